This is an optimization exercise on Yosys and OpenROAD, whose aim is small area, a short achievable clock period and few clock cycles per item, not a production implementation. At most, simulation tests tie the RTL to the original design; equivalence was not proved. The runs stand in the order in which they began. Some may have run side by side, so a run need not build on the results above it, and the first need not be the original design. The series may have gaps, and a smaller design here may also do less where the tests do not look. No functional check of the RTL was part of runs 1, 8 to 12, 16, 17, 20, 23, 25, 27, 28, 31, 35, 37 to 39 and 42.

### flow/config.mk
export PLATFORM = sky130hd
export DESIGN_NAME = gf_engine
export DESIGN_NICKNAME = gf_engine
export VERILOG_FILES = /design/flow/design.v
export SDC_FILE = /design/flow/constraint.sdc
export NUM_CORES = 4
export LEC_CHECK = 0
export CAP_MARGIN = 20
export CORE_MARGIN = 2
export CORE_UTILIZATION = 40
export PLACE_DENSITY = 0.6
export SLEW_MARGIN = 20
### flow/constraint.sdc
create_clock -name core_clock -period 5.0 [get_ports {clk}]
set_input_delay 1.0000 -clock core_clock [delete_from_list [all_inputs] [get_ports {clk}]]
set_output_delay 1.0000 -clock core_clock [all_outputs]
set_load 0.01 [all_outputs]
### flow/design.v
module gf_engine (
    input  wire        clk,
    input  wire        rst,         
    input  wire        fa_we,
    input  wire [12:0] fa_wdata,
    input  wire        fb_we,
    input  wire [12:0] fb_wdata,
    output wire [12:0] fa,
    output wire [12:0] fb,
    output wire [12:0] fr,
    input  wire        cmd_valid,
    input  wire [31:0] cmd_word,
    output wire [7:0]  status
);
    localparam [7:0] ST_BUSY    = 8'h01;
    localparam [7:0] ST_DONE    = 8'h02;
    localparam [7:0] ST_ILLEGAL = 8'h18;
    reg [12:0] fa_r;
    reg [12:0] fb_r;
    reg [12:0] fr_r;
    reg [7:0]  status_r;
    reg        busy;
    reg [1:0]  steps_left;      
    reg [12:0] op_x;
    reg [12:0] op_y;
    assign fa     = fa_r;
    assign fb     = fb_r;
    assign fr     = fr_r;
    assign status = status_r;
    function [12:0] gf_mul;
        input [12:0] a;
        input [12:0] b;
        reg   [24:0] tmp;
        reg   [24:0] t;
        integer k;
        begin
            tmp = 25'd0;
            for (k = 0; k < 13; k = k + 1)
                if (b[k])
                    tmp = tmp ^ ({12'd0, a} << k);
            t   = tmp & 25'h1FF0000;
            tmp = tmp ^ (t >> 9) ^ (t >> 10) ^ (t >> 12) ^ (t >> 13);
            t   = tmp & 25'h000E000;
            tmp = tmp ^ (t >> 9) ^ (t >> 10) ^ (t >> 12) ^ (t >> 13);
            gf_mul = tmp[12:0];
        end
    endfunction
    wire [12:0] prod = gf_mul(op_x, op_y);
    wire [3:0]  cmd_rsv = cmd_word[31:28];
    wire [23:0] cmd_arg = cmd_word[27:4];
    wire [3:0]  cmd_opc = cmd_word[3:0];
    wire is_gfmul    = (cmd_rsv == 4'd0) && (cmd_arg == 24'd0) && (cmd_opc == 4'h1);
    wire is_gfsq2mul = (cmd_rsv == 4'd0) && (cmd_arg == 24'd0) && (cmd_opc == 4'h2);
    always @(posedge clk) begin
        if (rst) begin
            fa_r       <= 13'd0;
            fb_r       <= 13'd0;
            fr_r       <= 13'd0;
            status_r   <= 8'h00;
            busy       <= 1'b0;
            steps_left <= 2'd0;
            op_x       <= 13'd0;
            op_y       <= 13'd0;
        end else if (!busy) begin
            if (fa_we) fa_r <= fa_wdata;
            if (fb_we) fb_r <= fb_wdata;
            if (cmd_valid) begin
                if (is_gfmul) begin
                    busy       <= 1'b1;
                    status_r   <= ST_BUSY;
                    op_x       <= fa_r;
                    op_y       <= fb_r;
                    steps_left <= 2'd0;
                end else if (is_gfsq2mul) begin
                    busy       <= 1'b1;
                    status_r   <= ST_BUSY;
                    op_x       <= fa_r;
                    op_y       <= fa_r;
                    steps_left <= 2'd2;
                end else begin
                    status_r   <= ST_ILLEGAL;
                end
            end
        end else begin
            if (steps_left == 2'd0) begin
                fr_r     <= prod;
                busy     <= 1'b0;
                status_r <= ST_DONE;
            end else begin
                op_x       <= prod;
                op_y       <= (steps_left == 2'd2) ? prod : fb_r;
                steps_left <= steps_left - 2'd1;
            end
        end
    end
endmodule
### flow/run.sh
#!/bin/bash
# synth_recipe.tcl (not shown) runs the flow's synth.tcl, then flattens the netlist and writes it again
# the make line also repeats each setting of config.mk as NAME=value (left out here)
make -C /OpenROAD-flow-scripts/flow DESIGN_CONFIG=/design/flow/config.mk WORK_HOME=/design/flow/orfs CLKGATE_MAP_FILE= SYNTH_SCRIPT=/design/flow/synth_recipe.tcl finish
==> summary.json, run 1 <==
{
  "status": "no timing/DRC/antenna violations",
  "antenna-diode-count": 0,
  "final_hold_slack_ns": 0.456,
  "unique_cell_type_count_in_the_yosys_netlist": 40,
  "grt_pass1_vias": 5241,
  "slew_violations": 0,
  "min_path_cells": 2,
  "ys_top_cells_by_count": "nand2_1, xnor2_1, dfxtp_1",
  "synth.top_cells.by_area": "dfxtp_1, nand2_1, xnor2_1",
  "yosysSeqAreaShare_pct": 24.9,
  "crit_buf_inv": 0,
  "ioPinCount": 110,
  "max_freq_ghz": 0.285,
  "final_nets": 876,
  "syn2layout_area_growth_pct": 23.3,
  "min_to": "fr_r[5]$_SDFFE_PP0P_",
  "final_period_minus_worst_setup_slack_ns": 3.50,
  "drtAntennaViolNets": 0,
  "worst-endpoint-arrival_ns": 3.75,
  "cts-root-to-sink-buffers": 2,
  "synth_edf_count": 0,
  "drt_pre_antenna_iters": 4,
  "die_h_microns": 123,
  "yosys.cell_count.top_type": "nand2_1",
  "grt_first_pass_wirelength_microns": 28300,
  "grt.met1_usage_pct": 31.3,
  "grt.met3_usage_pct": 5.35,
  "holdBufCountCts": 0,
  "cts_repair_resize_count": 0,
  "delay_contributed_by_the_slowest_stage_of_the_critical_path_ns": 0.76,
  "critical_path.reg2reg.startpoint": "op_y[6]$_SDFFE_PP0P_",
  "initial_core_util_pct": 41.1,
  "synth_top_flop_cell": "dfxtp_1",
  "clkTransAtPathRegs_ns": 0.06,
  "timing.critical_path.to_type": "flop",
  "holdCritStartpoint": "fr_r[5]$_SDFFE_PP0P_",
  "final_core_util_pct": 50.7,
  "gp_congestion": 0.862,
  "initial_antenna_violation_count": 0,
  "cp_cell_sequence": "nand2_1 -> xnor2_1 -> xnor3_1 -> xnor3_2 -> xnor3_1 -> xnor2_1 -> mux2i_1 -> a211oi_1",
  "cts_inserted_buffers": 9,
  "synthesis.instances": 746,
  "drive_gt1_share_pct": 5.51,
  "required_ns": 5.24,
  "port_buffers": 105,
  "final_period_utilization_pct": 70.1,
  "tightestPinTransition_ns": 0.844,
  "grt_max_degree": 36,
  "synthDominantAreaCellType": "dfxtp_1",
  "clkLatencyLatePin_ns": 0.33,
  "hold_path_class": "reg -> reg",
  "hpwlAfterDp_microns": 12800,
  "drt_wl_total_microns": 18100,
  "timing.setup.tns_ns": 0,
  "drc": 0,
  "cts.root.buffer_cell": "clkbuf_16",
  "cts_tree": "done",
  "rr_worst_depth": 8,
  "grt-ovfl-total": 0,
  "cts.htree.levels": 3,
  "worst_path_max_delay_cell": "dfxtp_1",
  "timing.rr.end": "op_x[5]$_SDFFE_PP0P_",
  "n_fill_cell": 1350,
  "path_delay_family": "XOR/XNOR gates",
  "count_of_warnings_emitted_by_yosys": 1,
  "via_per_inst": 5.36,
  "total_routing_usage_gr_pct": 24.6,
  "design.die.area_sq_mm": 0.0152,
  "report.final.hold_viol_count": 0,
  "postSynth.asyncResetShare_pct": 0,
  "core-area_sq_mm": 0.0139,
  "routed_wire_length_per_instance_microns": 18.2,
  "postSynthRegisterBits": 71,
  "chip_width_microns": 123,
  "cp_max_fo": 14,
  "grt_most_used_layer": "met2",
  "cp_launch_type": "flop",
  "synth.cell_area_sq_mm": 0.00570,
  "regToRegSetupSlack_ns": 1.50,
  "setup-violations-final": 0,
  "synth_area_per_cell_sq_um": 7.65,
  "timing.clock.skew_ns": 0.00402,
  "grt_setup_unrepaired": "no",
  "critical_path_class": "reg -> reg",
  "maxCapViolCount": 0,
  "vias": 5335,
  "groute.layer.met2.usage_pct": 40.3,
  "post-cts-setup-buffers": 0,
  "clock-sinks": 71,
  "synth_largest_type_area_fraction_pct": 24.9,
  "drt-initial-drc-count": 454,
  "slew_headroom_pct": 43.6,
  "std_cell_rows": 43
}
per-layer routing:
metal | part of all wire, % | up-vias | routed length, microns
met4 | 2.8 | 0 | 503
li1 | - | 2538 | -
met5 | 0 | - | 0
met3 | 8.0 | 29 | 1460
met2 | 46 | 236 | 8320
met1 | 43 | 2532 | 7850
per-stage QoR:
step	area (sq um)	instances	worst slack [ns]
2_1_floorplan	5720	749	1.97
3_3_place_gp	6750	980	1.29
3_5_place_dp	6750	980	1.25
4_1_cts	7030	996	1.50
5_1_grt	7030	996	1.25
6_report	7030	996	1.50
state kept, by name (all words and copies together), names as in the netlist:
signal      count
op_y           13
fr_r           13
op_x           13
fb_r           13
fa_r           13
busy            1
steps_left      2
status_r        3
placed cells by master (no fill, tap or decap), drive strengths merged, types with 8 or more instances in the layout:
| cell type | count |
|---|---|
| a211oi | 18 |
| a21oi | 50 |
| a22oi | 9 |
| buf | 8 |
| clkbuf | 13 |
| clkdlybuf4s50 | 104 |
| dfxtp | 71 |
| mux2 | 12 |
| mux2i | 12 |
| nand2 | 257 |
| nor2 | 36 |
| nor4 | 9 |
| xnor2 | 111 |
| xnor3 | 22 |
| xor2 | 31 |
kinds of logic (layout without fill, tap and decap cells):
family	count (synthesis)	after routing	share of synthesized area (%)
and+or+nand+nor	318	318	21.9
xor gates and xnor gates	165	165	31.9
AOI/OAI and AO/OA	99	99	10.7
DFF	71	71	24.9
buffers and inverters	66	133	5.55
muxes	24	24	4.47
adders and majority gates	2	2	0.439
other	1	4	0.0657
worst min-delay path: cells and delay by family, from the launching register on:
family	cells	cell delay [ns]
AO/OA/AOI/OAI	1	0.05
flip-flops	1	0.31
AND/OR/NAND/NOR	1	0.05
cell type report:
cell class,instances,area [sq um],area share [%]
sequential,71,1420,20.2
inverter,5,18.8,0.267
multi-input combinational,612,3990,56.7
tap,180,225,3.20
clock buffer,13,260,3.70
timing repair buffer,112,1100,15.6
clock inverter,3,17.5,0.249
worst max-delay path by stage:
stage | slack [ns] | endpoint | depth (start not counted) | start
2_1_floorplan | 1.97 | op_y[2]$_SDFFE_PP0P_ | 7 | cmd_word[12]
3_3_place_gp | 1.29 | op_y[7]$_SDFFE_PP0P_ | 10 | cmd_word[12]
3_5_place_dp | 1.25 | op_y[7]$_SDFFE_PP0P_ | 10 | cmd_word[12]
4_1_cts | 1.50 | op_x[5]$_SDFFE_PP0P_ | 8 | op_y[6]$_SDFFE_PP0P_
5_1_grt | 1.25 | op_y[7]$_SDFFE_PP0P_ | 10 | cmd_word[12]
6_report | 1.50 | op_x[5]$_SDFFE_PP0P_ | 8 | op_y[6]$_SDFFE_PP0P_
Power of run 1 is not shown: the default activity estimate is doubtful for this run.
==> run 2, diff against run 1 <==
==> flow/design.v (replaced) <==
module gf_engine (
    input  wire        clk,
    input  wire        rst,         
    input  wire        fa_we,
    input  wire [12:0] fa_wdata,
    input  wire        fb_we,
    input  wire [12:0] fb_wdata,
    output wire [12:0] fa,
    output wire [12:0] fb,
    output wire [12:0] fr,
    input  wire        cmd_valid,
    input  wire [31:0] cmd_word,
    output wire [7:0]  status
);
    reg [12:0] fa_r;
    reg [12:0] fb_r;
    reg [12:0] fr_r;
    reg        done_r;          
    reg        err_r;           
    assign fa     = fa_r;
    assign fb     = fb_r;
    assign fr     = fr_r;
    assign status = {3'b000, err_r, err_r, 1'b0, done_r, 1'b0};
    function [12:0] xtime;
        input [12:0] a;
        begin
            xtime = {a[11:0], 1'b0} ^ {8'd0, a[12], a[12], 1'b0, a[12], a[12]};
        end
    endfunction
    function [12:0] gf_mul;
        input [12:0] a;
        input [12:0] b;
        reg   [12:0] col;
        reg   [12:0] acc;
        integer i;
        begin
            col = b;
            acc = 13'd0;
            for (i = 0; i < 13; i = i + 1) begin
                acc = acc ^ (col & {13{a[i]}});
                col = xtime(col);
            end
            gf_mul = acc;
        end
    endfunction
    function [12:0] gf_sq;
        input [12:0] a;
        reg   [12:0] col;
        reg   [12:0] acc;
        integer i;
        begin
            col = 13'd1;
            acc = 13'd0;
            for (i = 0; i < 25; i = i + 1) begin
                if (i % 2 == 0)
                    acc = acc ^ (col & {13{a[i/2]}});
                col = xtime(col);
            end
            gf_sq = acc;
        end
    endfunction
    wire [12:0] fa4  = gf_sq(gf_sq(fa_r));
    wire [12:0] opa  = cmd_word[0] ? fa_r : fa4;
    wire [12:0] prod = gf_mul(opa, fb_r);
    wire cmd_hi0     = (cmd_word[31:2] == 30'd0);
    wire is_gfmul    = cmd_hi0 && (cmd_word[1:0] == 2'b01);
    wire is_gfsq2mul = cmd_hi0 && (cmd_word[1:0] == 2'b10);
    wire legal       = is_gfmul | is_gfsq2mul;
    always @(posedge clk) begin
        if (rst) begin
            fa_r   <= 13'd0;
            fb_r   <= 13'd0;
            fr_r   <= 13'd0;
            done_r <= 1'b0;
            err_r  <= 1'b0;
        end else begin
            if (fa_we) fa_r <= fa_wdata;
            if (fb_we) fb_r <= fb_wdata;
            if (cmd_valid) begin
                done_r <= legal;
                err_r  <= !legal;
                if (legal) fr_r <= prod;
            end
        end
    end
endmodule
==> summary.json, run 2 <==
{
  "ys_top_cells_by_count": "nor2_1, xnor2_1, nand2_1",
  "core-area_sq_mm": 0.0126,
  "postPlaceCellArea_sq_mm": 0.00628,
  "ioPinCount": 110,
  "setup-violations-final": 0,
  "critical_path_class": "in -> reg",
  "synth.cell_area_sq_mm": 0.00511,
  "grt_setup_unrepaired": "no",
  "via_per_inst": 5.18,
  "initial_antenna_violation_count": 0,
  "max_freq_ghz": 0.257,
  "drc": 0,
  "drt-initial-drc-count": 305,
  "layout_common_cells": "nor2_1, clkdlybuf4s50_1, xnor2_1",
  "report.final.hold_viol_count": 0,
  "gp_congestion": 0.936,
  "post-cts-setup-buffers": 0,
  "clkLatencyLatePin_ns": 0.30,
  "initial_core_util_pct": 40.7,
  "synth_edf_count": 0,
  "grt-ovfl-total": 0,
  "timing.critical_path.to_type": "flop",
  "postSynth.asyncResetShare_pct": 0,
  "status": "no timing/DRC/antenna violations",
  "port_buffers": 104,
  "maxCapViolCount": 0,
  "final_hold_slack_ns": 0.475,
  "worst-endpoint-arrival_ns": 4.08,
  "clkTransAtPathRegs_ns": 0.07,
  "count_of_warnings_emitted_by_yosys": 1,
  "timing.clock.skew_ns": 0.0114,
  "cts_tree": "done",
  "tightestPinTransition_ns": 0.871,
  "timing.setup.tns_ns": 0,
  "grt_max_degree": 41,
  "slew_headroom_pct": 41.5,
  "chip_width_microns": 117,
  "holdBufCountCts": 0,
  "std_cell_rows": 41,
  "cts.htree.levels": 2,
  "synth.top_cells.by_area": "xnor3_1, xnor2_1, dfxtp_1",
  "cts.root.buffer_cell": "clkbuf_16",
  "grt_first_pass_wirelength_microns": 25700,
  "unique_cell_type_count_in_the_yosys_netlist": 46,
  "hold_path_class": "reg -> reg",
  "required_ns": 5.18,
  "cts_inserted_buffers": 5,
  "final_period_utilization_pct": 77.9,
  "postSynthRegisterBits": 41,
  "cp_max_fo": 15,
  "drive_gt1_share_pct": 5.06,
  "final_common_cell": "nor2_1",
  "n_fill_cell": 1227,
  "vias": 4478,
  "drt_pre_antenna_iters": 4,
  "antenna-diode-count": 0,
  "yosys.cell_count.top_type": "nor2_1",
  "hpwlAfterDp_microns": 12200,
  "cp_launch_type": "primary input",
  "cts-root-to-sink-buffers": 2,
  "grt_pass1_vias": 4654,
  "synthesis.instances": 611,
  "synth_area_per_cell_sq_um": 8.36,
  "yosysSeqAreaShare_pct": 16.1,
  "final_nets": 754,
  "final_period_minus_worst_setup_slack_ns": 3.90,
  "total_routing_usage_gr_pct": 25.1,
  "top_flop_regs": "fa_r: 13 flops, fb_r: 13 flops, fr_r: 13 flops",
  "drtAntennaViolNets": 0,
  "synth_top_flop_cell": "dfxtp_1",
  "cts_repair_resize_count": 0,
  "drt_wl_total_microns": 16300,
  "final_area_sq_mm": 0.00645,
  "syn2layout_area_growth_pct": 26.2,
  "synthDominantAreaCellType": "xnor3_1",
  "clock-sinks": 41,
  "routed_wire_length_per_instance_microns": 18.9,
  "die_h_microns": 117,
  "synth_largest_type_area_fraction_pct": 16.7,
  "design.die.area_sq_mm": 0.0137,
  "slew_violations": 0
}
-- run 2: changes by cell type after synthesis, moves of 8 or more --
cell,previous run,this run
o21ai_0,5,13
nand2_1,257,70
o211ai_1,1,9
xor3_1,1,9
xor2_1,28,38
a22oi_1,9,0
xnor2_1,107,97
mux2i_1,12,35
a211oi_1,18,4
nor2_1,36,106
xnor3_1,20,38
mux2_2,12,1
dfxtp_1,71,41
a21oi_1,50,26
-- run 2: through the flow --
step	instances	setup WS (ns)	util, %
after floorplan	615	1.70	-
after global placement	856	0.874	50.0
after detailed placement	856	0.751	50.0
after CTS	864	1.06	51.3
after global routing	864	0.854	51.3
final	864	1.10	51.3
-- run 2: kinds of logic after synthesis --
family	count (synthesis)	synth area share, %
AO/OA/AOI/OAI	78	9.48
XOR/XNOR	184	44.9
buffers and inverters	61	5.41
flip-flops	41	16.1
multiplexers	36	7.08
other	1	0.0734
AND/OR/NAND/NOR	210	17.0
-- run 2: layout make-up --
class                   instances  area, sq um  area share (%)
inverters                       7         26.3           0.407
well taps                     172          215            3.34
clock inverters                 1         30.0           0.465
flip-flops and latches         41          821            12.7
repair buffers                123         1180            18.3
multi-input cells             513         4030            62.5
clock buffers                   7          143            2.21
-- run 2: final timing paths --
kind,start,to,slack (ns),cells past startpoint
max,cmd_word[0],fr_r[4]$_SDFFE_PP0P_,1.10,10
min,fr_r[11]$_SDFFE_PP0P_,fr_r[11]$_SDFFE_PP0P_,0.47,2
max reg2reg,fa_r[10]$_SDFFE_PP0P_,fr_r[4]$_SDFFE_PP0P_,1.53,9
min reg2reg,fr_r[11]$_SDFFE_PP0P_,fr_r[11]$_SDFFE_PP0P_,0.47,2
-- run 2: worst max-delay path, cell delays in order --
cell and delay [ns]:
clkdlybuf4s50_1 0.78, inv_1 0.16, nand3_1 0.14, and2_1 0.55, nor2_1 0.15, xor3_1 0.40
xnor3_1 0.34, xor3_1 0.36, mux2i_1 0.14, nor2_1 0.05
-- run 2: per-layer routing --
| metal | GRT usage, % | vias up | share of wire [%] |
|---|---|---|---|
| met4 | 9.18 | 0 | 2.2 |
| met2 | 42.1 | 168 | 48 |
| met1 | 32.1 | 2131 | 42 |
| li1 | - | 2155 | - |
| met3 | 5.20 | 24 | 7.7 |
| met5 | 0 | - | 0 |
Testbench counts for the RTL of run 2, summed over its fixed seeds: cycles 4,800, ops 2,400.
Power of run 2 is not shown: the default activity estimate is doubtful for this run.
==> run 3, diff against run 2 <==
--- a/flow/config.mk
+++ b/flow/config.mk
@@ -7,2 +7,3 @@
 export LEC_CHECK = 0
+export ABC_AREA = 1
 export CAP_MARGIN = 20
==> summary.json, run 3 <==
{
  "status": "no timing/DRC/antenna violations",
  "worst-endpoint-arrival_ns": 4.02,
  "cts.htree.levels": 2,
  "initial_core_util_pct": 41.1,
  "synth.cell_area_sq_mm": 0.00652,
  "postSynth.asyncResetShare_pct": 0,
  "drt_wl_total_microns": 20700,
  "grt_pass1_vias": 6456,
  "synth_edf_count": 0,
  "groute.layer.met2.usage_pct": 38.2,
  "critical_path.reg2reg.startpoint": "fa_r[10]$_SDFFE_PP0P_",
  "cp_launch_type": "primary input",
  "chip_width_microns": 132,
  "final_period_minus_worst_setup_slack_ns": 3.81,
  "synth_largest_type_area_fraction_pct": 27.7,
  "report.final.hold_viol_count": 0,
  "timing.rr.end": "fr_r[4]$_SDFFE_PP0P_",
  "vias": 7371,
  "tightestPinTransition_ns": 0.809,
  "final_nets": 1360,
  "final_period_utilization_pct": 76.3,
  "die_h_microns": 132,
  "grt-ovfl-total": 0,
  "cts_tree": "done",
  "postPlaceCellArea_sq_mm": 0.00756,
  "synthesis.instances": 1225,
  "cts.root.buffer_cell": "clkbuf_16",
  "final_hold_slack_ns": 0.496,
  "postSynthRegisterBits": 41,
  "synth_area_per_cell_sq_um": 5.32,
  "required_ns": 5.21,
  "top_flop_regs": "fa_r: 13 flops, fb_r: 13 flops, fr_r: 13 flops",
  "clkLatencyLatePin_ns": 0.31,
  "final_common_cell": "nand2_1",
  "hpwlAfterDp_microns": 16200,
  "std_cell_rows": 46,
  "grt_max_degree": 31,
  "cts_inserted_buffers": 5,
  "ys_top_cells_by_count": "nand2_1, inv_1, nand3_1",
  "drt_pre_antenna_iters": 7,
  "core-area_sq_mm": 0.0159,
  "total_routing_usage_gr_pct": 23.8,
  "routed_wire_length_per_instance_microns": 13.7,
  "yosysSeqAreaShare_pct": 12.6,
  "holdBufCountCts": 0,
  "grt.met1_usage_pct": 33.3,
  "port_buffers": 104,
  "timing.setup.tns_ns": 0,
  "synthDominantAreaCellType": "nand2_1",
  "gp_congestion": 0.882,
  "hold_path_class": "reg -> reg",
  "timing.critical_path.to_type": "flop",
  "clkTransAtPathRegs_ns": 0.07,
  "rr_worst_depth": 21,
  "clock-sinks": 41,
  "ioPinCount": 110,
  "grt_setup_unrepaired": "no",
  "initial_antenna_violation_count": 0,
  "drtAntennaViolNets": 0,
  "via_per_inst": 4.87,
  "timing.clock.skew_ns": 0.0101,
  "post-cts-setup-buffers": 0,
  "design.die.area_sq_mm": 0.0173,
  "unique_cell_type_count_in_the_yosys_netlist": 40,
  "synth_top_flop_cell": "dfxtp_1",
  "setup-violations-final": 0,
  "drt-initial-drc-count": 477,
  "grt_first_pass_wirelength_microns": 33500,
  "min_path_cells": 2,
  "synth.top_cells.by_area": "nand2_1, dfxtp_1, nand3_1",
  "count_of_warnings_emitted_by_yosys": 1,
  "regToRegSetupSlack_ns": 1.92,
  "place_worst_setup_slack_ns": 0.912,
  "syn2layout_area_growth_pct": 18.4,
  "drive_gt1_share_pct": 6.78,
  "startpoint": "cmd_word[0]",
  "critical_path_class": "in -> reg",
  "cts-root-to-sink-buffers": 2,
  "postLayoutSetupSlackWorst_ns": 1.19,
  "cts_repair_resize_count": 0,
  "layout_common_cells": "nand2_1, inv_1, nand3_1",
  "holdCritStartpoint": "done_r$_SDFFE_PP0P_",
  "min_to": "done_r$_SDFFE_PP0P_",
  "slew_headroom_pct": 46.0,
  "final_area_sq_mm": 0.00772,
  "grt.met3_usage_pct": 4.01,
  "n_fill_cell": 1778,
  "maxCapViolCount": 0,
  "cp_max_fo": 19,
  "grt_most_used_layer": "met2",
  "slew_violations": 0,
  "drc": 0,
  "max_freq_ghz": 0.262,
  "yosys.cell_count.top_type": "nand2_1",
  "antenna-diode-count": 0
}
run 3: kinds of logic (layout without fill, tap and decap cells):
group / count (synthesis) / in the layout / share of synthesized area [%]
flops: 41 / 41 / 12.6
simple gates: 818 / 818 / 55.6
xor+xnor: 75 / 75 / 11.1
compound gates: 74 / 74 / 5.72
other cells: 1 / 5 / 0.0575
buf+inv: 216 / 284 / 14.9
run 3: worst max-delay path, stage by stage:
cell             delay (ns)
clkdlybuf4s50_1        0.46
buf_4                  0.24
clkinv_1               0.53
nand3_1                0.40
nand2_2                0.20
inv_1                  0.16
nand2_1                0.08
inv_1                  0.06
nand2_1                0.08
nand2_1                0.09
nand2_1                0.06
nand2_1                0.06
nand3_1                0.06
nand2_1                0.13
inv_1                  0.06
nand2_1                0.07
nand2_1                0.05
nand2_1                0.05
nand3_1                0.07
nand2_1                0.06
inv_1                  0.03
run 3: routing by layer:
metal	up-vias	part of all wire, %
met2	198	44
met3	20	5.3
met1	3229	50
met5	-	0
li1	3924	-
met4	0	1.5
run 3: stage by stage:
step | utilization, % | std cells
after detailed placement | 47.6 | 1506
after global placement | 47.6 | 1506
final | 48.6 | 1513
after floorplan | - | 1229
after global routing | 48.6 | 1513
after CTS | 48.6 | 1513
run 3: how the worst max path moves through the flow:
stage	to	slack [ns]	cells past startpoint
3_5_place_dp	fr_r[7]$_SDFFE_PP0P_	0.91	21
3_3_place_gp	fr_r[5]$_SDFFE_PP0P_	0.90	14
6_report	fr_r[8]$_SDFFE_PP0P_	1.19	21
4_1_cts	fr_r[7]$_SDFFE_PP0P_	1.22	21
5_1_grt	fr_r[8]$_SDFFE_PP0P_	0.83	21
2_1_floorplan	fr_r[1]$_SDFFE_PP0P_	2.28	17
run 3: final cells by class:
cell class                      instances  area [sq um]  area share, %
Tap cell                              216           270           3.50
Inverter                              168           638           8.26
Clock inverter                          2          35.0          0.454
Timing Repair Buffer                  109          1080           14.0
Multi-Input combinational cell        972          4750           61.6
Sequential cell                        41           821           10.6
Clock buffer                            5           125           1.62
Power of run 3 is not shown: the default activity estimate is doubtful for this run.
==> run 4, diff against run 3 <==
--- a/flow/config.mk
+++ b/flow/config.mk
@@ -7,3 +7,2 @@
 export LEC_CHECK = 0
-export ABC_AREA = 1
 export CAP_MARGIN = 20
@@ -12,2 +11,3 @@
 export PLACE_DENSITY = 0.6
+export SETUP_SLACK_MARGIN = 1.5
 export SLEW_MARGIN = 20
==> summary.json, run 4 <==
{
  "postSynth.asyncResetShare_pct": 0,
  "routed_wire_length_per_instance_microns": 19.0,
  "synth.top_cells.by_area": "xnor3_1, xnor2_1, dfxtp_1",
  "syn2layout_area_growth_pct": 27.0,
  "yosysSeqAreaShare_pct": 16.1,
  "grt_first_pass_wirelength_microns": 25700,
  "worst-endpoint-arrival_ns": 3.60,
  "die_h_microns": 117,
  "synth_edf_count": 0,
  "gp_congestion": 0.936,
  "final_common_cell": "nor2_1",
  "synth_top_flop_cell": "dfxtp_1",
  "yosys.cell_count.top_type": "nor2_1",
  "chip_width_microns": 117,
  "tightestPinTransition_ns": 0.889,
  "vias": 4550,
  "report.final.hold_viol_count": 0,
  "cp_launch_type": "flop",
  "timing.clock.skew_ns": 0.0121,
  "min_path_cells": 2,
  "drive_gt1_share_pct": 6.36,
  "synth_largest_type_area_fraction_pct": 16.7,
  "max_freq_ghz": 0.293,
  "initial_antenna_violation_count": 0,
  "maxCapViolCount": 0,
  "count_of_warnings_emitted_by_yosys": 1,
  "grt-ovfl-total": 0,
  "timing.critical_path.mode_cell": "xnor3_1",
  "slew_headroom_pct": 40.3,
  "clkLatencyLatePin_ns": 0.31,
  "hpwlAfterDp_microns": 12200,
  "std_cell_rows": 41,
  "grt_pass1_vias": 4654,
  "cts_tree": "done",
  "critical_path_class": "reg -> reg",
  "synth_area_per_cell_sq_um": 8.36,
  "synthDominantAreaCellType": "xnor3_1",
  "timing.critical_path.to_type": "flop",
  "slew_violations": 0,
  "clock-sinks": 41,
  "drt_wl_total_microns": 16400,
  "cts.htree.levels": 2,
  "setup-violations-final": 0,
  "required_ns": 5.19,
  "clkTransAtPathRegs_ns": 0.07,
  "cp_cell_sequence": "xor3_2 -> xnor3_1 -> or3_4 -> a21oi_2 -> xnor3_1 -> xnor3_1 -> xor3_1 -> mux2i_1 -> nor2_1",
  "timing.setup.tns_ns": 0,
  "port_buffers": 104,
  "crit_buf_inv": 0,
  "grt_setup_unrepaired": "yes",
  "path_delay_family": "XOR/XNOR gates",
  "cts_inserted_buffers": 5,
  "final_period_utilization_pct": 68.3,
  "ys_top_cells_by_count": "nor2_1, xnor2_1, nand2_1",
  "top_flop_regs": "fa_r: 13 flops, fb_r: 13 flops, fr_r: 13 flops",
  "grt_max_degree": 41,
  "cp_max_fo": 13,
  "initial_core_util_pct": 40.7,
  "total_routing_usage_gr_pct": 25.1,
  "rr_worst_depth": 9,
  "ioPinCount": 110,
  "unique_cell_type_count_in_the_yosys_netlist": 46,
  "hold_path_class": "reg -> reg",
  "status": "no timing/DRC/antenna violations",
  "via_per_inst": 5.27,
  "synthesis.instances": 611,
  "final_nets": 754,
  "design.die.area_sq_mm": 0.0137,
  "drc": 0,
  "holdBufCountCts": 0,
  "core-area_sq_mm": 0.0126,
  "drt_pre_antenna_iters": 5,
  "layout_common_cells": "nor2_1, clkdlybuf4s50_1, xnor2_1",
  "delay_contributed_by_the_slowest_stage_of_the_critical_path_ns": 0.52,
  "worst_path_max_delay_cell": "xor3_2",
  "postSynthRegisterBits": 41,
  "cp.depth": 9,
  "cts-root-to-sink-buffers": 2,
  "drtAntennaViolNets": 0,
  "final_period_minus_worst_setup_slack_ns": 3.42,
  "cts.root.buffer_cell": "clkbuf_16",
  "antenna-diode-count": 0,
  "drt-initial-drc-count": 258,
  "synth.cell_area_sq_mm": 0.00511
}
## run 4: cell type report
| cell class | count | area, sq um |
|---|---|---|
| fillers | 1220 | 6080 |
| multi-input cells | 513 | 4080 |
| repair buffers | 123 | 1180 |
| flip-flops and latches | 41 | 821 |
| well taps | 172 | 215 |
| clock buffers | 7 | 143 |
| clock inverters | 1 | 30.0 |
| inverters | 7 | 26.3 |
## run 4: tightest hold or removal path, stage by stage (launching register included)
cell	delay, ns
dfxtp_1	0.31
nand2b_1	0.06
a21oi_1	0.05
## run 4: timing repair
action	in CTS	in global routing
gates resized for setup	2	9
setup buffers	0	0
setup endpoints to repair	13	12
## run 4: logic make-up after synthesis
family	synth area share (%)
compound gates	9.48
xor+xnor	44.9
buf+inv	5.41
flops	16.1
mux	7.08
other cells	0.0734
simple gates	17.0
## run 4: path summary, 6_finish.rpt
kind	startpoint	to	slack (ns)
max	fa_r[5]$_SDFFE_PP0P_	fr_r[4]$_SDFFE_PP0P_	1.58
min	fr_r[11]$_SDFFE_PP0P_	fr_r[11]$_SDFFE_PP0P_	0.48
max reg2reg	fa_r[5]$_SDFFE_PP0P_	fr_r[4]$_SDFFE_PP0P_	1.58
min reg2reg	fr_r[11]$_SDFFE_PP0P_	fr_r[11]$_SDFFE_PP0P_	0.48
## run 4: per-stage QoR
step           std cells  setup WS [ns]  hold WS [ns]  instance area (sq um)  utilization (%)
4_1_cts              864           1.51         0.477                   6450             51.3
3_3_place_gp         856          0.874         0.462                   6280             50.0
6_report             864           1.58         0.477                   6490             51.6
3_5_place_dp         856          0.751         0.459                   6280             50.0
5_1_grt              864           1.41         0.513                   6490             51.6
2_1_floorplan        615           1.70         0.452                   5120                -
## run 4: routing by layer
metal / GRT usage, % / share of wire, % / vias to the layer above
met2: 42.1 / 47 / 204
met1: 32.1 / 42 / 2161
met3: 5.20 / 8.3 / 28
met4: 9.18 / 2.2 / 0
met5: 0 / 0 / -
li1: - / - / 2157
Power of run 4 is not shown: the default activity estimate is doubtful for this run.
==> run 5, diff against run 4 <==
--- a/flow/config.mk
+++ b/flow/config.mk
@@ -11,3 +11,3 @@
 export PLACE_DENSITY = 0.6
-export SETUP_SLACK_MARGIN = 1.5
+export SETUP_SLACK_MARGIN = 2.0
 export SLEW_MARGIN = 20
==> summary.json, run 5 <==
{
  "status": "no timing/DRC/antenna violations",
  "critical_path_class": "in -> reg",
  "slew_violations": 0,
  "grt_max_degree": 22,
  "synth.cell_area_sq_mm": 0.00511,
  "grt_first_pass_wirelength_microns": 27100,
  "cp_cell_sequence": "buf_4 -> buf_12 -> or2_2 -> mux2i_2 -> xnor2_1 -> buf_6 -> buf_4 -> nor2_1 -> xnor3_1 -> xnor3_1 -> mux2i_1 -> nor2_1",
  "yosysSeqAreaShare_pct": 16.1,
  "cts_inserted_buffers": 5,
  "cts.htree.levels": 2,
  "dpl_cells": 852,
  "synthDominantAreaCellType": "xnor3_1",
  "finish.cell_count_without_fillers": 899,
  "timing.rr.end": "fr_r[7]$_SDFFE_PP0P_",
  "min_path_cells": 2,
  "gp_congestion": 0.944,
  "worst_path_max_delay_cell": "xnor3_1",
  "ys_top_cells_by_count": "nor2_1, xnor2_1, nand2_1",
  "count_of_warnings_emitted_by_yosys": 1,
  "drc": 0,
  "layout_common_cells": "nor2_1, clkdlybuf4s50_1, xnor2_1",
  "worst-endpoint-arrival_ns": 3.17,
  "synthesis.instances": 611,
  "holdCritStartpoint": "fr_r[11]$_SDFFE_PP0P_",
  "port_buffers": 104,
  "hold_path_class": "reg -> reg",
  "report.final.hold_viol_count": 0,
  "std_cell_rows": 41,
  "final_nets": 789,
  "vias": 4805,
  "setup-violations-final": 0,
  "initial_antenna_violation_count": 0,
  "drtAntennaViolNets": 0,
  "grt-ovfl-total": 0,
  "drt-initial-drc-count": 312,
  "ioPinCount": 110,
  "min_to": "fr_r[11]$_SDFFE_PP0P_",
  "design.die.area_sq_mm": 0.0137,
  "drt_pre_antenna_iters": 5,
  "regToRegSetupSlack_ns": 2.05,
  "synth_area_per_cell_sq_um": 8.36,
  "final_period_utilization_pct": 59.6,
  "clock-sinks": 41,
  "drive_gt1_share_pct": 20.4,
  "routed_wire_length_per_instance_microns": 19.5,
  "holdBufCountCts": 0,
  "initial_core_util_pct": 40.7,
  "met3_wirelength_microns": 1140,
  "yosys.cell_count.top_type": "nor2_1",
  "cts_tree": "done",
  "grt_pass1_vias": 4820,
  "synth_top_flop_cell": "dfxtp_1",
  "antenna-diode-count": 0,
  "delay_contributed_by_the_slowest_stage_of_the_critical_path_ns": 0.39,
  "cp_launch_type": "primary input",
  "timing.setup.tns_ns": 0,
  "wirelength_met1_microns": 7580,
  "slew_headroom_pct": 42.5,
  "hpwlAfterDp_microns": 12300,
  "maxCapViolCount": 0,
  "synth_largest_type_area_fraction_pct": 16.7,
  "synth_edf_count": 0,
  "top_flop_regs": "fa_r: 13 flops, fb_r: 13 flops, fr_r: 13 flops",
  "cp_max_fo": 11,
  "max_freq_ghz": 0.336,
  "unique_cell_type_count_in_the_yosys_netlist": 46,
  "postSynthRegisterBits": 41,
  "total_routing_usage_gr_pct": 26.6,
  "timing.critical_path.to_type": "flop",
  "rr_worst_depth": 12,
  "cts-root-to-sink-buffers": 2,
  "die_h_microns": 117,
  "drt_wl_total_microns": 17500,
  "synth.top_cells.by_area": "xnor3_1, xnor2_1, dfxtp_1",
  "clkTransAtPathRegs_ns": 0.06,
  "clkLatencyLatePin_ns": 0.30,
  "postSynth.asyncResetShare_pct": 0,
  "syn2layout_area_growth_pct": 43.4,
  "grt_setup_unrepaired": "yes",
  "tightestPinTransition_ns": 0.857,
  "final_core_util_pct": 58.3,
  "timing.clock.skew_ns": 0.00539,
  "critical_path.reg2reg.startpoint": "fa_r[8]$_SDFFE_PP0P_",
  "cts.root.buffer_cell": "clkbuf_16",
  "via_per_inst": 5.34,
  "required_ns": 5.19,
  "routed.top_layer": "met4",
  "core-area_sq_mm": 0.0126,
  "dr_wl_met2_microns": 8170,
  "final_period_minus_worst_setup_slack_ns": 2.98,
  "chip_width_microns": 117
}
[run 5: what timing repair did]
action	in CTS	in global routing
pin swaps	15	32
setup endpoints to repair	13	13
cloned	2	0
setup buffers	20	17
gates resized for setup	63	59
[run 5: layout make-up]
class	instances	area, sq um
fillers	1109	5240
multi-input cells	513	4450
repair buffers	158	1590
flip-flops and latches	41	870
well taps	172	215
clock buffers	6	129
clock inverters	2	38.8
inverters	7	28.8
[run 5: critical path: cells and delay by family]
family                    cells  cell delay (ns)
xor gates and xnor gates      3             0.81
muxes                         2             0.32
and+or+nand+nor               3             0.40
buffers and inverters         4             0.64
[run 5: worst max path at each step]
stage	cells past startpoint	end	slack, ns	from
finish	12	fr_r[7]$_SDFFE_PP0P_	2.02	cmd_word[0]
CTS	8	fr_r[4]$_SDFFE_PP0P_	1.98	fb_r[8]$_SDFFE_PP0P_
floorplan	11	fr_r[8]$_SDFFE_PP0P_	2.01	cmd_word[0]
global placement	11	fr_r[4]$_SDFFE_PP0P_	0.96	cmd_word[0]
global route	11	fr_r[9]$_SDFFE_PP0P_	1.95	fa_r[10]$_SDFFE_PP0P_
detailed placement	11	fr_r[3]$_SDFFE_PP0P_	0.83	cmd_word[0]
[run 5: logic make-up after synthesis]
| family | count (synthesis) | share of synthesized area, % |
|---|---|---|
| mux | 36 | 7.08 |
| flops | 41 | 16.1 |
| buf+inv | 61 | 5.41 |
| compound gates | 78 | 9.48 |
| other cells | 1 | 0.0734 |
| simple gates | 210 | 17.0 |
| xor+xnor | 184 | 44.9 |
[run 5: layer usage]
layer / global-route usage [%] / up-vias
li1: - / 2240
met1: 35.1 / 2331
met2: 43.3 / 197
met3: 4.63 / 37
met4: 11.1 / 0
met5: 0 / -
[run 5: per-stage QoR]
stage	worst slack (ns)	cell area (sq um)	hold WS, ns
after floorplan	2.01	5160	0.452
after global placement	0.955	6260	0.460
after detailed placement	0.830	6260	0.462
after CTS	1.98	6890	0.478
after global routing	1.95	7330	0.508
final	2.02	7330	0.476
Power of run 5 is not shown: the default activity estimate is doubtful for this run.
==> run 6, diff against run 5 <==
--- a/flow/config.mk
+++ b/flow/config.mk
@@ -11,3 +11,3 @@
 export PLACE_DENSITY = 0.6
-export SETUP_SLACK_MARGIN = 2.0
+export SETUP_SLACK_MARGIN = 2.5
 export SLEW_MARGIN = 20
==> summary.json, run 6 <==
{
  "unique_cell_type_count_in_the_yosys_netlist": 46,
  "vias": 5067,
  "synthMuxAreaShare_pct": 7.08,
  "postSynth.asyncResetShare_pct": 0,
  "delay_contributed_by_the_slowest_stage_of_the_critical_path_ns": 0.46,
  "synthDominantAreaCellType": "xnor3_1",
  "antenna-diode-count": 0,
  "timing.clock.skew_ns": 0.0113,
  "setup-violations-final": 0,
  "yosys.cell_count.top_type": "nor2_1",
  "critical_path.reg2reg.startpoint": "fa_r[8]$_SDFFE_PP0P_",
  "min_to": "fr_r[8]$_SDFFE_PP0P_",
  "status": "no timing/DRC/antenna violations",
  "cp_launch_type": "flop",
  "grt_first_pass_wirelength_microns": 27900,
  "maxCapViolCount": 0,
  "grt_max_degree": 27,
  "postSynthRegisterBits": 41,
  "drt_pre_antenna_iters": 7,
  "yosys.area_share.simple_pct": 17.0,
  "holdCritStartpoint": "fr_r[8]$_SDFFE_PP0P_",
  "grt_pass1_vias": 4943,
  "clkTransAtPathRegs_ns": 0.07,
  "final_area_sq_mm": 0.00798,
  "routed_wire_length_per_instance_microns": 20.2,
  "hpwlAfterDp_microns": 12400,
  "design.die.area_sq_mm": 0.0137,
  "drt-initial-drc-count": 402,
  "cts.root.buffer_cell": "clkbuf_16",
  "grt-ovfl-total": 0,
  "total_routing_usage_gr_pct": 27.7,
  "slew_violations": 0,
  "via_per_inst": 5.34,
  "critical_path_class": "reg -> reg",
  "timing.rr.end": "fr_r[4]$_SDFFE_PP0P_",
  "synth.top_cells.by_area": "xnor3_1, xnor2_1, dfxtp_1",
  "ioPinCount": 110,
  "initial_core_util_pct": 40.7,
  "drive_gt1_share_pct": 29.2,
  "max_freq_ghz": 0.341,
  "timing.critical_path.to_type": "flop",
  "die_h_microns": 117,
  "synth_area_per_cell_sq_um": 8.36,
  "chip_width_microns": 117,
  "grt_setup_unrepaired": "yes",
  "postPlaceCellArea_sq_mm": 0.00636,
  "synth_compound_gate_area_share_pct": 9.48,
  "postLayoutSetupSlackWorst_ns": 2.07,
  "min_path_cells": 1,
  "cp_max_fo": 5,
  "cp_cell_sequence": "xnor3_2 -> buf_6 -> xor2_4 -> or3_4 -> buf_12 -> a21oi_2 -> xnor3_1 -> xnor3_1 -> xor3_1 -> mux2i_1 -> nor2_1",
  "crit_buf_inv": 2,
  "regToRegSetupSlack_ns": 2.07,
  "cts_tree": "done",
  "drt_wl_total_microns": 19100,
  "layout_common_cells": "clkdlybuf4s50_1, nor2_1, buf_4",
  "initial_antenna_violation_count": 0,
  "final_common_cell": "clkdlybuf4s50_1",
  "synthesis.instances": 611,
  "synth_edf_count": 0,
  "synth_top_flop_cell": "dfxtp_1",
  "rr_worst_depth": 11,
  "core-area_sq_mm": 0.0126,
  "port_buffers": 104,
  "std_cell_rows": 41,
  "cts_inserted_buffers": 5,
  "top_flop_regs": "fa_r: 13 flops, fb_r: 13 flops, fr_r: 13 flops",
  "syn2layout_area_growth_pct": 56.1,
  "synth_largest_type_area_fraction_pct": 16.7,
  "worst_path_max_delay_cell": "xnor3_2",
  "report.final.hold_viol_count": 0,
  "clkLatencyLatePin_ns": 0.31,
  "slew_headroom_pct": 36.4,
  "drc": 0,
  "ys_top_cells_by_count": "nor2_1, xnor2_1, nand2_1",
  "cts-root-to-sink-buffers": 2,
  "yosysSeqAreaShare_pct": 16.1,
  "clock-sinks": 41,
  "required_ns": 5.16,
  "gp_congestion": 0.908,
  "synth_adder_area_share_pct": 0,
  "cts.htree.levels": 2,
  "final_nets": 839,
  "place_worst_setup_slack_ns": 0.881,
  "count_of_warnings_emitted_by_yosys": 1,
  "hold_path_class": "reg -> reg",
  "holdBufCountCts": 0,
  "synth.cell_area_sq_mm": 0.00511,
  "synth_comb_area_leader": "XOR/XNOR gates",
  "final_period_minus_worst_setup_slack_ns": 2.93,
  "post_synth_xor_area_fraction_pct": 44.9,
  "worst-endpoint-arrival_ns": 3.09,
  "final_period_utilization_pct": 58.6,
  "timing.critical_path.mode_cell": "xnor3_1",
  "tightestPinTransition_ns": 0.954,
  "timing.setup.tns_ns": 0,
  "drtAntennaViolNets": 0,
  "path_delay_family": "XOR/XNOR gates"
}
[run 6: cell count changes in the layout (fill, tap and decap cells not counted), moves of 5 or more]
cell and change:
a21oi_1 -8, buf_4 +37, nor2_2 +5, nor2_1 -5
a21oi_2 +6, nand2_1 -5, buf_6 +13
[run 6: worst max-delay path by stage]
| stage | cells past startpoint | start | slack, ns | end |
|---|---|---|---|---|
| floorplan | 11 | cmd_word[0] | 2.15 | fr_r[5]$_SDFFE_PP0P_ |
| global placement | 9 | cmd_word[0] | 0.95 | fr_r[11]$_SDFFE_PP0P_ |
| detailed placement | 9 | cmd_word[0] | 0.88 | fr_r[11]$_SDFFE_PP0P_ |
| CTS | 9 | fa_r[5]$_SDFFE_PP0P_ | 2.09 | fr_r[3]$_SDFFE_PP0P_ |
| global route | 9 | fa_r[12]$_SDFFE_PP0P_ | 1.98 | fr_r[4]$_SDFFE_PP0P_ |
| finish | 11 | fa_r[8]$_SDFFE_PP0P_ | 2.07 | fr_r[4]$_SDFFE_PP0P_ |
[run 6: cell type report]
type	count	area, sq um
Fill cell	1052	4590
Timing Repair Buffer	208	2000
Inverter	7	33.8
Sequential cell	41	880
Tap cell	172	215
Clock inverter	3	65.1
Multi-Input combinational cell	513	4660
Clock buffer	5	125
[run 6: stage by stage]
stage / utilization, % / hold slack (ns) / std cells
final: 63.5 / 0.477 / 949
after global routing: 63.5 / 0.510 / 949
after CTS: 59.6 / 0.472 / 920
after detailed placement: 50.6 / 0.463 / 854
after global placement: 50.6 / 0.456 / 854
after floorplan: - / 0.452 / 615
[run 6: what timing repair did]
action,in CTS,in global routing
setup buffers,57,28
gates cloned,1,1
setup endpoints to repair,29,21
resized for setup,124,50
pin swaps,40,32
[run 6: cell families after synthesis]
family,Yosys count
buf+inv,61
compound gates,78
mux,36
flops,41
xor+xnor,184
simple gates,210
other cells,1
[run 6: metal layers]
metal	wire (microns)	global-route usage (%)	part of all wire (%)	up-vias
met5	0	0	0	-
met4	663	9.80	3.5	0
met3	1810	5.82	9.4	44
met2	9160	46.2	48	271
met1	7510	35.6	39	2416
li1	-	-	-	2336
Power of run 6 is not shown: the default activity estimate is doubtful for this run.
==> run 7, diff against run 6 <==
==> flow/flow/run.sh (new file) <==
#!/bin/bash
# Own layout flow: the standard flow (standard.sh), with two changes to
# how the layout is made:
#  * the port buffers that the standard flow inserts on every input and
#    output are sky130_fd_sc_hd__buf_1 instead of the default choice
#    (the resizer may still upsize them where timing needs it);
#  * the 3-input XOR/XNOR cells are added to the platform's don't-use list,
#    so that synthesis builds the XOR trees from faster 2-input cells.
# Everything else (synthesis script, floorplan, power grid, tap cells,
# placement, CTS, routing) is the standard flow unchanged.
set -euo pipefail
cd "$(dirname "$0")/.."

PLATFORM_DONT_USE="sky130_fd_sc_hd__probe_p_8 sky130_fd_sc_hd__probec_p_8 \
sky130_fd_sc_hd__lpflow_bleeder_1 sky130_fd_sc_hd__lpflow_clkbufkapwr_1 \
sky130_fd_sc_hd__lpflow_clkbufkapwr_16 sky130_fd_sc_hd__lpflow_clkbufkapwr_2 \
sky130_fd_sc_hd__lpflow_clkbufkapwr_4 sky130_fd_sc_hd__lpflow_clkbufkapwr_8 \
sky130_fd_sc_hd__lpflow_clkinvkapwr_1 sky130_fd_sc_hd__lpflow_clkinvkapwr_16 \
sky130_fd_sc_hd__lpflow_clkinvkapwr_2 sky130_fd_sc_hd__lpflow_clkinvkapwr_4 \
sky130_fd_sc_hd__lpflow_clkinvkapwr_8 sky130_fd_sc_hd__lpflow_decapkapwr_12 \
sky130_fd_sc_hd__lpflow_decapkapwr_3 sky130_fd_sc_hd__lpflow_decapkapwr_4 \
sky130_fd_sc_hd__lpflow_decapkapwr_6 sky130_fd_sc_hd__lpflow_decapkapwr_8 \
sky130_fd_sc_hd__lpflow_inputiso0n_1 sky130_fd_sc_hd__lpflow_inputiso0p_1 \
sky130_fd_sc_hd__lpflow_inputiso1n_1 sky130_fd_sc_hd__lpflow_inputiso1p_1 \
sky130_fd_sc_hd__lpflow_inputisolatch_1 sky130_fd_sc_hd__lpflow_isobufsrc_1 \
sky130_fd_sc_hd__lpflow_isobufsrc_16 sky130_fd_sc_hd__lpflow_isobufsrc_2 \
sky130_fd_sc_hd__lpflow_isobufsrc_4 sky130_fd_sc_hd__lpflow_isobufsrc_8 \
sky130_fd_sc_hd__lpflow_isobufsrckapwr_16 \
sky130_fd_sc_hd__lpflow_lsbuf_lh_hl_isowell_tap_1 \
sky130_fd_sc_hd__lpflow_lsbuf_lh_hl_isowell_tap_2 \
sky130_fd_sc_hd__lpflow_lsbuf_lh_hl_isowell_tap_4 \
sky130_fd_sc_hd__lpflow_lsbuf_lh_isowell_4 \
sky130_fd_sc_hd__lpflow_lsbuf_lh_isowell_tap_1 \
sky130_fd_sc_hd__lpflow_lsbuf_lh_isowell_tap_2 \
sky130_fd_sc_hd__lpflow_lsbuf_lh_isowell_tap_4"
EXTRA_DONT_USE="sky130_fd_sc_hd__xor3_1 sky130_fd_sc_hd__xor3_2 sky130_fd_sc_hd__xor3_4 \
sky130_fd_sc_hd__xnor3_1 sky130_fd_sc_hd__xnor3_2 sky130_fd_sc_hd__xnor3_4"

bash standard.sh finish \
    "DONT_USE_CELLS=$PLATFORM_DONT_USE $EXTRA_DONT_USE" \
    "BUFFER_PORTS_ARGS=-buffer_cell sky130_fd_sc_hd__buf_1" \
    > flow_make.log 2>&1
==> flow/standard.sh (new file) <==
#!/bin/bash
# synth_recipe.tcl (not shown) runs the flow's synth.tcl, then flattens the netlist and writes it again
# the make line also repeats each setting of config.mk as NAME=value (left out here)
make -C /OpenROAD-flow-scripts/flow DESIGN_CONFIG=/design/flow/config.mk WORK_HOME=/design/flow/orfs CLKGATE_MAP_FILE= SYNTH_SCRIPT=/design/flow/synth_recipe.tcl "${@:-finish}"
--- a/flow/config.mk
+++ b/flow/config.mk
@@ -11,3 +11,3 @@
 export PLACE_DENSITY = 0.6
-export SETUP_SLACK_MARGIN = 2.5
+export SETUP_SLACK_MARGIN = 2.0
 export SLEW_MARGIN = 20
removed: flow/run.sh
==> summary.json, run 7 <==
{
  "clkTransAtPathRegs_ns": 0.06,
  "place_worst_setup_slack_ns": 0.935,
  "synth_comb_area_leader": "XOR/XNOR gates",
  "critical_path_class": "in -> reg",
  "drtAntennaViolNets": 0,
  "postLayoutSetupSlackWorst_ns": 2.07,
  "grt_setup_unrepaired": "yes",
  "timing.critical_path.mode_cell": "xnor2_1",
  "tightestPinTransition_ns": 0.911,
  "cp_max_fo": 15,
  "final_period_minus_worst_setup_slack_ns": 2.93,
  "yosys.cell_count.top_type": "xnor2_1",
  "holdCritStartpoint": "err_r$_SDFFE_PP0P_",
  "worst-endpoint-arrival_ns": 3.13,
  "startpoint": "cmd_word[0]",
  "post_synth_xor_area_fraction_pct": 41.6,
  "required_ns": 5.20,
  "grt_pass1_vias": 4270,
  "routed_wire_length_per_instance_microns": 16.8,
  "final_common_cell": "xnor2_1",
  "antenna-diode-count": 0,
  "via_per_inst": 5.24,
  "grt_max_degree": 41,
  "initial_antenna_violation_count": 0,
  "grt_first_pass_wirelength_microns": 23000,
  "cts_tree": "done",
  "syn2layout_area_growth_pct": 19.8,
  "slew_violations": 0,
  "grt-ovfl-total": 0,
  "synth_area_per_cell_sq_um": 7.46,
  "cp_launch_type": "primary input",
  "ioPinCount": 110,
  "synth_adder_area_share_pct": 0,
  "timing.rr.end": "fr_r[2]$_SDFFE_PP0P_",
  "drt_pre_antenna_iters": 7,
  "vias": 4682,
  "regToRegSetupSlack_ns": 2.13,
  "gp_congestion": 0.921,
  "core-area_sq_mm": 0.0120,
  "worst_path_max_delay_cell": "mux2_2",
  "hpwlAfterDp_microns": 10800,
  "count_of_warnings_emitted_by_yosys": 1,
  "cts-root-to-sink-buffers": 2,
  "postSynth.asyncResetShare_pct": 0,
  "ys_top_cells_by_count": "xnor2_1, nand2_1, nor2_1",
  "dpl_cells": 871,
  "rr_worst_depth": 10,
  "die_h_microns": 115,
  "timing.critical_path.to": "fr_r[2]$_SDFFE_PP0P_",
  "clock-sinks": 41,
  "synth_top_flop_cell": "dfxtp_1",
  "max_freq_ghz": 0.341,
  "synth_largest_type_area_fraction_pct": 30.9,
  "maxCapViolCount": 0,
  "yosys.area_share.simple_pct": 20.5,
  "final_nets": 810,
  "drive_gt1_share_pct": 11.9,
  "drc": 0,
  "cts_inserted_buffers": 5,
  "synthMuxAreaShare_pct": 9.14,
  "synthDominantAreaCellType": "xnor2_1",
  "total_routing_usage_gr_pct": 22.5,
  "yosysSeqAreaShare_pct": 16.7,
  "synth_edf_count": 0,
  "cp_cell_sequence": "buf_16 -> inv_4 -> mux2_2 -> and2_1 -> xnor2_1 -> xnor2_1 -> xnor2_1 -> xnor2_1 -> xnor2_1 -> a211oi_1",
  "synth.cell_area_sq_mm": 0.00493,
  "timing.setup.tns_ns": 0,
  "port_buffers": 104,
  "unique_cell_type_count_in_the_yosys_netlist": 47,
  "cts.root.buffer_cell": "clkbuf_16",
  "synth_compound_gate_area_share_pct": 5.92,
  "cts.htree.levels": 2,
  "synthesis.instances": 661,
  "hold_path_class": "reg -> reg",
  "final_period_utilization_pct": 58.6,
  "critical_path.reg2reg.startpoint": "fa_r[9]$_SDFFE_PP0P_",
  "std_cell_rows": 40,
  "delay_contributed_by_the_slowest_stage_of_the_critical_path_ns": 0.52,
  "drt_wl_total_microns": 15000,
  "top_flop_regs": "fa_r: 13 flops, fb_r: 13 flops, fr_r: 13 flops",
  "initial_core_util_pct": 41.0,
  "postSynthRegisterBits": 41,
  "slew_headroom_pct": 39.3,
  "layout_common_cells": "xnor2_1, nand2_1, buf_1",
  "setup-violations-final": 0,
  "clkLatencyLatePin_ns": 0.30,
  "chip_width_microns": 115,
  "drt-initial-drc-count": 312,
  "timing.critical_path.to_type": "flop",
  "status": "no timing/DRC/antenna violations",
  "finish.cell_count_without_fillers": 894,
  "report.final.hold_viol_count": 0,
  "timing.clock.skew_ns": 0.00824,
  "design.die.area_sq_mm": 0.0132,
  "synth.top_cells.by_area": "xnor2_1, dfxtp_1, nand2_1"
}
[run 7: kinds of logic (layout without fill, tap and decap cells)]
group / Yosys count / after routing
buffers and inverters: 63 / 143
AO/OA/AOI/OAI: 45 / 45
multiplexers: 44 / 44
flip-flops: 41 / 41
other: 1 / 5
XOR/XNOR: 226 / 228
AND/OR/NAND/NOR: 241 / 241
[run 7: area by class of cell]
class	count	area, sq um
clock buffer	7	143
fill	1205	6110
inverter	9	36.3
multi-input combinational	563	4080
sequential	41	835
tap	147	184
timing repair buffer	127	631
[run 7: routing by layer]
layer | vias up | GRT usage (%) | part of all wire (%)
met5 | - | 0 | 0
met4 | 0 | 6.35 | 2.0
met3 | 23 | 3.37 | 8.1
met2 | 221 | 37.4 | 47
met1 | 2181 | 30.3 | 43
li1 | 2257 | - | -
[run 7: critical path: cells and delay by family]
family	cells	cell delay [ns]
buffers and inverters	2	0.23
and+or+nand+nor	1	0.23
muxes	1	0.52
AOI/OAI and AO/OA	1	0.23
xor gates and xnor gates	5	0.92
[run 7: how the worst min path moves through the flow]
stage	end	slack [ns]	cells past startpoint
after floorplan	err_r$_SDFFE_PP0P_	0.45	1
after global placement	err_r$_SDFFE_PP0P_	0.46	1
after detailed placement	err_r$_SDFFE_PP0P_	0.47	1
after CTS	err_r$_SDFFE_PP0P_	0.48	1
after global routing	err_r$_SDFFE_PP0P_	0.51	1
final	err_r$_SDFFE_PP0P_	0.48	1
[run 7: per-stage QoR]
step | area, sq um | utilization [%] | hold WS (ns)
finish | 5910 | 49.2 | 0.482
global route | 5910 | 49.2 | 0.506
CTS | 5700 | 47.4 | 0.481
detailed placement | 5340 | 44.4 | 0.467
global placement | 5330 | 44.4 | 0.457
floorplan | 4980 | - | 0.452
[run 7: repair_timing]
item                       CTS  global route
setup endpoints to repair   13            13
setup buffers                7             6
cloned                       1             2
pin swaps                    4            11
hold buffers                 0             0
gates resized for setup     25            25
Power of run 7 is not shown: the default activity estimate is doubtful for this run.
==> run 8, diff against run 7 <==
--- a/flow/design.v
+++ b/flow/design.v
@@ -62,3 +62,3 @@
     wire [12:0] fa4  = gf_sq(gf_sq(fa_r));
-    wire [12:0] opa  = cmd_word[0] ? fa_r : fa4;
+    wire [12:0] opa  = ({13{cmd_word[0]}} & fa_r) | ({13{cmd_word[1]}} & fa4);
     wire [12:0] prod = gf_mul(opa, fb_r);
==> summary.json, run 8 <==
{
  "final_hold_slack_ns": 0.476,
  "cp_cell_sequence": "clkbuf_4 -> and2_1 -> or2_2 -> o211ai_1 -> xnor2_1 -> xnor2_1 -> nand3_1 -> a21o_1 -> a21o_1 -> a21o_1 -> a32o_1",
  "delay_contributed_by_the_slowest_stage_of_the_critical_path_ns": 0.28,
  "postPlaceCellArea_sq_mm": 0.00508,
  "worst_path_max_delay_cell": "or2_2",
  "status": "no timing/DRC/antenna violations",
  "grt-ovfl-total": 0,
  "initial_antenna_violation_count": 0,
  "required_ns": 5.18,
  "die_h_microns": 112,
  "maxCapViolCount": 0,
  "synth_edf_count": 0,
  "holdCritStartpoint": "fr_r[0]$_SDFFE_PP0P_",
  "grt_first_pass_wirelength_microns": 20900,
  "std_cell_rows": 39,
  "hold_path_class": "reg -> reg",
  "layout_common_cells": "xnor2_1, nor2_1, buf_1",
  "grt_max_degree": 30,
  "total_routing_usage_gr_pct": 20.3,
  "vias": 4279,
  "worst-endpoint-arrival_ns": 3.12,
  "slew_headroom_pct": 40.4,
  "top_flop_regs": "fa_r: 13 flops, fb_r: 13 flops, fr_r: 13 flops",
  "grt_setup_unrepaired": "yes",
  "via_per_inst": 5.06,
  "min_path_cells": 1,
  "synth_top_flop_cell": "dfxtp_1",
  "critical_path.reg2reg.startpoint": "fb_r[10]$_SDFFE_PP0P_",
  "postSynth.asyncResetShare_pct": 0,
  "max_freq_ghz": 0.340,
  "drt_wl_total_microns": 13100,
  "timing.setup.tns_ns": 0,
  "final_core_util_pct": 48.3,
  "setup-violations-final": 0,
  "critical_path_class": "in -> reg",
  "clock-sinks": 41,
  "final_period_minus_worst_setup_slack_ns": 2.94,
  "synth_largest_type_area_fraction_pct": 31.5,
  "clkLatencyLatePin_ns": 0.29,
  "yosysSeqAreaShare_pct": 17.5,
  "final_common_cell": "xnor2_1",
  "timing.critical_path.mode_cell": "a21o_1",
  "antenna-diode-count": 0,
  "design.die.area_sq_mm": 0.0126,
  "drt_pre_antenna_iters": 4,
  "cp_max_fo": 22,
  "drt-initial-drc-count": 310,
  "port_buffers": 104,
  "core-area_sq_mm": 0.0114,
  "timing.critical_path.to_type": "flop",
  "cts.htree.levels": 2,
  "unique_cell_type_count_in_the_yosys_netlist": 42,
  "gp_congestion": 0.928,
  "ioPinCount": 110,
  "synthDominantAreaCellType": "xnor2_1",
  "drive_gt1_share_pct": 8.25,
  "drtAntennaViolNets": 0,
  "synth.cell_area_sq_mm": 0.00468,
  "clkTransAtPathRegs_ns": 0.06,
  "synth_area_per_cell_sq_um": 7.50,
  "holdBufCountCts": 0,
  "tightestPinTransition_ns": 0.894,
  "final_nets": 765,
  "syn2layout_area_growth_pct": 17.9,
  "cts-root-to-sink-buffers": 2,
  "yosys.cell_count.top_type": "xnor2_1",
  "final_area_sq_mm": 0.00552,
  "slew_violations": 0,
  "routed_wire_length_per_instance_microns": 15.5,
  "drc": 0,
  "timing.rr.end": "fr_r[1]$_SDFFE_PP0P_",
  "cts_inserted_buffers": 5,
  "min_to": "fr_r[0]$_SDFFE_PP0P_",
  "cp_launch_type": "primary input",
  "regToRegSetupSlack_ns": 2.06,
  "cts.root.buffer_cell": "clkbuf_16",
  "hpwlAfterDp_microns": 9750,
  "report.final.hold_viol_count": 0,
  "grt_pass1_vias": 3992,
  "postSynthRegisterBits": 41,
  "synthesis.instances": 624,
  "synth.top_cells.by_area": "xnor2_1, dfxtp_1, nor2_1",
  "final_period_utilization_pct": 58.8,
  "initial_core_util_pct": 41.0,
  "rr_worst_depth": 9,
  "timing.clock.skew_ns": 0.0104,
  "chip_width_microns": 112,
  "count_of_warnings_emitted_by_yosys": 1,
  "cts_tree": "done",
  "ys_top_cells_by_count": "xnor2_1, nor2_1, nand2_1"
}
[run 8: changes by cell type in the layout (fill, tap and decap cells not counted), sizes merged, moves of 4 or more]
cell   change
a21o       +4
a22o      +15
a22oi      +6
buf        -6
inv        -5
mux2       -4
mux2i     -10
nand2     -52
nand3      +5
nor2      +38
nor4       -5
o21ai     -17
xnor2     -10
[run 8: final cells by class]
type / count / area [sq um]
clock buffers: 7 / 143
inverters: 4 / 15.0
flip-flops and latches: 41 / 823
fillers: 1120 / 5900
well taps: 143 / 179
repair buffers: 120 / 564
multi-input cells: 530 / 3760
clock inverters: 1 / 30.0
[run 8: critical path: cells and delay by family]
| kind | cells | cell delay (ns) |
|---|---|---|
| AO/OA/AOI/OAI | 5 | 0.91 |
| AND/OR/NAND/NOR | 3 | 0.65 |
| XOR/XNOR | 2 | 0.32 |
| buffers and inverters | 1 | 0.24 |
[run 8: repair_timing]
| item | 4_1_cts | 5_1_grt |
|---|---|---|
| resized for setup | 14 | 17 |
| setup buffers | 0 | 6 |
| endpoints found under the setup margin | 13 | 13 |
| pin swaps | 1 | 5 |
[run 8: worst max-delay path by stage]
stage | from | to | slack, ns | depth (start not counted)
floorplan | cmd_word[0] | fr_r[1]$_SDFFE_PP0P_ | 2.09 | 9
global placement | cmd_word[0] | fr_r[1]$_SDFFE_PP0P_ | 1.17 | 8
detailed placement | cmd_word[0] | fr_r[1]$_SDFFE_PP0P_ | 1.24 | 10
CTS | fb_r[10]$_SDFFE_PP0P_ | fr_r[1]$_SDFFE_PP0P_ | 1.96 | 9
global route | cmd_word[0] | fr_r[1]$_SDFFE_PP0P_ | 1.92 | 11
finish | cmd_word[0] | fr_r[1]$_SDFFE_PP0P_ | 2.06 | 11
[run 8: cells by family (layout without fill, tap and decap cells)]
family                 count (synthesis)  in the layout  synth area share [%]
other                                  1              5                0.0802
AO/OA/AOI/OAI                         50             50                  8.34
multiplexers                          30             30                  6.45
AND/OR/NAND/NOR                      225            225                  19.8
buffers and inverters                 57            132                  5.91
XOR/XNOR                             220            220                  41.8
flip-flops                            41             41                  17.5
[run 8: per-stage QoR]
| step | instances | worst slack [ns] |
|---|---|---|
| after detailed placement | 832 | 1.24 |
| final | 846 | 2.06 |
| after floorplan | 628 | 2.09 |
| after CTS | 840 | 1.96 |
| after global placement | 831 | 1.17 |
| after global routing | 846 | 1.92 |
[run 8: routing by layer]
layer  up-vias  global-route usage (%)  wire length, microns
met5         -                       0                     0
met4         0                    3.90                   130
met3        14                    2.59                   790
met2       155                    34.1                  6140
met1      1981                    28.3                  6080
li1       2129                       -                     -
Power of run 8 is not shown: the default activity estimate is doubtful for this run.
==> run 9, diff against run 8 <==
--- a/flow/config.mk
+++ b/flow/config.mk
@@ -11,3 +11,3 @@
 export PLACE_DENSITY = 0.6
-export SETUP_SLACK_MARGIN = 2.0
+export SETUP_SLACK_MARGIN = 2.4
 export SLEW_MARGIN = 20
==> summary.json, run 9 <==
{
  "worst-endpoint-arrival_ns": 3.00,
  "n_fill_cell": 1008,
  "unique_cell_type_count_in_the_yosys_netlist": 42,
  "cts.htree.levels": 2,
  "critical_path.reg2reg.startpoint": "fa_r[5]$_SDFFE_PP0P_",
  "grt_max_degree": 30,
  "initial_core_util_pct": 41.0,
  "drc": 0,
  "report.final.hold_viol_count": 0,
  "count_of_warnings_emitted_by_yosys": 1,
  "timing.setup.tns_ns": 0,
  "critical_path_class": "in -> reg",
  "die_h_microns": 112,
  "hold_path_class": "reg -> reg",
  "routed_wire_length_per_instance_microns": 18.3,
  "ioPinCount": 110,
  "antenna-diode-count": 0,
  "holdBufCountCts": 0,
  "chip_width_microns": 112,
  "drt_wl_total_microns": 16000,
  "startpoint": "cmd_word[1]",
  "drtAntennaViolNets": 0,
  "postSynth.asyncResetShare_pct": 0,
  "timing.critical_path.to_type": "flop",
  "max_freq_ghz": 0.355,
  "gp_congestion": 0.917,
  "final_period_minus_worst_setup_slack_ns": 2.81,
  "required_ns": 5.18,
  "cp_launch_type": "primary input",
  "design.die.area_sq_mm": 0.0126,
  "synthDominantAreaCellType": "xnor2_1",
  "initial_antenna_violation_count": 0,
  "grt_first_pass_wirelength_microns": 23500,
  "drt_pre_antenna_iters": 6,
  "final_common_cell": "xnor2_1",
  "slew_violations": 0,
  "via_per_inst": 5.42,
  "layout_common_cells": "xnor2_1, nor2_1, buf_1",
  "vias": 4744,
  "timing.clock.skew_ns": 0.0111,
  "top_flop_regs": "fa_r: 13 flops, fb_r: 13 flops, fr_r: 13 flops",
  "place_worst_setup_slack_ns": 1.39,
  "ys_top_cells_by_count": "xnor2_1, nor2_1, nand2_1",
  "final_nets": 794,
  "status": "no timing/DRC/antenna violations",
  "grt_pass1_vias": 4585,
  "synth_edf_count": 0,
  "cts_inserted_buffers": 5,
  "hpwlAfterDp_microns": 9920,
  "yosysSeqAreaShare_pct": 17.5,
  "synth_top_flop_cell": "dfxtp_1",
  "cp_max_fo": 6,
  "drive_gt1_share_pct": 20.2,
  "final_period_utilization_pct": 56.3,
  "synth.cell_area_sq_mm": 0.00468,
  "yosys.cell_count.top_type": "xnor2_1",
  "clkTransAtPathRegs_ns": 0.06,
  "synth_largest_type_area_fraction_pct": 31.5,
  "cts-root-to-sink-buffers": 2,
  "postLayoutSetupSlackWorst_ns": 2.19,
  "drt-initial-drc-count": 448,
  "synth.top_cells.by_area": "xnor2_1, dfxtp_1, nor2_1",
  "syn2layout_area_growth_pct": 35.7,
  "core-area_sq_mm": 0.0114,
  "slew_headroom_pct": 38.1,
  "grt-ovfl-total": 0,
  "tightestPinTransition_ns": 0.925,
  "port_buffers": 104,
  "cts_tree": "done",
  "postSynthRegisterBits": 41,
  "synth_area_per_cell_sq_um": 7.50,
  "cts.root.buffer_cell": "clkbuf_16",
  "synthesis.instances": 624,
  "total_routing_usage_gr_pct": 23.0,
  "setup-violations-final": 0,
  "std_cell_rows": 39,
  "maxCapViolCount": 0,
  "clkLatencyLatePin_ns": 0.30,
  "holdCritStartpoint": "fr_r[9]$_SDFFE_PP0P_",
  "clock-sinks": 41,
  "grt_setup_unrepaired": "yes"
}
run 9: cell counts after synthesis:
No cell type changed its count.
run 9: path summary, 6_finish.rpt:
check / endpoint / slack, ns / cells after the start
max: fr_r[0]$_SDFFE_PP0P_ / 2.19 / 12
min: fr_r[9]$_SDFFE_PP0P_ / 0.48 / 1
min reg2reg: fr_r[9]$_SDFFE_PP0P_ / 0.48 / 1
max reg2reg: fr_r[0]$_SDFFE_PP0P_ / 2.23 / 12
run 9: through the flow:
step | std cells | cell area [sq um] | util, % | hold slack, ns
6_report | 875 | 6350 | 55.6 | 0.476
3_3_place_gp | 830 | 5090 | 44.6 | 0.457
5_1_grt | 875 | 6350 | 55.6 | 0.496
3_5_place_dp | 830 | 5100 | 44.7 | 0.465
2_1_floorplan | 628 | 4750 | - | 0.452
4_1_cts | 867 | 5940 | 52.0 | 0.480
run 9: repair_timing:
action                                 CTS  global route
resized for setup                       73            54
setup buffers                           25             7
gates cloned                             4             1
pin swaps                               41            35
setup endpoints to repair               13            13
endpoints found under the hold margin    0             0
run 9: final cells by class:
type                            count  area, sq um  area share (%)
Timing Repair Buffer              148          927            14.6
Sequential cell                    41          842            13.3
Clock buffer                        7          143            2.25
Clock inverter                      1         30.0           0.473
Tap cell                          143          179            2.82
Inverter                            4         18.8           0.296
Multi-Input combinational cell    531         4210            66.3
run 9: layer usage:
metal	vias up	track usage [%]	part of all wire, %
met2	308	38.3	46
li1	2184	-	-
met5	-	0	0
met1	2178	29.2	39
met3	74	3.94	10
met4	0	10.2	5.0
run 9: logic make-up after synthesis:
group / count (synthesis) / synth area share, %
and+or+nand+nor: 225 / 19.8
buffers and inverters: 57 / 5.91
xor gates and xnor gates: 220 / 41.8
muxes: 30 / 6.45
other: 1 / 0.0802
AOI/OAI and AO/OA: 50 / 8.34
DFF: 41 / 17.5
run 9: worst max-delay path, stage by stage:
cell and delay [ns]:
buf_8 0.08, buf_8 0.13, clkinvlp_4 0.15, o21ai_4 0.25
buf_12 0.16, nand2_1 0.12, xnor2_2 0.20, xnor2_1 0.21
xnor2_1 0.12, xnor2_1 0.28, xnor2_1 0.10, a22o_1 0.19
Power of run 9 is not shown: the default activity estimate is doubtful for this run.
==> run 10, diff against run 9 <==
--- a/flow/config.mk
+++ b/flow/config.mk
@@ -10,4 +10,5 @@
 export CORE_UTILIZATION = 40
+export CTS_BUF_LIST = sky130_fd_sc_hd__clkbuf_8
 export PLACE_DENSITY = 0.6
-export SETUP_SLACK_MARGIN = 2.4
+export SETUP_SLACK_MARGIN = 2.0
 export SLEW_MARGIN = 20
==> summary.json, run 10 <==
{
  "postSynth.asyncResetShare_pct": 0,
  "place_worst_setup_slack_ns": 1.24,
  "setup-violations-final": 0,
  "yosys.cell_count.top_type": "xnor2_1",
  "synth.cell_area_sq_mm": 0.00468,
  "synth.top_cells.by_area": "xnor2_1, dfxtp_1, nor2_1",
  "report.final.hold_viol_count": 0,
  "postSynthRegisterBits": 41,
  "clkLatencyLatePin_ns": 0.31,
  "grt_pass1_vias": 3971,
  "final_period_utilization_pct": 58.6,
  "port_buffers": 104,
  "dpl_cells": 832,
  "core-area_sq_mm": 0.0114,
  "tightestPinTransition_ns": 0.893,
  "grt_setup_unrepaired": "yes",
  "drc": 0,
  "met3_wirelength_microns": 922,
  "maxCapViolCount": 0,
  "cts-root-to-sink-buffers": 2,
  "finish.cell_count_without_fillers": 846,
  "final_nets": 765,
  "total_routing_usage_gr_pct": 20.3,
  "clock-sinks": 41,
  "initial_antenna_violation_count": 0,
  "hpwlAfterDp_microns": 9750,
  "timing.clock.skew_ns": 0.0137,
  "syn2layout_area_growth_pct": 16.5,
  "antenna-diode-count": 0,
  "std_cell_rows": 39,
  "final_period_minus_worst_setup_slack_ns": 2.93,
  "grt_first_pass_wirelength_microns": 20800,
  "cp_max_fo": 22,
  "slew_violations": 0,
  "status": "no timing/DRC/antenna violations",
  "max_freq_ghz": 0.341,
  "routed_wire_length_per_instance_microns": 15.4,
  "top_flop_regs": "fa_r: 13 flops, fb_r: 13 flops, fr_r: 13 flops",
  "synth_top_flop_cell": "dfxtp_1",
  "synthesis.instances": 624,
  "synth_edf_count": 0,
  "worst-endpoint-arrival_ns": 3.13,
  "ioPinCount": 110,
  "ys_top_cells_by_count": "xnor2_1, nor2_1, nand2_1",
  "clkTransAtPathRegs_ns": 0.08,
  "final_common_cell": "xnor2_1",
  "synthDominantAreaCellType": "xnor2_1",
  "critical_path_class": "in -> reg",
  "cts_tree": "done",
  "drt-initial-drc-count": 343,
  "gp_congestion": 0.928,
  "chip_width_microns": 112,
  "cp_launch_type": "primary input",
  "area.sequential_sq_um": 823,
  "required_ns": 5.20,
  "holdBufCountCts": 0,
  "area_of_combinational_cells_with_multiple_inputs_sq_mm": 0.00375,
  "grt-ovfl-total": 0,
  "routed.top_layer": "met4",
  "synth_area_per_cell_sq_um": 7.50,
  "n_fill_cell": 1134,
  "cts.root.buffer_cell": "clkbuf_8",
  "dr_wl_met2_microns": 6030,
  "hold_path_class": "reg -> reg",
  "initial_core_util_pct": 41.0,
  "timing.critical_path.to_type": "flop",
  "drt_pre_antenna_iters": 5,
  "layout_common_cells": "xnor2_1, nor2_1, buf_1",
  "die_h_microns": 112,
  "unique_cell_type_count_in_the_yosys_netlist": 42,
  "drtAntennaViolNets": 0,
  "design.die.area_sq_mm": 0.0126,
  "grt_max_degree": 30,
  "drive_gt1_share_pct": 8.25,
  "count_of_warnings_emitted_by_yosys": 1,
  "vias": 4303,
  "final_core_util_pct": 47.7,
  "drt_wl_total_microns": 13000,
  "slew_headroom_pct": 40.4,
  "via_per_inst": 5.09,
  "cts.htree.levels": 2,
  "cts_inserted_buffers": 5,
  "postLayoutSetupSlackWorst_ns": 2.07,
  "timing.setup.tns_ns": 0,
  "wirelength_met1_microns": 5970,
  "yosysSeqAreaShare_pct": 17.5,
  "synth_largest_type_area_fraction_pct": 31.5
}
-- run 10: cell counts after synthesis --
No cell type changed its count.
-- run 10: area by class of cell --
type | instances | share of cell area, %
multi-input combinational | 530 | 68.8
sequential | 41 | 15.1
timing repair buffer | 120 | 10.4
tap | 143 | 3.28
clock buffer | 6 | 1.52
clock inverter | 2 | 0.620
inverter | 4 | 0.276
-- run 10: final timing paths --
path,start,endpoint,slack (ns),depth (start not counted)
max reg2reg,fb_r[10]$_SDFFE_PP0P_,fr_r[1]$_SDFFE_PP0P_,2.10,9
max,cmd_word[0],fr_r[1]$_SDFFE_PP0P_,2.07,11
min,fr_r[8]$_SDFFE_PP0P_,fr_r[8]$_SDFFE_PP0P_,0.48,1
min reg2reg,fr_r[8]$_SDFFE_PP0P_,fr_r[8]$_SDFFE_PP0P_,0.48,1
-- run 10: layer usage --
metal  vias to the layer above  global-route usage (%)
li1                       2124                       -
met1                      1987                    28.4
met2                       177                    33.9
met3                        15                    2.59
met4                         0                    3.66
met5                         -                       0
-- run 10: cells by family (layout without fill, tap and decap cells) --
group | after synthesis | in the layout | share of synthesized area, %
simple gates | 225 | 225 | 19.8
other cells | 1 | 5 | 0.0802
xor+xnor | 220 | 220 | 41.8
buf+inv | 57 | 132 | 5.91
compound gates | 50 | 50 | 8.34
mux | 30 | 30 | 6.45
flops | 41 | 41 | 17.5
-- run 10: stage by stage --
stage / hold slack (ns) / cell area (sq um)
CTS: 0.487 / 5260
detailed placement: 0.467 / 5080
global placement: 0.454 / 5070
finish: 0.482 / 5450
floorplan: 0.452 / 4690
global route: 0.497 / 5450
-- run 10: what timing repair did --
item / in CTS / in global routing
pin swaps: 0 / 4
resized for setup: 12 / 17
cloned: 0 / 0
endpoints found under the setup margin: 13 / 13
setup buffers: 0 / 6
-- run 10: critical path, cell delays in order --
cell      delay [ns]
clkbuf_4        0.24
and2_1          0.24
or2_2           0.28
o211ai_1        0.10
xnor2_1         0.16
xnor2_1         0.12
a21o_1          0.18
a21o_1          0.19
a21o_1          0.19
a21o_1          0.18
a32o_1          0.25
Power of run 10 is not shown: the default activity estimate is doubtful for this run.
==> run 11, diff against run 10 <==
--- a/flow/design.v
+++ b/flow/design.v
@@ -29,18 +29,2 @@
     endfunction
-    function [12:0] gf_mul;
-        input [12:0] a;
-        input [12:0] b;
-        reg   [12:0] col;
-        reg   [12:0] acc;
-        integer i;
-        begin
-            col = b;
-            acc = 13'd0;
-            for (i = 0; i < 13; i = i + 1) begin
-                acc = acc ^ (col & {13{a[i]}});
-                col = xtime(col);
-            end
-            gf_mul = acc;
-        end
-    endfunction
     function [12:0] gf_sq;
@@ -63,3 +47,20 @@
     wire [12:0] opa  = ({13{cmd_word[0]}} & fa_r) | ({13{cmd_word[1]}} & fa4);
-    wire [12:0] prod = gf_mul(opa, fb_r);
+    wire [12:0] col [0:12];
+    assign col[0] = fb_r;
+    genvar gi, gk;
+    generate
+        for (gi = 1; gi < 13; gi = gi + 1) begin : g_col
+            assign col[gi] = xtime(col[gi-1]);
+        end
+    endgenerate
+    wire [12:0] prod;
+    generate
+        for (gk = 0; gk < 13; gk = gk + 1) begin : g_row
+            wire [12:0] m;
+            for (gi = 0; gi < 13; gi = gi + 1) begin : g_m
+                assign m[gi] = col[gi][gk];
+            end
+            gf_engine_dot13 u_dot (.m(m), .a(opa), .y(prod[gk]));
+        end
+    endgenerate
     wire cmd_hi0     = (cmd_word[31:2] == 30'd0);
@@ -86 +87,8 @@
 endmodule
+module gf_engine_dot13 (
+    input  wire [12:0] m,
+    input  wire [12:0] a,
+    output wire        y
+);
+    assign y = ^(m & a);
+endmodule
--- a/flow/config.mk
+++ b/flow/config.mk
@@ -10,3 +10,2 @@
 export CORE_UTILIZATION = 40
-export CTS_BUF_LIST = sky130_fd_sc_hd__clkbuf_8
 export PLACE_DENSITY = 0.6
@@ -14 +13,3 @@
 export SLEW_MARGIN = 20
+export SYNTH_HIERARCHICAL = 1
+export SYNTH_MINIMUM_KEEP_SIZE = 0
==> summary.json, run 11 <==
{
  "timing.critical_path.to_type": "flop",
  "min_path_cells": 2,
  "worst_path_max_delay_cell": "o41a_1",
  "drt_wl_total_microns": 13200,
  "synth.cell_area_sq_mm": 0.00455,
  "drc": 0,
  "maxCapViolCount": 0,
  "holdCritStartpoint": "fr_r[10]$_SDFFE_PP0P_",
  "drtAntennaViolNets": 0,
  "grt_first_pass_wirelength_microns": 21500,
  "vias": 4357,
  "count_of_warnings_emitted_by_yosys": 7,
  "yosys.cell_count.top_type": "nand2_1",
  "core-area_sq_mm": 0.0110,
  "initial_core_util_pct": 41.4,
  "setup-violations-final": 0,
  "path_delay_family": "simple AND/OR/NAND/NOR gates",
  "required_ns": 5.15,
  "timing.critical_path.mode_cell": "xnor2_1",
  "drt-initial-drc-count": 281,
  "n_fill_cell": 1049,
  "cts-root-to-sink-buffers": 2,
  "grt-ovfl-total": 0,
  "via_per_inst": 5.07,
  "chip_width_microns": 111,
  "timing.setup.tns_ns": 0,
  "synth_area_per_cell_sq_um": 7.34,
  "top_flop_regs": "fa_r: 13 flops, fb_r: 13 flops, fr_r: 13 flops",
  "clock-sinks": 41,
  "slew_headroom_pct": 21.6,
  "layout_common_cells": "nand2_1, xnor2_1, buf_1",
  "regToRegSetupSlack_ns": 1.89,
  "clkLatencyLatePin_ns": 0.29,
  "cts.htree.levels": 2,
  "grt_setup_unrepaired": "yes",
  "area_of_combinational_cells_with_multiple_inputs_sq_mm": 0.00376,
  "yosysSeqAreaShare_pct": 18.0,
  "gp_congestion": 0.873,
  "timing.clock.skew_ns": 0.00374,
  "tightestPinTransition_ns": 1.17,
  "hpwlAfterDp_microns": 9100,
  "holdBufCountCts": 0,
  "cp_max_fo": 8,
  "synth.top_cells.by_area": "xnor2_1, dfxtp_1, nand2_1",
  "routed_wire_length_per_instance_microns": 15.4,
  "port_buffers": 104,
  "hold_path_class": "reg -> reg",
  "synth_top_flop_cell": "dfxtp_1",
  "critical_path_class": "reg -> reg",
  "grt_pass1_vias": 4189,
  "final_common_cell": "nand2_1",
  "antenna-diode-count": 0,
  "report.final.hold_viol_count": 0,
  "syn2layout_area_growth_pct": 22.8,
  "critical_path.reg2reg.startpoint": "fa_r[6]$_SDFFE_PP0P_",
  "final_nets": 781,
  "area.sequential_sq_um": 832,
  "worst-endpoint-arrival_ns": 3.26,
  "synthesis.instances": 620,
  "design.die.area_sq_mm": 0.0122,
  "postSynthRegisterBits": 41,
  "drive_gt1_share_pct": 10.3,
  "cts_inserted_buffers": 5,
  "cts.root.buffer_cell": "clkbuf_16",
  "final_period_utilization_pct": 62.3,
  "final_period_minus_worst_setup_slack_ns": 3.11,
  "delay_contributed_by_the_slowest_stage_of_the_critical_path_ns": 0.45,
  "dpl_cells": 838,
  "ys_top_cells_by_count": "nand2_1, xnor2_1, xor2_1",
  "rr_worst_depth": 13,
  "finish.cell_count_without_fillers": 859,
  "total_routing_usage_gr_pct": 21.3,
  "clkTransAtPathRegs_ns": 0.06,
  "std_cell_rows": 38,
  "synth_edf_count": 0,
  "initial_antenna_violation_count": 0,
  "crit_buf_inv": 1,
  "unique_cell_type_count_in_the_yosys_netlist": 40,
  "synthDominantAreaCellType": "xnor2_1",
  "max_freq_ghz": 0.321,
  "synth_largest_type_area_fraction_pct": 31.0,
  "cp_cell_sequence": "and3b_2 -> o41a_1 -> or3_4 -> a21o_1 -> mux2i_4 -> buf_12 -> nand2_1 -> xnor2_2 -> xnor2_1 -> xnor2_1 -> xnor2_1 -> mux2i_1 -> nor2_1",
  "timing.rr.end": "fr_r[12]$_SDFFE_PP0P_",
  "cp_launch_type": "flop",
  "min_to": "fr_r[10]$_SDFFE_PP0P_",
  "drt_pre_antenna_iters": 5,
  "ioPinCount": 110,
  "grt_max_degree": 42,
  "status": "no timing/DRC/antenna violations",
  "die_h_microns": 111,
  "postSynth.asyncResetShare_pct": 0,
  "cts_tree": "done",
  "slew_violations": 0
}
-- run 11: cell types whose count changed after synthesis, moves of 11 or more --
cell / previous run / this run
a22o_1: 17 / 0
buf_2: 16 / 4
buf_4: 9 / 20
mux2i_1: 29 / 40
nand2_1: 72 / 181
nor2_1: 114 / 44
-- run 11: cell type report --
type / count / share of cell area, %
Clock buffer: 5 / 2.24
Clock inverter: 3 / 0.829
Inverter: 11 / 0.762
Multi-Input combinational cell: 535 / 67.4
Sequential cell: 41 / 14.9
Tap cell: 140 / 3.14
Timing Repair Buffer: 124 / 10.8
-- run 11: cell families (layout without fill, tap and decap cells) --
kind of cell / count (synthesis) / in the layout / synth area share (%)
compound gates: 25 / 25 / 3.33
xor+xnor: 214 / 214 / 41.4
buf+inv: 48 / 143 / 5.89
flops: 41 / 41 / 18.0
mux: 40 / 40 / 8.80
other cells: 1 / 5 / 0.0825
simple gates: 251 / 251 / 22.5
-- run 11: repair_timing --
action | 4_1_cts | 5_1_grt
setup endpoints to repair | 13 | 13
gates resized for setup | 16 | 45
pin swaps | 5 | 35
setup buffers | 9 | 4
-- run 11: metrics by stage --
step	utilization [%]	worst slack (ns)	area [sq um]	hold slack, ns
2_1_floorplan	-	2.09	4580	0.462
3_3_place_gp	45.2	1.37	4970	0.470
3_5_place_dp	45.2	1.25	4970	0.482
4_1_cts	48.1	2.01	5280	0.497
5_1_grt	50.8	1.82	5580	0.513
6_report	50.8	1.89	5580	0.491
-- run 11: worst max-delay path by stage --
stage	from	endpoint	slack, ns	cells past startpoint
6_report	fa_r[6]$_SDFFE_PP0P_	fr_r[12]$_SDFFE_PP0P_	1.89	13
5_1_grt	fa_r[6]$_SDFFE_PP0P_	fr_r[6]$_SDFFE_PP0P_	1.82	13
4_1_cts	fa_r[10]$_SDFFE_PP0P_	fr_r[0]$_SDFFE_PP0P_	2.01	12
3_5_place_dp	cmd_word[1]	fr_r[0]$_SDFFE_PP0P_	1.25	12
3_3_place_gp	cmd_word[1]	fr_r[0]$_SDFFE_PP0P_	1.37	12
2_1_floorplan	cmd_word[1]	fr_r[10]$_SDFFE_PP0P_	2.09	12
-- run 11: worst reg2reg max path, delay by kind of cell, from the launching register on --
family	cells	cell delay (ns)
multiplexers	2	0.41
flip-flops	1	0.37
XOR/XNOR	4	0.68
AND/OR/NAND/NOR	4	0.69
buffers and inverters	1	0.19
AO/OA/AOI/OAI	2	0.64
-- run 11: modules after synthesis, one instance, submodules excluded --
| module | copies in the design | flops+latches | area [sq um] | cells |
|---|---|---|---|---|
| gf_engine | 1 | 41 | 2550 | 295 |
| gf_engine_dot13 | 13 | 0 | 154 | 25 |
-- run 11: layer usage --
metal	part of all wire, %	vias up	global-route usage [%]
li1	-	2121	-
met1	44	2048	28.9
met5	0	-	0
met3	8.0	11	4.06
met2	47	177	35.3
met4	1.0	0	4.17
Power of run 11 is not shown: the default activity estimate is doubtful for this run.
==> run 12, diff against run 11 <==
--- a/flow/design.v
+++ b/flow/design.v
@@ -29,2 +29,18 @@
     endfunction
+    function [12:0] gf_mul;
+        input [12:0] a;
+        input [12:0] b;
+        reg   [12:0] col;
+        reg   [12:0] acc;
+        integer i;
+        begin
+            col = b;
+            acc = 13'd0;
+            for (i = 0; i < 13; i = i + 1) begin
+                acc = acc ^ (col & {13{a[i]}});
+                col = xtime(col);
+            end
+            gf_mul = acc;
+        end
+    endfunction
     function [12:0] gf_sq;
@@ -47,20 +63,3 @@
     wire [12:0] opa  = ({13{cmd_word[0]}} & fa_r) | ({13{cmd_word[1]}} & fa4);
-    wire [12:0] col [0:12];
-    assign col[0] = fb_r;
-    genvar gi, gk;
-    generate
-        for (gi = 1; gi < 13; gi = gi + 1) begin : g_col
-            assign col[gi] = xtime(col[gi-1]);
-        end
-    endgenerate
-    wire [12:0] prod;
-    generate
-        for (gk = 0; gk < 13; gk = gk + 1) begin : g_row
-            wire [12:0] m;
-            for (gi = 0; gi < 13; gi = gi + 1) begin : g_m
-                assign m[gi] = col[gi][gk];
-            end
-            gf_engine_dot13 u_dot (.m(m), .a(opa), .y(prod[gk]));
-        end
-    endgenerate
+    wire [12:0] prod = gf_mul(opa, fb_r);
     wire cmd_hi0     = (cmd_word[31:2] == 30'd0);
@@ -87,8 +86 @@
 endmodule
-module gf_engine_dot13 (
-    input  wire [12:0] m,
-    input  wire [12:0] a,
-    output wire        y
-);
-    assign y = ^(m & a);
-endmodule
--- a/flow/config.mk
+++ b/flow/config.mk
@@ -10,6 +10,5 @@
 export CORE_UTILIZATION = 40
+export CTS_BUF_LIST = sky130_fd_sc_hd__clkbuf_8
 export PLACE_DENSITY = 0.6
-export SETUP_SLACK_MARGIN = 2.0
+export SETUP_SLACK_MARGIN = 1.8
 export SLEW_MARGIN = 20
-export SYNTH_HIERARCHICAL = 1
-export SYNTH_MINIMUM_KEEP_SIZE = 0
==> summary.json, run 12 <==
{
  "timing.clock.skew_ns": 0.0143,
  "die_h_microns": 112,
  "drive_gt1_share_pct": 5.74,
  "timing.setup.tns_ns": 0,
  "tightestPinTransition_ns": 0.929,
  "timing.critical_path.to_type": "flop",
  "rr_worst_depth": 9,
  "final_nets": 759,
  "core-area_sq_mm": 0.0114,
  "cts.htree.levels": 2,
  "hpwlAfterDp_microns": 9750,
  "regToRegSetupSlack_ns": 1.87,
  "cts.root.buffer_cell": "clkbuf_8",
  "ioPinCount": 110,
  "required_ns": 5.20,
  "initial_core_util_pct": 41.0,
  "startpoint": "cmd_word[0]",
  "std_cell_rows": 39,
  "synth.cell_area_sq_mm": 0.00468,
  "worst-endpoint-arrival_ns": 3.34,
  "drt_wl_total_microns": 12800,
  "drc": 0,
  "final_period_minus_worst_setup_slack_ns": 3.14,
  "max_freq_ghz": 0.319,
  "synthesis.instances": 624,
  "port_buffers": 104,
  "gp_congestion": 0.928,
  "holdCritStartpoint": "fr_r[0]$_SDFFE_PP0P_",
  "syn2layout_area_growth_pct": 12.5,
  "drt_pre_antenna_iters": 7,
  "final_hold_slack_ns": 0.481,
  "synth_area_per_cell_sq_um": 7.50,
  "chip_width_microns": 112,
  "total_routing_usage_gr_pct": 20.2,
  "routed_wire_length_per_instance_microns": 15.2,
  "design.die.area_sq_mm": 0.0126,
  "antenna-diode-count": 0,
  "maxCapViolCount": 0,
  "cp_max_fo": 22,
  "synthDominantAreaCellType": "xnor2_1",
  "clock-sinks": 41,
  "synth.top_cells.by_area": "xnor2_1, dfxtp_1, nor2_1",
  "timing.critical_path.to": "fr_r[1]$_SDFFE_PP0P_",
  "hold_path_class": "reg -> reg",
  "holdBufCountCts": 0,
  "cts_tree": "done",
  "grt_max_degree": 30,
  "layout_common_cells": "xnor2_1, nor2_1, buf_1",
  "cp_launch_type": "primary input",
  "timing.rr.end": "fr_r[9]$_SDFFE_PP0P_",
  "grt_setup_unrepaired": "yes",
  "drt-initial-drc-count": 315,
  "count_of_warnings_emitted_by_yosys": 1,
  "status": "no timing/DRC/antenna violations",
  "setup-violations-final": 0,
  "finish.cell_count_without_fillers": 840,
  "dpl_cells": 832,
  "postSynthRegisterBits": 41,
  "grt_pass1_vias": 3947,
  "unique_cell_type_count_in_the_yosys_netlist": 42,
  "synth_edf_count": 0,
  "vias": 4259,
  "yosysSeqAreaShare_pct": 17.5,
  "drtAntennaViolNets": 0,
  "initial_antenna_violation_count": 0,
  "slew_headroom_pct": 37.8,
  "cts_inserted_buffers": 5,
  "yosys.cell_count.top_type": "xnor2_1",
  "report.final.hold_viol_count": 0,
  "via_per_inst": 5.07,
  "n_fill_cell": 1155,
  "grt_first_pass_wirelength_microns": 20700,
  "postSynth.asyncResetShare_pct": 0,
  "slew_violations": 0,
  "critical_path_class": "in -> reg",
  "clkLatencyLatePin_ns": 0.31,
  "ys_top_cells_by_count": "xnor2_1, nor2_1, nand2_1",
  "grt-ovfl-total": 0,
  "final_period_utilization_pct": 62.8,
  "synth_top_flop_cell": "dfxtp_1",
  "critical_path.reg2reg.startpoint": "fb_r[8]$_SDFFE_PP0P_",
  "clkTransAtPathRegs_ns": 0.09,
  "synth_largest_type_area_fraction_pct": 31.5,
  "cts-root-to-sink-buffers": 2,
  "final_common_cell": "xnor2_1",
  "top_flop_regs": "fa_r: 13 flops, fb_r: 13 flops, fr_r: 13 flops"
}
==> run 12: changes by cell type in the layout (fill, tap and decap cells not counted), moves of 7 or more <==
cell     before  now
a22o_1        0   16
mux2i_1      39   29
nand2_1     174   72
nand2_4       7    0
nor2_1       44  114
o21ai_1       7    0
xnor2_1     146  165
==> run 12: worst min-delay path by stage <==
stage / end / cells after the start
3_3_place_gp: err_r$_SDFFE_PP0P_ / 1
4_1_cts: fr_r[0]$_SDFFE_PP0P_ / 1
6_report: fr_r[0]$_SDFFE_PP0P_ / 1
3_5_place_dp: fr_r[0]$_SDFFE_PP0P_ / 1
2_1_floorplan: err_r$_SDFFE_PP0P_ / 1
5_1_grt: fr_r[2]$_SDFFE_PP0P_ / 1
==> run 12: worst max-delay path, stage by stage <==
cell and delay (ns):
clkdlybuf4s15_2 0.40, and2_1 0.30, or2_2 0.28, o211ai_1 0.10, xnor2_1 0.16, xnor2_1 0.12
a21o_1 0.18, a21o_1 0.19, a21o_1 0.19, a21o_1 0.18, a32o_1 0.25
==> run 12: stage by stage <==
step	util (%)	area (sq um)	setup WS, ns
6_report	46.1	5260	1.86
5_1_grt	46.1	5260	1.72
4_1_cts	45.8	5230	1.79
3_5_place_dp	44.5	5080	1.24
3_3_place_gp	44.4	5070	1.17
2_1_floorplan	-	4690	2.09
==> run 12: kinds of logic (layout without fill, tap and decap cells) <==
group                  count (synthesis)  in the layout  share of synthesized area (%)
flip-flops                            41             41                           17.5
buffers and inverters                 57            126                           5.91
AO/OA/AOI/OAI                         50             50                           8.34
other                                  1              5                         0.0802
multiplexers                          30             30                           6.45
AND/OR/NAND/NOR                      225            225                           19.8
XOR/XNOR                             220            220                           41.8
==> run 12: timing repair <==
| item | 4_1_cts | 5_1_grt |
|---|---|---|
| setup endpoints to repair | 13 | 13 |
| endpoints found under the hold margin | 0 | 0 |
| gates cloned | 0 | 0 |
| resized for setup | 6 | 6 |
| setup buffers | 0 | 0 |
==> run 12: final cells by class <==
type	count	area, sq um	area share (%)
multi-input combinational	530	3660	69.5
sequential	41	821	15.6
timing repair buffer	114	473	8.99
tap	143	179	3.40
clock inverter	2	33.8	0.642
clock buffer	6	82.6	1.57
inverter	4	15.0	0.285
==> run 12: metal layers <==
layer / wire length [microns] / GRT usage, % / vias up
li1: - / - / 2116
met1: 5960 / 28.5 / 1968
met2: 5850 / 33.6 / 165
met3: 869 / 2.59 / 10
met4: 108 / 3.50 / 0
met5: 0 / 0 / -
Power of run 12 is not shown: the default activity estimate is doubtful for this run.
==> run 13, diff against run 12 <==
==> flow/design.v (replaced) <==
module gf_engine (
    input  wire        clk,
    input  wire        rst,         
    input  wire        fa_we,
    input  wire [12:0] fa_wdata,
    input  wire        fb_we,
    input  wire [12:0] fb_wdata,
    output wire [12:0] fa,
    output wire [12:0] fb,
    output wire [12:0] fr,
    input  wire        cmd_valid,
    input  wire [31:0] cmd_word,
    output wire [7:0]  status
);
    reg [12:0] fa_r;
    reg [12:0] fb_r;
    reg [12:0] fr_r;
    reg        done_r;          
    reg        err_r;           
    assign fa     = fa_r;
    assign fb     = fb_r;
    assign fr     = fr_r;
    assign status = {3'b000, err_r, err_r, 1'b0, done_r, 1'b0};
    wire [12:0] fa4;
    gf_engine_sq2 u_sq2 (.a(fa_r), .y(fa4));
    wire [12:0] opa;
    gf_engine_sel u_sel (.s0(cmd_word[0]), .a0(fa_r), .s1(cmd_word[1]), .a1(fa4), .y(opa));
    wire [168:0] mcol;
    gf_engine_mcols u_mcols (.b(fb_r), .m(mcol));
    wire [12:0] prod;
    genvar gi, gk;
    generate
        for (gk = 0; gk < 13; gk = gk + 1) begin : g_row
            wire [12:0] m;
            for (gi = 0; gi < 13; gi = gi + 1) begin : g_m
                assign m[gi] = mcol[13*gi + gk];
            end
            gf_engine_dot13 u_dot (.m(m), .a(opa), .y(prod[gk]));
        end
    endgenerate
    wire cmd_hi0     = (cmd_word[31:2] == 30'd0);
    wire is_gfmul    = cmd_hi0 && (cmd_word[1:0] == 2'b01);
    wire is_gfsq2mul = cmd_hi0 && (cmd_word[1:0] == 2'b10);
    wire legal       = is_gfmul | is_gfsq2mul;
    always @(posedge clk) begin
        if (rst) begin
            fa_r   <= 13'd0;
            fb_r   <= 13'd0;
            fr_r   <= 13'd0;
            done_r <= 1'b0;
            err_r  <= 1'b0;
        end else begin
            if (fa_we) fa_r <= fa_wdata;
            if (fb_we) fb_r <= fb_wdata;
            if (cmd_valid) begin
                done_r <= legal;
                err_r  <= !legal;
                if (legal) fr_r <= prod;
            end
        end
    end
endmodule
module gf_engine_sq2 (
    input  wire [12:0] a,
    output wire [12:0] y
);
    function [12:0] gf_sq;
        input [12:0] v;
        reg   [12:0] col;
        reg   [12:0] acc;
        integer i;
        begin
            col = 13'd1;
            acc = 13'd0;
            for (i = 0; i < 25; i = i + 1) begin
                if (i % 2 == 0)
                    acc = acc ^ (col & {13{v[i/2]}});
                col = {col[11:0], 1'b0} ^ {8'd0, col[12], col[12], 1'b0, col[12], col[12]};
            end
            gf_sq = acc;
        end
    endfunction
    assign y = gf_sq(gf_sq(a));
endmodule
module gf_engine_sel (
    input  wire        s0,
    input  wire [12:0] a0,
    input  wire        s1,
    input  wire [12:0] a1,
    output wire [12:0] y
);
    assign y = ({13{s0}} & a0) | ({13{s1}} & a1);
endmodule
module gf_engine_mcols (
    input  wire [12:0]  b,
    output wire [168:0] m
);
    wire [12:0] col [0:12];
    assign col[0] = b;
    genvar gi;
    generate
        for (gi = 1; gi < 13; gi = gi + 1) begin : g_col
            assign col[gi] = {col[gi-1][11:0], 1'b0}
                           ^ {8'd0, col[gi-1][12], col[gi-1][12], 1'b0, col[gi-1][12], col[gi-1][12]};
        end
        for (gi = 0; gi < 13; gi = gi + 1) begin : g_out
            assign m[13*gi +: 13] = col[gi];
        end
    endgenerate
endmodule
module gf_engine_dot13 (
    input  wire [12:0] m,
    input  wire [12:0] a,
    output wire        y
);
    assign y = ^(m & a);
endmodule
--- a/flow/config.mk
+++ b/flow/config.mk
@@ -12,3 +12,5 @@
 export PLACE_DENSITY = 0.6
-export SETUP_SLACK_MARGIN = 1.8
+export SETUP_SLACK_MARGIN = 2.0
 export SLEW_MARGIN = 20
+export SYNTH_HIERARCHICAL = 1
+export SYNTH_MINIMUM_KEEP_SIZE = 0
==> summary.json, run 13 <==
{
  "gp_congestion": 0.798,
  "area_of_combinational_cells_with_multiple_inputs_sq_mm": 0.00369,
  "synthDominantAreaCellType": "xnor2_1",
  "drtAntennaViolNets": 0,
  "vias": 3831,
  "chip_width_microns": 123,
  "timing.clock.skew_ns": 0.00553,
  "cp_max_fo": 14,
  "total_routing_usage_gr_pct": 16.2,
  "port_buffers": 104,
  "ys_top_cells_by_count": "nand2_1, xnor2_1, buf_4",
  "design.die.area_sq_mm": 0.0151,
  "cts_inserted_buffers": 5,
  "via_per_inst": 4.43,
  "holdBufCountCts": 0,
  "hpwlAfterDp_microns": 8680,
  "slew_headroom_pct": 37.1,
  "cp_launch_type": "primary input",
  "synth_edf_count": 0,
  "clkTransAtPathRegs_ns": 0.08,
  "tightestPinTransition_ns": 0.943,
  "synth.cell_area_sq_mm": 0.00564,
  "drt_wl_total_microns": 11700,
  "die_h_microns": 123,
  "syn2layout_area_growth_pct": -7.05,
  "grt_pass1_vias": 3638,
  "n_fill_cell": 1498,
  "drt_pre_antenna_iters": 4,
  "yosys.cell_count.top_type": "nand2_1",
  "drive_gt1_share_pct": 5.70,
  "worst-endpoint-arrival_ns": 3.00,
  "cts.htree.levels": 2,
  "final_period_minus_worst_setup_slack_ns": 2.75,
  "grt-ovfl-total": 0,
  "core-area_sq_mm": 0.0138,
  "std_cell_rows": 43,
  "final_common_cell": "nand2_1",
  "synth_largest_type_area_fraction_pct": 26.2,
  "clkLatencyLatePin_ns": 0.32,
  "critical_path_class": "in -> reg",
  "hold_path_class": "reg -> reg",
  "slew_violations": 0,
  "drt-initial-drc-count": 183,
  "layout_common_cells": "nand2_1, xnor2_1, buf_1",
  "timing.rr.end": "fr_r[5]$_SDFFE_PP0P_",
  "top_flop_regs": "fa_r: 13 flops, fb_r: 13 flops, fr_r: 13 flops",
  "initial_core_util_pct": 40.8,
  "synthesis.instances": 727,
  "setup-violations-final": 0,
  "grt_first_pass_wirelength_microns": 19000,
  "synth.top_cells.by_area": "xnor2_1, buf_4, dfxtp_1",
  "timing.critical_path.to": "fr_r[5]$_SDFFE_PP0P_",
  "grt_max_degree": 55,
  "rr_worst_depth": 10,
  "clock-sinks": 41,
  "synth_area_per_cell_sq_um": 7.76,
  "area.sequential_sq_um": 822,
  "required_ns": 5.25,
  "timing.setup.tns_ns": 0,
  "cts_tree": "done",
  "cts-root-to-sink-buffers": 2,
  "report.final.hold_viol_count": 0,
  "status": "no timing/DRC/antenna violations",
  "regToRegSetupSlack_ns": 2.27,
  "postSynthRegisterBits": 41,
  "final_nets": 746,
  "unique_cell_type_count_in_the_yosys_netlist": 28,
  "count_of_warnings_emitted_by_yosys": 9,
  "drc": 0,
  "startpoint": "cmd_word[0]",
  "antenna-diode-count": 0,
  "timing.critical_path.to_type": "flop",
  "initial_antenna_violation_count": 0,
  "cts.root.buffer_cell": "clkbuf_8",
  "synth_top_flop_cell": "dfxtp_1",
  "routed_wire_length_per_instance_microns": 13.5,
  "max_freq_ghz": 0.364,
  "postSynth.asyncResetShare_pct": 0,
  "yosysSeqAreaShare_pct": 14.6,
  "grt_setup_unrepaired": "no",
  "maxCapViolCount": 0,
  "critical_path.reg2reg.startpoint": "fa_r[9]$_SDFFE_PP0P_",
  "ioPinCount": 110,
  "final_period_utilization_pct": 55.0
}
run 13: cell types whose count changed in the layout (fill, tap and decap cells not counted), sizes merged, moves of 5 or more:
cell    change
a21oi       -5
a22oi       -7
buf        -10
mux2i      +10
nand2      +98
nand2b     +20
nand3       -7
nor2       -88
o21ai       -7
xor2        +8
run 13: how the worst min path moves through the flow:
stage	start	endpoint	slack [ns]	cells past startpoint
2_1_floorplan	err_r$_SDFFE_PP0P_	err_r$_SDFFE_PP0P_	0.48	2
3_3_place_gp	fr_r[6]$_SDFFE_PP0P_	fr_r[6]$_SDFFE_PP0P_	0.47	2
3_5_place_dp	fr_r[11]$_SDFFE_PP0P_	fr_r[11]$_SDFFE_PP0P_	0.46	2
4_1_cts	fr_r[5]$_SDFFE_PP0P_	fr_r[5]$_SDFFE_PP0P_	0.48	2
5_1_grt	fr_r[4]$_SDFFE_PP0P_	fr_r[4]$_SDFFE_PP0P_	0.51	2
6_report	fr_r[9]$_SDFFE_PP0P_	fr_r[9]$_SDFFE_PP0P_	0.47	2
run 13: routing by layer:
layer / vias up / track usage, % / part of all wire [%]
met5: - / 0 / 0
met4: 0 / 4.60 / 0.95
met3: 7 / 2.83 / 6.0
met2: 109 / 26.1 / 44
met1: 1699 / 22.0 / 49
li1: 2016 / - / -
run 13: cell families after synthesis:
logic type	count (synthesis)	share of synthesized area [%]
xor gates and xnor gates	230	37.0
AOI/OAI and AO/OA	14	2.26
other	1	0.0665
muxes	39	6.92
and+or+nand+nor	236	18.0
DFF	41	14.6
buffers and inverters	166	21.1
run 13: cell type report:
| class | instances | share of cell area [%] |
|---|---|---|
| multi-input combinational | 524 | 70.4 |
| sequential | 41 | 15.7 |
| timing repair buffer | 104 | 7.47 |
| tap | 180 | 4.30 |
| clock buffer | 5 | 1.31 |
| inverter | 7 | 0.501 |
| clock inverter | 3 | 0.334 |
run 13: metrics by stage:
| step | setup slack (ns) | hold WS [ns] | util [%] | instances | instance area [sq um] |
|---|---|---|---|---|---|
| global route | 2.01 | 0.505 | 37.9 | 864 | 5240 |
| floorplan | 2.51 | 0.482 | - | 731 | 5660 |
| CTS | 2.04 | 0.480 | 37.6 | 864 | 5190 |
| detailed placement | 1.81 | 0.461 | 36.9 | 856 | 5110 |
| global placement | 1.81 | 0.465 | 36.9 | 856 | 5110 |
| finish | 2.25 | 0.475 | 37.9 | 864 | 5240 |
run 13: timing repair:
| item | 4_1_cts | 5_1_grt |
|---|---|---|
| endpoints found under the setup margin | 0 | 13 |
| resized for setup | 0 | 14 |
| endpoints found under the hold margin | 0 | 0 |
| setup buffers | 0 | 0 |
run 13: worst max-delay path, stage by stage:
cell and delay (ns):
buf_1 0.45, a22o_2 0.44, nand2_1 0.10, xnor2_1 0.24, xnor2_1 0.10, xnor2_1 0.32
xnor2_1 0.16, nand2b_1 0.06, mux2i_1 0.12
run 13: modules after synthesis (local to each module, per instance):
module           cell area [sq um]  cells inside
gf_engine_sel                  140            15
gf_engine                     1730           169
gf_engine_dot13                154            25
gf_engine_mcols               1400           183
gf_engine_sq2                  364            35
Testbench counts for the RTL of run 13, summed over its fixed seeds: cycles 4,800, ops 2,400.
Power of run 13 is not shown: the default activity estimate is doubtful for this run.
==> run 14, diff against run 13 <==
--- a/flow/config.mk
+++ b/flow/config.mk
@@ -12,3 +12,3 @@
 export PLACE_DENSITY = 0.6
-export SETUP_SLACK_MARGIN = 2.0
+export SETUP_SLACK_MARGIN = 2.4
 export SLEW_MARGIN = 20
==> summary.json, run 14 <==
{
  "final_period_utilization_pct": 49.1,
  "final_nets": 754,
  "yosys.cell_count.top_type": "nand2_1",
  "clkLatencyLatePin_ns": 0.32,
  "timing.rr.end": "fr_r[12]$_SDFFE_PP0P_",
  "worst-endpoint-arrival_ns": 2.71,
  "cts_tree": "done",
  "design.die.area_sq_mm": 0.0151,
  "timing.critical_path.to": "fr_r[12]$_SDFFE_PP0P_",
  "synth_top_flop_cell": "dfxtp_1",
  "synth_edf_count": 0,
  "regToRegSetupSlack_ns": 2.54,
  "postSynth.asyncResetShare_pct": 0,
  "final_period_minus_worst_setup_slack_ns": 2.46,
  "drtAntennaViolNets": 0,
  "layout_common_cells": "nand2_1, xnor2_1, buf_1",
  "grt_first_pass_wirelength_microns": 19400,
  "total_routing_usage_gr_pct": 16.4,
  "synthesis.instances": 727,
  "hpwlAfterDp_microns": 8680,
  "initial_antenna_violation_count": 0,
  "status": "no timing/DRC/antenna violations",
  "via_per_inst": 4.49,
  "drive_gt1_share_pct": 12.3,
  "final_hold_slack_ns": 0.475,
  "synth.top_cells.by_area": "xnor2_1, buf_4, dfxtp_1",
  "critical_path_class": "reg -> reg",
  "syn2layout_area_growth_pct": -0.133,
  "setup-violations-final": 0,
  "synthDominantAreaCellType": "xnor2_1",
  "initial_core_util_pct": 40.8,
  "yosysSeqAreaShare_pct": 14.6,
  "port_buffers": 104,
  "timing.clock.skew_ns": 0.00639,
  "grt-ovfl-total": 0,
  "clkTransAtPathRegs_ns": 0.08,
  "report.final.hold_viol_count": 0,
  "cts_inserted_buffers": 5,
  "slew_headroom_pct": 35.9,
  "ys_top_cells_by_count": "nand2_1, xnor2_1, buf_4",
  "cts.htree.levels": 2,
  "cts-root-to-sink-buffers": 2,
  "gp_congestion": 0.798,
  "antenna-diode-count": 0,
  "synth_area_per_cell_sq_um": 7.76,
  "count_of_warnings_emitted_by_yosys": 9,
  "postSynthRegisterBits": 41,
  "vias": 3918,
  "startpoint": "fa_r[4]$_SDFFE_PP0P_",
  "rr_worst_depth": 12,
  "drt-initial-drc-count": 196,
  "synth_largest_type_area_fraction_pct": 26.2,
  "drc": 0,
  "synth.cell_area_sq_mm": 0.00564,
  "unique_cell_type_count_in_the_yosys_netlist": 28,
  "tightestPinTransition_ns": 0.961,
  "chip_width_microns": 123,
  "cp_max_fo": 6,
  "cts.root.buffer_cell": "clkbuf_8",
  "critical_path.reg2reg.startpoint": "fa_r[4]$_SDFFE_PP0P_",
  "std_cell_rows": 43,
  "timing.critical_path.to_type": "flop",
  "holdBufCountCts": 0,
  "grt_pass1_vias": 3713,
  "grt_setup_unrepaired": "yes",
  "top_flop_regs": "fa_r: 13 flops, fb_r: 13 flops, fr_r: 13 flops",
  "routed_wire_length_per_instance_microns": 13.9,
  "slew_violations": 0,
  "final_common_cell": "nand2_1",
  "cp_launch_type": "flop",
  "hold_path_class": "reg -> reg",
  "core-area_sq_mm": 0.0138,
  "required_ns": 5.25,
  "maxCapViolCount": 0,
  "drt_wl_total_microns": 12100,
  "drt_pre_antenna_iters": 4,
  "clock-sinks": 41,
  "grt_max_degree": 55,
  "timing.setup.tns_ns": 0,
  "ioPinCount": 110,
  "max_freq_ghz": 0.407,
  "die_h_microns": 123
}
[run 14: cell counts after synthesis]
No cell type changed its count.
[run 14: worst min path at each step]
stage	start	end	slack (ns)	cells after the start
4_1_cts	fr_r[5]$_SDFFE_PP0P_	fr_r[5]$_SDFFE_PP0P_	0.48	2
6_report	fr_r[9]$_SDFFE_PP0P_	fr_r[9]$_SDFFE_PP0P_	0.47	2
3_5_place_dp	fr_r[11]$_SDFFE_PP0P_	fr_r[11]$_SDFFE_PP0P_	0.46	2
3_3_place_gp	fr_r[6]$_SDFFE_PP0P_	fr_r[6]$_SDFFE_PP0P_	0.47	2
2_1_floorplan	err_r$_SDFFE_PP0P_	err_r$_SDFFE_PP0P_	0.48	2
5_1_grt	fr_r[4]$_SDFFE_PP0P_	fr_r[4]$_SDFFE_PP0P_	0.51	2
[run 14: timing repair]
| action | CTS | global route |
|---|---|---|
| setup buffers | 0 | 7 |
| pin swaps | 0 | 1 |
| resized for setup | 35 | 37 |
| hold endpoints to repair | 0 | 0 |
| endpoints found under the setup margin | 14 | 13 |
| cloned | 0 | 1 |
[run 14: routing by layer]
metal,part of all wire (%),GRT usage [%],vias up
li1,-,-,2036
met1,48,22.2,1754
met2,45,26.6,118
met3,5.7,2.83,10
met4,1.1,5.10,0
met5,0,0,-
[run 14: cells by family (layout without fill, tap and decap cells)]
kind of cell	count (synthesis)	in the layout	share of synthesized area, %
AOI/OAI and AO/OA	14	15	2.26
muxes	39	39	6.92
and+or+nand+nor	236	236	18.0
other	1	5	0.0665
xor gates and xnor gates	230	230	37.0
DFF	41	41	14.6
buffers and inverters	166	126	21.1
[run 14: cell type report]
| type | count | area, sq um |
|---|---|---|
| timing repair buffer | 111 | 459 |
| clock buffer | 5 | 68.8 |
| tap | 180 | 225 |
| inverter | 7 | 26.3 |
| clock inverter | 3 | 17.5 |
| multi-input combinational | 525 | 3990 |
| sequential | 41 | 851 |
| fill | 1412 | 8190 |
[run 14: worst max-delay path, cell delays in order, from the launching register on]
cell and delay (ns):
dfxtp_2 0.48, xnor2_4 0.11, xnor2_2 0.22, xnor2_2 0.15
xor2_2 0.23, a22o_2 0.26, nand2_1 0.08, xnor2_1 0.19
xnor2_1 0.16, xnor2_1 0.15, xnor2_1 0.15, nand2b_1 0.07
mux2i_1 0.12
[run 14: modules after synthesis, one instance, submodules excluded]
module	cells inside	copies in the design
gf_engine	169	1
gf_engine_dot13	25	13
gf_engine_mcols	183	1
gf_engine_sel	15	1
gf_engine_sq2	35	1
[run 14: through the flow]
| stage | setup slack, ns | instance area (sq um) | utilization, % | instances |
|---|---|---|---|---|
| after floorplan | 2.51 | 5660 | - | 731 |
| after global placement | 1.81 | 5110 | 36.9 | 856 |
| after detailed placement | 1.81 | 5110 | 36.9 | 856 |
| after CTS | 2.40 | 5330 | 38.5 | 864 |
| after global routing | 2.38 | 5630 | 40.7 | 872 |
| final | 2.54 | 5630 | 40.7 | 872 |
Power of run 14 is not shown: the default activity estimate is doubtful for this run.
==> run 15, diff against run 14 <==
--- a/flow/config.mk
+++ b/flow/config.mk
@@ -12,3 +12,3 @@
 export PLACE_DENSITY = 0.6
-export SETUP_SLACK_MARGIN = 2.4
+export SETUP_SLACK_MARGIN = 2.8
 export SLEW_MARGIN = 20
==> summary.json, run 15 <==
{
  "antenna-diode-count": 0,
  "report.final.hold_viol_count": 0,
  "synth.top_cells.by_area": "xnor2_1, buf_4, dfxtp_1",
  "initial_core_util_pct": 40.8,
  "holdBufCountCts": 0,
  "drc": 0,
  "port_buffers": 104,
  "final_period_minus_worst_setup_slack_ns": 2.44,
  "hold_path_class": "reg -> reg",
  "hpwlAfterDp_microns": 8990,
  "tightestPinTransition_ns": 0.972,
  "postSynthRegisterBits": 41,
  "critical_path_class": "reg -> reg",
  "required_ns": 5.25,
  "final_nets": 782,
  "postPlaceCellArea_sq_mm": 0.00527,
  "synth_area_per_cell_sq_um": 7.76,
  "timing.critical_path.to_type": "flop",
  "grt_pass1_vias": 3826,
  "grt_max_degree": 55,
  "grt_first_pass_wirelength_microns": 21500,
  "std_cell_rows": 43,
  "final_period_utilization_pct": 48.8,
  "gp_congestion": 0.844,
  "n_fill_cell": 1358,
  "unique_cell_type_count_in_the_yosys_netlist": 28,
  "worst-endpoint-arrival_ns": 2.69,
  "drt-initial-drc-count": 316,
  "total_routing_usage_gr_pct": 18.9,
  "vias": 4296,
  "top_flop_regs": "fa_r: 13 flops, fb_r: 13 flops, fr_r: 13 flops",
  "grt-ovfl-total": 0,
  "final_area_sq_mm": 0.00616,
  "maxCapViolCount": 0,
  "die_h_microns": 123,
  "clkLatencyLatePin_ns": 0.32,
  "clkTransAtPathRegs_ns": 0.07,
  "cts_tree": "done",
  "clock-sinks": 41,
  "count_of_warnings_emitted_by_yosys": 9,
  "timing.setup.tns_ns": 0,
  "synth_edf_count": 0,
  "cts-root-to-sink-buffers": 2,
  "slew_violations": 0,
  "initial_antenna_violation_count": 0,
  "drive_gt1_share_pct": 19.9,
  "via_per_inst": 4.78,
  "syn2layout_area_growth_pct": 9.23,
  "synth.cell_area_sq_mm": 0.00564,
  "routed_wire_length_per_instance_microns": 16.0,
  "cts.root.buffer_cell": "clkbuf_8",
  "status": "no timing/DRC/antenna violations",
  "grt_setup_unrepaired": "yes",
  "yosys.cell_count.top_type": "nand2_1",
  "setup-violations-final": 0,
  "synthDominantAreaCellType": "xnor2_1",
  "slew_headroom_pct": 35.2,
  "layout_common_cells": "nand2_1, xnor2_1, buf_1",
  "cts_inserted_buffers": 5,
  "chip_width_microns": 123,
  "postSynth.asyncResetShare_pct": 0,
  "drtAntennaViolNets": 0,
  "design.die.area_sq_mm": 0.0151,
  "cp_max_fo": 6,
  "synth_top_flop_cell": "dfxtp_1",
  "core-area_sq_mm": 0.0138,
  "drt_wl_total_microns": 14400,
  "final_common_cell": "nand2_1",
  "ioPinCount": 110,
  "yosysSeqAreaShare_pct": 14.6,
  "cts.htree.levels": 2,
  "max_freq_ghz": 0.410,
  "synthesis.instances": 727,
  "ys_top_cells_by_count": "nand2_1, xnor2_1, buf_4",
  "synth_largest_type_area_fraction_pct": 26.2,
  "cp_launch_type": "flop",
  "timing.clock.skew_ns": 0.0120,
  "drt_pre_antenna_iters": 4
}
==> run 15: cell counts after synthesis <==
No cell type changed its count.
==> run 15: Yosys stat by module, one instance, submodules excluded <==
module / copies in the design / cells
gf_engine: 1 / 169
gf_engine_mcols: 1 / 183
gf_engine_sq2: 1 / 35
gf_engine_dot13: 13 / 25
gf_engine_sel: 1 / 15
==> run 15: logic make-up (layout without fill, tap and decap cells) <==
logic type             count (synthesis)  count (layout)  share of synthesized area [%]
other                                  1               5                         0.0665
buffers and inverters                166             149                           21.1
AO/OA/AOI/OAI                         14              19                           2.26
multiplexers                          39              39                           6.92
flip-flops                            41              41                           14.6
XOR/XNOR                             230             230                           37.0
AND/OR/NAND/NOR                      236             236                           18.0
==> run 15: stage by stage <==
stage	util [%]	setup slack [ns]	hold slack [ns]	cells
after floorplan	-	2.70	0.482	731
after global placement	38.1	1.79	0.469	856
after detailed placement	38.1	1.73	0.469	856
after CTS	41.8	2.54	0.487	881
after global routing	44.6	2.39	0.516	899
final	44.6	2.56	0.482	899
==> run 15: path summary, 6_finish.rpt <==
check | depth (start not counted) | slack (ns) | start | endpoint
setup / recovery | 12 | 2.56 | fa_r[11]$_SDFFE_PP0P_ | fr_r[0]$_SDFFE_PP0P_
hold / removal | 2 | 0.48 | fr_r[12]$_SDFFE_PP0P_ | fr_r[12]$_SDFFE_PP0P_
setup reg to reg | 12 | 2.56 | fa_r[11]$_SDFFE_PP0P_ | fr_r[0]$_SDFFE_PP0P_
hold reg to reg | 2 | 0.48 | fr_r[12]$_SDFFE_PP0P_ | fr_r[12]$_SDFFE_PP0P_
==> run 15: critical path: stages (launching register included) <==
cell      delay, ns
dfxtp_4        0.39
xnor2_4        0.14
xnor2_2        0.16
buf_4          0.17
xnor2_4        0.20
a22o_2         0.30
nand2_1        0.09
xor2_1         0.17
xnor2_1        0.24
xnor2_1        0.17
xnor2_1        0.14
nand2b_1       0.07
mux2i_1        0.12
==> run 15: per-layer routing <==
layer	vias to the layer above	part of all wire [%]	global-route usage, %
met3	25	8.7	4.88
met1	1974	43	25.1
met2	186	46	30.1
met4	0	1.6	5.46
li1	2111	-	-
met5	-	0	0
==> run 15: cell type report <==
type | instances | area [sq um] | area share [%]
flip-flops and latches | 41 | 875 | 14.2
inverters | 7 | 26.3 | 0.426
clock inverters | 1 | 3.75 | 0.0609
repair buffers | 135 | 673 | 10.9
multi-input cells | 529 | 4280 | 69.4
well taps | 180 | 225 | 3.66
clock buffers | 6 | 82.6 | 1.34
==> run 15: repair_timing <==
item | in CTS | in global routing
gates cloned | 3 | 2
resized for setup | 54 | 35
pin swaps | 27 | 21
setup endpoints to repair | 20 | 14
setup buffers | 15 | 16
Power of run 15 is not shown: the default activity estimate is doubtful for this run.
==> run 16, diff against run 15 <==
--- a/flow/design.v
+++ b/flow/design.v
@@ -25,4 +25,6 @@
     gf_engine_sq2 u_sq2 (.a(fa_r), .y(fa4));
-    wire [12:0] opa;
-    gf_engine_sel u_sel (.s0(cmd_word[0]), .a0(fa_r), .s1(cmd_word[1]), .a1(fa4), .y(opa));
+    wire [12:0] opa_lo;
+    wire [12:0] opa_hi;
+    gf_engine_sel u_sel_lo (.s0(cmd_word[0]), .a0(fa_r), .s1(cmd_word[1]), .a1(fa4), .y(opa_lo));
+    gf_engine_sel u_sel_hi (.s0(cmd_word[0]), .a0(fa_r), .s1(cmd_word[1]), .a1(fa4), .y(opa_hi));
     wire [168:0] mcol;
@@ -37,3 +39,3 @@
             end
-            gf_engine_dot13 u_dot (.m(m), .a(opa), .y(prod[gk]));
+            gf_engine_dot13 u_dot (.m(m), .a((gk < 7) ? opa_lo : opa_hi), .y(prod[gk]));
         end
--- a/flow/config.mk
+++ b/flow/config.mk
@@ -12,3 +12,3 @@
 export PLACE_DENSITY = 0.6
-export SETUP_SLACK_MARGIN = 2.8
+export SETUP_SLACK_MARGIN = 2.4
 export SLEW_MARGIN = 20
==> summary.json, run 16 <==
{
  "status": "no timing/DRC/antenna violations",
  "holdBufCountCts": 0,
  "final_area_sq_mm": 0.00573,
  "antenna-diode-count": 0,
  "yosys.area_share.simple_pct": 17.6,
  "grt_setup_unrepaired": "yes",
  "slew_headroom_pct": 34.5,
  "required_ns": 5.25,
  "synth.cell_area_sq_mm": 0.00578,
  "cts_tree": "done",
  "ioPinCount": 110,
  "drive_gt1_share_pct": 13.7,
  "synthesis.instances": 742,
  "initial_antenna_violation_count": 0,
  "grt_max_degree": 55,
  "drt-initial-drc-count": 190,
  "via_per_inst": 4.69,
  "final_core_util_pct": 41.0,
  "synth_comb_area_leader": "XOR/XNOR gates",
  "grt_pass1_vias": 4030,
  "synth.top_cells.by_area": "xnor2_1, buf_4, dfxtp_1",
  "worst-endpoint-arrival_ns": 2.76,
  "finish.cell_count_without_fillers": 882,
  "dpl_cells": 869,
  "drt_wl_total_microns": 13000,
  "cts.root.buffer_cell": "clkbuf_8",
  "synth_area_per_cell_sq_um": 7.79,
  "delay_contributed_by_the_slowest_stage_of_the_critical_path_ns": 0.40,
  "drc": 0,
  "initial_core_util_pct": 41.3,
  "unique_cell_type_count_in_the_yosys_netlist": 28,
  "port_buffers": 104,
  "slew_violations": 0,
  "gp_congestion": 0.859,
  "count_of_warnings_emitted_by_yosys": 9,
  "postPlaceCellArea_sq_mm": 0.00523,
  "grt-ovfl-total": 0,
  "synthMuxAreaShare_pct": 6.75,
  "synthDominantAreaCellType": "xnor2_1",
  "timing.critical_path.to_type": "flop",
  "synth_largest_type_area_fraction_pct": 25.6,
  "critical_path_class": "in -> reg",
  "cp_max_fo": 27,
  "cts.htree.levels": 2,
  "hold_path_class": "reg -> reg",
  "synth_compound_gate_area_share_pct": 4.24,
  "max_freq_ghz": 0.398,
  "synth_adder_area_share_pct": 0,
  "grt_first_pass_wirelength_microns": 21200,
  "synth_edf_count": 0,
  "layout_common_cells": "nand2_1, xnor2_1, buf_1",
  "timing.clock.skew_ns": 0.00370,
  "post_synth_xor_area_fraction_pct": 36.1,
  "maxCapViolCount": 0,
  "cp_cell_sequence": "clkbuf_4 -> a22o_1 -> nand2_1 -> xor2_1 -> xnor2_2 -> xnor2_1 -> xnor2_1 -> nand2b_1 -> mux2i_1",
  "cp_launch_type": "primary input",
  "timing.setup.tns_ns": 0,
  "setup-violations-final": 0,
  "postSynth.asyncResetShare_pct": 0,
  "ys_top_cells_by_count": "nand2_1, xnor2_1, buf_4",
  "tightestPinTransition_ns": 0.982,
  "vias": 4135,
  "clkTransAtPathRegs_ns": 0.08,
  "hpwlAfterDp_microns": 9570,
  "top_flop_regs": "fa_r: 13 flops, fb_r: 13 flops, fr_r: 13 flops",
  "clkLatencyLatePin_ns": 0.31,
  "timing.critical_path.mode_cell": "xnor2_1",
  "yosysSeqAreaShare_pct": 14.2,
  "yosys.cell_count.top_type": "nand2_1",
  "core-area_sq_mm": 0.0140,
  "final_common_cell": "nand2_1",
  "cts-root-to-sink-buffers": 2,
  "drtAntennaViolNets": 0,
  "total_routing_usage_gr_pct": 16.7,
  "syn2layout_area_growth_pct": -0.822,
  "die_h_microns": 124,
  "final_period_utilization_pct": 50.3,
  "std_cell_rows": 43,
  "report.final.hold_viol_count": 0,
  "design.die.area_sq_mm": 0.0154,
  "postSynthRegisterBits": 41,
  "final_period_minus_worst_setup_slack_ns": 2.51,
  "clock-sinks": 41,
  "synth_top_flop_cell": "dfxtp_1",
  "final_nets": 764,
  "chip_width_microns": 124,
  "drt_pre_antenna_iters": 4,
  "cts_inserted_buffers": 5,
  "routed_wire_length_per_instance_microns": 14.8,
  "worst_path_max_delay_cell": "a22o_1"
}
## run 16: changes by cell type after synthesis, sizes merged
| cell | before | now |
|---|---|---|
| a22o | 13 | 26 |
| buf | 150 | 152 |
## run 16: what timing repair did
| action | 4_1_cts | 5_1_grt |
|---|---|---|
| hold endpoints to repair | 0 | 0 |
| resized for setup | 34 | 51 |
| pin swaps | 1 | 17 |
| endpoints found under the setup margin | 15 | 14 |
| setup buffers | 0 | 5 |
## run 16: kinds of logic (layout without fill, tap and decap cells)
kind of cell,Yosys count,count (layout)
compound gates,27,27
other cells,1,5
xor+xnor,230,230
flops,41,41
mux,39,39
buf+inv,168,124
simple gates,236,236
## run 16: critical path, delay by kind of cell
kind / cells / cell delay, ns
mux: 1 / 0.12
xor+xnor: 4 / 0.72
simple gates: 2 / 0.20
buf+inv: 1 / 0.29
compound gates: 1 / 0.40
## run 16: stage by stage
step | hold slack (ns) | worst slack, ns
2_1_floorplan | 0.482 | 2.56
3_3_place_gp | 0.464 | 1.58
3_5_place_dp | 0.462 | 1.55
4_1_cts | 0.481 | 2.40
5_1_grt | 0.500 | 2.34
6_report | 0.475 | 2.49
## run 16: Yosys stat by module, one instance, submodules excluded
module | cells | flops+latches
gf_engine | 169 | 41
gf_engine_mcols | 183 | 0
gf_engine_sq2 | 35 | 0
gf_engine_dot13 | 25 | 0
gf_engine_sel | 15 | 0
## run 16: final timing paths
path / from / end / slack (ns) / cells past startpoint
worst min-delay path: fr_r[7]$_SDFFE_PP0P_ / fr_r[7]$_SDFFE_PP0P_ / 0.47 / 2
worst min register to register: fr_r[7]$_SDFFE_PP0P_ / fr_r[7]$_SDFFE_PP0P_ / 0.47 / 2
worst max register to register: fa_r[11]$_SDFFE_PP0P_ / fr_r[3]$_SDFFE_PP0P_ / 2.50 / 12
worst max-delay path: cmd_word[0] / fr_r[3]$_SDFFE_PP0P_ / 2.49 / 9
## run 16: routing by layer
| metal | track usage (%) | part of all wire [%] | routed length (microns) | up-vias |
|---|---|---|---|---|
| met1 | 22.9 | 48 | 6200 | 1904 |
| met3 | 2.88 | 4.7 | 609 | 15 |
| met2 | 26.6 | 46 | 5990 | 118 |
| met5 | 0 | 0 | 0 | - |
| li1 | - | - | - | 2098 |
| met4 | 5.55 | 1.9 | 250 | 0 |
## run 16: final cells by class
type                       instances  area (sq um)
fill                            1483          8260
multi-input combinational        537          4100
sequential                        41           857
timing repair buffer             109           437
tap                              180           225
clock buffer                       5          68.8
inverter                           7          26.3
clock inverter                     3          17.5
Power of run 16 is not shown: the default activity estimate is doubtful for this run.
==> run 17, diff against run 16 <==
--- a/flow/design.v
+++ b/flow/design.v
@@ -25,6 +25,4 @@
     gf_engine_sq2 u_sq2 (.a(fa_r), .y(fa4));
-    wire [12:0] opa_lo;
-    wire [12:0] opa_hi;
-    gf_engine_sel u_sel_lo (.s0(cmd_word[0]), .a0(fa_r), .s1(cmd_word[1]), .a1(fa4), .y(opa_lo));
-    gf_engine_sel u_sel_hi (.s0(cmd_word[0]), .a0(fa_r), .s1(cmd_word[1]), .a1(fa4), .y(opa_hi));
+    wire [12:0] opa;
+    gf_engine_sel u_sel (.s0(cmd_word[0]), .a0(fa_r), .s1(cmd_word[1]), .a1(fa4), .y(opa));
     wire [168:0] mcol;
@@ -39,3 +37,3 @@
             end
-            gf_engine_dot13 u_dot (.m(m), .a((gk < 7) ? opa_lo : opa_hi), .y(prod[gk]));
+            gf_engine_dot13 u_dot (.m(m), .a(opa), .y(prod[gk]));
         end
@@ -68,19 +66,73 @@
 );
-    function [12:0] gf_sq;
-        input [12:0] v;
-        reg   [12:0] col;
-        reg   [12:0] acc;
-        integer i;
-        begin
-            col = 13'd1;
-            acc = 13'd0;
-            for (i = 0; i < 25; i = i + 1) begin
-                if (i % 2 == 0)
-                    acc = acc ^ (col & {13{v[i/2]}});
-                col = {col[11:0], 1'b0} ^ {8'd0, col[12], col[12], 1'b0, col[12], col[12]};
-            end
-            gf_sq = acc;
-        end
-    endfunction
-    assign y = gf_sq(gf_sq(a));
+    wire g0;
+    wire g1;
+    wire g2;
+    wire g3;
+    wire g4;
+    wire g5;
+    wire g6;
+    wire g7;
+    gf_engine_xor2 u_g0 (.a(a[9]), .b(a[11]), .y(g0));
+    gf_engine_xor2 u_g1 (.a(a[8]), .b(a[10]), .y(g1));
+    gf_engine_xor2 u_g2 (.a(g0), .b(g1), .y(g2));
+    gf_engine_xor2 u_g3 (.a(a[7]), .b(a[12]), .y(g3));
+    gf_engine_xor2 u_g4 (.a(a[10]), .b(a[12]), .y(g4));
+    gf_engine_xor2 u_g5 (.a(a[4]), .b(a[6]), .y(g5));
+    gf_engine_xor2 u_g6 (.a(g1), .b(a[11]), .y(g6));
+    gf_engine_xor2 u_g7 (.a(g0), .b(a[5]), .y(g7));
+    wire h0;
+    gf_engine_xor2 u_h0 (.a(a[0]), .b(a[11]), .y(h0));
+    wire h1;
+    gf_engine_xor2 u_h1 (.a(g4), .b(h0), .y(h1));
+    assign y[0] = h1;
+    wire h2;
+    gf_engine_xor2 u_h2 (.a(a[11]), .b(a[6]), .y(h2));
+    wire h3;
+    gf_engine_xor2 u_h3 (.a(a[8]), .b(h2), .y(h3));
+    assign y[1] = h3;
+    wire h4;
+    gf_engine_xor2 u_h4 (.a(g3), .b(g6), .y(h4));
+    assign y[2] = h4;
+    wire h5;
+    gf_engine_xor2 u_h5 (.a(g0), .b(g5), .y(h5));
+    assign y[3] = h5;
+    wire h6;
+    gf_engine_xor2 u_h6 (.a(a[1]), .b(a[7]), .y(h6));
+    wire h7;
+    gf_engine_xor2 u_h7 (.a(g5), .b(h6), .y(h7));
+    wire h8;
+    gf_engine_xor2 u_h8 (.a(g2), .b(h7), .y(h8));
+    assign y[4] = h8;
+    assign y[5] = g2;
+    wire h9;
+    gf_engine_xor2 u_h9 (.a(g5), .b(g6), .y(h9));
+    assign y[6] = h9;
+    wire h10;
+    gf_engine_xor2 u_h10 (.a(a[4]), .b(g7), .y(h10));
+    assign y[7] = h10;
+    wire h11;
+    gf_engine_xor2 u_h11 (.a(a[2]), .b(a[5]), .y(h11));
+    wire h12;
+    gf_engine_xor2 u_h12 (.a(g3), .b(h11), .y(h12));
+    wire h13;
+    gf_engine_xor2 u_h13 (.a(g2), .b(h12), .y(h13));
+    assign y[8] = h13;
+    wire h14;
+    gf_engine_xor2 u_h14 (.a(g0), .b(g4), .y(h14));
+    assign y[9] = h14;
+    wire h15;
+    gf_engine_xor2 u_h15 (.a(g3), .b(g7), .y(h15));
+    assign y[10] = h15;
+    wire h16;
+    gf_engine_xor2 u_h16 (.a(a[5]), .b(a[6]), .y(h16));
+    wire h17;
+    gf_engine_xor2 u_h17 (.a(g4), .b(h16), .y(h17));
+    assign y[11] = h17;
+    wire h18;
+    gf_engine_xor2 u_h18 (.a(a[12]), .b(a[3]), .y(h18));
+    wire h19;
+    gf_engine_xor2 u_h19 (.a(a[6]), .b(h18), .y(h19));
+    wire h20;
+    gf_engine_xor2 u_h20 (.a(g2), .b(h19), .y(h20));
+    assign y[12] = h20;
 endmodule
@@ -119 +171,8 @@
 endmodule
+module gf_engine_xor2 (
+    input  wire a,
+    input  wire b,
+    output wire y
+);
+    assign y = a ^ b;
+endmodule
==> summary.json, run 17 <==
{
  "status": "no timing/DRC/antenna violations",
  "timing.critical_path.to_type": "flop",
  "synth.cell_area_sq_mm": 0.00563,
  "synth_edf_count": 0,
  "grt-ovfl-total": 0,
  "via_per_inst": 4.54,
  "synthDominantAreaCellType": "xnor2_1",
  "critical_path.reg2reg.startpoint": "fa_r[8]$_SDFFE_PP0P_",
  "regToRegSetupSlack_ns": 2.48,
  "finish.cell_count_without_fillers": 872,
  "drc": 0,
  "syn2layout_area_growth_pct": 1.76,
  "holdCritStartpoint": "fr_r[5]$_SDFFE_PP0P_",
  "drt-initial-drc-count": 246,
  "port_buffers": 104,
  "yosysSeqAreaShare_pct": 14.6,
  "drt_pre_antenna_iters": 4,
  "synthesis.instances": 734,
  "rr_worst_depth": 12,
  "cts_tree": "done",
  "design.die.area_sq_mm": 0.0150,
  "drive_gt1_share_pct": 12.4,
  "final_hold_slack_ns": 0.475,
  "chip_width_microns": 123,
  "wirelength_met1_microns": 5870,
  "hold_path_class": "reg -> reg",
  "final_common_cell": "nand2_1",
  "clock-sinks": 41,
  "synth_area_per_cell_sq_um": 7.67,
  "postLayoutSetupSlackWorst_ns": 2.48,
  "grt_first_pass_wirelength_microns": 18900,
  "initial_antenna_violation_count": 0,
  "core-area_sq_mm": 0.0138,
  "cp_max_fo": 7,
  "slew_violations": 0,
  "gp_congestion": 0.827,
  "dr_wl_met2_microns": 5150,
  "cts.htree.levels": 2,
  "final_period_minus_worst_setup_slack_ns": 2.52,
  "tightestPinTransition_ns": 0.924,
  "holdBufCountCts": 0,
  "routed.top_layer": "met4",
  "postSynthRegisterBits": 41,
  "place_worst_setup_slack_ns": 1.84,
  "drtAntennaViolNets": 0,
  "grt_max_degree": 55,
  "max_freq_ghz": 0.397,
  "slew_headroom_pct": 38.4,
  "final_nets": 754,
  "met3_wirelength_microns": 810,
  "top_flop_regs": "fa_r: 13 flops, fb_r: 13 flops, fr_r: 13 flops",
  "setup-violations-final": 0,
  "required_ns": 5.24,
  "grt_setup_unrepaired": "yes",
  "critical_path_class": "reg -> reg",
  "unique_cell_type_count_in_the_yosys_netlist": 26,
  "cts-root-to-sink-buffers": 2,
  "routed_wire_length_per_instance_microns": 13.7,
  "min_to": "fr_r[5]$_SDFFE_PP0P_",
  "synth_top_flop_cell": "dfxtp_1",
  "drt_wl_total_microns": 11900,
  "die_h_microns": 123,
  "antenna-diode-count": 0,
  "postSynth.asyncResetShare_pct": 0,
  "std_cell_rows": 43,
  "yosys.cell_count.top_type": "nand2_1",
  "timing.setup.tns_ns": 0,
  "min_path_cells": 2,
  "worst-endpoint-arrival_ns": 2.77,
  "clkLatencyLatePin_ns": 0.31,
  "ioPinCount": 110,
  "cts.root.buffer_cell": "clkbuf_8",
  "layout_common_cells": "nand2_1, xnor2_1, buf_1",
  "count_of_warnings_emitted_by_yosys": 8,
  "final_period_utilization_pct": 50.4,
  "timing.rr.end": "fr_r[5]$_SDFFE_PP0P_",
  "synth_largest_type_area_fraction_pct": 22.9,
  "total_routing_usage_gr_pct": 15.9,
  "timing.clock.skew_ns": 0.00680,
  "cp_launch_type": "flop",
  "cts_inserted_buffers": 5,
  "synth.top_cells.by_area": "xnor2_1, buf_4, dfxtp_1",
  "vias": 3957,
  "hpwlAfterDp_microns": 8470,
  "clkTransAtPathRegs_ns": 0.08,
  "report.final.hold_viol_count": 0,
  "grt_pass1_vias": 3682,
  "ys_top_cells_by_count": "nand2_1, buf_4, xnor2_1",
  "dpl_cells": 853,
  "initial_core_util_pct": 40.7,
  "maxCapViolCount": 0
}
[run 17: through the flow]
stage,area (sq um),util (%)
global placement,5030,36.4
global route,5730,41.4
floorplan,5660,-
finish,5730,41.4
CTS,5310,38.4
detailed placement,5030,36.4
[run 17: Yosys stat by module, one instance, submodules excluded]
module	cell area (sq um)	times used
gf_engine	1730	1
gf_engine_dot13	154	13
gf_engine_mcols	1400	1
gf_engine_sel	140	1
gf_engine_sq2	97.6	1
gf_engine_xor2	8.76	29
[run 17: cell type report]
class	count	area, sq um
Multi-Input combinational cell	522	4010
Timing Repair Buffer	114	499
Inverter	7	26.3
Tap cell	180	225
Clock buffer	5	68.8
Sequential cell	41	856
Fill cell	1404	8100
Clock inverter	3	42.5
[run 17: what timing repair did]
| item | 4_1_cts | 5_1_grt |
|---|---|---|
| endpoints found under the setup margin | 14 | 13 |
| cloned | 0 | 2 |
| setup buffers | 1 | 8 |
| resized for setup | 38 | 47 |
| pin swaps | 3 | 19 |
[run 17: worst max path at each step]
stage | end | start | cells after the start | slack [ns]
2_1_floorplan | fr_r[4]$_SDFFE_PP0P_ | fa_r[11]$_SDFFE_PP0P_ | 12 | 2.40
3_3_place_gp | fr_r[12]$_SDFFE_PP0P_ | cmd_word[0] | 9 | 1.86
3_5_place_dp | fr_r[12]$_SDFFE_PP0P_ | cmd_word[0] | 9 | 1.84
4_1_cts | fr_r[4]$_SDFFE_PP0P_ | fb_r[10]$_SDFFE_PP0P_ | 10 | 2.42
5_1_grt | fr_r[5]$_SDFFE_PP0P_ | fa_r[9]$_SDFFE_PP0P_ | 11 | 2.37
6_report | fr_r[5]$_SDFFE_PP0P_ | fa_r[8]$_SDFFE_PP0P_ | 12 | 2.48
[run 17: logic make-up after synthesis]
kind of cell	count (synthesis)	share of synthesized area [%]
compound gates	14	2.27
xor+xnor	226	35.4
buf+inv	177	22.6
flops	41	14.6
mux	39	6.94
other cells	1	0.0666
simple gates	236	18.1
[run 17: layer usage]
metal / up-vias / track usage [%]
li1: 2032 / -
met1: 1794 / 22.6
met2: 125 / 25.1
met3: 6 / 2.60
met4: 0 / 3.45
met5: - / 0
[run 17: worst max-delay path, cell delays in order, from the launching register on]
cell	delay, ns
dfxtp_4	0.39
xor2_4	0.19
buf_12	0.14
xor2_4	0.20
xor2_2	0.26
a22o_4	0.21
nand2_1	0.09
xor2_2	0.17
xnor2_1	0.15
xnor2_1	0.31
xnor2_1	0.16
nand2b_1	0.07
mux2i_1	0.12
Power of run 17 is not shown: the default activity estimate is doubtful for this run.
==> run 18, diff against run 17 <==
--- a/flow/design.v
+++ b/flow/design.v
@@ -44,17 +44,18 @@
     wire legal       = is_gfmul | is_gfsq2mul;
+    wire [12:0] fa_next;
+    wire [12:0] fb_next;
+    wire [12:0] fr_next;
+    gf_engine_upd u_upd_fa (.rst(rst), .we(fa_we), .d(fa_wdata), .q(fa_r), .y(fa_next));
+    gf_engine_upd u_upd_fb (.rst(rst), .we(fb_we), .d(fb_wdata), .q(fb_r), .y(fb_next));
+    gf_engine_upd u_upd_fr (.rst(rst), .we(cmd_valid & legal), .d(prod), .q(fr_r), .y(fr_next));
     always @(posedge clk) begin
+        fa_r <= fa_next;
+        fb_r <= fb_next;
+        fr_r <= fr_next;
         if (rst) begin
-            fa_r   <= 13'd0;
-            fb_r   <= 13'd0;
-            fr_r   <= 13'd0;
             done_r <= 1'b0;
             err_r  <= 1'b0;
-        end else begin
-            if (fa_we) fa_r <= fa_wdata;
-            if (fb_we) fb_r <= fb_wdata;
-            if (cmd_valid) begin
-                done_r <= legal;
-                err_r  <= !legal;
-                if (legal) fr_r <= prod;
-            end
+        end else if (cmd_valid) begin
+            done_r <= legal;
+            err_r  <= !legal;
         end
@@ -178 +179,10 @@
 endmodule
+module gf_engine_upd (
+    input  wire        rst,
+    input  wire        we,
+    input  wire [12:0] d,
+    input  wire [12:0] q,
+    output wire [12:0] y
+);
+    assign y = rst ? 13'd0 : (we ? d : q);
+endmodule
--- a/flow/config.mk
+++ b/flow/config.mk
@@ -12,3 +12,3 @@
 export PLACE_DENSITY = 0.6
-export SETUP_SLACK_MARGIN = 2.4
+export SETUP_SLACK_MARGIN = 2.6
 export SLEW_MARGIN = 20
==> summary.json, run 18 <==
{
  "status": "no timing/DRC/antenna violations",
  "timing.setup.tns_ns": 0,
  "hold_path_class": "reg -> reg",
  "chip_width_microns": 122,
  "clkTransAtPathRegs_ns": 0.09,
  "final_common_cell": "nand2_1",
  "antenna-diode-count": 0,
  "tightestPinTransition_ns": 0.901,
  "cts-root-to-sink-buffers": 2,
  "critical_path_class": "reg -> reg",
  "drive_gt1_share_pct": 15.5,
  "grt_max_degree": 42,
  "top_flop_regs": "fa_r: 13 flops, fb_r: 13 flops, fr_r: 13 flops",
  "required_ns": 5.18,
  "final_period_utilization_pct": 50.0,
  "via_per_inst": 4.72,
  "report.final.hold_viol_count": 0,
  "synth_largest_type_area_fraction_pct": 23.2,
  "crit_buf_inv": 3,
  "synth.cell_area_sq_mm": 0.00556,
  "timing.critical_path.mode_cell": "xnor2_1",
  "max_freq_ghz": 0.400,
  "ys_top_cells_by_count": "nand2_1, buf_4, xnor2_1",
  "drc": 0,
  "synth_area_per_cell_sq_um": 7.73,
  "drtAntennaViolNets": 0,
  "drt_pre_antenna_iters": 8,
  "synthDominantAreaCellType": "xnor2_1",
  "synth_top_flop_cell": "dfxtp_1",
  "drt_wl_total_microns": 12800,
  "count_of_warnings_emitted_by_yosys": 8,
  "timing.clock.skew_ns": 0.00725,
  "gp_congestion": 0.832,
  "cts_inserted_buffers": 5,
  "postSynth.asyncResetShare_pct": 0,
  "clock-sinks": 41,
  "syn2layout_area_growth_pct": 3.56,
  "cp_max_fo": 13,
  "worst_path_max_delay_cell": "dfxtp_4",
  "design.die.area_sq_mm": 0.0149,
  "grt_first_pass_wirelength_microns": 20300,
  "drt-initial-drc-count": 302,
  "maxCapViolCount": 0,
  "final_nets": 753,
  "path_delay_family": "XOR/XNOR gates",
  "ioPinCount": 110,
  "routed_wire_length_per_instance_microns": 14.7,
  "port_buffers": 104,
  "cp_cell_sequence": "xor2_4 -> buf_12 -> xor2_4 -> buf_6 -> buf_4 -> a22o_4 -> nand2_1 -> xor2_1 -> xnor2_1 -> xnor2_1 -> xnor2_1 -> mux2i_1 -> nor2_1",
  "grt_setup_unrepaired": "yes",
  "postSynthRegisterBits": 41,
  "grt_pass1_vias": 3870,
  "unique_cell_type_count_in_the_yosys_netlist": 25,
  "std_cell_rows": 43,
  "worst-endpoint-arrival_ns": 2.68,
  "core-area_sq_mm": 0.0137,
  "timing.critical_path.to_type": "flop",
  "synthesis.instances": 719,
  "hpwlAfterDp_microns": 8270,
  "total_routing_usage_gr_pct": 17.2,
  "grt_most_used_layer": "met2",
  "grt.met3_usage_pct": 2.67,
  "die_h_microns": 122,
  "vias": 4112,
  "initial_core_util_pct": 40.5,
  "layout_common_cells": "nand2_1, xnor2_1, buf_1",
  "slew_headroom_pct": 39.9,
  "groute.layer.met2.usage_pct": 29.2,
  "slew_violations": 0,
  "initial_antenna_violation_count": 0,
  "cts_tree": "done",
  "final_period_minus_worst_setup_slack_ns": 2.50,
  "cts.htree.levels": 2,
  "synth_edf_count": 0,
  "synth.top_cells.by_area": "xnor2_1, buf_4, dfxtp_1",
  "holdBufCountCts": 0,
  "grt.met1_usage_pct": 22.6,
  "yosysSeqAreaShare_pct": 14.8,
  "cts.root.buffer_cell": "clkbuf_8",
  "final_hold_slack_ns": 0.502,
  "delay_contributed_by_the_slowest_stage_of_the_critical_path_ns": 0.37,
  "yosys.cell_count.top_type": "nand2_1",
  "n_fill_cell": 1370,
  "setup-violations-final": 0,
  "grt-ovfl-total": 0,
  "cp_launch_type": "flop",
  "clkLatencyLatePin_ns": 0.31
}
## run 18: area by class of cell
type | instances | area (sq um) | share of cell area [%]
clock buffer | 5 | 68.8 | 1.20
clock inverter | 3 | 42.5 | 0.739
inverter | 7 | 26.3 | 0.457
multi-input combinational | 512 | 3960 | 68.8
sequential | 41 | 860 | 14.9
tap | 180 | 225 | 3.91
timing repair buffer | 123 | 571 | 9.91
## run 18: worst reg2reg max path, stage by stage, from the launching register on
cell,delay (ns)
dfxtp_4,0.37
xor2_4,0.18
buf_12,0.14
xor2_4,0.16
buf_6,0.14
buf_4,0.12
a22o_4,0.29
nand2_1,0.12
xor2_1,0.25
xnor2_1,0.18
xnor2_1,0.16
xnor2_1,0.09
mux2i_1,0.13
nor2_1,0.05
## run 18: kinds of logic (layout without fill, tap and decap cells)
| kind of cell | count (synthesis) | after routing | synth area share [%] |
|---|---|---|---|
| AND/OR/NAND/NOR | 223 | 223 | 16.1 |
| buffers and inverters | 175 | 138 | 23.8 |
| multiplexers | 39 | 39 | 7.02 |
| XOR/XNOR | 226 | 226 | 35.9 |
| AO/OA/AOI/OAI | 14 | 19 | 2.30 |
| flip-flops | 41 | 41 | 14.8 |
| other | 1 | 5 | 0.0675 |
## run 18: per-stage QoR
stage / util, % / setup WS [ns] / area, sq um / instances
6_report: 42.0 / 2.50 / 5760 / 871
5_1_grt: 42.0 / 2.34 / 5760 / 871
4_1_cts: 40.1 / 2.55 / 5500 / 862
3_5_place_dp: 36.2 / 1.79 / 4960 / 840
3_3_place_gp: 36.2 / 1.85 / 4960 / 840
2_1_floorplan: - / 2.61 / 5640 / 723
## run 18: modules after synthesis, one instance, submodules excluded
module	cells	times used
gf_engine_dot13	25	13
gf_engine_sq2	13	1
gf_engine_mcols	183	1
gf_engine_upd	29	3
gf_engine_xor2	1	29
gf_engine	67	1
gf_engine_sel	15	1
## run 18: repair_timing
action / in CTS / in global routing
setup buffers: 11 / 7
pin swaps: 23 / 24
gates resized for setup: 65 / 23
gates cloned: 3 / 2
endpoints found under the hold margin: 0 / 0
setup endpoints to repair: 13 / 13
## run 18: final timing paths
check               endpoint  slack [ns]            start  cells after the start
max          fr_r[3]$_DFF_P_        2.50  fa_r[9]$_DFF_P_                     13
min          fr_r[5]$_DFF_P_        0.50  fr_r[5]$_DFF_P_                      2
max reg2reg  fr_r[3]$_DFF_P_        2.50  fa_r[9]$_DFF_P_                     13
min reg2reg  fr_r[5]$_DFF_P_        0.50  fr_r[5]$_DFF_P_                      2
## run 18: metal layers
metal  vias up  share of wire (%)
li1       2020                  -
met1      1914                 44
met2       153                 47
met3        25                6.3
met4         0                2.2
met5         -                  0
Testbench counts for the RTL of run 18, summed over its fixed seeds: cycles 4,800, ops 2,400.
Power of run 18 is not shown: the default activity estimate is doubtful for this run.
==> run 19, diff against run 18 <==
--- a/flow/config.mk
+++ b/flow/config.mk
@@ -9,6 +9,6 @@
 export CORE_MARGIN = 2
-export CORE_UTILIZATION = 40
+export CORE_UTILIZATION = 60
 export CTS_BUF_LIST = sky130_fd_sc_hd__clkbuf_8
-export PLACE_DENSITY = 0.6
-export SETUP_SLACK_MARGIN = 2.6
+export PLACE_DENSITY = 0.8
+export SETUP_SLACK_MARGIN = 2.4
 export SLEW_MARGIN = 20
==> summary.json, run 19 <==
{
  "total_routing_usage_gr_pct": 23.4,
  "worst-endpoint-arrival_ns": 2.83,
  "initial_core_util_pct": 61.0,
  "drt_wl_total_microns": 13500,
  "clkLatencyLatePin_ns": 0.31,
  "timing.critical_path.to_type": "flop",
  "std_cell_rows": 35,
  "initial_antenna_violation_count": 0,
  "drt-initial-drc-count": 416,
  "grt_setup_unrepaired": "no",
  "port_buffers": 104,
  "antenna-diode-count": 0,
  "holdBufCountCts": 0,
  "yosysSeqAreaShare_pct": 14.8,
  "hold_path_class": "reg -> reg",
  "crit_buf_inv": 1,
  "syn2layout_area_growth_pct": -1.85,
  "n_fill_cell": 712,
  "vias": 4401,
  "final_period_utilization_pct": 53.1,
  "postSynthRegisterBits": 41,
  "path_delay_family": "XOR/XNOR gates",
  "status": "no timing/DRC/antenna violations",
  "core-area_sq_mm": 0.00911,
  "yosys.area_share.simple_pct": 16.1,
  "grt_max_degree": 42,
  "maxCapViolCount": 0,
  "delay_contributed_by_the_slowest_stage_of_the_critical_path_ns": 0.41,
  "final_hold_slack_ns": 0.498,
  "top_flop_regs": "fa_r: 13 flops, fb_r: 13 flops, fr_r: 13 flops",
  "post_synth_xor_area_fraction_pct": 35.9,
  "hpwlAfterDp_microns": 8450,
  "final_common_cell": "nand2_1",
  "unique_cell_type_count_in_the_yosys_netlist": 25,
  "gp_congestion": 0.881,
  "drt_pre_antenna_iters": 6,
  "cp_launch_type": "flop",
  "timing.setup.tns_ns": 0,
  "count_of_warnings_emitted_by_yosys": 8,
  "layout_common_cells": "nand2_1, xnor2_1, buf_1",
  "cts.root.buffer_cell": "clkbuf_8",
  "yosys.cell_count.top_type": "nand2_1",
  "cts-root-to-sink-buffers": 2,
  "slew_headroom_pct": 40.5,
  "grt-ovfl-total": 0,
  "die_h_microns": 100,
  "postSynth.asyncResetShare_pct": 0,
  "report.final.hold_viol_count": 0,
  "grt_pass1_vias": 3948,
  "regToRegSetupSlack_ns": 2.35,
  "slew_violations": 0,
  "worst_path_max_delay_cell": "dfxtp_4",
  "ioPinCount": 110,
  "synthesis.instances": 719,
  "final_period_minus_worst_setup_slack_ns": 2.65,
  "timing.critical_path.mode_cell": "xnor2_1",
  "ys_top_cells_by_count": "nand2_1, buf_4, xnor2_1",
  "synth_comb_area_leader": "XOR/XNOR gates",
  "synth_largest_type_area_fraction_pct": 23.2,
  "synthMuxAreaShare_pct": 7.02,
  "cts.htree.levels": 2,
  "synth_compound_gate_area_share_pct": 2.30,
  "clkTransAtPathRegs_ns": 0.09,
  "routed_wire_length_per_instance_microns": 17.0,
  "dpl_cells": 772,
  "cp_max_fo": 13,
  "drive_gt1_share_pct": 13.2,
  "design.die.area_sq_mm": 0.0100,
  "clock-sinks": 41,
  "timing.clock.skew_ns": 0.0124,
  "synthDominantAreaCellType": "xnor2_1",
  "drc": 0,
  "critical_path_class": "reg -> reg",
  "cp_cell_sequence": "xor2_4 -> buf_4 -> xor2_2 -> xor2_1 -> a22o_4 -> nand2_1 -> xor2_1 -> xnor2_1 -> xnor2_1 -> xnor2_1 -> mux2i_1 -> nor2_1",
  "setup-violations-final": 0,
  "final_nets": 746,
  "synth.top_cells.by_area": "xnor2_1, buf_4, dfxtp_1",
  "synth_top_flop_cell": "dfxtp_1",
  "synth_adder_area_share_pct": 0,
  "drtAntennaViolNets": 0,
  "cts_inserted_buffers": 5,
  "synth_area_per_cell_sq_um": 7.73,
  "max_freq_ghz": 0.377,
  "synth.cell_area_sq_mm": 0.00556,
  "cts_tree": "done",
  "grt_first_pass_wirelength_microns": 19000,
  "synth_edf_count": 0,
  "via_per_inst": 5.54,
  "chip_width_microns": 100,
  "finish.cell_count_without_fillers": 795,
  "required_ns": 5.18,
  "tightestPinTransition_ns": 0.892
}
==> run 19: cell counts after synthesis <==
Identical to the previous run, type by type.
==> run 19: per-layer routing <==
metal  part of all wire [%]  wire length (microns)  track usage (%)
met1                     38                   5150             28.2
met5                      0                      0                0
met4                    4.0                    541             8.54
met2                     48                   6480             41.6
met3                     10                   1360             3.90
==> run 19: through the flow <==
| stage | setup WS (ns) | area [sq um] | util, % |
|---|---|---|---|
| 2_1_floorplan | 2.46 | 5590 | - |
| 3_3_place_gp | 1.94 | 4840 | 53.1 |
| 3_5_place_dp | 1.84 | 4840 | 53.1 |
| 4_1_cts | 2.36 | 5030 | 55.2 |
| 5_1_grt | 2.29 | 5460 | 59.9 |
| 6_report | 2.35 | 5460 | 59.9 |
==> run 19: cell families after synthesis <==
group                     after synthesis
muxes                                  39
xor gates and xnor gates              226
AOI/OAI and AO/OA                      14
buffers and inverters                 175
DFF                                    41
other                                   1
and+or+nand+nor                       223
==> run 19: path summary, 6_finish.rpt <==
kind,start,end,depth (start not counted)
worst max-delay path,fa_r[11]$_DFF_P_,fr_r[12]$_DFF_P_,12
worst min register to register,fr_r[10]$_DFF_P_,fr_r[10]$_DFF_P_,2
worst min-delay path,fr_r[10]$_DFF_P_,fr_r[10]$_DFF_P_,2
worst max register to register,fa_r[11]$_DFF_P_,fr_r[12]$_DFF_P_,12
==> run 19: worst register-to-register path: stages, from the launching register on <==
cell and delay, ns:
dfxtp_4 0.41, xor2_4 0.19, buf_4 0.16, xor2_2 0.21
xor2_1 0.22, a22o_4 0.24, nand2_1 0.11, xor2_1 0.27
xnor2_1 0.14, xnor2_1 0.29, xnor2_1 0.10, mux2i_1 0.14
nor2_1 0.05
==> run 19: layout make-up <==
| cell class | instances | area, sq um | area share [%] |
|---|---|---|---|
| clock buffers | 5 | 68.8 | 1.26 |
| clock inverters | 3 | 18.8 | 0.344 |
| inverters | 7 | 26.3 | 0.482 |
| multi-input cells | 509 | 3810 | 69.9 |
| flip-flops and latches | 41 | 861 | 15.8 |
| well taps | 111 | 139 | 2.55 |
| repair buffers | 119 | 527 | 9.66 |
==> run 19: per-module statistics from Yosys (local to each module, per instance) <==
module	times used	cell area, sq um	cells inside	flops+latches
gf_engine_xor2	29	8.76	1	0
gf_engine_mcols	1	1400	183	0
gf_engine	1	1020	67	41
gf_engine_sel	1	140	15	0
gf_engine_upd	3	214	29	0
gf_engine_sq2	1	97.6	13	0
gf_engine_dot13	13	154	25	0
==> run 19: what timing repair did <==
| action | in CTS | in global routing |
|---|---|---|
| setup buffers | 0 | 13 |
| resized for setup | 24 | 58 |
| cloned | 0 | 2 |
| pin swaps | 1 | 13 |
| endpoints found under the setup margin | 13 | 13 |
Power of run 19 is not shown: the default activity estimate is doubtful for this run.
==> run 20, diff against run 19 <==
--- a/flow/design.v
+++ b/flow/design.v
@@ -49,3 +49,4 @@
     gf_engine_upd u_upd_fb (.rst(rst), .we(fb_we), .d(fb_wdata), .q(fb_r), .y(fb_next));
-    gf_engine_upd u_upd_fr (.rst(rst), .we(cmd_valid & legal), .d(prod), .q(fr_r), .y(fr_next));
+    wire fr_load = cmd_valid & legal & !rst;
+    gf_engine_ld u_ld_fr (.rst(rst), .ld(fr_load), .d(prod), .q(fr_r), .y(fr_next));
     always @(posedge clk) begin
@@ -188 +189,10 @@
 endmodule
+module gf_engine_ld (
+    input  wire        rst,
+    input  wire        ld,
+    input  wire [12:0] d,
+    input  wire [12:0] q,
+    output wire [12:0] y
+);
+    assign y = ld ? d : (rst ? 13'd0 : q);
+endmodule
--- a/flow/config.mk
+++ b/flow/config.mk
@@ -9,5 +9,5 @@
 export CORE_MARGIN = 2
-export CORE_UTILIZATION = 60
+export CORE_UTILIZATION = 40
 export CTS_BUF_LIST = sky130_fd_sc_hd__clkbuf_8
-export PLACE_DENSITY = 0.8
+export PLACE_DENSITY = 0.6
 export SETUP_SLACK_MARGIN = 2.4
==> summary.json, run 20 <==
{
  "ioPinCount": 110,
  "timing.clock.skew_ns": 0.00823,
  "drive_gt1_share_pct": 14.1,
  "synth.top_cells.by_area": "xnor2_1, buf_4, dfxtp_1",
  "layout_common_cells": "nand2_1, xnor2_1, buf_1",
  "n_fill_cell": 1376,
  "area_of_combinational_cells_with_multiple_inputs_sq_mm": 0.00385,
  "drt-initial-drc-count": 213,
  "clkLatencyLatePin_ns": 0.31,
  "setup-violations-final": 0,
  "critical_path_class": "reg -> reg",
  "tightestPinTransition_ns": 0.963,
  "holdBufCountCts": 0,
  "synthDominantAreaCellType": "xnor2_1",
  "clkTransAtPathRegs_ns": 0.08,
  "status": "no timing/DRC/antenna violations",
  "core-area_sq_mm": 0.0133,
  "routed_wire_length_per_instance_microns": 14.6,
  "report.final.hold_viol_count": 0,
  "synth_largest_type_area_fraction_pct": 23.3,
  "cts_inserted_buffers": 5,
  "postSynth.asyncResetShare_pct": 0,
  "grt-ovfl-total": 0,
  "postSynthRegisterBits": 41,
  "yosysSeqAreaShare_pct": 14.9,
  "cp_launch_type": "flop",
  "synthesis.instances": 712,
  "cts.root.buffer_cell": "clkbuf_8",
  "cts.htree.levels": 2,
  "hpwlAfterDp_microns": 8620,
  "cts-root-to-sink-buffers": 2,
  "chip_width_microns": 122,
  "grt_pass1_vias": 3582,
  "ys_top_cells_by_count": "nand2_1, buf_4, xnor2_1",
  "timing.critical_path.to_type": "flop",
  "cp_max_fo": 6,
  "cts_tree": "done",
  "worst-endpoint-arrival_ns": 2.78,
  "die_h_microns": 122,
  "top_flop_regs": "fa_r: 13 flops, fb_r: 13 flops, fr_r: 13 flops",
  "final_period_utilization_pct": 51.6,
  "initial_core_util_pct": 41.4,
  "timing.setup.tns_ns": 0,
  "final_period_minus_worst_setup_slack_ns": 2.58,
  "clock-sinks": 41,
  "synth_area_per_cell_sq_um": 7.76,
  "gp_congestion": 0.806,
  "yosys.cell_count.top_type": "nand2_1",
  "max_freq_ghz": 0.388,
  "drc": 0,
  "drt_pre_antenna_iters": 4,
  "port_buffers": 104,
  "regToRegSetupSlack_ns": 2.42,
  "maxCapViolCount": 0,
  "synth_top_flop_cell": "dfxtp_1",
  "slew_violations": 0,
  "synth.cell_area_sq_mm": 0.00553,
  "initial_antenna_violation_count": 0,
  "total_routing_usage_gr_pct": 16.2,
  "hold_path_class": "reg -> reg",
  "min_path_cells": 2,
  "grt_max_degree": 33,
  "vias": 3970,
  "syn2layout_area_growth_pct": 1.36,
  "rr_worst_depth": 11,
  "antenna-diode-count": 0,
  "drtAntennaViolNets": 0,
  "design.die.area_sq_mm": 0.0148,
  "via_per_inst": 4.63,
  "drt_wl_total_microns": 12500,
  "slew_headroom_pct": 35.8,
  "std_cell_rows": 42,
  "final_nets": 743,
  "unique_cell_type_count_in_the_yosys_netlist": 29,
  "count_of_warnings_emitted_by_yosys": 8,
  "grt_setup_unrepaired": "yes",
  "area.sequential_sq_um": 852,
  "grt_first_pass_wirelength_microns": 19000,
  "final_common_cell": "nand2_1",
  "synth_edf_count": 0,
  "required_ns": 5.20
}
-- run 20: layout make-up --
cell class / instances / share of cell area (%)
clock buffer: 6 / 1.47
multi-input combinational: 503 / 68.7
timing repair buffer: 122 / 9.52
inverter: 7 / 0.469
sequential: 41 / 15.2
tap: 176 / 3.93
clock inverter: 2 / 0.670
-- run 20: critical path, cell delays in order (launching register included) --
cell and delay, ns:
dfxtp_4 0.41, xor2_4 0.20, buf_4 0.18, xor2_4 0.21
xor2_2 0.22, a22o_2 0.25, nand2_1 0.08, xor2_1 0.16
xnor2_1 0.25, xnor2_1 0.14, xnor2_1 0.14, a22o_1 0.22
-- run 20: timing repair --
item	in CTS	in global routing
cloned	0	3
resized for setup	39	41
pin swaps	2	11
endpoints found under the setup margin	13	13
setup buffers	2	13
endpoints found under the hold margin	0	0
-- run 20: cells by family after synthesis --
family | Yosys count | share of synthesized area [%]
compound gates | 27 | 4.26
xor+xnor | 226 | 36.1
buf+inv | 175 | 24.0
flops | 41 | 14.9
mux | 26 | 4.71
other cells | 1 | 0.0679
simple gates | 216 | 16.0
-- run 20: stage by stage --
stage / util, % / hold WS, ns / area (sq um) / setup WS, ns / cells
after detailed placement: 36.7 / 0.457 / 4900 / 1.76 / 831
after CTS: 39.0 / 0.468 / 5200 / 2.43 / 841
final: 42.0 / 0.462 / 5600 / 2.42 / 857
after floorplan: - / 0.482 / 5560 / 2.41 / 716
after global placement: 36.7 / 0.459 / 4900 / 1.79 / 831
after global routing: 42.0 / 0.491 / 5600 / 2.30 / 857
-- run 20: worst paths after layout --
kind	start	end
max	fa_r[11]$_DFF_P_	fr_r[5]$_DFF_P_
min	fr_r[10]$_DFF_P_	fr_r[10]$_DFF_P_
max reg2reg	fa_r[11]$_DFF_P_	fr_r[5]$_DFF_P_
min reg2reg	fr_r[10]$_DFF_P_	fr_r[10]$_DFF_P_
-- run 20: Yosys stat by module (local to each module, per instance) --
module	cell area, sq um	copies in the design	cells	flops+latches
gf_engine_upd	214	2	29	0
gf_engine_sel	140	1	15	0
gf_engine_ld	175	1	21	0
gf_engine	1030	1	68	41
gf_engine_dot13	154	13	25	0
gf_engine_sq2	97.6	1	13	0
gf_engine_mcols	1400	1	183	0
gf_engine_xor2	8.76	29	1	0
-- run 20: metal layers --
layer	vias to the layer above	GRT usage (%)	wire length (microns)
li1	2005	-	-
met2	156	27.1	5810
met5	-	0	0
met3	14	2.72	929
met4	0	3.02	147
met1	1795	22.2	5610
Power of run 20 is not shown: the default activity estimate is doubtful for this run.
==> run 21, diff against run 20 <==
--- a/flow/design.v
+++ b/flow/design.v
@@ -49,4 +49,3 @@
     gf_engine_upd u_upd_fb (.rst(rst), .we(fb_we), .d(fb_wdata), .q(fb_r), .y(fb_next));
-    wire fr_load = cmd_valid & legal & !rst;
-    gf_engine_ld u_ld_fr (.rst(rst), .ld(fr_load), .d(prod), .q(fr_r), .y(fr_next));
+    gf_engine_upd u_upd_fr (.rst(rst), .we(cmd_valid & legal), .d(prod), .q(fr_r), .y(fr_next));
     always @(posedge clk) begin
@@ -189,10 +188 @@
 endmodule
-module gf_engine_ld (
-    input  wire        rst,
-    input  wire        ld,
-    input  wire [12:0] d,
-    input  wire [12:0] q,
-    output wire [12:0] y
-);
-    assign y = ld ? d : (rst ? 13'd0 : q);
-endmodule
--- a/flow/config.mk
+++ b/flow/config.mk
@@ -12,3 +12,3 @@
 export PLACE_DENSITY = 0.6
-export SETUP_SLACK_MARGIN = 2.4
+export SETUP_SLACK_MARGIN = 2.2
 export SLEW_MARGIN = 20
==> summary.json, run 21 <==
{
  "synth.cell_area_sq_mm": 0.00556,
  "worst_path_max_delay_cell": "dfxtp_2",
  "port_buffers": 104,
  "antenna-diode-count": 0,
  "synth.top_cells.by_area": "xnor2_1, buf_4, dfxtp_1",
  "postSynth.asyncResetShare_pct": 0,
  "hpwlAfterDp_microns": 8310,
  "final_period_utilization_pct": 52.1,
  "grt_max_degree": 42,
  "delay_contributed_by_the_slowest_stage_of_the_critical_path_ns": 0.47,
  "design.die.area_sq_mm": 0.0149,
  "synth_area_per_cell_sq_um": 7.73,
  "clkTransAtPathRegs_ns": 0.09,
  "timing.clock.skew_ns": 0.00718,
  "area_of_combinational_cells_with_multiple_inputs_sq_mm": 0.00358,
  "post-cts-setup-buffers": 0,
  "max_freq_ghz": 0.384,
  "timing.critical_path.to_type": "flop",
  "synth_top_flop_cell": "dfxtp_1",
  "tightestPinTransition_ns": 0.880,
  "cp_max_fo": 13,
  "final_nets": 730,
  "status": "no timing/DRC/antenna violations",
  "yosysSeqAreaShare_pct": 14.8,
  "initial_antenna_violation_count": 0,
  "n_fill_cell": 1462,
  "clock-sinks": 41,
  "drc": 0,
  "core-area_sq_mm": 0.0137,
  "cts.root.buffer_cell": "clkbuf_8",
  "area.sequential_sq_um": 835,
  "count_of_warnings_emitted_by_yosys": 8,
  "cp_launch_type": "flop",
  "path_delay_family": "XOR/XNOR gates",
  "cts_inserted_buffers": 5,
  "synth_edf_count": 0,
  "crit_buf_inv": 0,
  "grt_first_pass_wirelength_microns": 18600,
  "critical_path_class": "reg -> reg",
  "drtAntennaViolNets": 0,
  "cts_tree": "done",
  "final_common_cell": "nand2_1",
  "grt_setup_unrepaired": "no",
  "drt_wl_total_microns": 11200,
  "synthDominantAreaCellType": "xnor2_1",
  "cp_cell_sequence": "xor2_4 -> xor2_1 -> xor2_1 -> a22o_4 -> nand2_1 -> xor2_1 -> xnor2_1 -> xnor2_1 -> xnor2_1 -> mux2i_1 -> nor2_1",
  "setup-violations-final": 0,
  "report.final.hold_viol_count": 0,
  "unique_cell_type_count_in_the_yosys_netlist": 25,
  "required_ns": 5.17,
  "drive_gt1_share_pct": 8.38,
  "slew_headroom_pct": 41.3,
  "grt_pass1_vias": 3737,
  "ioPinCount": 110,
  "std_cell_rows": 43,
  "routed_wire_length_per_instance_microns": 13.2,
  "slew_violations": 0,
  "worst-endpoint-arrival_ns": 2.78,
  "postSynthRegisterBits": 41,
  "synth_largest_type_area_fraction_pct": 23.2,
  "yosys.cell_count.top_type": "nand2_1",
  "holdBufCountCts": 0,
  "vias": 3816,
  "total_routing_usage_gr_pct": 15.6,
  "initial_core_util_pct": 40.5,
  "gp_congestion": 0.843,
  "ys_top_cells_by_count": "nand2_1, buf_4, xnor2_1",
  "die_h_microns": 122,
  "clkLatencyLatePin_ns": 0.31,
  "grt-ovfl-total": 0,
  "timing.setup.tns_ns": 0,
  "syn2layout_area_growth_pct": -6.69,
  "cts-root-to-sink-buffers": 2,
  "maxCapViolCount": 0,
  "drt_pre_antenna_iters": 4,
  "top_flop_regs": "fa_r: 13 flops, fb_r: 13 flops, fr_r: 13 flops",
  "cts.htree.levels": 2,
  "hold_path_class": "reg -> reg",
  "via_per_inst": 4.50,
  "final_period_minus_worst_setup_slack_ns": 2.61,
  "synthesis.instances": 719,
  "layout_common_cells": "nand2_1, xnor2_1, buf_1",
  "chip_width_microns": 122,
  "drt-initial-drc-count": 169
}
run 21: cell count changes after synthesis, sizes merged:
cell and change:
o21ai -2, nor2 +12, a22o -11, nand2 -2, mux2i +13, nor4 -1, nand2b -2
run 21: modules after synthesis (local to each module, per instance):
module	times used	area (sq um)
gf_engine_sel	1	140
gf_engine_dot13	13	154
gf_engine_sq2	1	97.6
gf_engine_xor2	29	8.76
gf_engine_upd	3	214
gf_engine_mcols	1	1400
gf_engine	1	1020
run 21: layout make-up:
| type | count | share of cell area (%) |
|---|---|---|
| timing repair buffer | 105 | 7.74 |
| clock inverter | 3 | 0.893 |
| clock buffer | 5 | 1.33 |
| sequential | 41 | 16.1 |
| tap | 180 | 4.34 |
| inverter | 7 | 0.507 |
| multi-input combinational | 507 | 69.1 |
run 21: cell families after synthesis:
logic type | Yosys count | share of synthesized area, %
other | 1 | 0.0675
flip-flops | 41 | 14.8
AO/OA/AOI/OAI | 14 | 2.30
XOR/XNOR | 226 | 35.9
AND/OR/NAND/NOR | 223 | 16.1
buffers and inverters | 175 | 23.8
multiplexers | 39 | 7.02
run 21: layer usage:
layer / vias up / global-route usage [%] / wire length, microns
met5: - / 0 / 0
met4: 0 / 5.32 / 219
met3: 16 / 2.01 / 475
met2: 88 / 25.8 / 5110
met1: 1742 / 20.8 / 5430
li1: 1970 / - / -
run 21: worst min-delay path, stage by stage (launching register included):
cell	delay (ns)
dfxtp_1	0.34
mux2i_1	0.06
nor2_1	0.07
run 21: repair_timing:
item                       4_1_cts  5_1_grt
setup endpoints to repair       13       13
pin swaps                        1        1
gates resized for setup         12       29
run 21: stage by stage:
stage	area (sq um)	setup slack (ns)	cells	hold slack (ns)	utilization, %
2_1_floorplan	5570	2.23	723	0.482	-
3_3_place_gp	4900	1.83	840	0.475	35.7
3_5_place_dp	4900	1.83	840	0.484	35.7
4_1_cts	5050	2.21	848	0.509	36.8
5_1_grt	5190	2.20	848	0.520	37.8
6_report	5190	2.39	848	0.500	37.8
run 21: final timing paths:
| check | cells past startpoint | endpoint | slack [ns] | startpoint |
|---|---|---|---|---|
| setup / recovery | 11 | fr_r[3]$_DFF_P_ | 2.39 | fa_r[11]$_DFF_P_ |
| hold / removal | 2 | fr_r[7]$_DFF_P_ | 0.50 | fr_r[7]$_DFF_P_ |
| setup reg to reg | 11 | fr_r[3]$_DFF_P_ | 2.39 | fa_r[11]$_DFF_P_ |
| hold reg to reg | 2 | fr_r[7]$_DFF_P_ | 0.50 | fr_r[7]$_DFF_P_ |
Testbench counts for the RTL of run 21, summed over its fixed seeds: cycles 4,800, ops 2,400.
Power of run 21 is not shown: the default activity estimate is doubtful for this run.
==> run 22, diff against run 21 <==
--- a/flow/config.mk
+++ b/flow/config.mk
@@ -12,3 +12,3 @@
 export PLACE_DENSITY = 0.6
-export SETUP_SLACK_MARGIN = 2.2
+export SETUP_SLACK_MARGIN = 2.4
 export SLEW_MARGIN = 20
==> summary.json, run 22 <==
{
  "hpwlAfterDp_microns": 8280,
  "port_buffers": 104,
  "slew_violations": 0,
  "grt.met3_usage_pct": 2.11,
  "total_routing_usage_gr_pct": 15.7,
  "slew_headroom_pct": 40.5,
  "cts.root.buffer_cell": "clkbuf_8",
  "report.final.hold_viol_count": 0,
  "synth.top_cells.by_area": "xnor2_1, buf_4, dfxtp_1",
  "yosysSeqAreaShare_pct": 14.8,
  "drtAntennaViolNets": 0,
  "grt_pass1_vias": 3684,
  "synthesis.instances": 719,
  "cp_max_fo": 6,
  "design.die.area_sq_mm": 0.0149,
  "synth_area_per_cell_sq_um": 7.73,
  "timing.setup.tns_ns": 0,
  "grt_max_degree": 42,
  "drive_gt1_share_pct": 12.4,
  "clock-sinks": 41,
  "grt_first_pass_wirelength_microns": 18700,
  "drc": 0,
  "top_flop_regs": "fa_r: 13 flops, fb_r: 13 flops, fr_r: 13 flops",
  "layout_common_cells": "nand2_1, xnor2_1, buf_1",
  "final_core_util_pct": 39.7,
  "ioPinCount": 110,
  "count_of_warnings_emitted_by_yosys": 8,
  "std_cell_rows": 43,
  "core-area_sq_mm": 0.0137,
  "cp_launch_type": "flop",
  "timing.clock.skew_ns": 0.0134,
  "setup-violations-final": 0,
  "unique_cell_type_count_in_the_yosys_netlist": 25,
  "postSynthRegisterBits": 41,
  "routed_wire_length_per_instance_microns": 13.4,
  "status": "no timing/DRC/antenna violations",
  "synth_top_flop_cell": "dfxtp_1",
  "critical_path_class": "reg -> reg",
  "antenna-diode-count": 0,
  "syn2layout_area_growth_pct": -2.00,
  "clkTransAtPathRegs_ns": 0.09,
  "drt_pre_antenna_iters": 4,
  "vias": 3884,
  "chip_width_microns": 122,
  "final_period_minus_worst_setup_slack_ns": 2.48,
  "cts-root-to-sink-buffers": 2,
  "synth_edf_count": 0,
  "initial_core_util_pct": 40.5,
  "drt_wl_total_microns": 11500,
  "cts_inserted_buffers": 5,
  "via_per_inst": 4.52,
  "die_h_microns": 122,
  "final_common_cell": "nand2_1",
  "synthDominantAreaCellType": "xnor2_1",
  "maxCapViolCount": 0,
  "drt-initial-drc-count": 236,
  "clkLatencyLatePin_ns": 0.32,
  "final_period_utilization_pct": 49.5,
  "yosys.cell_count.top_type": "nand2_1",
  "grt_setup_unrepaired": "yes",
  "grt-ovfl-total": 0,
  "hold_path_class": "reg -> reg",
  "groute.layer.met2.usage_pct": 26.6,
  "grt.met1_usage_pct": 20.8,
  "max_freq_ghz": 0.404,
  "cts.htree.levels": 2,
  "timing.critical_path.to_type": "flop",
  "regToRegSetupSlack_ns": 2.52,
  "grt_most_used_layer": "met2",
  "postSynth.asyncResetShare_pct": 0,
  "synth_largest_type_area_fraction_pct": 23.2,
  "tightestPinTransition_ns": 0.892,
  "final_nets": 742,
  "synth.cell_area_sq_mm": 0.00556,
  "initial_antenna_violation_count": 0,
  "ys_top_cells_by_count": "nand2_1, buf_4, xnor2_1",
  "gp_congestion": 0.821,
  "required_ns": 5.17,
  "worst-endpoint-arrival_ns": 2.65,
  "cts_tree": "done"
}
[run 22: cell counts after synthesis]
Identical to the previous run, type by type.
[run 22: kinds of logic after synthesis]
| kind of cell | after synthesis | share of synthesized area, % |
|---|---|---|
| other cells | 1 | 0.0675 |
| mux | 39 | 7.02 |
| simple gates | 223 | 16.1 |
| buf+inv | 175 | 23.8 |
| compound gates | 14 | 2.30 |
| flops | 41 | 14.8 |
| xor+xnor | 226 | 35.9 |
[run 22: per-stage QoR]
| step | area (sq um) | std cells | hold slack (ns) | setup slack [ns] |
|---|---|---|---|---|
| after floorplan | 5590 | 723 | 0.482 | 2.46 |
| after detailed placement | 4920 | 840 | 0.482 | 1.79 |
| final | 5450 | 860 | 0.503 | 2.52 |
| after CTS | 5130 | 848 | 0.507 | 2.39 |
| after global placement | 4920 | 840 | 0.479 | 1.82 |
| after global routing | 5450 | 860 | 0.524 | 2.34 |
[run 22: layout make-up]
class                   count  area [sq um]
multi-input cells         508          3770
clock inverters             3          18.8
repair buffers            116           484
flip-flops and latches     41           855
clock buffers               5          68.8
well taps                 180           225
fillers                  1415          8270
inverters                   7          26.3
[run 22: worst paths after layout]
path	from	end	cells after the start
worst max-delay path	fa_r[9]$_DFF_P_	fr_r[11]$_DFF_P_	11
worst min-delay path	fr_r[10]$_DFF_P_	fr_r[10]$_DFF_P_	2
worst max register to register	fa_r[9]$_DFF_P_	fr_r[11]$_DFF_P_	11
worst min register to register	fr_r[10]$_DFF_P_	fr_r[10]$_DFF_P_	2
[run 22: worst max-delay path: stages (launching register included)]
cell,delay [ns]
dfxtp_4,0.40
xor2_4,0.27
xor2_4,0.25
xor2_2,0.26
a22o_2,0.27
nand2_1,0.09
xnor2_1,0.20
xnor2_1,0.16
xnor2_1,0.16
xnor2_1,0.09
mux2i_1,0.13
nor2_1,0.05
[run 22: metal layers]
layer	vias up	routed length, microns
li1	1987	-
met1	1788	5390
met2	102	5460
met3	7	576
met4	0	105
met5	-	0
[run 22: modules after synthesis, one instance, submodules excluded]
module | cells | flip-flops and latches | cell area (sq um) | times used
gf_engine_mcols | 183 | 0 | 1400 | 1
gf_engine | 67 | 41 | 1020 | 1
gf_engine_upd | 29 | 0 | 214 | 3
gf_engine_dot13 | 25 | 0 | 154 | 13
gf_engine_sel | 15 | 0 | 140 | 1
gf_engine_sq2 | 13 | 0 | 97.6 | 1
gf_engine_xor2 | 1 | 0 | 8.76 | 29
[run 22: timing repair]
item	CTS	global route
gates cloned	0	1
resized for setup	29	42
setup endpoints to repair	13	13
pin swaps	1	8
hold buffers	0	0
setup buffers	0	11
Power of run 22 is not shown: the default activity estimate is doubtful for this run.
==> run 23, diff against run 22 <==
--- a/flow/design.v
+++ b/flow/design.v
@@ -49,3 +49,4 @@
     gf_engine_upd u_upd_fb (.rst(rst), .we(fb_we), .d(fb_wdata), .q(fb_r), .y(fb_next));
-    gf_engine_upd u_upd_fr (.rst(rst), .we(cmd_valid & legal), .d(prod), .q(fr_r), .y(fr_next));
+    wire fr_load = cmd_valid & legal & !rst;
+    gf_engine_ld u_ld_fr (.rst(rst), .ld(fr_load), .d(prod), .q(fr_r), .y(fr_next));
     always @(posedge clk) begin
@@ -188 +189,10 @@
 endmodule
+module gf_engine_ld (
+    input  wire        rst,
+    input  wire        ld,
+    input  wire [12:0] d,
+    input  wire [12:0] q,
+    output wire [12:0] y
+);
+    assign y = ld ? d : (rst ? 13'd0 : q);
+endmodule
--- a/flow/config.mk
+++ b/flow/config.mk
@@ -12,3 +12,3 @@
 export PLACE_DENSITY = 0.6
-export SETUP_SLACK_MARGIN = 2.4
+export SETUP_SLACK_MARGIN = 2.2
 export SLEW_MARGIN = 20
==> summary.json, run 23 <==
{
  "status": "no timing/DRC/antenna violations",
  "timing.critical_path.mode_cell": "xnor2_1",
  "synth_largest_type_area_fraction_pct": 23.3,
  "timing.clock.skew_ns": 0.00368,
  "max_freq_ghz": 0.377,
  "count_of_warnings_emitted_by_yosys": 8,
  "design.die.area_sq_mm": 0.0148,
  "cts.root.buffer_cell": "clkbuf_8",
  "layout_common_cells": "nand2_1, xnor2_1, buf_1",
  "cts.htree.levels": 2,
  "routed_wire_length_per_instance_microns": 13.8,
  "crit_buf_inv": 1,
  "initial_core_util_pct": 41.4,
  "syn2layout_area_growth_pct": -6.79,
  "synth_top_flop_cell": "dfxtp_1",
  "std_cell_rows": 42,
  "grt-ovfl-total": 0,
  "worst-endpoint-arrival_ns": 2.85,
  "area.sequential_sq_um": 832,
  "chip_width_microns": 122,
  "core-area_sq_mm": 0.0133,
  "final_period_utilization_pct": 53.0,
  "required_ns": 5.20,
  "initial_antenna_violation_count": 0,
  "port_buffers": 104,
  "via_per_inst": 4.56,
  "synth.cell_area_sq_mm": 0.00553,
  "clock-sinks": 41,
  "hpwlAfterDp_microns": 8690,
  "drt-initial-drc-count": 223,
  "delay_contributed_by_the_slowest_stage_of_the_critical_path_ns": 0.65,
  "yosysSeqAreaShare_pct": 14.9,
  "synth_area_per_cell_sq_um": 7.76,
  "holdBufCountCts": 0,
  "path_delay_family": "XOR/XNOR gates",
  "antenna-diode-count": 0,
  "drive_gt1_share_pct": 7.85,
  "slew_violations": 0,
  "cp_max_fo": 10,
  "tightestPinTransition_ns": 0.939,
  "setup-violations-final": 0,
  "total_routing_usage_gr_pct": 16.3,
  "gp_congestion": 0.819,
  "ioPinCount": 110,
  "cts-root-to-sink-buffers": 2,
  "synth.top_cells.by_area": "xnor2_1, buf_4, dfxtp_1",
  "cts_inserted_buffers": 5,
  "n_fill_cell": 1411,
  "grt_max_degree": 33,
  "vias": 3824,
  "drtAntennaViolNets": 0,
  "hold_path_class": "reg -> reg",
  "synthesis.instances": 712,
  "clkTransAtPathRegs_ns": 0.09,
  "top_flop_regs": "fa_r: 13 flops, fb_r: 13 flops, fr_r: 13 flops",
  "postLayoutSetupSlackWorst_ns": 2.35,
  "cp_cell_sequence": "xnor2_1 -> inv_1 -> xnor2_2 -> nand2_1 -> xor2_1 -> xnor2_1 -> xnor2_1 -> xnor2_1 -> a22o_1",
  "timing.setup.tns_ns": 0,
  "yosys.cell_count.top_type": "nand2_1",
  "place_worst_setup_slack_ns": 1.72,
  "slew_headroom_pct": 37.4,
  "critical_path_class": "reg -> reg",
  "final_nets": 724,
  "drt_pre_antenna_iters": 4,
  "grt_setup_unrepaired": "yes",
  "clkLatencyLatePin_ns": 0.30,
  "area_of_combinational_cells_with_multiple_inputs_sq_mm": 0.00358,
  "cp_launch_type": "flop",
  "grt_pass1_vias": 3798,
  "grt_first_pass_wirelength_microns": 19400,
  "worst_path_max_delay_cell": "dfxtp_1",
  "timing.critical_path.to_type": "flop",
  "report.final.hold_viol_count": 0,
  "cts_tree": "done",
  "synthDominantAreaCellType": "xnor2_1",
  "final_common_cell": "nand2_1",
  "final_period_minus_worst_setup_slack_ns": 2.65,
  "die_h_microns": 122,
  "drc": 0,
  "maxCapViolCount": 0,
  "drt_wl_total_microns": 11600,
  "unique_cell_type_count_in_the_yosys_netlist": 29,
  "postSynth.asyncResetShare_pct": 0,
  "postSynthRegisterBits": 41,
  "synth_edf_count": 0,
  "ys_top_cells_by_count": "nand2_1, buf_4, xnor2_1"
}
[run 23: cell count changes after synthesis, moves of 2 or more]
| cell | previous run | this run |
|---|---|---|
| nor2_1 | 40 | 27 |
| nand2b_1 | 0 | 2 |
| mux2i_1 | 39 | 26 |
| nand2_1 | 170 | 172 |
| o21ai_1 | 0 | 2 |
| a22o_1 | 10 | 20 |
[run 23: through the flow]
stage	cells	cell area, sq um	hold slack [ns]	util (%)
2_1_floorplan	716	5550	0.482	-
3_3_place_gp	830	4880	0.467	36.6
3_5_place_dp	830	4880	0.466	36.6
4_1_cts	838	5020	0.482	37.6
5_1_grt	838	5150	0.487	38.6
6_report	838	5150	0.474	38.6
[run 23: timing repair]
item,4_1_cts,5_1_grt
setup buffers,0,0
setup endpoints to repair,13,13
endpoints found under the hold margin,0,0
cloned,0,0
resized for setup,16,22
[run 23: worst reg2reg max path: stages (launching register included)]
cell and delay (ns):
dfxtp_1 0.65, xnor2_1 0.31, inv_1 0.19, xnor2_2 0.42, nand2_1 0.12, xor2_1 0.17, xnor2_1 0.22, xnor2_1 0.18
xnor2_1 0.09, a22o_1 0.22
[run 23: layout make-up]
cell class	count	share of cell area [%]
clock buffers	5	1.34
well taps	176	4.28
flip-flops and latches	41	16.2
clock inverters	3	0.340
repair buffers	106	7.92
multi-input cells	500	69.5
inverters	7	0.510
[run 23: cells by family after synthesis]
family	count (synthesis)	synth area share, %
buffers and inverters	175	24.0
XOR/XNOR	226	36.1
flip-flops	41	14.9
multiplexers	26	4.71
other	1	0.0679
AND/OR/NAND/NOR	216	16.0
AO/OA/AOI/OAI	27	4.26
[run 23: modules after synthesis (local to each module, per instance), a selection]
module | copies in the design | flip-flops and latches
gf_engine_mcols | 1 | 0
gf_engine_sq2 | 1 | 0
gf_engine_ld | 1 | 0
gf_engine_sel | 1 | 0
gf_engine_dot13 | 13 | 0
gf_engine_xor2 | 29 | 0
[run 23: path summary, 6_finish.rpt]
path / cells after the start / slack (ns) / to / start
setup / recovery: 9 / 2.35 / fr_r[4]$_DFF_P_ / fb_r[9]$_DFF_P_
setup reg to reg: 9 / 2.35 / fr_r[4]$_DFF_P_ / fb_r[9]$_DFF_P_
hold reg to reg: 2 / 0.47 / fr_r[11]$_DFF_P_ / fr_r[11]$_DFF_P_
hold / removal: 2 / 0.47 / fr_r[11]$_DFF_P_ / fr_r[11]$_DFF_P_
[run 23: per-layer routing]
metal	global-route usage (%)	vias to the layer above	wire length (microns)
li1	-	1962	-
met1	21.9	1721	5370
met2	27.6	126	5290
met3	2.25	15	774
met4	3.95	0	167
met5	0	-	0
Power of run 23 is not shown: the default activity estimate is doubtful for this run.
==> run 24, diff against run 23 <==
--- a/flow/design.v
+++ b/flow/design.v
@@ -49,4 +49,3 @@
     gf_engine_upd u_upd_fb (.rst(rst), .we(fb_we), .d(fb_wdata), .q(fb_r), .y(fb_next));
-    wire fr_load = cmd_valid & legal & !rst;
-    gf_engine_ld u_ld_fr (.rst(rst), .ld(fr_load), .d(prod), .q(fr_r), .y(fr_next));
+    gf_engine_upd u_upd_fr (.rst(rst), .we(cmd_valid & legal), .d(prod), .q(fr_r), .y(fr_next));
     always @(posedge clk) begin
@@ -189,10 +188 @@
 endmodule
-module gf_engine_ld (
-    input  wire        rst,
-    input  wire        ld,
-    input  wire [12:0] d,
-    input  wire [12:0] q,
-    output wire [12:0] y
-);
-    assign y = ld ? d : (rst ? 13'd0 : q);
-endmodule
--- a/flow/config.mk
+++ b/flow/config.mk
@@ -7,3 +7,3 @@
 export LEC_CHECK = 0
-export CAP_MARGIN = 20
+export CAP_MARGIN = 0
 export CORE_MARGIN = 2
@@ -12,4 +12,4 @@
 export PLACE_DENSITY = 0.6
-export SETUP_SLACK_MARGIN = 2.2
-export SLEW_MARGIN = 20
+export SETUP_SLACK_MARGIN = 2.3
+export SLEW_MARGIN = 0
 export SYNTH_HIERARCHICAL = 1
==> summary.json, run 24 <==
{
  "status": "no timing/DRC/antenna violations",
  "postSynthRegisterBits": 41,
  "via_per_inst": 4.52,
  "grt_max_degree": 42,
  "grt-ovfl-total": 0,
  "hpwlAfterDp_microns": 8230,
  "worst_path_max_delay_cell": "dfxtp_2",
  "cp_max_fo": 13,
  "postSynth.asyncResetShare_pct": 0,
  "clkTransAtPathRegs_ns": 0.09,
  "routed_wire_length_per_instance_microns": 13.4,
  "report.final.hold_viol_count": 0,
  "vias": 3838,
  "clock-sinks": 41,
  "delay_contributed_by_the_slowest_stage_of_the_critical_path_ns": 0.48,
  "holdCritStartpoint": "fr_r[5]$_DFF_P_",
  "cts_tree": "done",
  "worst-endpoint-arrival_ns": 2.74,
  "rr_worst_depth": 11,
  "final_period_utilization_pct": 51.2,
  "cp_launch_type": "flop",
  "hold_path_class": "reg -> reg",
  "timing.clock.skew_ns": 0.00841,
  "critical_path_class": "reg -> reg",
  "drt_wl_total_microns": 11400,
  "layout_common_cells": "nand2_1, xnor2_1, buf_1",
  "grt_setup_unrepaired": "no",
  "cp_cell_sequence": "xor2_4 -> xor2_2 -> xor2_1 -> a22o_4 -> nand2_1 -> xor2_1 -> xnor2_1 -> xnor2_1 -> xnor2_1 -> mux2i_1 -> nor2_1",
  "cts.root.buffer_cell": "clkbuf_8",
  "drt_pre_antenna_iters": 5,
  "grt_pass1_vias": 3542,
  "synthDominantAreaCellType": "xnor2_1",
  "synth_largest_type_area_fraction_pct": 23.2,
  "crit_buf_inv": 0,
  "n_fill_cell": 1421,
  "core-area_sq_mm": 0.0137,
  "regToRegSetupSlack_ns": 2.44,
  "initial_antenna_violation_count": 0,
  "synth.top_cells.by_area": "xnor2_1, buf_4, dfxtp_1",
  "timing.setup.tns_ns": 0,
  "critical_path.reg2reg.startpoint": "fa_r[10]$_DFF_P_",
  "yosys.cell_count.top_type": "nand2_1",
  "std_cell_rows": 43,
  "setup-violations-final": 0,
  "final_period_minus_worst_setup_slack_ns": 2.56,
  "required_ns": 5.18,
  "final_nets": 732,
  "grt_first_pass_wirelength_microns": 18400,
  "port_buffers": 104,
  "slew_headroom_pct": 39.7,
  "min_path_cells": 2,
  "slew_violations": 0,
  "drtAntennaViolNets": 0,
  "design.die.area_sq_mm": 0.0149,
  "synth_top_flop_cell": "dfxtp_1",
  "gp_congestion": 0.879,
  "total_routing_usage_gr_pct": 15.5,
  "timing.critical_path.mode_cell": "xnor2_1",
  "synth.cell_area_sq_mm": 0.00556,
  "top_flop_regs": "fa_r: 13 flops, fb_r: 13 flops, fr_r: 13 flops",
  "ioPinCount": 110,
  "tightestPinTransition_ns": 0.905,
  "unique_cell_type_count_in_the_yosys_netlist": 25,
  "synth_edf_count": 0,
  "cts.htree.levels": 2,
  "die_h_microns": 122,
  "antenna-diode-count": 0,
  "final_common_cell": "nand2_1",
  "path_delay_family": "XOR/XNOR gates",
  "min_to": "fr_r[5]$_DFF_P_",
  "synth_area_per_cell_sq_um": 7.73,
  "initial_core_util_pct": 40.5,
  "clkLatencyLatePin_ns": 0.31,
  "cts_inserted_buffers": 5,
  "syn2layout_area_growth_pct": -5.36,
  "timing.rr.end": "fr_r[0]$_DFF_P_",
  "drt-initial-drc-count": 284,
  "drc": 0,
  "timing.critical_path.to_type": "flop",
  "drive_gt1_share_pct": 9.40,
  "chip_width_microns": 122,
  "maxCapViolCount": 0,
  "ys_top_cells_by_count": "nand2_1, buf_4, xnor2_1",
  "synthesis.instances": 719,
  "yosysSeqAreaShare_pct": 14.8,
  "max_freq_ghz": 0.391,
  "count_of_warnings_emitted_by_yosys": 8,
  "cts-root-to-sink-buffers": 2
}
[run 24: cell types whose count changed in the layout (fill, tap and decap cells not counted), moves of 4 or more]
cell and delta:
a22o_1 -11, dfxtp_1 -7, dfxtp_2 +7, mux2i_1 +13, nor2_1 +13, xor2_1 -4, xor2_2 +4
[run 24: per-module statistics from Yosys (local to each module, per instance)]
module | cell area (sq um) | flip-flops and latches | cells inside | times used
gf_engine_upd | 214 | 0 | 29 | 3
gf_engine_sq2 | 97.6 | 0 | 13 | 1
gf_engine_mcols | 1400 | 0 | 183 | 1
gf_engine_sel | 140 | 0 | 15 | 1
gf_engine_xor2 | 8.76 | 0 | 1 | 29
gf_engine | 1020 | 41 | 67 | 1
gf_engine_dot13 | 154 | 0 | 25 | 13
[run 24: cell families (layout without fill, tap and decap cells)]
family | after synthesis | in the layout | synth area share (%)
and+or+nand+nor | 223 | 223 | 16.1
AOI/OAI and AO/OA | 14 | 14 | 2.30
other | 1 | 5 | 0.0675
xor gates and xnor gates | 226 | 226 | 35.9
DFF | 41 | 41 | 14.8
buffers and inverters | 175 | 122 | 23.8
muxes | 39 | 39 | 7.02
[run 24: cell type report]
cell class,count,area [sq um],area share [%]
clock buffer,5,68.8,1.31
clock inverter,3,46.3,0.880
inverter,7,26.3,0.500
multi-input combinational,507,3640,69.1
sequential,41,841,16.0
tap,180,225,4.28
timing repair buffer,107,417,7.92
[run 24: how the worst max path moves through the flow]
| stage | startpoint | end | cells past startpoint |
|---|---|---|---|
| after floorplan | fa_r[11]$_DFF_P_ | fr_r[4]$_DFF_P_ | 12 |
| after detailed placement | cmd_word[0] | fr_r[2]$_DFF_P_ | 9 |
| after global placement | cmd_word[0] | fr_r[0]$_DFF_P_ | 9 |
| after global routing | fa_r[10]$_DFF_P_ | fr_r[0]$_DFF_P_ | 11 |
| after CTS | fb_r[12]$_DFF_P_ | fr_r[3]$_DFF_P_ | 10 |
| final | fa_r[10]$_DFF_P_ | fr_r[0]$_DFF_P_ | 11 |
[run 24: timing repair]
| action | 4_1_cts | 5_1_grt |
|---|---|---|
| setup endpoints to repair | 13 | 13 |
| setup buffers | 0 | 2 |
| pin swaps | 1 | 1 |
| resized for setup | 17 | 33 |
| hold buffers | 0 | 0 |
[run 24: per-stage QoR]
step	cells	cell area (sq um)	hold WS [ns]	util [%]	setup slack (ns)
2_1_floorplan	723	5580	0.482	-	2.31
3_3_place_gp	840	4910	0.475	35.8	1.85
3_5_place_dp	840	4910	0.482	35.8	1.80
4_1_cts	848	5090	0.508	37.1	2.30
5_1_grt	850	5260	0.528	38.3	2.27
6_report	850	5260	0.499	38.3	2.44
[run 24: routing by layer]
| layer | vias to the layer above | GRT usage, % | share of wire [%] |
|---|---|---|---|
| met1 | 1753 | 21.1 | 48 |
| met2 | 103 | 25.6 | 46 |
| met4 | 0 | 4.24 | 1.3 |
| met5 | - | 0 | 0 |
| met3 | 10 | 1.97 | 5.0 |
| li1 | 1972 | - | - |
[run 24: worst min-delay path, cell delays in order (launching register included)]
cell,delay (ns)
dfxtp_1,0.34
mux2i_1,0.06
nor2_1,0.07
Testbench counts for the RTL of run 24, summed over its fixed seeds: cycles 4,800, ops 2,400.
Power of run 24 is not shown: the default activity estimate is doubtful for this run.
==> run 25, diff against run 24 <==
--- a/flow/design.v
+++ b/flow/design.v
@@ -23,4 +23,6 @@
     assign status = {3'b000, err_r, err_r, 1'b0, done_r, 1'b0};
-    wire [12:0] fa4;
-    gf_engine_sq2 u_sq2 (.a(fa_r), .y(fa4));
+    reg  [12:0] fa4_r;
+    wire [12:0] fa4 = fa4_r;
+    wire [12:0] fa4_wdata;
+    gf_engine_sq2 u_sq2 (.a(fa_wdata), .y(fa4_wdata));
     wire [12:0] opa;
@@ -48,2 +50,4 @@
     gf_engine_upd u_upd_fa (.rst(rst), .we(fa_we), .d(fa_wdata), .q(fa_r), .y(fa_next));
+    wire [12:0] fa4_next;
+    gf_engine_upd u_upd_fa4 (.rst(rst), .we(fa_we), .d(fa4_wdata), .q(fa4_r), .y(fa4_next));
     gf_engine_upd u_upd_fb (.rst(rst), .we(fb_we), .d(fb_wdata), .q(fb_r), .y(fb_next));
@@ -52,2 +56,3 @@
         fa_r <= fa_next;
+        fa4_r <= fa4_next;
         fb_r <= fb_next;
--- a/flow/config.mk
+++ b/flow/config.mk
@@ -7,3 +7,3 @@
 export LEC_CHECK = 0
-export CAP_MARGIN = 0
+export CAP_MARGIN = 20
 export CORE_MARGIN = 2
@@ -12,4 +12,4 @@
 export PLACE_DENSITY = 0.6
-export SETUP_SLACK_MARGIN = 2.3
-export SLEW_MARGIN = 0
+export SETUP_SLACK_MARGIN = 2.4
+export SLEW_MARGIN = 20
 export SYNTH_HIERARCHICAL = 1
==> summary.json, run 25 <==
{
  "status": "no timing/DRC/antenna violations",
  "slew_headroom_pct": 42.1,
  "drt_pre_antenna_iters": 4,
  "drc": 0,
  "clock-sinks": 54,
  "synth_top_flop_cell": "dfxtp_1",
  "postSynth.asyncResetShare_pct": 0,
  "hpwlAfterDp_microns": 9480,
  "initial_core_util_pct": 41.2,
  "synth.top_cells.by_area": "xnor2_1, buf_4, dfxtp_1",
  "gp_congestion": 0.826,
  "die_h_microns": 127,
  "required_ns": 5.22,
  "ioPinCount": 110,
  "grt_pass1_vias": 3878,
  "cts.htree.levels": 2,
  "port_buffers": 104,
  "ys_top_cells_by_count": "nand2_1, buf_4, xnor2_1",
  "chip_width_microns": 127,
  "count_of_warnings_emitted_by_yosys": 8,
  "max_freq_ghz": 0.405,
  "synth_edf_count": 0,
  "clkTransAtPathRegs_ns": 0.11,
  "report.final.hold_viol_count": 0,
  "layout_common_cells": "nand2_1, xnor2_1, buf_1",
  "cp_launch_type": "primary input",
  "drtAntennaViolNets": 0,
  "initial_antenna_violation_count": 0,
  "unique_cell_type_count_in_the_yosys_netlist": 25,
  "grt_first_pass_wirelength_microns": 20700,
  "worst-endpoint-arrival_ns": 2.69,
  "postSynthRegisterBits": 54,
  "via_per_inst": 4.58,
  "synth_area_per_cell_sq_um": 7.93,
  "tightestPinTransition_ns": 0.868,
  "std_cell_rows": 44,
  "antenna-diode-count": 0,
  "clkLatencyLatePin_ns": 0.33,
  "syn2layout_area_growth_pct": -5.87,
  "cts-root-to-sink-buffers": 2,
  "synth_largest_type_area_fraction_pct": 21.3,
  "grt_max_degree": 29,
  "final_period_minus_worst_setup_slack_ns": 2.47,
  "grt_setup_unrepaired": "yes",
  "yosys.cell_count.top_type": "nand2_1",
  "synthesis.instances": 761,
  "final_period_utilization_pct": 49.3,
  "cts_tree": "done",
  "cp_max_fo": 14,
  "timing.critical_path.to_type": "flop",
  "drt-initial-drc-count": 215,
  "drive_gt1_share_pct": 7.89,
  "cts.root.buffer_cell": "clkbuf_8",
  "design.die.area_sq_mm": 0.0161,
  "setup-violations-final": 0,
  "holdBufCountCts": 0,
  "final_nets": 772,
  "synth.cell_area_sq_mm": 0.00603,
  "cts_inserted_buffers": 5,
  "drt_wl_total_microns": 12700,
  "final_common_cell": "nand2_1",
  "vias": 4096,
  "grt-ovfl-total": 0,
  "core-area_sq_mm": 0.0146,
  "critical_path_class": "in -> reg",
  "hold_path_class": "reg -> reg",
  "yosysSeqAreaShare_pct": 17.9,
  "maxCapViolCount": 0,
  "routed_wire_length_per_instance_microns": 14.2,
  "slew_violations": 0,
  "n_fill_cell": 1540,
  "timing.clock.skew_ns": 0.00546,
  "total_routing_usage_gr_pct": 15.9,
  "timing.setup.tns_ns": 0,
  "synthDominantAreaCellType": "xnor2_1"
}
-- run 25: changes by cell type in the layout (fill, tap and decap cells not counted), moves of 2 or more --
cell     previous run  this run
buf_2               0         2
nor2_1             40        53
xor2_2              8         5
mux2i_1            39        52
xnor2_1           142       140
dfxtp_2            13         9
xor2_1             67        72
xor2_4              4         2
xnor2_4             0         4
xnor2_2             5         3
dfxtp_1            27        45
-- run 25: worst paths after layout --
kind	startpoint	depth (start not counted)	end	slack, ns
hold / removal	fr_r[10]$_DFF_P_	2	fr_r[10]$_DFF_P_	0.51
hold reg to reg	fr_r[10]$_DFF_P_	2	fr_r[10]$_DFF_P_	0.51
setup / recovery	cmd_word[1]	8	fr_r[3]$_DFF_P_	2.53
setup reg to reg	fb_r[9]$_DFF_P_	10	fr_r[7]$_DFF_P_	2.56
-- run 25: routing by layer --
layer / GRT usage, % / share of wire [%]
met5: 0 / 0
met4: 4.20 / 0.84
met2: 26.2 / 47
met1: 21.9 / 48
met3: 2.02 / 4.7
-- run 25: stage by stage --
stage               area [sq um]  util, %  setup slack (ns)  instances  hold slack, ns
global placement            5350     36.6              1.76        884           0.479
global route                5680     38.8              2.40        894           0.532
floorplan                   6050        -              2.57        765           0.461
detailed placement          5350     36.6              1.72        884           0.486
finish                      5680     38.8              2.53        894           0.509
CTS                         5520     37.7              2.39        892           0.516
-- run 25: cell type report --
cell class	count	area, sq um	share of cell area (%)
multi-input combinational	533	3810	67.0
sequential	54	1090	19.2
timing repair buffer	108	425	7.49
tap	184	230	4.05
clock buffer	5	68.8	1.21
clock inverter	3	28.8	0.507
inverter	7	26.3	0.463
-- run 25: per-module statistics from Yosys (local to each module, per instance) --
module / cell area [sq um] / flip-flops and latches
gf_engine_dot13: 154 / 0
gf_engine_mcols: 1400 / 0
gf_engine: 1280 / 54
gf_engine_upd: 214 / 0
gf_engine_sq2: 97.6 / 0
gf_engine_sel: 140 / 0
gf_engine_xor2: 8.76 / 0
-- run 25: cells by family (layout without fill, tap and decap cells) --
group,Yosys count,after routing,share of synthesized area [%]
compound gates,14,14,2.12
simple gates,236,236,15.7
other cells,1,5,0.0622
flops,54,54,17.9
xor+xnor,226,226,33.1
mux,52,52,8.63
buf+inv,178,123,22.5
-- run 25: what timing repair did --
item                       CTS  global route
setup buffers                0             2
resized for setup           20            22
setup endpoints to repair   13            13
-- run 25: critical path, stage by stage --
cell and delay, ns:
buf_2 0.29, a22o_1 0.56, nand2_1 0.13, xnor2_1 0.24, xnor2_1 0.16, xnor2_1 0.10, mux2i_1 0.14, nor2_1 0.05
Power of run 25 is not shown: the default activity estimate is doubtful for this run.
==> run 26, diff against run 25 <==
--- a/flow/design.v
+++ b/flow/design.v
@@ -23,6 +23,4 @@
     assign status = {3'b000, err_r, err_r, 1'b0, done_r, 1'b0};
-    reg  [12:0] fa4_r;
-    wire [12:0] fa4 = fa4_r;
-    wire [12:0] fa4_wdata;
-    gf_engine_sq2 u_sq2 (.a(fa_wdata), .y(fa4_wdata));
+    wire [12:0] fa4;
+    gf_engine_sq2 u_sq2 (.a(fa_r), .y(fa4));
     wire [12:0] opa;
@@ -50,4 +48,2 @@
     gf_engine_upd u_upd_fa (.rst(rst), .we(fa_we), .d(fa_wdata), .q(fa_r), .y(fa_next));
-    wire [12:0] fa4_next;
-    gf_engine_upd u_upd_fa4 (.rst(rst), .we(fa_we), .d(fa4_wdata), .q(fa4_r), .y(fa4_next));
     gf_engine_upd u_upd_fb (.rst(rst), .we(fb_we), .d(fb_wdata), .q(fb_r), .y(fb_next));
@@ -56,3 +52,2 @@
         fa_r <= fa_next;
-        fa4_r <= fa4_next;
         fb_r <= fb_next;
--- a/flow/config.mk
+++ b/flow/config.mk
@@ -7,3 +7,3 @@
 export LEC_CHECK = 0
-export CAP_MARGIN = 20
+export CAP_MARGIN = 0
 export CORE_MARGIN = 2
@@ -12,4 +12,4 @@
 export PLACE_DENSITY = 0.6
-export SETUP_SLACK_MARGIN = 2.4
-export SLEW_MARGIN = 20
+export SETUP_SLACK_MARGIN = 2.0
+export SLEW_MARGIN = 0
 export SYNTH_HIERARCHICAL = 1
==> summary.json, run 26 <==
{
  "timing.rr.end": "fr_r[11]$_DFF_P_",
  "ioPinCount": 110,
  "cp_cell_sequence": "buf_1 -> a22o_1 -> nand2_1 -> xnor2_1 -> xnor2_1 -> xnor2_1 -> mux2i_1 -> nor2_1",
  "hold_path_class": "reg -> reg",
  "min_path_cells": 2,
  "initial_antenna_violation_count": 0,
  "synth.top_cells.by_area": "xnor2_1, buf_4, dfxtp_1",
  "synth.cell_area_sq_mm": 0.00556,
  "design.die.area_sq_mm": 0.0149,
  "postSynthRegisterBits": 41,
  "clkLatencyLatePin_ns": 0.31,
  "regToRegSetupSlack_ns": 2.28,
  "antenna-diode-count": 0,
  "drt-initial-drc-count": 141,
  "postSynth.asyncResetShare_pct": 0,
  "top_flop_regs": "fa_r: 13 flops, fb_r: 13 flops, fr_r: 13 flops",
  "n_fill_cell": 1480,
  "routed_wire_length_per_instance_microns": 13.1,
  "grt_pass1_vias": 3738,
  "total_routing_usage_gr_pct": 15.6,
  "synth_edf_count": 0,
  "core-area_sq_mm": 0.0137,
  "report.final.hold_viol_count": 0,
  "setup-violations-final": 0,
  "clkTransAtPathRegs_ns": 0.09,
  "synth_largest_type_area_fraction_pct": 23.2,
  "cts.root.buffer_cell": "clkbuf_8",
  "hpwlAfterDp_microns": 8310,
  "initial_core_util_pct": 40.5,
  "cts_tree": "done",
  "postLayoutSetupSlackWorst_ns": 2.26,
  "drive_gt1_share_pct": 5.39,
  "holdBufCountCts": 0,
  "std_cell_rows": 43,
  "vias": 3798,
  "synth_top_flop_cell": "dfxtp_1",
  "cts_inserted_buffers": 5,
  "synthesis.instances": 719,
  "slew_violations": 0,
  "synth_area_per_cell_sq_um": 7.73,
  "via_per_inst": 4.48,
  "final_nets": 730,
  "clock-sinks": 41,
  "cts-root-to-sink-buffers": 2,
  "grt_max_degree": 42,
  "yosysSeqAreaShare_pct": 14.8,
  "rr_worst_depth": 11,
  "drc": 0,
  "drt_pre_antenna_iters": 4,
  "required_ns": 5.18,
  "timing.clock.skew_ns": 0.00871,
  "worst_path_max_delay_cell": "a22o_1",
  "delay_contributed_by_the_slowest_stage_of_the_critical_path_ns": 0.63,
  "drt_wl_total_microns": 11100,
  "synthDominantAreaCellType": "xnor2_1",
  "maxCapViolCount": 0,
  "final_core_util_pct": 37.0,
  "gp_congestion": 0.843,
  "final_common_cell": "nand2_1",
  "grt_first_pass_wirelength_microns": 18600,
  "port_buffers": 104,
  "grt_setup_unrepaired": "yes",
  "area.sequential_sq_um": 822,
  "syn2layout_area_growth_pct": -8.73,
  "place_worst_setup_slack_ns": 1.83,
  "critical_path.reg2reg.startpoint": "fa_r[10]$_DFF_P_",
  "area_of_combinational_cells_with_multiple_inputs_sq_mm": 0.00348,
  "tightestPinTransition_ns": 0.865,
  "layout_common_cells": "nand2_1, xnor2_1, buf_1",
  "final_hold_slack_ns": 0.500,
  "cp_launch_type": "primary input",
  "timing.critical_path.mode_cell": "xnor2_1",
  "cts.htree.levels": 2,
  "die_h_microns": 122,
  "post-cts-setup-buffers": 0,
  "timing.setup.tns_ns": 0,
  "final_period_utilization_pct": 54.8,
  "unique_cell_type_count_in_the_yosys_netlist": 25,
  "count_of_warnings_emitted_by_yosys": 8,
  "critical_path_class": "in -> reg",
  "slew_headroom_pct": 42.4,
  "chip_width_microns": 122,
  "drtAntennaViolNets": 0,
  "status": "no timing/DRC/antenna violations",
  "max_freq_ghz": 0.365,
  "worst-endpoint-arrival_ns": 2.91,
  "ys_top_cells_by_count": "nand2_1, buf_4, xnor2_1",
  "final_period_minus_worst_setup_slack_ns": 2.74,
  "holdCritStartpoint": "fr_r[7]$_DFF_P_",
  "cp_max_fo": 14,
  "yosys.cell_count.top_type": "nand2_1",
  "timing.critical_path.to_type": "flop",
  "grt-ovfl-total": 0,
  "min_to": "fr_r[7]$_DFF_P_"
}
==> run 26: cell count changes after synthesis, sizes merged <==
cell,previous run,this run
dfxtp,54,41
nor2,53,40
mux2i,52,39
buf,166,164
clkbuf,5,4
==> run 26: timing repair <==
| action | 4_1_cts | 5_1_grt |
|---|---|---|
| gates resized for setup | 3 | 13 |
| setup endpoints to repair | 13 | 13 |
| hold endpoints to repair | 0 | 0 |
==> run 26: metrics by stage <==
step	instance area (sq um)	std cells
final	5070	848
after global routing	5070	848
after CTS	5020	848
after detailed placement	4900	840
after global placement	4900	840
after floorplan	5570	723
==> run 26: per-module statistics from Yosys (local to each module, per instance) <==
module	times used	cells inside
gf_engine_mcols	1	183
gf_engine	1	67
gf_engine_upd	3	29
gf_engine_dot13	13	25
gf_engine_sel	1	15
gf_engine_sq2	1	13
gf_engine_xor2	29	1
==> run 26: worst max path at each step <==
stage,startpoint,end,slack [ns],cells past startpoint
3_3_place_gp,cmd_word[0],fr_r[0]$_DFF_P_,1.83,9
3_5_place_dp,cmd_word[0],fr_r[11]$_DFF_P_,1.83,9
6_report,cmd_word[0],fr_r[3]$_DFF_P_,2.26,8
5_1_grt,fa_r[6]$_DFF_P_,fr_r[6]$_DFF_P_,2.00,11
4_1_cts,fa_r[11]$_DFF_P_,fr_r[7]$_DFF_P_,2.00,11
2_1_floorplan,fa_r[11]$_DFF_P_,fr_r[4]$_DFF_P_,2.23,12
==> run 26: critical path, delay by kind of cell <==
family | cells | cell delay [ns]
AO/OA/AOI/OAI | 1 | 0.63
AND/OR/NAND/NOR | 2 | 0.18
multiplexers | 1 | 0.14
buffers and inverters | 1 | 0.42
XOR/XNOR | 3 | 0.55
==> run 26: layout make-up <==
type	instances	area share [%]
clock buffers	5	1.36
clock inverters	3	0.913
inverters	7	0.518
multi-input cells	507	68.7
flip-flops and latches	41	16.2
well taps	180	4.44
repair buffers	105	7.87
==> run 26: layer usage <==
metal	global-route usage (%)	up-vias	part of all wire (%)	routed length (microns)
li1	-	1965	-	-
met1	20.8	1732	48	5350
met2	25.8	86	46	5080
met3	1.92	15	4.2	462
met4	5.32	0	1.9	208
met5	0	-	0	0
==> run 26: cells by family after synthesis <==
kind of cell,share of synthesized area [%]
other,0.0675
buffers and inverters,23.8
xor gates and xnor gates,35.9
muxes,7.02
DFF,14.8
and+or+nand+nor,16.1
AOI/OAI and AO/OA,2.30
Testbench counts for the RTL of run 26, summed over its fixed seeds: cycles 4,800, ops 2,400.
Power of run 26 is not shown: the default activity estimate is doubtful for this run.
==> run 27, diff against run 26 <==
--- a/flow/design.v
+++ b/flow/design.v
@@ -23,4 +23,6 @@
     assign status = {3'b000, err_r, err_r, 1'b0, done_r, 1'b0};
-    wire [12:0] fa4;
-    gf_engine_sq2 u_sq2 (.a(fa_r), .y(fa4));
+    reg  [12:0] fa4_r;
+    wire [12:0] fa4 = fa4_r;
+    wire [12:0] fa4_wdata;
+    gf_engine_sq2 u_sq2 (.a(fa_wdata), .y(fa4_wdata));
     wire [12:0] opa;
@@ -48,2 +50,4 @@
     gf_engine_upd u_upd_fa (.rst(rst), .we(fa_we), .d(fa_wdata), .q(fa_r), .y(fa_next));
+    wire [12:0] fa4_next;
+    gf_engine_upd u_upd_fa4 (.rst(rst), .we(fa_we), .d(fa4_wdata), .q(fa4_r), .y(fa4_next));
     gf_engine_upd u_upd_fb (.rst(rst), .we(fb_we), .d(fb_wdata), .q(fb_r), .y(fb_next));
@@ -52,2 +56,3 @@
         fa_r <= fa_next;
+        fa4_r <= fa4_next;
         fb_r <= fb_next;
--- a/flow/config.mk
+++ b/flow/config.mk
@@ -12,3 +12,3 @@
 export PLACE_DENSITY = 0.6
-export SETUP_SLACK_MARGIN = 2.0
+export SETUP_SLACK_MARGIN = 2.8
 export SLEW_MARGIN = 0
==> summary.json, run 27 <==
{
  "timing.critical_path.to_type": "flop",
  "yosysSeqAreaShare_pct": 17.9,
  "synth_adder_area_share_pct": 0,
  "hold_path_class": "reg -> reg",
  "synthDominantAreaCellType": "xnor2_1",
  "synth_top_flop_cell": "dfxtp_1",
  "critical_path_class": "in -> reg",
  "postSynthRegisterBits": 54,
  "design.die.area_sq_mm": 0.0161,
  "grt_max_degree": 55,
  "drt-initial-drc-count": 391,
  "ioPinCount": 110,
  "yosys.cell_count.top_type": "nand2_1",
  "routed_wire_length_per_instance_microns": 16.5,
  "chip_width_microns": 127,
  "final_nets": 825,
  "drt_wl_total_microns": 15600,
  "ys_top_cells_by_count": "nand2_1, buf_4, xnor2_1",
  "tightestPinTransition_ns": 0.873,
  "drt_pre_antenna_iters": 7,
  "grt_most_used_layer": "met2",
  "hpwlAfterDp_microns": 9420,
  "final_common_cell": "nand2_1",
  "drive_gt1_share_pct": 22.4,
  "synth_largest_type_area_fraction_pct": 21.3,
  "via_per_inst": 4.90,
  "final_period_utilization_pct": 45.4,
  "std_cell_rows": 44,
  "die_h_microns": 127,
  "post_synth_xor_area_fraction_pct": 33.1,
  "drc": 0,
  "synth_compound_gate_area_share_pct": 2.12,
  "gp_congestion": 0.815,
  "cts.root.buffer_cell": "clkbuf_8",
  "synth_area_per_cell_sq_um": 7.93,
  "unique_cell_type_count_in_the_yosys_netlist": 25,
  "report.final.hold_viol_count": 0,
  "vias": 4639,
  "timing.clock.skew_ns": 0.0182,
  "clkLatencyLatePin_ns": 0.33,
  "worst-endpoint-arrival_ns": 2.46,
  "final_period_minus_worst_setup_slack_ns": 2.27,
  "synthesis.instances": 761,
  "grt.met3_usage_pct": 2.91,
  "synth.cell_area_sq_mm": 0.00603,
  "groute.layer.met2.usage_pct": 29.7,
  "max_freq_ghz": 0.441,
  "port_buffers": 104,
  "grt_setup_unrepaired": "yes",
  "clkTransAtPathRegs_ns": 0.11,
  "synth_edf_count": 0,
  "cts_tree": "done",
  "slew_headroom_pct": 41.8,
  "cp_max_fo": 6,
  "final_hold_slack_ns": 0.506,
  "synth_comb_area_leader": "XOR/XNOR gates",
  "yosys.area_share.simple_pct": 15.7,
  "required_ns": 5.19,
  "cts-root-to-sink-buffers": 2,
  "drtAntennaViolNets": 0,
  "count_of_warnings_emitted_by_yosys": 8,
  "cp_launch_type": "primary input",
  "grt_pass1_vias": 4019,
  "grt.met1_usage_pct": 25.7,
  "total_routing_usage_gr_pct": 18.3,
  "holdBufCountCts": 0,
  "timing.setup.tns_ns": 0,
  "cts_inserted_buffers": 5,
  "syn2layout_area_growth_pct": 14.9,
  "clock-sinks": 54,
  "grt-ovfl-total": 0,
  "antenna-diode-count": 0,
  "layout_common_cells": "nand2_1, xnor2_1, buf_1",
  "status": "no timing/DRC/antenna violations",
  "setup-violations-final": 0,
  "cts.htree.levels": 2,
  "core-area_sq_mm": 0.0146,
  "grt_first_pass_wirelength_microns": 23300,
  "synth.top_cells.by_area": "xnor2_1, buf_4, dfxtp_1",
  "maxCapViolCount": 0,
  "slew_violations": 0,
  "postSynth.asyncResetShare_pct": 0,
  "initial_antenna_violation_count": 0,
  "synthMuxAreaShare_pct": 8.63,
  "initial_core_util_pct": 41.2
}
-- run 27: cell types whose count changed in the layout (fill, tap and decap cells not counted), sizes merged --
cell,previous run,this run
clkinv,1,0
clkbuf,6,11
clkinvlp,1,2
a22o,13,21
buf,104,147
dfxtp,41,54
mux2i,39,52
nor2,40,53
-- run 27: metal layers --
layer	routed length, microns	vias to the layer above	share of wire, %
met5	0	-	0
li1	-	2233	-
met4	182	0	1.2
met3	1310	17	8.4
met2	7280	221	47
met1	6810	2168	44
-- run 27: timing repair --
action / in CTS / in global routing
endpoints found under the setup margin: 26 / 19
setup buffers: 10 / 35
gates resized for setup: 79 / 58
cloned: 9 / 2
pin swaps: 42 / 65
-- run 27: final cells by class --
type	count	area [sq um]
fillers	1372	7710
multi-input cells	541	4450
flip-flops and latches	54	1120
repair buffers	153	983
well taps	184	230
clock buffers	5	68.8
clock inverters	3	45.0
inverters	7	26.3
-- run 27: final timing paths --
check	from	endpoint	slack, ns	cells past startpoint
setup / recovery	cmd_word[0]	fr_r[11]$_DFF_P_	2.73	10
hold / removal	fr_r[2]$_DFF_P_	fr_r[2]$_DFF_P_	0.51	2
setup reg to reg	fb_r[12]$_DFF_P_	fr_r[9]$_DFF_P_	2.80	12
hold reg to reg	fr_r[2]$_DFF_P_	fr_r[2]$_DFF_P_	0.51	2
-- run 27: cell families after synthesis --
group                     Yosys count
and+or+nand+nor                   236
DFF                                54
xor gates and xnor gates          226
muxes                              52
buffers and inverters             178
other                               1
AOI/OAI and AO/OA                  14
-- run 27: per-module statistics from Yosys, one instance, submodules excluded --
module | cell area (sq um) | flip-flops and latches | copies in the design
gf_engine | 1280 | 54 | 1
gf_engine_sel | 140 | 0 | 1
gf_engine_dot13 | 154 | 0 | 13
gf_engine_sq2 | 97.6 | 0 | 1
gf_engine_xor2 | 8.76 | 0 | 29
gf_engine_mcols | 1400 | 0 | 1
gf_engine_upd | 214 | 0 | 4
-- run 27: critical path: stages --
cell	delay [ns]
buf_16	0.12
a22o_4	0.28
buf_4	0.15
nand2_4	0.06
xor2_2	0.16
xnor2_1	0.10
xnor2_1	0.26
xnor2_1	0.11
mux2i_1	0.14
nor2_1	0.06
-- run 27: per-stage QoR --
stage               worst slack, ns  utilization, %  std cells  cell area (sq um)
floorplan                      2.70               -        765               6210
global placement               1.66            37.6        883               5500
detailed placement             1.65            37.6        883               5500
CTS                            2.78            42.7        910               6250
global route                   2.67            47.3        947               6930
finish                         2.73            47.3        947               6930
Power of run 27 is not shown: the default activity estimate is doubtful for this run.
==> run 28, diff against run 27 <==
--- a/flow/design.v
+++ b/flow/design.v
@@ -23,6 +23,4 @@
     assign status = {3'b000, err_r, err_r, 1'b0, done_r, 1'b0};
-    reg  [12:0] fa4_r;
-    wire [12:0] fa4 = fa4_r;
-    wire [12:0] fa4_wdata;
-    gf_engine_sq2 u_sq2 (.a(fa_wdata), .y(fa4_wdata));
+    wire [12:0] fa4;
+    gf_engine_sq2 u_sq2 (.a(fa_r), .y(fa4));
     wire [12:0] opa;
@@ -49,6 +47,6 @@
     wire [12:0] fr_next;
-    gf_engine_upd u_upd_fa (.rst(rst), .we(fa_we), .d(fa_wdata), .q(fa_r), .y(fa_next));
-    wire [12:0] fa4_next;
-    gf_engine_upd u_upd_fa4 (.rst(rst), .we(fa_we), .d(fa4_wdata), .q(fa4_r), .y(fa4_next));
-    gf_engine_upd u_upd_fb (.rst(rst), .we(fb_we), .d(fb_wdata), .q(fb_r), .y(fb_next));
+    wire fa_ld = fa_we & !rst;
+    wire fb_ld = fb_we & !rst;
+    gf_engine_ld u_ld_fa (.rst(rst), .ld(fa_ld), .d(fa_wdata), .q(fa_r), .y(fa_next));
+    gf_engine_ld u_ld_fb (.rst(rst), .ld(fb_ld), .d(fb_wdata), .q(fb_r), .y(fb_next));
     gf_engine_upd u_upd_fr (.rst(rst), .we(cmd_valid & legal), .d(prod), .q(fr_r), .y(fr_next));
@@ -56,3 +54,2 @@
         fa_r <= fa_next;
-        fa4_r <= fa4_next;
         fb_r <= fb_next;
@@ -193 +190,10 @@
 endmodule
+module gf_engine_ld (
+    input  wire        rst,
+    input  wire        ld,
+    input  wire [12:0] d,
+    input  wire [12:0] q,
+    output wire [12:0] y
+);
+    assign y = ld ? d : (rst ? 13'd0 : q);
+endmodule
--- a/flow/config.mk
+++ b/flow/config.mk
@@ -12,3 +12,3 @@
 export PLACE_DENSITY = 0.6
-export SETUP_SLACK_MARGIN = 2.8
+export SETUP_SLACK_MARGIN = 2.3
 export SLEW_MARGIN = 0
==> summary.json, run 28 <==
{
  "grt-ovfl-total": 0,
  "syn2layout_area_growth_pct": -5.36,
  "top_flop_regs": "fa_r: 13 flops, fb_r: 13 flops, fr_r: 13 flops",
  "unique_cell_type_count_in_the_yosys_netlist": 28,
  "final_hold_slack_ns": 0.499,
  "synth_largest_type_area_fraction_pct": 23.5,
  "antenna-diode-count": 0,
  "drc": 0,
  "clkLatencyLatePin_ns": 0.32,
  "port_buffers": 104,
  "slew_violations": 0,
  "cts.htree.levels": 2,
  "initial_antenna_violation_count": 0,
  "total_routing_usage_gr_pct": 16.1,
  "final_period_minus_worst_setup_slack_ns": 2.66,
  "clock-sinks": 41,
  "count_of_warnings_emitted_by_yosys": 8,
  "grt_first_pass_wirelength_microns": 18900,
  "yosys.cell_count.top_type": "nand2_1",
  "hold_path_class": "reg -> reg",
  "drt_wl_total_microns": 11600,
  "postSynth.asyncResetShare_pct": 0,
  "initial_core_util_pct": 41.2,
  "max_freq_ghz": 0.376,
  "holdBufCountCts": 0,
  "setup-violations-final": 0,
  "synthDominantAreaCellType": "xnor2_1",
  "post-cts-setup-buffers": 0,
  "timing.setup.tns_ns": 0,
  "drive_gt1_share_pct": 9.30,
  "cts-root-to-sink-buffers": 2,
  "synth_top_flop_cell": "dfxtp_1",
  "synth_edf_count": 0,
  "n_fill_cell": 1375,
  "synth_area_per_cell_sq_um": 7.78,
  "grt_pass1_vias": 3673,
  "cp_launch_type": "flop",
  "ys_top_cells_by_count": "nand2_1, buf_4, xnor2_1",
  "die_h_microns": 121,
  "final_period_utilization_pct": 53.1,
  "synth.top_cells.by_area": "xnor2_1, buf_4, dfxtp_1",
  "postSynthRegisterBits": 41,
  "tightestPinTransition_ns": 1.10,
  "grt_max_degree": 24,
  "drt_pre_antenna_iters": 4,
  "status": "no timing/DRC/antenna violations",
  "grt_setup_unrepaired": "yes",
  "cts.root.buffer_cell": "clkbuf_8",
  "drt-initial-drc-count": 180,
  "chip_width_microns": 121,
  "ioPinCount": 110,
  "clkTransAtPathRegs_ns": 0.09,
  "timing.critical_path.to_type": "flop",
  "synth.cell_area_sq_mm": 0.00548,
  "routed_wire_length_per_instance_microns": 14.0,
  "hpwlAfterDp_microns": 8620,
  "via_per_inst": 4.59,
  "cp_max_fo": 13,
  "vias": 3819,
  "area_of_combinational_cells_with_multiple_inputs_sq_mm": 0.00355,
  "std_cell_rows": 42,
  "synthesis.instances": 705,
  "worst-endpoint-arrival_ns": 2.85,
  "place_worst_setup_slack_ns": 1.85,
  "critical_path_class": "reg -> reg",
  "slew_headroom_pct": 26.2,
  "cts_inserted_buffers": 5,
  "timing.clock.skew_ns": 0.0137,
  "yosysSeqAreaShare_pct": 15.0,
  "gp_congestion": 0.903,
  "required_ns": 5.19,
  "final_common_cell": "nand2_1",
  "final_nets": 718,
  "postLayoutSetupSlackWorst_ns": 2.34,
  "report.final.hold_viol_count": 0,
  "area.sequential_sq_um": 838,
  "cts_tree": "done",
  "drtAntennaViolNets": 0,
  "maxCapViolCount": 0,
  "design.die.area_sq_mm": 0.0147,
  "layout_common_cells": "nand2_1, xnor2_1, buf_1",
  "core-area_sq_mm": 0.0133
}
-- run 28: cell count changes after synthesis, moves of 3 or more --
cell and change:
dfxtp_1 -13, clkbuf_1 -3, nand2_1 +4, mux2i_1 -39, o21ai_1 +4, buf_12 -3
nand2b_1 +4, a22o_1 +20, nor2_1 -38
-- run 28: logic make-up (layout without fill, tap and decap cells) --
kind of cell	count (synthesis)	count (layout)	share of synthesized area [%]
AO/OA/AOI/OAI	40	40	6.25
XOR/XNOR	226	226	36.4
buffers and inverters	175	122	24.2
flip-flops	41	41	15.0
multiplexers	13	13	2.37
other	1	5	0.0684
AND/OR/NAND/NOR	209	209	15.7
-- run 28: modules after synthesis, one instance, submodules excluded --
module / times used / cells inside / flops+latches
gf_engine: 1 / 69 / 41
gf_engine_dot13: 13 / 25 / 0
gf_engine_ld: 2 / 21 / 0
gf_engine_mcols: 1 / 183 / 0
gf_engine_sel: 1 / 15 / 0
gf_engine_sq2: 1 / 13 / 0
gf_engine_upd: 1 / 29 / 0
gf_engine_xor2: 29 / 1 / 0
-- run 28: cell type report --
class	instances	share of cell area, %
Clock buffer	5	1.33
Clock inverter	3	1.33
Tap cell	176	4.25
Multi-Input combinational cell	493	68.4
Timing Repair Buffer	107	8.01
Inverter	7	0.507
Sequential cell	41	16.2
-- run 28: through the flow --
stage	util (%)	std cells	cell area [sq um]
3_3_place_gp	36.4	824	4850
2_1_floorplan	-	709	5500
3_5_place_dp	36.4	824	4850
5_1_grt	39.0	832	5190
6_report	39.0	832	5190
4_1_cts	38.0	832	5050
-- run 28: path summary, 6_finish.rpt --
| check | start | end | slack [ns] | depth (start not counted) |
|---|---|---|---|---|
| worst max-delay path | fa_r[10]$_DFF_P_ | fr_r[6]$_DFF_P_ | 2.34 | 11 |
| worst min-delay path | fr_r[8]$_DFF_P_ | fr_r[8]$_DFF_P_ | 0.50 | 2 |
| worst max register to register | fa_r[10]$_DFF_P_ | fr_r[6]$_DFF_P_ | 2.34 | 11 |
| worst min register to register | fr_r[8]$_DFF_P_ | fr_r[8]$_DFF_P_ | 0.50 | 2 |
-- run 28: critical path, cell delays in order (launching register included) --
cell     delay, ns
dfxtp_2       0.46
xor2_4        0.25
xor2_1        0.32
xor2_1        0.27
a22o_4        0.25
nand2_1       0.08
xor2_1        0.18
xnor2_1       0.25
xnor2_1       0.19
xnor2_1       0.11
mux2i_1       0.13
nor2_1        0.05
-- run 28: repair_timing --
action,in CTS,in global routing
pin swaps,1,1
endpoints found under the setup margin,13,13
cloned,0,0
resized for setup,17,29
-- run 28: per-layer routing --
metal / vias up / track usage, % / part of all wire (%)
met5: - / 0 / 0
met4: 0 / 4.72 / 1.7
met3: 13 / 2.07 / 4.5
met2: 95 / 26.9 / 47
met1: 1762 / 21.7 / 47
li1: 1949 / - / -
Power of run 28 is not shown: the default activity estimate is doubtful for this run.
==> run 29, diff against run 28 <==
--- a/flow/design.v
+++ b/flow/design.v
@@ -47,6 +47,4 @@
     wire [12:0] fr_next;
-    wire fa_ld = fa_we & !rst;
-    wire fb_ld = fb_we & !rst;
-    gf_engine_ld u_ld_fa (.rst(rst), .ld(fa_ld), .d(fa_wdata), .q(fa_r), .y(fa_next));
-    gf_engine_ld u_ld_fb (.rst(rst), .ld(fb_ld), .d(fb_wdata), .q(fb_r), .y(fb_next));
+    gf_engine_upd u_upd_fa (.rst(rst), .we(fa_we), .d(fa_wdata), .q(fa_r), .y(fa_next));
+    gf_engine_upd u_upd_fb (.rst(rst), .we(fb_we), .d(fb_wdata), .q(fb_r), .y(fb_next));
     gf_engine_upd u_upd_fr (.rst(rst), .we(cmd_valid & legal), .d(prod), .q(fr_r), .y(fr_next));
@@ -190,10 +188 @@
 endmodule
-module gf_engine_ld (
-    input  wire        rst,
-    input  wire        ld,
-    input  wire [12:0] d,
-    input  wire [12:0] q,
-    output wire [12:0] y
-);
-    assign y = ld ? d : (rst ? 13'd0 : q);
-endmodule
--- a/flow/config.mk
+++ b/flow/config.mk
@@ -11,2 +11,4 @@
 export CTS_BUF_LIST = sky130_fd_sc_hd__clkbuf_8
+export CTS_CLUSTER_DIAMETER = 300
+export CTS_CLUSTER_SIZE = 50
 export PLACE_DENSITY = 0.6
@@ -16 +18,2 @@
 export SYNTH_MINIMUM_KEEP_SIZE = 0
+export TNS_END_PERCENT = 5
==> summary.json, run 29 <==
{
  "core-area_sq_mm": 0.0137,
  "cp_max_fo": 13,
  "regToRegSetupSlack_ns": 2.45,
  "hpwlAfterDp_microns": 8230,
  "initial_antenna_violation_count": 0,
  "grt-ovfl-total": 0,
  "synthDominantAreaCellType": "xnor2_1",
  "layout_common_cells": "nand2_1, xnor2_1, buf_1",
  "initial_core_util_pct": 40.5,
  "synth_largest_type_area_fraction_pct": 23.2,
  "final_nets": 732,
  "critical_path_class": "reg -> reg",
  "yosysSeqAreaShare_pct": 14.8,
  "timing.critical_path.to_type": "flop",
  "ys_top_cells_by_count": "nand2_1, buf_4, xnor2_1",
  "clock-sinks": 41,
  "synth_top_flop_cell": "dfxtp_1",
  "antenna-diode-count": 0,
  "required_ns": 5.18,
  "clkLatencyLatePin_ns": 0.31,
  "drc": 0,
  "drive_gt1_share_pct": 8.66,
  "n_fill_cell": 1426,
  "cp_launch_type": "flop",
  "gp_congestion": 0.879,
  "cts.htree.levels": 2,
  "timing.clock.skew_ns": 0.00874,
  "drt_wl_total_microns": 11300,
  "std_cell_rows": 43,
  "unique_cell_type_count_in_the_yosys_netlist": 25,
  "drt_pre_antenna_iters": 5,
  "synth_area_per_cell_sq_um": 7.73,
  "tightestPinTransition_ns": 0.904,
  "final_period_utilization_pct": 51.0,
  "yosys.cell_count.top_type": "nand2_1",
  "worst-endpoint-arrival_ns": 2.73,
  "grt.met1_usage_pct": 21.1,
  "timing.setup.tns_ns": 0,
  "synth.cell_area_sq_mm": 0.00556,
  "count_of_warnings_emitted_by_yosys": 8,
  "total_routing_usage_gr_pct": 15.5,
  "grt_max_degree": 42,
  "postSynth.asyncResetShare_pct": 0,
  "cts_inserted_buffers": 5,
  "cts_tree": "done",
  "via_per_inst": 4.49,
  "grt_setup_unrepaired": "yes",
  "hold_path_class": "reg -> reg",
  "vias": 3818,
  "cts-root-to-sink-buffers": 2,
  "max_freq_ghz": 0.392,
  "cp_cell_sequence": "xor2_4 -> xor2_2 -> xor2_1 -> a22o_4 -> nand2_1 -> xor2_1 -> xnor2_1 -> xnor2_1 -> xnor2_1 -> mux2i_1 -> nor2_1",
  "routed_wire_length_per_instance_microns": 13.3,
  "synth_edf_count": 0,
  "status": "no timing/DRC/antenna violations",
  "final_period_minus_worst_setup_slack_ns": 2.55,
  "chip_width_microns": 122,
  "slew_violations": 0,
  "synthesis.instances": 719,
  "port_buffers": 104,
  "delay_contributed_by_the_slowest_stage_of_the_critical_path_ns": 0.47,
  "grt.met3_usage_pct": 1.97,
  "maxCapViolCount": 0,
  "drt-initial-drc-count": 250,
  "path_delay_family": "XOR/XNOR gates",
  "slew_headroom_pct": 39.7,
  "worst_path_max_delay_cell": "dfxtp_2",
  "drtAntennaViolNets": 0,
  "postSynthRegisterBits": 41,
  "grt_first_pass_wirelength_microns": 18400,
  "ioPinCount": 110,
  "syn2layout_area_growth_pct": -5.81,
  "grt_pass1_vias": 3542,
  "cts.root.buffer_cell": "clkbuf_8",
  "top_flop_regs": "fa_r: 13 flops, fb_r: 13 flops, fr_r: 13 flops",
  "report.final.hold_viol_count": 0,
  "grt_most_used_layer": "met2",
  "groute.layer.met2.usage_pct": 25.6,
  "clkTransAtPathRegs_ns": 0.09,
  "timing.critical_path.mode_cell": "xnor2_1",
  "crit_buf_inv": 0,
  "final_common_cell": "nand2_1",
  "synth.top_cells.by_area": "xnor2_1, buf_4, dfxtp_1",
  "die_h_microns": 122,
  "setup-violations-final": 0,
  "design.die.area_sq_mm": 0.0149
}
-- run 29: tightest hold or removal path, stage by stage, from the launching register on --
cell     delay [ns]
dfxtp_1        0.34
mux2i_1        0.06
nor2_1         0.07
-- run 29: final timing paths --
kind,startpoint,endpoint,depth (start not counted)
setup / recovery,fa_r[10]$_DFF_P_,fr_r[0]$_DFF_P_,11
hold / removal,fr_r[5]$_DFF_P_,fr_r[5]$_DFF_P_,2
setup reg to reg,fa_r[10]$_DFF_P_,fr_r[0]$_DFF_P_,11
hold reg to reg,fr_r[5]$_DFF_P_,fr_r[5]$_DFF_P_,2
-- run 29: kinds of logic (layout without fill, tap and decap cells) --
group,count (synthesis),after routing,share of synthesized area [%]
compound gates,14,14,2.30
xor+xnor,226,226,35.9
buf+inv,175,122,23.8
flops,41,41,14.8
mux,39,39,7.02
other cells,1,5,0.0675
simple gates,223,223,16.1
-- run 29: layout make-up --
type | count | area [sq um] | share of cell area (%)
Multi-Input combinational cell | 507 | 3610 | 69.0
Sequential cell | 41 | 838 | 16.0
Timing Repair Buffer | 107 | 417 | 7.96
Tap cell | 180 | 225 | 4.30
Clock buffer | 5 | 68.8 | 1.31
Clock inverter | 3 | 46.3 | 0.884
Inverter | 7 | 26.3 | 0.502
-- run 29: metal layers --
layer  up-vias  wire (microns)
met1      1743            5350
li1       1971               -
met5         -               0
met4         0             131
met2        96            5270
met3         8             563
-- run 29: Yosys stat by module, one instance, submodules excluded --
module           cells inside  area, sq um  flops+latches  copies in the design
gf_engine                  67         1020             41                     1
gf_engine_sq2              13         97.6              0                     1
gf_engine_sel              15          140              0                     1
gf_engine_upd              29          214              0                     3
gf_engine_xor2              1         8.76              0                    29
gf_engine_dot13            25          154              0                    13
gf_engine_mcols           183         1400              0                     1
-- run 29: repair_timing --
item,in CTS,in global routing
endpoints found under the hold margin,0,0
hold buffers,0,0
setup buffers,0,2
pin swaps,1,1
setup endpoints to repair,13,13
resized for setup,16,29
-- run 29: stage by stage --
stage | utilization, % | cells | hold WS [ns] | setup slack, ns | instance area, sq um
finish | 38.2 | 850 | 0.500 | 2.45 | 5240
global route | 38.2 | 850 | 0.528 | 2.25 | 5240
detailed placement | 35.8 | 840 | 0.482 | 1.80 | 4910
floorplan | - | 723 | 0.482 | 2.31 | 5580
global placement | 35.8 | 840 | 0.475 | 1.85 | 4910
CTS | 37.1 | 848 | 0.508 | 2.29 | 5090
Testbench counts for the RTL of run 29, summed over its fixed seeds: cycles 4,800, ops 2,400.
Power of run 29 is not shown: the default activity estimate is doubtful for this run.
==> run 30, diff against run 29 <==
--- a/flow/config.mk
+++ b/flow/config.mk
@@ -11,4 +11,3 @@
 export CTS_BUF_LIST = sky130_fd_sc_hd__clkbuf_8
-export CTS_CLUSTER_DIAMETER = 300
-export CTS_CLUSTER_SIZE = 50
+export GPL_TIMING_DRIVEN = 0
 export PLACE_DENSITY = 0.6
==> summary.json, run 30 <==
{
  "syn2layout_area_growth_pct": 22.6,
  "dr_wl_met2_microns": 6680,
  "min_to": "fr_r[11]$_DFF_P_",
  "synth_largest_type_area_fraction_pct": 23.2,
  "design.die.area_sq_mm": 0.0149,
  "timing.critical_path.to_type": "flop",
  "grt_max_degree": 15,
  "slew_violations": 0,
  "grt_first_pass_wirelength_microns": 21100,
  "final_period_minus_worst_setup_slack_ns": 2.54,
  "port_buffers": 102,
  "cp_launch_type": "flop",
  "ioPinCount": 110,
  "via_per_inst": 4.30,
  "top_flop_regs": "fa_r: 13 flops, fb_r: 13 flops, fr_r: 13 flops",
  "layout_common_cells": "nand2_1, buf_4, xnor2_1",
  "regToRegSetupSlack_ns": 2.46,
  "routed.top_layer": "met4",
  "final_common_cell": "nand2_1",
  "maxCapViolCount": 0,
  "synthDominantAreaCellType": "xnor2_1",
  "timing.clock.skew_ns": 0.00603,
  "ys_top_cells_by_count": "nand2_1, buf_4, xnor2_1",
  "drive_gt1_share_pct": 28.9,
  "cts.root.buffer_cell": "clkbuf_8",
  "setup-violations-final": 0,
  "drtAntennaViolNets": 0,
  "gp_congestion": 0.811,
  "met3_wirelength_microns": 564,
  "report.final.hold_viol_count": 0,
  "count_of_warnings_emitted_by_yosys": 8,
  "critical_path_class": "reg -> reg",
  "total_routing_usage_gr_pct": 18.3,
  "grt_pass1_vias": 4002,
  "holdBufCountCts": 0,
  "cts_inserted_buffers": 5,
  "cts.htree.levels": 2,
  "synth_edf_count": 0,
  "startpoint": "fb_r[11]$_DFF_P_",
  "postSynth.asyncResetShare_pct": 0,
  "synth_area_per_cell_sq_um": 7.73,
  "tightestPinTransition_ns": 0.745,
  "synth.cell_area_sq_mm": 0.00556,
  "drt_wl_total_microns": 13900,
  "core-area_sq_mm": 0.0137,
  "synthesis.instances": 719,
  "antenna-diode-count": 0,
  "postSynthRegisterBits": 41,
  "synth_top_flop_cell": "dfxtp_1",
  "status": "no timing/DRC/antenna violations",
  "cts-root-to-sink-buffers": 2,
  "cp_max_fo": 6,
  "yosys.cell_count.top_type": "nand2_1",
  "wirelength_met1_microns": 6460,
  "worst-endpoint-arrival_ns": 2.74,
  "min_path_cells": 2,
  "required_ns": 5.19,
  "clock-sinks": 41,
  "std_cell_rows": 43,
  "slew_headroom_pct": 50.3,
  "cts_tree": "done",
  "yosysSeqAreaShare_pct": 14.8,
  "final_period_utilization_pct": 50.9,
  "hpwlAfterDp_microns": 9430,
  "timing.rr.end": "fr_r[6]$_DFF_P_",
  "grt_setup_unrepaired": "yes",
  "holdCritStartpoint": "fr_r[11]$_DFF_P_",
  "drt-initial-drc-count": 233,
  "rr_worst_depth": 12,
  "critical_path.reg2reg.startpoint": "fb_r[11]$_DFF_P_",
  "die_h_microns": 122,
  "synth.top_cells.by_area": "xnor2_1, buf_4, dfxtp_1",
  "clkLatencyLatePin_ns": 0.32,
  "drt_pre_antenna_iters": 4,
  "drc": 0,
  "initial_antenna_violation_count": 0,
  "unique_cell_type_count_in_the_yosys_netlist": 25,
  "grt-ovfl-total": 0,
  "chip_width_microns": 122,
  "initial_core_util_pct": 40.5,
  "vias": 4414,
  "hold_path_class": "reg -> reg",
  "max_freq_ghz": 0.393,
  "final_nets": 909,
  "timing.setup.tns_ns": 0,
  "clkTransAtPathRegs_ns": 0.09,
  "routed_wire_length_per_instance_microns": 13.5
}
## run 30: cell counts after synthesis
Identical to the previous run, type by type.
## run 30: modules after synthesis, one instance, submodules excluded
module / copies in the design / cell area [sq um] / cells / flip-flops and latches
gf_engine_mcols: 1 / 1400 / 183 / 0
gf_engine: 1 / 1020 / 67 / 41
gf_engine_upd: 3 / 214 / 29 / 0
gf_engine_dot13: 13 / 154 / 25 / 0
gf_engine_sel: 1 / 140 / 15 / 0
gf_engine_sq2: 1 / 97.6 / 13 / 0
gf_engine_xor2: 29 / 8.76 / 1 / 0
## run 30: routing by layer
| metal | track usage, % | vias to the layer above |
|---|---|---|
| met5 | 0 | - |
| met4 | 4.81 | 0 |
| met2 | 31.5 | 81 |
| met1 | 23.9 | 2003 |
| met3 | 2.72 | 11 |
| li1 | - | 2319 |
## run 30: cells by family after synthesis
| family | share of synthesized area, % |
|---|---|
| other | 0.0675 |
| AO/OA/AOI/OAI | 2.30 |
| AND/OR/NAND/NOR | 16.1 |
| multiplexers | 7.02 |
| buffers and inverters | 23.8 |
| XOR/XNOR | 35.9 |
| flip-flops | 14.8 |
## run 30: worst max-delay path, cell delays in order, from the launching register on
cell      delay [ns]
dfxtp_1         0.45
clkbuf_4        0.31
xor2_2          0.27
xor2_4          0.26
buf_4           0.19
buf_4           0.10
nand2_1         0.05
xor2_1          0.18
xnor2_1         0.19
xnor2_1         0.15
xnor2_1         0.09
mux2i_1         0.13
nor2_1          0.05
## run 30: worst max-delay path by stage
stage | slack, ns | endpoint | cells past startpoint
finish | 2.46 | fr_r[6]$_DFF_P_ | 12
CTS | 2.27 | fr_r[7]$_DFF_P_ | 11
floorplan | 2.31 | fr_r[4]$_DFF_P_ | 12
global placement | 1.78 | fr_r[0]$_DFF_P_ | 12
detailed placement | 1.75 | fr_r[0]$_DFF_P_ | 12
global route | 2.26 | fr_r[1]$_DFF_P_ | 11
## run 30: metrics by stage
| step | instances | setup slack [ns] | hold slack [ns] | util, % | area [sq um] |
|---|---|---|---|---|---|
| after floorplan | 723 | 2.31 | 0.482 | - | 5580 |
| after global placement | 1005 | 1.78 | 0.474 | 45.1 | 6190 |
| after detailed placement | 1005 | 1.75 | 0.481 | 45.1 | 6190 |
| after CTS | 1013 | 2.27 | 0.504 | 47.5 | 6510 |
| after global routing | 1027 | 2.26 | 0.532 | 49.7 | 6820 |
| final | 1027 | 2.46 | 0.500 | 49.7 | 6820 |
## run 30: timing repair
| action | 4_1_cts | 5_1_grt |
|---|---|---|
| gates resized for setup | 38 | 39 |
| endpoints found under the setup margin | 13 | 13 |
| pin swaps | 1 | 7 |
| cloned | 0 | 2 |
| setup buffers | 0 | 12 |
## run 30: final cells by class
type,count,area (sq um)
fillers,1363,6900
clock inverters,3,42.5
repair buffers,114,475
multi-input cells,509,3820
clock buffers,5,68.8
flip-flops and latches,41,855
inverters,7,26.3
well taps,180,225
plain buffers,168,1300
Power of run 30 is not shown: the default activity estimate is doubtful for this run.
==> run 31, diff against run 30 <==
--- a/flow/design.v
+++ b/flow/design.v
@@ -47,4 +47,6 @@
     wire [12:0] fr_next;
-    gf_engine_upd u_upd_fa (.rst(rst), .we(fa_we), .d(fa_wdata), .q(fa_r), .y(fa_next));
-    gf_engine_upd u_upd_fb (.rst(rst), .we(fb_we), .d(fb_wdata), .q(fb_r), .y(fb_next));
+    wire fa_ld = fa_we & !rst;
+    wire fb_ld = fb_we & !rst;
+    gf_engine_ld u_ld_fa (.rst(rst), .ld(fa_ld), .d(fa_wdata), .q(fa_r), .y(fa_next));
+    gf_engine_ld u_ld_fb (.rst(rst), .ld(fb_ld), .d(fb_wdata), .q(fb_r), .y(fb_next));
     gf_engine_upd u_upd_fr (.rst(rst), .we(cmd_valid & legal), .d(prod), .q(fr_r), .y(fr_next));
@@ -188 +190,10 @@
 endmodule
+module gf_engine_ld (
+    input  wire        rst,
+    input  wire        ld,
+    input  wire [12:0] d,
+    input  wire [12:0] q,
+    output wire [12:0] y
+);
+    assign y = ld ? d : (rst ? 13'd0 : q);
+endmodule
--- a/flow/config.mk
+++ b/flow/config.mk
@@ -11,5 +11,4 @@
 export CTS_BUF_LIST = sky130_fd_sc_hd__clkbuf_8
-export GPL_TIMING_DRIVEN = 0
 export PLACE_DENSITY = 0.6
-export SETUP_SLACK_MARGIN = 2.3
+export SETUP_SLACK_MARGIN = 2.4
 export SLEW_MARGIN = 0
==> summary.json, run 31 <==
{
  "top_flop_regs": "fa_r: 13 flops, fb_r: 13 flops, fr_r: 13 flops",
  "cts-root-to-sink-buffers": 2,
  "synth.cell_area_sq_mm": 0.00548,
  "via_per_inst": 4.68,
  "unique_cell_type_count_in_the_yosys_netlist": 28,
  "drive_gt1_share_pct": 13.9,
  "cts_tree": "done",
  "drc": 0,
  "synth_edf_count": 0,
  "wirelength_met1_microns": 5820,
  "cp_launch_type": "flop",
  "holdBufCountCts": 0,
  "slew_headroom_pct": 25.1,
  "hold_path_class": "reg -> reg",
  "cts_inserted_buffers": 5,
  "initial_antenna_violation_count": 0,
  "synth_area_per_cell_sq_um": 7.78,
  "cp_max_fo": 6,
  "vias": 3961,
  "grt-ovfl-total": 0,
  "synth.top_cells.by_area": "xnor2_1, buf_4, dfxtp_1",
  "die_h_microns": 121,
  "critical_path_class": "reg -> reg",
  "initial_core_util_pct": 41.2,
  "antenna-diode-count": 0,
  "grt_max_degree": 24,
  "grt_setup_unrepaired": "yes",
  "drt_pre_antenna_iters": 4,
  "drt-initial-drc-count": 217,
  "core-area_sq_mm": 0.0133,
  "cts.htree.levels": 2,
  "required_ns": 5.20,
  "report.final.hold_viol_count": 0,
  "final_period_utilization_pct": 51.9,
  "dr_wl_met2_microns": 6050,
  "layout_common_cells": "nand2_1, xnor2_1, buf_1",
  "routed_wire_length_per_instance_microns": 15.0,
  "drtAntennaViolNets": 0,
  "gp_congestion": 0.838,
  "clock-sinks": 41,
  "worst-endpoint-arrival_ns": 2.79,
  "postSynth.asyncResetShare_pct": 0,
  "postPlaceCellArea_sq_mm": 0.00485,
  "grt_first_pass_wirelength_microns": 19900,
  "hpwlAfterDp_microns": 8610,
  "drt_wl_total_microns": 12600,
  "ys_top_cells_by_count": "nand2_1, buf_4, xnor2_1",
  "ioPinCount": 110,
  "design.die.area_sq_mm": 0.0147,
  "yosysSeqAreaShare_pct": 15.0,
  "timing.critical_path.to_type": "flop",
  "yosys.cell_count.top_type": "nand2_1",
  "grt_pass1_vias": 3769,
  "status": "no timing/DRC/antenna violations",
  "cts.root.buffer_cell": "clkbuf_8",
  "met3_wirelength_microns": 508,
  "synthesis.instances": 705,
  "port_buffers": 104,
  "clkTransAtPathRegs_ns": 0.09,
  "slew_violations": 0,
  "count_of_warnings_emitted_by_yosys": 8,
  "postSynthRegisterBits": 41,
  "routed.top_layer": "met4",
  "final_nets": 732,
  "synthDominantAreaCellType": "xnor2_1",
  "timing.clock.skew_ns": 0.0132,
  "std_cell_rows": 42,
  "chip_width_microns": 121,
  "synth_top_flop_cell": "dfxtp_1",
  "total_routing_usage_gr_pct": 16.9,
  "tightestPinTransition_ns": 1.12,
  "setup-violations-final": 0,
  "clkLatencyLatePin_ns": 0.31,
  "max_freq_ghz": 0.385,
  "synth_largest_type_area_fraction_pct": 23.5,
  "final_common_cell": "nand2_1",
  "syn2layout_area_growth_pct": -0.0227,
  "timing.setup.tns_ns": 0,
  "maxCapViolCount": 0,
  "final_period_minus_worst_setup_slack_ns": 2.59,
  "final_area_sq_mm": 0.00548
}
[run 31: cell types whose count changed after synthesis, moves of 4 or more]
cell,before,now
mux2i_1,39,13
nor2_1,40,15
a22o_1,10,30
nand2_1,170,174
nand2b_1,0,4
o21ai_1,0,4
[run 31: logic make-up after synthesis]
family | synth area share (%)
AOI/OAI and AO/OA | 6.25
xor gates and xnor gates | 36.4
buffers and inverters | 24.2
DFF | 15.0
muxes | 2.37
other | 0.0684
and+or+nand+nor | 15.7
[run 31: area by class of cell]
class	count	area (sq um)
fill	1336	7820
multi-input combinational	496	3770
timing repair buffer	118	520
clock buffer	5	68.8
inverter	7	26.3
clock inverter	3	17.5
tap	176	220
sequential	41	857
[run 31: per-stage QoR]
| step | worst slack, ns | hold WS [ns] | cells | util [%] |
|---|---|---|---|---|
| after global routing | 2.26 | 0.534 | 846 | 41.2 |
| after CTS | 2.37 | 0.500 | 832 | 38.1 |
| after detailed placement | 1.82 | 0.483 | 824 | 36.5 |
| final | 2.41 | 0.498 | 846 | 41.2 |
| after floorplan | 2.46 | 0.466 | 709 | - |
| after global placement | 1.83 | 0.476 | 824 | 36.5 |
[run 31: per-layer routing]
metal  vias to the layer above  global-route usage [%]
met5                         -                       0
met1                      1848                    23.0
met3                        17                    1.60
met4                         0                    4.43
li1                       1981                       -
met2                       115                    28.6
[run 31: repair_timing]
action | CTS | global route
setup buffers | 0 | 11
cloned | 0 | 3
gates resized for setup | 26 | 56
pin swaps | 0 | 27
endpoints found under the setup margin | 13 | 13
[run 31: modules after synthesis, one instance, submodules excluded]
module	flip-flops and latches	times used	cells inside	area, sq um
gf_engine_mcols	0	1	183	1400
gf_engine	41	1	69	1020
gf_engine_upd	0	1	29	214
gf_engine_ld	0	2	21	175
gf_engine_dot13	0	13	25	154
gf_engine_sel	0	1	15	140
gf_engine_sq2	0	1	13	97.6
gf_engine_xor2	0	29	1	8.76
[run 31: critical path: stages, from the launching register on]
cell     delay (ns)
dfxtp_4        0.41
xor2_4         0.30
xor2_4         0.25
buf_6          0.15
xor2_4         0.21
buf_12         0.13
a22o_4         0.16
nand2_1        0.08
xor2_1         0.17
xnor2_1        0.18
xnor2_1        0.15
xnor2_1        0.10
mux2i_1        0.14
nor2_1         0.05
[run 31: worst paths after layout]
| path | start | end | slack (ns) | depth (start not counted) |
|---|---|---|---|---|
| worst max-delay path | fa_r[11]$_DFF_P_ | fr_r[3]$_DFF_P_ | 2.41 | 13 |
| worst min-delay path | fr_r[12]$_DFF_P_ | fr_r[12]$_DFF_P_ | 0.50 | 2 |
| worst max register to register | fa_r[11]$_DFF_P_ | fr_r[3]$_DFF_P_ | 2.41 | 13 |
| worst min register to register | fr_r[12]$_DFF_P_ | fr_r[12]$_DFF_P_ | 0.50 | 2 |
Power of run 31 is not shown: the default activity estimate is doubtful for this run.
==> run 32, diff against run 31 <==
--- a/flow/design.v
+++ b/flow/design.v
@@ -47,6 +47,4 @@
     wire [12:0] fr_next;
-    wire fa_ld = fa_we & !rst;
-    wire fb_ld = fb_we & !rst;
-    gf_engine_ld u_ld_fa (.rst(rst), .ld(fa_ld), .d(fa_wdata), .q(fa_r), .y(fa_next));
-    gf_engine_ld u_ld_fb (.rst(rst), .ld(fb_ld), .d(fb_wdata), .q(fb_r), .y(fb_next));
+    gf_engine_upd u_upd_fa (.rst(rst), .we(fa_we), .d(fa_wdata), .q(fa_r), .y(fa_next));
+    gf_engine_upd u_upd_fb (.rst(rst), .we(fb_we), .d(fb_wdata), .q(fb_r), .y(fb_next));
     gf_engine_upd u_upd_fr (.rst(rst), .we(cmd_valid & legal), .d(prod), .q(fr_r), .y(fr_next));
@@ -190,10 +188 @@
 endmodule
-module gf_engine_ld (
-    input  wire        rst,
-    input  wire        ld,
-    input  wire [12:0] d,
-    input  wire [12:0] q,
-    output wire [12:0] y
-);
-    assign y = ld ? d : (rst ? 13'd0 : q);
-endmodule
--- a/flow/config.mk
+++ b/flow/config.mk
@@ -12,3 +12,3 @@
 export PLACE_DENSITY = 0.6
-export SETUP_SLACK_MARGIN = 2.4
+export SETUP_SLACK_MARGIN = 2.3
 export SLEW_MARGIN = 0
==> summary.json, run 32 <==
{
  "timing.clock.skew_ns": 0.00874,
  "report.final.hold_viol_count": 0,
  "cts_tree": "done",
  "min_path_cells": 2,
  "drc": 0,
  "core-area_sq_mm": 0.0137,
  "std_cell_rows": 43,
  "final_area_sq_mm": 0.00524,
  "design.die.area_sq_mm": 0.0149,
  "cts-root-to-sink-buffers": 2,
  "timing.critical_path.to": "fr_r[0]$_DFF_P_",
  "drt_pre_antenna_iters": 5,
  "layout_common_cells": "nand2_1, xnor2_1, buf_1",
  "postSynth.asyncResetShare_pct": 0,
  "initial_antenna_violation_count": 0,
  "routed_wire_length_per_instance_microns": 13.3,
  "delay_contributed_by_the_slowest_stage_of_the_critical_path_ns": 0.47,
  "initial_core_util_pct": 40.5,
  "grt_setup_unrepaired": "yes",
  "ioPinCount": 110,
  "vias": 3818,
  "final_common_cell": "nand2_1",
  "unique_cell_type_count_in_the_yosys_netlist": 25,
  "final_period_minus_worst_setup_slack_ns": 2.55,
  "chip_width_microns": 122,
  "top_flop_regs": "fa_r: 13 flops, fb_r: 13 flops, fr_r: 13 flops",
  "max_freq_ghz": 0.392,
  "postSynthRegisterBits": 41,
  "postPlaceCellArea_sq_mm": 0.00491,
  "via_per_inst": 4.49,
  "maxCapViolCount": 0,
  "synth_edf_count": 0,
  "clock-sinks": 41,
  "worst_path_max_delay_cell": "dfxtp_2",
  "cts.root.buffer_cell": "clkbuf_8",
  "regToRegSetupSlack_ns": 2.45,
  "setup-violations-final": 0,
  "synth.top_cells.by_area": "xnor2_1, buf_4, dfxtp_1",
  "cts.htree.levels": 2,
  "clkLatencyLatePin_ns": 0.31,
  "total_routing_usage_gr_pct": 15.5,
  "critical_path.reg2reg.startpoint": "fa_r[10]$_DFF_P_",
  "final_nets": 732,
  "count_of_warnings_emitted_by_yosys": 8,
  "holdBufCountCts": 0,
  "clkTransAtPathRegs_ns": 0.09,
  "drive_gt1_share_pct": 8.66,
  "grt_pass1_vias": 3542,
  "status": "no timing/DRC/antenna violations",
  "timing.setup.tns_ns": 0,
  "synth_area_per_cell_sq_um": 7.73,
  "ys_top_cells_by_count": "nand2_1, buf_4, xnor2_1",
  "grt-ovfl-total": 0,
  "syn2layout_area_growth_pct": -5.81,
  "final_period_utilization_pct": 51.0,
  "drt_wl_total_microns": 11300,
  "slew_headroom_pct": 39.7,
  "hpwlAfterDp_microns": 8230,
  "required_ns": 5.18,
  "tightestPinTransition_ns": 0.904,
  "synthDominantAreaCellType": "xnor2_1",
  "synth_largest_type_area_fraction_pct": 23.2,
  "timing.critical_path.mode_cell": "xnor2_1",
  "startpoint": "fa_r[10]$_DFF_P_",
  "timing.critical_path.to_type": "flop",
  "worst-endpoint-arrival_ns": 2.73,
  "grt_first_pass_wirelength_microns": 18400,
  "cp_max_fo": 13,
  "slew_violations": 0,
  "drtAntennaViolNets": 0,
  "drt-initial-drc-count": 250,
  "yosysSeqAreaShare_pct": 14.8,
  "gp_congestion": 0.879,
  "area.sequential_sq_um": 838,
  "antenna-diode-count": 0,
  "area_of_combinational_cells_with_multiple_inputs_sq_mm": 0.00361,
  "synthesis.instances": 719,
  "yosys.cell_count.top_type": "nand2_1",
  "n_fill_cell": 1426,
  "synth.cell_area_sq_mm": 0.00556,
  "die_h_microns": 122,
  "critical_path_class": "reg -> reg",
  "synth_top_flop_cell": "dfxtp_1",
  "hold_path_class": "reg -> reg",
  "cp_launch_type": "flop",
  "cts_inserted_buffers": 5,
  "port_buffers": 104,
  "timing.rr.end": "fr_r[0]$_DFF_P_",
  "cp_cell_sequence": "xor2_4 -> xor2_2 -> xor2_1 -> a22o_4 -> nand2_1 -> xor2_1 -> xnor2_1 -> xnor2_1 -> xnor2_1 -> mux2i_1 -> nor2_1",
  "grt_max_degree": 42,
  "rr_worst_depth": 11
}
run 32: critical path, delay by kind of cell, from the launching register on:
kind            cells  cell delay, ns
xor+xnor            7            1.45
flops               1            0.47
compound gates      1            0.24
mux                 1            0.14
simple gates        2            0.13
run 32: worst min-delay path by stage:
stage | slack, ns | startpoint | end
after CTS | 0.51 | fr_r[5]$_DFF_P_ | fr_r[5]$_DFF_P_
after global placement | 0.47 | fr_r[12]$_DFF_P_ | fr_r[12]$_DFF_P_
final | 0.50 | fr_r[5]$_DFF_P_ | fr_r[5]$_DFF_P_
after floorplan | 0.48 | err_r$_SDFFE_PP0P_ | err_r$_SDFFE_PP0P_
after detailed placement | 0.48 | fr_r[12]$_DFF_P_ | fr_r[12]$_DFF_P_
after global routing | 0.53 | fr_r[11]$_DFF_P_ | fr_r[11]$_DFF_P_
run 32: stage by stage:
step,hold slack (ns),setup WS (ns),std cells,util (%)
after global routing,0.528,2.25,850,38.2
final,0.500,2.45,850,38.2
after CTS,0.508,2.29,848,37.1
after global placement,0.475,1.85,840,35.8
after floorplan,0.482,2.31,723,-
after detailed placement,0.482,1.80,840,35.8
run 32: cell families after synthesis:
family / after synthesis / synth area share, %
xor gates and xnor gates: 226 / 35.9
muxes: 39 / 7.02
other: 1 / 0.0675
buffers and inverters: 175 / 23.8
AOI/OAI and AO/OA: 14 / 2.30
and+or+nand+nor: 223 / 16.1
DFF: 41 / 14.8
run 32: layout make-up:
cell class	count	area share [%]
Inverter	7	0.502
Multi-Input combinational cell	507	69.0
Timing Repair Buffer	107	7.96
Clock inverter	3	0.884
Sequential cell	41	16.0
Clock buffer	5	1.31
Tap cell	180	4.30
run 32: Yosys stat by module (local to each module, per instance):
module,cells,area [sq um],flip-flops and latches
gf_engine_upd,29,214,0
gf_engine_sel,15,140,0
gf_engine,67,1020,41
gf_engine_dot13,25,154,0
gf_engine_xor2,1,8.76,0
gf_engine_mcols,183,1400,0
gf_engine_sq2,13,97.6,0
run 32: repair_timing:
action | in CTS | in global routing
setup buffers | 0 | 2
gates resized for setup | 16 | 29
cloned | 0 | 0
pin swaps | 1 | 1
setup endpoints to repair | 13 | 13
run 32: metal layers:
metal	vias up	global-route usage, %	routed length [microns]
li1	1971	-	-
met1	1743	21.1	5350
met2	96	25.6	5270
met3	8	1.97	563
met4	0	4.24	131
met5	-	0	0
Testbench counts for the RTL of run 32, summed over its fixed seeds: cycles 4,800, ops 2,400.
Power of run 32 is not shown: the default activity estimate is doubtful for this run.
==> run 33, diff against run 32 <==
--- a/flow/config.mk
+++ b/flow/config.mk
@@ -11,3 +11,3 @@
 export CTS_BUF_LIST = sky130_fd_sc_hd__clkbuf_8
-export PLACE_DENSITY = 0.6
+export PLACE_DENSITY = 0.75
 export SETUP_SLACK_MARGIN = 2.3
==> summary.json, run 33 <==
{
  "worst-endpoint-arrival_ns": 2.73,
  "slew_violations": 0,
  "via_per_inst": 4.66,
  "drc": 0,
  "report.final.hold_viol_count": 0,
  "syn2layout_area_growth_pct": -4.21,
  "timing.critical_path.to_type": "flop",
  "antenna-diode-count": 0,
  "final_nets": 735,
  "dpl_cells": 840,
  "port_buffers": 104,
  "clkTransAtPathRegs_ns": 0.10,
  "critical_path.reg2reg.startpoint": "fb_r[11]$_DFF_P_",
  "postSynth.asyncResetShare_pct": 0,
  "grt_max_degree": 42,
  "slew_headroom_pct": 39.5,
  "final_period_minus_worst_setup_slack_ns": 2.55,
  "postLayoutSetupSlackWorst_ns": 2.45,
  "hold_path_class": "reg -> reg",
  "synth_area_per_cell_sq_um": 7.73,
  "place_worst_setup_slack_ns": 1.82,
  "delay_contributed_by_the_slowest_stage_of_the_critical_path_ns": 0.56,
  "initial_core_util_pct": 40.5,
  "core-area_sq_mm": 0.0137,
  "drt_wl_total_microns": 11500,
  "hpwlAfterDp_microns": 8370,
  "gp_congestion": 0.858,
  "cp_cell_sequence": "xor2_1 -> xor2_2 -> nand2_1 -> xor2_1 -> xnor2_1 -> xnor2_1 -> xnor2_1 -> mux2i_1 -> nor2_1",
  "postPlaceCellArea_sq_mm": 0.00491,
  "timing.critical_path.mode_cell": "xnor2_1",
  "tightestPinTransition_ns": 0.908,
  "final_common_cell": "nand2_1",
  "routed_wire_length_per_instance_microns": 13.5,
  "synth_edf_count": 0,
  "drt_pre_antenna_iters": 5,
  "design.die.area_sq_mm": 0.0149,
  "finish.cell_count_without_fillers": 853,
  "required_ns": 5.17,
  "critical_path_class": "reg -> reg",
  "ioPinCount": 110,
  "worst_path_max_delay_cell": "xor2_2",
  "ys_top_cells_by_count": "nand2_1, buf_4, xnor2_1",
  "count_of_warnings_emitted_by_yosys": 8,
  "clkLatencyLatePin_ns": 0.32,
  "cts.root.buffer_cell": "clkbuf_8",
  "max_freq_ghz": 0.391,
  "n_fill_cell": 1384,
  "cp_max_fo": 10,
  "initial_antenna_violation_count": 0,
  "startpoint": "fb_r[11]$_DFF_P_",
  "final_area_sq_mm": 0.00532,
  "grt_pass1_vias": 3853,
  "timing.setup.tns_ns": 0,
  "cts.htree.levels": 2,
  "cts-root-to-sink-buffers": 2,
  "status": "no timing/DRC/antenna violations",
  "chip_width_microns": 122,
  "drt-initial-drc-count": 211,
  "setup-violations-final": 0,
  "synth_largest_type_area_fraction_pct": 23.2,
  "yosys.cell_count.top_type": "nand2_1",
  "drive_gt1_share_pct": 9.96,
  "timing.clock.skew_ns": 0.0187,
  "postSynthRegisterBits": 41,
  "cp_launch_type": "flop",
  "maxCapViolCount": 0,
  "std_cell_rows": 43,
  "holdCritStartpoint": "fr_r[11]$_DFF_P_",
  "top_flop_regs": "fa_r: 13 flops, fb_r: 13 flops, fr_r: 13 flops",
  "unique_cell_type_count_in_the_yosys_netlist": 25,
  "synth.cell_area_sq_mm": 0.00556,
  "cts_inserted_buffers": 5,
  "vias": 3973,
  "grt_setup_unrepaired": "yes",
  "cts_tree": "done",
  "final_period_utilization_pct": 51.1,
  "synth_top_flop_cell": "dfxtp_1",
  "grt-ovfl-total": 0,
  "total_routing_usage_gr_pct": 15.9,
  "synth.top_cells.by_area": "xnor2_1, buf_4, dfxtp_1",
  "die_h_microns": 122,
  "layout_common_cells": "nand2_1, xnor2_1, buf_1",
  "grt_first_pass_wirelength_microns": 19200,
  "synthDominantAreaCellType": "xnor2_1",
  "clock-sinks": 41,
  "synthesis.instances": 719,
  "drtAntennaViolNets": 0,
  "yosysSeqAreaShare_pct": 14.8
}
-- run 33: what timing repair did --
action | in CTS | in global routing
hold buffers | 0 | 0
setup endpoints to repair | 13 | 13
setup buffers | 0 | 5
gates resized for setup | 17 | 36
pin swaps | 1 | 2
-- run 33: final timing paths --
path / endpoint / slack [ns] / depth (start not counted)
hold reg to reg: fr_r[11]$_DFF_P_ / 0.51 / 2
setup reg to reg: fr_r[8]$_DFF_P_ / 2.45 / 9
hold / removal: fr_r[11]$_DFF_P_ / 0.51 / 2
setup / recovery: fr_r[8]$_DFF_P_ / 2.45 / 9
-- run 33: kinds of logic (layout without fill, tap and decap cells) --
family | count (synthesis) | count (layout) | share of synthesized area (%)
DFF | 41 | 41 | 14.8
and+or+nand+nor | 223 | 223 | 16.1
muxes | 39 | 39 | 7.02
other | 1 | 5 | 0.0675
xor gates and xnor gates | 226 | 226 | 35.9
AOI/OAI and AO/OA | 14 | 14 | 2.30
buffers and inverters | 175 | 125 | 23.8
-- run 33: area by class of cell --
class | count | area [sq um] | share of cell area, %
well taps | 180 | 225 | 4.23
clock inverters | 3 | 68.8 | 1.29
flip-flops and latches | 41 | 846 | 15.9
inverters | 7 | 26.3 | 0.494
clock buffers | 5 | 68.8 | 1.29
repair buffers | 110 | 439 | 8.25
multi-input cells | 507 | 3650 | 68.6
-- run 33: worst max-delay path, delay by kind of cell (launching register included) --
family	cells	cell delay [ns]
DFF	1	0.54
and+or+nand+nor	2	0.20
xor gates and xnor gates	6	1.55
muxes	1	0.13
-- run 33: layer usage --
metal | track usage [%] | vias to the layer above | part of all wire, % | wire [microns]
met5 | 0 | - | 0 | 0
li1 | - | 1975 | - | -
met4 | 5.03 | 0 | 1.3 | 150
met2 | 27.5 | 150 | 48 | 5490
met3 | 2.48 | 13 | 7.1 | 817
met1 | 20.3 | 1835 | 44 | 5050
-- run 33: through the flow --
step / hold WS [ns] / util [%]
3_5_place_dp: 0.489 / 35.8
2_1_floorplan: 0.482 / -
6_report: 0.506 / 38.8
4_1_cts: 0.516 / 37.2
5_1_grt: 0.527 / 38.8
3_3_place_gp: 0.473 / 35.8
-- run 33: modules after synthesis, one instance, submodules excluded --
module,cell area (sq um),flops+latches,cells inside
gf_engine_mcols,1400,0,183
gf_engine,1020,41,67
gf_engine_upd,214,0,29
gf_engine_dot13,154,0,25
gf_engine_sel,140,0,15
gf_engine_sq2,97.6,0,13
gf_engine_xor2,8.76,0,1
Power of run 33 is not shown: the default activity estimate is doubtful for this run.
==> run 34, diff against run 33 <==
--- a/flow/config.mk
+++ b/flow/config.mk
@@ -7,2 +7,3 @@
 export LEC_CHECK = 0
+export ABC_CLOCK_PERIOD_IN_PS = 2000
 export CAP_MARGIN = 0
@@ -11,3 +12,3 @@
 export CTS_BUF_LIST = sky130_fd_sc_hd__clkbuf_8
-export PLACE_DENSITY = 0.75
+export PLACE_DENSITY = 0.6
 export SETUP_SLACK_MARGIN = 2.3
==> summary.json, run 34 <==
{
  "synth.cell_area_sq_mm": 0.00556,
  "via_per_inst": 4.49,
  "std_cell_rows": 43,
  "timing.clock.skew_ns": 0.00874,
  "synth.top_cells.by_area": "xnor2_1, buf_4, dfxtp_1",
  "cp_cell_sequence": "xor2_4 -> xor2_2 -> xor2_1 -> a22o_4 -> nand2_1 -> xor2_1 -> xnor2_1 -> xnor2_1 -> xnor2_1 -> mux2i_1 -> nor2_1",
  "initial_core_util_pct": 40.5,
  "antenna-diode-count": 0,
  "max_freq_ghz": 0.392,
  "synth_top_flop_cell": "dfxtp_1",
  "timing.setup.tns_ns": 0,
  "drive_gt1_share_pct": 8.66,
  "grt_setup_unrepaired": "yes",
  "final_period_utilization_pct": 51.0,
  "top_flop_regs": "fa_r: 13 flops, fb_r: 13 flops, fr_r: 13 flops",
  "worst_path_max_delay_cell": "dfxtp_2",
  "total_routing_usage_gr_pct": 15.5,
  "yosys.area_share.simple_pct": 16.1,
  "grt_pass1_vias": 3542,
  "post_synth_xor_area_fraction_pct": 35.9,
  "rr_worst_depth": 11,
  "routed_wire_length_per_instance_microns": 13.3,
  "critical_path.reg2reg.startpoint": "fa_r[10]$_DFF_P_",
  "cts.root.buffer_cell": "clkbuf_8",
  "ioPinCount": 110,
  "timing.critical_path.to_type": "flop",
  "tightestPinTransition_ns": 0.904,
  "synth_area_per_cell_sq_um": 7.73,
  "unique_cell_type_count_in_the_yosys_netlist": 25,
  "synthDominantAreaCellType": "xnor2_1",
  "critical_path_class": "reg -> reg",
  "worst-endpoint-arrival_ns": 2.73,
  "gp_congestion": 0.879,
  "synth_adder_area_share_pct": 0,
  "cts_inserted_buffers": 5,
  "synth_compound_gate_area_share_pct": 2.30,
  "postSynthRegisterBits": 41,
  "cp_launch_type": "flop",
  "maxCapViolCount": 0,
  "slew_violations": 0,
  "startpoint": "fa_r[10]$_DFF_P_",
  "drc": 0,
  "final_common_cell": "nand2_1",
  "path_delay_family": "XOR/XNOR gates",
  "synth_edf_count": 0,
  "holdCritStartpoint": "fr_r[5]$_DFF_P_",
  "final_period_minus_worst_setup_slack_ns": 2.55,
  "postSynth.asyncResetShare_pct": 0,
  "drt_pre_antenna_iters": 5,
  "drt-initial-drc-count": 250,
  "hpwlAfterDp_microns": 8230,
  "report.final.hold_viol_count": 0,
  "regToRegSetupSlack_ns": 2.45,
  "hold_path_class": "reg -> reg",
  "clock-sinks": 41,
  "vias": 3818,
  "grt-ovfl-total": 0,
  "setup-violations-final": 0,
  "die_h_microns": 122,
  "required_ns": 5.18,
  "timing.critical_path.mode_cell": "xnor2_1",
  "yosysSeqAreaShare_pct": 14.8,
  "timing.critical_path.to": "fr_r[0]$_DFF_P_",
  "initial_antenna_violation_count": 0,
  "cts_tree": "done",
  "final_nets": 732,
  "grt_max_degree": 42,
  "delay_contributed_by_the_slowest_stage_of_the_critical_path_ns": 0.47,
  "ys_top_cells_by_count": "nand2_1, buf_4, xnor2_1",
  "drtAntennaViolNets": 0,
  "slew_headroom_pct": 39.7,
  "cp.depth": 11,
  "chip_width_microns": 122,
  "timing.rr.end": "fr_r[0]$_DFF_P_",
  "grt_first_pass_wirelength_microns": 18400,
  "drt_wl_total_microns": 11300,
  "port_buffers": 104,
  "synth_comb_area_leader": "XOR/XNOR gates",
  "clkTransAtPathRegs_ns": 0.09,
  "core-area_sq_mm": 0.0137,
  "synth_largest_type_area_fraction_pct": 23.2,
  "synthMuxAreaShare_pct": 7.02,
  "status": "no timing/DRC/antenna violations",
  "cp_max_fo": 13,
  "design.die.area_sq_mm": 0.0149,
  "crit_buf_inv": 0,
  "cts.htree.levels": 2,
  "yosys.cell_count.top_type": "nand2_1",
  "synthesis.instances": 719,
  "count_of_warnings_emitted_by_yosys": 8,
  "clkLatencyLatePin_ns": 0.31,
  "syn2layout_area_growth_pct": -5.81,
  "cts-root-to-sink-buffers": 2,
  "layout_common_cells": "nand2_1, xnor2_1, buf_1"
}
run 34: cell types whose count changed in the layout (fill, tap and decap cells not counted), sizes merged:
cell	before	now
inv	8	7
buf	107	104
clkinv	0	1
bufinv	2	1
clkinvlp	0	1
run 34: per-module statistics from Yosys (local to each module, per instance):
| module | cells | area, sq um |
|---|---|---|
| gf_engine_mcols | 183 | 1400 |
| gf_engine | 67 | 1020 |
| gf_engine_upd | 29 | 214 |
| gf_engine_dot13 | 25 | 154 |
| gf_engine_sel | 15 | 140 |
| gf_engine_sq2 | 13 | 97.6 |
| gf_engine_xor2 | 1 | 8.76 |
run 34: cell type report:
type,instances,area [sq um]
Fill cell,1426,8480
Sequential cell,41,838
Timing Repair Buffer,107,417
Inverter,7,26.3
Clock inverter,3,46.3
Clock buffer,5,68.8
Multi-Input combinational cell,507,3610
Tap cell,180,225
run 34: kinds of logic (layout without fill, tap and decap cells):
logic type	after synthesis	after routing
multiplexers	39	39
XOR/XNOR	226	226
AND/OR/NAND/NOR	223	223
other	1	5
buffers and inverters	175	122
AO/OA/AOI/OAI	14	14
flip-flops	41	41
run 34: what timing repair did:
item                       in CTS  in global routing
setup buffers                   0                  2
pin swaps                       1                  1
hold buffers                    0                  0
resized for setup              16                 29
setup endpoints to repair      13                 13
run 34: metrics by stage:
stage                     setup WS, ns  std cells  utilization (%)  area (sq um)  hold WS, ns
after floorplan                   2.31        723                -          5580        0.482
after global placement            1.85        840             35.8          4910        0.475
after detailed placement          1.80        840             35.8          4910        0.482
after CTS                         2.29        848             37.1          5090        0.508
after global routing              2.25        850             38.2          5240        0.528
final                             2.45        850             38.2          5240        0.500
run 34: per-layer routing:
layer	track usage (%)	vias to the layer above	wire length, microns
met1	21.1	1743	5350
met5	0	-	0
li1	-	1971	-
met2	25.6	96	5270
met4	4.24	0	131
met3	1.97	8	563
run 34: worst min path at each step:
stage	to	slack [ns]	cells past startpoint
after global placement	fr_r[12]$_DFF_P_	0.47	2
after floorplan	err_r$_SDFFE_PP0P_	0.48	2
after CTS	fr_r[5]$_DFF_P_	0.51	2
after global routing	fr_r[11]$_DFF_P_	0.53	2
after detailed placement	fr_r[12]$_DFF_P_	0.48	2
final	fr_r[5]$_DFF_P_	0.50	2
run 34: worst min-delay path, stage by stage (launching register included):
cell	delay, ns
dfxtp_1	0.34
mux2i_1	0.06
nor2_1	0.07
Power of run 34 is not shown: the default activity estimate is doubtful for this run.
==> run 35, diff against run 34 <==
--- a/flow/design.v
+++ b/flow/design.v
@@ -49,3 +49,4 @@
     gf_engine_upd u_upd_fb (.rst(rst), .we(fb_we), .d(fb_wdata), .q(fb_r), .y(fb_next));
-    gf_engine_upd u_upd_fr (.rst(rst), .we(cmd_valid & legal), .d(prod), .q(fr_r), .y(fr_next));
+    wire fr_load = cmd_valid & legal & !rst;
+    gf_engine_ld u_ld_fr (.rst(rst), .ld(fr_load), .d(prod), .q(fr_r), .y(fr_next));
     always @(posedge clk) begin
@@ -188 +189,10 @@
 endmodule
+module gf_engine_ld (
+    input  wire        rst,
+    input  wire        ld,
+    input  wire [12:0] d,
+    input  wire [12:0] q,
+    output wire [12:0] y
+);
+    assign y = ld ? d : (rst ? 13'd0 : q);
+endmodule
--- a/flow/config.mk
+++ b/flow/config.mk
@@ -7,3 +7,2 @@
 export LEC_CHECK = 0
-export ABC_CLOCK_PERIOD_IN_PS = 2000
 export CAP_MARGIN = 0
==> summary.json, run 35 <==
{
  "grt_pass1_vias": 3644,
  "top_flop_regs": "fa_r: 13 flops, fb_r: 13 flops, fr_r: 13 flops",
  "final_period_minus_worst_setup_slack_ns": 2.58,
  "worst-endpoint-arrival_ns": 2.79,
  "synth.top_cells.by_area": "xnor2_1, buf_4, dfxtp_1",
  "design.die.area_sq_mm": 0.0148,
  "via_per_inst": 4.56,
  "cts_tree": "done",
  "final_nets": 728,
  "synth_edf_count": 0,
  "initial_antenna_violation_count": 0,
  "unique_cell_type_count_in_the_yosys_netlist": 29,
  "maxCapViolCount": 0,
  "core-area_sq_mm": 0.0133,
  "timing.critical_path.mode_cell": "xnor2_1",
  "drt_pre_antenna_iters": 4,
  "ioPinCount": 110,
  "path_delay_family": "XOR/XNOR gates",
  "groute.layer.met2.usage_pct": 26.9,
  "final_core_util_pct": 39.4,
  "holdBufCountCts": 0,
  "postSynth.asyncResetShare_pct": 0,
  "timing.critical_path.to_type": "flop",
  "clkTransAtPathRegs_ns": 0.08,
  "vias": 3833,
  "clkLatencyLatePin_ns": 0.31,
  "synth_largest_type_area_fraction_pct": 23.3,
  "grt_setup_unrepaired": "yes",
  "report.final.hold_viol_count": 0,
  "die_h_microns": 122,
  "synth_top_flop_cell": "dfxtp_1",
  "drt-initial-drc-count": 140,
  "cts.root.buffer_cell": "clkbuf_8",
  "area.sequential_sq_um": 841,
  "grt-ovfl-total": 0,
  "critical_path_class": "reg -> reg",
  "initial_core_util_pct": 41.4,
  "tightestPinTransition_ns": 0.873,
  "cts-root-to-sink-buffers": 2,
  "crit_buf_inv": 1,
  "clock-sinks": 41,
  "final_common_cell": "nand2_1",
  "final_hold_slack_ns": 0.464,
  "timing.setup.tns_ns": 0,
  "worst_path_max_delay_cell": "dfxtp_4",
  "grt_max_degree": 32,
  "routed_wire_length_per_instance_microns": 14.2,
  "antenna-diode-count": 0,
  "hold_path_class": "reg -> reg",
  "timing.clock.skew_ns": 0.00704,
  "cts.htree.levels": 2,
  "layout_common_cells": "nand2_1, xnor2_1, buf_1",
  "max_freq_ghz": 0.387,
  "syn2layout_area_growth_pct": -4.82,
  "synthDominantAreaCellType": "xnor2_1",
  "cp_cell_sequence": "xor2_4 -> xor2_4 -> xor2_1 -> a22o_4 -> buf_12 -> nand2_1 -> xor2_1 -> xnor2_1 -> xnor2_1 -> xnor2_1 -> a22o_1",
  "n_fill_cell": 1388,
  "synth_area_per_cell_sq_um": 7.76,
  "synth.cell_area_sq_mm": 0.00553,
  "yosys.cell_count.top_type": "nand2_1",
  "setup-violations-final": 0,
  "status": "no timing/DRC/antenna violations",
  "grt.met1_usage_pct": 22.1,
  "postSynthRegisterBits": 41,
  "drc": 0,
  "area_of_combinational_cells_with_multiple_inputs_sq_mm": 0.00362,
  "cts_inserted_buffers": 5,
  "gp_congestion": 0.799,
  "total_routing_usage_gr_pct": 16.5,
  "hpwlAfterDp_microns": 8630,
  "synthesis.instances": 712,
  "cp_launch_type": "flop",
  "cp_max_fo": 7,
  "std_cell_rows": 42,
  "drtAntennaViolNets": 0,
  "slew_headroom_pct": 41.8,
  "grt.met3_usage_pct": 3.00,
  "port_buffers": 104,
  "grt_first_pass_wirelength_microns": 19100,
  "final_period_utilization_pct": 51.7,
  "ys_top_cells_by_count": "nand2_1, buf_4, xnor2_1",
  "grt_most_used_layer": "met2",
  "drt_wl_total_microns": 12000,
  "yosysSeqAreaShare_pct": 14.9,
  "count_of_warnings_emitted_by_yosys": 8,
  "drive_gt1_share_pct": 10.1,
  "delay_contributed_by_the_slowest_stage_of_the_critical_path_ns": 0.44,
  "required_ns": 5.21,
  "slew_violations": 0,
  "chip_width_microns": 122
}
run 35: cell types whose count changed in the layout (fill, tap and decap cells not counted), sizes merged:
cell      before  now
nor4           6    7
clkbuf         8    5
nand2        170  172
mux2i         39   26
nand2b         0    2
clkinvlp       1    0
buf          104  110
o21ai          0    2
nor2          40   28
a22o          13   24
run 35: Yosys stat by module, one instance, submodules excluded:
module | flops+latches | cells | cell area (sq um) | times used
gf_engine | 41 | 68 | 1030 | 1
gf_engine_sq2 | 0 | 13 | 97.6 | 1
gf_engine_ld | 0 | 21 | 175 | 1
gf_engine_dot13 | 0 | 25 | 154 | 13
gf_engine_xor2 | 0 | 1 | 8.76 | 29
gf_engine_sel | 0 | 15 | 140 | 1
gf_engine_mcols | 0 | 183 | 1400 | 1
gf_engine_upd | 0 | 29 | 214 | 2
run 35: cell families after synthesis:
| family | share of synthesized area, % |
|---|---|
| XOR/XNOR | 36.1 |
| AND/OR/NAND/NOR | 16.0 |
| AO/OA/AOI/OAI | 4.26 |
| multiplexers | 4.71 |
| flip-flops | 14.9 |
| other | 0.0679 |
| buffers and inverters | 24.0 |
run 35: final timing paths:
path | to | startpoint | cells after the start | slack, ns
hold / removal | fr_r[10]$_DFF_P_ | fr_r[10]$_DFF_P_ | 2 | 0.46
setup / recovery | fr_r[8]$_DFF_P_ | fa_r[11]$_DFF_P_ | 11 | 2.42
hold reg to reg | fr_r[10]$_DFF_P_ | fr_r[10]$_DFF_P_ | 2 | 0.46
setup reg to reg | fr_r[8]$_DFF_P_ | fa_r[11]$_DFF_P_ | 11 | 2.42
run 35: layer usage:
layer	wire, microns	vias up
met5	0	-
met4	103	0
met3	658	7
met2	5500	117
met1	5700	1742
li1	-	1967
run 35: repair_timing:
item,in CTS,in global routing
endpoints found under the hold margin,0,0
setup endpoints to repair,13,13
resized for setup,22,28
setup buffers,0,4
pin swaps,0,4
run 35: final cells by class:
cell class | instances | area share (%)
Multi-Input combinational cell | 500 | 68.8
Sequential cell | 41 | 16.0
Timing Repair Buffer | 110 | 8.57
Tap cell | 176 | 4.19
Clock buffer | 5 | 1.31
Clock inverter | 2 | 0.666
Inverter | 7 | 0.500
run 35: worst register-to-register path, delay by kind of cell, from the launching register on:
| kind | cells | cell delay [ns] |
|---|---|---|
| flip-flops | 1 | 0.44 |
| XOR/XNOR | 7 | 1.39 |
| buffers and inverters | 1 | 0.14 |
| AO/OA/AOI/OAI | 2 | 0.45 |
| AND/OR/NAND/NOR | 1 | 0.06 |
run 35: stage by stage:
step                      setup WS [ns]  std cells  cell area, sq um
after floorplan                    2.32        716              5560
after global placement             1.77        830              4890
after detailed placement           1.75        830              4890
after CTS                          2.29        837              5080
after global routing               2.24        841              5260
final                              2.42        841              5260
Power of run 35 is not shown: the default activity estimate is doubtful for this run.
==> run 36, diff against run 35 <==
--- a/flow/design.v
+++ b/flow/design.v
@@ -49,4 +49,3 @@
     gf_engine_upd u_upd_fb (.rst(rst), .we(fb_we), .d(fb_wdata), .q(fb_r), .y(fb_next));
-    wire fr_load = cmd_valid & legal & !rst;
-    gf_engine_ld u_ld_fr (.rst(rst), .ld(fr_load), .d(prod), .q(fr_r), .y(fr_next));
+    gf_engine_upd u_upd_fr (.rst(rst), .we(cmd_valid & legal), .d(prod), .q(fr_r), .y(fr_next));
     always @(posedge clk) begin
@@ -189,10 +188 @@
 endmodule
-module gf_engine_ld (
-    input  wire        rst,
-    input  wire        ld,
-    input  wire [12:0] d,
-    input  wire [12:0] q,
-    output wire [12:0] y
-);
-    assign y = ld ? d : (rst ? 13'd0 : q);
-endmodule
--- a/flow/config.mk
+++ b/flow/config.mk
@@ -12,3 +12,3 @@
 export PLACE_DENSITY = 0.6
-export SETUP_SLACK_MARGIN = 2.3
+export SETUP_SLACK_MARGIN = 2.25
 export SLEW_MARGIN = 0
==> summary.json, run 36 <==
{
  "antenna-diode-count": 0,
  "std_cell_rows": 43,
  "hpwlAfterDp_microns": 8230,
  "cp_max_fo": 8,
  "unique_cell_type_count_in_the_yosys_netlist": 25,
  "setup-violations-final": 0,
  "count_of_warnings_emitted_by_yosys": 8,
  "place_worst_setup_slack_ns": 1.80,
  "design.die.area_sq_mm": 0.0149,
  "cp_launch_type": "flop",
  "syn2layout_area_growth_pct": -6.89,
  "vias": 3820,
  "drive_gt1_share_pct": 7.49,
  "clock-sinks": 41,
  "yosysSeqAreaShare_pct": 14.8,
  "drtAntennaViolNets": 0,
  "cts_tree": "done",
  "core-area_sq_mm": 0.0137,
  "grt_max_degree": 42,
  "drt_wl_total_microns": 11100,
  "critical_path_class": "reg -> reg",
  "tightestPinTransition_ns": 0.900,
  "initial_antenna_violation_count": 0,
  "rr_worst_depth": 9,
  "grt_setup_unrepaired": "yes",
  "cts.htree.levels": 2,
  "n_fill_cell": 1435,
  "chip_width_microns": 122,
  "drt_pre_antenna_iters": 4,
  "final_nets": 730,
  "cts_inserted_buffers": 5,
  "hold_path_class": "reg -> reg",
  "cts-root-to-sink-buffers": 2,
  "top_flop_regs": "fa_r: 13 flops, fb_r: 13 flops, fr_r: 13 flops",
  "worst-endpoint-arrival_ns": 2.79,
  "maxCapViolCount": 0,
  "synthDominantAreaCellType": "xnor2_1",
  "dpl_cells": 840,
  "timing.critical_path.to_type": "flop",
  "port_buffers": 104,
  "synth_edf_count": 0,
  "final_common_cell": "nand2_1",
  "grt_first_pass_wirelength_microns": 18500,
  "min_path_cells": 2,
  "synth.cell_area_sq_mm": 0.00556,
  "area.sequential_sq_um": 831,
  "postSynthRegisterBits": 41,
  "gp_congestion": 0.879,
  "synth_area_per_cell_sq_um": 7.73,
  "slew_violations": 0,
  "max_freq_ghz": 0.382,
  "die_h_microns": 122,
  "area_of_combinational_cells_with_multiple_inputs_sq_mm": 0.00358,
  "synth.top_cells.by_area": "xnor2_1, buf_4, dfxtp_1",
  "clkLatencyLatePin_ns": 0.31,
  "total_routing_usage_gr_pct": 15.5,
  "postLayoutSetupSlackWorst_ns": 2.38,
  "layout_common_cells": "nand2_1, xnor2_1, buf_1",
  "drt-initial-drc-count": 262,
  "initial_core_util_pct": 40.5,
  "grt-ovfl-total": 0,
  "ys_top_cells_by_count": "nand2_1, buf_4, xnor2_1",
  "final_period_utilization_pct": 52.4,
  "final_core_util_pct": 37.7,
  "drc": 0,
  "synthesis.instances": 719,
  "synth_largest_type_area_fraction_pct": 23.2,
  "finish.cell_count_without_fillers": 848,
  "required_ns": 5.17,
  "timing.clock.skew_ns": 0.00637,
  "ioPinCount": 110,
  "status": "no timing/DRC/antenna violations",
  "postSynth.asyncResetShare_pct": 0,
  "cts.root.buffer_cell": "clkbuf_8",
  "grt_pass1_vias": 3586,
  "via_per_inst": 4.50,
  "slew_headroom_pct": 40.0,
  "final_period_minus_worst_setup_slack_ns": 2.62,
  "routed_wire_length_per_instance_microns": 13.1,
  "synth_top_flop_cell": "dfxtp_1",
  "yosys.cell_count.top_type": "nand2_1",
  "clkTransAtPathRegs_ns": 0.09,
  "report.final.hold_viol_count": 0,
  "timing.setup.tns_ns": 0
}
-- run 36: changes by cell type in the layout (fill, tap and decap cells not counted), sizes merged, moves of 3 or more --
cell    before  now
mux2i       26   39
buf        110  102
nor2        28   40
clkbuf       5    8
a22o        24   13
-- run 36: metrics by stage --
stage	instance area (sq um)	hold slack, ns
after detailed placement	4910	0.482
after global placement	4910	0.475
after CTS	5070	0.508
after floorplan	5580	0.482
final	5170	0.499
after global routing	5170	0.528
-- run 36: cell type report --
cell class | instances | share of cell area (%)
well taps | 180 | 4.35
multi-input cells | 507 | 69.1
clock buffers | 5 | 1.33
repair buffers | 105 | 7.76
flip-flops and latches | 41 | 16.1
clock inverters | 3 | 0.895
inverters | 7 | 0.508
-- run 36: what timing repair did --
item | CTS | global route
hold buffers | 0 | 0
hold endpoints to repair | 0 | 0
pin swaps | 1 | 0
setup endpoints to repair | 13 | 13
setup buffers | 0 | 0
gates resized for setup | 13 | 23
-- run 36: cell families (layout without fill, tap and decap cells) --
group / after synthesis / in the layout / share of synthesized area, %
AOI/OAI and AO/OA: 14 / 14 / 2.30
xor gates and xnor gates: 226 / 226 / 35.9
buffers and inverters: 175 / 120 / 23.8
DFF: 41 / 41 / 14.8
muxes: 39 / 39 / 7.02
other: 1 / 5 / 0.0675
and+or+nand+nor: 223 / 223 / 16.1
-- run 36: worst paths after layout --
kind,end,from,slack (ns)
setup reg to reg,fr_r[4]$_DFF_P_,fb_r[12]$_DFF_P_,2.38
setup / recovery,fr_r[4]$_DFF_P_,fb_r[12]$_DFF_P_,2.38
hold / removal,fr_r[5]$_DFF_P_,fr_r[5]$_DFF_P_,0.50
hold reg to reg,fr_r[5]$_DFF_P_,fr_r[5]$_DFF_P_,0.50
-- run 36: per-layer routing --
| layer | GRT usage, % | up-vias | part of all wire, % |
|---|---|---|---|
| li1 | - | 1965 | - |
| met1 | 21.1 | 1735 | 48 |
| met2 | 25.6 | 105 | 46 |
| met3 | 2.01 | 15 | 5.0 |
| met4 | 4.38 | 0 | 1.4 |
| met5 | 0 | - | 0 |
-- run 36: modules after synthesis (local to each module, per instance) --
module           copies in the design  cells  cell area, sq um
gf_engine_dot13                    13     25               154
gf_engine_mcols                     1    183              1400
gf_engine_sel                       1     15               140
gf_engine_sq2                       1     13              97.6
gf_engine_upd                       3     29               214
gf_engine                           1     67              1020
gf_engine_xor2                     29      1              8.76
-- run 36: critical path: stages, from the launching register on --
cell and delay, ns:
dfxtp_1 0.60, xor2_1 0.58, xnor2_2 0.30, nand2_1 0.14
xor2_1 0.19, xnor2_1 0.22, xnor2_1 0.17, xnor2_1 0.10
mux2i_1 0.13, nor2_1 0.05
Testbench counts for the RTL of run 36, summed over its fixed seeds: cycles 4,800, ops 2,400.
Power of run 36 is not shown: the default activity estimate is doubtful for this run.
==> run 37, diff against run 36 <==
--- a/flow/design.v
+++ b/flow/design.v
@@ -47,4 +47,6 @@
     wire [12:0] fr_next;
-    gf_engine_upd u_upd_fa (.rst(rst), .we(fa_we), .d(fa_wdata), .q(fa_r), .y(fa_next));
-    gf_engine_upd u_upd_fb (.rst(rst), .we(fb_we), .d(fb_wdata), .q(fb_r), .y(fb_next));
+    wire fa_ld = fa_we & !rst;
+    wire fb_ld = fb_we & !rst;
+    gf_engine_ld u_ld_fa (.rst(rst), .ld(fa_ld), .d(fa_wdata), .q(fa_r), .y(fa_next));
+    gf_engine_ld u_ld_fb (.rst(rst), .ld(fb_ld), .d(fb_wdata), .q(fb_r), .y(fb_next));
     gf_engine_upd u_upd_fr (.rst(rst), .we(cmd_valid & legal), .d(prod), .q(fr_r), .y(fr_next));
@@ -188 +190,10 @@
 endmodule
+module gf_engine_ld (
+    input  wire        rst,
+    input  wire        ld,
+    input  wire [12:0] d,
+    input  wire [12:0] q,
+    output wire [12:0] y
+);
+    assign y = ld ? d : (rst ? 13'd0 : q);
+endmodule
--- a/flow/config.mk
+++ b/flow/config.mk
@@ -12,3 +12,3 @@
 export PLACE_DENSITY = 0.6
-export SETUP_SLACK_MARGIN = 2.25
+export SETUP_SLACK_MARGIN = 2.3
 export SLEW_MARGIN = 0
==> summary.json, run 37 <==
{
  "yosys.cell_count.top_type": "nand2_1",
  "drt_wl_total_microns": 11600,
  "drive_gt1_share_pct": 9.45,
  "n_fill_cell": 1375,
  "critical_path_class": "reg -> reg",
  "timing.rr.end": "fr_r[2]$_DFF_P_",
  "antenna-diode-count": 0,
  "grt-ovfl-total": 0,
  "clkTransAtPathRegs_ns": 0.09,
  "drt-initial-drc-count": 198,
  "count_of_warnings_emitted_by_yosys": 8,
  "synth_edf_count": 0,
  "cts-root-to-sink-buffers": 2,
  "synth_area_per_cell_sq_um": 7.78,
  "initial_antenna_violation_count": 0,
  "maxCapViolCount": 0,
  "synthDominantAreaCellType": "xnor2_1",
  "synth.cell_area_sq_mm": 0.00548,
  "place_worst_setup_slack_ns": 1.85,
  "setup-violations-final": 0,
  "unique_cell_type_count_in_the_yosys_netlist": 28,
  "gp_congestion": 0.903,
  "critical_path.reg2reg.startpoint": "fa_r[11]$_DFF_P_",
  "hpwlAfterDp_microns": 8620,
  "grt_first_pass_wirelength_microns": 18900,
  "total_routing_usage_gr_pct": 16.1,
  "holdBufCountCts": 0,
  "synth_top_flop_cell": "dfxtp_1",
  "cts_inserted_buffers": 5,
  "clock-sinks": 41,
  "final_period_minus_worst_setup_slack_ns": 2.57,
  "timing.setup.tns_ns": 0,
  "timing.critical_path.to": "fr_r[2]$_DFF_P_",
  "vias": 3833,
  "layout_common_cells": "nand2_1, xnor2_1, buf_1",
  "timing.critical_path.to_type": "flop",
  "design.die.area_sq_mm": 0.0147,
  "ioPinCount": 110,
  "final_period_utilization_pct": 51.4,
  "final_common_cell": "nand2_1",
  "die_h_microns": 121,
  "tightestPinTransition_ns": 1.06,
  "syn2layout_area_growth_pct": -5.23,
  "drc": 0,
  "max_freq_ghz": 0.389,
  "chip_width_microns": 121,
  "drt_pre_antenna_iters": 4,
  "drtAntennaViolNets": 0,
  "clkLatencyLatePin_ns": 0.32,
  "cts.root.buffer_cell": "clkbuf_8",
  "port_buffers": 104,
  "cp_max_fo": 13,
  "synth_largest_type_area_fraction_pct": 23.5,
  "startpoint": "fa_r[11]$_DFF_P_",
  "cts_tree": "done",
  "synthesis.instances": 705,
  "via_per_inst": 4.61,
  "area_of_combinational_cells_with_multiple_inputs_sq_mm": 0.00356,
  "slew_headroom_pct": 29.0,
  "cts.htree.levels": 2,
  "timing.clock.skew_ns": 0.0123,
  "hold_path_class": "reg -> reg",
  "post-cts-setup-buffers": 0,
  "worst-endpoint-arrival_ns": 2.77,
  "postLayoutSetupSlackWorst_ns": 2.43,
  "grt_max_degree": 24,
  "regToRegSetupSlack_ns": 2.43,
  "postSynth.asyncResetShare_pct": 0,
  "grt_pass1_vias": 3673,
  "status": "no timing/DRC/antenna violations",
  "required_ns": 5.20,
  "std_cell_rows": 42,
  "rr_worst_depth": 11,
  "final_nets": 718,
  "yosysSeqAreaShare_pct": 15.0,
  "core-area_sq_mm": 0.0133,
  "initial_core_util_pct": 41.2,
  "top_flop_regs": "fa_r: 13 flops, fb_r: 13 flops, fr_r: 13 flops",
  "slew_violations": 0,
  "ys_top_cells_by_count": "nand2_1, buf_4, xnor2_1",
  "grt_setup_unrepaired": "yes",
  "synth.top_cells.by_area": "xnor2_1, buf_4, dfxtp_1",
  "report.final.hold_viol_count": 0,
  "area.sequential_sq_um": 838,
  "postSynthRegisterBits": 41,
  "cp_launch_type": "flop",
  "routed_wire_length_per_instance_microns": 14.0
}
## run 37: cell types whose count changed in the layout (fill, tap and decap cells not counted), moves of 3 or more
cell / before / now
o21ai_1: 0 / 4
nand2b_1: 0 / 4
dfxtp_2: 8 / 14
a22o_1: 0 / 21
nand2_1: 170 / 174
xor2_1: 72 / 69
dfxtp_1: 33 / 27
nor2_1: 40 / 15
mux2i_1: 39 / 13
## run 37: critical path, stage by stage, from the launching register on
cell and delay [ns]:
dfxtp_2 0.49, xor2_4 0.32, xor2_4 0.25, xor2_1 0.22, a22o_4 0.26, nand2_1 0.09
xor2_1 0.18, xnor2_1 0.20, xnor2_1 0.16, xnor2_1 0.09, mux2i_1 0.13, nor2_1 0.05
## run 37: worst min path at each step
stage                            start                  to  slack (ns)  cells after the start
CTS                    fr_r[8]$_DFF_P_     fr_r[8]$_DFF_P_        0.50                      2
detailed placement     fr_r[8]$_DFF_P_     fr_r[8]$_DFF_P_        0.48                      2
finish                 fr_r[8]$_DFF_P_     fr_r[8]$_DFF_P_        0.50                      2
global placement      fr_r[12]$_DFF_P_    fr_r[12]$_DFF_P_        0.48                      2
floorplan           err_r$_SDFFE_PP0P_  err_r$_SDFFE_PP0P_        0.47                      2
global route           fr_r[5]$_DFF_P_     fr_r[5]$_DFF_P_        0.55                      2
## run 37: stage by stage
step	hold slack (ns)	instances	utilization (%)	area [sq um]
after floorplan	0.466	709	-	5500
after global placement	0.478	824	36.4	4850
after detailed placement	0.480	824	36.4	4850
after CTS	0.502	832	38.0	5050
after global routing	0.546	832	39.1	5190
final	0.499	832	39.1	5190
## run 37: logic make-up after synthesis
logic type,Yosys count,share of synthesized area [%]
multiplexers,13,2.37
other,1,0.0684
buffers and inverters,175,24.2
AO/OA/AOI/OAI,40,6.25
flip-flops,41,15.0
AND/OR/NAND/NOR,209,15.7
XOR/XNOR,226,36.4
## run 37: modules after synthesis (local to each module, per instance)
| module | area, sq um | cells inside |
|---|---|---|
| gf_engine_mcols | 1400 | 183 |
| gf_engine | 1020 | 69 |
| gf_engine_upd | 214 | 29 |
| gf_engine_ld | 175 | 21 |
| gf_engine_dot13 | 154 | 25 |
| gf_engine_sel | 140 | 15 |
| gf_engine_sq2 | 97.6 | 13 |
| gf_engine_xor2 | 8.76 | 1 |
## run 37: repair_timing
action	4_1_cts	5_1_grt
gates resized for setup	16	31
hold endpoints to repair	0	0
endpoints found under the setup margin	13	13
pin swaps	1	1
## run 37: final cells by class
type                       count  area share [%]
tap                          176            4.24
multi-input combinational    493            68.5
clock inverter                 3            1.32
clock buffer                   5            1.32
inverter                       7           0.506
timing repair buffer         107            8.00
sequential                    41            16.1
## run 37: routing by layer
metal  global-route usage [%]  vias to the layer above  part of all wire [%]  wire length, microns
met5                        0                        -                     0                     0
met3                     2.07                       12                   4.7                   541
met4                     4.72                        0                   1.6                   191
met2                     26.9                       96                    47                  5450
met1                     21.7                     1776                    47                  5420
li1                         -                     1949                     -                     -
Power of run 37 is not shown: the default activity estimate is doubtful for this run.
==> run 38, diff against run 37 <==
--- a/flow/config.mk
+++ b/flow/config.mk
@@ -12,3 +12,3 @@
 export PLACE_DENSITY = 0.6
-export SETUP_SLACK_MARGIN = 2.3
+export SETUP_SLACK_MARGIN = 2.45
 export SLEW_MARGIN = 0
==> summary.json, run 38 <==
{
  "synth.top_cells.by_area": "xnor2_1, buf_4, dfxtp_1",
  "cts_tree": "done",
  "cts.root.buffer_cell": "clkbuf_8",
  "gp_congestion": 0.838,
  "drc": 0,
  "required_ns": 5.18,
  "unique_cell_type_count_in_the_yosys_netlist": 28,
  "core-area_sq_mm": 0.0133,
  "design.die.area_sq_mm": 0.0147,
  "setup-violations-final": 0,
  "hold_path_class": "reg -> reg",
  "clkTransAtPathRegs_ns": 0.08,
  "tightestPinTransition_ns": 1.18,
  "cts_inserted_buffers": 5,
  "n_fill_cell": 1350,
  "final_period_utilization_pct": 49.8,
  "final_nets": 730,
  "drtAntennaViolNets": 0,
  "report.final.hold_viol_count": 0,
  "routed_wire_length_per_instance_microns": 14.4,
  "synthDominantAreaCellType": "xnor2_1",
  "top_flop_regs": "fa_r: 13 flops, fb_r: 13 flops, fr_r: 13 flops",
  "vias": 3909,
  "postSynth.asyncResetShare_pct": 0,
  "die_h_microns": 121,
  "total_routing_usage_gr_pct": 16.9,
  "grt-ovfl-total": 0,
  "synth.cell_area_sq_mm": 0.00548,
  "grt_max_degree": 24,
  "grt_pass1_vias": 3782,
  "synth_top_flop_cell": "dfxtp_1",
  "yosys.cell_count.top_type": "nand2_1",
  "std_cell_rows": 42,
  "grt_setup_unrepaired": "yes",
  "max_freq_ghz": 0.401,
  "timing.setup.tns_ns": 0,
  "drive_gt1_share_pct": 12.4,
  "worst-endpoint-arrival_ns": 2.67,
  "final_period_minus_worst_setup_slack_ns": 2.49,
  "cp_max_fo": 16,
  "final_common_cell": "nand2_1",
  "layout_common_cells": "nand2_1, xnor2_1, buf_1",
  "yosysSeqAreaShare_pct": 15.0,
  "drt_wl_total_microns": 12100,
  "holdBufCountCts": 0,
  "postSynthRegisterBits": 41,
  "timing.clock.skew_ns": 0.0133,
  "syn2layout_area_growth_pct": -2.67,
  "initial_core_util_pct": 41.2,
  "cp_launch_type": "primary input",
  "status": "no timing/DRC/antenna violations",
  "slew_headroom_pct": 21.0,
  "initial_antenna_violation_count": 0,
  "synth_largest_type_area_fraction_pct": 23.5,
  "clkLatencyLatePin_ns": 0.30,
  "ioPinCount": 110,
  "synthesis.instances": 705,
  "hpwlAfterDp_microns": 8610,
  "synth_edf_count": 0,
  "drt-initial-drc-count": 207,
  "timing.critical_path.to_type": "flop",
  "ys_top_cells_by_count": "nand2_1, buf_4, xnor2_1",
  "drt_pre_antenna_iters": 4,
  "clock-sinks": 41,
  "via_per_inst": 4.63,
  "chip_width_microns": 121,
  "critical_path_class": "in -> reg",
  "count_of_warnings_emitted_by_yosys": 8,
  "grt_first_pass_wirelength_microns": 19900,
  "cts.htree.levels": 2,
  "maxCapViolCount": 0,
  "slew_violations": 0,
  "port_buffers": 104,
  "antenna-diode-count": 0,
  "cts-root-to-sink-buffers": 2,
  "synth_area_per_cell_sq_um": 7.78
}
-- run 38: timing repair --
| action | 4_1_cts | 5_1_grt |
|---|---|---|
| gates cloned | 0 | 2 |
| pin swaps | 2 | 11 |
| setup buffers | 0 | 10 |
| resized for setup | 32 | 32 |
| setup endpoints to repair | 13 | 14 |
-- run 38: final cells by class --
cell class              instances  area [sq um]  share of cell area, %
flip-flops and latches         41           852                   16.0
multi-input cells             495          3660                   68.6
well taps                     176           220                   4.13
inverters                       7          26.3                  0.492
clock inverters                 3          17.5                  0.328
repair buffers                117           490                   9.19
clock buffers                   5          68.8                   1.29
-- run 38: kinds of logic (layout without fill, tap and decap cells) --
| logic type | count (synthesis) | in the layout | share of synthesized area (%) |
|---|---|---|---|
| other cells | 1 | 5 | 0.0684 |
| simple gates | 209 | 209 | 15.7 |
| buf+inv | 175 | 132 | 24.2 |
| xor+xnor | 226 | 226 | 36.4 |
| compound gates | 40 | 42 | 6.25 |
| flops | 41 | 41 | 15.0 |
| mux | 13 | 13 | 2.37 |
-- run 38: through the flow --
stage               hold slack [ns]  util, %  instances  instance area (sq um)  worst slack, ns
floorplan                     0.466        -        709                   5510             2.46
global placement              0.476     36.5        824                   4850             1.83
detailed placement            0.483     36.5        824                   4850             1.82
CTS                           0.500     38.2        832                   5080             2.43
global route                  0.534     40.1        844                   5340             2.32
finish                        0.497     40.1        844                   5340             2.51
-- run 38: routing by layer --
metal / vias up / share of wire [%] / wire, microns / GRT usage (%)
met4: 0 / 1.8 / 222 / 4.43
met1: 1819 / 47 / 5670 / 22.9
met2: 97 / 48 / 5820 / 28.7
li1: 1976 / - / - / -
met5: - / 0 / 0 / 0
met3: 17 / 3.7 / 444 / 1.60
-- run 38: final timing paths --
path	to	depth (start not counted)	slack [ns]	from
worst max-delay path	fr_r[11]$_DFF_P_	9	2.51	cmd_word[1]
worst min-delay path	fr_r[12]$_DFF_P_	2	0.50	fr_r[12]$_DFF_P_
worst max register to register	fr_r[0]$_DFF_P_	11	2.51	fa_r[11]$_DFF_P_
worst min register to register	fr_r[12]$_DFF_P_	2	0.50	fr_r[12]$_DFF_P_
-- run 38: per-module statistics from Yosys (local to each module, per instance) --
module	cell area, sq um	times used	flops+latches	cells inside
gf_engine_dot13	154	13	0	25
gf_engine	1020	1	41	69
gf_engine_sq2	97.6	1	0	13
gf_engine_mcols	1400	1	0	183
gf_engine_xor2	8.76	29	0	1
gf_engine_upd	214	1	0	29
gf_engine_sel	140	1	0	15
gf_engine_ld	175	2	0	21
-- run 38: worst max-delay path, cell delays in order --
cell	delay (ns)
buf_2	0.35
a22o_4	0.28
nand2_1	0.09
xnor2_1	0.21
xnor2_1	0.12
xnor2_1	0.30
xnor2_1	0.12
mux2i_1	0.14
nor2_1	0.05
Power of run 38 is not shown: the default activity estimate is doubtful for this run.
==> run 39, diff against run 38 <==
--- a/flow/config.mk
+++ b/flow/config.mk
@@ -12,3 +12,3 @@
 export PLACE_DENSITY = 0.6
-export SETUP_SLACK_MARGIN = 2.45
+export SETUP_SLACK_MARGIN = 2.35
 export SLEW_MARGIN = 0
==> summary.json, run 39 <==
{
  "final_core_util_pct": 41.0,
  "final_hold_slack_ns": 0.501,
  "drt_pre_antenna_iters": 4,
  "max_freq_ghz": 0.385,
  "grt_setup_unrepaired": "yes",
  "synth_edf_count": 0,
  "yosys.cell_count.top_type": "nand2_1",
  "drtAntennaViolNets": 0,
  "synth_area_per_cell_sq_um": 7.78,
  "clock-sinks": 41,
  "critical_path.reg2reg.startpoint": "fa_r[8]$_DFF_P_",
  "clkTransAtPathRegs_ns": 0.10,
  "postSynth.asyncResetShare_pct": 0,
  "synthesis.instances": 705,
  "layout_common_cells": "nand2_1, xnor2_1, buf_1",
  "min_to": "fr_r[4]$_DFF_P_",
  "cts-root-to-sink-buffers": 2,
  "cts.htree.levels": 2,
  "antenna-diode-count": 0,
  "total_routing_usage_gr_pct": 16.9,
  "clkLatencyLatePin_ns": 0.32,
  "syn2layout_area_growth_pct": -0.525,
  "rr_worst_depth": 11,
  "setup-violations-final": 0,
  "core-area_sq_mm": 0.0133,
  "unique_cell_type_count_in_the_yosys_netlist": 28,
  "die_h_microns": 121,
  "final_period_utilization_pct": 52.0,
  "grt_first_pass_wirelength_microns": 19800,
  "ioPinCount": 110,
  "cp_launch_type": "flop",
  "drt-initial-drc-count": 222,
  "final_period_minus_worst_setup_slack_ns": 2.60,
  "grt_pass1_vias": 3813,
  "slew_violations": 0,
  "report.final.hold_viol_count": 0,
  "initial_core_util_pct": 41.2,
  "slew_headroom_pct": 23.0,
  "status": "no timing/DRC/antenna violations",
  "drive_gt1_share_pct": 12.8,
  "maxCapViolCount": 0,
  "critical_path_class": "reg -> reg",
  "grt_max_degree": 24,
  "holdCritStartpoint": "fr_r[4]$_DFF_P_",
  "min_path_cells": 2,
  "count_of_warnings_emitted_by_yosys": 8,
  "ys_top_cells_by_count": "nand2_1, buf_4, xnor2_1",
  "synth_largest_type_area_fraction_pct": 23.5,
  "vias": 3938,
  "yosysSeqAreaShare_pct": 15.0,
  "cts_tree": "done",
  "hpwlAfterDp_microns": 8580,
  "hold_path_class": "reg -> reg",
  "tightestPinTransition_ns": 1.15,
  "synth_top_flop_cell": "dfxtp_1",
  "final_nets": 728,
  "chip_width_microns": 121,
  "timing.critical_path.to_type": "flop",
  "cp_max_fo": 13,
  "cts_inserted_buffers": 5,
  "worst-endpoint-arrival_ns": 2.81,
  "regToRegSetupSlack_ns": 2.40,
  "drc": 0,
  "timing.rr.end": "fr_r[12]$_DFF_P_",
  "grt-ovfl-total": 0,
  "top_flop_regs": "fa_r: 13 flops, fb_r: 13 flops, fr_r: 13 flops",
  "std_cell_rows": 42,
  "gp_congestion": 0.888,
  "synthDominantAreaCellType": "xnor2_1",
  "timing.setup.tns_ns": 0,
  "design.die.area_sq_mm": 0.0147,
  "final_common_cell": "nand2_1",
  "drt_wl_total_microns": 12700,
  "required_ns": 5.21,
  "initial_antenna_violation_count": 0,
  "via_per_inst": 4.68,
  "postSynthRegisterBits": 41,
  "timing.clock.skew_ns": 0.0155,
  "routed_wire_length_per_instance_microns": 15.1,
  "port_buffers": 104,
  "n_fill_cell": 1371,
  "synth.top_cells.by_area": "xnor2_1, buf_4, dfxtp_1",
  "cts.root.buffer_cell": "clkbuf_8",
  "synth.cell_area_sq_mm": 0.00548
}
[run 39: cell counts after synthesis]
Identical to the previous run, type by type.
[run 39: modules after synthesis (local to each module, per instance), excerpt]
module,flip-flops and latches,cell area [sq um],times used,cells inside
gf_engine,41,1020,1,69
gf_engine_ld,0,175,2,21
gf_engine_dot13,0,154,13,25
gf_engine_sel,0,140,1,15
gf_engine_sq2,0,97.6,1,13
gf_engine_xor2,0,8.76,29,1
[run 39: area by class of cell]
cell class	count	area [sq um]	share of cell area (%)
flip-flops and latches	41	855	15.7
repair buffers	114	484	8.88
clock inverters	3	68.8	1.26
inverters	7	26.3	0.482
multi-input cells	496	3730	68.4
well taps	176	220	4.04
clock buffers	5	68.8	1.26
[run 39: metrics by stage]
step	setup WS [ns]	instances	instance area [sq um]
6_report	2.40	842	5450
5_1_grt	2.22	842	5450
4_1_cts	2.33	832	5090
3_5_place_dp	1.81	824	4850
3_3_place_gp	1.83	824	4850
2_1_floorplan	2.38	709	5510
[run 39: cell families (layout without fill, tap and decap cells)]
family | Yosys count | count (layout) | share of synthesized area, %
xor+xnor | 226 | 226 | 36.4
simple gates | 209 | 209 | 15.7
buf+inv | 175 | 129 | 24.2
flops | 41 | 41 | 15.0
compound gates | 40 | 43 | 6.25
mux | 13 | 13 | 2.37
other cells | 1 | 5 | 0.0684
[run 39: worst max-delay path, stage by stage, from the launching register on]
cell and delay (ns):
dfxtp_2 0.44, xor2_4 0.26, xor2_2 0.24, xor2_1 0.26, a22o_4 0.25, nand2_1 0.09, xor2_1 0.18, xnor2_1 0.15
xnor2_1 0.32, xnor2_1 0.11, mux2i_1 0.13, nor2_1 0.05
[run 39: repair_timing]
action | in CTS | in global routing
setup buffers | 0 | 7
endpoints found under the setup margin | 13 | 13
hold buffers | 0 | 0
pin swaps | 0 | 17
gates cloned | 0 | 3
resized for setup | 23 | 50
[run 39: worst max-delay path by stage]
| stage | slack [ns] | end | cells past startpoint | from |
|---|---|---|---|---|
| 3_5_place_dp | 1.81 | fr_r[6]$_DFF_P_ | 9 | cmd_word[0] |
| 6_report | 2.40 | fr_r[12]$_DFF_P_ | 11 | fa_r[8]$_DFF_P_ |
| 5_1_grt | 2.22 | fr_r[12]$_DFF_P_ | 11 | fa_r[8]$_DFF_P_ |
| 4_1_cts | 2.33 | fr_r[6]$_DFF_P_ | 11 | fa_r[9]$_DFF_P_ |
| 3_3_place_gp | 1.83 | fr_r[6]$_DFF_P_ | 9 | cmd_word[0] |
| 2_1_floorplan | 2.38 | fr_r[4]$_DFF_P_ | 12 | fa_r[11]$_DFF_P_ |
[run 39: per-layer routing]
metal | vias to the layer above | part of all wire, % | track usage (%)
li1 | 1975 | - | -
met1 | 1829 | 45 | 22.8
met2 | 123 | 48 | 28.4
met3 | 11 | 5.8 | 1.83
met4 | 0 | 1.3 | 4.72
met5 | - | 0 | 0
Power of run 39 is not shown: the default activity estimate is doubtful for this run.
==> run 40, diff against run 39 <==
--- a/flow/design.v
+++ b/flow/design.v
@@ -47,6 +47,4 @@
     wire [12:0] fr_next;
-    wire fa_ld = fa_we & !rst;
-    wire fb_ld = fb_we & !rst;
-    gf_engine_ld u_ld_fa (.rst(rst), .ld(fa_ld), .d(fa_wdata), .q(fa_r), .y(fa_next));
-    gf_engine_ld u_ld_fb (.rst(rst), .ld(fb_ld), .d(fb_wdata), .q(fb_r), .y(fb_next));
+    gf_engine_upd u_upd_fa (.rst(rst), .we(fa_we), .d(fa_wdata), .q(fa_r), .y(fa_next));
+    gf_engine_upd u_upd_fb (.rst(rst), .we(fb_we), .d(fb_wdata), .q(fb_r), .y(fb_next));
     gf_engine_upd u_upd_fr (.rst(rst), .we(cmd_valid & legal), .d(prod), .q(fr_r), .y(fr_next));
@@ -190,10 +188 @@
 endmodule
-module gf_engine_ld (
-    input  wire        rst,
-    input  wire        ld,
-    input  wire [12:0] d,
-    input  wire [12:0] q,
-    output wire [12:0] y
-);
-    assign y = ld ? d : (rst ? 13'd0 : q);
-endmodule
==> summary.json, run 40 <==
{
  "synth_top_flop_cell": "dfxtp_1",
  "initial_antenna_violation_count": 0,
  "cts.htree.levels": 2,
  "setup-violations-final": 0,
  "synth_area_per_cell_sq_um": 7.73,
  "cts-root-to-sink-buffers": 2,
  "tightestPinTransition_ns": 0.888,
  "cts_tree": "done",
  "initial_core_util_pct": 40.5,
  "clock-sinks": 41,
  "chip_width_microns": 122,
  "max_freq_ghz": 0.400,
  "n_fill_cell": 1433,
  "final_common_cell": "nand2_1",
  "top_flop_regs": "fa_r: 13 flops, fb_r: 13 flops, fr_r: 13 flops",
  "grt_setup_unrepaired": "yes",
  "grt_pass1_vias": 3683,
  "synth_compound_gate_area_share_pct": 2.30,
  "cts.root.buffer_cell": "clkbuf_8",
  "critical_path_class": "reg -> reg",
  "ys_top_cells_by_count": "nand2_1, buf_4, xnor2_1",
  "cts_inserted_buffers": 5,
  "synthDominantAreaCellType": "xnor2_1",
  "slew_violations": 0,
  "drt_wl_total_microns": 11300,
  "report.final.hold_viol_count": 0,
  "syn2layout_area_growth_pct": -4.82,
  "gp_congestion": 0.838,
  "worst-endpoint-arrival_ns": 2.68,
  "cp_max_fo": 13,
  "synth_edf_count": 0,
  "design.die.area_sq_mm": 0.0149,
  "synth.top_cells.by_area": "xnor2_1, buf_4, dfxtp_1",
  "synth_adder_area_share_pct": 0,
  "ioPinCount": 110,
  "postSynth.asyncResetShare_pct": 0,
  "timing.critical_path.to_type": "flop",
  "timing.clock.skew_ns": 0.0108,
  "drt-initial-drc-count": 230,
  "final_period_minus_worst_setup_slack_ns": 2.50,
  "antenna-diode-count": 0,
  "total_routing_usage_gr_pct": 15.6,
  "clkTransAtPathRegs_ns": 0.10,
  "cp_launch_type": "flop",
  "drt_pre_antenna_iters": 6,
  "clkLatencyLatePin_ns": 0.31,
  "synth.cell_area_sq_mm": 0.00556,
  "drc": 0,
  "holdBufCountCts": 0,
  "synthesis.instances": 719,
  "maxCapViolCount": 0,
  "die_h_microns": 122,
  "yosysSeqAreaShare_pct": 14.8,
  "required_ns": 5.18,
  "std_cell_rows": 43,
  "routed_wire_length_per_instance_microns": 13.3,
  "vias": 3860,
  "unique_cell_type_count_in_the_yosys_netlist": 25,
  "final_nets": 732,
  "synth_largest_type_area_fraction_pct": 23.2,
  "postSynthRegisterBits": 41,
  "hpwlAfterDp_microns": 8300,
  "drtAntennaViolNets": 0,
  "drive_gt1_share_pct": 10.0,
  "yosys.area_share.simple_pct": 16.1,
  "count_of_warnings_emitted_by_yosys": 8,
  "core-area_sq_mm": 0.0137,
  "synth_comb_area_leader": "XOR/XNOR gates",
  "grt_first_pass_wirelength_microns": 18700,
  "timing.setup.tns_ns": 0,
  "grt-ovfl-total": 0,
  "final_period_utilization_pct": 50.0,
  "grt_max_degree": 42,
  "hold_path_class": "reg -> reg",
  "slew_headroom_pct": 40.8,
  "via_per_inst": 4.54,
  "yosys.cell_count.top_type": "nand2_1",
  "layout_common_cells": "nand2_1, xnor2_1, buf_1",
  "status": "no timing/DRC/antenna violations",
  "port_buffers": 104,
  "post_synth_xor_area_fraction_pct": 35.9,
  "synthMuxAreaShare_pct": 7.02
}
## run 40: changes by cell type after synthesis, sizes merged
cell and delta:
nor2 +23, a22o -22, nand2 -4, nor3 +2, nor2b -2, o21ai -4
mux2i +26, nand2b -4, nor4 -1
## run 40: layout make-up
type                            instances  area, sq um  share of cell area, %
Clock buffer                            5         68.8                   1.30
Clock inverter                          3         42.5                  0.804
Inverter                                7         26.3                  0.497
Multi-Input combinational cell        507         3670                   69.3
Sequential cell                        41          845                   16.0
Tap cell                              180          225                   4.26
Timing Repair Buffer                  107          417                   7.88
## run 40: final timing paths
| path | end | depth (start not counted) | slack (ns) | start |
|---|---|---|---|---|
| max reg2reg | fr_r[0]$_DFF_P_ | 12 | 2.50 | fa_r[11]$_DFF_P_ |
| min | fr_r[5]$_DFF_P_ | 2 | 0.49 | fr_r[5]$_DFF_P_ |
| min reg2reg | fr_r[5]$_DFF_P_ | 2 | 0.49 | fr_r[5]$_DFF_P_ |
| max | fr_r[0]$_DFF_P_ | 12 | 2.50 | fa_r[11]$_DFF_P_ |
## run 40: kinds of logic after synthesis
logic type,count (synthesis)
muxes,39
DFF,41
buffers and inverters,175
other,1
and+or+nand+nor,223
xor gates and xnor gates,226
AOI/OAI and AO/OA,14
## run 40: metrics by stage
stage	hold slack, ns	worst slack, ns	utilization [%]	cell area, sq um	std cells
after floorplan	0.482	2.38	-	5590	723
after global placement	0.476	1.85	35.8	4910	840
after detailed placement	0.479	1.83	35.8	4910	840
after CTS	0.503	2.33	37.4	5130	850
after global routing	0.531	2.30	38.6	5290	850
final	0.495	2.50	38.6	5290	850
## run 40: modules after synthesis (local to each module, per instance)
module           times used  cell area, sq um
gf_engine                 1              1020
gf_engine_upd             3               214
gf_engine_mcols           1              1400
gf_engine_dot13          13               154
gf_engine_sq2             1              97.6
gf_engine_sel             1               140
gf_engine_xor2           29              8.76
## run 40: what timing repair did
| item | in CTS | in global routing |
|---|---|---|
| pin swaps | 1 | 1 |
| endpoints found under the hold margin | 0 | 0 |
| setup buffers | 2 | 0 |
| gates cloned | 0 | 0 |
| resized for setup | 25 | 30 |
| setup endpoints to repair | 13 | 13 |
## run 40: metal layers
layer | vias to the layer above | GRT usage (%) | wire, microns
met1 | 1773 | 20.9 | 5310
met2 | 104 | 25.7 | 5300
met4 | 0 | 5.53 | 195
met3 | 14 | 2.25 | 534
met5 | - | 0 | 0
li1 | 1969 | - | -
## run 40: worst max-delay path, cell delays in order (launching register included)
cell     delay, ns
dfxtp_4       0.42
xor2_2        0.14
buf_4         0.18
xor2_2        0.21
xor2_1        0.23
a22o_4        0.23
nand2_1       0.08
xor2_1        0.16
xnor2_1       0.14
xnor2_1       0.28
xnor2_1       0.10
mux2i_1       0.15
nor2_1        0.05
Testbench counts for the RTL of run 40, summed over its fixed seeds: cycles 4,800, ops 2,400.
Power of run 40 is not shown: the default activity estimate is doubtful for this run.
==> run 41, diff against run 40 <==
--- a/flow/config.mk
+++ b/flow/config.mk
@@ -9,3 +9,3 @@
 export CORE_MARGIN = 2
-export CORE_UTILIZATION = 40
+export CORE_UTILIZATION = 45
 export CTS_BUF_LIST = sky130_fd_sc_hd__clkbuf_8
==> summary.json, run 41 <==
{
  "ys_top_cells_by_count": "nand2_1, buf_4, xnor2_1",
  "post_synth_xor_area_fraction_pct": 35.9,
  "yosysSeqAreaShare_pct": 14.8,
  "layout_common_cells": "nand2_1, xnor2_1, buf_1",
  "maxCapViolCount": 0,
  "final_common_cell": "nand2_1",
  "via_per_inst": 4.97,
  "count_of_warnings_emitted_by_yosys": 8,
  "setup-violations-final": 0,
  "routed_wire_length_per_instance_microns": 15.0,
  "timing.setup.tns_ns": 0,
  "postSynth.asyncResetShare_pct": 0,
  "grt-ovfl-total": 0,
  "hpwlAfterDp_microns": 8610,
  "grt_first_pass_wirelength_microns": 19900,
  "grt_most_used_layer": "met2",
  "grt_pass1_vias": 4106,
  "core-area_sq_mm": 0.0120,
  "timing.critical_path.to_type": "flop",
  "finish.cell_count_without_fillers": 824,
  "delay_contributed_by_the_slowest_stage_of_the_critical_path_ns": 0.42,
  "status": "no timing/DRC/antenna violations",
  "synthDominantAreaCellType": "xnor2_1",
  "postSynthRegisterBits": 41,
  "cp_launch_type": "primary input",
  "regToRegSetupSlack_ns": 2.49,
  "cp_cell_sequence": "buf_2 -> a22o_2 -> nand2_1 -> xnor2_1 -> xnor2_1 -> xnor2_1 -> mux2i_1 -> nor2_1",
  "yosys.area_share.simple_pct": 16.1,
  "synth_comb_area_leader": "XOR/XNOR gates",
  "synthMuxAreaShare_pct": 7.02,
  "worst_path_max_delay_cell": "a22o_2",
  "required_ns": 5.18,
  "port_buffers": 104,
  "final_period_utilization_pct": 50.9,
  "path_delay_family": "XOR/XNOR gates",
  "synth_edf_count": 0,
  "report.final.hold_viol_count": 0,
  "critical_path_class": "in -> reg",
  "timing.clock.skew_ns": 0.0184,
  "timing.critical_path.mode_cell": "xnor2_1",
  "unique_cell_type_count_in_the_yosys_netlist": 25,
  "tightestPinTransition_ns": 0.889,
  "drtAntennaViolNets": 0,
  "ioPinCount": 110,
  "grt_max_degree": 42,
  "synth_compound_gate_area_share_pct": 2.30,
  "gp_congestion": 0.922,
  "synth_area_per_cell_sq_um": 7.73,
  "design.die.area_sq_mm": 0.0133,
  "groute.layer.met2.usage_pct": 32.2,
  "vias": 4094,
  "synth.top_cells.by_area": "xnor2_1, buf_4, dfxtp_1",
  "top_flop_regs": "fa_r: 13 flops, fb_r: 13 flops, fr_r: 13 flops",
  "hold_path_class": "reg -> reg",
  "antenna-diode-count": 0,
  "synth_top_flop_cell": "dfxtp_1",
  "clkLatencyLatePin_ns": 0.31,
  "grt_setup_unrepaired": "yes",
  "clock-sinks": 41,
  "crit_buf_inv": 1,
  "final_area_sq_mm": 0.00540,
  "drive_gt1_share_pct": 12.0,
  "initial_core_util_pct": 46.3,
  "drt-initial-drc-count": 254,
  "std_cell_rows": 40,
  "cp_max_fo": 15,
  "grt.met3_usage_pct": 2.85,
  "cts_inserted_buffers": 5,
  "final_period_minus_worst_setup_slack_ns": 2.55,
  "synth.cell_area_sq_mm": 0.00556,
  "worst-endpoint-arrival_ns": 2.73,
  "drt_pre_antenna_iters": 5,
  "slew_headroom_pct": 40.7,
  "final_hold_slack_ns": 0.503,
  "postPlaceCellArea_sq_mm": 0.00487,
  "die_h_microns": 115,
  "n_fill_cell": 1197,
  "dpl_cells": 807,
  "cts-root-to-sink-buffers": 2,
  "total_routing_usage_gr_pct": 18.6,
  "cts_tree": "done",
  "synthesis.instances": 719,
  "syn2layout_area_growth_pct": -2.84,
  "cts.root.buffer_cell": "clkbuf_8",
  "drt_wl_total_microns": 12300,
  "synth_largest_type_area_fraction_pct": 23.2,
  "max_freq_ghz": 0.393,
  "final_nets": 739,
  "clkTransAtPathRegs_ns": 0.11,
  "chip_width_microns": 115,
  "drc": 0,
  "slew_violations": 0,
  "synth_adder_area_share_pct": 0,
  "cts.htree.levels": 2,
  "yosys.cell_count.top_type": "nand2_1",
  "grt.met1_usage_pct": 23.0,
  "initial_antenna_violation_count": 0
}
## run 41: Yosys stat by module, one instance, submodules excluded
module           cells inside  flops+latches
gf_engine_upd              29              0
gf_engine                  67             41
gf_engine_xor2              1              0
gf_engine_dot13            25              0
gf_engine_sel              15              0
gf_engine_sq2              13              0
gf_engine_mcols           183              0
## run 41: path summary, 6_finish.rpt
| path | cells after the start | end | startpoint |
|---|---|---|---|
| worst max-delay path | 8 | fr_r[1]$_DFF_P_ | cmd_word[1] |
| worst min-delay path | 2 | fr_r[6]$_DFF_P_ | fr_r[6]$_DFF_P_ |
| worst max register to register | 11 | fr_r[12]$_DFF_P_ | fa_r[11]$_DFF_P_ |
| worst min register to register | 2 | fr_r[6]$_DFF_P_ | fr_r[6]$_DFF_P_ |
## run 41: per-layer routing
layer	part of all wire (%)	routed length, microns	vias to the layer above
li1	-	-	1990
met1	44	5420	1921
met2	48	5950	162
met3	6.0	735	21
met4	1.9	232	0
met5	0	0	-
## run 41: layout make-up
| class | instances | area (sq um) | area share (%) |
|---|---|---|---|
| Tap cell | 147 | 184 | 3.41 |
| Clock buffer | 5 | 68.8 | 1.27 |
| Multi-Input combinational cell | 508 | 3760 | 69.6 |
| Timing Repair Buffer | 113 | 462 | 8.55 |
| Clock inverter | 3 | 46.3 | 0.857 |
| Sequential cell | 41 | 852 | 15.8 |
| Inverter | 7 | 26.3 | 0.487 |
## run 41: cells by family (layout without fill, tap and decap cells)
logic type                after synthesis  count (layout)
other                                   1               5
xor gates and xnor gates              226             226
AOI/OAI and AO/OA                      14              15
muxes                                  39              39
DFF                                    41              41
and+or+nand+nor                       223             223
buffers and inverters                 175             128
## run 41: tightest hold or removal path: stages, from the launching register on
cell	delay, ns
dfxtp_1	0.34
mux2i_1	0.06
nor2_1	0.07
## run 41: through the flow
| stage | utilization [%] | setup slack [ns] |
|---|---|---|
| detailed placement | 40.6 | 1.80 |
| global placement | 40.6 | 1.83 |
| finish | 45.0 | 2.45 |
| floorplan | - | 2.38 |
| global route | 45.0 | 2.32 |
| CTS | 42.2 | 2.31 |
## run 41: what timing repair did
item | CTS | global route
endpoints found under the setup margin | 13 | 13
setup buffers | 1 | 7
cloned | 0 | 1
hold buffers | 0 | 0
pin swaps | 1 | 9
gates resized for setup | 21 | 49
Power of run 41 is not shown: the default activity estimate is doubtful for this run.
==> run 42, diff against run 41 <==
--- a/flow/design.v
+++ b/flow/design.v
@@ -47,5 +47,8 @@
     wire [12:0] fr_next;
-    gf_engine_upd u_upd_fa (.rst(rst), .we(fa_we), .d(fa_wdata), .q(fa_r), .y(fa_next));
-    gf_engine_upd u_upd_fb (.rst(rst), .we(fb_we), .d(fb_wdata), .q(fb_r), .y(fb_next));
-    gf_engine_upd u_upd_fr (.rst(rst), .we(cmd_valid & legal), .d(prod), .q(fr_r), .y(fr_next));
+    wire fa_ld = fa_we & !rst;
+    wire fb_ld = fb_we & !rst;
+    gf_engine_ld u_ld_fa (.rst(rst), .ld(fa_ld), .d(fa_wdata), .q(fa_r), .y(fa_next));
+    gf_engine_ld u_ld_fb (.rst(rst), .ld(fb_ld), .d(fb_wdata), .q(fb_r), .y(fb_next));
+    wire fr_ld = cmd_valid & legal & !rst;
+    gf_engine_ld u_ld_fr (.rst(rst), .ld(fr_ld), .d(prod), .q(fr_r), .y(fr_next));
     always @(posedge clk) begin
@@ -179,5 +182,5 @@
 endmodule
-module gf_engine_upd (
+module gf_engine_ld (
     input  wire        rst,
-    input  wire        we,
+    input  wire        ld,
     input  wire [12:0] d,
@@ -186,3 +189,3 @@
 );
-    assign y = rst ? 13'd0 : (we ? d : q);
+    assign y = ld ? d : (rst ? 13'd0 : q);
 endmodule
--- a/flow/config.mk
+++ b/flow/config.mk
@@ -9,6 +9,6 @@
 export CORE_MARGIN = 2
-export CORE_UTILIZATION = 45
+export CORE_UTILIZATION = 40
 export CTS_BUF_LIST = sky130_fd_sc_hd__clkbuf_8
 export PLACE_DENSITY = 0.6
-export SETUP_SLACK_MARGIN = 2.35
+export SETUP_SLACK_MARGIN = 2.4
 export SLEW_MARGIN = 0
==> summary.json, run 42 <==
{
  "final_period_utilization_pct": 51.4,
  "slew_headroom_pct": 27.0,
  "design.die.area_sq_mm": 0.0146,
  "synth_edf_count": 0,
  "synthDominantAreaCellType": "xnor2_1",
  "postSynth.asyncResetShare_pct": 0,
  "synth.top_cells.by_area": "xnor2_1, buf_4, dfxtp_1",
  "n_fill_cell": 1384,
  "port_buffers": 104,
  "critical_path_class": "reg -> reg",
  "slew_violations": 0,
  "syn2layout_area_growth_pct": -0.161,
  "timing.clock.skew_ns": 0.0134,
  "top_flop_regs": "fa_r: 13 flops, fb_r: 13 flops, fr_r: 13 flops",
  "initial_antenna_violation_count": 0,
  "drtAntennaViolNets": 0,
  "timing.critical_path.to_type": "flop",
  "clkLatencyLatePin_ns": 0.30,
  "startpoint": "fa_r[11]$_DFF_P_",
  "holdBufCountCts": 0,
  "final_period_minus_worst_setup_slack_ns": 2.57,
  "synth_largest_type_area_fraction_pct": 23.6,
  "tightestPinTransition_ns": 1.09,
  "total_routing_usage_gr_pct": 16.0,
  "grt_most_used_layer": "met2",
  "max_freq_ghz": 0.389,
  "via_per_inst": 4.54,
  "ys_top_cells_by_count": "nand2_1, buf_4, xnor2_1",
  "cts_inserted_buffers": 5,
  "unique_cell_type_count_in_the_yosys_netlist": 26,
  "groute.layer.met2.usage_pct": 25.6,
  "final_nets": 728,
  "timing.critical_path.to": "fr_r[12]$_DFF_P_",
  "worst_path_max_delay_cell": "dfxtp_4",
  "drt_wl_total_microns": 12000,
  "drt_pre_antenna_iters": 4,
  "hpwlAfterDp_microns": 8730,
  "clock-sinks": 41,
  "cts.htree.levels": 2,
  "report.final.hold_viol_count": 0,
  "synth_area_per_cell_sq_um": 7.79,
  "postSynthRegisterBits": 41,
  "timing.setup.tns_ns": 0,
  "rr_worst_depth": 11,
  "std_cell_rows": 42,
  "cp_max_fo": 7,
  "chip_width_microns": 121,
  "cp_cell_sequence": "xor2_4 -> xor2_2 -> buf_6 -> xor2_4 -> a22o_4 -> nand2_2 -> xor2_1 -> xnor2_1 -> xnor2_1 -> xnor2_1 -> a22o_2",
  "drt-initial-drc-count": 191,
  "vias": 3819,
  "worst-endpoint-arrival_ns": 2.77,
  "routed_wire_length_per_instance_microns": 14.2,
  "regToRegSetupSlack_ns": 2.43,
  "antenna-diode-count": 0,
  "status": "no timing/DRC/antenna violations",
  "grt.met1_usage_pct": 22.7,
  "synth.cell_area_sq_mm": 0.00545,
  "required_ns": 5.19,
  "critical_path.reg2reg.startpoint": "fa_r[11]$_DFF_P_",
  "cts.root.buffer_cell": "clkbuf_8",
  "yosysSeqAreaShare_pct": 15.1,
  "final_common_cell": "nand2_1",
  "timing.rr.end": "fr_r[12]$_DFF_P_",
  "ioPinCount": 110,
  "core-area_sq_mm": 0.0132,
  "initial_core_util_pct": 41.1,
  "cp_launch_type": "flop",
  "cts_tree": "done",
  "grt-ovfl-total": 0,
  "synth_top_flop_cell": "dfxtp_1",
  "final_hold_slack_ns": 0.464,
  "drc": 0,
  "hold_path_class": "reg -> reg",
  "maxCapViolCount": 0,
  "gp_congestion": 0.817,
  "grt.met3_usage_pct": 2.69,
  "grt_setup_unrepaired": "yes",
  "delay_contributed_by_the_slowest_stage_of_the_critical_path_ns": 0.40,
  "yosys.cell_count.top_type": "nand2_1",
  "setup-violations-final": 0,
  "layout_common_cells": "nand2_1, xnor2_1, buf_1",
  "die_h_microns": 121,
  "cts-root-to-sink-buffers": 2,
  "grt_first_pass_wirelength_microns": 18800,
  "grt_pass1_vias": 3540,
  "count_of_warnings_emitted_by_yosys": 8,
  "grt_max_degree": 17,
  "clkTransAtPathRegs_ns": 0.09,
  "timing.critical_path.mode_cell": "xnor2_1",
  "drive_gt1_share_pct": 14.1,
  "synthesis.instances": 699
}
[run 42: cell types whose count changed after synthesis, sizes merged, moves of 3 or more]
cell and delta:
a22o +33, nand2b +7, nor3 -3, o21ai +6
mux2i -39, nor2 -33, nand2 +6
[run 42: layer usage]
metal  vias up  part of all wire [%]
li1       1981                     -
met1      1738                    47
met2        94                    47
met3         6                   5.3
met4         0                  0.71
met5         -                     0
[run 42: critical path: cells and delay by family (launching register included)]
kind / cells / cell delay [ns]
DFF: 1 / 0.40
buffers and inverters: 1 / 0.16
xor gates and xnor gates: 7 / 1.36
AOI/OAI and AO/OA: 2 / 0.47
and+or+nand+nor: 1 / 0.06
[run 42: modules after synthesis (local to each module, per instance)]
module	copies in the design	flip-flops and latches	cell area (sq um)	cells inside
gf_engine_sq2	1	0	97.6	13
gf_engine_mcols	1	0	1400	183
gf_engine_xor2	29	0	8.76	1
gf_engine_ld	3	0	175	21
gf_engine	1	41	1020	71
gf_engine_dot13	13	0	154	25
gf_engine_sel	1	0	140	15
[run 42: how the worst min path moves through the flow]
stage                                     end  cells past startpoint                 from  slack [ns]
after floorplan           done_r$_SDFFE_PP0P_                      2  done_r$_SDFFE_PP0P_        0.46
after global placement       fr_r[10]$_DFF_P_                      2     fr_r[10]$_DFF_P_        0.46
after detailed placement     fr_r[11]$_DFF_P_                      2     fr_r[11]$_DFF_P_        0.46
after CTS                    fr_r[11]$_DFF_P_                      2     fr_r[11]$_DFF_P_        0.47
after global routing         fr_r[11]$_DFF_P_                      2     fr_r[11]$_DFF_P_        0.49
final                        fr_r[10]$_DFF_P_                      2     fr_r[10]$_DFF_P_        0.46
[run 42: timing repair]
item                       CTS  global route
cloned                       0             1
pin swaps                    0            28
setup endpoints to repair   13            13
resized for setup           32            45
setup buffers                0            14
[run 42: stage by stage]
step | instances | setup slack [ns] | area (sq um) | util, %
after floorplan | 703 | 2.41 | 5480 | -
after global placement | 819 | 1.71 | 4820 | 36.4
after detailed placement | 819 | 1.69 | 4820 | 36.4
after CTS | 827 | 2.34 | 5070 | 38.3
after global routing | 842 | 2.30 | 5440 | 41.1
final | 842 | 2.43 | 5440 | 41.1
[run 42: cell families (layout without fill, tap and decap cells)]
kind of cell    after synthesis  after routing  synth area share (%)
compound gates               53             54                  8.25
xor+xnor                    226            226                  36.6
buf+inv                     175            137                  24.4
flops                        41             41                  15.1
other cells                   1              5                0.0689
simple gates                203            203                  15.6
[run 42: cell type report]
type,count,area [sq um],share of cell area [%]
Multi-Input combinational cell,488,3660,67.3
Sequential cell,41,857,15.8
Timing Repair Buffer,122,562,10.3
Tap cell,176,220,4.05
Clock buffer,5,68.8,1.27
Clock inverter,3,42.5,0.783
Inverter,7,26.3,0.483
Power of run 42 is not shown: the default activity estimate is doubtful for this run.
==> run 43, diff against run 42 <==
--- a/flow/design.v
+++ b/flow/design.v
@@ -47,8 +47,5 @@
     wire [12:0] fr_next;
-    wire fa_ld = fa_we & !rst;
-    wire fb_ld = fb_we & !rst;
-    gf_engine_ld u_ld_fa (.rst(rst), .ld(fa_ld), .d(fa_wdata), .q(fa_r), .y(fa_next));
-    gf_engine_ld u_ld_fb (.rst(rst), .ld(fb_ld), .d(fb_wdata), .q(fb_r), .y(fb_next));
-    wire fr_ld = cmd_valid & legal & !rst;
-    gf_engine_ld u_ld_fr (.rst(rst), .ld(fr_ld), .d(prod), .q(fr_r), .y(fr_next));
+    gf_engine_upd u_upd_fa (.rst(rst), .we(fa_we), .d(fa_wdata), .q(fa_r), .y(fa_next));
+    gf_engine_upd u_upd_fb (.rst(rst), .we(fb_we), .d(fb_wdata), .q(fb_r), .y(fb_next));
+    gf_engine_upd u_upd_fr (.rst(rst), .we(cmd_valid & legal), .d(prod), .q(fr_r), .y(fr_next));
     always @(posedge clk) begin
@@ -182,5 +179,5 @@
 endmodule
-module gf_engine_ld (
+module gf_engine_upd (
     input  wire        rst,
-    input  wire        ld,
+    input  wire        we,
     input  wire [12:0] d,
@@ -189,3 +186,3 @@
 );
-    assign y = ld ? d : (rst ? 13'd0 : q);
+    assign y = rst ? 13'd0 : (we ? d : q);
 endmodule
==> summary.json, run 43 <==
{
  "final_period_utilization_pct": 49.7,
  "ioPinCount": 110,
  "cts_tree": "done",
  "core-area_sq_mm": 0.0137,
  "grt-ovfl-total": 0,
  "die_h_microns": 122,
  "startpoint": "fa_r[11]$_DFF_P_",
  "max_freq_ghz": 0.403,
  "timing.critical_path.to": "fr_r[11]$_DFF_P_",
  "unique_cell_type_count_in_the_yosys_netlist": 25,
  "worst_path_max_delay_cell": "dfxtp_4",
  "cts_inserted_buffers": 5,
  "antenna-diode-count": 0,
  "final_period_minus_worst_setup_slack_ns": 2.48,
  "synth_largest_type_area_fraction_pct": 23.2,
  "crit_buf_inv": 0,
  "cp_max_fo": 13,
  "port_buffers": 104,
  "synth_area_per_cell_sq_um": 7.73,
  "setup-violations-final": 0,
  "timing.clock.skew_ns": 0.0139,
  "timing.critical_path.mode_cell": "xnor2_1",
  "drt-initial-drc-count": 229,
  "drt_wl_total_microns": 11100,
  "drive_gt1_share_pct": 10.3,
  "hold_path_class": "reg -> reg",
  "grt_setup_unrepaired": "yes",
  "clkLatencyLatePin_ns": 0.32,
  "critical_path_class": "reg -> reg",
  "drc": 0,
  "cp_launch_type": "flop",
  "required_ns": 5.17,
  "timing.critical_path.to_type": "flop",
  "cts-root-to-sink-buffers": 2,
  "clock-sinks": 41,
  "hpwlAfterDp_microns": 8280,
  "finish.cell_count_without_fillers": 850,
  "initial_antenna_violation_count": 0,
  "final_nets": 732,
  "std_cell_rows": 43,
  "synth.cell_area_sq_mm": 0.00556,
  "yosys.cell_count.top_type": "nand2_1",
  "synthesis.instances": 719,
  "rr_worst_depth": 11,
  "via_per_inst": 4.47,
  "n_fill_cell": 1433,
  "final_common_cell": "nand2_1",
  "slew_violations": 0,
  "postSynth.asyncResetShare_pct": 0,
  "chip_width_microns": 122,
  "routed_wire_length_per_instance_microns": 13.0,
  "layout_common_cells": "nand2_1, xnor2_1, buf_1",
  "area.sequential_sq_um": 846,
  "timing.rr.end": "fr_r[11]$_DFF_P_",
  "area_of_combinational_cells_with_multiple_inputs_sq_mm": 0.00368,
  "worst-endpoint-arrival_ns": 2.66,
  "critical_path.reg2reg.startpoint": "fa_r[11]$_DFF_P_",
  "initial_core_util_pct": 40.5,
  "drt_pre_antenna_iters": 5,
  "clkTransAtPathRegs_ns": 0.08,
  "path_delay_family": "XOR/XNOR gates",
  "grt_first_pass_wirelength_microns": 18700,
  "status": "no timing/DRC/antenna violations",
  "top_flop_regs": "fa_r: 13 flops, fb_r: 13 flops, fr_r: 13 flops",
  "report.final.hold_viol_count": 0,
  "final_core_util_pct": 38.5,
  "slew_headroom_pct": 40.1,
  "cp_cell_sequence": "xor2_4 -> xor2_2 -> xor2_1 -> a22o_4 -> nand2_1 -> xor2_1 -> xnor2_1 -> xnor2_1 -> xnor2_1 -> mux2i_1 -> nor2_1",
  "timing.setup.tns_ns": 0,
  "final_hold_slack_ns": 0.502,
  "tightestPinTransition_ns": 0.898,
  "maxCapViolCount": 0,
  "cts.root.buffer_cell": "clkbuf_8",
  "synth_edf_count": 0,
  "gp_congestion": 0.821,
  "total_routing_usage_gr_pct": 15.7,
  "delay_contributed_by_the_slowest_stage_of_the_critical_path_ns": 0.44,
  "yosysSeqAreaShare_pct": 14.8,
  "grt_max_degree": 42,
  "ys_top_cells_by_count": "nand2_1, buf_4, xnor2_1",
  "synth.top_cells.by_area": "xnor2_1, buf_4, dfxtp_1",
  "dpl_cells": 840,
  "design.die.area_sq_mm": 0.0149,
  "cts.htree.levels": 2,
  "synthDominantAreaCellType": "xnor2_1",
  "regToRegSetupSlack_ns": 2.52,
  "synth_top_flop_cell": "dfxtp_1",
  "syn2layout_area_growth_pct": -4.89,
  "grt_pass1_vias": 3684,
  "count_of_warnings_emitted_by_yosys": 8,
  "drtAntennaViolNets": 0,
  "vias": 3801,
  "postSynthRegisterBits": 41,
  "cp.depth": 11
}
==> run 43: cell count changes in the layout (fill, tap and decap cells not counted), moves of 5 or more <==
cell,delta
dfxtp_2,+6
buf_4,-12
dfxtp_4,-5
mux2i_1,+39
nand2b_1,-7
o21ai_1,-6
a22o_1,-30
nor2_1,+37
a22o_4,-6
==> run 43: layout make-up <==
cell class | instances | share of cell area, %
clock inverter | 3 | 0.355
multi-input combinational | 507 | 69.7
clock buffer | 5 | 1.30
inverter | 7 | 0.497
tap | 180 | 4.26
timing repair buffer | 107 | 7.88
sequential | 41 | 16.0
==> run 43: Yosys stat by module, one instance, submodules excluded, excerpt <==
module / cells / flip-flops and latches / cell area [sq um]
gf_engine_sel: 15 / 0 / 140
gf_engine_xor2: 1 / 0 / 8.76
gf_engine_dot13: 25 / 0 / 154
gf_engine_upd: 29 / 0 / 214
gf_engine: 67 / 41 / 1020
gf_engine_mcols: 183 / 0 / 1400
==> run 43: what timing repair did <==
action	CTS	global route
hold buffers	0	0
setup endpoints to repair	13	13
resized for setup	29	28
pin swaps	0	5
setup buffers	0	2
==> run 43: worst min path at each step <==
stage / to / slack [ns] / depth (start not counted) / startpoint
finish: fr_r[10]$_DFF_P_ / 0.50 / 2 / fr_r[10]$_DFF_P_
floorplan: err_r$_SDFFE_PP0P_ / 0.48 / 2 / err_r$_SDFFE_PP0P_
CTS: fr_r[1]$_DFF_P_ / 0.51 / 2 / fr_r[1]$_DFF_P_
global placement: fr_r[11]$_DFF_P_ / 0.48 / 2 / fr_r[11]$_DFF_P_
detailed placement: fr_r[1]$_DFF_P_ / 0.48 / 2 / fr_r[1]$_DFF_P_
global route: fr_r[9]$_DFF_P_ / 0.52 / 2 / fr_r[9]$_DFF_P_
==> run 43: logic make-up (layout without fill, tap and decap cells) <==
logic type / count (synthesis) / after routing / synth area share, %
mux: 39 / 39 / 7.02
xor+xnor: 226 / 226 / 35.9
simple gates: 223 / 223 / 16.1
buf+inv: 175 / 122 / 23.8
other cells: 1 / 5 / 0.0675
compound gates: 14 / 14 / 2.30
flops: 41 / 41 / 14.8
==> run 43: tightest hold or removal path: stages (launching register included) <==
cell and delay (ns):
dfxtp_1 0.34, mux2i_1 0.07, nor2_1 0.07
==> run 43: per-stage QoR <==
stage	worst slack [ns]	instance area (sq um)
after floorplan	2.46	5590
final	2.52	5290
after CTS	2.39	5130
after global routing	2.33	5290
after global placement	1.82	4920
after detailed placement	1.79	4920
==> run 43: per-layer routing <==
layer  share of wire (%)  vias to the layer above  GRT usage, %
met2                  47                      102          26.6
met4                0.90                        0          4.45
met1                  47                     1729          20.8
met5                   0                        -             0
li1                    -                     1964             -
met3                 4.5                        6          2.11
Testbench counts for the RTL of run 43, summed over its fixed seeds: cycles 4,800, ops 2,400.
Power of run 43 is not shown: the default activity estimate is doubtful for this run.
==> run 44, diff against run 43 <==
--- a/flow/flow/run.sh
+++ b/flow/flow/run.sh
@@ -41,2 +41,3 @@
     "BUFFER_PORTS_ARGS=-buffer_cell sky130_fd_sc_hd__buf_1" \
+    "MATCH_CELL_FOOTPRINT=0" \
     > flow_make.log 2>&1
==> summary.json, run 44 <==
{
  "ioPinCount": 110,
  "drt-initial-drc-count": 231,
  "delay_contributed_by_the_slowest_stage_of_the_critical_path_ns": 0.38,
  "worst-endpoint-arrival_ns": 2.67,
  "drive_gt1_share_pct": 10.3,
  "initial_core_util_pct": 40.5,
  "drt_wl_total_microns": 11100,
  "synthesis.instances": 719,
  "routed_wire_length_per_instance_microns": 13.0,
  "startpoint": "cmd_word[0]",
  "timing.rr.end": "fr_r[12]$_DFF_P_",
  "grt_pass1_vias": 3684,
  "timing.critical_path.to": "fr_r[1]$_DFF_P_",
  "unique_cell_type_count_in_the_yosys_netlist": 25,
  "cts.root.buffer_cell": "clkbuf_8",
  "area.sequential_sq_um": 846,
  "timing.setup.tns_ns": 0,
  "vias": 3821,
  "critical_path_class": "in -> reg",
  "synth_largest_type_area_fraction_pct": 23.2,
  "clkLatencyLatePin_ns": 0.32,
  "hpwlAfterDp_microns": 8280,
  "chip_width_microns": 122,
  "slew_headroom_pct": 40.2,
  "cts_tree": "done",
  "worst_path_max_delay_cell": "a22o_2",
  "cp.depth": 9,
  "postSynth.asyncResetShare_pct": 0,
  "report.final.hold_viol_count": 0,
  "ys_top_cells_by_count": "nand2_1, buf_4, xnor2_1",
  "cts.htree.levels": 2,
  "postSynthRegisterBits": 41,
  "clock-sinks": 41,
  "final_nets": 732,
  "final_common_cell": "nand2_1",
  "n_fill_cell": 1433,
  "yosys.cell_count.top_type": "nand2_1",
  "rr_worst_depth": 11,
  "crit_buf_inv": 1,
  "grt-ovfl-total": 0,
  "synthDominantAreaCellType": "xnor2_1",
  "syn2layout_area_growth_pct": -4.75,
  "tightestPinTransition_ns": 0.898,
  "final_period_utilization_pct": 49.6,
  "cts-root-to-sink-buffers": 2,
  "count_of_warnings_emitted_by_yosys": 8,
  "critical_path.reg2reg.startpoint": "fa_r[11]$_DFF_P_",
  "top_flop_regs": "fa_r: 13 flops, fb_r: 13 flops, fr_r: 13 flops",
  "synth_top_flop_cell": "dfxtp_1",
  "synth.top_cells.by_area": "xnor2_1, buf_4, dfxtp_1",
  "holdCritStartpoint": "fr_r[10]$_DFF_P_",
  "cp_max_fo": 14,
  "grt_max_degree": 42,
  "synth.cell_area_sq_mm": 0.00556,
  "yosysSeqAreaShare_pct": 14.8,
  "clkTransAtPathRegs_ns": 0.10,
  "final_period_minus_worst_setup_slack_ns": 2.48,
  "port_buffers": 104,
  "drc": 0,
  "max_freq_ghz": 0.403,
  "core-area_sq_mm": 0.0137,
  "slew_violations": 0,
  "timing.critical_path.to_type": "flop",
  "cp_launch_type": "primary input",
  "drtAntennaViolNets": 0,
  "die_h_microns": 122,
  "drt_pre_antenna_iters": 5,
  "required_ns": 5.19,
  "total_routing_usage_gr_pct": 15.7,
  "maxCapViolCount": 0,
  "timing.critical_path.mode_cell": "xnor2_1",
  "timing.clock.skew_ns": 0.0136,
  "synth_edf_count": 0,
  "holdBufCountCts": 0,
  "std_cell_rows": 43,
  "gp_congestion": 0.821,
  "synth_area_per_cell_sq_um": 7.73,
  "design.die.area_sq_mm": 0.0149,
  "area_of_combinational_cells_with_multiple_inputs_sq_mm": 0.00369,
  "layout_common_cells": "nand2_1, xnor2_1, buf_1",
  "initial_antenna_violation_count": 0,
  "min_path_cells": 2,
  "regToRegSetupSlack_ns": 2.52,
  "via_per_inst": 4.50,
  "path_delay_family": "XOR/XNOR gates",
  "hold_path_class": "reg -> reg",
  "antenna-diode-count": 0,
  "cts_inserted_buffers": 5,
  "setup-violations-final": 0,
  "grt_first_pass_wirelength_microns": 18700,
  "grt_setup_unrepaired": "yes",
  "status": "no timing/DRC/antenna violations",
  "cp_cell_sequence": "clkbuf_2 -> a22o_2 -> nand2_1 -> xnor2_1 -> xnor2_1 -> xnor2_1 -> xnor2_1 -> mux2i_1 -> nor2_1"
}
[run 44: cell counts after synthesis]
No cell type changed its count.
[run 44: worst min-delay path, delay by kind of cell, from the launching register on]
family / cells / cell delay [ns]
muxes: 1 / 0.07
and+or+nand+nor: 1 / 0.07
DFF: 1 / 0.34
[run 44: kinds of logic (layout without fill, tap and decap cells)]
logic type             Yosys count  count (layout)  synth area share, %
AO/OA/AOI/OAI                   14              14                 2.30
flip-flops                      41              41                 14.8
buffers and inverters          175             122                 23.8
other                            1               5               0.0675
multiplexers                    39              39                 7.02
AND/OR/NAND/NOR                223             223                 16.1
XOR/XNOR                       226             226                 35.9
[run 44: metrics by stage]
step	utilization, %	std cells	hold WS, ns	area, sq um	setup slack [ns]
global placement	35.8	840	0.479	4920	1.82
floorplan	-	723	0.482	5590	2.46
detailed placement	35.8	840	0.482	4920	1.79
CTS	37.4	848	0.507	5130	2.39
finish	38.6	850	0.502	5290	2.52
global route	38.6	850	0.524	5290	2.33
[run 44: area by class of cell]
type,count,area share (%)
Multi-Input combinational cell,507,69.7
Clock buffer,5,1.30
Tap cell,180,4.25
Inverter,7,0.496
Clock inverter,3,0.355
Sequential cell,41,16.0
Timing Repair Buffer,107,7.87
[run 44: modules after synthesis (local to each module, per instance)]
module | flip-flops and latches | times used | cells
gf_engine_xor2 | 0 | 29 | 1
gf_engine_dot13 | 0 | 13 | 25
gf_engine_mcols | 0 | 1 | 183
gf_engine | 41 | 1 | 67
gf_engine_sq2 | 0 | 1 | 13
gf_engine_sel | 0 | 1 | 15
gf_engine_upd | 0 | 3 | 29
[run 44: worst min path at each step]
stage	to	slack [ns]
2_1_floorplan	err_r$_SDFFE_PP0P_	0.48
3_3_place_gp	fr_r[11]$_DFF_P_	0.48
3_5_place_dp	fr_r[1]$_DFF_P_	0.48
4_1_cts	fr_r[1]$_DFF_P_	0.51
5_1_grt	fr_r[9]$_DFF_P_	0.52
6_report	fr_r[10]$_DFF_P_	0.50
[run 44: repair_timing]
item | CTS | global route
pin swaps | 0 | 5
setup buffers | 0 | 2
gates resized for setup | 29 | 29
setup endpoints to repair | 13 | 13
cloned | 0 | 0
hold endpoints to repair | 0 | 0
[run 44: layer usage]
metal	wire length, microns	track usage [%]
met5	0	0
met4	100	4.45
met3	498	2.11
met2	5270	26.6
met1	5220	20.8
Power of run 44 is not shown: the default activity estimate is doubtful for this run.
==> run 45, diff against run 44 <==
--- a/flow/flow/run.sh
+++ b/flow/flow/run.sh
@@ -41,3 +41,2 @@
     "BUFFER_PORTS_ARGS=-buffer_cell sky130_fd_sc_hd__buf_1" \
-    "MATCH_CELL_FOOTPRINT=0" \
     > flow_make.log 2>&1
--- a/flow/config.mk
+++ b/flow/config.mk
@@ -12,3 +12,3 @@
 export PLACE_DENSITY = 0.6
-export SETUP_SLACK_MARGIN = 2.4
+export SETUP_SLACK_MARGIN = 2.5
 export SLEW_MARGIN = 0
==> summary.json, run 45 <==
{
  "required_ns": 5.17,
  "synth.cell_area_sq_mm": 0.00556,
  "timing.clock.skew_ns": 0.00695,
  "drc": 0,
  "setup-violations-final": 0,
  "cp_launch_type": "flop",
  "delay_contributed_by_the_slowest_stage_of_the_critical_path_ns": 0.37,
  "top_flop_regs": "fa_r: 13 flops, fb_r: 13 flops, fr_r: 13 flops",
  "final_area_sq_mm": 0.00555,
  "postLayoutSetupSlackWorst_ns": 2.48,
  "synthesis.instances": 719,
  "cts.htree.levels": 2,
  "grt_first_pass_wirelength_microns": 18900,
  "cp_cell_sequence": "xor2_4 -> buf_12 -> xor2_4 -> xor2_4 -> a22o_4 -> nand2_1 -> xnor2_1 -> xnor2_1 -> xnor2_1 -> xnor2_1 -> mux2i_1 -> nor2_1",
  "status": "no timing/DRC/antenna violations",
  "layout_common_cells": "nand2_1, xnor2_1, buf_1",
  "critical_path.reg2reg.startpoint": "fa_r[9]$_DFF_P_",
  "synth_area_per_cell_sq_um": 7.73,
  "rr_worst_depth": 12,
  "std_cell_rows": 43,
  "ioPinCount": 110,
  "max_freq_ghz": 0.397,
  "timing.critical_path.mode_cell": "xnor2_1",
  "holdCritStartpoint": "fr_r[9]$_DFF_P_",
  "vias": 3942,
  "synth_largest_type_area_fraction_pct": 23.2,
  "slew_violations": 0,
  "postSynth.asyncResetShare_pct": 0,
  "hpwlAfterDp_microns": 8410,
  "grt_setup_unrepaired": "yes",
  "timing.rr.end": "fr_r[5]$_DFF_P_",
  "drt-initial-drc-count": 245,
  "clkLatencyLatePin_ns": 0.31,
  "gp_congestion": 0.877,
  "initial_core_util_pct": 40.5,
  "final_period_utilization_pct": 50.4,
  "cts-root-to-sink-buffers": 2,
  "drtAntennaViolNets": 0,
  "yosys.cell_count.top_type": "nand2_1",
  "routed_wire_length_per_instance_microns": 14.1,
  "worst-endpoint-arrival_ns": 2.69,
  "drt_pre_antenna_iters": 4,
  "slew_headroom_pct": 38.7,
  "die_h_microns": 122,
  "syn2layout_area_growth_pct": -0.135,
  "cts.root.buffer_cell": "clkbuf_8",
  "maxCapViolCount": 0,
  "ys_top_cells_by_count": "nand2_1, buf_4, xnor2_1",
  "cts_tree": "done",
  "synthDominantAreaCellType": "xnor2_1",
  "antenna-diode-count": 0,
  "grt_pass1_vias": 3662,
  "postSynthRegisterBits": 41,
  "yosysSeqAreaShare_pct": 14.8,
  "place_worst_setup_slack_ns": 1.83,
  "clkTransAtPathRegs_ns": 0.09,
  "report.final.hold_viol_count": 0,
  "postPlaceCellArea_sq_mm": 0.00493,
  "holdBufCountCts": 0,
  "tightestPinTransition_ns": 0.919,
  "clock-sinks": 41,
  "worst_path_max_delay_cell": "dfxtp_4",
  "cp_max_fo": 7,
  "timing.critical_path.to_type": "flop",
  "min_path_cells": 2,
  "final_core_util_pct": 40.5,
  "synth_top_flop_cell": "dfxtp_1",
  "final_period_minus_worst_setup_slack_ns": 2.52,
  "initial_antenna_violation_count": 0,
  "hold_path_class": "reg -> reg",
  "synth.top_cells.by_area": "xnor2_1, buf_4, dfxtp_1",
  "grt-ovfl-total": 0,
  "regToRegSetupSlack_ns": 2.48,
  "cts_inserted_buffers": 5,
  "drt_wl_total_microns": 12100,
  "design.die.area_sq_mm": 0.0149,
  "critical_path_class": "reg -> reg",
  "count_of_warnings_emitted_by_yosys": 8,
  "synth_edf_count": 0,
  "min_to": "fr_r[9]$_DFF_P_",
  "port_buffers": 104,
  "total_routing_usage_gr_pct": 15.9,
  "via_per_inst": 4.58,
  "timing.setup.tns_ns": 0,
  "unique_cell_type_count_in_the_yosys_netlist": 25,
  "core-area_sq_mm": 0.0137,
  "final_nets": 742,
  "chip_width_microns": 122,
  "drive_gt1_share_pct": 12.5,
  "grt_max_degree": 42,
  "final_common_cell": "nand2_1"
}
[run 45: cell types whose count changed in the layout (fill, tap and decap cells not counted), moves of 3 or more]
cell / change
a22o_2: -4
a22o_4: +7
xor2_1: -5
xor2_4: +3
buf_4: +6
dfxtp_2: -4
dfxtp_4: +5
[run 45: per-layer routing]
layer,vias up,GRT usage [%],wire (microns)
met5,-,0,0
met4,0,4.02,85
met3,5,2.39,748
met1,1815,20.9,5560
met2,122,27.3,5700
li1,2000,-,-
[run 45: per-module statistics from Yosys (local to each module, per instance)]
module           cells  times used
gf_engine_mcols    183           1
gf_engine           67           1
gf_engine_upd       29           3
gf_engine_dot13     25          13
gf_engine_sel       15           1
gf_engine_sq2       13           1
gf_engine_xor2       1          29
[run 45: final cells by class]
type | count | area (sq um)
clock buffers | 5 | 68.8
clock inverters | 3 | 42.5
fillers | 1418 | 8170
inverters | 7 | 26.3
multi-input cells | 510 | 3840
flip-flops and latches | 41 | 860
well taps | 180 | 225
repair buffers | 114 | 487
[run 45: how the worst max path moves through the flow]
stage                     start               to  slack, ns  cells after the start
3_3_place_gp        cmd_word[0]  fr_r[0]$_DFF_P_       1.83                      9
2_1_floorplan   fa_r[9]$_DFF_P_  fr_r[4]$_DFF_P_       2.50                     12
6_report        fa_r[9]$_DFF_P_  fr_r[5]$_DFF_P_       2.48                     12
5_1_grt        fa_r[11]$_DFF_P_  fr_r[8]$_DFF_P_       2.30                     12
3_5_place_dp        cmd_word[0]  fr_r[8]$_DFF_P_       1.83                      9
4_1_cts        fa_r[10]$_DFF_P_  fr_r[1]$_DFF_P_       2.49                     11
[run 45: metrics by stage]
stage               hold slack (ns)  cells
floorplan                     0.482    723
global placement              0.477    840
detailed placement            0.488    840
CTS                           0.510    848
global route                  0.541    860
finish                        0.502    860
[run 45: worst max-delay path, delay by kind of cell (launching register included)]
kind,cells,cell delay (ns)
mux,1,0.13
simple gates,2,0.14
flops,1,0.37
buf+inv,1,0.14
xor+xnor,7,1.37
compound gates,1,0.24
[run 45: kinds of logic (layout without fill, tap and decap cells)]
logic type / after synthesis / after routing / synth area share (%)
AO/OA/AOI/OAI: 14 / 17 / 2.30
XOR/XNOR: 226 / 226 / 35.9
buffers and inverters: 175 / 129 / 23.8
flip-flops: 41 / 41 / 14.8
multiplexers: 39 / 39 / 7.02
other: 1 / 5 / 0.0675
AND/OR/NAND/NOR: 223 / 223 / 16.1
[run 45: what timing repair did]
action                     4_1_cts  5_1_grt
setup buffers                    0        9
resized for setup               43       35
gates cloned                     0        3
setup endpoints to repair       13       13
pin swaps                        2        8
Power of run 45 is not shown: the default activity estimate is doubtful for this run.
==> run 46, diff against run 45 <==
--- a/flow/config.mk
+++ b/flow/config.mk
@@ -12,3 +12,3 @@
 export PLACE_DENSITY = 0.6
-export SETUP_SLACK_MARGIN = 2.5
+export SETUP_SLACK_MARGIN = 2.45
 export SLEW_MARGIN = 0
==> summary.json, run 46 <==
{
  "worst-endpoint-arrival_ns": 2.66,
  "total_routing_usage_gr_pct": 15.7,
  "place_worst_setup_slack_ns": 1.79,
  "cts.root.buffer_cell": "clkbuf_8",
  "initial_antenna_violation_count": 0,
  "final_common_cell": "nand2_1",
  "grt-ovfl-total": 0,
  "std_cell_rows": 43,
  "final_period_minus_worst_setup_slack_ns": 2.48,
  "tightestPinTransition_ns": 0.897,
  "report.final.hold_viol_count": 0,
  "drt-initial-drc-count": 228,
  "timing.setup.tns_ns": 0,
  "clock-sinks": 41,
  "yosysSeqAreaShare_pct": 14.8,
  "grt_max_degree": 42,
  "postSynthRegisterBits": 41,
  "cts-root-to-sink-buffers": 2,
  "final_nets": 732,
  "synth_edf_count": 0,
  "synth_top_flop_cell": "dfxtp_1",
  "chip_width_microns": 122,
  "hold_path_class": "reg -> reg",
  "regToRegSetupSlack_ns": 2.52,
  "drt_wl_total_microns": 11100,
  "gp_congestion": 0.821,
  "drtAntennaViolNets": 0,
  "syn2layout_area_growth_pct": -4.89,
  "status": "no timing/DRC/antenna violations",
  "initial_core_util_pct": 40.5,
  "via_per_inst": 4.52,
  "ys_top_cells_by_count": "nand2_1, buf_4, xnor2_1",
  "postLayoutSetupSlackWorst_ns": 2.52,
  "port_buffers": 104,
  "required_ns": 5.17,
  "synthDominantAreaCellType": "xnor2_1",
  "synth_area_per_cell_sq_um": 7.73,
  "antenna-diode-count": 0,
  "slew_violations": 0,
  "maxCapViolCount": 0,
  "cts_inserted_buffers": 5,
  "slew_headroom_pct": 40.2,
  "cts.htree.levels": 2,
  "drt_pre_antenna_iters": 4,
  "ioPinCount": 110,
  "timing.critical_path.to_type": "flop",
  "hpwlAfterDp_microns": 8280,
  "postSynth.asyncResetShare_pct": 0,
  "synthesis.instances": 719,
  "clkTransAtPathRegs_ns": 0.09,
  "grt_first_pass_wirelength_microns": 18700,
  "grt_setup_unrepaired": "yes",
  "cp_launch_type": "flop",
  "drc": 0,
  "design.die.area_sq_mm": 0.0149,
  "cp_max_fo": 13,
  "drive_gt1_share_pct": 10.3,
  "timing.clock.skew_ns": 0.0134,
  "unique_cell_type_count_in_the_yosys_netlist": 25,
  "grt_pass1_vias": 3696,
  "clkLatencyLatePin_ns": 0.32,
  "max_freq_ghz": 0.403,
  "critical_path_class": "reg -> reg",
  "final_period_utilization_pct": 49.7,
  "final_hold_slack_ns": 0.502,
  "layout_common_cells": "nand2_1, xnor2_1, buf_1",
  "core-area_sq_mm": 0.0137,
  "setup-violations-final": 0,
  "yosys.cell_count.top_type": "nand2_1",
  "die_h_microns": 122,
  "cts_tree": "done",
  "synth.cell_area_sq_mm": 0.00556,
  "synth_largest_type_area_fraction_pct": 23.2,
  "synth.top_cells.by_area": "xnor2_1, buf_4, dfxtp_1",
  "vias": 3839,
  "routed_wire_length_per_instance_microns": 13.1,
  "count_of_warnings_emitted_by_yosys": 8,
  "top_flop_regs": "fa_r: 13 flops, fb_r: 13 flops, fr_r: 13 flops"
}
[run 46: cell counts after synthesis]
Identical to the previous run, type by type.
[run 46: layout make-up]
cell class | instances | area [sq um]
Inverter | 7 | 26.3
Fill cell | 1433 | 8430
Timing Repair Buffer | 107 | 417
Clock buffer | 5 | 68.8
Tap cell | 180 | 225
Multi-Input combinational cell | 507 | 3680
Clock inverter | 3 | 18.8
Sequential cell | 41 | 846
[run 46: cell families (layout without fill, tap and decap cells)]
group | Yosys count | after routing | synth area share (%)
muxes | 39 | 39 | 7.02
DFF | 41 | 41 | 14.8
AOI/OAI and AO/OA | 14 | 14 | 2.30
and+or+nand+nor | 223 | 223 | 16.1
other | 1 | 5 | 0.0675
xor gates and xnor gates | 226 | 226 | 35.9
buffers and inverters | 175 | 122 | 23.8
[run 46: worst paths after layout]
kind,startpoint,cells past startpoint,endpoint
min reg2reg,fr_r[10]$_DFF_P_,2,fr_r[10]$_DFF_P_
min,fr_r[10]$_DFF_P_,2,fr_r[10]$_DFF_P_
max reg2reg,fa_r[11]$_DFF_P_,11,fr_r[12]$_DFF_P_
max,fa_r[11]$_DFF_P_,11,fr_r[12]$_DFF_P_
[run 46: repair_timing]
action / 4_1_cts / 5_1_grt
resized for setup: 35 / 22
setup buffers: 0 / 2
pin swaps: 1 / 4
endpoints found under the setup margin: 13 / 13
hold buffers: 0 / 0
[run 46: metal layers]
metal  routed length [microns]  up-vias  GRT usage [%]
li1                          -     1967              -
met1                      5270     1763           20.8
met2                      5250      103           26.6
met3                       513        6           2.11
met4                        99        0           4.45
met5                         0        -              0
[run 46: modules after synthesis, one instance, submodules excluded]
module / cells / area [sq um] / flops+latches / copies in the design
gf_engine_mcols: 183 / 1400 / 0 / 1
gf_engine: 67 / 1020 / 41 / 1
gf_engine_upd: 29 / 214 / 0 / 3
gf_engine_dot13: 25 / 154 / 0 / 13
gf_engine_sel: 15 / 140 / 0 / 1
gf_engine_sq2: 13 / 97.6 / 0 / 1
gf_engine_xor2: 1 / 8.76 / 0 / 29
[run 46: metrics by stage]
stage | cell area (sq um) | instances | util (%)
global route | 5290 | 850 | 38.5
finish | 5290 | 850 | 38.5
CTS | 5140 | 848 | 37.5
floorplan | 5590 | 723 | -
global placement | 4920 | 840 | 35.8
detailed placement | 4920 | 840 | 35.8
[run 46: worst max-delay path, cell delays in order, from the launching register on]
cell and delay, ns:
dfxtp_4 0.44, xor2_4 0.29, xor2_2 0.23, xor2_1 0.20, a22o_4 0.23, nand2_1 0.08
xor2_1 0.16, xnor2_1 0.22, xnor2_1 0.20, xnor2_1 0.10, mux2i_1 0.15, nor2_1 0.05
Power of run 46 is not shown: the default activity estimate is doubtful for this run.

-- static timing again, ports no longer ideal --
The results above use ideal ports. As a check the final layouts listed here were re-extracted and re-timed, cells and wires unchanged. Step 1 (the two cells are an assumption about what drives the block):
set clk [get_ports {clk}]
set_driving_cell -lib_cell sky130_fd_sc_hd__clkbuf_16 $clk
set_driving_cell -lib_cell sky130_fd_sc_hd__buf_2 [delete_from_list [all_inputs] $clk]
Step 2 adds t to the input delays and takes it off the output delays; t is the mean of the earliest and latest rising clock arrival at the registers after step 1. Input paths then give back, and output paths get back, about the clock's delay inside the block. Slacks: no drivers / after step 1 / after step 2; pairs: no drivers / after step 1.
run	shift t [ns]	setup slack, ns	clock arrival spread, ns	worst register clock-pin slew, ns	pins driven straight from the clock port
run 1	0.370	1.497 / 1.497 / 1.220	0.004 / 0.004	0.06 / 0.06	1
run 2	0.340	1.105 / 1.111 / 0.771	0.012 / 0.012	0.07 / 0.07	1
run 3	0.346	1.187 / 1.211 / 0.865	0.010 / 0.010	0.07 / 0.07	1
run 4	0.342	1.583 / 1.583 / 1.413	0.012 / 0.013	0.07 / 0.07	1
run 5	0.340	2.022 / 2.043 / 1.704	0.005 / 0.005	0.06 / 0.06	1
run 6	0.346	2.069 / 2.016 / 1.670	0.012 / 0.012	0.07 / 0.07	1
run 7	0.331	2.070 / 2.045 / 1.714	0.008 / 0.008	0.06 / 0.06	1
run 8	0.321	2.059 / 2.063 / 1.748	0.010 / 0.010	0.07 / 0.07	1
run 9	0.332	2.186 / 2.154 / 1.823	0.011 / 0.011	0.07 / 0.07	1
run 10	0.334	2.069 / 2.076 / 1.742	0.014 / 0.013	0.09 / 0.09	1
run 11	0.327	1.887 / 1.887 / 1.708	0.004 / 0.004	0.06 / 0.06	1
run 12	0.333	1.861 / 1.866 / 1.533	0.014 / 0.014	0.09 / 0.09	1
run 13	0.348	2.250 / 2.255 / 1.907	0.005 / 0.006	0.08 / 0.08	1
run 14	0.349	2.544 / 2.544 / 2.212	0.006 / 0.007	0.08 / 0.08	1
run 15	0.349	2.559 / 2.559 / 2.245	0.012 / 0.012	0.09 / 0.09	1
run 16	0.344	2.487 / 2.497 / 2.156	0.004 / 0.005	0.08 / 0.08	1
run 17	0.346	2.479 / 2.479 / 2.246	0.007 / 0.007	0.08 / 0.08	1
run 18	0.343	2.499 / 2.499 / 2.280	0.007 / 0.007	0.09 / 0.09	1
run 19	0.338	2.346 / 2.346 / 2.148	0.013 / 0.013	0.09 / 0.09	1
run 20	0.330	2.422 / 2.422 / 2.235	0.008 / 0.008	0.08 / 0.08	1
run 21	0.342	2.393 / 2.393 / 2.158	0.007 / 0.007	0.10 / 0.10	1
run 22	0.347	2.524 / 2.524 / 2.219	0.014 / 0.013	0.10 / 0.10	1
run 23	0.331	2.350 / 2.350 / 2.071	0.004 / 0.003	0.09 / 0.09	1
run 24	0.343	2.440 / 2.440 / 2.146	0.008 / 0.008	0.09 / 0.09	1
run 25	0.362	2.533 / 2.546 / 2.184	0.007 / 0.006	0.11 / 0.11	1
run 26	0.341	2.261 / 2.270 / 1.929	0.009 / 0.008	0.10 / 0.10	1
run 27	0.359	2.732 / 2.625 / 2.266	0.018 / 0.018	0.12 / 0.12	1
run 28	0.347	2.343 / 2.343 / 2.125	0.014 / 0.014	0.10 / 0.10	1
run 29	0.344	2.448 / 2.448 / 2.143	0.008 / 0.009	0.09 / 0.09	1
run 30	0.350	2.456 / 2.456 / 2.145	0.007 / 0.006	0.09 / 0.09	1
run 31	0.337	2.405 / 2.405 / 2.157	0.014 / 0.013	0.09 / 0.09	1
run 32	0.344	2.448 / 2.448 / 2.143	0.008 / 0.009	0.09 / 0.09	1
run 33	0.343	2.445 / 2.445 / 2.176	0.019 / 0.019	0.10 / 0.10	1
run 34	0.344	2.448 / 2.448 / 2.143	0.008 / 0.009	0.09 / 0.09	1
run 35	0.343	2.415 / 2.415 / 2.136	0.007 / 0.007	0.08 / 0.08	1
run 36	0.345	2.380 / 2.380 / 2.135	0.007 / 0.006	0.09 / 0.09	1
run 37	0.346	2.430 / 2.430 / 2.123	0.013 / 0.012	0.10 / 0.10	1
run 38	0.330	2.508 / 2.510 / 2.188	0.013 / 0.013	0.09 / 0.09	1
run 39	0.347	2.400 / 2.400 / 2.092	0.015 / 0.016	0.10 / 0.10	1
run 40	0.344	2.498 / 2.498 / 2.196	0.012 / 0.012	0.10 / 0.10	1
run 41	0.334	2.454 / 2.462 / 2.129	0.018 / 0.019	0.11 / 0.11	1
run 42	0.328	2.429 / 2.429 / 2.201	0.013 / 0.013	0.09 / 0.09	1
run 43	0.346	2.517 / 2.517 / 2.201	0.014 / 0.014	0.10 / 0.10	1
run 44	0.346	2.520 / 2.521 / 2.185	0.014 / 0.014	0.10 / 0.10	1
run 45	0.339	2.482 / 2.482 / 2.237	0.007 / 0.007	0.09 / 0.09	1
run 46	0.346	2.516 / 2.516 / 2.190	0.014 / 0.014	0.10 / 0.10	1
After both steps setup and hold are still met in every run listed. The setup slack of run 27, which loses most, moves by -0.107 ns with the drivers and by -0.466 ns with both steps.
